This is an optimization exercise on Yosys and OpenROAD, whose aim is small area, a short achievable clock period and few clock cycles, not a production implementation. RTL that was checked went through simulation tests only; none was proved equivalent to the original. The runs stand in the order in which they began. Some may have run side by side, so a run need not build on the results above it, and the first need not be the original design. The series may have gaps, and a smaller design here may also do less where the tests do not look. Only the layout flow was run in runs 2 to 19 and 31 to 33; the RTL was not checked for function there. Power and IR drop assume default switching activity.

## design/flow/design.v

```verilog
module mbf_wtx (
    input  wire        clk,
    input  wire        rst,
    input  wire        tx_start,
    input  wire [15:0] tx_cmd,
    input  wire [15:0] tx_len,
    input  wire        tx_flip,
    input  wire        tx_ack,
    output wire        tx_busy,
    output reg         tx_done,
    output reg         tx_oversize,
    input  wire        tx_in_valid,
    input  wire [31:0] tx_in_data,
    output wire        tx_in_ready,
    output wire        pkt_valid,
    output wire [31:0] pkt_data,
    output wire        pkt_last,
    input  wire        pkt_ready
);
    localparam MSG_MAX = 988;
    reg        sending;
    reg        flip_q;
    reg        ack_q;
    reg [9:0]  total;      
    reg [9:0]  emitted;    
    reg [9:0]  in_left;    
    reg [63:0] buf_q;      
    reg [3:0]  cnt;        
    reg [3:0]  pkt_idx;    
    reg [3:0]  wpos;       
    wire [9:0] total_m1  = total - 10'd1;
    wire [9:0] n_m1      = total_m1 / 10'd62;
    wire [3:0] last_idx  = n_m1[3:0];
    wire [9:0] rem_s     = total - emitted;
    wire [5:0] plen      = (rem_s > 10'd62) ? 6'd62 : rem_s[5:0];
    wire [2:0] need      = (wpos == 4'd0) ? 3'd2 : 3'd4;
    wire [2:0] take      = (rem_s < {7'd0, need}) ? rem_s[2:0] : need;
    wire       have      = ({1'b0, cnt} >= {2'b00, take});
    reg [31:0] chunk;
    always @(*) begin
        case (take)
            3'd0:    chunk = 32'h0;
            3'd1:    chunk = {24'h0, buf_q[7:0]};
            3'd2:    chunk = {16'h0, buf_q[15:0]};
            3'd3:    chunk = {8'h0, buf_q[23:0]};
            default: chunk = buf_q[31:0];
        endcase
    end
    assign pkt_valid = sending && have;
    assign pkt_data  = (wpos == 4'd0) ? {chunk[15:0], pkt_idx, last_idx, flip_q, ack_q, plen}
                                      : chunk;
    assign pkt_last  = (wpos == 4'd15);
    wire       xfer      = pkt_valid && pkt_ready;
    wire [3:0] taken     = xfer ? {1'b0, take} : 4'd0;
    wire [3:0] cnt_after = cnt - taken;
    wire [2:0] in_bytes  = (in_left >= 10'd4) ? 3'd4 : in_left[2:0];
    reg [31:0] in_masked;
    always @(*) begin
        case (in_bytes)
            3'd1:    in_masked = {24'h0, tx_in_data[7:0]};
            3'd2:    in_masked = {16'h0, tx_in_data[15:0]};
            3'd3:    in_masked = {8'h0, tx_in_data[23:0]};
            default: in_masked = tx_in_data;
        endcase
    end
    assign tx_in_ready = sending && (in_left != 10'd0) && (cnt_after <= 4'd4);
    assign tx_busy     = sending;
    wire        in_xfer   = tx_in_valid && tx_in_ready;
    wire [63:0] buf_shift = buf_q >> {taken, 3'b000};
    wire [63:0] buf_in    = {32'h0, in_masked} << {cnt_after, 3'b000};
    wire        last_pkt  = (pkt_idx == last_idx);
    always @(posedge clk) begin
        if (rst) begin
            sending     <= 1'b0;
            tx_done     <= 1'b0;
            tx_oversize <= 1'b0;
            cnt         <= 4'd0;
            buf_q       <= 64'h0;
            emitted     <= 10'd0;
            in_left     <= 10'd0;
            pkt_idx     <= 4'd0;
            wpos        <= 4'd0;
        end else begin
            tx_done     <= 1'b0;
            tx_oversize <= 1'b0;
            if (!sending) begin
                if (tx_start) begin
                    if (tx_len > MSG_MAX) begin
                        tx_done     <= 1'b1;
                        tx_oversize <= 1'b1;
                    end else begin
                        sending <= 1'b1;
                        flip_q  <= tx_flip;
                        ack_q   <= tx_ack;
                        total   <= tx_len[9:0] + 10'd4;
                        emitted <= 10'd0;
                        in_left <= tx_len[9:0];
                        buf_q   <= {32'h0, tx_len, tx_cmd};
                        cnt     <= 4'd4;
                        pkt_idx <= 4'd0;
                        wpos    <= 4'd0;
                    end
                end
            end else begin
                buf_q <= buf_shift | (in_xfer ? buf_in : 64'h0);
                cnt   <= cnt_after + (in_xfer ? {1'b0, in_bytes} : 4'd0);
                if (in_xfer)
                    in_left <= in_left - {7'd0, in_bytes};
                if (xfer) begin
                    emitted <= emitted + {7'd0, take};
                    wpos    <= wpos + 4'd1;
                    if (wpos == 4'd15) begin
                        pkt_idx <= pkt_idx + 4'd1;
                        if (last_pkt) begin
                            sending <= 1'b0;
                            tx_done <= 1'b1;
                        end
                    end
                end
            end
        end
    end
endmodule
module mbf_wrx (
    input  wire        clk,
    input  wire        rst,
    input  wire        rx_strict,
    input  wire        rx_valid,
    input  wire [31:0] rx_data,
    input  wire        rx_last,
    input  wire [2:0]  rx_cnt,
    output reg         rd_valid,
    output reg  [31:0] rd_data,
    output reg  [2:0]  rd_cnt,
    output reg         res_valid,
    output reg  [1:0]  res_kind,
    output reg  [3:0]  res_err,
    output reg  [15:0] res_cmd,
    output reg  [15:0] res_len
);
    localparam [15:0] CMD_DBG_MESSAGE = 16'hF001;
    localparam [15:0] CMD_ID_RETRY    = 16'hF002;
    localparam [1:0] KIND_MESSAGE = 2'd0;
    localparam [1:0] KIND_RETRY   = 2'd1;
    localparam [1:0] KIND_DEBUG   = 2'd2;
    localparam [1:0] KIND_FAIL    = 2'd3;
    localparam [3:0] ERR_NONE         = 4'h0;
    localparam [3:0] ERR_LEN_MISMATCH = 4'h2;
    localparam [3:0] ERR_BAD_PACKET   = 4'h3;
    localparam [3:0] ERR_INCONSISTENT = 4'h4;
    localparam [3:0] ERR_TOO_LONG     = 4'h5;
    reg        first;        
    reg [4:0]  k;            
    reg [3:0]  prev_idx;
    reg [3:0]  tot0;
    reg [10:0] sum;          
    reg [10:0] acc;          
    reg [15:0] cmd_q;
    reg [15:0] len_q;
    reg [5:0]  wpos;         
    reg [5:0]  plen_q;
    reg [3:0]  idx_q;
    reg [3:0]  tot_q;
    wire [5:0]  plen_c = (wpos == 6'd0) ? rx_data[5:0]   : plen_q;
    wire [3:0]  idx_c  = (wpos == 6'd0) ? rx_data[15:12] : idx_q;
    wire [3:0]  tot_c  = (wpos == 6'd0) ? rx_data[11:8]  : tot_q;
    wire [15:0] len_c  = (first && wpos == 6'd1) ? rx_data[15:0] : len_q;
    wire [2:0] nb      = rx_last ? rx_cnt : 3'd4;
    wire [8:0] base    = {1'b0, wpos, 2'b00};
    wire [8:0] cnt     = base + {6'd0, nb};
    wire [8:0] win_lo  = first ? 9'd6 : 9'd2;
    wire [8:0] win_hi  = 9'd2 + {3'd0, plen_c};
    reg  [3:0] tk;
    integer j;
    always @(*) begin
        for (j = 0; j < 4; j = j + 1)
            tk[j] = (j < nb) && (base + 9'(j) >= win_lo) && (base + 9'(j) < win_hi);
    end
    reg [31:0] tk_data;
    reg [2:0]  tk_cnt;
    always @(*) begin
        tk_cnt = {2'b00, tk[0]} + {2'b00, tk[1]} + {2'b00, tk[2]} + {2'b00, tk[3]};
        if (tk[0])      tk_data = rx_data;
        else if (tk[1]) tk_data = {8'h0, rx_data[31:8]};
        else if (tk[2]) tk_data = {16'h0, rx_data[31:16]};
        else            tk_data = {24'h0, rx_data[31:24]};
    end
    wire        bad_pkt   = (cnt < 9'd2) || (plen_c > 6'd62) ||
                            (cnt < win_hi) || (first && cnt < 9'd6);
    wire        too_long  = (k == 5'd16);
    wire        inconsist = rx_strict &&
                            (first ? (idx_c != 4'd0)
                                   : (({1'b0, idx_c} != {1'b0, prev_idx} + 5'd1) ||
                                      (tot_c != tot0)));
    wire [10:0] acc_new   = acc + {8'd0, tk_cnt};
    wire [10:0] sum_new   = sum + {5'd0, plen_c};
    wire        complete  = (idx_c == tot_c);
    wire        len_ok    = ({5'd0, acc_new} == len_c) &&
                            (sum_new >= 11'd4) && (acc_new == sum_new - 11'd4);
    always @(posedge clk) begin
        if (rst) begin
            first     <= 1'b1;
            k         <= 5'd0;
            sum       <= 11'd0;
            acc       <= 11'd0;
            wpos      <= 6'd0;
            rd_valid  <= 1'b0;
            res_valid <= 1'b0;
        end else begin
            rd_valid  <= 1'b0;
            res_valid <= 1'b0;
            if (rx_valid) begin
                if (wpos == 6'd0) begin
                    plen_q <= rx_data[5:0];
                    idx_q  <= rx_data[15:12];
                    tot_q  <= rx_data[11:8];
                    if (first) cmd_q <= rx_data[31:16];
                end
                if (first && wpos == 6'd1) len_q <= rx_data[15:0];
                if (tk != 4'd0) begin
                    rd_valid <= 1'b1;
                    rd_data  <= tk_data;
                    rd_cnt   <= tk_cnt;
                end
                if (!rx_last) begin
                    if (wpos != 6'd63) wpos <= wpos + 6'd1;
                    acc <= acc_new;
                end else begin
                    wpos <= 6'd0;
                    if (bad_pkt || too_long || inconsist) begin
                        res_valid <= 1'b1;
                        res_kind  <= KIND_FAIL;
                        res_err   <= bad_pkt  ? ERR_BAD_PACKET :
                                     too_long ? ERR_TOO_LONG : ERR_INCONSISTENT;
                        first     <= 1'b1;
                        k         <= 5'd0;
                        sum       <= 11'd0;
                        acc       <= 11'd0;
                    end else if (complete) begin
                        res_valid <= 1'b1;
                        res_cmd   <= cmd_q;
                        res_len   <= len_c;
                        if (!len_ok) begin
                            res_kind <= KIND_FAIL;
                            res_err  <= ERR_LEN_MISMATCH;
                        end else begin
                            res_err  <= ERR_NONE;
                            if (cmd_q == CMD_DBG_MESSAGE)
                                res_kind <= KIND_DEBUG;
                            else if (cmd_q == CMD_ID_RETRY)
                                res_kind <= KIND_RETRY;
                            else
                                res_kind <= KIND_MESSAGE;
                        end
                        first <= 1'b1;
                        k     <= 5'd0;
                        sum   <= 11'd0;
                        acc   <= 11'd0;
                    end else begin
                        first    <= 1'b0;
                        k        <= k + 5'd1;
                        sum      <= sum_new;
                        acc      <= acc_new;
                        prev_idx <= idx_c;
                        if (first) tot0 <= tot_c;
                    end
                end
            end
        end
    end
endmodule
module mbf_framer32 (
    input  wire        clk,
    input  wire        rst,
    input  wire        tx_start,
    input  wire [15:0] tx_cmd,
    input  wire [15:0] tx_len,
    input  wire        tx_flip,
    input  wire        tx_ack,
    output wire        tx_busy,
    output wire        tx_done,
    output wire        tx_oversize,
    input  wire        tx_in_valid,
    input  wire [31:0] tx_in_data,
    output wire        tx_in_ready,
    output wire        pkt_valid,
    output wire [31:0] pkt_data,
    output wire        pkt_last,
    input  wire        pkt_ready,
    input  wire        rx_strict,
    input  wire        rx_valid,
    input  wire [31:0] rx_data,
    input  wire        rx_last,
    input  wire [2:0]  rx_cnt,
    output wire        rd_valid,
    output wire [31:0] rd_data,
    output wire [2:0]  rd_cnt,
    output wire        res_valid,
    output wire [1:0]  res_kind,
    output wire [3:0]  res_err,
    output wire [15:0] res_cmd,
    output wire [15:0] res_len
);
    mbf_wtx u_tx (
        .clk(clk), .rst(rst),
        .tx_start(tx_start), .tx_cmd(tx_cmd), .tx_len(tx_len),
        .tx_flip(tx_flip), .tx_ack(tx_ack),
        .tx_busy(tx_busy), .tx_done(tx_done), .tx_oversize(tx_oversize),
        .tx_in_valid(tx_in_valid), .tx_in_data(tx_in_data), .tx_in_ready(tx_in_ready),
        .pkt_valid(pkt_valid), .pkt_data(pkt_data), .pkt_last(pkt_last),
        .pkt_ready(pkt_ready)
    );
    mbf_wrx u_rx (
        .clk(clk), .rst(rst),
        .rx_strict(rx_strict), .rx_valid(rx_valid), .rx_data(rx_data),
        .rx_last(rx_last), .rx_cnt(rx_cnt),
        .rd_valid(rd_valid), .rd_data(rd_data), .rd_cnt(rd_cnt),
        .res_valid(res_valid), .res_kind(res_kind), .res_err(res_err),
        .res_cmd(res_cmd), .res_len(res_len)
    );
endmodule
```

## design/flow/run.sh

```bash
#!/bin/bash
# synth_recipe.tcl (not shown) runs the flow's synth.tcl, then flattens the netlist and writes it again
# the make line also repeats each setting of config.mk as NAME=value (left out here)
make -C /OpenROAD-flow-scripts/flow DESIGN_CONFIG=/design/flow/config.mk WORK_HOME=/design/flow/orfs CLKGATE_MAP_FILE= SYNTH_SCRIPT=/design/flow/synth_recipe.tcl finish
```

## design/flow/config.mk

```make
export PLATFORM = sky130hd
export DESIGN_NAME = mbf_framer32
export DESIGN_NICKNAME = mbf_framer32
export VERILOG_FILES = /design/flow/design.v
export SDC_FILE = /design/flow/constraint.sdc
export NUM_CORES = 4
export LEC_CHECK = 0
export CAP_MARGIN = 20
export CORE_MARGIN = 2
export CORE_UTILIZATION = 40
export SLEW_MARGIN = 20
```

## design/flow/constraint.sdc

```tcl
create_clock -name core_clock -period 8.0 [get_ports {clk}]
set_input_delay 1.6000 -clock core_clock [delete_from_list [all_inputs] [get_ports {clk}]]
set_output_delay 1.6000 -clock core_clock [all_outputs]
set_load 0.01 [all_outputs]
```

==> results of run 1 <==
## worst paths after layout
check / slack, ns / startpoint / to
worst max-delay path: 0.42 / rx_data[1] / u_rx.res_kind[1]$_SDFFCE_PP1P_
worst min-delay path: 0.45 / u_rx.cmd_q[4]$_DFFE_PP_ / u_rx.res_cmd[4]$_DFFE_PP_
worst max register to register: 0.84 / u_rx.wpos[5]$_SDFFE_PP0P_ / u_rx.res_kind[1]$_SDFFCE_PP1P_
worst min register to register: 0.45 / u_rx.cmd_q[4]$_DFFE_PP_ / u_rx.res_cmd[4]$_DFFE_PP_
## stage by stage
stage | instance area (sq um) | std cells | hold WS (ns) | setup TNS, ns
final | 21800 | 2770 | 0.450 | 0
after global routing | 21800 | 2770 | 0.466 | 0
after CTS | 21800 | 2769 | 0.449 | 0
after detailed placement | 20700 | 2708 | 0.429 | -0.914
after global placement | 20700 | 2708 | 0.427 | -0.632
after floorplan | 17600 | 1920 | 0.417 | 0
## Yosys cell counts, types with 50 or more instances
cell type	count
inv_1	94
nor2_1	162
ha_1	65
mux2i_1	97
edfxtp_1	138
nand3_1	50
nand2_1	184
dfxtp_1	135
o21ai_0	128
xnor2_1	55
clkbuf_1	67
a21oi_1	95
## layout make-up
class	instances	area [sq um]
clock buffers	36	795
clock inverters	22	195
fillers	4110	21300
inverters	97	364
multi-input cells	1448	10000
flip-flops and latches	273	6850
well taps	585	732
repair buffers	309	2870
## sequential cells by signal (all words and copies together) (netlist names), 4 cells and up
register,cells
u_rx.acc,11
u_rx.cmd_q,16
u_rx.idx_q,4
u_rx.k,5
u_rx.len_q,16
u_rx.plen_q,6
u_rx.prev_idx,4
u_rx.rd_data,32
u_rx.res_cmd,16
u_rx.res_len,16
u_rx.sum,11
u_rx.tot0,4
u_rx.tot_q,4
u_rx.wpos,6
u_tx.buf_q,64
u_tx.cnt,4
u_tx.emitted,10
u_tx.in_left,10
u_tx.pkt_idx,4
u_tx.total,10
u_tx.wpos,4
## logic make-up (layout without fill, tap and decap cells)
kind of cell / Yosys count / after routing / synth area share
AO/OA/AOI/OAI: 544 / 544 / 0.210
XOR/XNOR: 99 / 99 / 0.0506
adder cells (fa/ha/maj): 72 / 72 / 0.0543
buffers and inverters: 199 / 464 / 0.0474
flip-flops: 273 / 273 / 0.390
multiplexers: 139 / 139 / 0.0825
other: 2 / 2 / 0.000428
AND/OR/NAND/NOR: 592 / 592 / 0.164
## metal layers
metal	vias to the layer above	part of all wire	GRT usage
met1	7827	0.45	0.365
met3	101	0.078	0.0308
met4	0	0.029	0.0781
met2	756	0.44	0.407
met5	-	0	0
li1	7595	-	-
## what timing repair did
item	4_1_cts	5_1_grt
hold endpoints to repair	0	0
hold buffers	0	0
cloned	0	0
resized for setup	9	17
endpoints found under the setup margin	1	3
setup buffers	3	1
pin swaps	5	6
## where the power goes
part	switching (W)	total, W	internal, W
logic	0.000203	0.000362	0.000159
registers	0.0000124	0.00151	0.00150
clock network	0.000603	0.00141	0.000807
## critical path: cells and delay by family
kind | cells | cell delay, ns
simple gates | 8 | 1.56
fa+ha+maj | 6 | 1.69
buf+inv | 8 | 1.25
compound gates | 5 | 1.13
mux | 2 | 0.41
xor+xnor | 2 | 0.29
## cells in the final DEF, fill, tap and decap left out, types with 89 or more instances in the layout
| cell type | n |
|---|---|
| dfxtp_1 | 134 |
| mux2i_1 | 95 |
| o21ai_0 | 126 |
| edfxtp_1 | 138 |
| inv_1 | 92 |
| nor2_1 | 159 |
| nand2_1 | 183 |
| clkdlybuf4s50_1 | 218 |
| a21oi_1 | 91 |
| buf_4 | 89 |
==> flow_metrics.py, run 1 <==
metrics = {
    "run_status": {
        "run_status": "finished clean",
    },
    "drt": {
        "routed_wl_um": 59900,
        "drt-initial-drc-count": 1540,
        "ant_nets": 0,
        "remaining_drc_errors": 0,
        "post_drt_via_cell_ratio": 5.88,
        "first_pass_iters": 5,
        "wire_per_inst_um": 21.6,
        "route.vias.total": 16300,
    },
    "timing": {
        "setup_viol": 0,
        "final-hold-violation-count": 0,
        "max-slew-margin-rel": 0.208,
        "post-route-period-util": 0.948,
        "min_period_ns": 7.58,
        "postLayoutSetupSlackWorst_ns": 0.419,
        "achievable-frequency_ghz": 0.132,
        "drv_slew": 0,
        "timing.clock.skew_ns": 0.0139,
        "worstMarginPinSlew_ns": 1.18,
        "grt_setup_unrepaired": "no",
    },
    "synthesis": {
        "cell_type_contributing_the_most_total_cell_area_after_synthesis": "edfxtp_1",
        "synth_largest_type_area_fraction": 0.236,
        "postSynth.asyncResetShare": 0,
        "synth_flop_cell": "edfxtp_1",
        "synth-edff-count": 138,
        "synth_cell_type_count": 102,
        "yosys_register_bits": 273,
        "avgSynthCellArea_sq_um": 9.14,
        "number_of_cells_produced_by_synthesis": 1920,
        "synth-seq-area-share": 0.390,
        "yosysWarnings": 2,
        "synth_area_leaders": "edfxtp_1 (24%), dfxtp_1 (15%), mux2i_1 (5.5%)",
        "synthesis.area_sq_um": 17600,
    },
    "die": {
        "chipHeight_um": 213,
        "die-area_sq_um": 45600,
        "initial_core_util": 0.407,
        "ios": 222,
        "num_rows": 76,
        "core_area_sq_um": 43200,
        "die_x_um": 213,
    },
    "layout": {
        "postLayoutCoreUtil": 0.506,
        "antenna_fix_cells": 0,
        "synthToLayoutAreaGrowth_pct": 24.5,
        "final_layout_size_suffix_gt1_frac": 0.112,
        "num-nets-final": 2341,
    },
    "critical_path": {
        "arrival_ns": 7.92,
        "critical_path_max_stage_delay_ns": 0.49,
        "cp-end-kind": "register",
        "path_class": "primary input to register",
        "critical-path-slowest-cell": "clkdlybuf4s50_1",
        "worstPathMaxFanout": 4,
        "worstRegToRegCells": 32,
        "critical_path.startpoint_type": "primary input",
        "critPathRequiredTime_ns": 8.34,
    },
    "clock_tree": {
        "clockBufferDepth": 3,
        "clock_tree_from_tritoncts": "done",
        "clock_sink_count": 273,
        "clock_buffer_count_from_cts": 31,
        "clockRootBuffer": "clkbuf_16",
        "worstSkewPairLatency_ns": 0.59,
        "htree_num_levels": 1,
        "cts.reportedPaths.clkPinSlew_ns": 0.06,
    },
    "grt": {
        "globalRouteTotalUtil": 0.256,
        "first_global_vias": 15400,
        "grt_start_max_net_pins": 57,
        "grt_antenna_before_repair": 0,
        "grt.overflow.total": 0,
        "wire_length_of_the_first_global_routing_pass_um": 90800,
    },
    "pwr": {
        "power_per_cell_area_nw_per_um2": 150,
        "p_leak_nw": 8.15,
        "report.power.total_w": 0.00329,
        "peakVddDrop_mv": 0.171,
    },
    "job": {
        "max-cap-violations": 0,
    },
    "placed_design": {
        "pre_cts_slack_ns": -0.379,
        "io_buffers": 220,
        "routabilityCongestion": 0.984,
        "place_hpwl_um": 44000,
    },
    "min_path": {
        "worstHoldPathType": "register to register",
        "holdPathStages": 0,
    },
}
Testbench counts, summed over its fixed seeds: cycles 21,768.
==> run 2, diff against run 1 <==
==> design/flow/design.v (replaced) <==
module mbf_wtx (
    input  wire        clk,
    input  wire        rst,
    input  wire        tx_start,
    input  wire [15:0] tx_cmd,
    input  wire [15:0] tx_len,
    input  wire        tx_flip,
    input  wire        tx_ack,
    output wire        tx_busy,
    output reg         tx_done,
    output reg         tx_oversize,
    input  wire        tx_in_valid,
    input  wire [31:0] tx_in_data,
    output wire        tx_in_ready,
    output reg         pkt_valid,
    output reg  [31:0] pkt_data,
    output reg         pkt_last,
    input  wire        pkt_ready
);
    localparam MSG_MAX = 988;
    reg        h_valid;
    reg [15:0] h_cmd;
    reg [9:0]  h_len;
    reg        h_ovs;
    reg        h_flip;
    reg        h_ack;
    reg [2:0]  d_st;       
    reg [8:0]  d_rem;
    reg [3:0]  d_q;
    assign tx_busy = h_valid;
    reg        c_act;      
    reg        c_fin;      
    reg        c_flip;
    reg        c_ack;
    reg [3:0]  c_lidx;     
    reg [5:0]  c_lplen;    
    reg [3:0]  pidx;
    reg [3:0]  wpos;
    reg [15:0] carry;
    reg        sk_e;       
    reg [31:0] sk_d;
    assign tx_in_ready = sk_e;
    wire       in_fire = tx_in_valid & sk_e;
    wire [31:0] s_word = sk_e ? tx_in_data : sk_d;
    wire       s_avail = ~sk_e | tx_in_valid;
    wire       w0    = (wpos == 4'd0);
    wire       even  = ~pidx[0];
    wire       lastp = (pidx == c_lidx);
    wire [6:0] vb = {1'b0, c_lplen} + 7'd2;
    wire [3:0] mb;
    assign mb[0] = ~lastp | ({1'b0, wpos, 2'b00} + 7'd0 < vb);
    assign mb[1] = ~lastp | ({1'b0, wpos, 2'b00} + 7'd1 < vb);
    assign mb[2] = ~lastp | ({1'b0, wpos, 2'b00} + 7'd2 < vb);
    assign mb[3] = ~lastp | ({1'b0, wpos, 2'b00} + 7'd3 < vb);
    wire       need_s = even ? mb[2] : (~w0 & mb[0]);
    wire       out_free = ~pkt_valid | pkt_ready;
    wire       step     = c_act & out_free & (~need_s | s_avail);
    wire       consume  = step & need_s;
    wire [15:0] hdr = {pidx, c_lidx, c_flip, c_ack, lastp ? c_lplen : 6'd62};
    reg  [31:0] word;
    always @(*) begin
        case ({w0, even})
            2'b11:   word = {s_word[15:0], hdr};
            2'b10:   word = {carry, hdr};
            2'b01:   word = {s_word[15:0], carry};
            default: word = s_word;
        endcase
    end
    wire [31:0] word_m = word & {{8{mb[3]}}, {8{mb[2]}}, {8{mb[1]}}, {8{mb[0]}}};
    wire       d_done = d_st[2];
    wire       go     = h_valid & d_done & ~c_act & ~pkt_valid;
    wire       go_pkt = go & ~h_ovs;
    wire [5:0] plen0  = (d_q == 4'd0) ? d_rem[5:0] : 6'd62;
    reg        d_ge;
    reg [8:0]  d_nx;
    always @(*) begin
        case (d_st[1:0])
            2'd0: begin
                d_ge = (h_len > 10'd492);
                d_nx = d_ge ? 9'(h_len - 10'd492) : 9'(h_len + 10'd4);
            end
            2'd1: begin
                d_ge = (d_rem > 9'd248);
                d_nx = d_ge ? d_rem - 9'd248 : d_rem;
            end
            2'd2: begin
                d_ge = (d_rem > 9'd124);
                d_nx = d_ge ? d_rem - 9'd124 : d_rem;
            end
            default: begin
                d_ge = (d_rem > 9'd62);
                d_nx = d_ge ? d_rem - 9'd62 : d_rem;
            end
        endcase
    end
    always @(posedge clk) begin
        if (rst) begin
            h_valid <= 1'b0;
        end else if (!h_valid) begin
            if (tx_start) begin
                h_valid <= 1'b1;
                h_cmd   <= tx_cmd;
                h_len   <= tx_len[9:0];
                h_ovs   <= (tx_len > MSG_MAX);
                h_flip  <= tx_flip;
                h_ack   <= tx_ack;
            end
        end else if (go) begin
            h_valid <= 1'b0;
        end
        if (!h_valid) begin
            d_st <= 3'd0;
        end else if (!d_done) begin
            d_st  <= d_st + 3'd1;
            d_rem <= d_nx;
            d_q   <= {d_q[2:0], d_ge};
        end
        if (in_fire)
            sk_d <= tx_in_data;
        if (rst)
            sk_e <= 1'b1;
        else
            sk_e <= sk_e ? ~(in_fire & ~consume) : consume;
        if (rst) begin
            c_act     <= 1'b0;
            c_fin     <= 1'b0;
            pkt_valid <= 1'b0;
            tx_done   <= 1'b0;
        end else begin
            tx_done     <= (c_fin & pkt_valid & pkt_ready) | (go & h_ovs);
            tx_oversize <= go & h_ovs;
            if (c_fin & pkt_valid & pkt_ready)
                c_fin <= 1'b0;
            if (go_pkt) begin
                c_act     <= 1'b1;
                c_flip    <= h_flip;
                c_ack     <= h_ack;
                c_lidx    <= d_q;
                c_lplen   <= d_rem[5:0];
                pidx      <= 4'd0;
                wpos      <= 4'd1;
                carry     <= {6'd0, h_len};
                pkt_valid <= 1'b1;
                pkt_data  <= {h_cmd, 4'd0, d_q, h_flip, h_ack, plen0};
                pkt_last  <= 1'b0;
            end else if (step) begin
                pkt_valid <= 1'b1;
                pkt_data  <= word_m;
                pkt_last  <= (wpos == 4'd15);
                wpos      <= wpos + 4'd1;
                if (even && need_s)
                    carry <= s_word[31:16];
                if (wpos == 4'd15) begin
                    pidx <= pidx + 4'd1;
                    if (lastp) begin
                        c_act <= 1'b0;
                        c_fin <= 1'b1;
                    end
                end
            end else if (pkt_ready) begin
                pkt_valid <= 1'b0;
            end
        end
    end
endmodule
module mbf_wrx (
    input  wire        clk,
    input  wire        rst,
    input  wire        rx_strict,
    input  wire        rx_valid,
    input  wire [31:0] rx_data,
    input  wire        rx_last,
    input  wire [2:0]  rx_cnt,
    output reg         rd_valid,
    output reg  [31:0] rd_data,
    output reg  [2:0]  rd_cnt,
    output reg         res_valid,
    output reg  [1:0]  res_kind,
    output reg  [3:0]  res_err,
    output wire [15:0] res_cmd,
    output wire [15:0] res_len
);
    localparam [15:0] CMD_DBG_MESSAGE = 16'hF001;
    localparam [15:0] CMD_ID_RETRY    = 16'hF002;
    localparam [1:0] KIND_MESSAGE = 2'd0;
    localparam [1:0] KIND_RETRY   = 2'd1;
    localparam [1:0] KIND_DEBUG   = 2'd2;
    localparam [1:0] KIND_FAIL    = 2'd3;
    localparam [3:0] ERR_NONE         = 4'h0;
    localparam [3:0] ERR_LEN_MISMATCH = 4'h2;
    localparam [3:0] ERR_BAD_PACKET   = 4'h3;
    localparam [3:0] ERR_INCONSISTENT = 4'h4;
    localparam [3:0] ERR_TOO_LONG     = 4'h5;
    reg        first;        
    reg [4:0]  k;            
    reg [4:0]  nidx;         
    reg [3:0]  tot0;
    reg [9:0]  sum;          
    reg        p0ge4;        
    reg [15:0] cmd_q;
    reg [15:0] len_q;
    reg [4:0]  wpos;         
    reg [5:0]  plen_q;
    reg [3:0]  idx_q;
    reg [3:0]  tot_q;
    assign res_cmd = cmd_q;
    assign res_len = len_q;
    wire        w0     = (wpos == 5'd0);
    wire        w1     = (wpos == 5'd1);
    wire [2:0]  nb     = rx_cnt;
    wire [5:0]  plen_c = w0 ? rx_data[5:0]   : plen_q;
    wire [3:0]  idx_c  = w0 ? rx_data[15:12] : idx_q;
    wire [3:0]  tot_c  = w0 ? rx_data[11:8]  : tot_q;
    wire [15:0] len_c  = w1 ? rx_data[15:0]  : len_q;
    wire signed [7:0] t_q = $signed({2'b00, plen_q} + 8'd2) - $signed({1'b0, wpos, 2'b00});
    reg  [2:0]  tk_cnt;
    reg         tk_hi;       
    always @(*) begin
        tk_hi = 1'b0;
        if (w0) begin
            tk_hi  = 1'b1;
            tk_cnt = first ? 3'd0 :
                     (rx_data[5:1] != 5'd0) ? 3'd2 : {2'b00, rx_data[0]};
        end else if (w1 && first) begin
            tk_hi  = 1'b1;
            tk_cnt = (plen_q[5:3] != 3'd0 || plen_q[2:1] == 2'b11) ? 3'd2 :
                     (plen_q == 6'd5) ? 3'd1 : 3'd0;
        end else begin
            tk_cnt = t_q[7] ? 3'd0 : (t_q > 8'sd4) ? 3'd4 : t_q[2:0];
        end
    end
    wire        short_w0 = first || (nb < 3'd2) || ({1'b0, rx_data[5:0]} + 7'd2 > {4'd0, nb});
    wire        short_wn = (!t_q[7] && ((t_q > 8'sd4) || (nb < t_q[2:0]))) ||
                           (first && w1 && nb < 3'd2);
    wire        bad_pkt  = (plen_c == 6'd63) || (w0 ? short_w0 : short_wn);
    wire        too_long = !first && (k == 5'd16);
    wire        inconsist = rx_strict &&
                            (first ? (idx_c != 4'd0)
                                   : (({1'b0, idx_c} != nidx) || (tot_c != tot0)));
    wire        complete = (idx_c == tot_c);
    wire [15:0] len_m4   = {10'd0, plen_q} - 16'd4;
    wire [15:0] rest     = len_q + 16'd4 - {6'd0, sum};
    wire        len_ok   = first ? ((len_c == len_m4) && (plen_q[5:2] != 4'd0))
                                 : ((rest == {10'd0, plen_c}) && p0ge4);
    wire        ev       = rx_valid && rx_last;
    wire        fail     = bad_pkt || too_long || inconsist;
    wire        ended    = fail || complete;
    always @(posedge clk) begin
        rd_data  <= {rx_data[31:16], tk_hi ? rx_data[31:16] : rx_data[15:0]};
        rd_cnt   <= tk_cnt;
        res_kind <= fail || !len_ok      ? KIND_FAIL :
                    (cmd_q == CMD_DBG_MESSAGE) ? KIND_DEBUG :
                    (cmd_q == CMD_ID_RETRY)    ? KIND_RETRY : KIND_MESSAGE;
        res_err  <= bad_pkt   ? ERR_BAD_PACKET :
                    too_long  ? ERR_TOO_LONG :
                    inconsist ? ERR_INCONSISTENT :
                    !len_ok   ? ERR_LEN_MISMATCH : ERR_NONE;
        if (rst) begin
            first     <= 1'b1;
            wpos      <= 5'd0;
            rd_valid  <= 1'b0;
            res_valid <= 1'b0;
        end else begin
            rd_valid  <= rx_valid && (tk_cnt != 3'd0);
            res_valid <= ev && ended;
            if (rx_valid) begin
                if (w0) begin
                    plen_q <= rx_data[5:0];
                    idx_q  <= rx_data[15:12];
                    tot_q  <= rx_data[11:8];
                    if (first) cmd_q <= rx_data[31:16];
                end
                if (first && w1) len_q <= rx_data[15:0];
                if (rx_last) begin
                    wpos  <= 5'd0;
                    first <= ended;
                    k     <= first ? 5'd1 : k + 5'd1;
                    sum   <= (first ? 10'd0 : sum) + {4'd0, plen_c};
                    nidx  <= {1'b0, idx_c} + 5'd1;
                    if (first) begin
                        tot0  <= tot_c;
                        p0ge4 <= (plen_c[5:2] != 4'd0);
                    end
                end else if (!wpos[4]) begin
                    wpos <= wpos + 5'd1;
                end
            end
        end
    end
endmodule
module mbf_framer32 (
    input  wire        clk,
    input  wire        rst,
    input  wire        tx_start,
    input  wire [15:0] tx_cmd,
    input  wire [15:0] tx_len,
    input  wire        tx_flip,
    input  wire        tx_ack,
    output wire        tx_busy,
    output wire        tx_done,
    output wire        tx_oversize,
    input  wire        tx_in_valid,
    input  wire [31:0] tx_in_data,
    output wire        tx_in_ready,
    output wire        pkt_valid,
    output wire [31:0] pkt_data,
    output wire        pkt_last,
    input  wire        pkt_ready,
    input  wire        rx_strict,
    input  wire        rx_valid,
    input  wire [31:0] rx_data,
    input  wire        rx_last,
    input  wire [2:0]  rx_cnt,
    output wire        rd_valid,
    output wire [31:0] rd_data,
    output wire [2:0]  rd_cnt,
    output wire        res_valid,
    output wire [1:0]  res_kind,
    output wire [3:0]  res_err,
    output wire [15:0] res_cmd,
    output wire [15:0] res_len
);
    mbf_wtx u_tx (
        .clk(clk), .rst(rst),
        .tx_start(tx_start), .tx_cmd(tx_cmd), .tx_len(tx_len),
        .tx_flip(tx_flip), .tx_ack(tx_ack),
        .tx_busy(tx_busy), .tx_done(tx_done), .tx_oversize(tx_oversize),
        .tx_in_valid(tx_in_valid), .tx_in_data(tx_in_data), .tx_in_ready(tx_in_ready),
        .pkt_valid(pkt_valid), .pkt_data(pkt_data), .pkt_last(pkt_last),
        .pkt_ready(pkt_ready)
    );
    mbf_wrx u_rx (
        .clk(clk), .rst(rst),
        .rx_strict(rx_strict), .rx_valid(rx_valid), .rx_data(rx_data),
        .rx_last(rx_last), .rx_cnt(rx_cnt),
        .rd_valid(rd_valid), .rd_data(rd_data), .rd_cnt(rd_cnt),
        .res_valid(res_valid), .res_kind(res_kind), .res_err(res_err),
        .res_cmd(res_cmd), .res_len(res_len)
    );
endmodule
==> flow_metrics.py, run 2 <==
metrics = {
    "run_status": {
        "run_status": "finished clean",
    },
    "drt": {
        "post_drt_via_cell_ratio": 5.30,
        "first_pass_iters": 5,
        "wire_per_inst_um": 18.9,
        "drt-initial-drc-count": 582,
        "remaining_drc_errors": 0,
        "ant_nets": 0,
        "route.vias.total": 10100,
        "routed_wl_um": 36000,
    },
    "critical_path": {
        "worstPathMaxFanout": 5,
        "worstRegToRegCells": 12,
        "cp-end-kind": "register",
        "critical_path.startpoint_type": "primary input",
        "path_class": "primary input to register",
        "critPathRequiredTime_ns": 8.45,
        "worst_setup_path_startpoint": "rx_data[1]",
        "arrival_ns": 4.50,
        "critical_register_to_register_path_startpoint": "u_tx.c_lplen[1]$_DFFE_PP_",
    },
    "layout": {
        "synthToLayoutAreaGrowth_pct": 26.6,
        "layout.area.seq_sq_um": 7600,
        "multiInputGateArea_sq_um": 5810,
        "num-nets-final": 1611,
        "filler_cell_count": 3085,
        "final_layout_size_suffix_gt1_frac": 0.0786,
        "mostFrequentLayoutCells": "clkdlybuf4s50_1 (220), edfxtp_1 (215), nor2_1 (104)",
        "antenna_fix_cells": 0,
        "mostFrequentLayoutCell": "clkdlybuf4s50_1",
        "largestRegisters": "u_rx.rd_data (32), u_tx.pkt_data (32), u_tx.sk_d (32)",
    },
    "timing": {
        "timing.clock.skew_ns": 0.0149,
        "worstMarginPinSlew_ns": 0.868,
        "grt_setup_unrepaired": "no",
        "final-hold-violation-count": 0,
        "achievable-frequency_ghz": 0.247,
        "min_period_ns": 4.06,
        "max-slew-margin-rel": 0.421,
        "post-route-period-util": 0.507,
        "drv_slew": 0,
        "totalNegativeSetupSlack_ns": 0,
        "setup_viol": 0,
        "finalHoldWorstSlack_ns": 0.470,
    },
    "min_path": {
        "holdPathStages": 0,
        "worst_hold_startpoint": "u_tx.h_ack$_DFFE_PP_",
        "worstHoldPathType": "register to register",
    },
    "synthesis": {
        "yosys_register_bits": 272,
        "number_of_cells_produced_by_synthesis": 1217,
        "synth_comb_area_leader": "simple AND/OR/NAND/NOR gates",
        "synthesis.area_sq_um": 13900,
        "synth_cell_type_count": 77,
        "synth_compound_area_frac": 0.121,
        "postSynth.asyncResetShare": 0,
        "yosys.area_share.xor_xnor": 0.0480,
        "synth-edff-count": 215,
        "cell_type_contributing_the_most_total_cell_area_after_synthesis": "edfxtp_1",
        "ys_top_cells_by_count": "edfxtp_1 (215), nor2_1 (105), nand2_1 (93)",
        "yosysWarnings": 2,
        "muxShareOfSynthArea": 0.0545,
        "synth_adder_area_share": 0.0692,
        "synth_flop_cell": "edfxtp_1",
        "avgSynthCellArea_sq_um": 11.4,
        "yosysMostFrequentCell": "edfxtp_1",
        "synthSimpleGateAreaFrac": 0.124,
        "synth-seq-area-share": 0.547,
        "synth_area_leaders": "edfxtp_1 (47%), dfxtp_1 (8.2%), ha_1 (6.5%)",
        "synth_largest_type_area_fraction": 0.465,
    },
    "pwr": {
        "power_per_cell_area_nw_per_um2": 195,
        "peakVddDrop_mv": 0.149,
        "p_switching_w": 0.000828,
        "clockPowerShare": 0.405,
        "power.switching_fraction": 0.242,
        "seq_power_share": 0.478,
        "p_int_w": 0.00260,
        "power_share_of_the_combinational_group": 0.117,
        "p_leak_nw": 6.51,
    },
    "clock_tree": {
        "clock_tree_from_tritoncts": "done",
        "post_cts.resized_instances": 0,
        "clock_sink_count": 272,
        "cts.reportedPaths.clkPinSlew_ns": 0.06,
        "cts_setup_buffers": 0,
        "cts_hold_buffers": 0,
        "htree_num_levels": 1,
        "clock_buffer_count_from_cts": 29,
        "clockBufferDepth": 3,
        "worstSkewPairLatency_ns": 0.56,
        "clockRootBuffer": "clkbuf_16",
    },
    "placed_design": {
        "io_buffers": 220,
        "place_hpwl_um": 26600,
        "routabilityCongestion": 0.869,
    },
    "die": {
        "ios": 222,
        "initial_core_util": 0.404,
        "chipHeight_um": 190,
        "die-area_sq_um": 36200,
        "die_x_um": 190,
        "core_area_sq_um": 34400,
        "num_rows": 68,
    },
    "grt": {
        "grt_antenna_before_repair": 0,
        "globalRouteTotalUtil": 0.196,
        "grt_start_max_net_pins": 68,
        "first_global_vias": 9990,
        "wire_length_of_the_first_global_routing_pass_um": 55500,
        "grt.overflow.total": 0,
    },
    "job": {
        "max-cap-violations": 0,
    },
}
## run 2: cell types whose count changed in the layout (fill, tap and decap cells not counted), moves of 23 or more
cell | before | now
a21oi_1 | 91 | 67
a22o_1 | 48 | 1
a22oi_1 | 48 | 6
buf_4 | 89 | 16
dfxtp_1 | 134 | 56
edfxtp_1 | 138 | 215
inv_1 | 92 | 69
mux2i_1 | 95 | 44
nand2_1 | 183 | 93
nand3_1 | 50 | 19
nor2_1 | 159 | 104
nor3_1 | 45 | 19
o21ai_0 | 126 | 35
o21ai_1 | 29 | 0
## run 2: cell type report
class                   instances  area share
flip-flops and latches        272       0.433
multi-input cells             819       0.331
repair buffers                236       0.132
clock buffers                  37      0.0490
well taps                     455      0.0324
inverters                      69      0.0147
clock inverters                17     0.00833
## run 2: per-stage QoR
step / power [W] / utilization / cell area, sq um / cells / setup WS (ns)
finish: 0.00342 / 0.511 / 17600 / 1905 / 3.94
global placement: 0.00206 / 0.482 / 16600 / 1851 / 3.46
detailed placement: 0.00207 / 0.482 / 16600 / 1851 / 3.40
floorplan: 0.00189 / - / 13900 / 1217 / 3.53
CTS: 0.00346 / 0.511 / 17600 / 1905 / 3.96
global route: 0.00356 / 0.511 / 17600 / 1905 / 3.78
## run 2: worst max-delay path: stages
cell and delay, ns:
clkdlybuf4s50_1 0.60, inv_1 0.16, ha_1 0.32, ha_1 0.29, o21a_1 0.11, o21ai_0 0.16
nand4_1 0.12, a22oi_1 0.53, o311ai_0 0.31, o31a_1 0.29
## run 2: path summary, 6_finish.rpt
path	end	slack, ns
hold reg to reg	u_tx.c_ack$_DFFE_PP_	0.47
setup / recovery	u_rx.first$_SDFFE_PP1P_	3.94
hold / removal	u_tx.c_ack$_DFFE_PP_	0.47
setup reg to reg	u_tx.pkt_data[27]$_DFFE_PP_	4.08
## run 2: power groups by stage
stage	logic, W	clock network (W)	registers, W
final	0.000400	0.00139	0.00164
after global routing	0.000441	0.00148	0.00164
after CTS	0.000403	0.00142	0.00164
after detailed placement	0.000400	0	0.00167
after global placement	0.000397	0	0.00167
after floorplan	0.000230	0	0.00166
## run 2: logic make-up after synthesis
kind of cell / count (synthesis)
simple gates: 349
flops: 272
compound gates: 247
buf+inv: 126
xor+xnor: 76
fa+ha+maj: 75
mux: 71
other cells: 1
## run 2: metal layers
layer | GRT usage | vias to the layer above | share of wire | wire length, um
met5 | 0 | - | 0 | 0
met4 | 0.0590 | 0 | 0.027 | 968
met3 | 0.0346 | 56 | 0.057 | 2060
met2 | 0.325 | 303 | 0.46 | 16700
met1 | 0.264 | 4816 | 0.45 | 16300
li1 | - | 4916 | - | -
==> run 3, diff against run 2 <==
--- a/design/flow/config.mk
+++ b/design/flow/config.mk
@@ -9,3 +9,4 @@
 export CORE_MARGIN = 2
 export CORE_UTILIZATION = 40
+export SETUP_SLACK_MARGIN = 5
 export SLEW_MARGIN = 20
==> flow_metrics.py, run 3 <==
metrics = {
    "min_path": {
        "holdPathStages": 0,
        "min_to": "u_tx.c_ack$_DFFE_PP_",
        "worst_hold_startpoint": "u_tx.h_ack$_DFFE_PP_",
        "worstHoldPathType": "register to register",
    },
    "drt": {
        "post_drt_via_cell_ratio": 5.36,
        "wire_per_inst_um": 19.9,
        "ant_nets": 0,
        "drt-initial-drc-count": 799,
        "routed_wl_um": 39600,
        "route.vias.total": 10700,
        "first_pass_iters": 7,
        "remaining_drc_errors": 0,
    },
    "timing": {
        "grt_setup_unrepaired": "yes",
        "totalNegativeSetupSlack_ns": 0,
        "min_period_ns": 3.18,
        "timing.clock.skew_ns": 0.0126,
        "finalHoldWorstSlack_ns": 0.457,
        "final-hold-violation-count": 0,
        "drv_slew": 0,
        "worstMarginPinSlew_ns": 0.904,
        "post-route-period-util": 0.397,
        "max-slew-margin-rel": 0.398,
        "setup_viol": 0,
        "achievable-frequency_ghz": 0.315,
    },
    "critical_path": {
        "arrival_ns": 3.63,
        "cp-end-kind": "register",
        "critical_path.startpoint_type": "register",
        "worstRegToRegCells": 10,
        "critical_register_to_register_path_startpoint": "u_rx.plen_q[2]$_DFFE_PP_",
        "endpoint_of_the_most_critical_register_to_register_path": "u_rx.res_kind[0]$_SDFF_PP1_",
        "r2r_slack_ns": 4.82,
        "critPathRequiredTime_ns": 8.45,
        "path_class": "register to register",
        "worstPathMaxFanout": 4,
    },
    "synthesis": {
        "synth_flop_cell": "edfxtp_1",
        "synthesis.area_sq_um": 13900,
        "yosys_register_bits": 272,
        "yosysMostFrequentCell": "edfxtp_1",
        "synth_cell_type_count": 77,
        "yosysWarnings": 2,
        "synth_largest_type_area_fraction": 0.465,
        "postSynth.asyncResetShare": 0,
        "synth-edff-count": 215,
        "synth_area_leaders": "edfxtp_1 (47%), dfxtp_1 (8.2%), ha_1 (6.5%)",
        "ys_top_cells_by_count": "edfxtp_1 (215), nor2_1 (105), nand2_1 (93)",
        "number_of_cells_produced_by_synthesis": 1217,
        "synth-seq-area-share": 0.547,
        "cell_type_contributing_the_most_total_cell_area_after_synthesis": "edfxtp_1",
        "avgSynthCellArea_sq_um": 11.4,
    },
    "die": {
        "core_area_sq_um": 34400,
        "initial_core_util": 0.404,
        "chipHeight_um": 190,
        "die_x_um": 190,
        "die-area_sq_um": 36200,
        "ios": 222,
        "num_rows": 68,
    },
    "layout": {
        "num-nets-final": 1694,
        "antenna_fix_cells": 0,
        "largestRegisters": "u_rx.rd_data (32), u_tx.pkt_data (32), u_tx.sk_d (32)",
        "mostFrequentLayoutCells": "edfxtp_1 (215), dlygate4sd2_1 (112), nor2_1 (100)",
        "postLayoutCoreUtil": 0.548,
        "stdcell_area_sq_um": 18800,
        "mostFrequentLayoutCell": "edfxtp_1",
        "synthToLayoutAreaGrowth_pct": 35.8,
        "final_layout_size_suffix_gt1_frac": 0.186,
    },
    "placed_design": {
        "postPlaceCellArea_sq_um": 16800,
        "io_buffers": 220,
        "place_hpwl_um": 27200,
        "routabilityCongestion": 0.860,
    },
    "grt": {
        "grt.overflow.total": 0,
        "grt_start_max_net_pins": 68,
        "first_global_vias": 10500,
        "wire_length_of_the_first_global_routing_pass_um": 59900,
        "grt_antenna_before_repair": 0,
        "globalRouteTotalUtil": 0.213,
    },
    "pwr": {
        "p_int_w": 0.00265,
        "power_per_cell_area_nw_per_um2": 186,
        "peakVddDrop_mv": 0.177,
        "p_leak_nw": 7.19,
        "power_share_of_the_combinational_group": 0.129,
        "seq_power_share": 0.465,
        "clockPowerShare": 0.405,
        "p_switching_w": 0.000866,
        "power.switching_fraction": 0.247,
        "report.power.total_w": 0.00351,
    },
    "clock_tree": {
        "clock_tree_from_tritoncts": "done",
        "clock_sink_count": 272,
        "htree_num_levels": 1,
        "worstSkewPairLatency_ns": 0.57,
        "cts.reportedPaths.clkPinSlew_ns": 0.07,
        "clockRootBuffer": "clkbuf_16",
        "clockBufferDepth": 3,
        "cts_hold_buffers": 0,
        "clock_buffer_count_from_cts": 30,
    },
    "run_status": {
        "run_status": "finished clean",
    },
    "job": {
        "max-cap-violations": 0,
    },
}
-- run 3: cell count changes in the layout (fill, tap and decap cells not counted), sizes merged --
cell	before	now
clkbuf	37	48
bufinv	1	2
clkdlybuf4s50	220	92
buf	16	98
inv	78	72
clkinvlp	0	5
bufbuf	0	1
dlygate4sd2	0	112
clkdlybuf4s15	0	2
dlymetal6s2s	0	4
-- run 3: worst max-delay path, stage by stage, from the launching register on --
cell and delay [ns]:
edfxtp_1 0.48, ha_1 0.28, xor2_1 0.29, fa_2 0.50, or3_4 0.41, nor4_2 0.24, o21ai_1 0.11, a22oi_2 0.19
buf_6 0.15, nand2_1 0.08, a311o_1 0.32
-- run 3: cells by family after synthesis --
logic type                 count (synthesis)  share of synthesized area
and+or+nand+nor                          349                      0.124
DFF                                      272                      0.547
AOI/OAI and AO/OA                        247                      0.121
buffers and inverters                    126                     0.0359
xor gates and xnor gates                  76                     0.0480
adders and majority gates                 75                     0.0692
muxes                                     71                     0.0545
other                                      1                   0.000270
-- run 3: power groups by stage --
stage / combinational (W) / sequential [W] / clock (W)
2_1_floorplan: 0.000241 / 0.00166 / 0
3_3_place_gp: 0.000404 / 0.00167 / 0
3_5_place_dp: 0.000408 / 0.00167 / 0
4_1_cts: 0.000435 / 0.00163 / 0.00145
5_1_grt: 0.000495 / 0.00164 / 0.00151
6_report: 0.000454 / 0.00164 / 0.00142
-- run 3: how the worst max path moves through the flow --
stage	from	slack, ns	to
2_1_floorplan	rx_data[0]	4.62	u_rx.sum[8]$_DFFE_PP_
3_3_place_gp	rx_data[2]	3.68	u_rx.sum[9]$_DFFE_PP_
3_5_place_dp	rx_data[2]	3.57	u_rx.first$_SDFFE_PP1P_
4_1_cts	u_rx.len_q[0]$_DFFE_PP_	4.74	u_rx.res_kind[0]$_SDFF_PP1_
5_1_grt	u_rx.len_q[0]$_DFFE_PP_	4.68	u_rx.res_kind[1]$_SDFF_PP1_
6_report	u_rx.plen_q[2]$_DFFE_PP_	4.82	u_rx.res_kind[0]$_SDFF_PP1_
-- run 3: layout make-up --
class | count | area (sq um)
clock buffers | 39 | 868
clock inverters | 17 | 161
fillers | 2960 | 15500
inverters | 69 | 287
multi-input cells | 819 | 6360
flip-flops and latches | 272 | 7610
well taps | 455 | 569
repair buffers | 318 | 2990
-- run 3: layer usage --
metal  wire length [um]  share of wire  track usage
met1              17700           0.45        0.291
met2              18200           0.46        0.344
met3               2440          0.062       0.0366
met5                  0              0            0
met4               1300          0.033       0.0754
-- run 3: metrics by stage --
| step | setup slack [ns] | cells |
|---|---|---|
| floorplan | 4.62 | 1217 |
| global placement | 3.68 | 1848 |
| detailed placement | 3.57 | 1848 |
| CTS | 4.74 | 1959 |
| global route | 4.68 | 1989 |
| finish | 4.82 | 1989 |
-- run 3: what timing repair did --
| item | 4_1_cts | 5_1_grt |
|---|---|---|
| cloned | 1 | 4 |
| pin swaps | 32 | 40 |
| hold endpoints to repair | 0 | 0 |
| endpoints found under the setup margin | 248 | 75 |
| setup buffers | 54 | 26 |
| resized for setup | 206 | 53 |
==> run 4, diff against run 3 <==
--- a/design/flow/config.mk
+++ b/design/flow/config.mk
@@ -6,4 +6,5 @@
 export NUM_CORES = 4
 export LEC_CHECK = 0
+export ABC_CLOCK_PERIOD_IN_PS = 2500
 export CAP_MARGIN = 20
 export CORE_MARGIN = 2
==> flow_metrics.py, run 4 <==
metrics = {
    "run_status": {
        "run_status": "finished clean",
    },
    "layout": {
        "filler_cell_count": 2960,
        "antenna_fix_cells": 0,
        "largestRegisters": "u_rx.rd_data (32), u_tx.pkt_data (32), u_tx.sk_d (32)",
        "mostFrequentLayoutCells": "edfxtp_1 (215), dlygate4sd2_1 (112), nor2_1 (100)",
        "final_layout_size_suffix_gt1_frac": 0.186,
        "mostFrequentLayoutCell": "edfxtp_1",
        "synthToLayoutAreaGrowth_pct": 35.8,
        "num-nets-final": 1694,
    },
    "placed_design": {
        "io_buffers": 220,
        "pre_cts_slack_ns": 3.57,
        "place_hpwl_um": 27200,
        "routabilityCongestion": 0.860,
    },
    "synthesis": {
        "synth_area_leaders": "edfxtp_1 (47%), dfxtp_1 (8.2%), ha_1 (6.5%)",
        "yosys_register_bits": 272,
        "synth_flop_cell": "edfxtp_1",
        "cell_type_contributing_the_most_total_cell_area_after_synthesis": "edfxtp_1",
        "yosysWarnings": 2,
        "synth-seq-area-share": 0.547,
        "synth-edff-count": 215,
        "postSynth.asyncResetShare": 0,
        "synthesis.area_sq_um": 13900,
        "yosysMostFrequentCell": "edfxtp_1",
        "synth_cell_type_count": 77,
        "number_of_cells_produced_by_synthesis": 1217,
        "ys_top_cells_by_count": "edfxtp_1 (215), nor2_1 (105), nand2_1 (93)",
        "avgSynthCellArea_sq_um": 11.4,
        "synth_largest_type_area_fraction": 0.465,
    },
    "clock_tree": {
        "clock_buffer_count_from_cts": 30,
        "clock_tree_from_tritoncts": "done",
        "clockBufferDepth": 3,
        "clockRootBuffer": "clkbuf_16",
        "cts.reportedPaths.clkPinSlew_ns": 0.07,
        "clock_sink_count": 272,
        "htree_num_levels": 1,
        "cts_hold_buffers": 0,
        "worstSkewPairLatency_ns": 0.57,
    },
    "drt": {
        "route.vias.total": 10700,
        "ant_nets": 0,
        "post_drt_via_cell_ratio": 5.36,
        "remaining_drc_errors": 0,
        "routed_wl_um": 39600,
        "wire_per_inst_um": 19.9,
        "drt-initial-drc-count": 799,
        "first_pass_iters": 7,
    },
    "die": {
        "initial_core_util": 0.404,
        "chipHeight_um": 190,
        "die-area_sq_um": 36200,
        "ios": 222,
        "core_area_sq_um": 34400,
        "die_x_um": 190,
        "num_rows": 68,
    },
    "timing": {
        "worstMarginPinSlew_ns": 0.904,
        "postLayoutSetupSlackWorst_ns": 4.82,
        "final-hold-violation-count": 0,
        "timing.clock.skew_ns": 0.0126,
        "min_period_ns": 3.18,
        "post-route-period-util": 0.397,
        "setup_viol": 0,
        "drv_slew": 0,
        "achievable-frequency_ghz": 0.315,
        "grt_setup_unrepaired": "yes",
        "max-slew-margin-rel": 0.398,
        "totalNegativeSetupSlack_ns": 0,
    },
    "min_path": {
        "worst_hold_startpoint": "u_tx.h_ack$_DFFE_PP_",
        "worstHoldPathType": "register to register",
    },
    "pwr": {
        "peakVddDrop_mv": 0.177,
        "report.power.total_w": 0.00351,
        "power_per_cell_area_nw_per_um2": 186,
        "p_leak_nw": 7.19,
    },
    "critical_path": {
        "worstPathMaxFanout": 4,
        "worst_setup_path_startpoint": "u_rx.plen_q[2]$_DFFE_PP_",
        "critical_path.startpoint_type": "register",
        "critical-path-slowest-cell": "fa_2",
        "cp-end-kind": "register",
        "crit_buf_inv": 1,
        "critPathRequiredTime_ns": 8.45,
        "worstPathCellList": "ha_1 -> xor2_1 -> fa_2 -> or3_4 -> nor4_2 -> o21ai_1 -> a22oi_2 -> buf_6 -> nand2_1 -> a311o_1",
        "arrival_ns": 3.63,
        "critical_register_to_register_path_startpoint": "u_rx.plen_q[2]$_DFFE_PP_",
        "path_class": "register to register",
        "critical_path_max_stage_delay_ns": 0.50,
        "critical_path.top_delay_family": "adder cells",
    },
    "grt": {
        "grt_start_max_net_pins": 68,
        "grt_antenna_before_repair": 0,
        "first_global_vias": 10500,
        "wire_length_of_the_first_global_routing_pass_um": 59900,
        "grt.overflow.total": 0,
        "globalRouteTotalUtil": 0.213,
    },
    "job": {
        "max-cap-violations": 0,
    },
}
run 4: cell counts after synthesis:
Identical to the previous run, type by type.
run 4: routing by layer:
metal | part of all wire | vias to the layer above | GRT usage
met3 | 0.062 | 67 | 0.0366
met2 | 0.46 | 368 | 0.344
met1 | 0.45 | 5131 | 0.291
met5 | 0 | - | 0
met4 | 0.033 | 0 | 0.0754
li1 | - | 5087 | -
run 4: cell type report:
| cell class | count | area [sq um] | area share |
|---|---|---|---|
| clock buffer | 39 | 868 | 0.0461 |
| clock inverter | 17 | 161 | 0.00856 |
| inverter | 69 | 287 | 0.0152 |
| multi-input combinational | 819 | 6360 | 0.338 |
| sequential | 272 | 7610 | 0.404 |
| tap | 455 | 569 | 0.0302 |
| timing repair buffer | 318 | 2990 | 0.159 |
run 4: cells by family (layout without fill, tap and decap cells):
family          Yosys count  in the layout  share of synthesized area
mux                      71             71                     0.0545
buf+inv                 126            443                     0.0359
simple gates            349            349                      0.124
other cells               1              1                   0.000270
xor+xnor                 76             76                     0.0480
flops                   272            272                      0.547
compound gates          247            247                      0.121
fa+ha+maj                75             75                     0.0692
run 4: power breakdown:
group | total [W] | switching [W] | internal (W)
Clock | 0.00142 | 0.000590 | 0.000835
Combinational | 0.000454 | 0.000234 | 0.000220
Sequential | 0.00164 | 0.0000427 | 0.00159
Total | 0.00351 | 0.000866 | 0.00265
run 4: what timing repair did:
action,in CTS,in global routing
setup buffers,54,26
pin swaps,32,40
endpoints found under the setup margin,248,75
resized for setup,206,53
gates cloned,1,4
hold endpoints to repair,0,0
run 4: metrics by stage:
step	cells	cell area, sq um	hold WS (ns)	utilization
3_5_place_dp	1848	16800	0.438	0.488
4_1_cts	1959	18400	0.460	0.534
5_1_grt	1989	18800	0.492	0.548
3_3_place_gp	1848	16800	0.432	0.488
2_1_floorplan	1217	14100	0.426	-
6_report	1989	18800	0.457	0.548
run 4: path summary, 6_finish.rpt:
kind	endpoint	slack, ns	cells after the start
min reg2reg	u_tx.c_ack$_DFFE_PP_	0.46	0
max reg2reg	u_rx.res_kind[0]$_SDFF_PP1_	4.82	10
max	u_rx.res_kind[0]$_SDFF_PP1_	4.82	10
min	u_tx.c_ack$_DFFE_PP_	0.46	0
==> run 5, diff against run 4 <==
--- a/design/flow/design.v
+++ b/design/flow/design.v
@@ -46,11 +46,13 @@
     wire       w0    = (wpos == 4'd0);
     wire       even  = ~pidx[0];
-    wire       lastp = (pidx == c_lidx);
-    wire [6:0] vb = {1'b0, c_lplen} + 7'd2;
+    reg        lastp;      
+    wire [5:0] vmax  = c_lplen + 6'd1;
+    wire       w_lt  = (wpos < vmax[5:2]);
+    wire       w_eq  = (wpos == vmax[5:2]);
     wire [3:0] mb;
-    assign mb[0] = ~lastp | ({1'b0, wpos, 2'b00} + 7'd0 < vb);
-    assign mb[1] = ~lastp | ({1'b0, wpos, 2'b00} + 7'd1 < vb);
-    assign mb[2] = ~lastp | ({1'b0, wpos, 2'b00} + 7'd2 < vb);
-    assign mb[3] = ~lastp | ({1'b0, wpos, 2'b00} + 7'd3 < vb);
+    assign mb[0] = ~lastp | w_lt | w_eq;
+    assign mb[1] = ~lastp | w_lt | (w_eq & (vmax[1:0] != 2'd0));
+    assign mb[2] = ~lastp | w_lt | (w_eq & vmax[1]);
+    assign mb[3] = ~lastp | w_lt | (w_eq & (vmax[1:0] == 2'd3));
     wire       need_s = even ? mb[2] : (~w0 & mb[0]);
     wire       out_free = ~pkt_valid | pkt_ready;
@@ -138,4 +140,5 @@
                 c_lidx    <= d_q;
                 c_lplen   <= d_rem[5:0];
+                lastp     <= (d_q == 4'd0);
                 pidx      <= 4'd0;
                 wpos      <= 4'd1;
@@ -152,5 +155,6 @@
                     carry <= s_word[31:16];
                 if (wpos == 4'd15) begin
-                    pidx <= pidx + 4'd1;
+                    pidx  <= pidx + 4'd1;
+                    lastp <= (pidx + 4'd1 == c_lidx);
                     if (lastp) begin
                         c_act <= 1'b0;
@@ -213,5 +217,5 @@
     wire [3:0]  tot_c  = w0 ? rx_data[11:8]  : tot_q;
     wire [15:0] len_c  = w1 ? rx_data[15:0]  : len_q;
-    wire signed [7:0] t_q = $signed({2'b00, plen_q} + 8'd2) - $signed({1'b0, wpos, 2'b00});
+    wire [7:0]  t_q = {2'b00, plen_q} + 8'd2 - {1'b0, wpos, 2'b00};
     reg  [2:0]  tk_cnt;
     reg         tk_hi;       
@@ -227,9 +231,9 @@
                      (plen_q == 6'd5) ? 3'd1 : 3'd0;
         end else begin
-            tk_cnt = t_q[7] ? 3'd0 : (t_q > 8'sd4) ? 3'd4 : t_q[2:0];
+            tk_cnt = t_q[7] ? 3'd0 : (t_q[6:0] > 7'd4) ? 3'd4 : t_q[2:0];
         end
     end
     wire        short_w0 = first || (nb < 3'd2) || ({1'b0, rx_data[5:0]} + 7'd2 > {4'd0, nb});
-    wire        short_wn = (!t_q[7] && ((t_q > 8'sd4) || (nb < t_q[2:0]))) ||
+    wire        short_wn = (!t_q[7] && ((t_q[6:0] > 7'd4) || (nb < t_q[2:0]))) ||
                            (first && w1 && nb < 3'd2);
     wire        bad_pkt  = (plen_c == 6'd63) || (w0 ? short_w0 : short_wn);
@@ -240,7 +244,7 @@
     wire        complete = (idx_c == tot_c);
     wire [15:0] len_m4   = {10'd0, plen_q} - 16'd4;
-    wire [15:0] rest     = len_q + 16'd4 - {6'd0, sum};
+    wire [10:0] rest     = {1'b0, len_q[9:0]} + 11'd4 - {1'b0, sum};
     wire        len_ok   = first ? ((len_c == len_m4) && (plen_q[5:2] != 4'd0))
-                                 : ((rest == {10'd0, plen_c}) && p0ge4);
+                                 : ((rest == {5'd0, plen_c}) && (len_q[15:10] == 6'd0) && p0ge4);
     wire        ev       = rx_valid && rx_last;
     wire        fail     = bad_pkt || too_long || inconsist;
--- a/design/flow/config.mk
+++ b/design/flow/config.mk
@@ -6,8 +6,9 @@
 export NUM_CORES = 4
 export LEC_CHECK = 0
-export ABC_CLOCK_PERIOD_IN_PS = 2500
 export CAP_MARGIN = 20
 export CORE_MARGIN = 2
 export CORE_UTILIZATION = 40
+export CTS_BUF_LIST = sky130_fd_sc_hd__clkbuf_8
+export CTS_CLUSTER_SIZE = 30
 export SETUP_SLACK_MARGIN = 5
 export SLEW_MARGIN = 20
==> flow_metrics.py, run 5 <==
metrics = {
    "layout": {
        "multiInputGateArea_sq_um": 6050,
        "mostFrequentLayoutCells": "edfxtp_1 (216), dlygate4sd2_1 (111), nor2_1 (92), clkdlybuf4s50_1 (92), nand2_1 (72)",
        "largestRegisters": "u_rx.rd_data (32), u_tx.pkt_data (32), u_tx.sk_d (32)",
        "final_layout_size_suffix_gt1_frac": 0.178,
        "num-nets-final": 1631,
        "filler_cell_count": 2910,
        "layout.area.seq_sq_um": 7630,
        "stdcell_area_sq_um": 18200,
        "synthToLayoutAreaGrowth_pct": 33.8,
        "mostFrequentLayoutCell": "edfxtp_1",
    },
    "timing": {
        "max-slew-margin-rel": 0.314,
        "achievable-frequency_ghz": 0.331,
        "drv_slew": 0,
        "timing.clock.skew_ns": 0.0363,
        "grt_setup_unrepaired": "yes",
        "final-hold-violation-count": 0,
        "post-route-period-util": 0.378,
        "setup_viol": 0,
        "totalNegativeSetupSlack_ns": 0,
        "min_period_ns": 3.03,
        "worstMarginPinSlew_ns": 1.01,
    },
    "drt": {
        "met3_wirelength_um": 2600,
        "route.vias.total": 10300,
        "topRoutingLayerUsed": "met5",
        "wire_per_inst_um": 20.5,
        "routed_wl_um": 39800,
        "met2_wl_post_dr_um": 17800,
        "post_drt_via_cell_ratio": 5.27,
        "met1_length_um": 18300,
        "drt-initial-drc-count": 685,
        "first_pass_iters": 7,
        "remaining_drc_errors": 0,
        "ant_nets": 0,
    },
    "clock_tree": {
        "htree_num_levels": 2,
        "clock_tree_from_tritoncts": "done",
        "cts.reportedPaths.clkPinSlew_ns": 0.06,
        "clockBufferDepth": 3,
        "clockRootBuffer": "clkbuf_8",
        "worstSkewPairLatency_ns": 0.60,
        "clock_sink_count": 273,
        "clock_buffer_count_from_cts": 48,
    },
    "die": {
        "num_rows": 67,
        "initial_core_util": 0.406,
        "die-area_sq_um": 35400,
        "die_x_um": 188,
        "core_area_sq_um": 33400,
        "chipHeight_um": 188,
        "ios": 222,
    },
    "job": {
        "max-cap-violations": 0,
    },
    "placed_design": {
        "place_hpwl_um": 27800,
        "io_buffers": 220,
        "routabilityCongestion": 0.882,
        "postPlaceCellArea_sq_um": 16400,
    },
    "critical_path": {
        "arrival_ns": 1.43,
        "critPathRequiredTime_ns": 6.40,
        "critical_path.startpoint_type": "register",
        "cp-end-kind": "primary output",
        "path_class": "register to primary output",
        "worstPathMaxFanout": 2,
    },
    "synthesis": {
        "cell_type_contributing_the_most_total_cell_area_after_synthesis": "edfxtp_1",
        "synth_area_leaders": "edfxtp_1 (48%), dfxtp_1 (8.4%), ha_1 (6.2%)",
        "synth-edff-count": 216,
        "yosys_register_bits": 273,
        "number_of_cells_produced_by_synthesis": 1160,
        "avgSynthCellArea_sq_um": 11.7,
        "synth_cell_type_count": 74,
        "yosysWarnings": 2,
        "yosysMostFrequentCell": "edfxtp_1",
        "ys_top_cells_by_count": "edfxtp_1 (216), nor2_1 (96), nand2_1 (73)",
        "synth-seq-area-share": 0.562,
        "synthesis.area_sq_um": 13600,
        "postSynth.asyncResetShare": 0,
        "synth_flop_cell": "edfxtp_1",
        "synth_largest_type_area_fraction": 0.478,
    },
    "pwr": {
        "p_leak_nw": 7.08,
        "peakVddDrop_mv": 0.117,
        "report.power.total_w": 0.00340,
        "power_per_cell_area_nw_per_um2": 187,
    },
    "grt": {
        "wire_length_of_the_first_global_routing_pass_um": 59500,
        "grt_start_max_net_pins": 70,
        "grt.overflow.total": 0,
        "globalRouteTotalUtil": 0.219,
        "grt_antenna_before_repair": 5,
        "first_global_vias": 10100,
    },
    "min_path": {
        "worstHoldPathType": "register to register",
    },
    "run_status": {
        "run_status": "finished clean",
    },
}
## run 5: cell count changes in the layout (fill, tap and decap cells not counted), moves of 9 or more
cell / delta
inv_1: +10
o31ai_1: -15
clkbuf_8: +54
mux2_2: -11
buf_4: -12
clkbuf_16: -36
xor2_1: -9
nand2_1: -21
o21ai_0: +29
a22o_1: +19
o2111ai_1: -9
## run 5: path summary, 6_finish.rpt
path	start	to	slack, ns	cells after the start
hold / removal	u_tx.h_ack$_DFFE_PP_	u_tx.c_ack$_DFFE_PP_	0.46	0
hold reg to reg	u_tx.h_ack$_DFFE_PP_	u_tx.c_ack$_DFFE_PP_	0.46	0
setup / recovery	u_rx.len_q[6]$_DFFE_PP_	res_len[6]	4.97	2
setup reg to reg	u_rx.len_q[1]$_DFFE_PP_	u_rx.res_kind[0]$_SDFF_PP1_	4.98	10
## run 5: through the flow
step / util / hold WS (ns) / std cells / setup WS (ns)
after floorplan: - / 0.424 / 1160 / 4.64
after global placement: 0.491 / 0.459 / 1786 / 3.77
after detailed placement: 0.491 / 0.454 / 1786 / 3.75
after CTS: 0.533 / 0.469 / 1911 / 4.94
after global routing: 0.543 / 0.479 / 1943 / 4.88
final: 0.543 / 0.461 / 1944 / 4.97
## run 5: cell families (layout without fill, tap and decap cells)
group / count (synthesis) / count (layout) / synth area share
AO/OA/AOI/OAI: 252 / 253 / 0.120
buffers and inverters: 116 / 446 / 0.0352
other: 1 / 5 / 0.000276
adder cells (fa/ha/maj): 70 / 70 / 0.0662
flip-flops: 273 / 273 / 0.562
AND/OR/NAND/NOR: 308 / 309 / 0.115
XOR/XNOR: 72 / 72 / 0.0486
multiplexers: 68 / 68 / 0.0526
## run 5: worst max-delay path, cell delays in order, from the launching register on
cell	delay (ns)
edfxtp_1	0.40
buf_4	0.16
dlygate4sd2_1	0.27
## run 5: layout make-up
class	count	area share
well taps	448	0.0309
diodes	4	0.000551
repair buffers	293	0.147
multi-input cells	773	0.333
flip-flops and latches	273	0.420
inverters	63	0.0141
clock buffers	56	0.0424
clock inverters	34	0.0116
## run 5: per-layer routing
layer	vias up	track usage
li1	4892	-
met5	-	0
met2	360	0.338
met4	2	0.0751
met1	4934	0.308
met3	66	0.0410
## run 5: repair_timing
| item | 4_1_cts | 5_1_grt |
|---|---|---|
| pin swaps | 17 | 25 |
| setup endpoints to repair | 255 | 109 |
| hold buffers | 0 | 0 |
| cloned | 2 | 1 |
| resized for setup | 205 | 32 |
| setup buffers | 33 | 28 |
## run 5: report_power, final
part	switching, W	internal (W)	leakage, nW
clock	0.000598	0.000708	0.557
combinational	0.000232	0.000219	4.05
sequential	0.0000461	0.00160	2.47
total	0.000876	0.00253	7.08
==> run 6, diff against run 5 <==
--- a/design/flow/config.mk
+++ b/design/flow/config.mk
@@ -6,9 +6,8 @@
 export NUM_CORES = 4
 export LEC_CHECK = 0
+export ABC_AREA = 1
 export CAP_MARGIN = 20
 export CORE_MARGIN = 2
 export CORE_UTILIZATION = 40
-export CTS_BUF_LIST = sky130_fd_sc_hd__clkbuf_8
-export CTS_CLUSTER_SIZE = 30
 export SETUP_SLACK_MARGIN = 5
 export SLEW_MARGIN = 20
==> flow_metrics.py, run 6 <==
metrics = {
    "critical_path": {
        "crit_buf_inv": 1,
        "critPathRequiredTime_ns": 6.40,
        "critical-path-slowest-cell": "edfxtp_1",
        "path_class": "register to primary output",
        "worstPathMaxFanout": 3,
        "worstPathCellList": "dlygate4sd2_1",
        "critical_path_max_stage_delay_ns": 0.48,
        "cp-end-kind": "primary output",
        "critical_path.startpoint_type": "register",
        "arrival_ns": 1.36,
        "critical_path.top_delay_family": "flip-flops",
    },
    "synthesis": {
        "synth-edff-count": 216,
        "synthesis.area_sq_um": 13700,
        "synth-seq-area-share": 0.557,
        "postSynth.asyncResetShare": 0,
        "cell_type_contributing_the_most_total_cell_area_after_synthesis": "edfxtp_1",
        "avgSynthCellArea_sq_um": 9.50,
        "synth_largest_type_area_fraction": 0.473,
        "synth_area_leaders": "edfxtp_1 (47%), nand2_1 (9.4%), dfxtp_1 (8.3%)",
        "yosys_register_bits": 273,
        "yosysWarnings": 2,
        "synth_flop_cell": "edfxtp_1",
        "ys_top_cells_by_count": "nand2_1 (343), edfxtp_1 (216), inv_1 (186)",
        "synth_cell_type_count": 59,
        "yosysMostFrequentCell": "nand2_1",
        "number_of_cells_produced_by_synthesis": 1442,
    },
    "timing": {
        "postLayoutSetupSlackWorst_ns": 5.04,
        "finalHoldWorstSlack_ns": 0.474,
        "setup_viol": 0,
        "min_period_ns": 2.96,
        "post-route-period-util": 0.370,
        "achievable-frequency_ghz": 0.337,
        "grt_setup_unrepaired": "yes",
        "totalNegativeSetupSlack_ns": 0,
        "worstMarginPinSlew_ns": 1.02,
        "final-hold-violation-count": 0,
        "timing.clock.skew_ns": 0.00874,
        "max-slew-margin-rel": 0.320,
        "drv_slew": 0,
    },
    "die": {
        "die_x_um": 189,
        "core_area_sq_um": 33600,
        "ios": 222,
        "chipHeight_um": 189,
        "die-area_sq_um": 35700,
        "initial_core_util": 0.408,
        "num_rows": 67,
    },
    "grt": {
        "grt_antenna_before_repair": 1,
        "globalRouteTotalUtil": 0.224,
        "grt_start_max_net_pins": 39,
        "first_global_vias": 10700,
        "grt.overflow.total": 0,
        "wire_length_of_the_first_global_routing_pass_um": 62100,
    },
    "drt": {
        "drt-initial-drc-count": 1034,
        "remaining_drc_errors": 0,
        "wire_per_inst_um": 19.1,
        "route.vias.total": 11300,
        "ant_nets": 0,
        "post_drt_via_cell_ratio": 5.21,
        "first_pass_iters": 5,
        "routed_wl_um": 41600,
    },
    "layout": {
        "multiInputGateArea_sq_um": 5530,
        "antenna_fix_cells": 0,
        "synthToLayoutAreaGrowth_pct": 30.7,
        "stdcell_area_sq_um": 17900,
        "num-nets-final": 1881,
        "largestRegisters": "u_rx.rd_data (32), u_tx.pkt_data (32), u_tx.sk_d (32)",
        "final_cell_count_no_fill": 2171,
        "filler_cell_count": 3028,
        "mostFrequentLayoutCells": "nand2_1 (335), edfxtp_1 (216), inv_1 (174)",
        "mostFrequentLayoutCell": "nand2_1",
        "final_layout_size_suffix_gt1_frac": 0.102,
        "layout.area.seq_sq_um": 7630,
    },
    "clock_tree": {
        "worstSkewPairLatency_ns": 0.55,
        "cts.reportedPaths.clkPinSlew_ns": 0.06,
        "clockBufferDepth": 3,
        "clock_tree_from_tritoncts": "done",
        "htree_num_levels": 1,
        "clock_sink_count": 273,
        "clockRootBuffer": "clkbuf_16",
        "clock_buffer_count_from_cts": 29,
        "cts_hold_buffers": 0,
    },
    "placed_design": {
        "placedCellCount": 2085,
        "io_buffers": 220,
        "routabilityCongestion": 0.902,
        "place_hpwl_um": 30100,
        "postPlaceCellArea_sq_um": 16600,
        "pre_cts_slack_ns": 3.65,
    },
    "job": {
        "max-cap-violations": 0,
    },
    "pwr": {
        "power_per_cell_area_nw_per_um2": 190,
        "p_leak_nw": 7.61,
        "peakVddDrop_mv": 0.162,
    },
    "run_status": {
        "run_status": "finished clean",
    },
    "min_path": {
        "worstHoldPathType": "register to register",
    },
}
[run 6: where the power goes]
part / leakage (nW) / switching, W / internal [W]
sequential: 2.47 / 0.0000291 / 0.00160
combinational: 4.70 / 0.000276 / 0.000191
clock: 0.444 / 0.000559 / 0.000755
total: 7.61 / 0.000864 / 0.00254
[run 6: routing by layer]
metal / vias to the layer above / track usage / share of wire
met5: - / 0 / 0.00038
met2: 383 / 0.357 / 0.46
met1: 5449 / 0.321 / 0.46
li1: 5424 / - / -
met4: 2 / 0.0517 / 0.016
met3: 44 / 0.0352 / 0.067
[run 6: path summary, 6_finish.rpt]
kind,from,end,slack [ns],cells after the start
worst max-delay path,u_rx.len_q[5]$_DFFE_PP_,res_len[5],5.04,1
worst min-delay path,u_tx.h_ack$_DFFE_PP_,u_tx.c_ack$_DFFE_PP_,0.47,0
worst max register to register,u_tx.c_lplen[1]$_DFFE_PP_,u_tx.carry[12]$_SDFFCE_PP0P_,5.04,17
worst min register to register,u_tx.h_ack$_DFFE_PP_,u_tx.c_ack$_DFFE_PP_,0.47,0
[run 6: what timing repair did]
| item | in CTS | in global routing |
|---|---|---|
| pin swaps | 6 | 16 |
| setup endpoints to repair | 258 | 89 |
| cloned | 2 | 2 |
| setup buffers | 17 | 13 |
| endpoints found under the hold margin | 0 | 0 |
| gates resized for setup | 147 | 49 |
[run 6: through the flow]
stage / power [W] / util
detailed placement: 0.00211 / 0.493
CTS: 0.00342 / 0.524
floorplan: 0.00191 / -
global route: 0.00354 / 0.532
global placement: 0.00211 / 0.492
finish: 0.00341 / 0.532
[run 6: cell type report]
cell class	count	share of cell area
Sequential cell	273	0.426
Multi-Input combinational cell	945	0.309
Timing Repair Buffer	264	0.141
Clock buffer	32	0.0412
Inverter	188	0.0407
Tap cell	448	0.0313
Clock inverter	20	0.00972
Timing Repair inverter	1	0.000419
[run 6: logic make-up after synthesis]
family,share of synthesized area
xor gates and xnor gates,0.0262
DFF,0.557
other,0.000274
AOI/OAI and AO/OA,0.102
adders and majority gates,0.0656
muxes,0.00384
buffers and inverters,0.0638
and+or+nand+nor,0.182
==> run 7, diff against run 6 <==
==> design/flow/flow/run.sh (new file) <==
#!/bin/bash
set -euo pipefail
export BUFFER_PORTS_ARGS="-buffer_cell sky130_fd_sc_hd__buf_1"
bash standard.sh > standard.log 2>&1
==> design/flow/standard.sh (new file) <==
#!/bin/bash
# synth_recipe.tcl (not shown) runs the flow's synth.tcl, then flattens the netlist and writes it again
# the make line also repeats each setting of config.mk as NAME=value (left out here)
make -C /OpenROAD-flow-scripts/flow DESIGN_CONFIG=/design/flow/config.mk WORK_HOME=/design/flow/orfs CLKGATE_MAP_FILE= SYNTH_SCRIPT=/design/flow/synth_recipe.tcl "${@:-finish}"
--- a/design/flow/config.mk
+++ b/design/flow/config.mk
@@ -6,8 +6,9 @@
 export NUM_CORES = 4
 export LEC_CHECK = 0
-export ABC_AREA = 1
 export CAP_MARGIN = 20
 export CORE_MARGIN = 2
 export CORE_UTILIZATION = 40
+export CTS_BUF_LIST = sky130_fd_sc_hd__clkbuf_8
+export CTS_CLUSTER_SIZE = 30
 export SETUP_SLACK_MARGIN = 5
 export SLEW_MARGIN = 20
removed: design/flow/run.sh
==> flow_metrics.py, run 7 <==
metrics = {
    "placed_design": {
        "io_buffers": 220,
        "postPlaceCellArea_sq_um": 15100,
        "place_hpwl_um": 27200,
        "routabilityCongestion": 0.887,
    },
    "timing": {
        "post-route-period-util": 0.377,
        "grt_setup_unrepaired": "yes",
        "totalNegativeSetupSlack_ns": 0,
        "min_period_ns": 3.02,
        "max-slew-margin-rel": 0.327,
        "timing.clock.skew_ns": 0.0470,
        "achievable-frequency_ghz": 0.331,
        "final-hold-violation-count": 0,
        "setup_viol": 0,
        "worstMarginPinSlew_ns": 0.996,
        "drv_slew": 0,
    },
    "clock_tree": {
        "worstSkewPairLatency_ns": 0.62,
        "cts_hold_buffers": 0,
        "clockRootBuffer": "clkbuf_8",
        "cts.reportedPaths.clkPinSlew_ns": 0.06,
        "clockBufferDepth": 3,
        "clock_buffer_count_from_cts": 50,
        "clock_tree_from_tritoncts": "done",
        "clock_sink_count": 273,
        "htree_num_levels": 2,
    },
    "synthesis": {
        "synth_flop_cell": "edfxtp_1",
        "postSynth.asyncResetShare": 0,
        "number_of_cells_produced_by_synthesis": 1160,
        "synthesis.area_sq_um": 13600,
        "synth-seq-area-share": 0.562,
        "ys_top_cells_by_count": "edfxtp_1 (216), nor2_1 (96), nand2_1 (73)",
        "synth_area_leaders": "edfxtp_1 (48%), dfxtp_1 (8.4%), ha_1 (6.2%)",
        "synth-edff-count": 216,
        "cell_type_contributing_the_most_total_cell_area_after_synthesis": "edfxtp_1",
        "yosysWarnings": 2,
        "avgSynthCellArea_sq_um": 11.7,
        "yosys_register_bits": 273,
        "yosysMostFrequentCell": "edfxtp_1",
        "synth_cell_type_count": 74,
        "synth_largest_type_area_fraction": 0.478,
    },
    "grt": {
        "grt_start_max_net_pins": 70,
        "grt_antenna_before_repair": 4,
        "globalRouteTotalUtil": 0.214,
        "grt.overflow.total": 0,
        "wire_length_of_the_first_global_routing_pass_um": 58300,
        "first_global_vias": 9888,
    },
    "critical_path": {
        "critical_path.startpoint_type": "primary input",
        "crit_end": "u_rx.sum[8]$_DFFE_PP_",
        "critPathRequiredTime_ns": 8.34,
        "worstPathCellList": "buf_4 -> mux2i_4 -> inv_2 -> ha_4 -> fa_2 -> a21o_1 -> a21oi_2 -> o21bai_1 -> a21oi_2 -> nor3_2 -> xnor2_1 -> nor2_1",
        "critical_path.top_delay_family": "compound AO/OA/AOI/OAI gates",
        "worst_setup_path_startpoint": "rx_data[0]",
        "critical_register_to_register_path_startpoint": "u_rx.wpos[1]$_SDFFE_PP0P_",
        "worstRegToRegCells": 15,
        "crit_buf_inv": 2,
        "endpoint_of_the_most_critical_register_to_register_path": "u_rx.sum[8]$_DFFE_PP_",
        "critical_path_max_stage_delay_ns": 0.34,
        "arrival_ns": 3.36,
        "path_class": "primary input to register",
        "critical-path-slowest-cell": "fa_2",
        "cp-end-kind": "register",
        "worstPathMaxFanout": 5,
        "crit_path_frequent_cell": "a21oi_2",
        "worstSetupPathDepth": 12,
        "r2r_slack_ns": 5.01,
    },
    "pwr": {
        "clockPowerShare": 0.396,
        "p_int_w": 0.00250,
        "p_switching_w": 0.000884,
        "power_share_of_the_combinational_group": 0.118,
        "seq_power_share": 0.486,
        "power_per_cell_area_nw_per_um2": 201,
        "peakVddDrop_mv": 0.135,
        "report.power.total_w": 0.00339,
        "p_leak_nw": 6.33,
        "power.switching_fraction": 0.261,
    },
    "layout": {
        "final_layout_size_suffix_gt1_frac": 0.167,
        "stdcell_area_sq_um": 16900,
        "mostFrequentLayoutCell": "edfxtp_1",
        "mostFrequentLayoutCells": "edfxtp_1 (216), buf_1 (210), nor2_1 (92)",
        "num-nets-final": 1621,
        "synthToLayoutAreaGrowth_pct": 24.4,
        "largestRegisters": "u_rx.rd_data (32), u_tx.pkt_data (32), u_tx.sk_d (32)",
    },
    "drt": {
        "route.vias.total": 10300,
        "drt-initial-drc-count": 740,
        "routed_wl_um": 38600,
        "wire_per_inst_um": 20.0,
        "post_drt_via_cell_ratio": 5.31,
        "first_pass_iters": 5,
        "ant_nets": 0,
        "remaining_drc_errors": 0,
    },
    "die": {
        "ios": 222,
        "core_area_sq_um": 33400,
        "die_x_um": 188,
        "chipHeight_um": 188,
        "die-area_sq_um": 35400,
        "initial_core_util": 0.406,
        "num_rows": 67,
    },
    "run_status": {
        "run_status": "finished clean",
    },
    "job": {
        "max-cap-violations": 0,
    },
    "min_path": {
        "worstHoldPathType": "register to register",
    },
}
run 7: layer usage:
metal	track usage	vias to the layer above	part of all wire
li1	-	4881	-
met1	0.310	4978	0.46
met2	0.322	348	0.45
met3	0.0417	63	0.068
met4	0.0694	2	0.024
met5	0	-	0.00034
run 7: what timing repair did:
| item | CTS | global route |
|---|---|---|
| gates cloned | 2 | 1 |
| endpoints found under the setup margin | 101 | 61 |
| resized for setup | 35 | 51 |
| pin swaps | 15 | 25 |
| endpoints found under the hold margin | 0 | 0 |
| setup buffers | 34 | 15 |
run 7: logic make-up after synthesis:
| group | count (synthesis) | share of synthesized area |
|---|---|---|
| flops | 273 | 0.562 |
| compound gates | 252 | 0.120 |
| other cells | 1 | 0.000276 |
| xor+xnor | 72 | 0.0486 |
| fa+ha+maj | 70 | 0.0662 |
| buf+inv | 116 | 0.0352 |
| mux | 68 | 0.0526 |
| simple gates | 308 | 0.115 |
run 7: power by group through the flow:
stage          Clock, W  Combinational [W]  Sequential, W
4_1_cts         0.00137           0.000381        0.00165
3_5_place_dp          0           0.000358        0.00168
3_3_place_gp          0           0.000354        0.00168
2_1_floorplan         0           0.000241        0.00166
6_report        0.00134           0.000400        0.00165
5_1_grt         0.00143           0.000441        0.00165
run 7: final cells by class:
| cell class | instances | area (sq um) |
|---|---|---|
| antenna | 3 | 7.51 |
| clock buffer | 58 | 798 |
| clock inverter | 34 | 213 |
| fill | 3005 | 16600 |
| inverter | 63 | 262 |
| multi-input combinational | 773 | 5990 |
| sequential | 273 | 7640 |
| tap | 448 | 561 |
| timing repair buffer | 281 | 1400 |
run 7: metrics by stage:
stage | setup WS [ns] | hold WS, ns | util | cells
finish | 4.98 | 0.486 | 0.504 | 1933
floorplan | 4.64 | 0.424 | - | 1160
CTS | 4.93 | 0.498 | 0.494 | 1914
global route | 4.87 | 0.510 | 0.504 | 1932
detailed placement | 4.15 | 0.489 | 0.450 | 1786
global placement | 4.22 | 0.483 | 0.450 | 1786
run 7: worst min path at each step:
stage,start,to,slack (ns),depth (start not counted)
floorplan,u_tx.d_rem[5]$_DFFE_PP_,u_tx.c_lplen[5]$_DFFE_PP_,0.42,0
global placement,u_tx.h_ack$_DFFE_PP_,u_tx.c_ack$_DFFE_PP_,0.48,0
detailed placement,u_tx.h_ack$_DFFE_PP_,u_tx.c_ack$_DFFE_PP_,0.49,0
CTS,u_tx.h_ack$_DFFE_PP_,u_tx.c_ack$_DFFE_PP_,0.50,0
global route,u_tx.h_flip$_DFFE_PP_,u_tx.c_flip$_DFFE_PP_,0.51,0
finish,u_tx.h_ack$_DFFE_PP_,u_tx.c_ack$_DFFE_PP_,0.49,0
==> run 8, diff against run 7 <==
--- a/design/flow/design.v
+++ b/design/flow/design.v
@@ -213,5 +213,4 @@
     wire        w1     = (wpos == 5'd1);
     wire [2:0]  nb     = rx_cnt;
-    wire [5:0]  plen_c = w0 ? rx_data[5:0]   : plen_q;
     wire [3:0]  idx_c  = w0 ? rx_data[15:12] : idx_q;
     wire [3:0]  tot_c  = w0 ? rx_data[11:8]  : tot_q;
@@ -237,5 +236,6 @@
     wire        short_wn = (!t_q[7] && ((t_q[6:0] > 7'd4) || (nb < t_q[2:0]))) ||
                            (first && w1 && nb < 3'd2);
-    wire        bad_pkt  = (plen_c == 6'd63) || (w0 ? short_w0 : short_wn);
+    wire        bad_pkt  = w0 ? short_w0 : ((plen_q == 6'd63) || short_wn);
+    wire [5:0]  plen_s   = w0 ? {4'd0, rx_data[1:0]} : plen_q;
     wire        too_long = !first && (k == 5'd16);
     wire        inconsist = rx_strict &&
@@ -246,5 +246,5 @@
     wire [10:0] rest     = {1'b0, len_q[9:0]} + 11'd4 - {1'b0, sum};
     wire        len_ok   = first ? ((len_c == len_m4) && (plen_q[5:2] != 4'd0))
-                                 : ((rest == {5'd0, plen_c}) && (len_q[15:10] == 6'd0) && p0ge4);
+                                 : ((rest == {5'd0, plen_s}) && (len_q[15:10] == 6'd0) && p0ge4);
     wire        ev       = rx_valid && rx_last;
     wire        fail     = bad_pkt || too_long || inconsist;
@@ -280,9 +280,9 @@
                     first <= ended;
                     k     <= first ? 5'd1 : k + 5'd1;
-                    sum   <= (first ? 10'd0 : sum) + {4'd0, plen_c};
+                    sum   <= (first ? 10'd0 : sum) + {4'd0, plen_s};
                     nidx  <= {1'b0, idx_c} + 5'd1;
                     if (first) begin
                         tot0  <= tot_c;
-                        p0ge4 <= (plen_c[5:2] != 4'd0);
+                        p0ge4 <= (plen_q[5:2] != 4'd0);
                     end
                 end else if (!wpos[4]) begin
--- a/design/flow/config.mk
+++ b/design/flow/config.mk
@@ -6,9 +6,8 @@
 export NUM_CORES = 4
 export LEC_CHECK = 0
+export ABC_AREA = 1
 export CAP_MARGIN = 20
 export CORE_MARGIN = 2
 export CORE_UTILIZATION = 40
-export CTS_BUF_LIST = sky130_fd_sc_hd__clkbuf_8
-export CTS_CLUSTER_SIZE = 30
 export SETUP_SLACK_MARGIN = 5
 export SLEW_MARGIN = 20
==> flow_metrics.py, run 8 <==
metrics = {
    "timing": {
        "timing.clock.skew_ns": 0.0149,
        "finalHoldWorstSlack_ns": 0.468,
        "max-slew-margin-rel": 0.255,
        "postLayoutSetupSlackWorst_ns": 5.08,
        "totalNegativeSetupSlack_ns": 0,
        "final-hold-violation-count": 0,
        "setup_viol": 0,
        "worstMarginPinSlew_ns": 1.11,
        "drv_slew": 0,
        "achievable-frequency_ghz": 0.342,
        "grt_setup_unrepaired": "no",
        "post-route-period-util": 0.365,
        "min_period_ns": 2.92,
    },
    "pwr": {
        "report.power.total_w": 0.00347,
        "peakVddDrop_mv": 0.183,
        "power_per_cell_area_nw_per_um2": 205,
        "p_leak_nw": 7.18,
    },
    "placed_design": {
        "io_buffers": 220,
        "pre_cts_slack_ns": 4.28,
        "routabilityCongestion": 0.915,
        "place_hpwl_um": 29200,
    },
    "critical_path": {
        "arrival_ns": 1.32,
        "crit_buf_inv": 2,
        "critical_path.startpoint_type": "register",
        "cp-end-kind": "primary output",
        "critical-path-slowest-cell": "dfxtp_1",
        "critical_path.top_delay_family": "buffers and inverters",
        "path_class": "register to primary output",
        "worstPathCellList": "buf_12 -> buf_1",
        "worstPathMaxFanout": 35,
        "critPathRequiredTime_ns": 6.40,
        "critical_path_max_stage_delay_ns": 0.35,
    },
    "drt": {
        "drt-initial-drc-count": 890,
        "first_pass_iters": 5,
        "ant_nets": 0,
        "post_drt_via_cell_ratio": 5.14,
        "route.vias.total": 11600,
        "remaining_drc_errors": 0,
        "wire_per_inst_um": 17.3,
        "routed_wl_um": 39100,
    },
    "grt": {
        "grt.overflow.total": 0,
        "grt_antenna_before_repair": 1,
        "grt_util_met2": 0.357,
        "wire_length_of_the_first_global_routing_pass_um": 60600,
        "global_route.peak_usage_layer": "met2",
        "grt_start_max_net_pins": 36,
        "first_global_vias": 11100,
        "use_met1": 0.280,
        "globalRouteTotalUtil": 0.211,
        "globalRouteMet3Util": 0.0301,
    },
    "die": {
        "initial_core_util": 0.408,
        "num_rows": 68,
        "ios": 222,
        "die-area_sq_um": 36800,
        "chipHeight_um": 192,
        "core_area_sq_um": 34600,
        "die_x_um": 192,
    },
    "synthesis": {
        "synth-edff-count": 216,
        "synth-seq-area-share": 0.540,
        "synth_cell_type_count": 61,
        "yosysWarnings": 2,
        "synth_comb_area_leader": "simple AND/OR/NAND/NOR gates",
        "yosys.area_share.xor_xnor": 0.0192,
        "avgSynthCellArea_sq_um": 9.22,
        "synth_largest_type_area_fraction": 0.459,
        "ys_top_cells_by_count": "nand2_1 (363), edfxtp_1 (216), inv_1 (212)",
        "postSynth.asyncResetShare": 0,
        "synth_flop_cell": "edfxtp_1",
        "synth_adder_area_share": 0.0636,
        "synthesis.area_sq_um": 14100,
        "muxShareOfSynthArea": 0.00292,
        "synth_area_leaders": "edfxtp_1 (46%), nand2_1 (9.6%), dfxtp_1 (8.1%)",
        "synth_compound_area_frac": 0.0973,
        "yosysMostFrequentCell": "nand2_1",
        "yosys_register_bits": 273,
        "synthSimpleGateAreaFrac": 0.206,
        "cell_type_contributing_the_most_total_cell_area_after_synthesis": "edfxtp_1",
        "number_of_cells_produced_by_synthesis": 1531,
    },
    "clock_tree": {
        "clock_buffer_count_from_cts": 31,
        "clock_tree_from_tritoncts": "done",
        "worstSkewPairLatency_ns": 0.58,
        "clock_sink_count": 273,
        "htree_num_levels": 1,
        "cts_hold_buffers": 0,
        "clockRootBuffer": "clkbuf_16",
        "cts.reportedPaths.clkPinSlew_ns": 0.06,
        "clockBufferDepth": 3,
    },
    "layout": {
        "final_layout_size_suffix_gt1_frac": 0.0952,
        "num-nets-final": 1960,
        "mostFrequentLayoutCells": "nand2_1 (355), buf_1 (218), edfxtp_1 (216)",
        "filler_cell_count": 3278,
        "largestRegisters": "u_rx.rd_data (32), u_tx.pkt_data (32), u_tx.sk_d (32)",
        "antenna_fix_cells": 0,
        "synthToLayoutAreaGrowth_pct": 20.1,
        "mostFrequentLayoutCell": "nand2_1",
        "postLayoutCoreUtil": 0.490,
    },
    "job": {
        "max-cap-violations": 0,
    },
    "min_path": {
        "worstHoldPathType": "register to register",
    },
    "run_status": {
        "run_status": "finished clean",
    },
}
run 8: final cells by class:
class / instances / area, sq um / area share
clock buffers: 32 / 801 / 0.0472
repair buffers: 252 / 1140 / 0.0671
multi-input cells: 1006 / 5740 / 0.338
well taps: 455 / 569 / 0.0336
inverters: 217 / 833 / 0.0491
flip-flops and latches: 273 / 7630 / 0.450
clock inverters: 26 / 254 / 0.0150
run 8: timing repair:
item,4_1_cts,5_1_grt
setup endpoints to repair,89,107
pin swaps,6,11
setup buffers,7,14
resized for setup,15,27
cloned,2,0
endpoints found under the hold margin,0,0
run 8: kinds of logic (layout without fill, tap and decap cells):
kind of cell    after synthesis  after routing
simple gates                667            669
fa+ha+maj                    70             70
other cells                   1              1
flops                       273            273
xor+xnor                     31             31
buf+inv                     254            527
compound gates              231            231
mux                           4              4
run 8: report_power, final:
part | internal, W | switching (W) | leakage (nW)
sequential | 0.00160 | 0.0000305 | 2.47
combinational | 0.000127 | 0.000255 | 4.19
clock | 0.000860 | 0.000601 | 0.521
total | 0.00258 | 0.000887 | 7.18
run 8: path summary, 6_finish.rpt:
path	to	cells after the start	from	slack (ns)
setup / recovery	tx_in_ready	2	u_tx.sk_e$_SDFF_PP1_	5.08
hold / removal	u_tx.c_ack$_DFFE_PP_	0	u_tx.h_ack$_DFFE_PP_	0.47
setup reg to reg	u_tx.carry[5]$_DFFE_PP_	12	u_tx.c_lplen[1]$_DFFE_PP_	5.13
hold reg to reg	u_tx.c_ack$_DFFE_PP_	0	u_tx.h_ack$_DFFE_PP_	0.47
run 8: layer usage:
metal | routed length, um | share of wire
met1 | 16900 | 0.43
met5 | 13 | 0.00033
met3 | 2710 | 0.069
met4 | 1190 | 0.030
met2 | 18300 | 0.47
run 8: stage by stage:
step	instance area [sq um]	cells
floorplan	14300	1531
global placement	15500	2180
detailed placement	15500	2180
CTS	16800	2247
global route	17000	2261
finish	17000	2261
==> run 9, diff against run 8 <==
==> design/flow/flow/run.sh (replaced) <==
#!/bin/bash
set -euo pipefail
export BUFFER_PORTS_ARGS="-buffer_cell sky130_fd_sc_hd__buf_1"
export SETUP_SLACK_MARGIN=5.5
bash standard.sh > standard.log 2>&1
--- a/design/flow/config.mk
+++ b/design/flow/config.mk
@@ -10,4 +10,3 @@
 export CORE_MARGIN = 2
 export CORE_UTILIZATION = 40
-export SETUP_SLACK_MARGIN = 5
 export SLEW_MARGIN = 20
==> flow_metrics.py, run 9 <==
metrics = {
    "timing": {
        "post-route-period-util": 0.359,
        "drv_slew": 0,
        "achievable-frequency_ghz": 0.348,
        "totalNegativeSetupSlack_ns": 0,
        "postLayoutSetupSlackWorst_ns": 5.12,
        "min_period_ns": 2.88,
        "grt_setup_unrepaired": "yes",
        "worstMarginPinSlew_ns": 0.908,
        "max-slew-margin-rel": 0.393,
        "timing.clock.skew_ns": 0.0135,
        "final-hold-violation-count": 0,
        "setup_viol": 0,
    },
    "critical_path": {
        "worstRegToRegCells": 15,
        "worstPathMaxFanout": 8,
        "critPathRequiredTime_ns": 8.27,
        "critical_register_to_register_path_startpoint": "u_tx.c_lplen[1]$_DFFE_PP_",
        "critical_path.startpoint_type": "register",
        "r2r_slack_ns": 5.12,
        "endpoint_of_the_most_critical_register_to_register_path": "u_tx.carry[12]$_SDFFCE_PP0P_",
        "arrival_ns": 3.15,
        "cp-end-kind": "register",
        "path_class": "register to register",
    },
    "synthesis": {
        "synth-seq-area-share": 0.540,
        "yosysMostFrequentCell": "nand2_1",
        "synth_area_leaders": "edfxtp_1 (46%), nand2_1 (9.6%), dfxtp_1 (8.1%)",
        "synth_adder_area_share": 0.0636,
        "synth_largest_type_area_fraction": 0.459,
        "synth_compound_area_frac": 0.0973,
        "avgSynthCellArea_sq_um": 9.22,
        "synth_flop_cell": "edfxtp_1",
        "muxShareOfSynthArea": 0.00292,
        "yosysWarnings": 2,
        "ys_top_cells_by_count": "nand2_1 (363), edfxtp_1 (216), inv_1 (212)",
        "cell_type_contributing_the_most_total_cell_area_after_synthesis": "edfxtp_1",
        "synthesis.area_sq_um": 14100,
        "synth_cell_type_count": 61,
        "yosys.area_share.xor_xnor": 0.0192,
        "yosys_register_bits": 273,
        "synthSimpleGateAreaFrac": 0.206,
        "synth-edff-count": 216,
        "postSynth.asyncResetShare": 0,
        "synth_comb_area_leader": "simple AND/OR/NAND/NOR gates",
        "number_of_cells_produced_by_synthesis": 1531,
    },
    "pwr": {
        "report.power.total_w": 0.00345,
        "peakVddDrop_mv": 0.160,
        "power_per_cell_area_nw_per_um2": 184,
        "p_leak_nw": 8.04,
    },
    "grt": {
        "grt.overflow.total": 0,
        "globalRouteTotalUtil": 0.222,
        "wire_length_of_the_first_global_routing_pass_um": 63300,
        "grt_antenna_before_repair": 3,
        "grt_start_max_net_pins": 36,
        "first_global_vias": 11600,
    },
    "drt": {
        "post_drt_via_cell_ratio": 5.26,
        "remaining_drc_errors": 0,
        "first_pass_iters": 6,
        "drt-initial-drc-count": 1062,
        "wire_per_inst_um": 18.4,
        "routed_wl_um": 43300,
        "ant_nets": 0,
        "route.vias.total": 12300,
    },
    "layout": {
        "synthToLayoutAreaGrowth_pct": 32.6,
        "mostFrequentLayoutCell": "nand2_1",
        "num-nets-final": 2046,
        "mostFrequentLayoutCells": "nand2_1 (333), edfxtp_1 (216), inv_1 (188)",
        "filler_cell_count": 3031,
        "final_layout_size_suffix_gt1_frac": 0.253,
        "largestRegisters": "u_rx.rd_data (32), u_tx.pkt_data (32), u_tx.sk_d (32)",
        "stdcell_area_sq_um": 18700,
    },
    "die": {
        "initial_core_util": 0.408,
        "num_rows": 68,
        "die-area_sq_um": 36800,
        "chipHeight_um": 192,
        "die_x_um": 192,
        "core_area_sq_um": 34600,
        "ios": 222,
    },
    "clock_tree": {
        "worstSkewPairLatency_ns": 0.57,
        "clock_sink_count": 273,
        "clock_tree_from_tritoncts": "done",
        "clockRootBuffer": "clkbuf_16",
        "clock_buffer_count_from_cts": 31,
        "cts.reportedPaths.clkPinSlew_ns": 0.06,
        "clockBufferDepth": 3,
        "htree_num_levels": 1,
    },
    "placed_design": {
        "pre_cts_slack_ns": 4.29,
        "routabilityCongestion": 0.944,
        "place_hpwl_um": 29400,
        "io_buffers": 220,
        "postPlaceCellArea_sq_um": 15600,
    },
    "min_path": {
        "holdPathStages": 0,
        "worstHoldPathType": "register to register",
        "worst_hold_startpoint": "u_tx.h_ack$_DFFE_PP_",
        "min_to": "u_tx.c_ack$_DFFE_PP_",
    },
    "run_status": {
        "run_status": "finished clean",
    },
    "job": {
        "max-cap-violations": 0,
    },
}
run 9: metrics by stage:
step,instances,util,hold slack [ns]
2_1_floorplan,1531,-,0.427
3_3_place_gp,2175,0.450,0.454
3_5_place_dp,2175,0.450,0.456
4_1_cts,2307,0.516,0.469
5_1_grt,2346,0.541,0.473
6_report,2348,0.541,0.467
run 9: worst max-delay path, stage by stage (launching register included):
cell,delay (ns)
edfxtp_1,0.41
buf_6,0.12
ha_4,0.14
nand3_2,0.08
xor2_1,0.15
ha_1,0.30
nand2_1,0.07
o21ai_2,0.13
nand2_2,0.11
o21ai_2,0.21
nand2_2,0.11
a21boi_4,0.18
nand2_4,0.12
o21ai_4,0.19
buf_6,0.13
buf_12,0.13
run 9: kinds of logic (layout without fill, tap and decap cells):
group	Yosys count	in the layout
flops	273	273
other cells	1	3
buf+inv	254	609
compound gates	231	231
xor+xnor	31	31
simple gates	667	672
fa+ha+maj	70	70
mux	4	4
run 9: layout make-up:
cell class | instances | area (sq um) | share of cell area
tap | 455 | 569 | 0.0304
clock inverter | 20 | 160 | 0.00855
clock buffer | 37 | 798 | 0.0426
timing repair buffer | 335 | 2350 | 0.126
multi-input combinational | 1009 | 6280 | 0.336
inverter | 217 | 880 | 0.0470
antenna | 2 | 5.00 | 0.000267
sequential | 273 | 7680 | 0.410
run 9: how the worst max path moves through the flow:
| stage | start | to | slack, ns |
|---|---|---|---|
| floorplan | rx_data[1] | u_rx.sum[9]$_DFFE_PP_ | 4.84 |
| global placement | rx_data[1] | u_rx.sum[9]$_DFFE_PP_ | 4.35 |
| detailed placement | rx_data[1] | u_rx.sum[9]$_DFFE_PP_ | 4.29 |
| CTS | u_rx.len_q[3]$_DFFE_PP_ | res_len[3] | 5.21 |
| global route | u_tx.c_lplen[1]$_DFFE_PP_ | u_tx.carry[12]$_SDFFCE_PP0P_ | 5.02 |
| finish | u_tx.c_lplen[1]$_DFFE_PP_ | u_tx.carry[12]$_SDFFCE_PP0P_ | 5.12 |
run 9: repair_timing:
action                     CTS  global route
setup endpoints to repair  310           260
cloned                       7             3
setup buffers               68            36
hold buffers                 0             0
gates resized for setup    195           171
hold endpoints to repair     0             0
pin swaps                   49            63
run 9: power by group:
group	internal, W	switching, W
registers	0.00160	0.0000337
clock network	0.000774	0.000585
logic	0.000178	0.000282
run 9: routing by layer:
layer	vias to the layer above	track usage	wire length, um
met3	102	0.0367	3190
li1	5867	-	-
met5	-	0	26
met4	4	0.0707	1340
met1	5855	0.294	18000
met2	518	0.372	20700
==> run 10, diff against run 9 <==
==> design/flow/flow/run.sh (replaced) <==
#!/bin/bash
set -euo pipefail
export BUFFER_PORTS_ARGS="-buffer_cell sky130_fd_sc_hd__buf_1"
bash standard.sh > standard.log 2>&1
--- a/design/flow/config.mk
+++ b/design/flow/config.mk
@@ -10,3 +10,6 @@
 export CORE_MARGIN = 2
 export CORE_UTILIZATION = 40
+export CTS_CLUSTER_DIAMETER = 120
+export CTS_CLUSTER_SIZE = 24
+export SETUP_SLACK_MARGIN = 5
 export SLEW_MARGIN = 20
==> flow_metrics.py, run 10 <==
metrics = {
    "clock_tree": {
        "htree_num_levels": 1,
        "clock_tree_from_tritoncts": "done",
        "clockBufferDepth": 3,
        "clock_sink_count": 273,
        "cts.reportedPaths.clkPinSlew_ns": 0.10,
        "clock_buffer_count_from_cts": 15,
        "worstSkewPairLatency_ns": 0.50,
        "clockRootBuffer": "clkbuf_16",
    },
    "placed_design": {
        "io_buffers": 220,
        "placedCellCount": 2180,
        "routabilityCongestion": 0.915,
        "place_hpwl_um": 29200,
        "postPlaceCellArea_sq_um": 15500,
    },
    "grt": {
        "globalRouteTotalUtil": 0.207,
        "grt_antenna_before_repair": 1,
        "grt.overflow.total": 0,
        "grt_start_max_net_pins": 36,
        "wire_length_of_the_first_global_routing_pass_um": 59700,
        "first_global_vias": 11000,
    },
    "synthesis": {
        "synth_flop_cell": "edfxtp_1",
        "synthesis.area_sq_um": 14100,
        "synth_area_leaders": "edfxtp_1 (46%), nand2_1 (9.6%), dfxtp_1 (8.1%)",
        "synth-seq-area-share": 0.540,
        "synth_cell_type_count": 61,
        "yosys_register_bits": 273,
        "number_of_cells_produced_by_synthesis": 1531,
        "yosysWarnings": 2,
        "postSynth.asyncResetShare": 0,
        "synth_largest_type_area_fraction": 0.459,
        "ys_top_cells_by_count": "nand2_1 (363), edfxtp_1 (216), inv_1 (212)",
        "synth-edff-count": 216,
        "avgSynthCellArea_sq_um": 9.22,
        "cell_type_contributing_the_most_total_cell_area_after_synthesis": "edfxtp_1",
        "yosysMostFrequentCell": "nand2_1",
    },
    "layout": {
        "num-nets-final": 1943,
        "antenna_fix_cells": 0,
        "stdcell_area_sq_um": 16300,
        "layout.area.seq_sq_um": 7630,
        "filler_cell_count": 3386,
        "postLayoutCoreUtil": 0.471,
        "mostFrequentLayoutCell": "nand2_1",
        "final_layout_size_suffix_gt1_frac": 0.0745,
        "mostFrequentLayoutCells": "nand2_1 (355), buf_1 (218), edfxtp_1 (216)",
        "synthToLayoutAreaGrowth_pct": 15.4,
        "largestRegisters": "u_rx.rd_data (32), u_tx.pkt_data (32), u_tx.sk_d (32)",
        "final_cell_count_no_fill": 2227,
        "multiInputGateArea_sq_um": 5730,
    },
    "critical_path": {
        "cp-end-kind": "register",
        "worstPathCellList": "buf_2 -> inv_16 -> nand3_4 -> nand2_2 -> inv_2 -> ha_4 -> nand3_2 -> nand2_2 -> a21oi_1 -> o21bai_1 -> nand2_1 -> a21boi_2 -> nand3_1 -> nand2_1 -> o21ai_1",
        "crit_buf_inv": 3,
        "critPathRequiredTime_ns": 8.27,
        "critical-path-slowest-cell": "ha_4",
        "worstPathMaxFanout": 6,
        "path_class": "primary input to register",
        "r2r_slack_ns": 5.12,
        "critical_path_max_stage_delay_ns": 0.26,
        "critical_path.top_delay_family": "simple AND/OR/NAND/NOR gates",
        "critical_path.startpoint_type": "primary input",
        "arrival_ns": 3.29,
    },
    "timing": {
        "worstMarginPinSlew_ns": 1.08,
        "achievable-frequency_ghz": 0.331,
        "drv_slew": 0,
        "post-route-period-util": 0.378,
        "totalNegativeSetupSlack_ns": 0,
        "setup_viol": 0,
        "grt_setup_unrepaired": "yes",
        "timing.clock.skew_ns": 0.0349,
        "min_period_ns": 3.02,
        "max-slew-margin-rel": 0.275,
        "final-hold-violation-count": 0,
    },
    "pwr": {
        "peakVddDrop_mv": 0.169,
        "power_per_cell_area_nw_per_um2": 174,
        "p_leak_nw": 6.84,
    },
    "die": {
        "ios": 222,
        "chipHeight_um": 192,
        "die-area_sq_um": 36800,
        "initial_core_util": 0.408,
        "core_area_sq_um": 34600,
        "die_x_um": 192,
        "num_rows": 68,
    },
    "drt": {
        "ant_nets": 0,
        "met1_length_um": 16800,
        "remaining_drc_errors": 0,
        "route.vias.total": 11500,
        "topRoutingLayerUsed": "met5",
        "met3_wirelength_um": 2630,
        "first_pass_iters": 8,
        "post_drt_via_cell_ratio": 5.18,
        "routed_wl_um": 38800,
        "wire_per_inst_um": 17.4,
        "drt-initial-drc-count": 901,
        "met2_wl_post_dr_um": 18000,
    },
    "min_path": {
        "worstHoldPathType": "register to register",
    },
    "run_status": {
        "run_status": "finished clean",
    },
    "job": {
        "max-cap-violations": 0,
    },
}
[run 10: cell counts after synthesis]
No cell type changed its count.
[run 10: cell type report]
cell class / instances / share of cell area
well taps: 455 / 0.0349
flip-flops and latches: 273 / 0.468
clock inverters: 1 / 0.000998
repair buffers: 250 / 0.0676
multi-input cells: 1007 / 0.352
inverters: 217 / 0.0511
clock buffers: 24 / 0.0251
[run 10: power breakdown]
group / internal (W) / switching (W)
Combinational: 0.000128 / 0.000255
Clock: 0.000361 / 0.000465
Sequential: 0.00159 / 0.0000303
[run 10: stage by stage]
stage / setup slack [ns] / total power, W / hold WS (ns)
floorplan: 4.84 / 0.00190 / 0.427
global placement: 4.30 / 0.00202 / 0.453
detailed placement: 4.28 / 0.00203 / 0.448
CTS: 4.96 / 0.00285 / 0.465
global route: 4.84 / 0.00296 / 0.482
finish: 4.98 / 0.00283 / 0.468
[run 10: cell families after synthesis]
logic type | after synthesis | share of synthesized area
buf+inv | 254 | 0.0708
xor+xnor | 31 | 0.0192
flops | 273 | 0.540
fa+ha+maj | 70 | 0.0636
mux | 4 | 0.00292
other cells | 1 | 0.000266
compound gates | 231 | 0.0973
simple gates | 667 | 0.206
[run 10: path summary, 6_finish.rpt]
| path | from | endpoint | cells after the start |
|---|---|---|---|
| min | u_tx.h_flip$_DFFE_PP_ | u_tx.c_flip$_DFFE_PP_ | 0 |
| min reg2reg | u_tx.h_flip$_DFFE_PP_ | u_tx.c_flip$_DFFE_PP_ | 0 |
| max | rx_data[1] | u_rx.sum[9]$_DFFE_PP_ | 15 |
| max reg2reg | u_tx.c_lplen[1]$_DFFE_PP_ | u_tx.pidx[1]$_SDFFCE_PP0P_ | 16 |
[run 10: what timing repair did]
| item | 4_1_cts | 5_1_grt |
|---|---|---|
| hold buffers | 0 | 0 |
| setup buffers | 7 | 12 |
| setup endpoints to repair | 91 | 112 |
| resized for setup | 15 | 21 |
| cloned | 1 | 2 |
| pin swaps | 5 | 10 |
[run 10: per-layer routing]
layer  GRT usage  vias to the layer above
li1            -                     5626
met1       0.279                     5398
met2       0.348                      443
met3      0.0247                       75
met4      0.0701                        2
met5           0                        -
==> run 11, diff against run 10 <==
--- a/design/flow/config.mk
+++ b/design/flow/config.mk
@@ -9,7 +9,7 @@
 export CAP_MARGIN = 20
 export CORE_MARGIN = 2
-export CORE_UTILIZATION = 40
-export CTS_CLUSTER_DIAMETER = 120
-export CTS_CLUSTER_SIZE = 24
+export CORE_UTILIZATION = 60
+export CTS_CLUSTER_DIAMETER = 100
+export CTS_CLUSTER_SIZE = 20
 export SETUP_SLACK_MARGIN = 5
 export SLEW_MARGIN = 20
==> flow_metrics.py, run 11 <==
metrics = {
    "synthesis": {
        "yosys_register_bits": 273,
        "yosys.area_share.xor_xnor": 0.0192,
        "synth_compound_area_frac": 0.0973,
        "synthesis.area_sq_um": 14100,
        "ys_top_cells_by_count": "nand2_1 (363), edfxtp_1 (216), inv_1 (212)",
        "synth_comb_area_leader": "simple AND/OR/NAND/NOR gates",
        "synth-seq-area-share": 0.540,
        "synth-edff-count": 216,
        "synth_largest_type_area_fraction": 0.459,
        "yosysWarnings": 2,
        "synth_flop_cell": "edfxtp_1",
        "synth_adder_area_share": 0.0636,
        "yosysMostFrequentCell": "nand2_1",
        "avgSynthCellArea_sq_um": 9.22,
        "muxShareOfSynthArea": 0.00292,
        "synth_cell_type_count": 61,
        "postSynth.asyncResetShare": 0,
        "number_of_cells_produced_by_synthesis": 1531,
        "synthSimpleGateAreaFrac": 0.206,
        "synth_area_leaders": "edfxtp_1 (46%), nand2_1 (9.6%), dfxtp_1 (8.1%)",
        "cell_type_contributing_the_most_total_cell_area_after_synthesis": "edfxtp_1",
    },
    "clock_tree": {
        "clockRootBuffer": "clkbuf_16",
        "clock_tree_from_tritoncts": "done",
        "clock_buffer_count_from_cts": 17,
        "cts_hold_buffers": 0,
        "clockBufferDepth": 3,
        "clock_sink_count": 273,
        "worstSkewPairLatency_ns": 0.53,
        "htree_num_levels": 1,
        "cts.reportedPaths.clkPinSlew_ns": 0.09,
    },
    "layout": {
        "largestRegisters": "u_rx.rd_data (32), u_tx.pkt_data (32), u_tx.sk_d (32)",
        "num-nets-final": 1964,
        "antenna_fix_cells": 0,
        "mostFrequentLayoutCells": "nand2_1 (355), buf_1 (218), edfxtp_1 (216)",
        "stdcell_area_sq_um": 16400,
        "final_layout_size_suffix_gt1_frac": 0.0885,
        "mostFrequentLayoutCell": "nand2_1",
        "filler_cell_count": 1876,
        "synthToLayoutAreaGrowth_pct": 16.2,
    },
    "die": {
        "core_area_sq_um": 23300,
        "initial_core_util": 0.607,
        "die-area_sq_um": 24800,
        "ios": 222,
        "die_x_um": 157,
        "num_rows": 56,
        "chipHeight_um": 157,
    },
    "critical_path": {
        "cp-end-kind": "register",
        "worstPathMaxFanout": 8,
        "path_class": "register to register",
        "critical_register_to_register_path_startpoint": "u_tx.c_lplen[1]$_DFFE_PP_",
        "worstPathCellList": "ha_2 -> buf_4 -> xor2_1 -> ha_1 -> inv_1 -> a21oi_1 -> o21ai_1 -> nand2_1 -> inv_2 -> nand2_4 -> nand2_2 -> nand2_2 -> a21boi_2 -> nand2_2 -> buf_6 -> o21ai_4 -> buf_6 -> buf_16",
        "critPathRequiredTime_ns": 8.24,
        "crit_buf_inv": 6,
        "endpoint_of_the_most_critical_register_to_register_path": "u_tx.carry[9]$_DFFE_PP_",
        "r2r_slack_ns": 5.00,
        "crit_path_frequent_cell": "nand2_2",
        "critical_path_max_stage_delay_ns": 0.46,
        "critical_path.startpoint_type": "register",
        "worstRegToRegCells": 18,
        "critical_path.top_delay_family": "buffers and inverters",
        "arrival_ns": 3.24,
        "critical-path-slowest-cell": "edfxtp_1",
    },
    "timing": {
        "final-hold-violation-count": 0,
        "achievable-frequency_ghz": 0.334,
        "drv_slew": 0,
        "setup_viol": 0,
        "max-slew-margin-rel": 0.385,
        "totalNegativeSetupSlack_ns": 0,
        "timing.clock.skew_ns": 0.0306,
        "worstMarginPinSlew_ns": 0.916,
        "post-route-period-util": 0.375,
        "min_period_ns": 3.00,
        "grt_setup_unrepaired": "yes",
    },
    "min_path": {
        "min_to": "u_tx.c_ack$_DFFE_PP_",
        "worst_hold_startpoint": "u_tx.h_ack$_DFFE_PP_",
        "worstHoldPathType": "register to register",
        "holdPathStages": 0,
    },
    "drt": {
        "routed_wl_um": 39800,
        "first_pass_iters": 7,
        "post_drt_via_cell_ratio": 5.60,
        "ant_nets": 0,
        "route.vias.total": 11800,
        "wire_per_inst_um": 18.8,
        "drt-initial-drc-count": 1191,
        "remaining_drc_errors": 0,
    },
    "job": {
        "max-cap-violations": 0,
    },
    "placed_design": {
        "place_hpwl_um": 28700,
        "routabilityCongestion": 0.962,
        "io_buffers": 220,
        "postPlaceCellArea_sq_um": 15400,
    },
    "grt": {
        "grt_antenna_before_repair": 1,
        "globalRouteTotalUtil": 0.312,
        "first_global_vias": 10700,
        "grt.overflow.total": 0,
        "grt_start_max_net_pins": 36,
        "wire_length_of_the_first_global_routing_pass_um": 58800,
    },
    "run_status": {
        "run_status": "finished clean",
    },
    "pwr": {
        "power_per_cell_area_nw_per_um2": 176,
        "peakVddDrop_mv": 0.197,
        "p_leak_nw": 6.97,
    },
}
run 11: cell counts after synthesis:
Identical to the previous run, type by type.
run 11: worst max-delay path by stage:
stage	start	cells past startpoint	slack, ns	end
CTS	rx_data[1]	15	5.00	u_rx.sum[9]$_DFFE_PP_
global route	u_tx.c_lplen[1]$_DFFE_PP_	18	4.89	u_tx.carry[9]$_DFFE_PP_
detailed placement	rst	5	4.25	u_rx.cmd_q[4]$_DFFE_PP_
global placement	rst	5	4.34	u_rx.cmd_q[1]$_DFFE_PP_
floorplan	rx_data[1]	14	4.84	u_rx.sum[9]$_DFFE_PP_
finish	u_tx.c_lplen[1]$_DFFE_PP_	18	5.00	u_tx.carry[9]$_DFFE_PP_
run 11: power breakdown:
part | internal (W) | total (W) | leakage [nW] | switching (W)
Sequential | 0.00159 | 0.00163 | 2.47 | 0.0000325
Combinational | 0.000130 | 0.000392 | 4.27 | 0.000262
Clock | 0.000407 | 0.000875 | 0.232 | 0.000468
Total | 0.00213 | 0.00289 | 6.97 | 0.000762
run 11: through the flow:
step | hold slack [ns] | cells | worst slack, ns | utilization | total power, W
2_1_floorplan | 0.427 | 1531 | 4.84 | - | 0.00190
3_3_place_gp | 0.445 | 2043 | 4.34 | 0.661 | 0.00202
3_5_place_dp | 0.455 | 2043 | 4.25 | 0.661 | 0.00203
4_1_cts | 0.461 | 2095 | 5.00 | 0.693 | 0.00289
5_1_grt | 0.483 | 2115 | 4.89 | 0.705 | 0.00300
6_report | 0.471 | 2115 | 5.00 | 0.705 | 0.00289
run 11: logic make-up (layout without fill, tap and decap cells):
| kind of cell | after synthesis | count (layout) |
|---|---|---|
| AOI/OAI and AO/OA | 231 | 231 |
| muxes | 4 | 4 |
| DFF | 273 | 273 |
| other | 1 | 1 |
| adders and majority gates | 70 | 70 |
| xor gates and xnor gates | 31 | 31 |
| and+or+nand+nor | 667 | 669 |
| buffers and inverters | 254 | 517 |
run 11: worst reg2reg max path, stage by stage (launching register included):
cell and delay, ns:
edfxtp_1 0.46, ha_2 0.22, buf_4 0.14, xor2_1 0.16
ha_1 0.21, inv_1 0.07, a21oi_1 0.07, o21ai_1 0.15
nand2_1 0.13, inv_2 0.11, nand2_4 0.07, nand2_2 0.07
nand2_2 0.07, a21boi_2 0.17, nand2_2 0.10, buf_6 0.14
o21ai_4 0.13, buf_6 0.14, buf_16 0.12
run 11: final cells by class:
class	count	area, sq um	area share
Clock buffer	28	467	0.0284
Clock inverter	2	17.5	0.00107
Inverter	217	833	0.0508
Multi-Input combinational cell	1006	5770	0.352
Sequential cell	273	7630	0.465
Tap cell	319	399	0.0243
Timing Repair Buffer	270	1290	0.0789
run 11: what timing repair did:
item / in CTS / in global routing
cloned: 3 / 0
endpoints found under the setup margin: 90 / 117
pin swaps: 9 / 18
gates resized for setup: 14 / 35
setup buffers: 19 / 20
run 11: layer usage:
| layer | up-vias | routed length (um) | global-route usage |
|---|---|---|---|
| met1 | 5528 | 17200 | 0.461 |
| li1 | 5663 | - | - |
| met5 | - | 12 | 0 |
| met3 | 57 | 4320 | 0.0721 |
| met4 | 2 | 833 | 0.0771 |
| met2 | 598 | 17400 | 0.467 |
==> run 12, diff against run 11 <==
--- a/design/flow/design.v
+++ b/design/flow/design.v
@@ -19,5 +19,6 @@
 );
     localparam MSG_MAX = 988;
-    reg        h_valid;
+    reg        h_valid;    
+    reg        h_free;     
     reg [15:0] h_cmd;
     reg [9:0]  h_len;
@@ -39,22 +40,37 @@
     reg [15:0] carry;
     reg        sk_e;       
+    reg        sk_f;       
+    reg        pv_n;       
     reg [31:0] sk_d;
     assign tx_in_ready = sk_e;
-    wire       in_fire = tx_in_valid & sk_e;
-    wire [31:0] s_word = sk_e ? tx_in_data : sk_d;
-    wire       s_avail = ~sk_e | tx_in_valid;
+    wire       in_fire = tx_in_valid & ~sk_f;
+    wire [31:0] s_word = sk_f ? sk_d : tx_in_data;
+    wire       s_avail = sk_f | tx_in_valid;
     wire       w0    = (wpos == 4'd0);
     wire       even  = ~pidx[0];
     reg        lastp;      
-    wire [5:0] vmax  = c_lplen + 6'd1;
-    wire       w_lt  = (wpos < vmax[5:2]);
-    wire       w_eq  = (wpos == vmax[5:2]);
-    wire [3:0] mb;
-    assign mb[0] = ~lastp | w_lt | w_eq;
-    assign mb[1] = ~lastp | w_lt | (w_eq & (vmax[1:0] != 2'd0));
-    assign mb[2] = ~lastp | w_lt | (w_eq & vmax[1]);
-    assign mb[3] = ~lastp | w_lt | (w_eq & (vmax[1:0] == 2'd3));
-    wire       need_s = even ? mb[2] : (~w0 & mb[0]);
-    wire       out_free = ~pkt_valid | pkt_ready;
+    reg  [3:0] mb;         
+    reg        need_s;     
+    function automatic [4:0] pos_flags(input p_odd, input [3:0] w, input lp, input [5:0] lplen);
+        reg [5:0] vmax;
+        reg       w_lt, w_eq;
+        reg [3:0] m;
+        begin
+            vmax = lplen + 6'd1;
+            w_lt = (w < vmax[5:2]);
+            w_eq = (w == vmax[5:2]);
+            m[0] = ~lp | w_lt | w_eq;
+            m[1] = ~lp | w_lt | (w_eq & (vmax[1:0] != 2'd0));
+            m[2] = ~lp | w_lt | (w_eq & vmax[1]);
+            m[3] = ~lp | w_lt | (w_eq & (vmax[1:0] == 2'd3));
+            pos_flags = {p_odd ? ((w != 4'd0) & m[0]) : m[2], m};
+        end
+    endfunction
+    wire [3:0] wpos_n  = wpos + 4'd1;
+    wire [3:0] pidx_n  = pidx + 4'd1;
+    wire       lastp_n = (wpos == 4'd15) ? (pidx_n == c_lidx) : lastp;
+    wire [4:0] fl_step = pos_flags((wpos == 4'd15) ? pidx_n[0] : pidx[0], wpos_n, lastp_n, c_lplen);
+    wire [4:0] fl_go   = pos_flags(1'b0, 4'd1, (d_q == 4'd0), d_rem[5:0]);
+    wire       out_free = pv_n | pkt_ready;
     wire       step     = c_act & out_free & (~need_s | s_avail);
     wire       consume  = step & need_s;
@@ -71,5 +87,5 @@
     wire [31:0] word_m = word & {{8{mb[3]}}, {8{mb[2]}}, {8{mb[1]}}, {8{mb[0]}}};
     wire       d_done = d_st[2];
-    wire       go     = h_valid & d_done & ~c_act & ~pkt_valid;
+    wire       go     = ~h_free & d_done & ~c_act & pv_n;
     wire       go_pkt = go & ~h_ovs;
     wire [5:0] plen0  = (d_q == 4'd0) ? d_rem[5:0] : 6'd62;
@@ -99,7 +115,9 @@
         if (rst) begin
             h_valid <= 1'b0;
-        end else if (!h_valid) begin
+            h_free  <= 1'b1;
+        end else if (h_free) begin
             if (tx_start) begin
                 h_valid <= 1'b1;
+                h_free  <= 1'b0;
                 h_cmd   <= tx_cmd;
                 h_len   <= tx_len[9:0];
@@ -110,6 +128,7 @@
         end else if (go) begin
             h_valid <= 1'b0;
+            h_free  <= 1'b1;
         end
-        if (!h_valid) begin
+        if (h_free) begin
             d_st <= 3'd0;
         end else if (!d_done) begin
@@ -120,17 +139,21 @@
         if (in_fire)
             sk_d <= tx_in_data;
-        if (rst)
+        if (rst) begin
             sk_e <= 1'b1;
-        else
-            sk_e <= sk_e ? ~(in_fire & ~consume) : consume;
+            sk_f <= 1'b0;
+        end else begin
+            sk_e <= sk_f ? consume : ~(in_fire & ~consume);
+            sk_f <= sk_f ? ~consume : (in_fire & ~consume);
+        end
         if (rst) begin
             c_act     <= 1'b0;
             c_fin     <= 1'b0;
             pkt_valid <= 1'b0;
+            pv_n      <= 1'b1;
             tx_done   <= 1'b0;
         end else begin
-            tx_done     <= (c_fin & pkt_valid & pkt_ready) | (go & h_ovs);
+            tx_done     <= (c_fin & ~pv_n & pkt_ready) | (go & h_ovs);
             tx_oversize <= go & h_ovs;
-            if (c_fin & pkt_valid & pkt_ready)
+            if (c_fin & ~pv_n & pkt_ready)
                 c_fin <= 1'b0;
             if (go_pkt) begin
@@ -141,20 +164,24 @@
                 c_lplen   <= d_rem[5:0];
                 lastp     <= (d_q == 4'd0);
+                {need_s, mb} <= fl_go;
                 pidx      <= 4'd0;
                 wpos      <= 4'd1;
                 carry     <= {6'd0, h_len};
                 pkt_valid <= 1'b1;
+                pv_n      <= 1'b0;
                 pkt_data  <= {h_cmd, 4'd0, d_q, h_flip, h_ack, plen0};
                 pkt_last  <= 1'b0;
             end else if (step) begin
                 pkt_valid <= 1'b1;
+                pv_n      <= 1'b0;
                 pkt_data  <= word_m;
                 pkt_last  <= (wpos == 4'd15);
-                wpos      <= wpos + 4'd1;
+                wpos      <= wpos_n;
+                lastp     <= lastp_n;
+                {need_s, mb} <= fl_step;
                 if (even && need_s)
                     carry <= s_word[31:16];
                 if (wpos == 4'd15) begin
-                    pidx  <= pidx + 4'd1;
-                    lastp <= (pidx + 4'd1 == c_lidx);
+                    pidx  <= pidx_n;
                     if (lastp) begin
                         c_act <= 1'b0;
@@ -164,4 +191,5 @@
             end else if (pkt_ready) begin
                 pkt_valid <= 1'b0;
+                pv_n      <= 1'b1;
             end
         end
@@ -200,8 +228,12 @@
     reg [4:0]  nidx;         
     reg [3:0]  tot0;
-    reg [9:0]  sum;          
+    reg [10:0] need;         
+    reg        len_big;      
+    reg        lenok1;       
     reg        p0ge4;        
     reg [15:0] cmd_q;
     reg [15:0] len_q;
+    reg        cmd_dbg;      
+    reg        cmd_rty;      
     reg [4:0]  wpos;         
     reg [5:0]  plen_q;
@@ -215,5 +247,4 @@
     wire [3:0]  idx_c  = w0 ? rx_data[15:12] : idx_q;
     wire [3:0]  tot_c  = w0 ? rx_data[11:8]  : tot_q;
-    wire [15:0] len_c  = w1 ? rx_data[15:0]  : len_q;
     wire [7:0]  t_q = {2'b00, plen_q} + 8'd2 - {1'b0, wpos, 2'b00};
     reg  [2:0]  tk_cnt;
@@ -233,5 +264,17 @@
         end
     end
-    wire        short_w0 = first || (nb < 3'd2) || ({1'b0, rx_data[5:0]} + 7'd2 > {4'd0, nb});
+    reg         plen_ge;
+    always @(*) begin
+        case (nb)
+            3'd2:    plen_ge = (rx_data[5:0] != 6'd0);
+            3'd3:    plen_ge = (rx_data[5:1] != 5'd0);
+            3'd4:    plen_ge = (rx_data[5:2] != 4'd0) || (rx_data[1:0] == 2'd3);
+            3'd5:    plen_ge = (rx_data[5:2] != 4'd0);
+            3'd6:    plen_ge = (rx_data[5:3] != 3'd0) || (rx_data[2] && rx_data[1:0] != 2'd0);
+            3'd7:    plen_ge = (rx_data[5:3] != 3'd0) || (rx_data[2] && rx_data[1]);
+            default: plen_ge = 1'b1;
+        endcase
+    end
+    wire        short_w0 = first || plen_ge;
     wire        short_wn = (!t_q[7] && ((t_q[6:0] > 7'd4) || (nb < t_q[2:0]))) ||
                            (first && w1 && nb < 3'd2);
@@ -243,8 +286,18 @@
                                    : (({1'b0, idx_c} != nidx) || (tot_c != tot0)));
     wire        complete = (idx_c == tot_c);
-    wire [15:0] len_m4   = {10'd0, plen_q} - 16'd4;
-    wire [10:0] rest     = {1'b0, len_q[9:0]} + 11'd4 - {1'b0, sum};
-    wire        len_ok   = first ? ((len_c == len_m4) && (plen_q[5:2] != 4'd0))
-                                 : ((rest == {5'd0, plen_s}) && (len_q[15:10] == 6'd0) && p0ge4);
+    wire [5:0]  len_m4   = plen_q - 6'd4;
+    wire        lenok_in = (rx_data[15:0] == {10'd0, len_m4}) && (plen_q[5:2] != 4'd0);
+    wire        len_ok   = first ? (w1 ? lenok_in : lenok1)
+                                 : ((need == {5'd0, plen_s}) && !len_big && p0ge4);
+    reg  [10:0] need_nx;
+    always @(*) begin
+        if (!w0)
+            need_nx = need - {5'd0, plen_q};
+        else case (rx_data[1:0])
+            2'd0:    need_nx = need;
+            2'd1:    need_nx = need - 11'd1;
+            default: need_nx = need - 11'd2;
+        endcase
+    end
     wire        ev       = rx_valid && rx_last;
     wire        fail     = bad_pkt || too_long || inconsist;
@@ -254,6 +307,6 @@
         rd_cnt   <= tk_cnt;
         res_kind <= fail || !len_ok      ? KIND_FAIL :
-                    (cmd_q == CMD_DBG_MESSAGE) ? KIND_DEBUG :
-                    (cmd_q == CMD_ID_RETRY)    ? KIND_RETRY : KIND_MESSAGE;
+                    cmd_dbg ? KIND_DEBUG :
+                    cmd_rty ? KIND_RETRY : KIND_MESSAGE;
         res_err  <= bad_pkt   ? ERR_BAD_PACKET :
                     too_long  ? ERR_TOO_LONG :
@@ -273,12 +326,21 @@
                     idx_q  <= rx_data[15:12];
                     tot_q  <= rx_data[11:8];
-                    if (first) cmd_q <= rx_data[31:16];
+                    if (first) begin
+                        cmd_q   <= rx_data[31:16];
+                        cmd_dbg <= (rx_data[31:16] == CMD_DBG_MESSAGE);
+                        cmd_rty <= (rx_data[31:16] == CMD_ID_RETRY);
+                    end
+                end
+                if (first && w1) begin
+                    len_q   <= rx_data[15:0];
+                    len_big <= (rx_data[15:10] != 6'd0);
+                    lenok1  <= lenok_in;
+                    need    <= rx_data[10:0] + 11'd4 - {5'd0, plen_q};
                 end
-                if (first && w1) len_q <= rx_data[15:0];
                 if (rx_last) begin
                     wpos  <= 5'd0;
                     first <= ended;
                     k     <= first ? 5'd1 : k + 5'd1;
-                    sum   <= (first ? 10'd0 : sum) + {4'd0, plen_s};
+                    if (!first) need <= need_nx;
                     nidx  <= {1'b0, idx_c} + 5'd1;
                     if (first) begin
==> design/flow/flow/run.sh (replaced) <==
#!/bin/bash
set -euo pipefail
export BUFFER_PORTS_ARGS="-buffer_cell sky130_fd_sc_hd__buf_1"
export SETUP_SLACK_MARGIN=5.3
bash standard.sh > standard.log 2>&1
--- a/design/flow/config.mk
+++ b/design/flow/config.mk
@@ -9,7 +9,6 @@
 export CAP_MARGIN = 20
 export CORE_MARGIN = 2
-export CORE_UTILIZATION = 60
-export CTS_CLUSTER_DIAMETER = 100
-export CTS_CLUSTER_SIZE = 20
-export SETUP_SLACK_MARGIN = 5
+export CORE_UTILIZATION = 40
+export CTS_CLUSTER_DIAMETER = 120
+export CTS_CLUSTER_SIZE = 24
 export SLEW_MARGIN = 20
==> flow_metrics.py, run 12 <==
metrics = {
    "grt": {
        "first_global_vias": 11200,
        "grt.overflow.total": 0,
        "global_route.peak_usage_layer": "met2",
        "globalRouteMet3Util": 0.0364,
        "use_met1": 0.329,
        "grt_start_max_net_pins": 45,
        "wire_length_of_the_first_global_routing_pass_um": 65300,
        "globalRouteTotalUtil": 0.221,
        "grt_antenna_before_repair": 6,
        "grt_util_met2": 0.337,
    },
    "synthesis": {
        "synth_area_leaders": "edfxtp_1 (47%), nand2_1 (9.0%), dfxtp_1 (8.4%)",
        "synth_cell_type_count": 54,
        "number_of_cells_produced_by_synthesis": 1505,
        "synth_largest_type_area_fraction": 0.473,
        "cell_type_contributing_the_most_total_cell_area_after_synthesis": "edfxtp_1",
        "yosysMostFrequentCell": "nand2_1",
        "synthesis.area_sq_um": 14300,
        "synth_flop_cell": "edfxtp_1",
        "ys_top_cells_by_count": "nand2_1 (342), edfxtp_1 (226), inv_1 (188)",
        "synth-seq-area-share": 0.557,
        "yosysWarnings": 2,
        "postSynth.asyncResetShare": 0,
        "yosys_register_bits": 286,
        "avgSynthCellArea_sq_um": 9.52,
        "synth-edff-count": 226,
    },
    "clock_tree": {
        "htree_num_levels": 1,
        "clock_sink_count": 286,
        "clock_tree_from_tritoncts": "done",
        "cts.reportedPaths.clkPinSlew_ns": 0.11,
        "clockBufferDepth": 3,
        "clock_buffer_count_from_cts": 15,
        "worstSkewPairLatency_ns": 0.50,
        "clockRootBuffer": "clkbuf_16",
    },
    "timing": {
        "achievable-frequency_ghz": 0.344,
        "min_period_ns": 2.91,
        "grt_setup_unrepaired": "yes",
        "totalNegativeSetupSlack_ns": 0,
        "drv_slew": 0,
        "final-hold-violation-count": 0,
        "post-route-period-util": 0.363,
        "setup_viol": 0,
        "worstMarginPinSlew_ns": 1.03,
        "max-slew-margin-rel": 0.312,
        "timing.clock.skew_ns": 0.0236,
    },
    "drt": {
        "drt-initial-drc-count": 959,
        "remaining_drc_errors": 0,
        "first_pass_iters": 6,
        "ant_nets": 0,
        "wire_per_inst_um": 19.0,
        "post_drt_via_cell_ratio": 5.25,
        "routed_wl_um": 42600,
        "route.vias.total": 11800,
    },
    "critical_path": {
        "r2r_slack_ns": 5.34,
        "arrival_ns": 3.16,
        "worstPathMaxFanout": 3,
        "worst_setup_path_startpoint": "rx_data[1]",
        "cp-end-kind": "register",
        "critPathRequiredTime_ns": 8.26,
        "worstRegToRegCells": 12,
        "critical_register_to_register_path_startpoint": "u_rx.plen_q[1]$_DFFE_PP_",
        "critical_path.startpoint_type": "primary input",
        "crit_end": "u_rx.need[7]$_DFFE_PP_",
        "endpoint_of_the_most_critical_register_to_register_path": "u_rx.need[7]$_DFFE_PP_",
        "path_class": "primary input to register",
    },
    "layout": {
        "postLayoutCoreUtil": 0.486,
        "layout.area.seq_sq_um": 7990,
        "filler_cell_count": 3350,
        "multiInputGateArea_sq_um": 5970,
        "mostFrequentLayoutCells": "nand2_1 (335), edfxtp_1 (226), buf_1 (204)",
        "largestRegisters": "u_rx.rd_data (32), u_tx.pkt_data (32), u_tx.sk_d (32)",
        "synthToLayoutAreaGrowth_pct": 20.1,
        "final_layout_size_suffix_gt1_frac": 0.124,
        "num-nets-final": 1942,
        "mostFrequentLayoutCell": "nand2_1",
    },
    "placed_design": {
        "place_hpwl_um": 30700,
        "io_buffers": 220,
        "routabilityCongestion": 0.920,
    },
    "die": {
        "initial_core_util": 0.405,
        "num_rows": 69,
        "ios": 222,
        "die_x_um": 193,
        "chipHeight_um": 193,
        "core_area_sq_um": 35400,
        "die-area_sq_um": 37400,
    },
    "pwr": {
        "p_leak_nw": 6.84,
        "peakVddDrop_mv": 0.114,
        "power_per_cell_area_nw_per_um2": 176,
    },
    "job": {
        "max-cap-violations": 0,
    },
    "run_status": {
        "run_status": "finished clean",
    },
    "min_path": {
        "worstHoldPathType": "register to register",
    },
}
[run 12: cell types whose count changed after synthesis, moves of 10 or more]
| cell | delta |
|---|---|
| a31oi_1 | +12 |
| edfxtp_1 | +10 |
| inv_1 | -24 |
| nand2_1 | -21 |
| nand3_1 | -24 |
| nor3_1 | +11 |
| o21ai_0 | +14 |
| xor2_1 | +10 |
[run 12: how the worst min path moves through the flow]
| stage | from | endpoint | slack [ns] | cells after the start |
|---|---|---|---|---|
| after detailed placement | u_tx.h_ack$_DFFE_PP_ | u_tx.c_ack$_DFFE_PP_ | 0.45 | 0 |
| after CTS | u_tx.h_ack$_DFFE_PP_ | u_tx.c_ack$_DFFE_PP_ | 0.47 | 0 |
| after global routing | u_tx.h_ack$_DFFE_PP_ | u_tx.c_ack$_DFFE_PP_ | 0.49 | 0 |
| after floorplan | u_tx.h_ack$_DFFE_PP_ | u_tx.c_ack$_DFFE_PP_ | 0.43 | 0 |
| final | u_rx.cmd_dbg$_DFFE_PP_ | u_rx.res_kind[1]$_SDFF_PP1_ | 0.48 | 2 |
| after global placement | u_tx.h_ack$_DFFE_PP_ | u_tx.c_ack$_DFFE_PP_ | 0.43 | 0 |
[run 12: layer usage]
metal / vias to the layer above / wire (um) / share of wire
met5: - / 0 / 0
met4: 0 / 790 / 0.019
met3: 43 / 3250 / 0.076
met2: 471 / 18900 / 0.44
met1: 5573 / 19600 / 0.46
li1: 5665 / - / -
[run 12: power by group]
part	total [W]	internal (W)	leakage [nW]	switching, W
Sequential	0.00171	0.00167	2.59	0.0000354
Combinational	0.000484	0.000177	4.05	0.000307
Clock	0.000843	0.000366	0.203	0.000477
Total	0.00303	0.00221	6.84	0.000819
[run 12: cells by family after synthesis]
group,count (synthesis),synth area share
buf+inv,233,0.0638
compound gates,257,0.106
other cells,1,0.000262
fa+ha+maj,69,0.0618
flops,286,0.557
mux,13,0.00925
simple gates,606,0.177
xor+xnor,40,0.0244
[run 12: per-stage QoR]
stage | hold slack [ns] | instances | area, sq um | total power [W] | worst slack [ns]
final | 0.475 | 2238 | 17200 | 0.00303 | 5.09
after CTS | 0.473 | 2214 | 16900 | 0.00303 | 5.11
after global routing | 0.493 | 2236 | 17200 | 0.00317 | 5.05
after detailed placement | 0.450 | 2155 | 15900 | 0.00216 | 3.97
after floorplan | 0.427 | 1505 | 14600 | 0.00201 | 4.77
after global placement | 0.435 | 2155 | 15900 | 0.00215 | 4.03
[run 12: area by class of cell]
cell class / instances / share of cell area
multi-input combinational: 987 / 0.347
inverter: 195 / 0.0453
tap: 461 / 0.0335
antenna: 5 / 0.000727
sequential: 286 / 0.464
timing repair inverter: 4 / 0.00174
timing repair buffer: 275 / 0.0832
clock buffer: 25 / 0.0246
[run 12: worst max-delay path: stages]
cell and delay [ns]:
buf_12 0.10, ha_4 0.22, ha_4 0.16, fa_2 0.38, nand3_2 0.08, nand2_2 0.08
a21oi_2 0.16, o21ai_2 0.07, xnor2_1 0.12, o21ai_1 0.11, o21ai_1 0.09
[run 12: repair_timing]
action / 4_1_cts / 5_1_grt
gates cloned: 4 / 1
resized for setup: 75 / 54
hold buffers: 0 / 0
setup endpoints to repair: 169 / 128
setup buffers: 30 / 18
pin swaps: 27 / 36
==> run 13, diff against run 12 <==
==> design/flow/flow/run.sh (replaced) <==
#!/bin/bash
set -euo pipefail
export BUFFER_PORTS_ARGS="-buffer_cell sky130_fd_sc_hd__buf_1"
export SETUP_SLACK_MARGIN=5.4
bash standard.sh > standard.log 2>&1
==> flow_metrics.py, run 13 <==
metrics = {
    "placed_design": {
        "place_hpwl_um": 30500,
        "routabilityCongestion": 0.898,
        "io_buffers": 220,
        "postPlaceCellArea_sq_um": 15900,
    },
    "layout": {
        "multiInputGateArea_sq_um": 6150,
        "mostFrequentLayoutCells": "nand2_1 (321), edfxtp_1 (226), inv_1 (162)",
        "filler_cell_count": 3226,
        "mostFrequentLayoutCell": "nand2_1",
        "layout.area.seq_sq_um": 8010,
        "stdcell_area_sq_um": 17900,
        "num-nets-final": 1964,
        "final_layout_size_suffix_gt1_frac": 0.216,
        "synthToLayoutAreaGrowth_pct": 24.7,
        "largestRegisters": "u_rx.rd_data (32), u_tx.pkt_data (32), u_tx.sk_d (32)",
    },
    "synthesis": {
        "yosysMostFrequentCell": "nand2_1",
        "yosysWarnings": 2,
        "yosys_register_bits": 286,
        "synth_area_leaders": "edfxtp_1 (47%), nand2_1 (9.0%), dfxtp_1 (8.4%)",
        "synth-edff-count": 226,
        "number_of_cells_produced_by_synthesis": 1505,
        "synth_flop_cell": "edfxtp_1",
        "synth_largest_type_area_fraction": 0.473,
        "ys_top_cells_by_count": "nand2_1 (342), edfxtp_1 (226), inv_1 (188)",
        "cell_type_contributing_the_most_total_cell_area_after_synthesis": "edfxtp_1",
        "postSynth.asyncResetShare": 0,
        "synth-seq-area-share": 0.557,
        "synthesis.area_sq_um": 14300,
        "synth_cell_type_count": 54,
        "avgSynthCellArea_sq_um": 9.52,
    },
    "critical_path": {
        "path_class": "primary input to register",
        "critPathRequiredTime_ns": 8.28,
        "critical-path-slowest-cell": "fa_2",
        "critical_path.startpoint_type": "primary input",
        "crit_path_frequent_cell": "o21ai_1",
        "worstRegToRegCells": 12,
        "critical_path.top_delay_family": "adder cells",
        "worstPathMaxFanout": 3,
        "cp-end-kind": "register",
        "worstPathCellList": "buf_12 -> ha_4 -> ha_4 -> fa_2 -> nand3_2 -> nand2_2 -> a21oi_2 -> o21ai_1 -> xnor2_1 -> o21ai_1 -> o21ai_1",
        "worstSetupPathDepth": 11,
        "arrival_ns": 3.19,
        "critical_path_max_stage_delay_ns": 0.35,
        "crit_buf_inv": 1,
    },
    "clock_tree": {
        "clock_tree_from_tritoncts": "done",
        "cts_hold_buffers": 0,
        "clockBufferDepth": 3,
        "worstSkewPairLatency_ns": 0.52,
        "htree_num_levels": 1,
        "cts.reportedPaths.clkPinSlew_ns": 0.11,
        "clock_buffer_count_from_cts": 16,
        "clock_sink_count": 286,
        "clockRootBuffer": "clkbuf_16",
    },
    "timing": {
        "min_period_ns": 2.90,
        "achievable-frequency_ghz": 0.344,
        "worstMarginPinSlew_ns": 0.985,
        "final-hold-violation-count": 0,
        "setup_viol": 0,
        "grt_setup_unrepaired": "yes",
        "totalNegativeSetupSlack_ns": 0,
        "timing.clock.skew_ns": 0.0264,
        "drv_slew": 0,
        "post-route-period-util": 0.363,
        "max-slew-margin-rel": 0.342,
    },
    "pwr": {
        "seq_power_share": 0.538,
        "power_share_of_the_combinational_group": 0.163,
        "power.switching_fraction": 0.272,
        "peakVddDrop_mv": 0.162,
        "clockPowerShare": 0.298,
        "p_leak_nw": 7.32,
        "p_switching_w": 0.000861,
        "p_int_w": 0.00231,
        "report.power.total_w": 0.00317,
        "power_per_cell_area_nw_per_um2": 177,
    },
    "grt": {
        "first_global_vias": 11300,
        "grt_start_max_net_pins": 43,
        "globalRouteTotalUtil": 0.222,
        "grt_antenna_before_repair": 4,
        "grt.overflow.total": 0,
        "wire_length_of_the_first_global_routing_pass_um": 65400,
    },
    "drt": {
        "remaining_drc_errors": 0,
        "routed_wl_um": 43400,
        "first_pass_iters": 5,
        "post_drt_via_cell_ratio": 5.31,
        "wire_per_inst_um": 19.2,
        "drt-initial-drc-count": 995,
        "ant_nets": 0,
        "route.vias.total": 12000,
    },
    "die": {
        "num_rows": 69,
        "chipHeight_um": 193,
        "die-area_sq_um": 37400,
        "initial_core_util": 0.405,
        "die_x_um": 193,
        "core_area_sq_um": 35400,
        "ios": 222,
    },
    "run_status": {
        "run_status": "finished clean",
    },
    "job": {
        "max-cap-violations": 0,
    },
    "min_path": {
        "worstHoldPathType": "register to register",
        "holdPathStages": 0,
    },
}
-- run 13: layout make-up --
type | instances | share of cell area
sequential | 286 | 0.448
multi-input combinational | 988 | 0.344
timing repair buffer | 296 | 0.102
inverter | 195 | 0.0437
tap | 461 | 0.0323
clock buffer | 25 | 0.0255
clock inverter | 3 | 0.00322
timing repair inverter | 3 | 0.00126
antenna | 1 | 0.000140
-- run 13: cells by family after synthesis --
kind of cell               share of synthesized area
AOI/OAI and AO/OA                              0.106
DFF                                            0.557
other                                       0.000262
xor gates and xnor gates                      0.0244
muxes                                        0.00925
adders and majority gates                     0.0618
and+or+nand+nor                                0.177
buffers and inverters                         0.0638
-- run 13: power by group through the flow --
stage	logic, W	registers, W	clock network, W
2_1_floorplan	0.000275	0.00174	0
3_3_place_gp	0.000420	0.00174	0
3_5_place_dp	0.000423	0.00174	0
4_1_cts	0.000468	0.00170	0.000969
5_1_grt	0.000572	0.00171	0.00102
6_report	0.000518	0.00171	0.000946
-- run 13: routing by layer --
layer	vias up	GRT usage	wire, um
li1	5708	-	-
met1	5795	0.326	19800
met2	449	0.347	19700
met3	42	0.0364	3270
met4	4	0.0458	607
met5	-	0	27
-- run 13: per-stage QoR --
stage / utilization / cells / hold WS, ns / setup WS [ns]
finish: 0.505 / 2258 / 0.477 / 5.10
global route: 0.505 / 2258 / 0.502 / 5.05
CTS: 0.483 / 2218 / 0.478 / 5.16
detailed placement: 0.450 / 2155 / 0.451 / 4.06
global placement: 0.450 / 2155 / 0.439 / 4.14
floorplan: - / 1505 / 0.427 / 4.77
-- run 13: final timing paths --
| path | slack [ns] | to | startpoint |
|---|---|---|---|
| worst min register to register | 0.48 | u_tx.c_flip$_DFFE_PP_ | u_tx.h_flip$_DFFE_PP_ |
| worst max-delay path | 5.10 | u_rx.need[7]$_DFFE_PP_ | rx_data[1] |
| worst min-delay path | 0.48 | u_tx.c_flip$_DFFE_PP_ | u_tx.h_flip$_DFFE_PP_ |
| worst max register to register | 5.35 | u_rx.need[7]$_DFFE_PP_ | u_rx.plen_q[1]$_DFFE_PP_ |
-- run 13: repair_timing --
action,CTS,global route
pin swaps,38,34
endpoints found under the hold margin,0,0
setup buffers,31,38
gates cloned,4,1
endpoints found under the setup margin,272,262
gates resized for setup,129,168
==> run 14, diff against run 13 <==
--- a/design/flow/design.v
+++ b/design/flow/design.v
@@ -18,5 +18,4 @@
     input  wire        pkt_ready
 );
-    localparam MSG_MAX = 988;
     reg        h_valid;    
     reg        h_free;     
@@ -27,5 +26,5 @@
     reg        h_ack;
     reg [2:0]  d_st;       
-    reg [8:0]  d_rem;
+    reg [9:0]  d_rem;
     reg [3:0]  d_q;
     assign tx_busy = h_valid;
@@ -52,16 +51,16 @@
     reg  [3:0] mb;         
     reg        need_s;     
-    function automatic [4:0] pos_flags(input p_odd, input [3:0] w, input lp, input [5:0] lplen);
-        reg [5:0] vmax;
-        reg       w_lt, w_eq;
+    function automatic [4:0] pos_flags(input p_odd, input [3:0] w, input [3:0] wm1,
+                                       input lp, input [5:0] lplen);
+        reg       w_lt, w_eq, w_eq1;
         reg [3:0] m;
         begin
-            vmax = lplen + 6'd1;
-            w_lt = (w < vmax[5:2]);
-            w_eq = (w == vmax[5:2]);
-            m[0] = ~lp | w_lt | w_eq;
-            m[1] = ~lp | w_lt | (w_eq & (vmax[1:0] != 2'd0));
-            m[2] = ~lp | w_lt | (w_eq & vmax[1]);
-            m[3] = ~lp | w_lt | (w_eq & (vmax[1:0] == 2'd3));
+            w_lt  = (w < lplen[5:2]);
+            w_eq  = (w == lplen[5:2]);
+            w_eq1 = (wm1 == lplen[5:2]) & (w != 4'd0);
+            m[0] = ~lp | w_lt | w_eq | (w_eq1 & (lplen[1:0] == 2'd3));
+            m[1] = ~lp | w_lt | w_eq;
+            m[2] = ~lp | w_lt | (w_eq & (lplen[1:0] != 2'd0));
+            m[3] = ~lp | w_lt | (w_eq & lplen[1]);
             pos_flags = {p_odd ? ((w != 4'd0) & m[0]) : m[2], m};
         end
@@ -70,6 +69,7 @@
     wire [3:0] pidx_n  = pidx + 4'd1;
     wire       lastp_n = (wpos == 4'd15) ? (pidx_n == c_lidx) : lastp;
-    wire [4:0] fl_step = pos_flags((wpos == 4'd15) ? pidx_n[0] : pidx[0], wpos_n, lastp_n, c_lplen);
-    wire [4:0] fl_go   = pos_flags(1'b0, 4'd1, (d_q == 4'd0), d_rem[5:0]);
+    wire [5:0] d_lplen = d_rem[5:0] + 6'd1;
+    wire [4:0] fl_step = pos_flags((wpos == 4'd15) ? pidx_n[0] : pidx[0], wpos_n, wpos, lastp_n, c_lplen);
+    wire [4:0] fl_go   = pos_flags(1'b0, 4'd1, 4'd0, (d_q == 4'd0), d_lplen);
     wire       out_free = pv_n | pkt_ready;
     wire       step     = c_act & out_free & (~need_s | s_avail);
@@ -86,30 +86,21 @@
     end
     wire [31:0] word_m = word & {{8{mb[3]}}, {8{mb[2]}}, {8{mb[1]}}, {8{mb[0]}}};
-    wire       d_done = d_st[2];
+    wire       d_done = d_st[2] & d_st[0];
     wire       go     = ~h_free & d_done & ~c_act & pv_n;
     wire       go_pkt = go & ~h_ovs;
-    wire [5:0] plen0  = (d_q == 4'd0) ? d_rem[5:0] : 6'd62;
-    reg        d_ge;
-    reg [8:0]  d_nx;
+    wire [5:0] plen0  = (d_q == 4'd0) ? d_lplen : 6'd62;
+    reg [10:0] d_sub;
     always @(*) begin
-        case (d_st[1:0])
-            2'd0: begin
-                d_ge = (h_len > 10'd492);
-                d_nx = d_ge ? 9'(h_len - 10'd492) : 9'(h_len + 10'd4);
-            end
-            2'd1: begin
-                d_ge = (d_rem > 9'd248);
-                d_nx = d_ge ? d_rem - 9'd248 : d_rem;
-            end
-            2'd2: begin
-                d_ge = (d_rem > 9'd124);
-                d_nx = d_ge ? d_rem - 9'd124 : d_rem;
-            end
-            default: begin
-                d_ge = (d_rem > 9'd62);
-                d_nx = d_ge ? d_rem - 9'd62 : d_rem;
-            end
+        case (d_st)
+            3'd0:    d_sub = 11'h7FD;      
+            3'd1:    d_sub = 11'd496;
+            3'd2:    d_sub = 11'd248;
+            3'd3:    d_sub = 11'd124;
+            default: d_sub = 11'd62;
         endcase
     end
+    wire [10:0] d_dif = {1'b0, (d_st == 3'd0) ? h_len : d_rem} - d_sub;
+    wire        d_ge  = (d_st == 3'd0) | ~d_dif[10];
+    wire [9:0]  d_nx  = d_ge ? d_dif[9:0] : d_rem;
     always @(posedge clk) begin
         if (rst) begin
@@ -122,5 +113,6 @@
                 h_cmd   <= tx_cmd;
                 h_len   <= tx_len[9:0];
-                h_ovs   <= (tx_len > MSG_MAX);
+                h_ovs   <= (tx_len[15:10] != 6'd0) || (tx_len[9:5] == 5'd31) ||
+                           ((tx_len[9:5] == 5'd30) && (tx_len[4:2] == 3'd7) && (tx_len[1:0] != 2'd0));
                 h_flip  <= tx_flip;
                 h_ack   <= tx_ack;
@@ -149,7 +141,8 @@
             c_act     <= 1'b0;
             c_fin     <= 1'b0;
-            pkt_valid <= 1'b0;
-            pv_n      <= 1'b1;
-            tx_done   <= 1'b0;
+            pkt_valid   <= 1'b0;
+            pv_n        <= 1'b1;
+            tx_done     <= 1'b0;
+            tx_oversize <= 1'b0;
         end else begin
             tx_done     <= (c_fin & ~pv_n & pkt_ready) | (go & h_ovs);
@@ -162,5 +155,5 @@
                 c_ack     <= h_ack;
                 c_lidx    <= d_q;
-                c_lplen   <= d_rem[5:0];
+                c_lplen   <= d_lplen;
                 lastp     <= (d_q == 4'd0);
                 {need_s, mb} <= fl_go;
@@ -228,5 +221,6 @@
     reg [4:0]  nidx;         
     reg [3:0]  tot0;
-    reg [10:0] need;         
+    reg [9:0]  sum;          
+    reg [9:0]  nlen;         
     reg        len_big;      
     reg        lenok1;       
@@ -288,14 +282,16 @@
     wire [5:0]  len_m4   = plen_q - 6'd4;
     wire        lenok_in = (rx_data[15:0] == {10'd0, len_m4}) && (plen_q[5:2] != 4'd0);
+    wire [10:0] rest     = {1'b0, ~nlen} + 11'd4 - {1'b0, sum};
     wire        len_ok   = first ? (w1 ? lenok_in : lenok1)
-                                 : ((need == {5'd0, plen_s}) && !len_big && p0ge4);
-    reg  [10:0] need_nx;
+                                 : ((rest == {5'd0, plen_s}) && !len_big && p0ge4);
+    wire [9:0]  sum_p    = (first ? 10'd0 : sum) + {4'd0, plen_q};
+    reg  [9:0]  sum_nx;
     always @(*) begin
         if (!w0)
-            need_nx = need - {5'd0, plen_q};
+            sum_nx = sum_p;
         else case (rx_data[1:0])
-            2'd0:    need_nx = need;
-            2'd1:    need_nx = need - 11'd1;
-            default: need_nx = need - 11'd2;
+            2'd0:    sum_nx = sum;
+            2'd1:    sum_nx = sum + 10'd1;
+            default: sum_nx = sum + 10'd2;
         endcase
     end
@@ -336,5 +332,5 @@
                     len_big <= (rx_data[15:10] != 6'd0);
                     lenok1  <= lenok_in;
-                    need    <= rx_data[10:0] + 11'd4 - {5'd0, plen_q};
+                    nlen    <= ~rx_data[9:0];
                 end
                 if (rx_last) begin
@@ -342,5 +338,5 @@
                     first <= ended;
                     k     <= first ? 5'd1 : k + 5'd1;
-                    if (!first) need <= need_nx;
+                    sum   <= sum_nx;
                     nidx  <= {1'b0, idx_c} + 5'd1;
                     if (first) begin
==> design/flow/flow/run.sh (replaced) <==
#!/bin/bash
set -euo pipefail
export BUFFER_PORTS_ARGS="-buffer_cell sky130_fd_sc_hd__buf_1"
export SETUP_SLACK_MARGIN=5.3
bash standard.sh > standard.log 2>&1
==> flow_metrics.py, run 14 <==
metrics = {
    "run_status": {
        "run_status": "finished clean",
    },
    "timing": {
        "timing.clock.skew_ns": 0.0210,
        "min_period_ns": 2.69,
        "final-hold-violation-count": 0,
        "drv_slew": 0,
        "finalHoldWorstSlack_ns": 0.477,
        "post-route-period-util": 0.336,
        "max-slew-margin-rel": 0.324,
        "achievable-frequency_ghz": 0.372,
        "worstMarginPinSlew_ns": 1.00,
        "grt_setup_unrepaired": "yes",
        "totalNegativeSetupSlack_ns": 0,
        "setup_viol": 0,
    },
    "grt": {
        "grt_antenna_before_repair": 1,
        "wire_length_of_the_first_global_routing_pass_um": 58000,
        "globalRouteTotalUtil": 0.193,
        "grt.overflow.total": 0,
        "first_global_vias": 10700,
        "grt_start_max_net_pins": 39,
    },
    "placed_design": {
        "postPlaceCellArea_sq_um": 15800,
        "place_hpwl_um": 26800,
        "routabilityCongestion": 0.876,
        "io_buffers": 220,
    },
    "synthesis": {
        "synth-seq-area-share": 0.574,
        "synth-edff-count": 235,
        "synth_adder_area_share": 0.0628,
        "ys_top_cells_by_count": "nand2_1 (366), edfxtp_1 (235), inv_1 (209)",
        "synth_area_leaders": "edfxtp_1 (49%), nand2_1 (9.5%), dfxtp_1 (8.5%)",
        "synthesis.area_sq_um": 14400,
        "synth_compound_area_frac": 0.0858,
        "yosysWarnings": 2,
        "yosys_register_bits": 296,
        "postSynth.asyncResetShare": 0,
        "synth_flop_cell": "edfxtp_1",
        "muxShareOfSynthArea": 0.00555,
        "synth_cell_type_count": 48,
        "synth_comb_area_leader": "simple AND/OR/NAND/NOR gates",
        "synthSimpleGateAreaFrac": 0.176,
        "cell_type_contributing_the_most_total_cell_area_after_synthesis": "edfxtp_1",
        "yosys.area_share.xor_xnor": 0.0291,
        "avgSynthCellArea_sq_um": 9.64,
        "yosysMostFrequentCell": "nand2_1",
        "synth_largest_type_area_fraction": 0.489,
        "number_of_cells_produced_by_synthesis": 1497,
    },
    "drt": {
        "wire_per_inst_um": 16.8,
        "ant_nets": 0,
        "route.vias.total": 11200,
        "post_drt_via_cell_ratio": 5.04,
        "routed_wl_um": 37300,
        "drt-initial-drc-count": 824,
        "remaining_drc_errors": 0,
        "first_pass_iters": 5,
    },
    "pwr": {
        "seq_power_share": 0.571,
        "clockPowerShare": 0.292,
        "power_per_cell_area_nw_per_um2": 182,
        "peakVddDrop_mv": 0.140,
        "p_switching_w": 0.000799,
        "power.switching_fraction": 0.259,
        "p_int_w": 0.00228,
        "p_leak_nw": 6.92,
        "power_share_of_the_combinational_group": 0.137,
    },
    "die": {
        "chipHeight_um": 194,
        "die_x_um": 194,
        "core_area_sq_um": 35600,
        "die-area_sq_um": 37600,
        "ios": 222,
        "initial_core_util": 0.406,
        "num_rows": 69,
    },
    "critical_path": {
        "path_class": "primary input to register",
        "worstPathMaxFanout": 5,
        "crit_end": "u_tx.pidx[1]$_SDFFCE_PP0P_",
        "cp-end-kind": "register",
        "critical_register_to_register_path_startpoint": "u_rx.plen_q[2]$_DFFE_PP_",
        "worst_setup_path_startpoint": "tx_in_valid",
        "r2r_slack_ns": 5.43,
        "endpoint_of_the_most_critical_register_to_register_path": "u_rx.res_kind[1]$_SDFF_PP1_",
        "critical_path.startpoint_type": "primary input",
        "critPathRequiredTime_ns": 8.18,
        "arrival_ns": 2.87,
        "worstRegToRegCells": 16,
    },
    "layout": {
        "mostFrequentLayoutCell": "nand2_1",
        "postLayoutCoreUtil": 0.477,
        "filler_cell_count": 3354,
        "final_layout_size_suffix_gt1_frac": 0.0966,
        "num-nets-final": 1930,
        "mostFrequentLayoutCells": "nand2_1 (360), edfxtp_1 (235), buf_1 (201)",
        "stdcell_area_sq_um": 17000,
        "antenna_fix_cells": 0,
        "synthToLayoutAreaGrowth_pct": 17.6,
        "largestRegisters": "u_rx.rd_data (32), u_tx.pkt_data (32), u_tx.sk_d (32)",
    },
    "clock_tree": {
        "cts_hold_buffers": 0,
        "clock_buffer_count_from_cts": 16,
        "worstSkewPairLatency_ns": 0.51,
        "clock_sink_count": 296,
        "htree_num_levels": 1,
        "clockBufferDepth": 3,
        "cts.reportedPaths.clkPinSlew_ns": 0.09,
        "clockRootBuffer": "clkbuf_16",
        "clock_tree_from_tritoncts": "done",
    },
    "job": {
        "max-cap-violations": 0,
    },
    "min_path": {
        "worstHoldPathType": "register to register",
    },
}
run 14: cell types whose count changed after synthesis, sizes merged, moves of 5 or more:
cell,before,now
nand2,347,373
inv,191,209
a21oi,69,54
a31oi,17,3
nor2,131,118
a221oi,15,6
edfxtp,226,235
o22ai,7,14
xnor2,6,13
clkbuf,22,17
nand4,16,11
run 14: power groups by stage:
stage / Clock [W] / Combinational, W / Sequential, W
global route: 0.000975 / 0.000478 / 0.00177
finish: 0.000901 / 0.000422 / 0.00176
floorplan: 0 / 0.000254 / 0.00180
CTS: 0.000920 / 0.000406 / 0.00176
detailed placement: 0 / 0.000387 / 0.00180
global placement: 0 / 0.000379 / 0.00179
run 14: worst min-delay path by stage:
stage                                 startpoint                           to  slack, ns  cells past startpoint
after floorplan             u_tx.h_ack$_DFFE_PP_         u_tx.c_ack$_DFFE_PP_       0.43                      0
after global placement    u_rx.cmd_rty$_DFFE_PP_  u_rx.res_kind[0]$_SDFF_PP1_       0.45                      2
after detailed placement  u_rx.cmd_rty$_DFFE_PP_  u_rx.res_kind[0]$_SDFF_PP1_       0.46                      2
after CTS                 u_rx.cmd_rty$_DFFE_PP_  u_rx.res_kind[0]$_SDFF_PP1_       0.48                      2
after global routing       u_tx.h_flip$_DFFE_PP_        u_tx.c_flip$_DFFE_PP_       0.50                      0
final                     u_rx.cmd_dbg$_DFFE_PP_  u_rx.res_kind[1]$_SDFF_PP1_       0.48                      2
run 14: metal layers:
| metal | global-route usage | vias up | part of all wire |
|---|---|---|---|
| li1 | - | 5548 | - |
| met1 | 0.267 | 5298 | 0.44 |
| met2 | 0.329 | 298 | 0.49 |
| met3 | 0.0226 | 40 | 0.053 |
| met4 | 0.0348 | 2 | 0.015 |
| met5 | 0 | - | 0.00035 |
run 14: metrics by stage:
stage	worst slack (ns)	std cells	total power (W)
2_1_floorplan	4.86	1497	0.00205
3_3_place_gp	4.19	2146	0.00217
3_5_place_dp	4.12	2146	0.00218
4_1_cts	5.29	2199	0.00309
5_1_grt	5.17	2221	0.00322
6_report	5.31	2221	0.00308
run 14: cell type report:
| type | instances | area [sq um] | area share |
|---|---|---|---|
| Clock buffer | 25 | 455 | 0.0268 |
| Sequential cell | 296 | 8290 | 0.488 |
| Timing Repair Buffer | 266 | 1290 | 0.0762 |
| Timing Repair inverter | 3 | 22.5 | 0.00133 |
| Clock inverter | 2 | 20.0 | 0.00118 |
| Inverter | 211 | 822 | 0.0484 |
| Tap cell | 461 | 577 | 0.0340 |
| Multi-Input combinational cell | 957 | 5490 | 0.324 |
run 14: logic make-up (layout without fill, tap and decap cells):
group	after synthesis	count (layout)
simple gates	612	615
flops	296	296
buf+inv	247	507
compound gates	215	215
fa+ha+maj	70	70
xor+xnor	48	48
mux	8	8
other cells	1	1
run 14: what timing repair did:
item	CTS	global route
resized for setup	37	59
pin swaps	8	17
setup buffers	20	21
setup endpoints to repair	235	98
gates cloned	6	1
run 14: critical path: stages:
cell and delay (ns):
buf_1 0.15, nor2_4 0.07, inv_2 0.10, nor2_4 0.04
nor3_2 0.31, o21ai_4 0.15, buf_4 0.16, a21oi_2 0.27
==> run 15, diff against run 14 <==
--- a/design/flow/design.v
+++ b/design/flow/design.v
@@ -221,6 +221,5 @@
     reg [4:0]  nidx;         
     reg [3:0]  tot0;
-    reg [9:0]  sum;          
-    reg [9:0]  nlen;         
+    reg [10:0] need;         
     reg        len_big;      
     reg        lenok1;       
@@ -282,16 +281,16 @@
     wire [5:0]  len_m4   = plen_q - 6'd4;
     wire        lenok_in = (rx_data[15:0] == {10'd0, len_m4}) && (plen_q[5:2] != 4'd0);
-    wire [10:0] rest     = {1'b0, ~nlen} + 11'd4 - {1'b0, sum};
     wire        len_ok   = first ? (w1 ? lenok_in : lenok1)
-                                 : ((rest == {5'd0, plen_s}) && !len_big && p0ge4);
-    wire [9:0]  sum_p    = (first ? 10'd0 : sum) + {4'd0, plen_q};
-    reg  [9:0]  sum_nx;
+                                 : ((need == {5'd0, plen_s}) && !len_big && p0ge4);
+    wire [10:0] need_k   = 11'd4 - {5'd0, plen_q};
+    wire [10:0] need_1   = {1'b0, rx_data[9:0]} + need_k;
+    reg  [10:0] need_nx;
     always @(*) begin
         if (!w0)
-            sum_nx = sum_p;
+            need_nx = need - {5'd0, plen_q};
         else case (rx_data[1:0])
-            2'd0:    sum_nx = sum;
-            2'd1:    sum_nx = sum + 10'd1;
-            default: sum_nx = sum + 10'd2;
+            2'd0:    need_nx = need;
+            2'd1:    need_nx = need - 11'd1;
+            default: need_nx = need - 11'd2;
         endcase
     end
@@ -332,5 +331,5 @@
                     len_big <= (rx_data[15:10] != 6'd0);
                     lenok1  <= lenok_in;
-                    nlen    <= ~rx_data[9:0];
+                    need    <= need_1;
                 end
                 if (rx_last) begin
@@ -338,5 +337,5 @@
                     first <= ended;
                     k     <= first ? 5'd1 : k + 5'd1;
-                    sum   <= sum_nx;
+                    if (!first) need <= need_nx;
                     nidx  <= {1'b0, idx_c} + 5'd1;
                     if (first) begin
==> flow_metrics.py, run 15 <==
metrics = {
    "clock_tree": {
        "cts_hold_buffers": 0,
        "clockBufferDepth": 3,
        "clock_tree_from_tritoncts": "done",
        "htree_num_levels": 1,
        "clockRootBuffer": "clkbuf_16",
        "clock_sink_count": 287,
        "cts.reportedPaths.clkPinSlew_ns": 0.10,
        "worstSkewPairLatency_ns": 0.52,
        "clock_buffer_count_from_cts": 16,
    },
    "min_path": {
        "min_to": "u_tx.c_ack$_DFFE_PP_",
        "worst_hold_startpoint": "u_tx.h_ack$_DFFE_PP_",
        "worstHoldPathType": "register to register",
        "holdPathStages": 0,
    },
    "grt": {
        "wire_length_of_the_first_global_routing_pass_um": 59600,
        "grt.overflow.total": 0,
        "grt_start_max_net_pins": 40,
        "first_global_vias": 11000,
        "grt_antenna_before_repair": 2,
        "globalRouteTotalUtil": 0.206,
    },
    "layout": {
        "mostFrequentLayoutCells": "nand2_1 (343), edfxtp_1 (226), buf_1 (198)",
        "mostFrequentLayoutCell": "nand2_1",
        "synthToLayoutAreaGrowth_pct": 23.3,
        "final_layout_size_suffix_gt1_frac": 0.168,
        "filler_cell_count": 3309,
        "largestRegisters": "u_rx.rd_data (32), u_tx.pkt_data (32), u_tx.sk_d (32)",
        "num-nets-final": 1944,
    },
    "pwr": {
        "p_leak_nw": 6.98,
        "power_per_cell_area_nw_per_um2": 183,
        "peakVddDrop_mv": 0.171,
        "report.power.total_w": 0.00322,
    },
    "timing": {
        "totalNegativeSetupSlack_ns": 0,
        "finalHoldWorstSlack_ns": 0.470,
        "timing.clock.skew_ns": 0.0214,
        "final-hold-violation-count": 0,
        "setup_viol": 0,
        "grt_setup_unrepaired": "yes",
        "worstMarginPinSlew_ns": 1.15,
        "post-route-period-util": 0.361,
        "drv_slew": 0,
        "min_period_ns": 2.89,
        "achievable-frequency_ghz": 0.347,
        "max-slew-margin-rel": 0.229,
    },
    "critical_path": {
        "critical_path_max_stage_delay_ns": 0.38,
        "critPathRequiredTime_ns": 8.25,
        "critical_path.top_delay_family": "compound AO/OA/AOI/OAI gates",
        "r2r_slack_ns": 5.11,
        "endpoint_of_the_most_critical_register_to_register_path": "u_tx.d_rem[3]$_DFFE_PP_",
        "critical_register_to_register_path_startpoint": "u_tx.d_st[0]$_SDFFE_PP0N_",
        "critical-path-slowest-cell": "dfxtp_4",
        "critical_path.startpoint_type": "register",
        "worstRegToRegCells": 16,
        "crit_buf_inv": 3,
        "cp-end-kind": "register",
        "worstPathCellList": "ha_4 -> ha_4 -> inv_1 -> nand2_2 -> nor2_4 -> nor3_2 -> ha_1 -> nand2_2 -> o21ai_2 -> nand3_2 -> o21ai_2 -> a21o_1 -> nand2_2 -> a31oi_4 -> buf_12 -> buf_16",
        "arrival_ns": 3.14,
        "path_class": "register to register",
        "crit_path_frequent_cell": "nand2_2",
        "worstPathMaxFanout": 5,
    },
    "synthesis": {
        "yosysWarnings": 2,
        "yosys_register_bits": 287,
        "synth_flop_cell": "edfxtp_1",
        "synth-edff-count": 226,
        "ys_top_cells_by_count": "nand2_1 (364), edfxtp_1 (226), inv_1 (175)",
        "postSynth.asyncResetShare": 0,
        "synthesis.area_sq_um": 14300,
        "synth_area_leaders": "edfxtp_1 (48%), nand2_1 (9.6%), dfxtp_1 (8.6%)",
        "avgSynthCellArea_sq_um": 9.62,
        "yosysMostFrequentCell": "nand2_1",
        "synth-seq-area-share": 0.562,
        "cell_type_contributing_the_most_total_cell_area_after_synthesis": "edfxtp_1",
        "synth_largest_type_area_fraction": 0.476,
        "number_of_cells_produced_by_synthesis": 1482,
        "synth_cell_type_count": 55,
    },
    "die": {
        "die_x_um": 193,
        "die-area_sq_um": 37200,
        "initial_core_util": 0.404,
        "core_area_sq_um": 35300,
        "num_rows": 69,
        "ios": 222,
        "chipHeight_um": 193,
    },
    "job": {
        "max-cap-violations": 0,
    },
    "drt": {
        "wire_per_inst_um": 17.8,
        "remaining_drc_errors": 0,
        "ant_nets": 0,
        "drt-initial-drc-count": 875,
        "route.vias.total": 11600,
        "first_pass_iters": 5,
        "post_drt_via_cell_ratio": 5.18,
        "routed_wl_um": 39800,
    },
    "placed_design": {
        "io_buffers": 220,
        "place_hpwl_um": 27700,
        "routabilityCongestion": 0.877,
    },
    "run_status": {
        "run_status": "finished clean",
    },
}
-- run 15: cell types whose count changed in the layout (fill, tap and decap cells not counted), moves of 15 or more --
cell     before  now
a21oi_1      50   65
o21ai_0      95   71
ha_1         61   40
ha_4          2   20
buf_4        39   66
nor2_1       97   81
inv_1       195  160
nand2_1     360  343
-- run 15: how the worst max path moves through the flow --
stage / startpoint / depth (start not counted) / slack (ns) / endpoint
after floorplan: rx_data[0] / 9 / 4.91 / u_rx.need[8]$_DFFE_PP_
after global placement: rx_last / 8 / 4.36 / u_rx.need[1]$_DFFE_PP_
after detailed placement: rx_last / 8 / 4.31 / u_rx.need[1]$_DFFE_PP_
after CTS: tx_in_valid / 5 / 5.07 / u_tx.mb[3]$_DFFE_PP_
after global routing: u_rx.plen_q[2]$_DFFE_PP_ / 17 / 4.96 / u_rx.first$_SDFFE_PP1P_
final: u_tx.d_st[0]$_SDFFE_PP0N_ / 16 / 5.11 / u_tx.d_rem[3]$_DFFE_PP_
-- run 15: repair_timing --
action	CTS	global route
setup endpoints to repair	227	163
gates cloned	3	3
setup buffers	45	31
pin swaps	30	42
resized for setup	81	96
-- run 15: power by group --
group          internal, W  switching [W]  leakage [nW]
registers          0.00169      0.0000370          2.60
logic             0.000230       0.000339          4.14
clock network     0.000416       0.000508         0.240
total              0.00233       0.000885          6.98
-- run 15: worst reg2reg max path, stage by stage (launching register included) --
cell	delay, ns
dfxtp_4	0.38
ha_4	0.17
ha_4	0.16
inv_1	0.08
nand2_2	0.10
nor2_4	0.17
nor3_2	0.06
ha_1	0.31
nand2_2	0.06
o21ai_2	0.15
nand3_2	0.10
o21ai_2	0.16
a21o_1	0.16
nand2_2	0.08
a31oi_4	0.22
buf_12	0.14
buf_16	0.11
-- run 15: cell type report --
cell class,count,area (sq um),area share
repair inverters,3,22.5,0.00128
clock buffers,26,469,0.0267
well taps,461,577,0.0328
clock inverters,2,28.8,0.00164
diodes,1,2.50,0.000142
repair buffers,301,1600,0.0912
multi-input cells,977,6140,0.349
inverters,182,714,0.0406
flip-flops and latches,287,8020,0.456
-- run 15: cell families after synthesis --
family / count (synthesis) / share of synthesized area
and+or+nand+nor: 601 / 0.177
DFF: 287 / 0.562
AOI/OAI and AO/OA: 249 / 0.103
other: 1 / 0.000263
buffers and inverters: 220 / 0.0609
muxes: 9 / 0.00667
adders and majority gates: 67 / 0.0609
xor gates and xnor gates: 48 / 0.0295
-- run 15: through the flow --
stage	instance area, sq um	cells	setup slack [ns]	util
6_report	17600	2240	5.11	0.498
5_1_grt	17600	2239	4.96	0.498
4_1_cts	17000	2205	5.07	0.481
3_5_place_dp	15800	2129	4.31	0.447
3_3_place_gp	15800	2129	4.36	0.447
2_1_floorplan	14600	1482	4.91	-
-- run 15: metal layers --
layer / up-vias / global-route usage / share of wire
met1: 5563 / 0.280 / 0.43
met2: 366 / 0.345 / 0.48
met4: 4 / 0.0602 / 0.026
met3: 60 / 0.0245 / 0.056
met5: - / 0 / 0.00065
li1: 5611 / - / -
==> run 16, diff against run 15 <==
--- a/design/flow/design.v
+++ b/design/flow/design.v
@@ -226,5 +226,5 @@
     reg        p0ge4;        
     reg [15:0] cmd_q;
-    reg [15:0] len_q;
+    reg [9:0]  len_q;        
     reg        cmd_dbg;      
     reg        cmd_rty;      
@@ -234,5 +234,5 @@
     reg [3:0]  tot_q;
     assign res_cmd = cmd_q;
-    assign res_len = len_q;
+    assign res_len = {6'd0, len_q};
     wire        w0     = (wpos == 5'd0);
     wire        w1     = (wpos == 5'd1);
@@ -328,5 +328,5 @@
                 end
                 if (first && w1) begin
-                    len_q   <= rx_data[15:0];
+                    len_q   <= rx_data[9:0];
                     len_big <= (rx_data[15:10] != 6'd0);
                     lenok1  <= lenok_in;
==> flow_metrics.py, run 16 <==
metrics = {
    "run_status": {
        "run_status": "finished clean",
    },
    "synthesis": {
        "ys_top_cells_by_count": "nand2_1 (355), edfxtp_1 (220), inv_1 (180)",
        "yosys_register_bits": 281,
        "postSynth.asyncResetShare": 0,
        "synth-edff-count": 220,
        "synthesis.area_sq_um": 14200,
        "cell_type_contributing_the_most_total_cell_area_after_synthesis": "edfxtp_1",
        "yosysMostFrequentCell": "nand2_1",
        "synth_largest_type_area_fraction": 0.467,
        "synth_cell_type_count": 58,
        "synth_flop_cell": "edfxtp_1",
        "synth-seq-area-share": 0.553,
        "number_of_cells_produced_by_synthesis": 1484,
        "avgSynthCellArea_sq_um": 9.54,
        "synth_area_leaders": "edfxtp_1 (47%), nand2_1 (9.4%), dfxtp_1 (8.6%)",
        "yosysWarnings": 2,
    },
    "grt": {
        "globalRouteTotalUtil": 0.200,
        "grt.overflow.total": 0,
        "grt_start_max_net_pins": 44,
        "grt_antenna_before_repair": 2,
        "wire_length_of_the_first_global_routing_pass_um": 57500,
        "first_global_vias": 10800,
    },
    "layout": {
        "largestRegisters": "u_rx.rd_data (32), u_tx.pkt_data (32), u_tx.sk_d (32)",
        "final_layout_size_suffix_gt1_frac": 0.144,
        "mostFrequentLayoutCell": "nand2_1",
        "num-nets-final": 1922,
        "synthToLayoutAreaGrowth_pct": 20.3,
        "mostFrequentLayoutCells": "nand2_1 (340), edfxtp_1 (220), buf_1 (194)",
    },
    "timing": {
        "max-slew-margin-rel": 0.298,
        "achievable-frequency_ghz": 0.368,
        "min_period_ns": 2.71,
        "setup_viol": 0,
        "post-route-period-util": 0.339,
        "totalNegativeSetupSlack_ns": 0,
        "grt_setup_unrepaired": "yes",
        "worstMarginPinSlew_ns": 1.05,
        "final-hold-violation-count": 0,
        "drv_slew": 0,
        "timing.clock.skew_ns": 0.0235,
        "postLayoutSetupSlackWorst_ns": 5.29,
    },
    "critical_path": {
        "critical_register_to_register_path_startpoint": "u_rx.plen_q[1]$_DFFE_PP_",
        "endpoint_of_the_most_critical_register_to_register_path": "u_rx.res_kind[0]$_SDFF_PP1_",
        "critical_path_max_stage_delay_ns": 0.43,
        "critical-path-slowest-cell": "edfxtp_1",
        "path_class": "register to primary output",
        "worstRegToRegCells": 16,
        "crit_buf_inv": 1,
        "worstPathCellList": "clkbuf_2",
        "r2r_slack_ns": 5.33,
        "critical_path.startpoint_type": "register",
        "critPathRequiredTime_ns": 6.40,
        "cp-end-kind": "primary output",
        "critical_path.top_delay_family": "flip-flops",
        "arrival_ns": 1.11,
        "worstPathMaxFanout": 1,
    },
    "min_path": {
        "worstHoldPathType": "register to register",
        "holdPathStages": 2,
        "min_to": "u_rx.res_kind[1]$_SDFF_PP1_",
        "worst_hold_startpoint": "u_rx.cmd_dbg$_DFFE_PP_",
    },
    "clock_tree": {
        "clock_tree_from_tritoncts": "done",
        "clockBufferDepth": 3,
        "cts.reportedPaths.clkPinSlew_ns": 0.10,
        "clock_buffer_count_from_cts": 15,
        "worstSkewPairLatency_ns": 0.52,
        "clockRootBuffer": "clkbuf_16",
        "htree_num_levels": 1,
        "clock_sink_count": 281,
        "cts_hold_buffers": 0,
    },
    "drt": {
        "ant_nets": 0,
        "wire_per_inst_um": 17.2,
        "remaining_drc_errors": 0,
        "route.vias.total": 11300,
        "post_drt_via_cell_ratio": 5.12,
        "first_pass_iters": 6,
        "routed_wl_um": 38100,
        "drt-initial-drc-count": 726,
    },
    "die": {
        "die-area_sq_um": 36900,
        "initial_core_util": 0.408,
        "chipHeight_um": 192,
        "num_rows": 68,
        "die_x_um": 192,
        "core_area_sq_um": 34700,
        "ios": 222,
    },
    "placed_design": {
        "place_hpwl_um": 27300,
        "pre_cts_slack_ns": 4.17,
        "io_buffers": 214,
        "routabilityCongestion": 0.899,
    },
    "pwr": {
        "peakVddDrop_mv": 0.141,
        "power_per_cell_area_nw_per_um2": 179,
        "p_leak_nw": 6.83,
    },
    "job": {
        "max-cap-violations": 0,
    },
}
run 16: cell types whose count changed in the layout (fill, tap and decap cells not counted), moves of 5 or more:
| cell | delta |
|---|---|
| conb_1 | +6 |
| edfxtp_1 | -6 |
| dfxtp_1 | +5 |
| dfxtp_2 | -5 |
| nand3_1 | +11 |
| o22ai_1 | -9 |
| o2111ai_1 | +5 |
| buf_4 | -12 |
run 16: final cells by class:
cell class | instances | area, sq um
Sequential cell | 281 | 7840
Antenna cell | 1 | 2.50
Timing Repair inverter | 3 | 22.5
Inverter | 187 | 743
Timing Repair Buffer | 277 | 1400
Tap cell | 455 | 569
Clock inverter | 2 | 17.5
Fill cell | 3348 | 17700
Multi-Input combinational cell | 981 | 6030
Clock buffer | 24 | 409
run 16: worst max path at each step:
stage	from	to	depth (start not counted)
after CTS	u_tx.pkt_data[2]$_DFFE_PP_	pkt_data[2]	1
after global placement	tx_in_valid	u_tx.pkt_data[26]$_DFFE_PP_	7
after floorplan	tx_in_valid	u_tx.lastp$_DFFE_PP_	6
after detailed placement	tx_in_valid	u_tx.pkt_data[24]$_DFFE_PP_	7
final	u_tx.pkt_data[2]$_DFFE_PP_	pkt_data[2]	1
after global routing	u_tx.d_st[0]$_SDFFE_PP0N_	u_tx.d_rem[0]$_DFFE_PP_	15
run 16: per-layer routing:
metal,up-vias,share of wire,track usage
li1,5551,-,-
met3,67,0.052,0.0296
met4,2,0.026,0.0561
met2,294,0.49,0.339
met5,-,0.00029,0
met1,5411,0.43,0.268
run 16: power breakdown:
group / total [W] / switching (W) / leakage, nW / internal (W)
Clock: 0.000840 / 0.000480 / 0.204 / 0.000361
Combinational: 0.000522 / 0.000322 / 4.09 / 0.000200
Sequential: 0.00168 / 0.0000338 / 2.54 / 0.00165
run 16: logic make-up after synthesis:
logic type | Yosys count | synth area share
other | 1 | 0.000265
muxes | 8 | 0.00566
AOI/OAI and AO/OA | 243 | 0.101
DFF | 281 | 0.553
and+or+nand+nor | 607 | 0.183
buffers and inverters | 229 | 0.0655
adders and majority gates | 67 | 0.0613
xor gates and xnor gates | 48 | 0.0297
run 16: per-stage QoR:
stage	area, sq um	instances	power (W)	utilization	hold slack (ns)
6_report	17000	2211	0.00305	0.490	0.471
5_1_grt	17000	2210	0.00318	0.490	0.495
4_1_cts	16500	2181	0.00302	0.475	0.470
3_5_place_dp	15600	2123	0.00218	0.451	0.447
3_3_place_gp	15600	2123	0.00217	0.451	0.435
2_1_floorplan	14500	1490	0.00204	-	0.427
run 16: repair_timing:
action,4_1_cts,5_1_grt
endpoints found under the setup margin,177,97
setup buffers,29,28
pin swaps,14,32
gates resized for setup,50,86
gates cloned,3,1
==> run 17, diff against run 16 <==
--- a/design/flow/design.v
+++ b/design/flow/design.v
@@ -104,4 +104,12 @@
     wire [9:0]  d_nx  = d_ge ? d_dif[9:0] : d_rem;
     always @(posedge clk) begin
+        if (h_free) begin
+            h_cmd  <= tx_cmd;
+            h_len  <= tx_len[9:0];
+            h_ovs  <= (tx_len[15:10] != 6'd0) || (tx_len[9:5] == 5'd31) ||
+                      ((tx_len[9:5] == 5'd30) && (tx_len[4:2] == 3'd7) && (tx_len[1:0] != 2'd0));
+            h_flip <= tx_flip;
+            h_ack  <= tx_ack;
+        end
         if (rst) begin
             h_valid <= 1'b0;
@@ -111,10 +119,4 @@
                 h_valid <= 1'b1;
                 h_free  <= 1'b0;
-                h_cmd   <= tx_cmd;
-                h_len   <= tx_len[9:0];
-                h_ovs   <= (tx_len[15:10] != 6'd0) || (tx_len[9:5] == 5'd31) ||
-                           ((tx_len[9:5] == 5'd30) && (tx_len[4:2] == 3'd7) && (tx_len[1:0] != 2'd0));
-                h_flip  <= tx_flip;
-                h_ack   <= tx_ack;
             end
         end else if (go) begin
@@ -129,5 +131,5 @@
             d_q   <= {d_q[2:0], d_ge};
         end
-        if (in_fire)
+        if (!sk_f)
             sk_d <= tx_in_data;
         if (rst) begin
==> flow_metrics.py, run 17 <==
metrics = {
    "min_path": {
        "holdPathStages": 0,
        "worst_hold_startpoint": "u_tx.h_flip$_DFFE_PP_",
        "worstHoldPathType": "register to register",
    },
    "clock_tree": {
        "cts_hold_buffers": 0,
        "clock_sink_count": 281,
        "worstSkewPairLatency_ns": 0.52,
        "clock_tree_from_tritoncts": "done",
        "clockRootBuffer": "clkbuf_16",
        "clockBufferDepth": 3,
        "htree_num_levels": 1,
        "cts.reportedPaths.clkPinSlew_ns": 0.10,
        "clock_buffer_count_from_cts": 15,
    },
    "synthesis": {
        "cell_type_contributing_the_most_total_cell_area_after_synthesis": "edfxtp_1",
        "yosysWarnings": 2,
        "avgSynthCellArea_sq_um": 9.16,
        "muxShareOfSynthArea": 0.00241,
        "ys_top_cells_by_count": "nand2_1 (357), inv_1 (202), edfxtp_1 (188)",
        "synthSimpleGateAreaFrac": 0.195,
        "postSynth.asyncResetShare": 0,
        "synth_flop_cell": "edfxtp_1",
        "synth_compound_area_frac": 0.102,
        "yosysMostFrequentCell": "nand2_1",
        "synth_comb_area_leader": "simple AND/OR/NAND/NOR gates",
        "yosys_register_bits": 281,
        "synth_adder_area_share": 0.0618,
        "yosys.area_share.xor_xnor": 0.0306,
        "synth_area_leaders": "edfxtp_1 (40%), dfxtp_1 (13%), nand2_1 (9.5%)",
        "synth_cell_type_count": 56,
        "synthesis.area_sq_um": 14000,
        "synth_largest_type_area_fraction": 0.402,
        "number_of_cells_produced_by_synthesis": 1533,
        "synth-seq-area-share": 0.535,
        "synth-edff-count": 188,
    },
    "timing": {
        "drv_slew": 0,
        "max-slew-margin-rel": 0.389,
        "timing.clock.skew_ns": 0.0289,
        "setup_viol": 0,
        "worstMarginPinSlew_ns": 0.909,
        "finalHoldWorstSlack_ns": 0.454,
        "achievable-frequency_ghz": 0.367,
        "final-hold-violation-count": 0,
        "min_period_ns": 2.72,
        "grt_setup_unrepaired": "yes",
        "post-route-period-util": 0.341,
        "totalNegativeSetupSlack_ns": 0,
    },
    "pwr": {
        "power_share_of_the_combinational_group": 0.184,
        "p_switching_w": 0.000851,
        "seq_power_share": 0.545,
        "p_int_w": 0.00222,
        "p_leak_nw": 6.97,
        "power_per_cell_area_nw_per_um2": 181,
        "clockPowerShare": 0.271,
        "power.switching_fraction": 0.278,
        "peakVddDrop_mv": 0.143,
    },
    "drt": {
        "remaining_drc_errors": 0,
        "routed_wl_um": 38000,
        "post_drt_via_cell_ratio": 5.02,
        "first_pass_iters": 5,
        "wire_per_inst_um": 16.7,
        "route.vias.total": 11400,
        "drt-initial-drc-count": 835,
        "ant_nets": 0,
    },
    "grt": {
        "globalRouteTotalUtil": 0.198,
        "first_global_vias": 10800,
        "grt.overflow.total": 0,
        "grt_start_max_net_pins": 53,
        "wire_length_of_the_first_global_routing_pass_um": 57600,
        "grt_antenna_before_repair": 4,
    },
    "layout": {
        "mostFrequentLayoutCell": "nand2_1",
        "layout.area.seq_sq_um": 7510,
        "final_cell_count_no_fill": 2268,
        "postLayoutCoreUtil": 0.491,
        "filler_cell_count": 3318,
        "multiInputGateArea_sq_um": 6140,
        "largestRegisters": "u_rx.rd_data (32), u_tx.pkt_data (32), u_tx.sk_d (32)",
        "stdcell_area_sq_um": 17000,
        "mostFrequentLayoutCells": "nand2_1 (340), buf_1 (201), edfxtp_1 (188)",
        "final_layout_size_suffix_gt1_frac": 0.156,
        "num-nets-final": 1978,
        "synthToLayoutAreaGrowth_pct": 20.9,
    },
    "critical_path": {
        "critical_register_to_register_path_startpoint": "u_rx.plen_q[2]$_DFFE_PP_",
        "critical_path.top_delay_family": "simple AND/OR/NAND/NOR gates",
        "crit_path_frequent_cell": "nand2_1",
        "worst_setup_path_startpoint": "u_rx.plen_q[2]$_DFFE_PP_",
        "arrival_ns": 3.12,
        "path_class": "register to register",
        "worstPathMaxFanout": 5,
        "worstRegToRegCells": 19,
        "critical_path.startpoint_type": "register",
        "critical-path-slowest-cell": "edfxtp_1",
        "critPathRequiredTime_ns": 8.39,
        "worstPathCellList": "buf_6 -> ha_1 -> nand2_1 -> xor2_1 -> inv_1 -> ha_1 -> inv_1 -> nand2_1 -> nand2_1 -> nor2_1 -> nand2_1 -> nor2_2 -> nand3_1 -> nand2_1 -> nand2_2 -> a21oi_2 -> nand3_2 -> nand2_1 -> nand2_1",
        "worstSetupPathDepth": 19,
        "critical_path_max_stage_delay_ns": 0.46,
        "cp-end-kind": "register",
        "crit_buf_inv": 3,
    },
    "die": {
        "num_rows": 68,
        "core_area_sq_um": 34500,
        "die_x_um": 191,
        "ios": 222,
        "chipHeight_um": 191,
        "die-area_sq_um": 36600,
        "initial_core_util": 0.407,
    },
    "job": {
        "max-cap-violations": 0,
    },
    "run_status": {
        "run_status": "finished clean",
    },
    "placed_design": {
        "io_buffers": 214,
        "routabilityCongestion": 0.882,
        "postPlaceCellArea_sq_um": 15500,
        "place_hpwl_um": 26700,
        "placedCellCount": 2166,
    },
}
-- run 17: cell types whose count changed after synthesis, moves of 11 or more --
cell,previous run,this run
or2_2,4,19
edfxtp_1,220,188
inv_1,180,202
dfxtp_1,61,93
nand4_1,16,28
a21oi_1,79,68
-- run 17: worst register-to-register path: stages (launching register included) --
cell	delay, ns
edfxtp_1	0.46
buf_6	0.18
ha_1	0.21
nand2_1	0.09
xor2_1	0.19
inv_1	0.08
ha_1	0.37
inv_1	0.06
nand2_1	0.07
nand2_1	0.07
nor2_1	0.10
nand2_1	0.06
nor2_2	0.10
nand3_1	0.08
nand2_1	0.07
nand2_2	0.07
a21oi_2	0.16
nand3_2	0.10
nand2_1	0.07
nand2_1	0.05
-- run 17: cell type report --
type / count / area share
well taps: 455 / 0.0335
clock buffers: 24 / 0.0241
inverters: 206 / 0.0478
repair buffers: 290 / 0.0870
repair inverters: 4 / 0.00177
flip-flops and latches: 281 / 0.443
diodes: 2 / 0.000295
multi-input cells: 1004 / 0.362
clock inverters: 2 / 0.00103
-- run 17: logic make-up (layout without fill, tap and decap cells) --
kind of cell | after synthesis | in the layout
AOI/OAI and AO/OA | 240 | 240
xor gates and xnor gates | 49 | 49
adders and majority gates | 67 | 67
buffers and inverters | 255 | 526
DFF | 281 | 281
muxes | 3 | 3
other | 1 | 9
and+or+nand+nor | 637 | 638
-- run 17: metrics by stage --
| step | setup slack, ns | total power, W |
|---|---|---|
| after floorplan | 4.86 | 0.00205 |
| after CTS | 5.26 | 0.00305 |
| after detailed placement | 3.95 | 0.00219 |
| final | 5.28 | 0.00307 |
| after global placement | 4.01 | 0.00218 |
| after global routing | 5.09 | 0.00320 |
-- run 17: worst paths after layout --
path                                           endpoint  slack [ns]
worst max-delay path            u_rx.first$_SDFFE_PP1P_        5.28
worst min-delay path              u_tx.c_flip$_DFFE_PP_        0.45
worst max register to register  u_rx.first$_SDFFE_PP1P_        5.28
worst min register to register    u_tx.c_flip$_DFFE_PP_        0.45
-- run 17: power by group through the flow --
stage	Sequential, W	Clock (W)	Combinational [W]
2_1_floorplan	0.00171	0	0.000338
3_3_place_gp	0.00171	0	0.000476
3_5_place_dp	0.00171	0	0.000483
4_1_cts	0.00167	0.000853	0.000526
5_1_grt	0.00168	0.000897	0.000627
6_report	0.00167	0.000832	0.000563
-- run 17: timing repair --
item,in CTS,in global routing
pin swaps,27,40
gates cloned,4,1
setup endpoints to repair,190,102
resized for setup,67,63
setup buffers,40,29
-- run 17: layer usage --
metal	share of wire	track usage	up-vias	wire length, um
met5	0.00071	0	-	27
met4	0.017	0.0447	4	663
met3	0.050	0.0218	50	1890
met2	0.48	0.334	322	18300
met1	0.45	0.275	5350	17000
li1	-	-	5665	-
==> run 18, diff against run 17 <==
--- a/design/flow/design.v
+++ b/design/flow/design.v
@@ -25,5 +25,6 @@
     reg        h_flip;
     reg        h_ack;
-    reg [2:0]  d_st;       
+    reg [3:0]  d_st;       
+    reg        d_ge;
     reg [9:0]  d_rem;
     reg [3:0]  d_q;
@@ -86,5 +87,5 @@
     end
     wire [31:0] word_m = word & {{8{mb[3]}}, {8{mb[2]}}, {8{mb[1]}}, {8{mb[0]}}};
-    wire       d_done = d_st[2] & d_st[0];
+    wire       d_done = d_st[3] & d_st[1];
     wire       go     = ~h_free & d_done & ~c_act & pv_n;
     wire       go_pkt = go & ~h_ovs;
@@ -92,5 +93,5 @@
     reg [10:0] d_sub;
     always @(*) begin
-        case (d_st)
+        case (d_st[3:1])
             3'd0:    d_sub = 11'h7FD;      
             3'd1:    d_sub = 11'd496;
@@ -100,7 +101,6 @@
         endcase
     end
-    wire [10:0] d_dif = {1'b0, (d_st == 3'd0) ? h_len : d_rem} - d_sub;
-    wire        d_ge  = (d_st == 3'd0) | ~d_dif[10];
-    wire [9:0]  d_nx  = d_ge ? d_dif[9:0] : d_rem;
+    wire        d_st0 = (d_st[3:1] == 3'd0);
+    wire [10:0] d_dif = {1'b0, d_st0 ? h_len : d_rem} - d_sub;
     always @(posedge clk) begin
         if (h_free) begin
@@ -125,9 +125,14 @@
         end
         if (h_free) begin
-            d_st <= 3'd0;
+            d_st <= 4'd0;
         end else if (!d_done) begin
-            d_st  <= d_st + 3'd1;
-            d_rem <= d_nx;
-            d_q   <= {d_q[2:0], d_ge};
+            d_st <= d_st + 4'd1;
+            if (!d_st[0]) begin
+                d_ge <= d_st0 | ~d_dif[10];
+            end else begin
+                if (d_ge)
+                    d_rem <= d_dif[9:0];
+                d_q <= {d_q[2:0], d_ge};
+            end
         end
         if (!sk_f)
==> flow_metrics.py, run 18 <==
metrics = {
    "synthesis": {
        "cell_type_contributing_the_most_total_cell_area_after_synthesis": "edfxtp_1",
        "synth-edff-count": 189,
        "number_of_cells_produced_by_synthesis": 1466,
        "yosysWarnings": 2,
        "synth-seq-area-share": 0.547,
        "synth_area_leaders": "edfxtp_1 (41%), dfxtp_1 (14%), nand2_1 (8.7%)",
        "avgSynthCellArea_sq_um": 9.42,
        "synth_largest_type_area_fraction": 0.411,
        "synth_cell_type_count": 55,
        "ys_top_cells_by_count": "nand2_1 (319), edfxtp_1 (189), inv_1 (175)",
        "yosysMostFrequentCell": "nand2_1",
        "yosys_register_bits": 283,
        "postSynth.asyncResetShare": 0,
        "synth_flop_cell": "edfxtp_1",
        "synthesis.area_sq_um": 13800,
    },
    "clock_tree": {
        "worstSkewPairLatency_ns": 0.52,
        "cts.reportedPaths.clkPinSlew_ns": 0.11,
        "htree_num_levels": 1,
        "clock_tree_from_tritoncts": "done",
        "clock_sink_count": 283,
        "clockBufferDepth": 3,
        "clock_buffer_count_from_cts": 15,
        "cts_hold_buffers": 0,
        "clockRootBuffer": "clkbuf_16",
    },
    "critical_path": {
        "critical-path-slowest-cell": "fa_2",
        "critical_path.startpoint_type": "register",
        "r2r_slack_ns": 5.18,
        "cp-end-kind": "register",
        "critPathRequiredTime_ns": 8.40,
        "crit_buf_inv": 2,
        "crit_path_frequent_cell": "nand2_1",
        "worstPathMaxFanout": 3,
        "worstPathCellList": "inv_2 -> buf_6 -> ha_4 -> ha_4 -> fa_2 -> o21ai_1 -> nor2_1 -> nand2_1 -> nor2_2 -> nand3_1 -> nand2_1 -> nand2_2 -> a21oi_4 -> nand3_2 -> nand2_1 -> nand2_1",
        "critical_path_max_stage_delay_ns": 0.58,
        "arrival_ns": 3.22,
        "critical_path.top_delay_family": "adder cells",
        "path_class": "register to register",
    },
    "die": {
        "die-area_sq_um": 36000,
        "core_area_sq_um": 34300,
        "ios": 222,
        "die_x_um": 190,
        "num_rows": 68,
        "chipHeight_um": 190,
        "initial_core_util": 0.403,
    },
    "placed_design": {
        "routabilityCongestion": 0.862,
        "place_hpwl_um": 27600,
        "io_buffers": 214,
        "postPlaceCellArea_sq_um": 15200,
        "placedCellCount": 2100,
    },
    "drt": {
        "ant_nets": 0,
        "remaining_drc_errors": 0,
        "drt-initial-drc-count": 875,
        "route.vias.total": 11200,
        "post_drt_via_cell_ratio": 5.13,
        "wire_per_inst_um": 17.8,
        "first_pass_iters": 5,
        "routed_wl_um": 39000,
    },
    "timing": {
        "timing.clock.skew_ns": 0.0290,
        "drv_slew": 0,
        "totalNegativeSetupSlack_ns": 0,
        "max-slew-margin-rel": 0.301,
        "achievable-frequency_ghz": 0.355,
        "grt_setup_unrepaired": "yes",
        "min_period_ns": 2.82,
        "setup_viol": 0,
        "post-route-period-util": 0.352,
        "finalHoldWorstSlack_ns": 0.443,
        "final-hold-violation-count": 0,
        "worstMarginPinSlew_ns": 1.04,
    },
    "pwr": {
        "power_per_cell_area_nw_per_um2": 178,
        "peakVddDrop_mv": 0.106,
        "p_leak_nw": 6.66,
    },
    "grt": {
        "grt.overflow.total": 0,
        "grt_util_met2": 0.339,
        "grt_start_max_net_pins": 52,
        "global_route.peak_usage_layer": "met2",
        "globalRouteMet3Util": 0.0301,
        "globalRouteTotalUtil": 0.210,
        "grt_antenna_before_repair": 2,
        "wire_length_of_the_first_global_routing_pass_um": 59300,
        "first_global_vias": 10700,
        "use_met1": 0.298,
    },
    "layout": {
        "mostFrequentLayoutCell": "nand2_1",
        "mostFrequentLayoutCells": "nand2_1 (306), buf_1 (196), edfxtp_1 (189)",
        "stdcell_area_sq_um": 16700,
        "num-nets-final": 1894,
        "filler_cell_count": 3247,
        "multiInputGateArea_sq_um": 5930,
        "layout.area.seq_sq_um": 7560,
        "synthToLayoutAreaGrowth_pct": 20.6,
        "largestRegisters": "u_rx.rd_data (32), u_tx.pkt_data (32), u_tx.sk_d (32)",
        "final_layout_size_suffix_gt1_frac": 0.138,
        "final_cell_count_no_fill": 2189,
    },
    "run_status": {
        "run_status": "finished clean",
    },
    "min_path": {
        "worstHoldPathType": "register to register",
    },
    "job": {
        "max-cap-violations": 0,
    },
}
[run 18: cell count changes in the layout (fill, tap and decap cells not counted), moves of 7 or more]
cell and delta:
o21ai_0 +9, buf_4 -20, inv_1 -23, o21ai_1 +10
nand2_1 -34, o21ai_2 -7
[run 18: area by class of cell]
cell class,count,area share
clock inverters,2,0.000902
flip-flops and latches,283,0.454
multi-input cells,964,0.356
well taps,455,0.0342
diodes,2,0.000301
clock buffers,24,0.0246
repair buffers,276,0.0856
inverters,179,0.0425
repair inverters,4,0.00180
[run 18: stage by stage]
step	setup WS (ns)	total power, W	util
finish	5.18	0.00296	0.486
global placement	4.27	0.00208	0.444
CTS	5.22	0.00295	0.475
global route	5.06	0.00309	0.486
floorplan	4.86	0.00196	-
detailed placement	4.16	0.00209	0.444
[run 18: per-layer routing]
| layer | vias to the layer above | part of all wire |
|---|---|---|
| met2 | 406 | 0.46 |
| met1 | 5287 | 0.45 |
| met5 | - | 0.00041 |
| met4 | 2 | 0.022 |
| met3 | 59 | 0.068 |
| li1 | 5480 | - |
[run 18: report_power, final]
group / leakage (nW) / switching [W] / internal, W
registers: 2.54 / 0.0000336 / 0.00163
clock network: 0.204 / 0.000487 / 0.000361
logic: 3.92 / 0.000279 / 0.000171
[run 18: cells by family (layout without fill, tap and decap cells)]
group,Yosys count,in the layout,share of synthesized area
other,1,9,0.000272
flip-flops,283,283,0.547
AO/OA/AOI/OAI,253,253,0.108
multiplexers,7,7,0.00562
XOR/XNOR,55,55,0.0349
adder cells (fa/ha/maj),62,62,0.0584
AND/OR/NAND/NOR,578,580,0.180
buffers and inverters,227,485,0.0655
[run 18: worst paths after layout]
kind | startpoint | depth (start not counted) | end
worst min register to register | u_tx.d_ge$_DFFE_PP_ | 0 | u_tx.d_q[0]$_DFFE_PP_
worst max-delay path | u_rx.plen_q[1]$_DFFE_PP_ | 16 | u_rx.first$_SDFFE_PP1P_
worst min-delay path | u_tx.d_ge$_DFFE_PP_ | 0 | u_tx.d_q[0]$_DFFE_PP_
worst max register to register | u_rx.plen_q[1]$_DFFE_PP_ | 16 | u_rx.first$_SDFFE_PP1P_
[run 18: what timing repair did]
| item | in CTS | in global routing |
|---|---|---|
| cloned | 6 | 1 |
| setup buffers | 35 | 19 |
| setup endpoints to repair | 212 | 127 |
| pin swaps | 28 | 22 |
| resized for setup | 72 | 54 |
[run 18: worst register-to-register path: cells and delay by family, from the launching register on]
kind,cells,cell delay [ns]
AND/OR/NAND/NOR,9,0.76
buffers and inverters,2,0.21
flip-flops,1,0.51
AO/OA/AOI/OAI,2,0.25
adder cells (fa/ha/maj),3,0.99
==> run 19, diff against run 18 <==
--- a/design/flow/design.v
+++ b/design/flow/design.v
@@ -236,5 +236,7 @@
     reg        cmd_dbg;      
     reg        cmd_rty;      
-    reg [4:0]  wpos;         
+    reg        w0;           
+    reg        w1;           
+    reg [6:0]  t_q;          
     reg [5:0]  plen_q;
     reg [3:0]  idx_q;
@@ -242,10 +244,7 @@
     assign res_cmd = cmd_q;
     assign res_len = {6'd0, len_q};
-    wire        w0     = (wpos == 5'd0);
-    wire        w1     = (wpos == 5'd1);
     wire [2:0]  nb     = rx_cnt;
     wire [3:0]  idx_c  = w0 ? rx_data[15:12] : idx_q;
     wire [3:0]  tot_c  = w0 ? rx_data[11:8]  : tot_q;
-    wire [7:0]  t_q = {2'b00, plen_q} + 8'd2 - {1'b0, wpos, 2'b00};
     reg  [2:0]  tk_cnt;
     reg         tk_hi;       
@@ -261,5 +260,5 @@
                      (plen_q == 6'd5) ? 3'd1 : 3'd0;
         end else begin
-            tk_cnt = t_q[7] ? 3'd0 : (t_q[6:0] > 7'd4) ? 3'd4 : t_q[2:0];
+            tk_cnt = t_q[6] ? 3'd0 : (t_q[5:0] > 6'd4) ? 3'd4 : t_q[2:0];
         end
     end
@@ -277,5 +276,5 @@
     end
     wire        short_w0 = first || plen_ge;
-    wire        short_wn = (!t_q[7] && ((t_q[6:0] > 7'd4) || (nb < t_q[2:0]))) ||
+    wire        short_wn = (!t_q[6] && ((t_q[5:0] > 6'd4) || (nb < t_q[2:0]))) ||
                            (first && w1 && nb < 3'd2);
     wire        bad_pkt  = w0 ? short_w0 : ((plen_q == 6'd63) || short_wn);
@@ -317,5 +316,6 @@
         if (rst) begin
             first     <= 1'b1;
-            wpos      <= 5'd0;
+            w0        <= 1'b1;
+            w1        <= 1'b0;
             rd_valid  <= 1'b0;
             res_valid <= 1'b0;
@@ -341,5 +341,6 @@
                 end
                 if (rx_last) begin
-                    wpos  <= 5'd0;
+                    w0    <= 1'b1;
+                    w1    <= 1'b0;
                     first <= ended;
                     k     <= first ? 5'd1 : k + 5'd1;
@@ -350,6 +351,11 @@
                         p0ge4 <= (plen_q[5:2] != 4'd0);
                     end
-                end else if (!wpos[4]) begin
-                    wpos <= wpos + 5'd1;
+                end else begin
+                    w0 <= 1'b0;
+                    w1 <= w0;
+                    if (w0)
+                        t_q <= {1'b0, rx_data[5:0]} - 7'd2;
+                    else if (!t_q[6])
+                        t_q <= t_q - 7'd4;
                 end
             end
==> flow_metrics.py, run 19 <==
metrics = {
    "run_status": {
        "run_status": "finished clean",
    },
    "pwr": {
        "power.switching_fraction": 0.264,
        "p_leak_nw": 6.59,
        "power_per_cell_area_nw_per_um2": 180,
        "p_int_w": 0.00216,
        "seq_power_share": 0.574,
        "clockPowerShare": 0.285,
        "p_switching_w": 0.000772,
        "power_share_of_the_combinational_group": 0.140,
        "peakVddDrop_mv": 0.163,
    },
    "critical_path": {
        "worstRegToRegCells": 13,
        "r2r_slack_ns": 5.39,
        "worstPathMaxFanout": 5,
        "worstSetupPathDepth": 10,
        "critical_path_max_stage_delay_ns": 0.40,
        "critPathRequiredTime_ns": 8.28,
        "critical-path-slowest-cell": "fa_2",
        "path_class": "primary input to register",
        "worstPathCellList": "buf_12 -> ha_4 -> fa_2 -> nand2_2 -> nand2_2 -> o21ai_4 -> o21ai_2 -> xor2_1 -> a22oi_1 -> o21ai_1",
        "crit_buf_inv": 1,
        "crit_path_frequent_cell": "nand2_2",
        "endpoint_of_the_most_critical_register_to_register_path": "u_rx.need[9]$_DFFE_PP_",
        "critical_path.top_delay_family": "adder cells",
        "arrival_ns": 2.97,
        "cp-end-kind": "register",
        "critical_path.startpoint_type": "primary input",
        "critical_register_to_register_path_startpoint": "u_rx.plen_q[0]$_DFFE_PP_",
    },
    "synthesis": {
        "synth_largest_type_area_fraction": 0.424,
        "synthesis.area_sq_um": 13900,
        "cell_type_contributing_the_most_total_cell_area_after_synthesis": "edfxtp_1",
        "yosys_register_bits": 287,
        "avgSynthCellArea_sq_um": 9.26,
        "synth_area_leaders": "edfxtp_1 (42%), dfxtp_1 (13%), nand2_1 (10%)",
        "number_of_cells_produced_by_synthesis": 1498,
        "yosysMostFrequentCell": "nand2_1",
        "ys_top_cells_by_count": "nand2_1 (372), edfxtp_1 (196), inv_1 (180)",
        "postSynth.asyncResetShare": 0,
        "synth_flop_cell": "edfxtp_1",
        "yosysWarnings": 2,
        "synth-edff-count": 196,
        "synth-seq-area-share": 0.556,
        "synth_cell_type_count": 53,
    },
    "timing": {
        "min_period_ns": 2.70,
        "postLayoutSetupSlackWorst_ns": 5.30,
        "timing.clock.skew_ns": 0.0254,
        "grt_setup_unrepaired": "yes",
        "final-hold-violation-count": 0,
        "setup_viol": 0,
        "max-slew-margin-rel": 0.426,
        "achievable-frequency_ghz": 0.370,
        "post-route-period-util": 0.337,
        "worstMarginPinSlew_ns": 0.859,
        "totalNegativeSetupSlack_ns": 0,
        "drv_slew": 0,
    },
    "layout": {
        "stdcell_area_sq_um": 16300,
        "final_layout_size_suffix_gt1_frac": 0.105,
        "mostFrequentLayoutCells": "nand2_1 (363), edfxtp_1 (196), buf_1 (194)",
        "largestRegisters": "u_rx.rd_data (32), u_tx.pkt_data (32), u_tx.sk_d (32)",
        "multiInputGateArea_sq_um": 5620,
        "mostFrequentLayoutCell": "nand2_1",
        "filler_cell_count": 3321,
        "postLayoutCoreUtil": 0.474,
        "layout.area.seq_sq_um": 7710,
        "antenna_fix_cells": 0,
        "synthToLayoutAreaGrowth_pct": 17.4,
        "num-nets-final": 1898,
    },
    "die": {
        "num_rows": 68,
        "die-area_sq_um": 36200,
        "die_x_um": 190,
        "core_area_sq_um": 34400,
        "chipHeight_um": 190,
        "ios": 222,
        "initial_core_util": 0.404,
    },
    "clock_tree": {
        "clockRootBuffer": "clkbuf_16",
        "worstSkewPairLatency_ns": 0.51,
        "clockBufferDepth": 3,
        "clock_buffer_count_from_cts": 15,
        "clock_tree_from_tritoncts": "done",
        "clock_sink_count": 287,
        "cts.reportedPaths.clkPinSlew_ns": 0.11,
        "htree_num_levels": 1,
    },
    "min_path": {
        "holdPathStages": 0,
        "min_to": "u_tx.d_q[0]$_DFFE_PP_",
        "worstHoldPathType": "register to register",
        "worst_hold_startpoint": "u_tx.d_ge$_DFFE_PP_",
    },
    "drt": {
        "ant_nets": 0,
        "route.vias.total": 11200,
        "wire_per_inst_um": 18.1,
        "drt-initial-drc-count": 913,
        "routed_wl_um": 39600,
        "remaining_drc_errors": 0,
        "first_pass_iters": 5,
        "post_drt_via_cell_ratio": 5.12,
    },
    "placed_design": {
        "place_hpwl_um": 28900,
        "io_buffers": 214,
        "routabilityCongestion": 0.918,
        "pre_cts_slack_ns": 4.21,
        "postPlaceCellArea_sq_um": 15300,
    },
    "job": {
        "max-cap-violations": 0,
    },
    "grt": {
        "grt_antenna_before_repair": 3,
        "grt.overflow.total": 0,
        "first_global_vias": 10700,
        "grt_start_max_net_pins": 47,
        "globalRouteTotalUtil": 0.212,
        "wire_length_of_the_first_global_routing_pass_um": 59700,
    },
}
## run 19: cell count changes in the layout (fill, tap and decap cells not counted), moves of 7 or more
cell      previous run  this run
o21a_1               7         0
nor2_1              88        97
ha_4                16         9
edfxtp_1           189       196
o21ai_0             93        85
nand2_1            306       363
nand4_1             25        14
buf_4               48        36
nand3_1             58        73
## run 19: layer usage
| metal | vias to the layer above | routed length, um | share of wire | track usage |
|---|---|---|---|---|
| li1 | 5483 | - | - | - |
| met1 | 5284 | 17300 | 0.44 | 0.286 |
| met2 | 388 | 18500 | 0.47 | 0.357 |
| met3 | 76 | 2610 | 0.066 | 0.0311 |
| met4 | 6 | 1210 | 0.030 | 0.0614 |
| met5 | - | 42 | 0.0011 | 0 |
## run 19: per-stage QoR
step	instances	total power [W]	hold WS, ns
after CTS	2177	0.00293	0.459
after detailed placement	2132	0.00210	0.438
after floorplan	1504	0.00197	0.418
after global routing	2194	0.00305	0.473
after global placement	2132	0.00209	0.432
final	2194	0.00293	0.462
## run 19: repair_timing
action,CTS,global route
hold buffers,0,0
cloned,3,1
endpoints found under the setup margin,197,53
gates resized for setup,32,48
setup buffers,18,16
pin swaps,5,12
## run 19: area by class of cell
class	instances	share of cell area
Sequential cell	287	0.473
Clock buffer	23	0.0250
Tap cell	455	0.0349
Timing Repair Buffer	255	0.0746
Timing Repair inverter	3	0.00138
Clock inverter	1	0.000537
Inverter	186	0.0455
Multi-Input combinational cell	984	0.345
## run 19: cells by family after synthesis
kind of cell / count (synthesis) / synth area share
XOR/XNOR: 49 / 0.0309
other: 1 / 0.000270
buffers and inverters: 234 / 0.0680
multiplexers: 4 / 0.00325
AO/OA/AOI/OAI: 241 / 0.101
AND/OR/NAND/NOR: 625 / 0.188
adder cells (fa/ha/maj): 57 / 0.0530
flip-flops: 287 / 0.556
## run 19: worst max path at each step
stage	to	start	slack (ns)
6_report	u_rx.need[6]$_DFFE_PP_	rx_data[0]	5.30
3_3_place_gp	u_tx.pkt_data[25]$_DFFE_PP_	rst	4.30
2_1_floorplan	u_tx.lastp$_DFFE_PP_	tx_in_valid	4.88
5_1_grt	u_rx.need[8]$_DFFE_PP_	rx_data[0]	5.23
4_1_cts	u_rx.need[9]$_DFFE_PP_	rx_last	5.12
3_5_place_dp	u_tx.pkt_data[25]$_DFFE_PP_	rst	4.21
## run 19: power groups by stage
stage | clock network, W | logic [W] | registers, W
after detailed placement | 0 | 0.000376 | 0.00172
after floorplan | 0 | 0.000246 | 0.00172
after global routing | 0.000905 | 0.000458 | 0.00169
final | 0.000836 | 0.000410 | 0.00168
after CTS | 0.000857 | 0.000390 | 0.00169
after global placement | 0 | 0.000372 | 0.00172
==> run 20, diff against run 19 <==
--- a/design/flow/design.v
+++ b/design/flow/design.v
@@ -7,5 +7,5 @@
     input  wire        tx_flip,
     input  wire        tx_ack,
-    output wire        tx_busy,
+    output reg         tx_busy,
     output reg         tx_done,
     output reg         tx_oversize,
@@ -18,16 +18,5 @@
     input  wire        pkt_ready
 );
-    reg        h_valid;    
-    reg        h_free;     
-    reg [15:0] h_cmd;
-    reg [9:0]  h_len;
-    reg        h_ovs;
-    reg        h_flip;
-    reg        h_ack;
-    reg [3:0]  d_st;       
-    reg        d_ge;
-    reg [9:0]  d_rem;
-    reg [3:0]  d_q;
-    assign tx_busy = h_valid;
+    reg        idle;       
     reg        c_act;      
     reg        c_fin;      
@@ -35,5 +24,5 @@
     reg        c_ack;
     reg [3:0]  c_lidx;     
-    reg [5:0]  c_lplen;    
+    reg [5:0]  r6;         
     reg [3:0]  pidx;
     reg [3:0]  wpos;
@@ -69,12 +58,13 @@
     wire [3:0] wpos_n  = wpos + 4'd1;
     wire [3:0] pidx_n  = pidx + 4'd1;
-    wire       lastp_n = (wpos == 4'd15) ? (pidx_n == c_lidx) : lastp;
-    wire [5:0] d_lplen = d_rem[5:0] + 6'd1;
-    wire [4:0] fl_step = pos_flags((wpos == 4'd15) ? pidx_n[0] : pidx[0], wpos_n, wpos, lastp_n, c_lplen);
-    wire [4:0] fl_go   = pos_flags(1'b0, 4'd1, 4'd0, (d_q == 4'd0), d_lplen);
+    wire       pend    = (wpos == 4'd15);
+    wire       lastp_n = pend ? (pidx_n == c_lidx) : lastp;
+    wire [5:0] r6_n    = pend ? r6 + 6'd2 : r6;           
+    wire [4:0] fl_step = pos_flags(pend ? pidx_n[0] : pidx[0], wpos_n, wpos, lastp_n, r6_n);
     wire       out_free = pv_n | pkt_ready;
     wire       step     = c_act & out_free & (~need_s | s_avail);
     wire       consume  = step & need_s;
-    wire [15:0] hdr = {pidx, c_lidx, c_flip, c_ack, lastp ? c_lplen : 6'd62};
+    wire       fin_xfer = c_fin & ~pv_n & pkt_ready;
+    wire [15:0] hdr = {pidx, c_lidx, c_flip, c_ack, lastp ? r6 : 6'd62};
     reg  [31:0] word;
     always @(*) begin
@@ -87,53 +77,36 @@
     end
     wire [31:0] word_m = word & {{8{mb[3]}}, {8{mb[2]}}, {8{mb[1]}}, {8{mb[0]}}};
-    wire       d_done = d_st[3] & d_st[1];
-    wire       go     = ~h_free & d_done & ~c_act & pv_n;
-    wire       go_pkt = go & ~h_ovs;
-    wire [5:0] plen0  = (d_q == 4'd0) ? d_lplen : 6'd62;
-    reg [10:0] d_sub;
-    always @(*) begin
-        case (d_st[3:1])
-            3'd0:    d_sub = 11'h7FD;      
-            3'd1:    d_sub = 11'd496;
-            3'd2:    d_sub = 11'd248;
-            3'd3:    d_sub = 11'd124;
-            default: d_sub = 11'd62;
-        endcase
-    end
-    wire        d_st0 = (d_st[3:1] == 3'd0);
-    wire [10:0] d_dif = {1'b0, d_st0 ? h_len : d_rem} - d_sub;
+    wire [9:0] len    = tx_len[9:0];
+    wire       ovs_in = (tx_len[15:10] != 6'd0) || (len[9:5] == 5'd31) ||
+                        ((len[9:5] == 5'd30) && (len[4:2] == 3'd7) && (len[1:0] != 2'd0));
+    wire [15:1] th;
+    assign th[1]  = (len >= 10'd59);
+    assign th[2]  = (len >= 10'd121);
+    assign th[3]  = (len >= 10'd183);
+    assign th[4]  = (len >= 10'd245);
+    assign th[5]  = (len >= 10'd307);
+    assign th[6]  = (len >= 10'd369);
+    assign th[7]  = (len >= 10'd431);
+    assign th[8]  = (len >= 10'd493);
+    assign th[9]  = (len >= 10'd555);
+    assign th[10] = (len >= 10'd617);
+    assign th[11] = (len >= 10'd679);
+    assign th[12] = (len >= 10'd741);
+    assign th[13] = (len >= 10'd803);
+    assign th[14] = (len >= 10'd865);
+    assign th[15] = (len >= 10'd927);
+    wire [3:0] n_m1;
+    assign n_m1[3] = th[8];
+    assign n_m1[2] = (th[4] & ~th[8]) | th[12];
+    assign n_m1[1] = (th[2] & ~th[4]) | (th[6] & ~th[8]) | (th[10] & ~th[12]) | th[14];
+    assign n_m1[0] = (th[1] & ~th[2]) | (th[3] & ~th[4]) | (th[5] & ~th[6]) | (th[7] & ~th[8]) |
+                     (th[9] & ~th[10]) | (th[11] & ~th[12]) | (th[13] & ~th[14]) | th[15];
+    wire [5:0] len4   = len[5:0] + 6'd4;                   
+    wire [5:0] plen0  = th[1] ? 6'd62 : len4;
+    wire [4:0] fl_acc = th[1] ? 5'b11111
+                              : {len != 10'd0, len[9:1] != 9'd0, len != 10'd0, 2'b11};
+    wire       acc    = tx_start & idle;
+    wire       acc_pk = acc & ~ovs_in;
     always @(posedge clk) begin
-        if (h_free) begin
-            h_cmd  <= tx_cmd;
-            h_len  <= tx_len[9:0];
-            h_ovs  <= (tx_len[15:10] != 6'd0) || (tx_len[9:5] == 5'd31) ||
-                      ((tx_len[9:5] == 5'd30) && (tx_len[4:2] == 3'd7) && (tx_len[1:0] != 2'd0));
-            h_flip <= tx_flip;
-            h_ack  <= tx_ack;
-        end
-        if (rst) begin
-            h_valid <= 1'b0;
-            h_free  <= 1'b1;
-        end else if (h_free) begin
-            if (tx_start) begin
-                h_valid <= 1'b1;
-                h_free  <= 1'b0;
-            end
-        end else if (go) begin
-            h_valid <= 1'b0;
-            h_free  <= 1'b1;
-        end
-        if (h_free) begin
-            d_st <= 4'd0;
-        end else if (!d_done) begin
-            d_st <= d_st + 4'd1;
-            if (!d_st[0]) begin
-                d_ge <= d_st0 | ~d_dif[10];
-            end else begin
-                if (d_ge)
-                    d_rem <= d_dif[9:0];
-                d_q <= {d_q[2:0], d_ge};
-            end
-        end
         if (!sk_f)
             sk_d <= tx_in_data;
@@ -146,6 +119,8 @@
         end
         if (rst) begin
-            c_act     <= 1'b0;
-            c_fin     <= 1'b0;
+            tx_busy     <= 1'b0;
+            idle        <= 1'b1;
+            c_act       <= 1'b0;
+            c_fin       <= 1'b0;
             pkt_valid   <= 1'b0;
             pv_n        <= 1'b1;
@@ -153,22 +128,29 @@
             tx_oversize <= 1'b0;
         end else begin
-            tx_done     <= (c_fin & ~pv_n & pkt_ready) | (go & h_ovs);
-            tx_oversize <= go & h_ovs;
-            if (c_fin & ~pv_n & pkt_ready)
+            tx_done     <= fin_xfer | (acc & ovs_in);
+            tx_oversize <= acc & ovs_in;
+            if (acc_pk) begin
+                tx_busy <= 1'b1;
+                idle    <= 1'b0;
+            end else if (fin_xfer) begin
+                tx_busy <= 1'b0;
+                idle    <= 1'b1;
+            end
+            if (fin_xfer)
                 c_fin <= 1'b0;
-            if (go_pkt) begin
+            if (acc_pk) begin
                 c_act     <= 1'b1;
-                c_flip    <= h_flip;
-                c_ack     <= h_ack;
-                c_lidx    <= d_q;
-                c_lplen   <= d_lplen;
-                lastp     <= (d_q == 4'd0);
-                {need_s, mb} <= fl_go;
+                c_flip    <= tx_flip;
+                c_ack     <= tx_ack;
+                c_lidx    <= n_m1;
+                r6        <= len4;
+                lastp     <= ~th[1];
+                {need_s, mb} <= fl_acc;
                 pidx      <= 4'd0;
                 wpos      <= 4'd1;
-                carry     <= {6'd0, h_len};
+                carry     <= tx_len;
                 pkt_valid <= 1'b1;
                 pv_n      <= 1'b0;
-                pkt_data  <= {h_cmd, 4'd0, d_q, h_flip, h_ack, plen0};
+                pkt_data  <= {tx_cmd, 4'd0, n_m1, tx_flip, tx_ack, plen0};
                 pkt_last  <= 1'b0;
             end else if (step) begin
@@ -176,11 +158,12 @@
                 pv_n      <= 1'b0;
                 pkt_data  <= word_m;
-                pkt_last  <= (wpos == 4'd15);
+                pkt_last  <= pend;
                 wpos      <= wpos_n;
                 lastp     <= lastp_n;
+                r6        <= r6_n;
                 {need_s, mb} <= fl_step;
                 if (even && need_s)
                     carry <= s_word[31:16];
-                if (wpos == 4'd15) begin
+                if (pend) begin
                     pidx  <= pidx_n;
                     if (lastp) begin
==> flow_metrics.py, run 20 <==
metrics = {
    "critical_path": {
        "r2r_slack_ns": 5.36,
        "critical_path.startpoint_type": "primary input",
        "worstSetupPathDepth": 14,
        "critical-path-slowest-cell": "a21oi_4",
        "critical_path.top_delay_family": "buffers and inverters",
        "worstRegToRegCells": 9,
        "path_class": "primary input to register",
        "critical_register_to_register_path_startpoint": "u_tx.wpos[0]$_SDFFCE_PP1P_",
        "critical_path_max_stage_delay_ns": 0.18,
        "worstPathCellList": "buf_8 -> ha_4 -> ha_4 -> nand2_2 -> nand2_2 -> nand3_2 -> nand2_4 -> nor2_4 -> inv_4 -> buf_12 -> buf_12 -> a21oi_4 -> buf_6 -> buf_12",
        "cp-end-kind": "register",
        "critPathRequiredTime_ns": 8.20,
        "worstPathMaxFanout": 8,
        "arrival_ns": 3.14,
        "endpoint_of_the_most_critical_register_to_register_path": "u_tx.pkt_data[24]$_DFFE_PP_",
        "crit_buf_inv": 6,
        "crit_path_frequent_cell": "buf_12",
    },
    "clock_tree": {
        "worstSkewPairLatency_ns": 0.49,
        "clock_buffer_count_from_cts": 13,
        "clockRootBuffer": "clkbuf_16",
        "cts.reportedPaths.clkPinSlew_ns": 0.10,
        "cts_hold_buffers": 0,
        "clock_sink_count": 239,
        "htree_num_levels": 1,
        "clock_tree_from_tritoncts": "done",
        "clockBufferDepth": 3,
    },
    "synthesis": {
        "cell_type_contributing_the_most_total_cell_area_after_synthesis": "edfxtp_1",
        "synth-edff-count": 152,
        "synthesis.area_sq_um": 12400,
        "yosysWarnings": 2,
        "yosysMostFrequentCell": "nand2_1",
        "ys_top_cells_by_count": "nand2_1 (349), inv_1 (167), edfxtp_1 (152)",
        "synth_area_leaders": "edfxtp_1 (37%), dfxtp_1 (14%), nand2_1 (11%)",
        "synth_largest_type_area_fraction": 0.369,
        "yosys_register_bits": 239,
        "synth-seq-area-share": 0.510,
        "postSynth.asyncResetShare": 0,
        "avgSynthCellArea_sq_um": 8.68,
        "number_of_cells_produced_by_synthesis": 1424,
        "synth_flop_cell": "edfxtp_1",
        "synth_cell_type_count": 48,
    },
    "pwr": {
        "power_per_cell_area_nw_per_um2": 159,
        "clockPowerShare": 0.280,
        "p_switching_w": 0.000673,
        "power.switching_fraction": 0.270,
        "peakVddDrop_mv": 0.102,
        "power_share_of_the_combinational_group": 0.165,
        "report.power.total_w": 0.00249,
        "seq_power_share": 0.555,
        "p_leak_nw": 6.41,
        "p_int_w": 0.00182,
    },
    "placed_design": {
        "io_buffers": 214,
        "postPlaceCellArea_sq_um": 13800,
        "routabilityCongestion": 0.917,
        "pre_cts_slack_ns": 3.30,
        "place_hpwl_um": 26600,
    },
    "timing": {
        "min_period_ns": 2.93,
        "final-hold-violation-count": 0,
        "timing.clock.skew_ns": 0.0234,
        "achievable-frequency_ghz": 0.341,
        "grt_setup_unrepaired": "yes",
        "totalNegativeSetupSlack_ns": 0,
        "worstMarginPinSlew_ns": 0.847,
        "finalHoldWorstSlack_ns": 0.477,
        "max-slew-margin-rel": 0.434,
        "setup_viol": 0,
        "drv_slew": 0,
        "postLayoutSetupSlackWorst_ns": 5.07,
        "post-route-period-util": 0.367,
    },
    "min_path": {
        "worstHoldPathType": "register to register",
        "min_to": "u_rx.res_kind[1]$_SDFF_PP1_",
        "holdPathStages": 2,
        "worst_hold_startpoint": "u_rx.cmd_dbg$_DFFE_PP_",
    },
    "die": {
        "ios": 222,
        "initial_core_util": 0.405,
        "core_area_sq_um": 30500,
        "die-area_sq_um": 32300,
        "num_rows": 64,
        "die_x_um": 180,
        "chipHeight_um": 180,
    },
    "job": {
        "max-cap-violations": 0,
    },
    "drt": {
        "ant_nets": 0,
        "wire_per_inst_um": 18.3,
        "post_drt_via_cell_ratio": 5.28,
        "drt-initial-drc-count": 933,
        "remaining_drc_errors": 0,
        "routed_wl_um": 38500,
        "route.vias.total": 11100,
        "first_pass_iters": 7,
    },
    "grt": {
        "globalRouteTotalUtil": 0.224,
        "first_global_vias": 10300,
        "grt.overflow.total": 0,
        "grt_start_max_net_pins": 38,
        "wire_length_of_the_first_global_routing_pass_um": 57700,
        "grt_antenna_before_repair": 1,
    },
    "layout": {
        "mostFrequentLayoutCell": "nand2_1",
        "num-nets-final": 1862,
        "largestRegisters": "u_rx.rd_data (32), u_tx.pkt_data (32), u_tx.sk_d (32)",
        "mostFrequentLayoutCells": "nand2_1 (328), buf_1 (188), edfxtp_1 (152)",
        "filler_cell_count": 2858,
        "stdcell_area_sq_um": 15700,
        "antenna_fix_cells": 0,
        "synthToLayoutAreaGrowth_pct": 26.7,
        "final_layout_size_suffix_gt1_frac": 0.175,
    },
    "run_status": {
        "run_status": "finished clean",
    },
}
[run 20: worst max-delay path by stage]
stage	from	endpoint	slack (ns)
after detailed placement	tx_len[2]	u_tx.carry[3]$_DFFE_PP_	3.30
after CTS	tx_len[3]	u_tx.carry[9]$_DFFE_PP_	5.09
after global routing	tx_len[2]	u_tx.carry[13]$_DFFE_PP_	5.05
after global placement	tx_len[2]	u_tx.carry[3]$_DFFE_PP_	3.35
after floorplan	tx_len[2]	u_tx.carry[0]$_DFFE_PP_	4.66
final	tx_len[2]	u_tx.carry[13]$_DFFE_PP_	5.07
[run 20: kinds of logic (layout without fill, tap and decap cells)]
group                      count (synthesis)  count (layout)  share of synthesized area
xor gates and xnor gates                  45              45                     0.0319
other                                      1               7                   0.000303
and+or+nand+nor                          606             608                      0.206
AOI/OAI and AO/OA                        257             257                      0.120
DFF                                      239             239                      0.510
muxes                                      1               1                   0.000911
buffers and inverters                    221             494                     0.0749
adders and majority gates                 54              54                     0.0559
[run 20: timing repair]
| item | CTS | global route |
|---|---|---|
| pin swaps | 15 | 35 |
| setup buffers | 30 | 42 |
| resized for setup | 97 | 110 |
| setup endpoints to repair | 211 | 137 |
| cloned | 6 | 3 |
[run 20: tightest hold or removal path: stages (launching register included)]
cell	delay, ns
edfxtp_1	0.33
inv_1	0.05
nand3_1	0.07
[run 20: area by class of cell]
cell class                 count  area [sq um]  area share
inverter                     175           706      0.0451
sequential                   239          6310       0.403
clock buffer                  21           355      0.0227
timing repair buffer         296          1770       0.113
timing repair inverter         2          46.3     0.00296
tap                          396           495      0.0316
multi-input combinational    972          5980       0.382
[run 20: power by group through the flow]
stage | sequential (W) | combinational, W | clock [W]
floorplan | 0.00142 | 0.000233 | 0
global placement | 0.00141 | 0.000353 | 0
detailed placement | 0.00141 | 0.000358 | 0
CTS | 0.00139 | 0.000378 | 0.000713
global route | 0.00139 | 0.000454 | 0.000751
finish | 0.00139 | 0.000411 | 0.000698
[run 20: layer usage]
metal / vias up / wire length, um / track usage
met1: 5206 / 17300 / 0.321
met3: 57 / 3360 / 0.0450
li1: 5332 / - / -
met4: 2 / 840 / 0.0550
met2: 493 / 16900 / 0.347
met5: - / 13 / 0
[run 20: per-stage QoR]
| stage | cells | utilization |
|---|---|---|
| floorplan | 1430 | - |
| global placement | 1999 | 0.452 |
| detailed placement | 1999 | 0.452 |
| CTS | 2056 | 0.487 |
| global route | 2101 | 0.513 |
| finish | 2101 | 0.513 |
Testbench counts for the RTL of run 20, summed over its fixed seeds: cycles 21,768.
==> run 21, diff against run 20 <==
--- a/design/flow/design.v
+++ b/design/flow/design.v
@@ -139,6 +139,6 @@
             if (fin_xfer)
                 c_fin <= 1'b0;
-            if (acc_pk) begin
-                c_act     <= 1'b1;
+            if (acc) begin
+                c_act     <= ~ovs_in;
                 c_flip    <= tx_flip;
                 c_ack     <= tx_ack;
@@ -150,6 +150,6 @@
                 wpos      <= 4'd1;
                 carry     <= tx_len;
-                pkt_valid <= 1'b1;
-                pv_n      <= 1'b0;
+                pkt_valid <= ~ovs_in;
+                pv_n      <= ovs_in;
                 pkt_data  <= {tx_cmd, 4'd0, n_m1, tx_flip, tx_ack, plen0};
                 pkt_last  <= 1'b0;
==> flow_metrics.py, run 21 <==
metrics = {
    "synthesis": {
        "avgSynthCellArea_sq_um": 8.75,
        "synth_area_leaders": "edfxtp_1 (37%), dfxtp_1 (14%), nand2_1 (9.8%)",
        "synth_flop_cell": "edfxtp_1",
        "number_of_cells_produced_by_synthesis": 1416,
        "yosysWarnings": 2,
        "synth_cell_type_count": 55,
        "synth-seq-area-share": 0.509,
        "yosysMostFrequentCell": "nand2_1",
        "synth_largest_type_area_fraction": 0.368,
        "postSynth.asyncResetShare": 0,
        "cell_type_contributing_the_most_total_cell_area_after_synthesis": "edfxtp_1",
        "ys_top_cells_by_count": "nand2_1 (322), edfxtp_1 (152), inv_1 (146)",
        "synth-edff-count": 152,
        "yosys_register_bits": 239,
        "synthesis.area_sq_um": 12400,
    },
    "timing": {
        "timing.clock.skew_ns": 0.0123,
        "totalNegativeSetupSlack_ns": 0,
        "post-route-period-util": 0.337,
        "final-hold-violation-count": 0,
        "setup_viol": 0,
        "drv_slew": 0,
        "max-slew-margin-rel": 0.441,
        "worstMarginPinSlew_ns": 0.836,
        "min_period_ns": 2.70,
        "achievable-frequency_ghz": 0.371,
        "grt_setup_unrepaired": "yes",
    },
    "critical_path": {
        "arrival_ns": 1.10,
        "critical_path.top_delay_family": "flip-flops",
        "worstPathCellList": "clkbuf_2",
        "crit_buf_inv": 1,
        "critical_path.startpoint_type": "register",
        "cp-end-kind": "primary output",
        "worstPathMaxFanout": 1,
        "critical_path_max_stage_delay_ns": 0.45,
        "path_class": "register to primary output",
        "critical-path-slowest-cell": "edfxtp_1",
        "critPathRequiredTime_ns": 6.40,
    },
    "placed_design": {
        "place_hpwl_um": 27000,
        "routabilityCongestion": 0.900,
        "postPlaceCellArea_sq_um": 13900,
        "io_buffers": 214,
    },
    "die": {
        "chipHeight_um": 180,
        "die-area_sq_um": 32400,
        "ios": 222,
        "die_x_um": 180,
        "core_area_sq_um": 30500,
        "initial_core_util": 0.406,
        "num_rows": 64,
    },
    "layout": {
        "final_layout_size_suffix_gt1_frac": 0.147,
        "filler_cell_count": 2957,
        "mostFrequentLayoutCells": "nand2_1 (307), buf_1 (183), edfxtp_1 (152)",
        "num-nets-final": 1809,
        "postLayoutCoreUtil": 0.491,
        "mostFrequentLayoutCell": "nand2_1",
        "multiInputGateArea_sq_um": 5860,
        "stdcell_area_sq_um": 15000,
        "layout.area.seq_sq_um": 6310,
        "synthToLayoutAreaGrowth_pct": 21.0,
        "largestRegisters": "u_rx.rd_data (32), u_tx.pkt_data (32), u_tx.sk_d (32)",
        "antenna_fix_cells": 0,
    },
    "grt": {
        "grt_start_max_net_pins": 56,
        "grt_antenna_before_repair": 0,
        "wire_length_of_the_first_global_routing_pass_um": 56100,
        "globalRouteTotalUtil": 0.215,
        "grt.overflow.total": 0,
        "first_global_vias": 10200,
    },
    "drt": {
        "route.vias.total": 10700,
        "post_drt_via_cell_ratio": 5.22,
        "first_pass_iters": 5,
        "drt-initial-drc-count": 719,
        "routed_wl_um": 36300,
        "ant_nets": 0,
        "remaining_drc_errors": 0,
        "wire_per_inst_um": 17.7,
    },
    "clock_tree": {
        "clock_sink_count": 239,
        "clock_buffer_count_from_cts": 13,
        "clock_tree_from_tritoncts": "done",
        "clockBufferDepth": 3,
        "cts.reportedPaths.clkPinSlew_ns": 0.10,
        "clockRootBuffer": "clkbuf_16",
        "htree_num_levels": 1,
        "worstSkewPairLatency_ns": 0.49,
    },
    "pwr": {
        "peakVddDrop_mv": 0.120,
        "p_leak_nw": 6.05,
        "power_per_cell_area_nw_per_um2": 177,
    },
    "job": {
        "max-cap-violations": 0,
    },
    "min_path": {
        "worstHoldPathType": "register to register",
    },
    "run_status": {
        "run_status": "finished clean",
    },
}
-- run 21: changes by cell type in the layout (fill, tap and decap cells not counted), moves of 6 or more --
cell / previous run / this run
buf_4: 59 / 37
inv_1: 151 / 131
o21ai_1: 22 / 14
buf_12: 12 / 5
nand2_1: 328 / 307
nor2_1: 86 / 101
xnor2_1: 15 / 9
o21ai_0: 69 / 103
o21ai_2: 20 / 12
nand3_1: 70 / 77
clkbuf_2: 7 / 14
-- run 21: final timing paths --
path,startpoint,end,slack [ns],cells past startpoint
setup / recovery,u_tx.pkt_data[8]$_DFFE_PP_,pkt_data[8],5.30,1
hold reg to reg,u_tx.tx_busy$_SDFFE_PP0P_,u_tx.tx_busy$_SDFFE_PP0P_,0.48,2
hold / removal,u_tx.tx_busy$_SDFFE_PP0P_,u_tx.tx_busy$_SDFFE_PP0P_,0.48,2
setup reg to reg,u_rx.plen_q[1]$_DFFE_PP_,u_rx.need[9]$_DFFE_PP_,5.40,13
-- run 21: area by class of cell --
cell class,count,area share
sequential,239,0.421
multi-input combinational,975,0.391
timing repair buffer,257,0.0857
inverter,160,0.0454
tap,396,0.0331
clock buffer,21,0.0237
clock inverter,1,0.000584
-- run 21: kinds of logic after synthesis --
logic type               Yosys count  synth area share
AND/OR/NAND/NOR                  598             0.206
adder cells (fa/ha/maj)           54            0.0557
flip-flops                       239             0.509
AO/OA/AOI/OAI                    268             0.125
buffers and inverters            208            0.0686
other                              1          0.000303
multiplexers                       3           0.00273
XOR/XNOR                          45            0.0324
-- run 21: metal layers --
metal,wire length [um],share of wire,GRT usage
met1,16000,0.44,0.286
met5,0,0,0
met2,17300,0.48,0.364
met3,2090,0.057,0.0326
met4,974,0.027,0.0637
-- run 21: power by group --
group          leakage, nW  internal (W)  total [W]  switching (W)
Clock                0.174      0.000312   0.000715       0.000403
Combinational         3.72      0.000179   0.000505       0.000326
Sequential            2.15       0.00140    0.00143      0.0000370
Total                 6.05       0.00189    0.00265       0.000766
-- run 21: per-stage QoR --
stage | power [W] | instances | setup WS, ns | hold slack [ns]
2_1_floorplan | 0.00177 | 1422 | 4.75 | 0.431
5_1_grt | 0.00278 | 2049 | 5.25 | 0.501
6_report | 0.00265 | 2049 | 5.30 | 0.476
3_5_place_dp | 0.00192 | 1990 | 4.06 | 0.457
3_3_place_gp | 0.00191 | 1990 | 4.11 | 0.448
4_1_cts | 0.00264 | 2031 | 5.26 | 0.474
-- run 21: worst reg2reg max path, stage by stage, from the launching register on --
cell	delay, ns
edfxtp_1	0.51
inv_2	0.16
ha_2	0.21
a21o_4	0.13
buf_4	0.12
nand2_4	0.10
ha_4	0.33
nand2_1	0.10
nor3_4	0.19
nand3_2	0.12
nand4_1	0.12
nand2_1	0.10
a21oi_2	0.13
nor2_1	0.06
-- run 21: what timing repair did --
action | in CTS | in global routing
pin swaps | 12 | 21
hold buffers | 0 | 0
resized for setup | 44 | 84
setup buffers | 19 | 18
endpoints found under the hold margin | 0 | 0
setup endpoints to repair | 170 | 78
Testbench counts for the RTL of run 21, summed over its fixed seeds: cycles 21,768.
==> run 22, diff against run 21 <==
==> design/flow/flow/run.sh (replaced) <==
#!/bin/bash
set -euo pipefail
export BUFFER_PORTS_ARGS="-buffer_cell sky130_fd_sc_hd__buf_1"
export SETUP_SLACK_MARGIN=5.2
bash standard.sh > standard.log 2>&1
==> flow_metrics.py, run 22 <==
metrics = {
    "pwr": {
        "p_leak_nw": 5.94,
        "clockPowerShare": 0.272,
        "power_per_cell_area_nw_per_um2": 180,
        "peakVddDrop_mv": 0.150,
        "seq_power_share": 0.544,
        "power.switching_fraction": 0.287,
        "power_share_of_the_combinational_group": 0.184,
        "p_int_w": 0.00188,
        "p_switching_w": 0.000756,
    },
    "layout": {
        "synthToLayoutAreaGrowth_pct": 18.2,
        "largestRegisters": "u_rx.rd_data (32), u_tx.pkt_data (32), u_tx.sk_d (32)",
        "mostFrequentLayoutCell": "nand2_1",
        "final_cell_count_no_fill": 2044,
        "num-nets-final": 1803,
        "mostFrequentLayoutCells": "nand2_1 (312), buf_1 (197), edfxtp_1 (152)",
        "final_layout_size_suffix_gt1_frac": 0.114,
    },
    "synthesis": {
        "synth-edff-count": 152,
        "synth_cell_type_count": 55,
        "synth_largest_type_area_fraction": 0.368,
        "yosysWarnings": 2,
        "synth-seq-area-share": 0.509,
        "synth_flop_cell": "edfxtp_1",
        "postSynth.asyncResetShare": 0,
        "yosysMostFrequentCell": "nand2_1",
        "number_of_cells_produced_by_synthesis": 1416,
        "cell_type_contributing_the_most_total_cell_area_after_synthesis": "edfxtp_1",
        "synthesis.area_sq_um": 12400,
        "synth_area_leaders": "edfxtp_1 (37%), dfxtp_1 (14%), nand2_1 (9.8%)",
        "avgSynthCellArea_sq_um": 8.75,
        "yosys_register_bits": 239,
        "ys_top_cells_by_count": "nand2_1 (322), edfxtp_1 (152), inv_1 (146)",
    },
    "timing": {
        "setup_viol": 0,
        "achievable-frequency_ghz": 0.355,
        "timing.clock.skew_ns": 0.0411,
        "max-slew-margin-rel": 0.445,
        "post-route-period-util": 0.352,
        "min_period_ns": 2.82,
        "final-hold-violation-count": 0,
        "worstMarginPinSlew_ns": 0.830,
        "drv_slew": 0,
        "grt_setup_unrepaired": "yes",
        "totalNegativeSetupSlack_ns": 0,
    },
    "drt": {
        "ant_nets": 0,
        "drt-initial-drc-count": 759,
        "remaining_drc_errors": 0,
        "first_pass_iters": 5,
        "post_drt_via_cell_ratio": 5.25,
        "routed_wl_um": 35800,
        "route.vias.total": 10700,
        "wire_per_inst_um": 17.5,
    },
    "job": {
        "max-cap-violations": 0,
    },
    "die": {
        "ios": 222,
        "core_area_sq_um": 30500,
        "die-area_sq_um": 32400,
        "num_rows": 64,
        "die_x_um": 180,
        "initial_core_util": 0.406,
        "chipHeight_um": 180,
    },
    "grt": {
        "grt.overflow.total": 0,
        "globalRouteTotalUtil": 0.214,
        "grt_start_max_net_pins": 44,
        "grt_antenna_before_repair": 1,
        "first_global_vias": 10200,
        "wire_length_of_the_first_global_routing_pass_um": 55900,
    },
    "run_status": {
        "run_status": "finished clean",
    },
    "placed_design": {
        "place_hpwl_um": 26300,
        "io_buffers": 214,
        "placedCellCount": 1989,
        "routabilityCongestion": 0.894,
    },
    "clock_tree": {
        "cts.reportedPaths.clkPinSlew_ns": 0.11,
        "clockRootBuffer": "clkbuf_16",
        "clock_tree_from_tritoncts": "done",
        "htree_num_levels": 1,
        "clockBufferDepth": 3,
        "clock_buffer_count_from_cts": 13,
        "cts_hold_buffers": 0,
        "worstSkewPairLatency_ns": 0.51,
        "clock_sink_count": 239,
    },
    "critical_path": {
        "path_class": "primary input to register",
        "worstPathMaxFanout": 4,
        "arrival_ns": 3.11,
        "crit_path_frequent_cell": "nand2_1",
        "critical-path-slowest-cell": "buf_1",
        "cp-end-kind": "register",
        "critical_path.startpoint_type": "primary input",
        "worstPathCellList": "buf_1 -> ha_4 -> inv_2 -> o21ai_0 -> a31oi_1 -> nand3_1 -> nand3_1 -> nand2_1 -> nand2_1 -> nand2_1 -> nand2_1 -> inv_1",
        "critical_path.top_delay_family": "buffers and inverters",
        "critical_path_max_stage_delay_ns": 0.31,
        "crit_buf_inv": 3,
        "critPathRequiredTime_ns": 8.29,
    },
    "min_path": {
        "worstHoldPathType": "register to register",
    },
}
==> run 22: path summary, 6_finish.rpt <==
check	cells past startpoint	from	slack [ns]	to
max	12	rx_data[7]	5.18	u_rx.need[10]$_DFFE_PP_
min	2	u_tx.c_fin$_SDFF_PP0_	0.48	u_tx.c_fin$_SDFF_PP0_
max reg2reg	12	u_rx.plen_q[1]$_DFFE_PP_	5.32	u_rx.need[8]$_DFFE_PP_
min reg2reg	2	u_tx.c_fin$_SDFF_PP0_	0.48	u_tx.c_fin$_SDFF_PP0_
==> run 22: layer usage <==
layer  vias up  GRT usage  part of all wire
met2       410      0.364              0.47
met1      5031      0.290              0.44
met3        51     0.0284             0.067
met5         -          0                 0
li1       5229          -                 -
met4         0     0.0507             0.024
==> run 22: kinds of logic (layout without fill, tap and decap cells) <==
logic type | Yosys count | in the layout | synth area share
AND/OR/NAND/NOR | 598 | 599 | 0.206
AO/OA/AOI/OAI | 268 | 268 | 0.125
flip-flops | 239 | 239 | 0.509
buffers and inverters | 208 | 432 | 0.0686
adder cells (fa/ha/maj) | 54 | 54 | 0.0557
XOR/XNOR | 45 | 45 | 0.0324
multiplexers | 3 | 3 | 0.00273
other | 1 | 8 | 0.000303
==> run 22: layout make-up <==
| class | count | area [sq um] |
|---|---|---|
| fill | 2968 | 15900 |
| sequential | 239 | 6310 |
| multi-input combinational | 976 | 5660 |
| timing repair buffer | 249 | 1170 |
| inverter | 160 | 641 |
| tap | 396 | 495 |
| clock buffer | 21 | 355 |
| clock inverter | 1 | 8.76 |
| timing repair inverter | 1 | 8.76 |
| antenna | 1 | 2.50 |
==> run 22: what timing repair did <==
item                       4_1_cts  5_1_grt
setup endpoints to repair      145       60
gates resized for setup         28       54
pin swaps                        5       18
gates cloned                     2        1
setup buffers                    5       24
==> run 22: worst register-to-register path, stage by stage (launching register included) <==
cell and delay [ns]:
edfxtp_1 0.51, inv_2 0.13, ha_1 0.20, a21o_1 0.21
nand2_2 0.18, ha_4 0.33, inv_2 0.05, o21ai_0 0.26
o21bai_1 0.18, xor2_1 0.17, nand2_1 0.09, nand3_1 0.09
nand2_1 0.05
==> run 22: power by group through the flow <==
stage          registers, W  logic [W]  clock network [W]
2_1_floorplan       0.00147   0.000292                  0
3_3_place_gp        0.00146   0.000442                  0
3_5_place_dp        0.00146   0.000447                  0
4_1_cts             0.00143   0.000465           0.000734
5_1_grt             0.00144   0.000543           0.000769
6_report            0.00143   0.000484           0.000715
==> run 22: per-stage QoR <==
stage / hold WS, ns / utilization / setup WS [ns] / cell area, sq um / total power, W
finish: 0.477 / 0.480 / 5.18 / 14600 / 0.00263
global route: 0.506 / 0.480 / 5.06 / 14600 / 0.00275
CTS: 0.478 / 0.469 / 5.17 / 14300 / 0.00263
detailed placement: 0.453 / 0.451 / 3.99 / 13800 / 0.00191
global placement: 0.452 / 0.451 / 4.05 / 13800 / 0.00190
floorplan: 0.431 / - / 4.75 / 12700 / 0.00176
==> run 23, diff against run 22 <==
==> design/flow/flow/run.sh (replaced) <==
#!/bin/bash
set -euo pipefail
export BUFFER_PORTS_ARGS="-buffer_cell sky130_fd_sc_hd__buf_1"
export SETUP_SLACK_MARGIN=5.4
bash standard.sh > standard.log 2>&1
==> flow_metrics.py, run 23 <==
metrics = {
    "layout": {
        "synthToLayoutAreaGrowth_pct": 24.8,
        "final_layout_size_suffix_gt1_frac": 0.210,
        "antenna_fix_cells": 0,
        "largestRegisters": "u_rx.rd_data (32), u_tx.pkt_data (32), u_tx.sk_d (32)",
        "mostFrequentLayoutCells": "nand2_1 (299), edfxtp_1 (152), buf_1 (127)",
        "num-nets-final": 1831,
        "mostFrequentLayoutCell": "nand2_1",
        "filler_cell_count": 2884,
    },
    "timing": {
        "achievable-frequency_ghz": 0.353,
        "timing.clock.skew_ns": 0.0189,
        "setup_viol": 0,
        "min_period_ns": 2.83,
        "totalNegativeSetupSlack_ns": 0,
        "worstMarginPinSlew_ns": 0.785,
        "post-route-period-util": 0.354,
        "max-slew-margin-rel": 0.476,
        "final-hold-violation-count": 0,
        "postLayoutSetupSlackWorst_ns": 5.17,
        "grt_setup_unrepaired": "yes",
        "drv_slew": 0,
    },
    "clock_tree": {
        "clock_sink_count": 239,
        "clockBufferDepth": 3,
        "worstSkewPairLatency_ns": 0.48,
        "htree_num_levels": 1,
        "clock_tree_from_tritoncts": "done",
        "clock_buffer_count_from_cts": 13,
        "cts.reportedPaths.clkPinSlew_ns": 0.10,
        "clockRootBuffer": "clkbuf_16",
    },
    "min_path": {
        "worstHoldPathType": "register to register",
    },
    "die": {
        "die-area_sq_um": 32400,
        "initial_core_util": 0.406,
        "core_area_sq_um": 30500,
        "num_rows": 64,
        "die_x_um": 180,
        "ios": 222,
        "chipHeight_um": 180,
    },
    "synthesis": {
        "yosys_register_bits": 239,
        "synth_flop_cell": "edfxtp_1",
        "avgSynthCellArea_sq_um": 8.75,
        "yosysWarnings": 2,
        "synthesis.area_sq_um": 12400,
        "postSynth.asyncResetShare": 0,
        "synth-edff-count": 152,
        "yosysMostFrequentCell": "nand2_1",
        "synth_largest_type_area_fraction": 0.368,
        "number_of_cells_produced_by_synthesis": 1416,
        "ys_top_cells_by_count": "nand2_1 (322), edfxtp_1 (152), inv_1 (146)",
        "synth-seq-area-share": 0.509,
        "synth_area_leaders": "edfxtp_1 (37%), dfxtp_1 (14%), nand2_1 (9.8%)",
        "synth_cell_type_count": 55,
        "cell_type_contributing_the_most_total_cell_area_after_synthesis": "edfxtp_1",
    },
    "drt": {
        "ant_nets": 0,
        "first_pass_iters": 5,
        "drt-initial-drc-count": 862,
        "route.vias.total": 10900,
        "remaining_drc_errors": 0,
        "routed_wl_um": 37300,
        "wire_per_inst_um": 18.0,
        "post_drt_via_cell_ratio": 5.26,
    },
    "critical_path": {
        "crit_end": "u_rx.need[8]$_DFFE_PP_",
        "crit_path_frequent_cell": "nand2_1",
        "worstRegToRegCells": 15,
        "critical-path-slowest-cell": "fa_2",
        "path_class": "primary input to register",
        "endpoint_of_the_most_critical_register_to_register_path": "u_rx.need[8]$_DFFE_PP_",
        "cp-end-kind": "register",
        "arrival_ns": 3.07,
        "worst_setup_path_startpoint": "rx_data[0]",
        "critical_path_max_stage_delay_ns": 0.35,
        "critical_register_to_register_path_startpoint": "u_rx.plen_q[2]$_DFFE_PP_",
        "worstPathCellList": "buf_12 -> ha_4 -> fa_2 -> nand3_2 -> nand2_2 -> a21oi_2 -> o21bai_1 -> xor2_1 -> nand2_1 -> nand3_1 -> nand2_1",
        "critPathRequiredTime_ns": 8.23,
        "critical_path.startpoint_type": "primary input",
        "r2r_slack_ns": 5.27,
        "worstPathMaxFanout": 2,
    },
    "job": {
        "max-cap-violations": 0,
    },
    "pwr": {
        "power.switching_fraction": 0.290,
        "seq_power_share": 0.533,
        "p_int_w": 0.00191,
        "report.power.total_w": 0.00269,
        "p_leak_nw": 6.36,
        "p_switching_w": 0.000780,
        "clockPowerShare": 0.263,
        "power_per_cell_area_nw_per_um2": 174,
        "power_share_of_the_combinational_group": 0.204,
        "peakVddDrop_mv": 0.154,
    },
    "grt": {
        "first_global_vias": 10400,
        "grt_antenna_before_repair": 0,
        "wire_length_of_the_first_global_routing_pass_um": 57100,
        "grt.overflow.total": 0,
        "globalRouteTotalUtil": 0.220,
        "grt_start_max_net_pins": 44,
    },
    "placed_design": {
        "pre_cts_slack_ns": 4.08,
        "io_buffers": 214,
        "place_hpwl_um": 27200,
        "routabilityCongestion": 0.936,
    },
    "run_status": {
        "run_status": "finished clean",
    },
}
-- run 23: cells by family after synthesis --
group | share of synthesized area
adders and majority gates | 0.0557
buffers and inverters | 0.0686
AOI/OAI and AO/OA | 0.125
DFF | 0.509
and+or+nand+nor | 0.206
other | 0.000303
muxes | 0.00273
xor gates and xnor gates | 0.0324
-- run 23: how the worst min path moves through the flow --
| stage | endpoint | slack (ns) | depth (start not counted) | startpoint |
|---|---|---|---|---|
| finish | u_rx.res_kind[0]$_SDFF_PP1_ | 0.47 | 2 | u_rx.cmd_rty$_DFFE_PP_ |
| global placement | u_rx.res_kind[1]$_SDFF_PP1_ | 0.45 | 2 | u_rx.cmd_dbg$_DFFE_PP_ |
| detailed placement | u_tx.sk_d[10]$_DFF_P_ | 0.46 | 2 | u_tx.sk_d[10]$_DFF_P_ |
| floorplan | u_rx.res_kind[1]$_SDFF_PP1_ | 0.43 | 2 | u_rx.cmd_dbg$_DFFE_PP_ |
| global route | u_tx.tx_busy$_SDFFE_PP0P_ | 0.51 | 2 | u_tx.tx_busy$_SDFFE_PP0P_ |
| CTS | u_tx.c_fin$_SDFF_PP0_ | 0.48 | 2 | u_tx.c_fin$_SDFF_PP0_ |
-- run 23: worst max-delay path: cells and delay by family --
kind | cells | cell delay [ns]
fa+ha+maj | 2 | 0.50
simple gates | 5 | 0.34
xor+xnor | 1 | 0.29
compound gates | 2 | 0.22
buf+inv | 1 | 0.10
-- run 23: routing by layer --
layer  track usage  wire, um
met1         0.294     16400
met2         0.381     17800
met3        0.0267      2210
met4        0.0501       826
met5             0         0
-- run 23: what timing repair did --
item                       CTS  global route
resized for setup           87           134
gates cloned                 1             1
pin swaps                   24            32
hold buffers                 0             0
setup buffers               35            22
setup endpoints to repair  234           175
-- run 23: layout make-up --
cell class / instances / area (sq um) / share of cell area
clock buffers: 21 / 355 / 0.0230
multi-input cells: 976 / 6070 / 0.393
repair inverters: 1 / 8.76 / 0.000567
flip-flops and latches: 239 / 6310 / 0.408
inverters: 160 / 678 / 0.0439
repair buffers: 277 / 1540 / 0.0995
well taps: 396 / 495 / 0.0321
-- run 23: power by group through the flow --
| stage | Sequential [W] | Clock [W] | Combinational [W] |
|---|---|---|---|
| final | 0.00143 | 0.000706 | 0.000550 |
| after global routing | 0.00144 | 0.000762 | 0.000605 |
| after CTS | 0.00143 | 0.000726 | 0.000512 |
| after detailed placement | 0.00146 | 0 | 0.000468 |
| after global placement | 0.00146 | 0 | 0.000465 |
| after floorplan | 0.00147 | 0 | 0.000305 |
-- run 23: metrics by stage --
stage | instances | hold WS (ns) | util | cell area, sq um
global route | 2070 | 0.507 | 0.507 | 15500
finish | 2070 | 0.474 | 0.507 | 15500
global placement | 1990 | 0.451 | 0.459 | 14000
detailed placement | 1990 | 0.457 | 0.459 | 14000
CTS | 2047 | 0.484 | 0.490 | 15000
floorplan | 1422 | 0.431 | - | 13000
==> run 24, diff against run 23 <==
==> design/flow/flow/run.sh (replaced) <==
#!/bin/bash
set -euo pipefail
export BUFFER_PORTS_ARGS="-buffer_cell sky130_fd_sc_hd__buf_1"
export SETUP_SLACK_MARGIN=5.3
bash standard.sh > standard.log 2>&1
--- a/design/flow/config.mk
+++ b/design/flow/config.mk
@@ -10,5 +10,5 @@
 export CORE_MARGIN = 2
 export CORE_UTILIZATION = 40
-export CTS_CLUSTER_DIAMETER = 120
-export CTS_CLUSTER_SIZE = 24
+export CTS_CLUSTER_DIAMETER = 150
+export CTS_CLUSTER_SIZE = 30
 export SLEW_MARGIN = 20
==> flow_metrics.py, run 24 <==
metrics = {
    "drt": {
        "ant_nets": 0,
        "wire_per_inst_um": 17.7,
        "first_pass_iters": 5,
        "route.vias.total": 10600,
        "drt-initial-drc-count": 698,
        "post_drt_via_cell_ratio": 5.21,
        "routed_wl_um": 36100,
        "remaining_drc_errors": 0,
    },
    "synthesis": {
        "synth_cell_type_count": 55,
        "cell_type_contributing_the_most_total_cell_area_after_synthesis": "edfxtp_1",
        "yosysMostFrequentCell": "nand2_1",
        "synth_largest_type_area_fraction": 0.368,
        "synth_area_leaders": "edfxtp_1 (37%), dfxtp_1 (14%), nand2_1 (9.8%)",
        "postSynth.asyncResetShare": 0,
        "synthSimpleGateAreaFrac": 0.206,
        "synthesis.area_sq_um": 12400,
        "muxShareOfSynthArea": 0.00273,
        "avgSynthCellArea_sq_um": 8.75,
        "synth-seq-area-share": 0.509,
        "synth_flop_cell": "edfxtp_1",
        "yosysWarnings": 2,
        "synth-edff-count": 152,
        "number_of_cells_produced_by_synthesis": 1416,
        "synth_adder_area_share": 0.0557,
        "synth_comb_area_leader": "simple AND/OR/NAND/NOR gates",
        "yosys.area_share.xor_xnor": 0.0324,
        "synth_compound_area_frac": 0.125,
        "ys_top_cells_by_count": "nand2_1 (322), edfxtp_1 (152), inv_1 (146)",
        "yosys_register_bits": 239,
    },
    "die": {
        "die-area_sq_um": 32400,
        "initial_core_util": 0.406,
        "num_rows": 64,
        "die_x_um": 180,
        "chipHeight_um": 180,
        "core_area_sq_um": 30500,
        "ios": 222,
    },
    "layout": {
        "filler_cell_count": 2950,
        "final_layout_size_suffix_gt1_frac": 0.141,
        "antenna_fix_cells": 0,
        "mostFrequentLayoutCells": "nand2_1 (306), buf_1 (190), edfxtp_1 (152)",
        "num-nets-final": 1802,
        "mostFrequentLayoutCell": "nand2_1",
        "postLayoutCoreUtil": 0.488,
        "largestRegisters": "u_rx.rd_data (32), u_tx.pkt_data (32), u_tx.sk_d (32)",
        "synthToLayoutAreaGrowth_pct": 20.1,
    },
    "timing": {
        "drv_slew": 0,
        "max-slew-margin-rel": 0.436,
        "timing.clock.skew_ns": 0.0113,
        "totalNegativeSetupSlack_ns": 0,
        "final-hold-violation-count": 0,
        "post-route-period-util": 0.337,
        "min_period_ns": 2.70,
        "worstMarginPinSlew_ns": 0.844,
        "setup_viol": 0,
        "achievable-frequency_ghz": 0.371,
        "grt_setup_unrepaired": "yes",
    },
    "min_path": {
        "worstHoldPathType": "register to register",
        "worst_hold_startpoint": "u_tx.tx_busy$_SDFFE_PP0P_",
        "min_to": "u_tx.tx_busy$_SDFFE_PP0P_",
        "holdPathStages": 2,
    },
    "clock_tree": {
        "clockRootBuffer": "clkbuf_16",
        "clock_buffer_count_from_cts": 11,
        "clockBufferDepth": 3,
        "cts_hold_buffers": 0,
        "worstSkewPairLatency_ns": 0.48,
        "cts.reportedPaths.clkPinSlew_ns": 0.12,
        "clock_sink_count": 239,
        "clock_tree_from_tritoncts": "done",
        "htree_num_levels": 1,
    },
    "placed_design": {
        "routabilityCongestion": 0.900,
        "place_hpwl_um": 27000,
        "io_buffers": 214,
    },
    "critical_path": {
        "cp-end-kind": "register",
        "path_class": "primary input to register",
        "worstPathMaxFanout": 7,
        "worstRegToRegCells": 14,
        "arrival_ns": 2.96,
        "critPathRequiredTime_ns": 8.26,
        "endpoint_of_the_most_critical_register_to_register_path": "u_rx.need[8]$_DFFE_PP_",
        "r2r_slack_ns": 5.40,
        "critical_path.startpoint_type": "primary input",
        "critical_register_to_register_path_startpoint": "u_rx.plen_q[3]$_DFFE_PP_",
    },
    "grt": {
        "grt_antenna_before_repair": 0,
        "wire_length_of_the_first_global_routing_pass_um": 55600,
        "first_global_vias": 10100,
        "grt_start_max_net_pins": 56,
        "grt.overflow.total": 0,
        "globalRouteTotalUtil": 0.213,
    },
    "pwr": {
        "report.power.total_w": 0.00258,
        "peakVddDrop_mv": 0.112,
        "power_per_cell_area_nw_per_um2": 174,
        "p_leak_nw": 5.97,
    },
    "run_status": {
        "run_status": "finished clean",
    },
    "job": {
        "max-cap-violations": 0,
    },
}
-- run 24: kinds of logic after synthesis --
family	after synthesis
AO/OA/AOI/OAI	268
XOR/XNOR	45
adder cells (fa/ha/maj)	54
buffers and inverters	208
flip-flops	239
multiplexers	3
other	1
AND/OR/NAND/NOR	598
-- run 24: timing repair --
action | CTS | global route
setup buffers | 19 | 13
setup endpoints to repair | 169 | 86
gates resized for setup | 44 | 84
hold endpoints to repair | 0 | 0
pin swaps | 11 | 23
-- run 24: worst max path at each step --
stage	start	end	slack, ns
global placement	tx_start	u_tx.pkt_data[3]$_DFFE_PP_	4.11
floorplan	tx_in_valid	u_tx.pidx[0]$_SDFFCE_PP0P_	4.75
CTS	rx_last	u_rx.need[10]$_DFFE_PP_	5.27
detailed placement	tx_start	u_tx.r6[5]$_DFFE_PP_	4.06
finish	rx_data[3]	u_rx.need[8]$_DFFE_PP_	5.30
global route	rx_data[8]	u_rx.need[9]$_DFFE_PP_	5.24
-- run 24: stage by stage --
stage / std cells / hold slack, ns / setup slack, ns / area, sq um
global placement: 1990 / 0.448 / 4.11 / 13900
CTS: 2026 / 0.476 / 5.27 / 14500
floorplan: 1422 / 0.431 / 4.75 / 12800
global route: 2039 / 0.502 / 5.24 / 14900
finish: 2039 / 0.476 / 5.30 / 14900
detailed placement: 1990 / 0.457 / 4.06 / 13900
-- run 24: layout make-up --
cell class / count / area [sq um] / area share
Tap cell: 396 / 495 / 0.0333
Timing Repair Buffer: 252 / 1230 / 0.0827
Multi-Input combinational cell: 975 / 5870 / 0.394
Sequential cell: 239 / 6310 / 0.424
Inverter: 160 / 678 / 0.0456
Clock buffer: 17 / 302 / 0.0203
-- run 24: critical path: stages --
cell	delay [ns]
clkbuf_4	0.18
ha_4	0.29
a21oi_2	0.20
nand2_2	0.09
a21oi_2	0.16
o21bai_1	0.09
xor2_1	0.14
nand2_1	0.07
nand3_1	0.08
nand2_1	0.05
-- run 24: metal layers --
metal,GRT usage,wire length [um]
met3,0.0328,2020
met5,0,0
met2,0.366,17200
met1,0.280,15900
met4,0.0598,910
-- run 24: power by group --
group          switching [W]  leakage [nW]  internal, W
registers          0.0000378          2.15      0.00140
clock network       0.000381         0.146     0.000266
logic               0.000325          3.68     0.000177
==> run 25, diff against run 24 <==
--- a/design/flow/config.mk
+++ b/design/flow/config.mk
@@ -10,5 +10,6 @@
 export CORE_MARGIN = 2
 export CORE_UTILIZATION = 40
-export CTS_CLUSTER_DIAMETER = 150
-export CTS_CLUSTER_SIZE = 30
+export CTS_CLUSTER_DIAMETER = 120
+export CTS_CLUSTER_SIZE = 24
+export PLACE_DENSITY = 0.75
 export SLEW_MARGIN = 20
==> flow_metrics.py, run 25 <==
metrics = {
    "run_status": {
        "run_status": "finished clean",
    },
    "grt": {
        "wire_length_of_the_first_global_routing_pass_um": 54900,
        "globalRouteTotalUtil": 0.208,
        "grt_antenna_before_repair": 1,
        "grt.overflow.total": 0,
        "first_global_vias": 10300,
        "grt_start_max_net_pins": 44,
    },
    "pwr": {
        "report.power.total_w": 0.00265,
        "power_per_cell_area_nw_per_um2": 178,
        "peakVddDrop_mv": 0.143,
        "p_leak_nw": 6.04,
    },
    "clock_tree": {
        "cts.reportedPaths.clkPinSlew_ns": 0.10,
        "clockRootBuffer": "clkbuf_16",
        "worstSkewPairLatency_ns": 0.49,
        "clockBufferDepth": 3,
        "clock_tree_from_tritoncts": "done",
        "cts_hold_buffers": 0,
        "clock_sink_count": 239,
        "htree_num_levels": 1,
        "clock_buffer_count_from_cts": 13,
    },
    "critical_path": {
        "critical_register_to_register_path_startpoint": "u_tx.wpos[0]$_SDFFCE_PP1P_",
        "r2r_slack_ns": 5.35,
        "critPathRequiredTime_ns": 8.26,
        "arrival_ns": 3.04,
        "critical_path.startpoint_type": "primary input",
        "worstRegToRegCells": 15,
        "path_class": "primary input to register",
        "cp-end-kind": "register",
        "worstPathMaxFanout": 7,
        "endpoint_of_the_most_critical_register_to_register_path": "u_tx.mb[2]$_DFFE_PP_",
        "worst_setup_path_startpoint": "rx_data[3]",
    },
    "timing": {
        "setup_viol": 0,
        "grt_setup_unrepaired": "yes",
        "final-hold-violation-count": 0,
        "totalNegativeSetupSlack_ns": 0,
        "post-route-period-util": 0.348,
        "achievable-frequency_ghz": 0.359,
        "max-slew-margin-rel": 0.473,
        "min_period_ns": 2.79,
        "timing.clock.skew_ns": 0.0169,
        "drv_slew": 0,
        "worstMarginPinSlew_ns": 0.790,
    },
    "placed_design": {
        "io_buffers": 214,
        "place_hpwl_um": 25900,
        "routabilityCongestion": 0.923,
        "placedCellCount": 1988,
    },
    "layout": {
        "mostFrequentLayoutCells": "nand2_1 (304), buf_1 (191), edfxtp_1 (152)",
        "largestRegisters": "u_rx.rd_data (32), u_tx.pkt_data (32), u_tx.sk_d (32)",
        "synthToLayoutAreaGrowth_pct": 20.2,
        "final_cell_count_no_fill": 2055,
        "mostFrequentLayoutCell": "nand2_1",
        "num-nets-final": 1815,
        "final_layout_size_suffix_gt1_frac": 0.138,
        "postLayoutCoreUtil": 0.488,
    },
    "synthesis": {
        "yosys_register_bits": 239,
        "yosysWarnings": 2,
        "synth_cell_type_count": 55,
        "cell_type_contributing_the_most_total_cell_area_after_synthesis": "edfxtp_1",
        "postSynth.asyncResetShare": 0,
        "avgSynthCellArea_sq_um": 8.75,
        "synthesis.area_sq_um": 12400,
        "synth_flop_cell": "edfxtp_1",
        "yosysMostFrequentCell": "nand2_1",
        "synth_area_leaders": "edfxtp_1 (37%), dfxtp_1 (14%), nand2_1 (9.8%)",
        "ys_top_cells_by_count": "nand2_1 (322), edfxtp_1 (152), inv_1 (146)",
        "number_of_cells_produced_by_synthesis": 1416,
        "synth-edff-count": 152,
        "synth-seq-area-share": 0.509,
        "synth_largest_type_area_fraction": 0.368,
    },
    "die": {
        "ios": 222,
        "initial_core_util": 0.406,
        "die_x_um": 180,
        "die-area_sq_um": 32400,
        "chipHeight_um": 180,
        "num_rows": 64,
        "core_area_sq_um": 30500,
    },
    "min_path": {
        "worst_hold_startpoint": "u_tx.c_fin$_SDFF_PP0_",
        "worstHoldPathType": "register to register",
        "min_to": "u_tx.c_fin$_SDFF_PP0_",
        "holdPathStages": 2,
    },
    "drt": {
        "routed_wl_um": 36000,
        "ant_nets": 0,
        "first_pass_iters": 8,
        "wire_per_inst_um": 17.5,
        "drt-initial-drc-count": 1117,
        "post_drt_via_cell_ratio": 5.42,
        "route.vias.total": 11100,
        "remaining_drc_errors": 0,
    },
    "job": {
        "max-cap-violations": 0,
    },
}
-- run 25: cell counts after synthesis --
No cell type changed its count.
-- run 25: layout make-up --
type | instances | area (sq um)
Timing Repair Buffer | 261 | 1260
Clock buffer | 20 | 352
Tap cell | 396 | 495
Sequential cell | 239 | 6310
Timing Repair inverter | 1 | 8.76
Clock inverter | 1 | 8.76
Fill cell | 2843 | 15600
Multi-Input combinational cell | 976 | 5780
Inverter | 160 | 676
Antenna cell | 1 | 2.50
-- run 25: how the worst max path moves through the flow --
stage,slack [ns],to,cells past startpoint
final,5.21,u_rx.need[8]$_DFFE_PP_,10
after global routing,5.15,u_rx.need[10]$_DFFE_PP_,12
after floorplan,4.75,u_tx.pidx[0]$_SDFFCE_PP0P_,7
after detailed placement,4.01,u_tx.pkt_data[5]$_DFFE_PP_,6
after CTS,5.21,u_rx.need[8]$_DFFE_PP_,11
after global placement,4.10,u_tx.pkt_last$_SDFFCE_PP0P_,6
-- run 25: cell families (layout without fill, tap and decap cells) --
family | Yosys count | after routing | synth area share
xor+xnor | 45 | 45 | 0.0324
simple gates | 598 | 599 | 0.206
compound gates | 268 | 268 | 0.125
buf+inv | 208 | 443 | 0.0686
mux | 3 | 3 | 0.00273
flops | 239 | 239 | 0.509
other cells | 1 | 8 | 0.000303
fa+ha+maj | 54 | 54 | 0.0557
-- run 25: metrics by stage --
stage	worst slack, ns	instance area [sq um]	hold slack (ns)
5_1_grt	5.15	14900	0.499
3_3_place_gp	4.10	13900	0.454
6_report	5.21	14900	0.469
4_1_cts	5.21	14600	0.471
3_5_place_dp	4.01	13900	0.447
2_1_floorplan	4.75	12800	0.431
-- run 25: layer usage --
layer  routed length (um)  global-route usage
met1                14700               0.269
met2                17500               0.366
met3                 2860              0.0255
met4                 1060              0.0592
met5                    0                   0
-- run 25: where the power goes --
group,internal [W],switching [W],total (W)
registers,0.00140,0.0000378,0.00144
logic,0.000178,0.000329,0.000508
clock network,0.000310,0.000400,0.000709
-- run 25: worst max-delay path: stages --
cell	delay, ns
buf_2	0.22
ha_4	0.26
a21oi_2	0.20
nand2_2	0.09
a21oi_2	0.15
o21bai_1	0.09
xor2_1	0.20
nand2_1	0.08
nand3_1	0.09
nand2_1	0.06
-- run 25: repair_timing --
action	CTS	global route
endpoints found under the setup margin	168	80
setup buffers	22	21
gates cloned	1	1
pin swaps	10	27
resized for setup	41	52
==> run 26, diff against run 25 <==
--- a/design/flow/config.mk
+++ b/design/flow/config.mk
@@ -9,7 +9,6 @@
 export CAP_MARGIN = 20
 export CORE_MARGIN = 2
-export CORE_UTILIZATION = 40
+export CORE_UTILIZATION = 50
 export CTS_CLUSTER_DIAMETER = 120
 export CTS_CLUSTER_SIZE = 24
-export PLACE_DENSITY = 0.75
 export SLEW_MARGIN = 20
==> flow_metrics.py, run 26 <==
metrics = {
    "synthesis": {
        "number_of_cells_produced_by_synthesis": 1416,
        "synth_flop_cell": "edfxtp_1",
        "synth_area_leaders": "edfxtp_1 (37%), dfxtp_1 (14%), nand2_1 (9.8%)",
        "postSynth.asyncResetShare": 0,
        "synth-seq-area-share": 0.509,
        "avgSynthCellArea_sq_um": 8.75,
        "yosysMostFrequentCell": "nand2_1",
        "cell_type_contributing_the_most_total_cell_area_after_synthesis": "edfxtp_1",
        "synth-edff-count": 152,
        "synth_largest_type_area_fraction": 0.368,
        "ys_top_cells_by_count": "nand2_1 (322), edfxtp_1 (152), inv_1 (146)",
        "synth_cell_type_count": 55,
        "yosys_register_bits": 239,
        "yosysWarnings": 2,
        "synthesis.area_sq_um": 12400,
    },
    "grt": {
        "grt_antenna_before_repair": 3,
        "wire_length_of_the_first_global_routing_pass_um": 54700,
        "globalRouteTotalUtil": 0.266,
        "first_global_vias": 10000,
        "grt.overflow.total": 0,
        "grt_start_max_net_pins": 38,
    },
    "layout": {
        "postLayoutCoreUtil": 0.613,
        "mostFrequentLayoutCells": "nand2_1 (303), buf_1 (191), edfxtp_1 (152)",
        "mostFrequentLayoutCell": "nand2_1",
        "largestRegisters": "u_rx.rd_data (32), u_tx.pkt_data (32), u_tx.sk_d (32)",
        "synthToLayoutAreaGrowth_pct": 20.4,
        "num-nets-final": 1807,
        "final_layout_size_suffix_gt1_frac": 0.146,
    },
    "pwr": {
        "power.switching_fraction": 0.288,
        "power_share_of_the_combinational_group": 0.192,
        "peakVddDrop_mv": 0.122,
        "power_per_cell_area_nw_per_um2": 178,
        "p_switching_w": 0.000763,
        "p_int_w": 0.00189,
        "clockPowerShare": 0.267,
        "p_leak_nw": 6.02,
        "seq_power_share": 0.541,
    },
    "drt": {
        "ant_nets": 0,
        "route.vias.total": 10700,
        "routed_wl_um": 35300,
        "post_drt_via_cell_ratio": 5.43,
        "wire_per_inst_um": 17.9,
        "remaining_drc_errors": 0,
        "drt-initial-drc-count": 876,
        "first_pass_iters": 5,
    },
    "timing": {
        "grt_setup_unrepaired": "yes",
        "drv_slew": 0,
        "post-route-period-util": 0.340,
        "min_period_ns": 2.72,
        "worstMarginPinSlew_ns": 0.812,
        "timing.clock.skew_ns": 0.0200,
        "final-hold-violation-count": 0,
        "achievable-frequency_ghz": 0.368,
        "setup_viol": 0,
        "max-slew-margin-rel": 0.457,
        "totalNegativeSetupSlack_ns": 0,
    },
    "critical_path": {
        "critical_path.top_delay_family": "flip-flops",
        "path_class": "register to primary output",
        "r2r_slack_ns": 5.39,
        "crit_buf_inv": 1,
        "worst_setup_path_startpoint": "u_tx.pkt_data[9]$_DFFE_PP_",
        "critPathRequiredTime_ns": 6.40,
        "worstPathCellList": "clkbuf_2",
        "critical_register_to_register_path_startpoint": "u_rx.plen_q[2]$_DFFE_PP_",
        "critical-path-slowest-cell": "edfxtp_1",
        "worstSetupPathDepth": 1,
        "worstPathMaxFanout": 1,
        "worstRegToRegCells": 13,
        "critical_path.startpoint_type": "register",
        "endpoint_of_the_most_critical_register_to_register_path": "u_rx.need[7]$_DFFE_PP_",
        "cp-end-kind": "primary output",
        "critical_path_max_stage_delay_ns": 0.47,
        "arrival_ns": 1.12,
    },
    "die": {
        "chipHeight_um": 161,
        "die_x_um": 161,
        "initial_core_util": 0.509,
        "core_area_sq_um": 24300,
        "ios": 222,
        "die-area_sq_um": 26100,
        "num_rows": 57,
    },
    "clock_tree": {
        "htree_num_levels": 1,
        "clock_tree_from_tritoncts": "done",
        "clockRootBuffer": "clkbuf_16",
        "worstSkewPairLatency_ns": 0.49,
        "cts.reportedPaths.clkPinSlew_ns": 0.10,
        "cts_hold_buffers": 0,
        "clock_sink_count": 239,
        "clock_buffer_count_from_cts": 13,
        "clockBufferDepth": 3,
    },
    "job": {
        "max-cap-violations": 0,
    },
    "min_path": {
        "worst_hold_startpoint": "u_tx.c_fin$_SDFF_PP0_",
        "holdPathStages": 2,
        "worstHoldPathType": "register to register",
        "min_to": "u_tx.c_fin$_SDFF_PP0_",
    },
    "run_status": {
        "run_status": "finished clean",
    },
    "placed_design": {
        "place_hpwl_um": 25700,
        "routabilityCongestion": 0.945,
        "io_buffers": 214,
    },
}
==> run 26: cell counts after synthesis <==
No cell type changed its count.
==> run 26: per-layer routing <==
metal,wire length (um),part of all wire,global-route usage,vias up
met5,27,0.00076,0,-
met4,993,0.028,0.0787,4
met3,2350,0.066,0.0352,55
met2,16800,0.48,0.452,450
met1,15100,0.43,0.357,4955
li1,-,-,-,5250
==> run 26: kinds of logic after synthesis <==
group,count (synthesis),share of synthesized area
buffers and inverters,208,0.0686
adders and majority gates,54,0.0557
and+or+nand+nor,598,0.206
AOI/OAI and AO/OA,268,0.125
DFF,239,0.509
muxes,3,0.00273
xor gates and xnor gates,45,0.0324
other,1,0.000303
==> run 26: repair_timing <==
item / in CTS / in global routing
endpoints found under the setup margin: 170 / 33
pin swaps: 11 / 39
resized for setup: 46 / 96
setup buffers: 18 / 14
cloned: 4 / 0
==> run 26: per-stage QoR <==
stage               total power, W  setup WS [ns]  cells  hold slack (ns)  area, sq um
floorplan                  0.00177           4.75   1422            0.431        12800
global placement           0.00191           4.13   1917            0.453        13800
detailed placement         0.00192           4.07   1917            0.458        13800
CTS                        0.00263           5.27   1959            0.475        14500
global route               0.00276           5.23   1973            0.494        14900
finish                     0.00265           5.28   1974            0.471        14900
==> run 26: cell type report <==
class                      instances  area, sq um
multi-input combinational        977         5890
timing repair inverter             1         8.76
sequential                       239         6310
tap                              324          405
inverter                         160          677
fill                            2227         9410
timing repair buffer             252         1270
clock buffer                      20          352
antenna                            1         2.50
==> run 26: worst max-delay path by stage <==
| stage | end |
|---|---|
| after floorplan | u_tx.pidx[0]$_SDFFCE_PP0P_ |
| after global placement | u_tx.pidx[2]$_SDFFCE_PP0P_ |
| after detailed placement | u_tx.pidx[1]$_SDFFCE_PP0P_ |
| after CTS | u_rx.need[8]$_DFFE_PP_ |
| after global routing | u_rx.need[8]$_DFFE_PP_ |
| final | pkt_data[9] |
==> run 26: power by group through the flow <==
stage | Sequential (W) | Clock, W | Combinational, W
finish | 0.00143 | 0.000707 | 0.000508
detailed placement | 0.00146 | 0 | 0.000452
global placement | 0.00146 | 0 | 0.000448
CTS | 0.00143 | 0.000715 | 0.000480
global route | 0.00144 | 0.000753 | 0.000567
floorplan | 0.00147 | 0 | 0.000299
==> run 27, diff against run 26 <==
==> design/flow/flow/run.sh (replaced) <==
#!/bin/bash
set -euo pipefail
export BUFFER_PORTS_ARGS="-buffer_cell sky130_fd_sc_hd__buf_1"
export SETUP_SLACK_MARGIN=5.25
bash standard.sh > standard.log 2>&1
--- a/design/flow/config.mk
+++ b/design/flow/config.mk
@@ -9,5 +9,5 @@
 export CAP_MARGIN = 20
 export CORE_MARGIN = 2
-export CORE_UTILIZATION = 50
+export CORE_UTILIZATION = 40
 export CTS_CLUSTER_DIAMETER = 120
 export CTS_CLUSTER_SIZE = 24
==> flow_metrics.py, run 27 <==
metrics = {
    "timing": {
        "post-route-period-util": 0.342,
        "final-hold-violation-count": 0,
        "worstMarginPinSlew_ns": 0.778,
        "setup_viol": 0,
        "max-slew-margin-rel": 0.481,
        "totalNegativeSetupSlack_ns": 0,
        "drv_slew": 0,
        "postLayoutSetupSlackWorst_ns": 5.27,
        "achievable-frequency_ghz": 0.366,
        "grt_setup_unrepaired": "yes",
        "min_period_ns": 2.73,
        "timing.clock.skew_ns": 0.0288,
    },
    "synthesis": {
        "synth_largest_type_area_fraction": 0.368,
        "avgSynthCellArea_sq_um": 8.75,
        "synth_compound_area_frac": 0.125,
        "synth_adder_area_share": 0.0557,
        "synth-edff-count": 152,
        "yosys.area_share.xor_xnor": 0.0324,
        "synthesis.area_sq_um": 12400,
        "synth_flop_cell": "edfxtp_1",
        "number_of_cells_produced_by_synthesis": 1416,
        "postSynth.asyncResetShare": 0,
        "yosysWarnings": 2,
        "synth-seq-area-share": 0.509,
        "synth_area_leaders": "edfxtp_1 (37%), dfxtp_1 (14%), nand2_1 (9.8%)",
        "synthSimpleGateAreaFrac": 0.206,
        "synth_comb_area_leader": "simple AND/OR/NAND/NOR gates",
        "cell_type_contributing_the_most_total_cell_area_after_synthesis": "edfxtp_1",
        "yosysMostFrequentCell": "nand2_1",
        "yosys_register_bits": 239,
        "ys_top_cells_by_count": "nand2_1 (322), edfxtp_1 (152), inv_1 (146)",
        "muxShareOfSynthArea": 0.00273,
        "synth_cell_type_count": 55,
    },
    "placed_design": {
        "place_hpwl_um": 26500,
        "routabilityCongestion": 0.940,
        "pre_cts_slack_ns": 4.08,
        "io_buffers": 214,
    },
    "grt": {
        "grt_antenna_before_repair": 1,
        "grt_start_max_net_pins": 38,
        "first_global_vias": 10400,
        "globalRouteTotalUtil": 0.217,
        "grt.overflow.total": 0,
        "wire_length_of_the_first_global_routing_pass_um": 56400,
    },
    "die": {
        "die-area_sq_um": 32400,
        "core_area_sq_um": 30500,
        "ios": 222,
        "chipHeight_um": 180,
        "num_rows": 64,
        "initial_core_util": 0.406,
        "die_x_um": 180,
    },
    "clock_tree": {
        "clockRootBuffer": "clkbuf_16",
        "worstSkewPairLatency_ns": 0.51,
        "cts_hold_buffers": 0,
        "cts.reportedPaths.clkPinSlew_ns": 0.10,
        "clock_sink_count": 239,
        "htree_num_levels": 1,
        "clock_tree_from_tritoncts": "done",
        "clock_buffer_count_from_cts": 13,
        "clockBufferDepth": 3,
    },
    "critical_path": {
        "path_class": "primary input to register",
        "critical_path_max_stage_delay_ns": 0.32,
        "critical_path.top_delay_family": "simple AND/OR/NAND/NOR gates",
        "critical-path-slowest-cell": "ha_4",
        "cp-end-kind": "register",
        "arrival_ns": 2.98,
        "worstPathCellList": "clkbuf_4 -> ha_4 -> nand3_2 -> nand3_2 -> a21oi_2 -> o21bai_1 -> xor2_1 -> nand2_1 -> nand3_1 -> nand2_1",
        "critPathRequiredTime_ns": 8.25,
        "crit_buf_inv": 1,
        "critical_path.startpoint_type": "primary input",
        "worstPathMaxFanout": 8,
    },
    "layout": {
        "mostFrequentLayoutCell": "nand2_1",
        "mostFrequentLayoutCells": "nand2_1 (306), buf_1 (193), edfxtp_1 (152)",
        "synthToLayoutAreaGrowth_pct": 19.9,
        "num-nets-final": 1805,
        "final_layout_size_suffix_gt1_frac": 0.129,
        "multiInputGateArea_sq_um": 5800,
        "filler_cell_count": 2917,
        "largestRegisters": "u_rx.rd_data (32), u_tx.pkt_data (32), u_tx.sk_d (32)",
        "layout.area.seq_sq_um": 6310,
    },
    "job": {
        "max-cap-violations": 0,
    },
    "pwr": {
        "p_leak_nw": 6.00,
        "power_per_cell_area_nw_per_um2": 178,
        "peakVddDrop_mv": 0.127,
    },
    "drt": {
        "route.vias.total": 10800,
        "routed_wl_um": 36300,
        "remaining_drc_errors": 0,
        "ant_nets": 0,
        "wire_per_inst_um": 17.7,
        "drt-initial-drc-count": 738,
        "first_pass_iters": 5,
        "post_drt_via_cell_ratio": 5.27,
    },
    "run_status": {
        "run_status": "finished clean",
    },
    "min_path": {
        "worstHoldPathType": "register to register",
    },
}
[run 27: cell counts after synthesis]
Identical to the previous run, type by type.
[run 27: what timing repair did]
item,CTS,global route
setup endpoints to repair,170,43
pin swaps,9,16
gates resized for setup,45,56
setup buffers,11,20
cloned,3,0
[run 27: worst paths after layout]
| check | from | to | slack (ns) | depth (start not counted) |
|---|---|---|---|---|
| setup / recovery | rx_data[2] | u_rx.need[7]$_DFFE_PP_ | 5.27 | 10 |
| setup reg to reg | u_rx.plen_q[2]$_DFFE_PP_ | u_rx.need[7]$_DFFE_PP_ | 5.28 | 13 |
| hold / removal | u_rx.cmd_dbg$_DFFE_PP_ | u_rx.res_kind[1]$_SDFF_PP1_ | 0.47 | 2 |
| hold reg to reg | u_rx.cmd_dbg$_DFFE_PP_ | u_rx.res_kind[1]$_SDFF_PP1_ | 0.47 | 2 |
[run 27: worst register-to-register path: stages (launching register included)]
cell      delay [ns]
edfxtp_1        0.44
buf_4           0.17
ha_1            0.24
a21o_4          0.27
xor2_4          0.17
ha_1            0.33
nand2_1         0.06
nand2_1         0.10
a21oi_2         0.06
o21bai_1        0.19
xor2_1          0.20
nand2_1         0.09
nand3_1         0.10
nand2_1         0.05
[run 27: logic make-up after synthesis]
group,count (synthesis)
AO/OA/AOI/OAI,268
XOR/XNOR,45
adder cells (fa/ha/maj),54
buffers and inverters,208
flip-flops,239
multiplexers,3
other,1
AND/OR/NAND/NOR,598
[run 27: power breakdown]
group	internal, W	switching (W)	total [W]
Clock	0.000315	0.000398	0.000713
Sequential	0.00140	0.0000369	0.00143
Combinational	0.000176	0.000325	0.000501
Total	0.00189	0.000759	0.00265
[run 27: through the flow]
stage | hold slack, ns | util | cells | power [W] | instance area (sq um)
floorplan | 0.431 | - | 1422 | 0.00176 | 12800
global placement | 0.454 | 0.453 | 1989 | 0.00191 | 13800
detailed placement | 0.446 | 0.453 | 1989 | 0.00191 | 13800
CTS | 0.468 | 0.474 | 2025 | 0.00264 | 14500
global route | 0.505 | 0.487 | 2046 | 0.00277 | 14900
finish | 0.465 | 0.487 | 2046 | 0.00265 | 14900
[run 27: area by class of cell]
| type | instances | area share |
|---|---|---|
| repair inverters | 1 | 0.000590 |
| flip-flops and latches | 239 | 0.425 |
| clock inverters | 1 | 0.000590 |
| multi-input cells | 976 | 0.390 |
| well taps | 396 | 0.0334 |
| clock buffers | 21 | 0.0242 |
| diodes | 1 | 0.000168 |
| inverters | 160 | 0.0437 |
| repair buffers | 251 | 0.0826 |
[run 27: metal layers]
metal | vias to the layer above | track usage | wire [um]
li1 | 5235 | - | -
met1 | 5097 | 0.286 | 15700
met2 | 376 | 0.365 | 17100
met3 | 68 | 0.0340 | 2300
met4 | 0 | 0.0715 | 1180
met5 | - | 0 | 0
==> run 28, diff against run 27 <==
==> design/flow/flow/run.sh (replaced) <==
#!/bin/bash
set -euo pipefail
export BUFFER_PORTS_ARGS="-buffer_cell sky130_fd_sc_hd__buf_1"
export SETUP_SLACK_MARGIN=5.35
bash standard.sh > standard.log 2>&1
==> flow_metrics.py, run 28 <==
metrics = {
    "critical_path": {
        "critPathRequiredTime_ns": 8.29,
        "arrival_ns": 2.99,
        "critical_path_max_stage_delay_ns": 0.35,
        "crit_end": "u_rx.need[8]$_DFFE_PP_",
        "worstPathCellList": "buf_12 -> ha_4 -> fa_2 -> nand3_2 -> nand2_2 -> a21oi_2 -> o21bai_1 -> xor2_1 -> nand2_1 -> nand3_2 -> nand2_1",
        "critical_path.startpoint_type": "primary input",
        "critical_register_to_register_path_startpoint": "u_rx.plen_q[2]$_DFFE_PP_",
        "worstRegToRegCells": 13,
        "worstSetupPathDepth": 11,
        "worst_setup_path_startpoint": "rx_data[0]",
        "r2r_slack_ns": 5.43,
        "crit_buf_inv": 1,
        "cp-end-kind": "register",
        "endpoint_of_the_most_critical_register_to_register_path": "u_rx.need[8]$_DFFE_PP_",
        "critical-path-slowest-cell": "fa_2",
        "worstPathMaxFanout": 2,
        "path_class": "primary input to register",
        "critical_path.top_delay_family": "adder cells",
    },
    "synthesis": {
        "synth_compound_area_frac": 0.125,
        "yosysMostFrequentCell": "nand2_1",
        "synth_flop_cell": "edfxtp_1",
        "postSynth.asyncResetShare": 0,
        "synth_adder_area_share": 0.0557,
        "synth-seq-area-share": 0.509,
        "muxShareOfSynthArea": 0.00273,
        "yosys_register_bits": 239,
        "synthesis.area_sq_um": 12400,
        "synth_area_leaders": "edfxtp_1 (37%), dfxtp_1 (14%), nand2_1 (9.8%)",
        "cell_type_contributing_the_most_total_cell_area_after_synthesis": "edfxtp_1",
        "synth-edff-count": 152,
        "ys_top_cells_by_count": "nand2_1 (322), edfxtp_1 (152), inv_1 (146)",
        "number_of_cells_produced_by_synthesis": 1416,
        "yosysWarnings": 2,
        "synth_comb_area_leader": "simple AND/OR/NAND/NOR gates",
        "synth_cell_type_count": 55,
        "synthSimpleGateAreaFrac": 0.206,
        "yosys.area_share.xor_xnor": 0.0324,
        "synth_largest_type_area_fraction": 0.368,
        "avgSynthCellArea_sq_um": 8.75,
    },
    "clock_tree": {
        "clockBufferDepth": 3,
        "clock_tree_from_tritoncts": "done",
        "clock_sink_count": 239,
        "cts.reportedPaths.clkPinSlew_ns": 0.12,
        "clockRootBuffer": "clkbuf_16",
        "worstSkewPairLatency_ns": 0.51,
        "cts_hold_buffers": 0,
        "clock_buffer_count_from_cts": 13,
        "htree_num_levels": 1,
    },
    "pwr": {
        "p_int_w": 0.00189,
        "p_leak_nw": 6.16,
        "report.power.total_w": 0.00267,
        "p_switching_w": 0.000774,
        "peakVddDrop_mv": 0.130,
        "clockPowerShare": 0.269,
        "power_share_of_the_combinational_group": 0.194,
        "seq_power_share": 0.537,
        "power.switching_fraction": 0.290,
        "power_per_cell_area_nw_per_um2": 176,
    },
    "grt": {
        "first_global_vias": 10500,
        "wire_length_of_the_first_global_routing_pass_um": 56700,
        "grt_antenna_before_repair": 2,
        "grt.overflow.total": 0,
        "globalRouteTotalUtil": 0.217,
        "grt_start_max_net_pins": 38,
    },
    "timing": {
        "min_period_ns": 2.70,
        "max-slew-margin-rel": 0.455,
        "timing.clock.skew_ns": 0.0364,
        "setup_viol": 0,
        "worstMarginPinSlew_ns": 0.815,
        "achievable-frequency_ghz": 0.370,
        "drv_slew": 0,
        "grt_setup_unrepaired": "yes",
        "totalNegativeSetupSlack_ns": 0,
        "post-route-period-util": 0.337,
        "final-hold-violation-count": 0,
    },
    "min_path": {
        "worstHoldPathType": "register to register",
    },
    "layout": {
        "num-nets-final": 1808,
        "filler_cell_count": 2948,
        "mostFrequentLayoutCells": "nand2_1 (297), buf_1 (159), edfxtp_1 (152)",
        "final_layout_size_suffix_gt1_frac": 0.171,
        "synthToLayoutAreaGrowth_pct": 22.1,
        "mostFrequentLayoutCell": "nand2_1",
        "multiInputGateArea_sq_um": 5980,
        "largestRegisters": "u_rx.rd_data (32), u_tx.pkt_data (32), u_tx.sk_d (32)",
        "layout.area.seq_sq_um": 6310,
    },
    "die": {
        "num_rows": 64,
        "die-area_sq_um": 32400,
        "core_area_sq_um": 30500,
        "ios": 222,
        "initial_core_util": 0.406,
        "die_x_um": 180,
        "chipHeight_um": 180,
    },
    "drt": {
        "post_drt_via_cell_ratio": 5.32,
        "wire_per_inst_um": 17.8,
        "remaining_drc_errors": 0,
        "first_pass_iters": 5,
        "routed_wl_um": 36400,
        "ant_nets": 0,
        "drt-initial-drc-count": 745,
        "route.vias.total": 10900,
    },
    "run_status": {
        "run_status": "finished clean",
    },
    "job": {
        "max-cap-violations": 0,
    },
    "placed_design": {
        "place_hpwl_um": 26700,
        "routabilityCongestion": 0.866,
        "io_buffers": 214,
    },
}
==> run 28: changes by cell type in the layout (fill, tap and decap cells not counted), moves of 4 or more <==
cell / delta
o21ai_0: -8
nand2_1: -9
nand2_2: +7
nor2_1: -7
clkbuf_2: +24
buf_1: -34
buf_4: +4
buf_2: +6
nor2_4: +5
o21ai_1: +5
==> run 28: worst min-delay path: stages (launching register included) <==
cell	delay, ns
edfxtp_1	0.33
inv_1	0.05
nand3_1	0.06
==> run 28: cell families after synthesis <==
family / count (synthesis)
XOR/XNOR: 45
adder cells (fa/ha/maj): 54
buffers and inverters: 208
flip-flops: 239
AND/OR/NAND/NOR: 598
other: 1
AO/OA/AOI/OAI: 268
multiplexers: 3
==> run 28: power groups by stage <==
| stage | Sequential, W | Clock, W | Combinational [W] |
|---|---|---|---|
| 2_1_floorplan | 0.00147 | 0 | 0.000301 |
| 3_3_place_gp | 0.00146 | 0 | 0.000452 |
| 3_5_place_dp | 0.00146 | 0 | 0.000457 |
| 4_1_cts | 0.00143 | 0.000735 | 0.000482 |
| 5_1_grt | 0.00144 | 0.000771 | 0.000573 |
| 6_report | 0.00143 | 0.000718 | 0.000517 |
==> run 28: stage by stage <==
step / util / instances / hold WS [ns] / setup WS [ns] / area, sq um
after floorplan: - / 1422 / 0.431 / 4.75 / 12900
after global placement: 0.457 / 1989 / 0.451 / 4.11 / 13900
after detailed placement: 0.457 / 1989 / 0.447 / 4.07 / 13900
after CTS: 0.480 / 2035 / 0.471 / 5.24 / 14700
after global routing: 0.496 / 2049 / 0.501 / 5.22 / 15100
final: 0.496 / 2049 / 0.468 / 5.30 / 15100
==> run 28: what timing repair did <==
| action | in CTS | in global routing |
|---|---|---|
| pin swaps | 15 | 30 |
| setup endpoints to repair | 182 | 64 |
| setup buffers | 22 | 13 |
| cloned | 2 | 0 |
| gates resized for setup | 56 | 119 |
==> run 28: cell type report <==
class / instances / area share
sequential: 239 / 0.417
multi-input combinational: 976 / 0.395
timing repair buffer: 254 / 0.0865
inverter: 160 / 0.0438
tap: 396 / 0.0327
clock buffer: 21 / 0.0235
clock inverter: 1 / 0.000579
timing repair inverter: 1 / 0.000579
antenna: 1 / 0.000165
==> run 28: worst min path at each step <==
stage                                         start  depth (start not counted)  slack [ns]                     endpoint
final                        u_rx.cmd_dbg$_DFFE_PP_                          2        0.47  u_rx.res_kind[1]$_SDFF_PP1_
after global routing      u_tx.tx_busy$_SDFFE_PP0P_                          2        0.50    u_tx.tx_busy$_SDFFE_PP0P_
after CTS                    u_rx.cmd_dbg$_DFFE_PP_                          2        0.47  u_rx.res_kind[1]$_SDFF_PP1_
after detailed placement     u_rx.cmd_dbg$_DFFE_PP_                          2        0.45  u_rx.res_kind[1]$_SDFF_PP1_
after global placement       u_rx.cmd_dbg$_DFFE_PP_                          2        0.45  u_rx.res_kind[1]$_SDFF_PP1_
after floorplan              u_rx.cmd_dbg$_DFFE_PP_                          2        0.43  u_rx.res_kind[1]$_SDFF_PP1_
==> run 28: routing by layer <==
metal / wire length, um / share of wire / GRT usage
met3: 2460 / 0.067 / 0.0377
met1: 15600 / 0.43 / 0.286
met5: 13 / 0.00036 / 0
met4: 1290 / 0.035 / 0.0800
met2: 17100 / 0.47 / 0.360
==> run 29, diff against run 28 <==
==> design/flow/flow/run.sh (replaced) <==
#!/bin/bash
set -euo pipefail
export BUFFER_PORTS_ARGS="-buffer_cell sky130_fd_sc_hd__buf_1"
export SETUP_SLACK_MARGIN=5.3
bash standard.sh > standard.log 2>&1
--- a/design/flow/config.mk
+++ b/design/flow/config.mk
@@ -13,2 +13,3 @@
 export CTS_CLUSTER_SIZE = 24
 export SLEW_MARGIN = 20
+export TNS_END_PERCENT = 50
==> flow_metrics.py, run 29 <==
metrics = {
    "run_status": {
        "run_status": "finished clean",
    },
    "pwr": {
        "p_switching_w": 0.000781,
        "power_per_cell_area_nw_per_um2": 182,
        "p_leak_nw": 6.06,
        "p_int_w": 0.00193,
        "peakVddDrop_mv": 0.187,
        "seq_power_share": 0.528,
        "power_share_of_the_combinational_group": 0.183,
        "power.switching_fraction": 0.288,
        "clockPowerShare": 0.289,
    },
    "placed_design": {
        "postPlaceCellArea_sq_um": 13600,
        "place_hpwl_um": 26500,
        "io_buffers": 214,
        "routabilityCongestion": 0.907,
        "placedCellCount": 1990,
    },
    "clock_tree": {
        "clockBufferDepth": 3,
        "clock_buffer_count_from_cts": 14,
        "worstSkewPairLatency_ns": 0.49,
        "clock_tree_from_tritoncts": "done",
        "cts.reportedPaths.clkPinSlew_ns": 0.10,
        "clockRootBuffer": "clkbuf_16",
        "htree_num_levels": 1,
        "cts_hold_buffers": 0,
        "clock_sink_count": 239,
    },
    "critical_path": {
        "critical_register_to_register_path_startpoint": "u_rx.plen_q[0]$_DFFE_PP_",
        "crit_end": "u_rx.tot0[0]$_DFFE_PP_",
        "cp-end-kind": "register",
        "r2r_slack_ns": 5.34,
        "endpoint_of_the_most_critical_register_to_register_path": "u_rx.need[8]$_DFFE_PP_",
        "worstRegToRegCells": 13,
        "critical_path.startpoint_type": "primary input",
        "arrival_ns": 2.90,
        "worst_setup_path_startpoint": "rst",
        "path_class": "primary input to register",
        "critPathRequiredTime_ns": 8.12,
        "worstPathMaxFanout": 14,
    },
    "layout": {
        "mostFrequentLayoutCell": "nand2_1",
        "postLayoutCoreUtil": 0.487,
        "mostFrequentLayoutCells": "nand2_1 (308), buf_1 (195), edfxtp_1 (152)",
        "num-nets-final": 1816,
        "final_cell_count_no_fill": 2057,
        "synthToLayoutAreaGrowth_pct": 19.9,
        "antenna_fix_cells": 0,
        "filler_cell_count": 2992,
        "final_layout_size_suffix_gt1_frac": 0.131,
        "multiInputGateArea_sq_um": 5700,
        "layout.area.seq_sq_um": 6310,
        "largestRegisters": "u_rx.rd_data (32), u_tx.pkt_data (32), u_tx.sk_d (32)",
        "stdcell_area_sq_um": 14900,
    },
    "drt": {
        "post_drt_via_cell_ratio": 5.26,
        "remaining_drc_errors": 0,
        "wire_per_inst_um": 17.6,
        "drt-initial-drc-count": 954,
        "routed_wl_um": 36300,
        "ant_nets": 0,
        "first_pass_iters": 5,
        "route.vias.total": 10800,
    },
    "die": {
        "num_rows": 64,
        "chipHeight_um": 180,
        "die-area_sq_um": 32400,
        "initial_core_util": 0.406,
        "ios": 222,
        "core_area_sq_um": 30500,
        "die_x_um": 180,
    },
    "timing": {
        "drv_slew": 0,
        "grt_setup_unrepaired": "yes",
        "final-hold-violation-count": 0,
        "achievable-frequency_ghz": 0.360,
        "post-route-period-util": 0.347,
        "min_period_ns": 2.78,
        "timing.clock.skew_ns": 0.0388,
        "worstMarginPinSlew_ns": 0.809,
        "totalNegativeSetupSlack_ns": 0,
        "setup_viol": 0,
        "max-slew-margin-rel": 0.456,
    },
    "synthesis": {
        "yosysMostFrequentCell": "nand2_1",
        "ys_top_cells_by_count": "nand2_1 (322), edfxtp_1 (152), inv_1 (146)",
        "synth_area_leaders": "edfxtp_1 (37%), dfxtp_1 (14%), nand2_1 (9.8%)",
        "number_of_cells_produced_by_synthesis": 1416,
        "synth_cell_type_count": 55,
        "synth_flop_cell": "edfxtp_1",
        "synth_largest_type_area_fraction": 0.368,
        "synth-edff-count": 152,
        "synth-seq-area-share": 0.509,
        "synthesis.area_sq_um": 12400,
        "yosysWarnings": 2,
        "postSynth.asyncResetShare": 0,
        "cell_type_contributing_the_most_total_cell_area_after_synthesis": "edfxtp_1",
        "avgSynthCellArea_sq_um": 8.75,
        "yosys_register_bits": 239,
    },
    "grt": {
        "globalRouteTotalUtil": 0.214,
        "first_global_vias": 10200,
        "wire_length_of_the_first_global_routing_pass_um": 55600,
        "grt_antenna_before_repair": 0,
        "grt_start_max_net_pins": 56,
        "grt.overflow.total": 0,
    },
    "min_path": {
        "worstHoldPathType": "register to register",
    },
    "job": {
        "max-cap-violations": 0,
    },
}
## run 29: layout make-up
type | count | share of cell area
sequential | 239 | 0.424
multi-input combinational | 975 | 0.383
timing repair buffer | 262 | 0.0856
inverter | 160 | 0.0438
tap | 396 | 0.0333
clock buffer | 22 | 0.0270
clock inverter | 2 | 0.00177
timing repair inverter | 1 | 0.000758
## run 29: per-stage QoR
stage	hold WS (ns)	setup WS (ns)	total power, W
6_report	0.468	5.22	0.00271
5_1_grt	0.495	5.17	0.00283
4_1_cts	0.473	5.26	0.00269
3_5_place_dp	0.457	4.03	0.00190
3_3_place_gp	0.452	4.09	0.00189
2_1_floorplan	0.431	4.75	0.00175
## run 29: kinds of logic after synthesis
logic type      Yosys count  share of synthesized area
simple gates            598                      0.206
buf+inv                 208                     0.0686
mux                       3                    0.00273
fa+ha+maj                54                     0.0557
other cells               1                   0.000303
compound gates          268                      0.125
xor+xnor                 45                     0.0324
flops                   239                      0.509
## run 29: worst min-delay path by stage
stage | start | endpoint | cells after the start
5_1_grt | u_rx.cmd_rty$_DFFE_PP_ | u_rx.res_kind[0]$_SDFF_PP1_ | 2
6_report | u_rx.cmd_rty$_DFFE_PP_ | u_rx.res_kind[0]$_SDFF_PP1_ | 2
3_3_place_gp | u_rx.cmd_dbg$_DFFE_PP_ | u_rx.res_kind[1]$_SDFF_PP1_ | 2
4_1_cts | u_rx.cmd_rty$_DFFE_PP_ | u_rx.res_kind[0]$_SDFF_PP1_ | 2
2_1_floorplan | u_rx.cmd_dbg$_DFFE_PP_ | u_rx.res_kind[1]$_SDFF_PP1_ | 2
3_5_place_dp | u_tx.sk_d[10]$_DFF_P_ | u_tx.sk_d[10]$_DFF_P_ | 2
## run 29: timing repair
action / CTS / global route
gates cloned: 0 / 1
resized for setup: 61 / 84
setup buffers: 20 / 22
pin swaps: 12 / 22
endpoints found under the setup margin: 173 / 115
## run 29: critical path: stages
cell      delay [ns]
buf_1           0.07
buf_4           0.20
nor2_4          0.20
clkinv_4        0.16
nor3_1          0.65
## run 29: power groups by stage
stage	clock (W)	combinational (W)	sequential (W)
after floorplan	0	0.000281	0.00147
after global placement	0	0.000434	0.00146
after detailed placement	0	0.000438	0.00146
after CTS	0.000795	0.000464	0.00143
after global routing	0.000840	0.000552	0.00144
final	0.000782	0.000497	0.00143
## run 29: metal layers
layer  vias up  routed length, um  GRT usage
li1       5261                  -          -
met1      5081              16200      0.295
met2       407              16700      0.345
met3        64               2330     0.0324
met4         0               1090     0.0696
met5         -                  0          0
==> run 30, diff against run 29 <==
--- a/design/flow/config.mk
+++ b/design/flow/config.mk
@@ -13,3 +13,3 @@
 export CTS_CLUSTER_SIZE = 24
 export SLEW_MARGIN = 20
-export TNS_END_PERCENT = 50
+export TNS_END_PERCENT = 20
==> flow_metrics.py, run 30 <==
metrics = {
    "run_status": {
        "run_status": "finished clean",
    },
    "timing": {
        "max-slew-margin-rel": 0.448,
        "achievable-frequency_ghz": 0.358,
        "min_period_ns": 2.79,
        "finalHoldWorstSlack_ns": 0.473,
        "timing.clock.skew_ns": 0.0277,
        "grt_setup_unrepaired": "yes",
        "worstMarginPinSlew_ns": 0.826,
        "totalNegativeSetupSlack_ns": 0,
        "setup_viol": 0,
        "drv_slew": 0,
        "final-hold-violation-count": 0,
        "post-route-period-util": 0.349,
    },
    "layout": {
        "mostFrequentLayoutCell": "nand2_1",
        "synthToLayoutAreaGrowth_pct": 21.4,
        "final_layout_size_suffix_gt1_frac": 0.147,
        "antenna_fix_cells": 0,
        "filler_cell_count": 2938,
        "layout.area.seq_sq_um": 6310,
        "final_cell_count_no_fill": 2061,
        "mostFrequentLayoutCells": "nand2_1 (299), buf_1 (192), edfxtp_1 (152)",
        "largestRegisters": "u_rx.rd_data (32), u_tx.pkt_data (32), u_tx.sk_d (32)",
        "num-nets-final": 1822,
        "multiInputGateArea_sq_um": 5880,
    },
    "placed_design": {
        "routabilityCongestion": 0.908,
        "place_hpwl_um": 26300,
        "placedCellCount": 1990,
        "io_buffers": 214,
    },
    "synthesis": {
        "synth_adder_area_share": 0.0557,
        "yosysWarnings": 2,
        "synth_comb_area_leader": "simple AND/OR/NAND/NOR gates",
        "avgSynthCellArea_sq_um": 8.75,
        "synth_cell_type_count": 55,
        "synth_largest_type_area_fraction": 0.368,
        "yosysMostFrequentCell": "nand2_1",
        "synth_compound_area_frac": 0.125,
        "yosys.area_share.xor_xnor": 0.0324,
        "synthesis.area_sq_um": 12400,
        "synth_flop_cell": "edfxtp_1",
        "synth-edff-count": 152,
        "number_of_cells_produced_by_synthesis": 1416,
        "muxShareOfSynthArea": 0.00273,
        "yosys_register_bits": 239,
        "synth_area_leaders": "edfxtp_1 (37%), dfxtp_1 (14%), nand2_1 (9.8%)",
        "cell_type_contributing_the_most_total_cell_area_after_synthesis": "edfxtp_1",
        "synth-seq-area-share": 0.509,
        "synthSimpleGateAreaFrac": 0.206,
        "ys_top_cells_by_count": "nand2_1 (322), edfxtp_1 (152), inv_1 (146)",
        "postSynth.asyncResetShare": 0,
    },
    "critical_path": {
        "arrival_ns": 3.05,
        "endpoint_of_the_most_critical_register_to_register_path": "u_rx.need[7]$_DFFE_PP_",
        "critPathRequiredTime_ns": 8.26,
        "cp-end-kind": "register",
        "path_class": "primary input to register",
        "r2r_slack_ns": 5.37,
        "worstPathMaxFanout": 7,
        "worstRegToRegCells": 13,
        "critical_path_max_stage_delay_ns": 0.39,
        "critical-path-slowest-cell": "fa_2",
        "critical_register_to_register_path_startpoint": "u_rx.plen_q[2]$_DFFE_PP_",
        "crit_path_frequent_cell": "nand2_1",
        "worstPathCellList": "buf_12 -> ha_4 -> fa_2 -> nand3_2 -> nand2_2 -> a21oi_2 -> o21bai_1 -> xor2_1 -> nand2_1 -> nand3_1 -> nand2_1",
        "critical_path.startpoint_type": "primary input",
    },
    "die": {
        "initial_core_util": 0.406,
        "chipHeight_um": 180,
        "die_x_um": 180,
        "ios": 222,
        "die-area_sq_um": 32400,
        "core_area_sq_um": 30500,
        "num_rows": 64,
    },
    "min_path": {
        "worstHoldPathType": "register to register",
        "holdPathStages": 2,
        "worst_hold_startpoint": "u_tx.c_fin$_SDFF_PP0_",
        "min_to": "u_tx.c_fin$_SDFF_PP0_",
    },
    "drt": {
        "route.vias.total": 10800,
        "ant_nets": 0,
        "post_drt_via_cell_ratio": 5.26,
        "remaining_drc_errors": 0,
        "first_pass_iters": 5,
        "drt-initial-drc-count": 809,
        "wire_per_inst_um": 17.4,
        "routed_wl_um": 35900,
    },
    "clock_tree": {
        "clockRootBuffer": "clkbuf_16",
        "cts.reportedPaths.clkPinSlew_ns": 0.10,
        "clockBufferDepth": 3,
        "htree_num_levels": 1,
        "clock_buffer_count_from_cts": 13,
        "cts_hold_buffers": 0,
        "worstSkewPairLatency_ns": 0.49,
        "clock_tree_from_tritoncts": "done",
        "clock_sink_count": 239,
    },
    "grt": {
        "grt_start_max_net_pins": 44,
        "wire_length_of_the_first_global_routing_pass_um": 54700,
        "first_global_vias": 10100,
        "grt_antenna_before_repair": 0,
        "grt.overflow.total": 0,
        "globalRouteTotalUtil": 0.210,
    },
    "pwr": {
        "power_per_cell_area_nw_per_um2": 176,
        "p_leak_nw": 6.09,
        "peakVddDrop_mv": 0.123,
    },
    "job": {
        "max-cap-violations": 0,
    },
}
==> run 30: per-stage QoR <==
stage          total power, W  worst slack [ns]  utilization  instance area, sq um
6_report              0.00264              5.21        0.493                 15000
5_1_grt               0.00276              5.11        0.493                 15000
4_1_cts               0.00259              4.97        0.461                 14000
3_5_place_dp          0.00190              3.52        0.445                 13600
3_3_place_gp          0.00189              3.60        0.445                 13600
2_1_floorplan         0.00175              4.74            -                 12500
==> run 30: routing by layer <==
metal / vias to the layer above / wire length, um / global-route usage
li1: 5258 / - / -
met1: 5111 / 15700 / 0.286
met2: 405 / 16900 / 0.350
met3: 58 / 2400 / 0.0300
met4: 0 / 954 / 0.0579
met5: - / 0 / 0
==> run 30: cell type report <==
type / instances / area share
inverter: 160 / 0.0423
tap: 396 / 0.0329
multi-input combinational: 975 / 0.391
sequential: 239 / 0.419
clock buffer: 21 / 0.0236
timing repair buffer: 269 / 0.0906
timing repair inverter: 1 / 0.000582
==> run 30: where the power goes <==
part           internal (W)  total (W)  switching [W]  leakage [nW]
sequential          0.00140    0.00143      0.0000375          2.15
combinational      0.000183   0.000508       0.000326          3.78
clock              0.000309   0.000701       0.000392         0.170
==> run 30: worst max-delay path, delay by kind of cell <==
family	cells	cell delay, ns
AND/OR/NAND/NOR	5	0.37
XOR/XNOR	1	0.15
AO/OA/AOI/OAI	2	0.27
buffers and inverters	1	0.11
adder cells (fa/ha/maj)	2	0.55
==> run 30: how the worst max path moves through the flow <==
stage                start  cells past startpoint  slack (ns)                          to
5_1_grt         rx_data[0]                     11        5.11      u_rx.need[8]$_DFFE_PP_
3_3_place_gp      tx_start                      8        3.60  u_tx.pidx[3]$_SDFFCE_PP0P_
2_1_floorplan  tx_in_valid                      7        4.74  u_tx.pidx[0]$_SDFFCE_PP0P_
3_5_place_dp      tx_start                      8        3.52  u_tx.pidx[3]$_SDFFCE_PP0P_
4_1_cts          tx_len[3]                     12        4.97  u_tx.pkt_data[9]$_DFFE_PP_
6_report        rx_data[0]                     11        5.21      u_rx.need[8]$_DFFE_PP_
==> run 30: cell families (layout without fill, tap and decap cells) <==
group / count (synthesis) / after routing
compound gates: 268 / 268
other cells: 1 / 7
simple gates: 598 / 598
buf+inv: 208 / 451
mux: 3 / 3
xor+xnor: 45 / 45
flops: 239 / 239
fa+ha+maj: 54 / 54
==> run 30: timing repair <==
item / in CTS / in global routing
endpoints found under the hold margin: 0 / 0
setup endpoints to repair: 201 / 126
cloned: 1 / 0
setup buffers: 3 / 46
resized for setup: 19 / 196
pin swaps: 3 / 59
==> run 31, diff against run 30 <==
--- a/design/flow/design.v
+++ b/design/flow/design.v
@@ -223,11 +223,12 @@
     reg [6:0]  t_q;          
     reg [5:0]  plen_q;
-    reg [3:0]  idx_q;
-    reg [3:0]  tot_q;
+    reg        cmpl_q;       
+    reg        inc_q;        
+    reg        tl_q;         
     assign res_cmd = cmd_q;
     assign res_len = {6'd0, len_q};
     wire [2:0]  nb     = rx_cnt;
-    wire [3:0]  idx_c  = w0 ? rx_data[15:12] : idx_q;
-    wire [3:0]  tot_c  = w0 ? rx_data[11:8]  : tot_q;
+    wire [3:0]  idx_in = rx_data[15:12];
+    wire [3:0]  tot_in = rx_data[11:8];
     reg  [2:0]  tk_cnt;
     reg         tk_hi;       
@@ -263,9 +264,12 @@
     wire        bad_pkt  = w0 ? short_w0 : ((plen_q == 6'd63) || short_wn);
     wire [5:0]  plen_s   = w0 ? {4'd0, rx_data[1:0]} : plen_q;
-    wire        too_long = !first && (k == 5'd16);
-    wire        inconsist = rx_strict &&
-                            (first ? (idx_c != 4'd0)
-                                   : (({1'b0, idx_c} != nidx) || (tot_c != tot0)));
-    wire        complete = (idx_c == tot_c);
+    wire        tl_w0    = !first && (k == 5'd16);
+    wire        inc_w0   = rx_strict &&
+                           (first ? (idx_in != 4'd0)
+                                  : (({1'b0, idx_in} != nidx) || (tot_in != tot0)));
+    wire        cmpl_w0  = (idx_in == tot_in);
+    wire        too_long = w0 ? tl_w0   : tl_q;
+    wire        inconsist = w0 ? inc_w0 : inc_q;
+    wire        complete = w0 ? cmpl_w0 : cmpl_q;
     wire [5:0]  len_m4   = plen_q - 6'd4;
     wire        lenok_in = (rx_data[15:0] == {10'd0, len_m4}) && (plen_q[5:2] != 4'd0);
@@ -309,6 +313,10 @@
                 if (w0) begin
                     plen_q <= rx_data[5:0];
-                    idx_q  <= rx_data[15:12];
-                    tot_q  <= rx_data[11:8];
+                    cmpl_q <= cmpl_w0;
+                    inc_q  <= inc_w0;
+                    tl_q   <= tl_w0;
+                    k      <= first ? 5'd1 : k + 5'd1;
+                    nidx   <= {1'b0, idx_in} + 5'd1;
+                    if (first) tot0 <= tot_in;
                     if (first) begin
                         cmd_q   <= rx_data[31:16];
@@ -327,11 +335,7 @@
                     w1    <= 1'b0;
                     first <= ended;
-                    k     <= first ? 5'd1 : k + 5'd1;
                     if (!first) need <= need_nx;
-                    nidx  <= {1'b0, idx_c} + 5'd1;
-                    if (first) begin
-                        tot0  <= tot_c;
+                    if (first)
                         p0ge4 <= (plen_q[5:2] != 4'd0);
-                    end
                 end else begin
                     w0 <= 1'b0;
--- a/design/flow/config.mk
+++ b/design/flow/config.mk
@@ -13,3 +13,2 @@
 export CTS_CLUSTER_SIZE = 24
 export SLEW_MARGIN = 20
-export TNS_END_PERCENT = 20
==> flow_metrics.py, run 31 <==
metrics = {
    "min_path": {
        "worstHoldPathType": "register to register",
    },
    "synthesis": {
        "synth_cell_type_count": 60,
        "synth-seq-area-share": 0.506,
        "number_of_cells_produced_by_synthesis": 1399,
        "ys_top_cells_by_count": "nand2_1 (312), inv_1 (154), edfxtp_1 (147)",
        "yosys_register_bits": 234,
        "synth_largest_type_area_fraction": 0.363,
        "yosysWarnings": 2,
        "synthesis.area_sq_um": 12200,
        "cell_type_contributing_the_most_total_cell_area_after_synthesis": "edfxtp_1",
        "synth-edff-count": 147,
        "avgSynthCellArea_sq_um": 8.70,
        "synth_flop_cell": "edfxtp_1",
        "postSynth.asyncResetShare": 0,
        "synth_area_leaders": "edfxtp_1 (36%), dfxtp_1 (14%), nand2_1 (9.6%)",
        "yosysMostFrequentCell": "nand2_1",
    },
    "critical_path": {
        "critical_path.startpoint_type": "primary input",
        "worstPathCellList": "buf_12 -> ha_4 -> fa_2 -> buf_4 -> buf_4 -> nand3_1 -> nand4_1 -> a21oi_2 -> o22ai_1",
        "critical-path-slowest-cell": "fa_2",
        "arrival_ns": 3.03,
        "path_class": "primary input to register",
        "crit_buf_inv": 3,
        "critical_path_max_stage_delay_ns": 0.36,
        "cp-end-kind": "register",
        "critical_path.top_delay_family": "adder cells",
        "critPathRequiredTime_ns": 8.23,
        "worstPathMaxFanout": 4,
        "crit_path_frequent_cell": "buf_4",
    },
    "die": {
        "chipHeight_um": 178,
        "num_rows": 63,
        "initial_core_util": 0.409,
        "die-area_sq_um": 31800,
        "ios": 222,
        "core_area_sq_um": 29800,
        "die_x_um": 178,
    },
    "run_status": {
        "run_status": "finished clean",
    },
    "timing": {
        "achievable-frequency_ghz": 0.357,
        "timing.clock.skew_ns": 0.0224,
        "post-route-period-util": 0.350,
        "worstMarginPinSlew_ns": 0.713,
        "totalNegativeSetupSlack_ns": 0,
        "max-slew-margin-rel": 0.521,
        "min_period_ns": 2.80,
        "finalHoldWorstSlack_ns": 0.475,
        "drv_slew": 0,
        "grt_setup_unrepaired": "yes",
        "final-hold-violation-count": 0,
        "setup_viol": 0,
    },
    "layout": {
        "num-nets-final": 1798,
        "stdcell_area_sq_um": 14800,
        "mostFrequentLayoutCell": "nand2_1",
        "final_layout_size_suffix_gt1_frac": 0.150,
        "synthToLayoutAreaGrowth_pct": 21.2,
        "largestRegisters": "u_rx.rd_data (32), u_tx.pkt_data (32), u_tx.sk_d (32)",
        "antenna_fix_cells": 0,
        "mostFrequentLayoutCells": "nand2_1 (301), buf_1 (184), edfxtp_1 (147)",
        "filler_cell_count": 2895,
    },
    "clock_tree": {
        "clock_tree_from_tritoncts": "done",
        "clockRootBuffer": "clkbuf_16",
        "clock_sink_count": 234,
        "clock_buffer_count_from_cts": 13,
        "htree_num_levels": 1,
        "worstSkewPairLatency_ns": 0.49,
        "cts_hold_buffers": 0,
        "cts.reportedPaths.clkPinSlew_ns": 0.10,
        "clockBufferDepth": 3,
    },
    "pwr": {
        "p_leak_nw": 5.98,
        "peakVddDrop_mv": 0.154,
        "power_per_cell_area_nw_per_um2": 177,
    },
    "drt": {
        "wire_per_inst_um": 18.2,
        "route.vias.total": 10700,
        "ant_nets": 0,
        "first_pass_iters": 6,
        "drt-initial-drc-count": 813,
        "remaining_drc_errors": 0,
        "routed_wl_um": 37000,
        "post_drt_via_cell_ratio": 5.26,
    },
    "placed_design": {
        "postPlaceCellArea_sq_um": 13700,
        "io_buffers": 214,
        "place_hpwl_um": 26400,
        "routabilityCongestion": 0.914,
    },
    "grt": {
        "wire_length_of_the_first_global_routing_pass_um": 54900,
        "first_global_vias": 9861,
        "grt_antenna_before_repair": 2,
        "grt.overflow.total": 0,
        "grt_start_max_net_pins": 36,
        "globalRouteTotalUtil": 0.224,
    },
    "job": {
        "max-cap-violations": 0,
    },
}
==> run 31: changes by cell type after synthesis, sizes merged, moves of 3 or more <==
cell	change
o21ai	-9
nand2	-6
edfxtp	-5
nor3	-3
or2	+5
inv	+10
xor2	-7
nand3	-8
o221ai	+3
o211ai	+3
a22oi	+3
==> run 31: path summary, 6_finish.rpt <==
| path | start | to | slack, ns | depth (start not counted) |
|---|---|---|---|---|
| worst max-delay path | rx_data[0] | u_rx.need[10]$_DFFE_PP_ | 5.20 | 9 |
| worst min-delay path | u_tx.tx_busy$_SDFFE_PP0P_ | u_tx.tx_busy$_SDFFE_PP0P_ | 0.48 | 2 |
| worst max register to register | u_rx.plen_q[0]$_DFFE_PP_ | u_rx.need[9]$_DFFE_PP_ | 5.40 | 14 |
| worst min register to register | u_tx.tx_busy$_SDFFE_PP0P_ | u_tx.tx_busy$_SDFFE_PP0P_ | 0.48 | 2 |
==> run 31: repair_timing <==
item | in CTS | in global routing
gates resized for setup | 57 | 66
setup buffers | 18 | 20
gates cloned | 4 | 1
endpoints found under the hold margin | 0 | 0
endpoints found under the setup margin | 170 | 78
pin swaps | 12 | 33
==> run 31: cell families after synthesis <==
family / after synthesis / synth area share
flops: 234 / 0.506
other cells: 1 / 0.000308
compound gates: 265 / 0.127
mux: 2 / 0.00185
buf+inv: 216 / 0.0716
simple gates: 587 / 0.208
fa+ha+maj: 54 / 0.0567
xor+xnor: 40 / 0.0288
==> run 31: power breakdown <==
group	switching, W	internal (W)	total, W
Clock	0.000396	0.000309	0.000705
Sequential	0.0000387	0.00137	0.00141
Combinational	0.000326	0.000175	0.000501
Total	0.000760	0.00185	0.00261
==> run 31: through the flow <==
stage	setup slack, ns	instances	utilization	total power (W)
after floorplan	4.75	1405	-	0.00172
after global placement	3.72	1967	0.459	0.00187
after detailed placement	3.69	1967	0.459	0.00188
after CTS	5.11	2010	0.482	0.00260
after global routing	5.15	2031	0.495	0.00273
final	5.20	2031	0.495	0.00261
==> run 31: layout make-up <==
| type | count | area, sq um | share of cell area |
|---|---|---|---|
| clock inverter | 1 | 7.51 | 0.000509 |
| sequential | 234 | 6160 | 0.417 |
| clock buffer | 20 | 352 | 0.0238 |
| tap | 390 | 488 | 0.0331 |
| timing repair inverter | 1 | 8.76 | 0.000594 |
| timing repair buffer | 257 | 1240 | 0.0844 |
| inverter | 169 | 707 | 0.0479 |
| multi-input combinational | 959 | 5790 | 0.392 |
==> run 31: layer usage <==
layer | vias to the layer above | wire length [um] | global-route usage
li1 | 5174 | - | -
met1 | 4995 | 15900 | 0.302
met2 | 461 | 17100 | 0.379
met3 | 58 | 2820 | 0.0266
met4 | 4 | 1100 | 0.0627
met5 | - | 27 | 0
==> run 31: worst reg2reg max path: stages (launching register included) <==
cell and delay [ns]:
edfxtp_1 0.42, inv_1 0.15, ha_2 0.21, a21o_1 0.15
nand2_1 0.09, nor2_4 0.13, inv_4 0.09, ha_4 0.25
nand2_1 0.07, nand2_1 0.08, a31oi_1 0.20, nand3_1 0.16
xor2_2 0.18, a21oi_1 0.16, nor2_1 0.06
==> run 32, diff against run 31 <==
--- a/design/flow/design.v
+++ b/design/flow/design.v
@@ -276,6 +276,12 @@
     wire        len_ok   = first ? (w1 ? lenok_in : lenok1)
                                  : ((need == {5'd0, plen_s}) && !len_big && p0ge4);
-    wire [10:0] need_k   = 11'd4 - {5'd0, plen_q};
-    wire [10:0] need_1   = {1'b0, rx_data[9:0]} + need_k;
+    wire [6:0]  need_k   = 7'd4 - {1'b0, plen_q};            
+    wire [6:0]  need_lo  = {1'b0, rx_data[5:0]} + {1'b0, need_k[5:0]};
+    wire [4:0]  len_hi   = {1'b0, rx_data[9:6]};
+    wire [4:0]  len_hm1  = len_hi - 5'd1;
+    wire [4:0]  len_hp1  = len_hi + 5'd1;
+    wire [4:0]  need_hi  = need_k[6] ? (need_lo[6] ? len_hi : len_hm1)
+                                     : (need_lo[6] ? len_hp1 : len_hi);
+    wire [10:0] need_1   = {need_hi, need_lo[5:0]};
     reg  [10:0] need_nx;
     always @(*) begin
==> design/flow/flow/run.sh (replaced) <==
#!/bin/bash
set -euo pipefail
export BUFFER_PORTS_ARGS="-buffer_cell sky130_fd_sc_hd__buf_1"
export SETUP_SLACK_MARGIN=5.35
bash standard.sh > standard.log 2>&1
==> flow_metrics.py, run 32 <==
metrics = {
    "run_status": {
        "run_status": "finished clean",
    },
    "synthesis": {
        "yosysWarnings": 2,
        "yosysMostFrequentCell": "nand2_1",
        "synth_largest_type_area_fraction": 0.357,
        "synth_comb_area_leader": "simple AND/OR/NAND/NOR gates",
        "synthesis.area_sq_um": 12400,
        "muxShareOfSynthArea": 0,
        "synth_area_leaders": "edfxtp_1 (36%), dfxtp_1 (14%), nand2_1 (12%)",
        "synth-seq-area-share": 0.498,
        "postSynth.asyncResetShare": 0,
        "synth_compound_area_frac": 0.114,
        "synthSimpleGateAreaFrac": 0.238,
        "yosys_register_bits": 234,
        "synth-edff-count": 147,
        "synth_flop_cell": "edfxtp_1",
        "number_of_cells_produced_by_synthesis": 1480,
        "avgSynthCellArea_sq_um": 8.35,
        "ys_top_cells_by_count": "nand2_1 (401), edfxtp_1 (147), inv_1 (147)",
        "cell_type_contributing_the_most_total_cell_area_after_synthesis": "edfxtp_1",
        "yosys.area_share.xor_xnor": 0.0234,
        "synth_cell_type_count": 53,
        "synth_adder_area_share": 0.0528,
    },
    "drt": {
        "routed_wl_um": 38200,
        "remaining_drc_errors": 0,
        "wire_per_inst_um": 17.9,
        "route.vias.total": 11300,
        "first_pass_iters": 6,
        "post_drt_via_cell_ratio": 5.31,
        "drt-initial-drc-count": 980,
        "ant_nets": 0,
    },
    "pwr": {
        "report.power.total_w": 0.00266,
        "clockPowerShare": 0.277,
        "power.switching_fraction": 0.289,
        "p_int_w": 0.00189,
        "power_per_cell_area_nw_per_um2": 176,
        "p_switching_w": 0.000769,
        "power_share_of_the_combinational_group": 0.196,
        "seq_power_share": 0.527,
        "p_leak_nw": 6.37,
        "peakVddDrop_mv": 0.124,
    },
    "layout": {
        "final_layout_size_suffix_gt1_frac": 0.153,
        "mostFrequentLayoutCells": "nand2_1 (385), buf_1 (179), edfxtp_1 (147)",
        "postLayoutCoreUtil": 0.494,
        "filler_cell_count": 2974,
        "multiInputGateArea_sq_um": 5840,
        "num-nets-final": 1889,
        "mostFrequentLayoutCell": "nand2_1",
        "largestRegisters": "u_rx.rd_data (32), u_tx.pkt_data (32), u_tx.sk_d (32)",
        "antenna_fix_cells": 0,
        "stdcell_area_sq_um": 15100,
        "layout.area.seq_sq_um": 6160,
        "synthToLayoutAreaGrowth_pct": 22.0,
    },
    "timing": {
        "final-hold-violation-count": 0,
        "worstMarginPinSlew_ns": 0.856,
        "achievable-frequency_ghz": 0.349,
        "timing.clock.skew_ns": 0.0150,
        "max-slew-margin-rel": 0.428,
        "drv_slew": 0,
        "totalNegativeSetupSlack_ns": 0,
        "setup_viol": 0,
        "grt_setup_unrepaired": "yes",
        "post-route-period-util": 0.358,
        "min_period_ns": 2.86,
    },
    "grt": {
        "grt_antenna_before_repair": 0,
        "globalRouteTotalUtil": 0.224,
        "first_global_vias": 10500,
        "grt.overflow.total": 0,
        "grt_start_max_net_pins": 50,
        "wire_length_of_the_first_global_routing_pass_um": 58100,
    },
    "die": {
        "die_x_um": 180,
        "initial_core_util": 0.405,
        "core_area_sq_um": 30500,
        "die-area_sq_um": 32300,
        "chipHeight_um": 180,
        "ios": 222,
        "num_rows": 64,
    },
    "min_path": {
        "worstHoldPathType": "register to register",
    },
    "clock_tree": {
        "clock_buffer_count_from_cts": 13,
        "cts.reportedPaths.clkPinSlew_ns": 0.10,
        "clock_tree_from_tritoncts": "done",
        "clockRootBuffer": "clkbuf_16",
        "cts_hold_buffers": 0,
        "htree_num_levels": 1,
        "clockBufferDepth": 3,
        "clock_sink_count": 234,
        "worstSkewPairLatency_ns": 0.49,
    },
    "critical_path": {
        "worstPathCellList": "buf_12 -> ha_4 -> fa_2 -> nand4_1 -> nand3_4 -> buf_6 -> buf_6 -> nand3_2 -> nand3_2 -> nand3_2 -> nand2_1",
        "crit_end": "u_rx.need[10]$_DFFE_PP_",
        "worstRegToRegCells": 16,
        "crit_path_frequent_cell": "nand3_2",
        "critical_path_max_stage_delay_ns": 0.38,
        "critical-path-slowest-cell": "fa_2",
        "critical_path.startpoint_type": "primary input",
        "critical_register_to_register_path_startpoint": "u_rx.plen_q[1]$_DFFE_PP_",
        "path_class": "primary input to register",
        "critPathRequiredTime_ns": 8.24,
        "r2r_slack_ns": 5.23,
        "endpoint_of_the_most_critical_register_to_register_path": "u_rx.need[8]$_DFFE_PP_",
        "worst_setup_path_startpoint": "rx_data[0]",
        "worstPathMaxFanout": 5,
        "arrival_ns": 3.11,
        "cp-end-kind": "register",
    },
    "placed_design": {
        "routabilityCongestion": 0.863,
        "io_buffers": 214,
        "place_hpwl_um": 27100,
        "postPlaceCellArea_sq_um": 13700,
    },
    "job": {
        "max-cap-violations": 0,
    },
}
[run 32: cells by family after synthesis]
| group | count (synthesis) |
|---|---|
| flip-flops | 234 |
| AO/OA/AOI/OAI | 240 |
| AND/OR/NAND/NOR | 701 |
| XOR/XNOR | 33 |
| buffers and inverters | 220 |
| adder cells (fa/ha/maj) | 51 |
| other | 1 |
[run 32: critical path: cells and delay by family]
kind                     cells  cell delay [ns]
AND/OR/NAND/NOR              6             0.62
adder cells (fa/ha/maj)      2             0.53
buffers and inverters        3             0.34
[run 32: power groups by stage]
stage          Sequential, W  Combinational (W)  Clock, W
2_1_floorplan        0.00144           0.000291         0
3_3_place_gp         0.00143           0.000441         0
3_5_place_dp         0.00143           0.000447         0
4_1_cts              0.00140           0.000486  0.000749
5_1_grt              0.00141           0.000577  0.000786
6_report             0.00140           0.000522  0.000736
[run 32: repair_timing]
item | in CTS | in global routing
gates cloned | 4 | 1
hold endpoints to repair | 0 | 0
pin swaps | 23 | 32
setup endpoints to repair | 201 | 113
setup buffers | 21 | 35
gates resized for setup | 75 | 93
[run 32: worst min path at each step]
stage               slack, ns  depth (start not counted)                   start                     endpoint
finish                   0.48                          2  u_rx.cmd_rty$_DFFE_PP_  u_rx.res_kind[0]$_SDFF_PP1_
floorplan                0.43                          2  u_rx.cmd_dbg$_DFFE_PP_  u_rx.res_kind[1]$_SDFF_PP1_
global route             0.50                          2   u_tx.sk_d[31]$_DFF_P_        u_tx.sk_d[31]$_DFF_P_
detailed placement       0.46                          2  u_rx.cmd_rty$_DFFE_PP_  u_rx.res_kind[0]$_SDFF_PP1_
global placement         0.45                          2  u_rx.cmd_dbg$_DFFE_PP_  u_rx.res_kind[1]$_SDFF_PP1_
CTS                      0.48                          2   u_tx.sk_d[26]$_DFF_P_        u_tx.sk_d[26]$_DFF_P_
[run 32: area by class of cell]
| class | instances | share of cell area |
|---|---|---|
| Multi-Input combinational cell | 1034 | 0.387 |
| Tap cell | 396 | 0.0328 |
| Timing Repair inverter | 1 | 0.000581 |
| Clock inverter | 2 | 0.00224 |
| Sequential cell | 234 | 0.408 |
| Timing Repair Buffer | 277 | 0.0995 |
| Clock buffer | 19 | 0.0231 |
| Inverter | 168 | 0.0463 |
[run 32: routing by layer]
layer / up-vias / track usage / routed length [um]
met3: 61 / 0.0265 / 2410
met1: 5323 / 0.310 / 16800
met4: 0 / 0.0683 / 1180
met2: 483 / 0.368 / 17800
met5: - / 0 / 0
li1: 5443 / - / -
[run 32: stage by stage]
step	std cells	setup WS, ns	hold slack (ns)
2_1_floorplan	1486	4.75	0.431
3_3_place_gp	2049	3.63	0.451
3_5_place_dp	2049	3.57	0.457
4_1_cts	2095	5.20	0.484
5_1_grt	2131	5.07	0.503
6_report	2131	5.14	0.479
==> run 33, diff against run 32 <==
==> design/flow/flow/run.sh (replaced) <==
#!/bin/bash
set -euo pipefail
export BUFFER_PORTS_ARGS="-buffer_cell sky130_fd_sc_hd__buf_1"
export SETUP_SLACK_MARGIN=5.3
bash standard.sh > standard.log 2>&1
==> flow_metrics.py, run 33 <==
metrics = {
    "synthesis": {
        "yosys_register_bits": 234,
        "synth_largest_type_area_fraction": 0.357,
        "yosysWarnings": 2,
        "synth_flop_cell": "edfxtp_1",
        "muxShareOfSynthArea": 0,
        "synth_comb_area_leader": "simple AND/OR/NAND/NOR gates",
        "number_of_cells_produced_by_synthesis": 1480,
        "synth_adder_area_share": 0.0528,
        "synth_area_leaders": "edfxtp_1 (36%), dfxtp_1 (14%), nand2_1 (12%)",
        "synth-edff-count": 147,
        "ys_top_cells_by_count": "nand2_1 (401), edfxtp_1 (147), inv_1 (147)",
        "synth-seq-area-share": 0.498,
        "synthSimpleGateAreaFrac": 0.238,
        "postSynth.asyncResetShare": 0,
        "synth_compound_area_frac": 0.114,
        "yosys.area_share.xor_xnor": 0.0234,
        "avgSynthCellArea_sq_um": 8.35,
        "synth_cell_type_count": 53,
        "yosysMostFrequentCell": "nand2_1",
        "synthesis.area_sq_um": 12400,
        "cell_type_contributing_the_most_total_cell_area_after_synthesis": "edfxtp_1",
    },
    "drt": {
        "route.vias.total": 10900,
        "wire_per_inst_um": 17.5,
        "post_drt_via_cell_ratio": 5.18,
        "routed_wl_um": 36900,
        "ant_nets": 0,
        "first_pass_iters": 5,
        "drt-initial-drc-count": 861,
        "remaining_drc_errors": 0,
    },
    "grt": {
        "grt_antenna_before_repair": 0,
        "grt_start_max_net_pins": 51,
        "wire_length_of_the_first_global_routing_pass_um": 56700,
        "grt.overflow.total": 0,
        "globalRouteTotalUtil": 0.219,
        "first_global_vias": 10300,
    },
    "placed_design": {
        "place_hpwl_um": 27100,
        "routabilityCongestion": 0.911,
        "io_buffers": 214,
    },
    "timing": {
        "setup_viol": 0,
        "grt_setup_unrepaired": "yes",
        "final-hold-violation-count": 0,
        "min_period_ns": 2.83,
        "worstMarginPinSlew_ns": 0.855,
        "drv_slew": 0,
        "timing.clock.skew_ns": 0.0186,
        "achievable-frequency_ghz": 0.353,
        "max-slew-margin-rel": 0.429,
        "totalNegativeSetupSlack_ns": 0,
        "post-route-period-util": 0.354,
    },
    "clock_tree": {
        "clockRootBuffer": "clkbuf_16",
        "clock_buffer_count_from_cts": 13,
        "clock_sink_count": 234,
        "clockBufferDepth": 3,
        "htree_num_levels": 1,
        "clock_tree_from_tritoncts": "done",
        "cts.reportedPaths.clkPinSlew_ns": 0.11,
        "worstSkewPairLatency_ns": 0.49,
    },
    "critical_path": {
        "endpoint_of_the_most_critical_register_to_register_path": "u_rx.need[8]$_DFFE_PP_",
        "crit_end": "u_rx.need[8]$_DFFE_PP_",
        "r2r_slack_ns": 5.32,
        "critical_path_max_stage_delay_ns": 0.40,
        "critical_register_to_register_path_startpoint": "u_rx.plen_q[3]$_DFFE_PP_",
        "worst_setup_path_startpoint": "rx_data[0]",
        "critical_path.startpoint_type": "primary input",
        "worstPathMaxFanout": 6,
        "crit_buf_inv": 1,
        "arrival_ns": 3.09,
        "worstSetupPathDepth": 11,
        "critical-path-slowest-cell": "fa_2",
        "worstPathCellList": "buf_12 -> ha_4 -> fa_2 -> nand4_1 -> nand3_4 -> o21ai_1 -> o21ai_1 -> nand2_1 -> nand3_2 -> nand2_1 -> nand2_1",
        "cp-end-kind": "register",
        "critical_path.top_delay_family": "simple AND/OR/NAND/NOR gates",
        "critPathRequiredTime_ns": 8.25,
        "crit_path_frequent_cell": "nand2_1",
        "worstRegToRegCells": 15,
        "path_class": "primary input to register",
    },
    "min_path": {
        "worstHoldPathType": "register to register",
        "worst_hold_startpoint": "u_tx.c_fin$_SDFF_PP0_",
    },
    "pwr": {
        "p_leak_nw": 6.19,
        "power_per_cell_area_nw_per_um2": 178,
        "peakVddDrop_mv": 0.152,
        "report.power.total_w": 0.00263,
    },
    "layout": {
        "largestRegisters": "u_rx.rd_data (32), u_tx.pkt_data (32), u_tx.sk_d (32)",
        "final_layout_size_suffix_gt1_frac": 0.127,
        "antenna_fix_cells": 0,
        "mostFrequentLayoutCell": "nand2_1",
        "synthToLayoutAreaGrowth_pct": 19.5,
        "num-nets-final": 1870,
        "mostFrequentLayoutCells": "nand2_1 (391), buf_1 (187), edfxtp_1 (147)",
    },
    "run_status": {
        "run_status": "finished clean",
    },
    "die": {
        "initial_core_util": 0.405,
        "core_area_sq_um": 30500,
        "die_x_um": 180,
        "ios": 222,
        "die-area_sq_um": 32300,
        "num_rows": 64,
        "chipHeight_um": 180,
    },
    "job": {
        "max-cap-violations": 0,
    },
}
[run 33: cell counts after synthesis]
Identical to the previous run, type by type.
[run 33: how the worst min path moves through the flow]
stage,end,slack (ns),cells after the start
final,u_tx.c_fin$_SDFF_PP0_,0.47,2
after global routing,u_tx.c_fin$_SDFF_PP0_,0.49,2
after CTS,u_tx.c_fin$_SDFF_PP0_,0.47,2
after detailed placement,u_tx.c_fin$_SDFF_PP0_,0.46,2
after global placement,u_rx.res_kind[0]$_SDFF_PP1_,0.45,2
after floorplan,u_rx.res_kind[1]$_SDFF_PP1_,0.43,2
[run 33: power breakdown]
part,internal (W),switching (W)
registers,0.00137,0.0000380
clock network,0.000339,0.000396
logic,0.000171,0.000323
total,0.00188,0.000757
[run 33: layout make-up]
class | instances | area, sq um
Fill cell | 2980 | 15700
Sequential cell | 234 | 6160
Multi-Input combinational cell | 1035 | 5740
Timing Repair Buffer | 258 | 1300
Inverter | 168 | 688
Tap cell | 396 | 495
Clock buffer | 19 | 348
Clock inverter | 2 | 33.8
[run 33: through the flow]
stage | utilization | area, sq um | instances | hold slack (ns) | setup slack [ns]
detailed placement | 0.447 | 13700 | 2048 | 0.455 | 3.66
finish | 0.484 | 14800 | 2112 | 0.469 | 5.17
floorplan | - | 12600 | 1486 | 0.431 | 4.75
CTS | 0.469 | 14300 | 2084 | 0.471 | 5.22
global placement | 0.447 | 13700 | 2048 | 0.453 | 3.75
global route | 0.484 | 14800 | 2112 | 0.492 | 5.12
[run 33: repair_timing]
| action | CTS | global route |
|---|---|---|
| gates cloned | 3 | 0 |
| setup buffers | 12 | 28 |
| resized for setup | 54 | 73 |
| endpoints found under the setup margin | 191 | 105 |
| hold buffers | 0 | 0 |
| pin swaps | 13 | 32 |
[run 33: cell families (layout without fill, tap and decap cells)]
logic type      Yosys count  in the layout
flops                   234            234
simple gates            701            704
buf+inv                 220            447
compound gates          240            240
fa+ha+maj                51             51
other cells               1              7
xor+xnor                 33             33
[run 33: worst reg2reg max path, stage by stage (launching register included)]
cell and delay, ns:
edfxtp_1 0.49, buf_4 0.18, nor2_2 0.20, nand2_1 0.10, xor2_1 0.14, inv_1 0.09, ha_4 0.25, buf_4 0.13
a21oi_2 0.27, nand3_4 0.16, o21ai_1 0.10, o21ai_1 0.07, nand2_1 0.08, nand3_2 0.07, nand2_1 0.08, nand2_1 0.05
[run 33: metal layers]
layer	track usage	vias up	routed length, um
li1	-	5400	-
met1	0.299	5064	16300
met2	0.368	433	17200
met3	0.0296	47	2510
met4	0.0556	0	895
met5	0	-	0
==> run 34, diff against run 33 <==
==> design/flow/design.v: back to that of run 21 <==
--- a/design/flow/config.mk
+++ b/design/flow/config.mk
@@ -12,3 +12,4 @@
 export CTS_CLUSTER_DIAMETER = 120
 export CTS_CLUSTER_SIZE = 24
+export GPL_TIMING_DRIVEN = 0
 export SLEW_MARGIN = 20
==> flow_metrics.py, run 34 <==
metrics = {
    "grt": {
        "grt_start_max_net_pins": 26,
        "grt_antenna_before_repair": 1,
        "grt_util_met2": 0.401,
        "grt.overflow.total": 0,
        "global_route.peak_usage_layer": "met2",
        "globalRouteTotalUtil": 0.228,
        "globalRouteMet3Util": 0.0326,
        "wire_length_of_the_first_global_routing_pass_um": 58500,
        "use_met1": 0.291,
        "first_global_vias": 10600,
    },
    "layout": {
        "synthToLayoutAreaGrowth_pct": 23.2,
        "mostFrequentLayoutCell": "nand2_1",
        "mostFrequentLayoutCells": "nand2_1 (304), buf_1 (191), edfxtp_1 (152)",
        "final_layout_size_suffix_gt1_frac": 0.156,
        "num-nets-final": 1857,
        "filler_cell_count": 2892,
        "largestRegisters": "u_rx.rd_data (32), u_tx.pkt_data (32), u_tx.sk_d (32)",
        "final_cell_count_no_fill": 2097,
        "postLayoutCoreUtil": 0.500,
    },
    "synthesis": {
        "synth_flop_cell": "edfxtp_1",
        "number_of_cells_produced_by_synthesis": 1416,
        "synth_largest_type_area_fraction": 0.368,
        "yosysMostFrequentCell": "nand2_1",
        "synth-edff-count": 152,
        "yosysWarnings": 2,
        "cell_type_contributing_the_most_total_cell_area_after_synthesis": "edfxtp_1",
        "synth_cell_type_count": 55,
        "postSynth.asyncResetShare": 0,
        "ys_top_cells_by_count": "nand2_1 (322), edfxtp_1 (152), inv_1 (146)",
        "synth_area_leaders": "edfxtp_1 (37%), dfxtp_1 (14%), nand2_1 (9.8%)",
        "yosys_register_bits": 239,
        "synthesis.area_sq_um": 12400,
        "avgSynthCellArea_sq_um": 8.75,
        "synth-seq-area-share": 0.509,
    },
    "timing": {
        "max-slew-margin-rel": 0.472,
        "min_period_ns": 2.76,
        "setup_viol": 0,
        "timing.clock.skew_ns": 0.0341,
        "drv_slew": 0,
        "post-route-period-util": 0.345,
        "grt_setup_unrepaired": "yes",
        "totalNegativeSetupSlack_ns": 0,
        "final-hold-violation-count": 0,
        "worstMarginPinSlew_ns": 0.792,
        "achievable-frequency_ghz": 0.362,
    },
    "pwr": {
        "power_per_cell_area_nw_per_um2": 176,
        "p_leak_nw": 6.22,
        "peakVddDrop_mv": 0.144,
    },
    "clock_tree": {
        "clock_sink_count": 239,
        "cts_hold_buffers": 0,
        "clock_buffer_count_from_cts": 13,
        "htree_num_levels": 1,
        "clock_tree_from_tritoncts": "done",
        "worstSkewPairLatency_ns": 0.50,
        "clockRootBuffer": "clkbuf_16",
        "cts.reportedPaths.clkPinSlew_ns": 0.11,
        "clockBufferDepth": 3,
    },
    "drt": {
        "wire_per_inst_um": 18.3,
        "remaining_drc_errors": 0,
        "first_pass_iters": 6,
        "drt-initial-drc-count": 867,
        "ant_nets": 0,
        "routed_wl_um": 38300,
        "post_drt_via_cell_ratio": 5.27,
        "route.vias.total": 11000,
    },
    "critical_path": {
        "arrival_ns": 3.11,
        "cp-end-kind": "register",
        "endpoint_of_the_most_critical_register_to_register_path": "u_rx.need[7]$_DFFE_PP_",
        "r2r_slack_ns": 5.27,
        "path_class": "primary input to register",
        "critPathRequiredTime_ns": 8.34,
        "worstPathMaxFanout": 2,
        "critical_register_to_register_path_startpoint": "u_rx.plen_q[3]$_DFFE_PP_",
        "worstRegToRegCells": 14,
        "critical_path.startpoint_type": "primary input",
    },
    "die": {
        "die-area_sq_um": 32400,
        "ios": 222,
        "initial_core_util": 0.406,
        "core_area_sq_um": 30500,
        "num_rows": 64,
        "die_x_um": 180,
        "chipHeight_um": 180,
    },
    "placed_design": {
        "place_hpwl_um": 29200,
        "placedCellCount": 2031,
        "io_buffers": 211,
        "routabilityCongestion": 0.935,
    },
    "job": {
        "max-cap-violations": 0,
    },
    "min_path": {
        "holdPathStages": 2,
        "worstHoldPathType": "register to register",
        "min_to": "u_tx.c_fin$_SDFF_PP0_",
        "worst_hold_startpoint": "u_tx.c_fin$_SDFF_PP0_",
    },
    "run_status": {
        "run_status": "finished clean",
    },
}
run 34: cell types whose count changed after synthesis, moves of 6 or more:
cell	previous run	this run
o21ai_0	109	116
nand2_1	401	322
nor2_1	128	121
inv_2	18	12
o21ai_1	15	9
xor2_1	23	35
a21oi_1	49	63
nand3_1	103	85
run 34: worst max-delay path by stage:
| stage | start | endpoint | slack, ns |
|---|---|---|---|
| 3_5_place_dp | rx_data[1] | u_rx.need[10]$_DFFE_PP_ | 3.91 |
| 3_3_place_gp | pkt_ready | u_tx.pidx[3]$_SDFFCE_PP0P_ | 3.93 |
| 4_1_cts | rx_data[0] | u_rx.need[8]$_DFFE_PP_ | 5.19 |
| 2_1_floorplan | tx_in_valid | u_tx.pidx[0]$_SDFFCE_PP0P_ | 4.75 |
| 5_1_grt | u_rx.plen_q[2]$_DFFE_PP_ | u_rx.need[7]$_DFFE_PP_ | 5.18 |
| 6_report | rx_data[0] | u_rx.need[4]$_DFFE_PP_ | 5.24 |
run 34: cells by family after synthesis:
family,Yosys count,synth area share
AND/OR/NAND/NOR,598,0.206
AO/OA/AOI/OAI,268,0.125
flip-flops,239,0.509
buffers and inverters,208,0.0686
adder cells (fa/ha/maj),54,0.0557
XOR/XNOR,45,0.0324
multiplexers,3,0.00273
other,1,0.000303
run 34: metal layers:
| metal | up-vias | share of wire | wire length (um) |
|---|---|---|---|
| met3 | 67 | 0.067 | 2570 |
| li1 | 5342 | - | - |
| met2 | 424 | 0.49 | 18700 |
| met4 | 0 | 0.028 | 1080 |
| met5 | - | 0 | 0 |
| met1 | 5215 | 0.42 | 16000 |
run 34: area by class of cell:
class	instances	area, sq um	share of cell area
clock buffers	20	352	0.0230
multi-input cells	975	5810	0.381
repair buffers	257	1320	0.0862
well taps	396	495	0.0325
plain buffers	48	307	0.0201
inverters	160	662	0.0434
flip-flops and latches	239	6310	0.413
diodes	1	2.50	0.000164
clock inverters	1	8.76	0.000574
run 34: where the power goes:
part | leakage [nW] | total [W] | switching [W] | internal, W
Clock | 0.173 | 0.000718 | 0.000407 | 0.000310
Combinational | 3.90 | 0.000533 | 0.000340 | 0.000193
Sequential | 2.15 | 0.00143 | 0.0000326 | 0.00140
Total | 6.22 | 0.00268 | 0.000780 | 0.00190
run 34: repair_timing:
item	4_1_cts	5_1_grt
setup endpoints to repair	172	35
gates resized for setup	52	69
pin swaps	16	36
setup buffers	29	15
run 34: per-stage QoR:
stage                     total power (W)  instance area, sq um  hold slack, ns  setup slack [ns]
after floorplan                   0.00177                 12800           0.431              4.75
after global placement            0.00193                 14100           0.449              3.93
after detailed placement          0.00194                 14200           0.455              3.91
after CTS                         0.00268                 14900           0.475              5.19
after global routing              0.00281                 15300           0.490              5.18
final                             0.00268                 15300           0.474              5.24
run 34: worst max-delay path: stages:
cell,delay [ns]
buf_12,0.10
ha_4,0.16
fa_2,0.35
nand3_2,0.08
nand2_2,0.06
buf_6,0.12
buf_6,0.10
buf_6,0.10
xor2_1,0.15
nand2_1,0.10
a32oi_1,0.18
Testbench counts for the RTL of run 34, summed over its fixed seeds: cycles 21,768.
==> run 35, diff against run 34 <==
--- a/design/flow/config.mk
+++ b/design/flow/config.mk
@@ -12,4 +12,4 @@
 export CTS_CLUSTER_DIAMETER = 120
 export CTS_CLUSTER_SIZE = 24
-export GPL_TIMING_DRIVEN = 0
+export GPL_ROUTABILITY_DRIVEN = 0
 export SLEW_MARGIN = 20
==> flow_metrics.py, run 35 <==
metrics = {
    "drt": {
        "wire_per_inst_um": 17.6,
        "remaining_drc_errors": 0,
        "first_pass_iters": 6,
        "drt-initial-drc-count": 659,
        "ant_nets": 0,
        "post_drt_via_cell_ratio": 5.25,
        "route.vias.total": 10800,
        "routed_wl_um": 36100,
    },
    "synthesis": {
        "yosysMostFrequentCell": "nand2_1",
        "synth_flop_cell": "edfxtp_1",
        "avgSynthCellArea_sq_um": 8.75,
        "muxShareOfSynthArea": 0.00273,
        "synth_adder_area_share": 0.0557,
        "synth_cell_type_count": 55,
        "synth_comb_area_leader": "simple AND/OR/NAND/NOR gates",
        "yosys_register_bits": 239,
        "synth_area_leaders": "edfxtp_1 (37%), dfxtp_1 (14%), nand2_1 (9.8%)",
        "yosysWarnings": 2,
        "cell_type_contributing_the_most_total_cell_area_after_synthesis": "edfxtp_1",
        "number_of_cells_produced_by_synthesis": 1416,
        "synth_compound_area_frac": 0.125,
        "synth-seq-area-share": 0.509,
        "synthesis.area_sq_um": 12400,
        "synth-edff-count": 152,
        "synthSimpleGateAreaFrac": 0.206,
        "ys_top_cells_by_count": "nand2_1 (322), edfxtp_1 (152), inv_1 (146)",
        "yosys.area_share.xor_xnor": 0.0324,
        "synth_largest_type_area_fraction": 0.368,
        "postSynth.asyncResetShare": 0,
    },
    "grt": {
        "globalRouteTotalUtil": 0.214,
        "grt_antenna_before_repair": 0,
        "first_global_vias": 10300,
        "wire_length_of_the_first_global_routing_pass_um": 55700,
        "grt_start_max_net_pins": 56,
        "grt.overflow.total": 0,
    },
    "timing": {
        "post-route-period-util": 0.342,
        "drv_slew": 0,
        "grt_setup_unrepaired": "yes",
        "final-hold-violation-count": 0,
        "worstMarginPinSlew_ns": 0.856,
        "timing.clock.skew_ns": 0.0148,
        "min_period_ns": 2.73,
        "max-slew-margin-rel": 0.428,
        "totalNegativeSetupSlack_ns": 0,
        "achievable-frequency_ghz": 0.366,
        "setup_viol": 0,
    },
    "layout": {
        "antenna_fix_cells": 0,
        "final_layout_size_suffix_gt1_frac": 0.144,
        "postLayoutCoreUtil": 0.492,
        "filler_cell_count": 2929,
        "largestRegisters": "u_rx.rd_data (32), u_tx.pkt_data (32), u_tx.sk_d (32)",
        "multiInputGateArea_sq_um": 5860,
        "mostFrequentLayoutCell": "nand2_1",
        "synthToLayoutAreaGrowth_pct": 21.0,
        "final_cell_count_no_fill": 2047,
        "mostFrequentLayoutCells": "nand2_1 (303), buf_1 (187), edfxtp_1 (152)",
        "num-nets-final": 1806,
        "layout.area.seq_sq_um": 6310,
    },
    "die": {
        "initial_core_util": 0.406,
        "ios": 222,
        "die_x_um": 180,
        "die-area_sq_um": 32400,
        "core_area_sq_um": 30500,
        "chipHeight_um": 180,
        "num_rows": 64,
    },
    "placed_design": {
        "placedCellCount": 1990,
        "place_hpwl_um": 26600,
        "io_buffers": 214,
    },
    "pwr": {
        "peakVddDrop_mv": 0.138,
        "power_per_cell_area_nw_per_um2": 181,
        "clockPowerShare": 0.287,
        "p_switching_w": 0.000782,
        "power.switching_fraction": 0.288,
        "p_int_w": 0.00193,
        "power_share_of_the_combinational_group": 0.185,
        "p_leak_nw": 6.06,
        "seq_power_share": 0.528,
    },
    "critical_path": {
        "arrival_ns": 3.05,
        "worstPathMaxFanout": 2,
        "critical_path.startpoint_type": "primary input",
        "critPathRequiredTime_ns": 8.32,
        "cp-end-kind": "register",
        "path_class": "primary input to register",
        "critical_register_to_register_path_startpoint": "u_rx.plen_q[3]$_DFFE_PP_",
        "worst_setup_path_startpoint": "rx_data[0]",
    },
    "clock_tree": {
        "clock_tree_from_tritoncts": "done",
        "cts.reportedPaths.clkPinSlew_ns": 0.10,
        "clockBufferDepth": 3,
        "clock_sink_count": 239,
        "worstSkewPairLatency_ns": 0.49,
        "clockRootBuffer": "clkbuf_16",
        "cts_hold_buffers": 0,
        "clock_buffer_count_from_cts": 14,
        "htree_num_levels": 1,
    },
    "min_path": {
        "worst_hold_startpoint": "u_tx.tx_busy$_SDFFE_PP0P_",
        "worstHoldPathType": "register to register",
    },
    "job": {
        "max-cap-violations": 0,
    },
    "run_status": {
        "run_status": "finished clean",
    },
}
-- run 35: cell counts after synthesis --
Identical to the previous run, type by type.
-- run 35: worst max-delay path: stages --
cell,delay (ns)
buf_12,0.10
ha_4,0.15
fa_2,0.35
nand3_2,0.09
nand2_2,0.07
buf_4,0.14
buf_4,0.13
xor2_2,0.12
nand2_1,0.09
a32oi_1,0.20
-- run 35: kinds of logic after synthesis --
kind of cell / after synthesis
compound gates: 268
xor+xnor: 45
fa+ha+maj: 54
buf+inv: 208
flops: 239
mux: 3
other cells: 1
simple gates: 598
-- run 35: power by group through the flow --
stage	clock network, W	logic, W	registers [W]
floorplan	0	0.000299	0.00147
global placement	0	0.000450	0.00146
detailed placement	0	0.000455	0.00146
CTS	0.000797	0.000476	0.00143
global route	0.000843	0.000558	0.00144
finish	0.000778	0.000503	0.00143
-- run 35: what timing repair did --
action	in CTS	in global routing
resized for setup	41	77
endpoints found under the setup margin	162	75
pin swaps	11	32
setup buffers	18	15
-- run 35: worst paths after layout --
| kind | end | slack (ns) | cells past startpoint |
|---|---|---|---|
| max | u_rx.need[4]$_DFFE_PP_ | 5.27 | 10 |
| min | u_tx.tx_busy$_SDFFE_PP0P_ | 0.48 | 2 |
| max reg2reg | u_rx.need[8]$_DFFE_PP_ | 5.38 | 12 |
| min reg2reg | u_tx.tx_busy$_SDFFE_PP0P_ | 0.48 | 2 |
-- run 35: area by class of cell --
cell class | instances | share of cell area
timing repair buffer | 253 | 0.0826
sequential | 239 | 0.420
multi-input combinational | 975 | 0.391
clock buffer | 21 | 0.0265
clock inverter | 3 | 0.00225
tap | 396 | 0.0330
inverter | 160 | 0.0442
-- run 35: per-layer routing --
layer / GRT usage / vias to the layer above / share of wire
li1: - / 5239 / -
met4: 0.0917 / 0 / 0.042
met2: 0.355 / 382 / 0.47
met5: 0 / - / 0
met3: 0.0338 / 84 / 0.061
met1: 0.279 / 5045 / 0.43
-- run 35: per-stage QoR --
step / hold WS (ns) / power [W] / cell area, sq um / worst slack [ns]
6_report: 0.482 / 0.00272 / 15000 / 5.27
5_1_grt: 0.503 / 0.00284 / 15000 / 5.21
4_1_cts: 0.482 / 0.00271 / 14600 / 5.25
3_5_place_dp: 0.459 / 0.00192 / 13900 / 4.04
3_3_place_gp: 0.450 / 0.00191 / 13900 / 4.07
2_1_floorplan: 0.431 / 0.00177 / 12800 / 4.75

[re-timing with driven ports]
How much do the figures lean on ideal ports? The routed layouts below were timed once more, with nothing changed but the port constraints.
Step 1, drivers: a clkbuf_16 drives clk and a buf_2 each remaining input, both assumed.
Step 2 adds t to the input delays and takes it off the output delays; t is the mean of the earliest and latest rising clock arrival at the registers after step 1. Input paths then give back, and output paths get back, about the clock's delay inside the block.
a / b / c = no drivers / after step 1 / after step 2; a / b = the first two.
| run | shift t [ns] | slack for setup (ns) | pins driven straight from the clock port |
|---|---|---|---|
| run 1 | 0.641 | 0.419 / 0.394 / -0.188 | 1 |
| run 2 | 0.607 | 3.945 / 3.965 / 3.358 | 1 |
| run 3 | 0.615 | 4.821 / 4.821 / 4.334 | 1 |
| run 4 | 0.615 | 4.821 / 4.821 / 4.334 | 1 |
| run 5 | 0.626 | 4.975 / 4.927 / 4.365 | 1 |
| run 6 | 0.598 | 5.036 / 4.982 / 4.481 | 1 |
| run 7 | 0.648 | 4.982 / 4.975 / 4.327 | 1 |
| run 8 | 0.621 | 5.076 / 5.027 / 4.482 | 1 |
| run 9 | 0.607 | 5.124 / 5.124 / 4.559 | 1 |
| run 10 | 0.536 | 4.976 / 5.011 / 4.475 | 1 |
| run 11 | 0.565 | 5.003 / 5.003 / 4.575 | 1 |
| run 12 | 0.545 | 5.093 / 5.092 / 4.547 | 1 |
| run 13 | 0.563 | 5.095 / 5.102 / 4.539 | 1 |
| run 14 | 0.552 | 5.309 / 5.262 / 4.783 | 1 |
| run 15 | 0.558 | 5.114 / 5.114 / 4.770 | 1 |
| run 16 | 0.560 | 5.285 / 5.232 / 4.777 | 1 |
| run 17 | 0.560 | 5.275 / 5.227 / 4.750 | 1 |
| run 18 | 0.559 | 5.184 / 5.184 / 4.721 | 1 |
| run 19 | 0.556 | 5.301 / 5.253 / 4.739 | 1 |
| run 20 | 0.528 | 5.065 / 5.076 / 4.547 | 1 |
| run 21 | 0.534 | 5.305 / 5.252 / 4.811 | 1 |
| run 22 | 0.546 | 5.184 / 5.212 / 4.666 | 1 |
| run 23 | 0.524 | 5.168 / 5.172 / 4.648 | 1 |
| run 24 | 0.528 | 5.302 / 5.265 / 4.804 | 1 |
| run 25 | 0.536 | 5.214 / 5.238 / 4.702 | 1 |
| run 26 | 0.526 | 5.282 / 5.233 / 4.780 | 1 |
| run 27 | 0.542 | 5.266 / 5.247 / 4.755 | 1 |
| run 28 | 0.546 | 5.301 / 5.250 / 4.757 | 1 |
| run 29 | 0.528 | 5.222 / 5.250 / 4.726 | 1 |
| run 30 | 0.530 | 5.208 / 5.213 / 4.684 | 1 |
| run 31 | 0.526 | 5.202 / 5.201 / 4.675 | 1 |
| run 32 | 0.527 | 5.137 / 5.139 / 4.612 | 1 |
| run 33 | 0.531 | 5.169 / 5.174 / 4.643 | 1 |
| run 34 | 0.538 | 5.238 / 5.245 / 4.706 | 1 |
| run 35 | 0.536 | 5.268 / 5.250 / 4.739 | 1 |
Met with ideal ports but missed after step 2: setup timing in run 1. For run 7, which loses most, drivers alone change the setup slack by -0.007 ns; drivers and shift together by -0.655 ns.
